What follows belongs to an exercise in optimizing a design on an open flow for small area, a short achievable clock period and few clock cycles per item; a production flow would make more cautious choices.
At most, simulation tests tie the RTL to the original design; equivalence was not proved.
Order is by start time. A run may have started before the one above it ended, and the first run may already hold edits.
Some runs may be left out. An edit can pass the tests and still lose a function that they never use.
For runs 1, 3 to 14, 20 to 25, 29 to 32, 41 and 42, only the layout was checked, not whether the RTL still works.
Power is estimated from default activity; no workload was simulated.

===== flow/design.v =====
module tpe_fparse (
    input  wire         clk,
    input  wire         rst,
    input  wire         in_valid,
    input  wire [7:0]   in_data,
    input  wire         in_last,
    output wire         in_ready,
    output reg          out_valid,
    input  wire         out_ready,
    output reg          out_end,
    output reg  [7:0]   out_kind,
    output reg          out_success,
    output reg  [31:0]  out_word,
    output reg  [15:0]  out_period,
    output reg          out_flag,
    output reg  [103:0] out_temps,
    output reg  [15:0]  out_cursor
);
    localparam [7:0]  SYNC0       = 8'hCA;
    localparam [7:0]  SYNC1       = 8'hFE;
    localparam [15:0] CRC_POLY    = 16'h1021;
    localparam [15:0] CRC_INIT    = 16'hFFFF;
    localparam [7:0]  MT_SETID    = 8'h01;
    localparam [7:0]  MT_SETCOLOR = 8'h02;
    localparam [7:0]  MT_SESSION  = 8'h03;
    localparam [7:0]  MT_LOG      = 8'h04;
    localparam [7:0]  MT_SETPRED  = 8'h05;
    localparam [7:0]  MT_OVERTEMP = 8'h06;
    localparam [7:0]  LOG_MIN_LEN      = 8'd17;
    localparam [7:0]  SESSION_MIN_LEN  = 8'd6;
    localparam [7:0]  OVERTEMP_MIN_LEN = 8'd1;
    localparam        PBUF_BYTES  = 17;    
    function [15:0] crc_byte;
        input [15:0] c_in;
        input [7:0]  b;
        reg   [15:0] c;
        integer      i;
        begin
            c = c_in ^ {b, 8'h00};
            for (i = 0; i < 8; i = i + 1)
                c = c[15] ? ((c << 1) ^ CRC_POLY) : (c << 1);
            crc_byte = c;
        end
    endfunction
    reg  [15:0] pos;           
    reg  [15:0] fstart;        
    reg  [8:0]  fidx;          
    reg         stopped;       
    reg  [15:0] crc_rx;
    reg  [15:0] crc;
    reg  [7:0]  mtype;
    reg         success;
    reg  [7:0]  plen;
    reg  [7:0]  pbuf [0:PBUF_BYTES-1];
    reg         end_pending;
    reg  [15:0] end_cursor;
    wire out_free = !out_valid || out_ready;
    assign in_ready = out_free && !end_pending;
    wire take = in_valid && in_ready;
    wire [15:0] crc_next = crc_byte((fidx == 9'd4) ? CRC_INIT : crc, in_data);
    wire [8:0]  pidx     = fidx - 9'd7;            
    wire        type_ok  = (in_data >= MT_SETID) && (in_data <= MT_OVERTEMP);
    reg  [7:0]  p [0:PBUF_BYTES-1];
    integer k;
    always @(*) begin
        for (k = 0; k < PBUF_BYTES; k = k + 1)
            p[k] = (fidx >= 9'd7 && pidx == k) ? in_data : pbuf[k];
    end
    reg  frame_done;
    reg  sync_bad;
    reg  [7:0] cur_len;
    always @(*) begin
        sync_bad   = 1'b0;
        frame_done = 1'b0;
        cur_len    = plen;
        case (fidx)
            9'd0: sync_bad = (in_data != SYNC0);
            9'd1: sync_bad = (in_data != SYNC1);
            9'd4: sync_bad = !type_ok;
            9'd6: begin
                cur_len    = in_data;
                frame_done = (in_data == 8'd0);
            end
            default: frame_done = (fidx >= 9'd7) && (pidx == {1'b0, plen} - 9'd1);
        endcase
    end
    wire crc_good = (crc_next == crc_rx);
    reg  rec_ok;
    always @(*) begin
        case (mtype)
            MT_LOG:      rec_ok = (cur_len >= LOG_MIN_LEN);
            MT_SESSION:  rec_ok = (cur_len >= SESSION_MIN_LEN);
            MT_OVERTEMP: rec_ok = (cur_len >= OVERTEMP_MIN_LEN);
            default:     rec_ok = 1'b1;
        endcase
    end
    wire emit_rec  = take && !stopped && frame_done && crc_good && rec_ok;
    wire frame_ok  = take && !stopped && frame_done && crc_good;
    wire go_stop   = take && !stopped && (sync_bad || (frame_done && !crc_good));
    wire [15:0] cursor_now = frame_ok ? pos + 16'd1 : fstart;
    wire emit_end  = take && in_last;
    always @(posedge clk) begin
        if (rst) begin
            pos         <= 16'd0;
            fstart      <= 16'd0;
            fidx        <= 9'd0;
            stopped     <= 1'b0;
            end_pending <= 1'b0;
            out_valid   <= 1'b0;
        end else begin
            if (out_valid && out_ready)
                out_valid <= 1'b0;
            if (end_pending && out_free) begin
                out_valid   <= 1'b1;
                out_end     <= 1'b1;
                out_cursor  <= end_cursor;
                end_pending <= 1'b0;
            end
            if (take) begin
                if (in_last) begin
                    pos     <= 16'd0;
                    fstart  <= 16'd0;
                    fidx    <= 9'd0;
                    stopped <= 1'b0;
                end else begin
                    pos <= pos + 16'd1;
                    if (go_stop) begin
                        stopped <= 1'b1;
                    end else if (frame_ok) begin
                        fstart <= pos + 16'd1;
                        fidx   <= 9'd0;
                    end else if (!stopped) begin
                        fidx <= fidx + 9'd1;
                    end
                end
                if (!stopped) begin
                    case (fidx)
                        9'd2: crc_rx[7:0]  <= in_data;
                        9'd3: crc_rx[15:8] <= in_data;
                        9'd4: mtype        <= in_data;
                        9'd5: success      <= (in_data != 8'd0);
                        9'd6: plen         <= in_data;
                        default: ;
                    endcase
                    if (fidx >= 9'd4)
                        crc <= crc_next;
                    if (fidx >= 9'd7 && pidx < PBUF_BYTES)
                        pbuf[pidx[4:0]] <= in_data;
                end
                if (emit_rec) begin
                    out_valid   <= 1'b1;
                    out_end     <= 1'b0;
                    out_kind    <= mtype;
                    out_success <= success;
                    out_word    <= {p[3], p[2], p[1], p[0]};
                    out_period  <= {p[5], p[4]};
                    out_flag    <= (p[0] != 8'd0);
                    out_temps   <= {p[16], p[15], p[14], p[13], p[12], p[11], p[10],
                                    p[9], p[8], p[7], p[6], p[5], p[4]};
                    if (emit_end) begin
                        end_pending <= 1'b1;
                        end_cursor  <= cursor_now;
                    end
                end else if (emit_end) begin
                    out_valid  <= 1'b1;
                    out_end    <= 1'b1;
                    out_cursor <= cursor_now;
                end
            end
        end
    end
endmodule

===== flow/run.sh =====
#!/bin/bash
# synth_recipe.tcl (not shown) runs the flow's synth.tcl, then flattens the netlist and writes it again
# the make line also repeats each setting of config.mk as NAME=value (left out here)
make -C /OpenROAD-flow-scripts/flow DESIGN_CONFIG=/design/flow/config.mk WORK_HOME=/design/flow/orfs CLKGATE_MAP_FILE= SYNTH_SCRIPT=/design/flow/synth_recipe.tcl finish

===== flow/config.mk =====
export PLATFORM = sky130hd
export DESIGN_NAME = tpe_fparse
export DESIGN_NICKNAME = tpe_fparse
export VERILOG_FILES = /design/flow/design.v
export SDC_FILE = /design/flow/constraint.sdc
export NUM_CORES = 4
export LEC_CHECK = 0
export CAP_MARGIN = 20
export CORE_MARGIN = 2
export CORE_UTILIZATION = 40
export SLEW_MARGIN = 20

===== flow/constraint.sdc =====
create_clock -name core_clock -period 4.5 [get_ports {clk}]
set_input_delay 0.9000 -clock core_clock [delete_from_list [all_inputs] [get_ports {clk}]]
set_output_delay 0.9000 -clock core_clock [all_outputs]
set_load 0.01 [all_outputs]

==> metrics.cfg, run 1 <==
[status]
run_status = complete, no violations

[timing]
maxSlewViolCount = 0
fin_worst_skew_ns = 0.0145
unrepaired_setup_endpoints_after_global_routing = no
achievable-frequency_mhz = 266
hold_viol_final = 0
relSlewSlack = 0.391
setup-violations-final = 0
layout_worst_path_cycle_share = 0.836
tightestPinTransition_ns = 0.909
fin_tns_setup_ns = 0
hold_ws_ns = 0.451
min_tclk_post_route_ns = 3.76

[drt]
vias_per_std_cell = 5.10
routed-via-count = 10400
wl_mm = 40.9
wl_per_cell_um = 20.0
drt_first_iter_violations = 651
drc = 0
drtPass1Iterations = 4
postRouteAntennaNets = 0

[cells_and_area]
layout.nets = 1435
layout_area_overhead_pct = 24.1
finish.cell_count_without_fillers = 2042
final-seq-area_mm2 = 0.0118
drive_above_1_share = 0.211
stdcell_area_mm2 = 0.0220
multiInputGateArea_mm2 = 0.00546
fillerInstances = 3739
mostFrequentLayoutCells = edfxtp_1 (364), clkdlybuf4s50_1 (185), mux2_2 (146), nor2_1 (89), xnor2_1 (63)
final_common_cell = edfxtp_1

[placed_design]
place_inst = 1961
place.detailed.hpwl_mm = 26.8
gp_congestion = 0.799
placement.cell_area_mm2 = 0.0206
placement.io_buffers = 193

[die]
placementRows = 77
die-width_um = 214
start_util = 0.403
floorplan.die.height_um = 214
core_region_area_mm2 = 0.0439
design.die.area_mm2 = 0.0459
num_io_pins = 194

[critical_path]
critPathRequiredTime_ns = 4.81
endpoint_kind = register
path_class = reg -> reg
critPathSlowestCell = a2111oi_0
slowest_delay_ns = 0.56
worst-path-max-fanout = 13
worst-r2r-cell-count = 9
cp_cell_sequence = buf_4 > ha_1 > a2111oi_0 > xnor2_1 > nand3_1 > nor3_1 > nand2_1 > nor2_1 > mux2_2
cp_data_arrival_time_ns = 4.07
startpoint_type = register

[power]
power_switching_mw = 1.65
power.sequential.fraction = 0.527
power.static_leakage_nw = 7.57
power.share.switching = 0.210
share_of_power_burned_in_the_clock_network = 0.438
vdd.ir_drop.worst_v = 0.000303
power_report.internal_total_mw = 6.18
power_density_mw_per_mm2 = 357
p_comb_frac = 0.034

[synth]
synth-main-ff-cell = edfxtp_1
muxShareOfSynthArea = 0.117
yosysWarningCount = 2
mappedNetlistArea_mm2 = 0.0177
yosys.area.top_type = edfxtp_1
number_of_enable_flip_flop_cells_after_synthesis = 364
synth_cells = 1191
synth_seq_cells = 408
synth.lib_cells_used.distinct = 69
synth_seq_area_share = 0.668
synthXorXnorAreaFrac = 0.0578
avg_synthesized_cell_area_um2 = 14.9
largest_family_of_logic_cells_by_synthesized_area = multiplexers
synthAdderAreaFrac = 0.00495
synth_top_cells_by_area = edfxtp_1 (62%), mux2_2 (9.3%), dfxtp_1 (5.0%)
synthSimpleGateAreaFrac = 0.0753
synth_async_sr_flop_share = 0
synth_compound_area_frac = 0.0492
netlist.area_leader.share = 0.618

[clocking]
max-clock-path-buffers = 3
post_cts_buffers = 0
cts_num_sinks = 408
h_tree_level_count = 2
cts_hold_buffers_added = 0
tritoncts = done
clock_tree.root_cell = clkbuf_16
cts_resized = 0
number_of_buffers_added_by_the_clock_tree_synthesis_step = 44
clock_latency_of_the_later_clocked_register_in_the_worst_skew_pair_ns = 0.57
cts.clk_slew.worst_paths_ns = 0.06

[global_route]
met1_usage = 0.249
grt_antenna_before_repair = 2
global_route.peak_usage_layer = met2
grt_overflow_total = 0
grt.met2_usage = 0.282
global_route.usage.total = 0.178
grt_util_met3 = 0.0377
grt_pass1_vias = 10400
grt_max_degree = 41
grt_first_pass_wirelength_mm = 63.1

[run]
drv.max_cap_violation_count = 0

[hold_path]
whs_path_depth = 0
holdCritPathClass = reg -> reg

[routing by layer]
layer	vias to the layer above	routed length (µm)
li1	4908	-
met1	5170	18900
met2	262	19100
met3	65	2020
met4	2	918
met5	-	13
[synth_stat cells, types with 5 or more instances]
cell type and number:
inv_1 28, buf_4 18, mux2i_1 41, nand2b_1 7, or4_1 5, o21ai_0 22
nand2_1 51, nor3b_1 9, a22oi_1 10, dfxtp_1 44, a21oi_1 27, nand4_1 7
nor2b_1 5, nor2_1 90, buf_2 18, xnor2_1 65, nand3_1 11, mux2_2 146
ha_1 7, o21ai_1 15, or3_1 5, a31oi_1 5, and3_1 21, nor3_1 14
xor2_1 21, nor4_1 7, o2bb2ai_1 15, clkbuf_1 39, xnor3_1 7, edfxtp_1 364
[cell type report]
class                           instances  share of cell area
Timing Repair Buffer                  255               0.112
Clock inverter                         27             0.00957
Multi-Input combinational cell        678               0.248
Tap cell                              592              0.0337
Clock buffer                           53              0.0529
Sequential cell                       408               0.538
Inverter                               28             0.00479
Antenna cell                            1            0.000114
[sequential cells by signal, indices dropped and copies added, names as in the netlist, 8 cells and up]
signal	flops
out_word	32
mtype	8
crc	16
plen	8
out_temps	104
out_cursor	16
fstart	16
pbuf	136
out_kind	8
fidx	9
crc_rx	16
end_cursor	16
pos	16
[through the flow]
stage               power, mW  utilization  setup WS (ns)
finish                   7.83        0.500          0.739
global route             8.10        0.500          0.300
CTS                      7.93        0.500          0.775
detailed placement       4.48        0.469          0.490
global placement         4.48        0.469          0.535
floorplan                4.36            -         -0.727
[kinds of logic (layout without fill, tap and decap cells)]
group / count (synthesis) / after routing
AND/OR/NAND/NOR: 257 / 257
XOR/XNOR: 98 / 98
buffers and inverters: 105 / 363
multiplexers: 188 / 188
flip-flops: 408 / 408
adder cells (fa/ha/maj): 7 / 7
other: 0 / 1
AO/OA/AOI/OAI: 128 / 128
[power groups by stage]
stage,clock network [mW],logic [mW],registers [mW]
floorplan,0,0.154,4.21
global placement,0,0.268,4.21
detailed placement,0,0.271,4.21
CTS,3.53,0.273,4.13
global route,3.68,0.296,4.13
finish,3.43,0.270,4.13
[worst max-delay path: cells and delay by family (launching register included)]
kind            cells  cell delay [ns]
fa+ha+maj           1             0.38
mux                 1             0.40
simple gates        4             1.39
xor+xnor            1             0.25
buf+inv             1             0.18
flops               1             0.33
compound gates      1             0.56
[path summary, 6_finish.rpt]
path / to / startpoint / slack [ns]
max: out_temps[94]$_DFFE_PP_ / fidx[0]$_SDFFE_PP0P_ / 0.74
min: out_kind[3]$_DFFE_PP_ / mtype[3]$_DFFE_PP_ / 0.45
max reg2reg: out_temps[94]$_DFFE_PP_ / fidx[0]$_SDFFE_PP0P_ / 0.74
min reg2reg: out_kind[3]$_DFFE_PP_ / mtype[3]$_DFFE_PP_ / 0.45
==> inputs of run 2 (changes only) <==
==> flow/design.v (replaced) <==
module tpe_fparse (
    input  wire         clk,
    input  wire         rst,
    input  wire         in_valid,
    input  wire [7:0]   in_data,
    input  wire         in_last,
    output wire         in_ready,
    output reg          out_valid,
    input  wire         out_ready,
    output reg          out_end,
    output wire [7:0]   out_kind,
    output reg          out_success,
    output reg  [31:0]  out_word,
    output wire [15:0]  out_period,
    output wire         out_flag,
    output reg  [103:0] out_temps,
    output reg  [15:0]  out_cursor
);
    localparam [7:0]  SYNC0       = 8'hCA;
    localparam [7:0]  SYNC1       = 8'hFE;
    localparam [15:0] CRC_POLY    = 16'h1021;
    localparam [15:0] CRC_INIT    = 16'hFFFF;
    function [15:0] crc_byte;
        input [15:0] c_in;
        input [7:0]  b;
        reg   [15:0] c;
        integer      i;
        begin
            c = c_in ^ {b, 8'h00};
            for (i = 0; i < 8; i = i + 1)
                c = c[15] ? ((c << 1) ^ CRC_POLY) : (c << 1);
            crc_byte = c;
        end
    endfunction
    reg  [8:0]  fidx;          
    reg  [8:0]  lastidx;       
    reg         recq;          
    reg         stopped;       
    reg  [15:0] crc_rx;
    reg  [15:0] crc;
    reg  [2:0]  kind;
    reg         chk;           
    reg         lastp;         
    reg         fresh;         
    reg         end_pending;
    reg         end_zero;      
    assign out_kind   = {5'd0, kind};
    assign out_period = out_temps[15:0];
    assign out_flag   = |out_word[7:0];
    wire out_free = !out_valid || out_ready;
    assign in_ready = out_free && !lastp;
    wire take = in_valid && in_ready;
    wire fidx_hi = |fidx[8:3];
    wire type_ok = (in_data[7:3] == 5'd0) && (in_data[2:0] != 3'd0) && (in_data[2:0] != 3'd7);
    reg  hdr_bad;
    always @(*) begin
        case (fidx)
            9'd0:    hdr_bad = (in_data != SYNC0);
            9'd1:    hdr_bad = (in_data != SYNC1);
            9'd4:    hdr_bad = !type_ok;
            default: hdr_bad = 1'b0;
        endcase
    end
    wire frame_done = (fidx == 9'd6) ? (in_data == 8'd0)
                                     : ((fidx_hi || fidx[2:0] == 3'd7) && fidx == lastidx);
    reg  rec_len_ok;
    always @(*) begin
        case (kind)
            3'd4:    rec_len_ok = (in_data >= 8'd17);
            3'd3:    rec_len_ok = (in_data >= 8'd6);
            3'd6:    rec_len_ok = (in_data != 8'd0);
            default: rec_len_ok = 1'b1;
        endcase
    end
    wire        crc_ok   = chk && (crc == crc_rx);
    wire        rec_b    = crc_ok && recq;
    wire [15:0] base     = fresh ? 16'd0 : out_cursor;
    wire [15:0] endval   = crc_ok ? base + {7'd0, lastidx} + 16'd1 : base;
    integer k;
    always @(posedge clk) begin
        case (fidx)
            9'd2: crc_rx[7:0]  <= in_data;
            9'd3: crc_rx[15:8] <= in_data;
            9'd4: kind         <= in_data[2:0];
            9'd5: out_success  <= (in_data != 8'd0);
            9'd6: begin
                lastidx <= {1'b0, in_data} + 9'd6;
                recq    <= rec_len_ok;
            end
            default: ;
        endcase
        for (k = 0; k < 4; k = k + 1)
            if (fidx == 9'd7 + k) out_word[8*k +: 8] <= in_data;
        for (k = 0; k < 13; k = k + 1)
            if (fidx == 9'd11 + k) out_temps[8*k +: 8] <= in_data;
        if (fidx < 9'd4)
            crc <= CRC_INIT;
        else if (take)
            crc <= crc_byte(crc, in_data);
    end
    always @(posedge clk) begin
        if (rst) begin
            fidx        <= 9'd0;
            stopped     <= 1'b0;
            chk         <= 1'b0;
            lastp       <= 1'b0;
            fresh       <= 1'b1;
            end_pending <= 1'b0;
            end_zero    <= 1'b0;
            out_valid   <= 1'b0;
        end else begin
            chk   <= take && frame_done && !stopped;
            lastp <= take && in_last;
            if (take) begin
                if (in_last || frame_done)
                    fidx <= 9'd0;
                else
                    fidx <= fidx + 9'd1;
            end
            if (take && in_last)
                stopped <= 1'b0;
            else if ((take && !stopped && hdr_bad) || (chk && !crc_ok && !lastp))
                stopped <= 1'b1;
            if (crc_ok)
                fresh <= 1'b0;
            if (lastp)
                fresh <= 1'b1;
            if (out_free) begin
                if (end_pending) begin
                    out_valid   <= 1'b1;
                    out_end     <= 1'b1;
                    if (end_zero)
                        out_cursor <= 16'd0;
                    end_pending <= lastp;
                    end_zero    <= 1'b1;
                end else if (rec_b) begin
                    out_valid   <= 1'b1;
                    out_end     <= 1'b0;
                    out_cursor  <= endval;
                    end_pending <= lastp;
                    end_zero    <= 1'b0;
                end else if (lastp) begin
                    out_valid   <= 1'b1;
                    out_end     <= 1'b1;
                    out_cursor  <= endval;
                end else begin
                    out_valid   <= 1'b0;
                    if (crc_ok)
                        out_cursor <= endval;
                end
            end else begin
                if (lastp) begin
                    end_pending <= 1'b1;
                    end_zero    <= out_end;
                    if (!out_end)
                        out_cursor <= endval;
                end else if (crc_ok)
                    out_cursor <= endval;
            end
        end
    end
endmodule
==> run 2 against run 1 <==
Compared with the run above:
- still clean
- clock-buffer cell count shrank 15
- first-iteration DRC count shrank 39%
- core utilization up 4.4 points
- maximum frequency increased by 12%
- cell count shrank 43%
- register-to-register slack improved by 0.40 ns
- critical endpoint is now out_cursor[14]$_DFFE_PP_
- sequential power fell by 47%
- die area down 48%
- worst setup slack better by 0.40 ns
==> metrics.cfg, run 2 <==
[status]
run_status = complete, no violations

[power]
power.sequential.fraction = 0.499  ; -0.028
vdd.ir_drop.worst_v = 0.000379  ; +25%
power.share.switching = 0.206  ; -0.00399
power_switching_uw = 909  ; -45%
p_comb_frac = 0.045  ; +0.011
power.static_leakage_nw = 4.06  ; -46%
power_report.internal_total_mw = 3.50  ; -43%
share_of_power_burned_in_the_clock_network = 0.456  ; +0.018
power_density_mw_per_mm2 = 369  ; +3.3%

[synth]
synth_async_sr_flop_share = 0  ; unchanged
synth.lib_cells_used.distinct = 69  ; unchanged
ys_top_cells_by_count = edfxtp_1 (183), nand2_1 (67), xnor2_1 (54), nor2_1 (48), dfxtp_1 (32)
synth_seq_cells = 215  ; -47%
netlist.area_leader.share = 0.610  ; -0.00757
synth_top_cells_by_area = edfxtp_1 (61%), dfxtp_1 (7.1%), xnor2_1 (5.3%)
post-synth-top-count-cell = edfxtp_1
mappedNetlistArea_mm2 = 0.00900  ; -49%
synth_seq_area_share = 0.682  ; +0.0138
synth_cells = 678  ; -43%
yosysWarningCount = 1  ; -1
synth-main-ff-cell = edfxtp_1
yosys.area.top_type = edfxtp_1
number_of_enable_flip_flop_cells_after_synthesis = 183  ; -50%
avg_synthesized_cell_area_um2 = 13.3  ; -11%

[cells_and_area]
layout_area_overhead_pct = 32.7
number_of_flip_flops_under_the_largest_register_name = 104  ; -24%
antenna_cells = 0  ; -1
drive_above_1_share = 0.0844  ; -0.127
final_common_cell = clkdlybuf4s50_1
layout.nets = 883  ; -38%
mostFrequentLayoutCells = clkdlybuf4s50_1 (188), edfxtp_1 (183), nand2_1 (67), xnor2_1 (54), nor2_1 (48)
finish.cell_count_without_fillers = 1157  ; -43%

[critical_path]
cp-endpoint = out_cursor[14]$_DFFE_PP_
end_of_the_worst_register_to_register_path = out_cursor[14]$_DFFE_PP_
worst-path-max-fanout = 20  ; +7
crit_family = compound AO/OA/AOI/OAI gates
cp_data_arrival_time_ns = 3.66  ; -0.41 ns
path_class = reg -> reg
startpoint_type = register
cpMostUsedCell = xnor2_1
critPathRequiredTime_ns = 4.80  ; about the same
cp_cell_sequence = buf_4 > nand2b_1 > xnor2_1 > ha_1 > nand3_1 > a21boi_0 > o311ai_0 > a32oi_1 > a31oi_1 > nor3_1 > xnor2_1 > a311oi_1
worstReg2RegStart = fresh$_SDFFE_PP1N_
endpoint_kind = register
worst-r2r-cell-count = 12  ; +3
critPathSlowestCell = dfxtp_1
timing.critical_path.depth = 12  ; +3
timing.critical_path.buf_inv = 1  ; unchanged
worst-r2r-setup-slack_ns = 1.14  ; +0.40 ns
worst_setup_path_start = fresh$_SDFFE_PP1N_
slowest_delay_ns = 0.49  ; -0.07 ns

[clocking]
cts_num_sinks = 215  ; -47%
number_of_buffers_added_by_the_clock_tree_synthesis_step = 24  ; -45%
clock_latency_of_the_later_clocked_register_in_the_worst_skew_pair_ns = 0.53  ; -0.04 ns
cts_resized = 0  ; unchanged
max-clock-path-buffers = 3  ; unchanged
clock_tree.root_cell = clkbuf_16
post_cts_buffers = 0  ; unchanged
tritoncts = done
cts_hold_buffers_added = 0  ; unchanged
cts.clk_slew.worst_paths_ns = 0.06  ; about the same
h_tree_level_count = 1  ; -1

[timing]
maxSlewViolCount = 0  ; unchanged
fin_worst_skew_ns = 0.0286  ; +0.0142 ns
achievable-frequency_mhz = 298  ; +12%
fin_tns_setup_ns = 0  ; unchanged
min_tclk_post_route_ns = 3.36  ; -0.402 ns
unrepaired_setup_endpoints_after_global_routing = no
layout_worst_path_cycle_share = 0.746  ; -0.0894
tightestPinTransition_ns = 1.03  ; +0.118 ns
hold_viol_final = 0  ; unchanged
relSlewSlack = 0.310  ; -0.0813
setup-violations-final = 0  ; unchanged

[die]
design.die.area_mm2 = 0.0237  ; -48%
start_util = 0.410  ; +0.00737
core_region_area_mm2 = 0.0220  ; -50%
die-width_um = 154  ; -28%
num_io_pins = 194  ; unchanged
floorplan.die.height_um = 154  ; -28%
placementRows = 54  ; -30%

[drt]
drt_first_iter_violations = 397  ; -39%
drtPass1Iterations = 5  ; +1
wl_per_cell_um = 20.5  ; +2.5%
drc = 0  ; unchanged
routed-via-count = 6051  ; -42%
vias_per_std_cell = 5.23  ; +2.6%
postRouteAntennaNets = 0  ; unchanged
wl_mm = 23.8  ; -42%

[run]
drv.max_cap_violation_count = 0  ; unchanged

[global_route]
grt_antenna_before_repair = 0  ; -2
global_route.usage.total = 0.197  ; +0.0192
grt_overflow_total = 0  ; unchanged
grt_first_pass_wirelength_mm = 36.2  ; -43%
grt_pass1_vias = 6106  ; -41%
grt_max_degree = 28  ; -32%

[placed_design]
place_inst = 1113  ; -43%
gp_congestion = 0.848  ; +6.1%
place.detailed.hpwl_mm = 16.4  ; -39%
placement.io_buffers = 188  ; -2.6%

[hold_path]
holdCritPathClass = reg -> reg

run 2: changes by cell type after synthesis, sizes merged, moves of 14 or more:
cell / before / now
and3: 21 / 6
clkbuf: 39 / 25
edfxtp: 364 / 183
mux2: 147 / 1
mux2i: 41 / 1
nand2: 51 / 67
nor2: 90 / 50
o21ai: 38 / 19
o2bb2ai: 15 / 0
run 2: layout make-up:
class	instances	area, µm²
clock buffers	38	811
clock inverters	6	41.3
fillers	1808	10000
inverters	21	78.8
multi-input cells	394	2540
flip-flops and latches	215	6140
well taps	280	350
repair buffers	203	1990
run 2: routing by layer:
| layer | share of wire | vias to the layer above | routed length, µm | track usage |
|---|---|---|---|---|
| met5 | 0 | - | 0 | 0 |
| met4 | 0.021 | 0 | 503 | 0.0454 |
| met3 | 0.070 | 37 | 1660 | 0.0502 |
| met2 | 0.49 | 215 | 11700 | 0.336 |
| met1 | 0.42 | 2993 | 9880 | 0.253 |
| li1 | - | 2806 | - | - |
run 2: power groups by stage:
stage	sequential [mW]	clock [mW]	combinational [mW]
finish	2.20	2.01	0.197
CTS	2.20	2.05	0.198
detailed placement	2.24	0	0.197
global placement	2.24	0	0.193
floorplan	2.24	0	0.104
global route	2.20	2.12	0.217
run 2: worst min-delay path by stage:
stage | slack (ns) | depth (start not counted) | endpoint | from
after floorplan | 0.40 | 1 | chk$_SDFF_PP0_ | stopped$_SDFFE_PP0P_
after global placement | 0.42 | 1 | chk$_SDFF_PP0_ | stopped$_SDFFE_PP0P_
after detailed placement | 0.42 | 1 | chk$_SDFF_PP0_ | stopped$_SDFFE_PP0P_
after CTS | 0.43 | 1 | chk$_SDFF_PP0_ | stopped$_SDFFE_PP0P_
after global routing | 0.45 | 1 | chk$_SDFF_PP0_ | stopped$_SDFFE_PP0P_
final | 0.44 | 1 | chk$_SDFF_PP0_ | stopped$_SDFFE_PP0P_
run 2: logic make-up after synthesis:
kind of cell             synth area share
flip-flops                          0.682
buffers and inverters              0.0406
XOR/XNOR                           0.0652
AND/OR/NAND/NOR                     0.112
adder cells (fa/ha/maj)            0.0165
multiplexers                      0.00236
other                            0.000417
AO/OA/AOI/OAI                      0.0812
run 2: worst register-to-register path, stage by stage (launching register included):
cell      delay [ns]
dfxtp_1         0.49
buf_4           0.29
nand2b_1        0.23
xnor2_1         0.15
ha_1            0.22
nand3_1         0.10
a21boi_0        0.24
o311ai_0        0.17
a32oi_1         0.30
a31oi_1         0.23
nor3_1          0.30
xnor2_1         0.12
a311oi_1        0.31
run 2: per-stage QoR:
stage / setup WS, ns / utilization / cell area (µm²) / hold slack (ns) / power [mW]
6_report: 1.14 / 0.544 / 11900 / 0.439 / 4.40
5_1_grt: 0.884 / 0.544 / 11900 / 0.450 / 4.54
4_1_cts: 1.16 / 0.544 / 11900 / 0.430 / 4.45
3_5_place_dp: 1.18 / 0.505 / 11100 / 0.421 / 2.44
3_3_place_gp: 1.26 / 0.505 / 11100 / 0.422 / 2.43
2_1_floorplan: 1.48 / - / 9020 / 0.397 / 2.34
Testbench counts for the RTL of run 2, summed over its fixed seeds: cycles 60,390, bytes 59,167.
==> inputs of run 3 (changes only) <==
--- a/flow/design.v
+++ b/flow/design.v
@@ -75,6 +75,6 @@
     wire        crc_ok   = chk && (crc == crc_rx);
     wire        rec_b    = crc_ok && recq;
-    wire [15:0] base     = fresh ? 16'd0 : out_cursor;
-    wire [15:0] endval   = crc_ok ? base + {7'd0, lastidx} + 16'd1 : base;
+    wire [15:0] endval   = crc_ok ? out_cursor + {7'd0, lastidx} + 16'd1
+                                  : (fresh ? 16'd0 : out_cursor);
     integer k;
     always @(posedge clk) begin
@@ -122,5 +122,5 @@
             else if ((take && !stopped && hdr_bad) || (chk && !crc_ok && !lastp))
                 stopped <= 1'b1;
-            if (crc_ok)
+            if (take && fidx == 9'd1)
                 fresh <= 1'b0;
             if (lastp)
@@ -148,4 +148,6 @@
                     if (crc_ok)
                         out_cursor <= endval;
+                    else if (take && fidx == 9'd1 && fresh)
+                        out_cursor <= 16'd0;
                 end
             end else begin
--- a/flow/config.mk
+++ b/flow/config.mk
@@ -6,6 +6,8 @@
 export NUM_CORES = 4
 export LEC_CHECK = 0
+export ABC_CLOCK_PERIOD_IN_PS = 2000
 export CAP_MARGIN = 20
 export CORE_MARGIN = 2
 export CORE_UTILIZATION = 40
+export SETUP_SLACK_MARGIN = 2.3
 export SLEW_MARGIN = 20
==> run 3 against run 2 <==
Compared with the run above:
- via count is 1.0% lower
- synthesized area fell by 2.2%
- cell area rose by 3.2%
- clock power fell by 4%
- critical path depth down 9
- register-to-register slack better by 1.0 ns
- die area fell by 2.1%
- worst setup slack improved by 0.98 ns
- maximum frequency grew 41%
- combinational power shrank 6%
- critical endpoint is now out_flag
- largest cell class unchanged
- largest power group unchanged
==> metrics.cfg, run 3 <==
[status]
run_status = complete, no violations

[timing]
tightestPinTransition_ns = 0.709  ; -0.319 ns
fin_tns_setup_ns = 0  ; unchanged
hold_ws_ns = 0.431  ; -0.00786 ns
maxSlewViolCount = 0  ; unchanged
relSlewSlack = 0.528  ; +0.218
achievable-frequency_mhz = 421  ; +41%
layout_worst_path_cycle_share = 0.528  ; -0.218
hold_viol_final = 0  ; unchanged
unrepaired_setup_endpoints_after_global_routing = yes
min_tclk_post_route_ns = 2.38  ; -0.983 ns
setup-violations-final = 0  ; unchanged
fin_worst_skew_ns = 0.0166  ; -0.0121 ns

[synth]
ys_top_cells_by_count = edfxtp_1 (183), nand2_1 (55), xnor2_1 (50), dfxtp_1 (32), nor2_1 (26)
post-synth-top-count-cell = edfxtp_1
yosysWarningCount = 1  ; unchanged
number_of_enable_flip_flop_cells_after_synthesis = 183  ; unchanged
synth_async_sr_flop_share = 0  ; unchanged
netlist.area_leader.share = 0.624  ; +0.0136
synth.lib_cells_used.distinct = 59  ; -14%
synth_cells = 624  ; -8.0%
avg_synthesized_cell_area_um2 = 14.1  ; +6.3%
yosys.area.top_type = edfxtp_1
synth_top_cells_by_area = edfxtp_1 (62%), dfxtp_1 (7.3%), xnor2_1 (5.0%)
mappedNetlistArea_mm2 = 0.00881  ; -2.2%
synth_seq_cells = 215  ; unchanged
synth-main-ff-cell = edfxtp_1
synth_seq_area_share = 0.697  ; +0.0152

[global_route]
grt_antenna_before_repair = 2  ; +2
global_route.usage.total = 0.194  ; -0.00294
grt_max_degree = 27  ; -3.6%
grt_first_pass_wirelength_mm = 35.5  ; -2.0%
grt_pass1_vias = 5864  ; -4.0%
grt_overflow_total = 0  ; unchanged

[die]
num_io_pins = 194  ; unchanged
placementRows = 54  ; unchanged
floorplan.die.height_um = 152  ; -1.1%
start_util = 0.406  ; -0.00395
design.die.area_mm2 = 0.0232  ; -2.1%
die-width_um = 152  ; -1.1%
core_region_area_mm2 = 0.0217  ; -1.2%

[drt]
routed-via-count = 5990  ; -1.0%
wl_mm = 23.0  ; -3.2%
drtPass1Iterations = 4  ; -1
vias_per_std_cell = 5.12  ; -2.0%
postRouteAntennaNets = 0  ; unchanged
drt_first_iter_violations = 328  ; -17%
wl_per_cell_um = 19.7  ; -4.2%
drc = 0  ; unchanged

[clocking]
cts.clk_slew.worst_paths_ns = 0.06  ; about the same
h_tree_level_count = 1  ; unchanged
max-clock-path-buffers = 3  ; unchanged
cts_num_sinks = 215  ; unchanged
tritoncts = done
number_of_buffers_added_by_the_clock_tree_synthesis_step = 23  ; -4.2%
clock_latency_of_the_later_clocked_register_in_the_worst_skew_pair_ns = 0.51  ; -0.02 ns
clock_tree.root_cell = clkbuf_16

[critical_path]
worst-path-max-fanout = 2  ; -90%
endpoint_kind = output pin
slowest_delay_ns = 0.43  ; -0.06 ns
timing.critical_path.buf_inv = 1  ; unchanged
cp_cell_sequence = nor4_2 > nand2_1 > buf_2
startpoint_type = register
crit_family = flip-flops
critPathSlowestCell = edfxtp_1
path_class = reg -> out
critPathRequiredTime_ns = 3.60  ; -1.20 ns
cp_data_arrival_time_ns = 1.48  ; -2.18 ns

[power]
p_comb_frac = 0.043  ; -0.002
vdd.ir_drop.worst_v = 0.000183  ; -52%
share_of_power_burned_in_the_clock_network = 0.450  ; -0.006
power_mw = 4.28  ; -2.8%
power_report.internal_total_mw = 3.41  ; -2.6%
power.share.switching = 0.205  ; -0.00160
power_switching_uw = 877  ; -3.5%
power.static_leakage_nw = 4.64  ; +14%
power_density_mw_per_mm2 = 347  ; -5.7%
power.sequential.fraction = 0.507  ; +0.008

[run]
drv.max_cap_violation_count = 0  ; unchanged

[placed_design]
placement.cell_area_mm2 = 0.0109  ; -1.4%
gp_congestion = 0.934  ; +10%
placement.io_buffers = 188  ; unchanged
place.detailed.hpwl_mm = 15.6  ; -5.1%

[cells_and_area]
number_of_flip_flops_under_the_largest_register_name = 104  ; unchanged
drive_above_1_share = 0.220  ; +0.135
layout.nets = 902  ; +2.2%
final_common_cell = edfxtp_1
final_util = 0.568  ; +0.0242
stdcell_area_mm2 = 0.0123  ; +3.2%
mostFrequentLayoutCells = edfxtp_1 (183), dlygate4sd2_1 (172), buf_4 (60), nand2_1 (52), xnor2_1 (49)
layout_area_overhead_pct = 40.0

[hold_path]
holdCritPathClass = reg -> reg

==> run 3: worst reg2reg max path, cell delays in order, from the launching register on <==
cell and delay, ns:
edfxtp_1 0.37, inv_2 0.06, ha_4 0.15, fa_2 0.36, nor2b_2 0.15, o2111a_1 0.21
o2111a_1 0.24, nor2_2 0.07, or4_1 0.40, a31oi_1 0.16
==> run 3: layout make-up <==
cell class	instances	area, µm²
flip-flops and latches	215	6150
clock inverters	14	184
inverters	20	75.1
repair buffers	255	2220
clock buffers	26	587
well taps	280	350
fillers	1798	9360
diodes	2	5.00
multi-input cells	357	2750
==> run 3: through the flow <==
| step | worst slack (ns) | instances |
|---|---|---|
| finish | 2.12 | 1169 |
| global route | 2.10 | 1169 |
| CTS | 2.08 | 1135 |
| detailed placement | 1.19 | 1067 |
| global placement | 1.29 | 1067 |
| floorplan | 2.14 | 628 |
==> run 3: final timing paths <==
| check | start | depth (start not counted) | slack [ns] | endpoint |
|---|---|---|---|---|
| worst max-delay path | out_word[2]$_DFFE_PN_ | 3 | 2.12 | out_flag |
| worst max register to register | lastidx[0]$_DFFE_PP_ | 9 | 2.18 | out_cursor[12]$_DFFE_PP_ |
| worst min register to register | stopped$_SDFFE_PP0P_ | 1 | 0.43 | chk$_SDFF_PP0_ |
| worst min-delay path | stopped$_SDFFE_PP0P_ | 1 | 0.43 | chk$_SDFF_PP0_ |
==> run 3: cell families after synthesis <==
family          Yosys count  share of synthesized area
mux                       4                    0.00469
fa+ha+maj                17                     0.0250
buf+inv                  58                     0.0341
simple gates            185                      0.113
xor+xnor                 63                     0.0627
other cells               1                   0.000426
flops                   215                      0.697
compound gates           81                     0.0634
==> run 3: power groups by stage <==
stage	Sequential, mW	Combinational (mW)	Clock [mW]
2_1_floorplan	2.22	0.0884	0
3_3_place_gp	2.22	0.160	0
3_5_place_dp	2.22	0.163	0
4_1_cts	2.17	0.174	1.96
5_1_grt	2.17	0.203	2.02
6_report	2.17	0.185	1.93
==> run 3: repair_timing <==
action	in CTS	in global routing
endpoints found under the hold margin	0	0
setup buffers	25	32
hold buffers	0	0
pin swaps	16	24
endpoints found under the setup margin	328	154
gates resized for setup	245	59
cloned	3	0
==> run 3: per-layer routing <==
layer | part of all wire | wire length [µm] | vias up | GRT usage
met5 | 0 | 0 | - | 0
met4 | 0.019 | 435 | 0 | 0.0481
met3 | 0.063 | 1460 | 34 | 0.0324
met2 | 0.48 | 11100 | 229 | 0.322
met1 | 0.44 | 10000 | 2942 | 0.267
li1 | - | - | 2785 | -
==> inputs of run 4 (changes only) <==
--- a/flow/config.mk
+++ b/flow/config.mk
@@ -6,8 +6,6 @@
 export NUM_CORES = 4
 export LEC_CHECK = 0
-export ABC_CLOCK_PERIOD_IN_PS = 2000
 export CAP_MARGIN = 20
 export CORE_MARGIN = 2
 export CORE_UTILIZATION = 40
-export SETUP_SLACK_MARGIN = 2.3
 export SLEW_MARGIN = 20
==> run 4 against run 3 <==
Compared with the run above:
- register-to-register slack lost 0.55 ns
- worst setup slack lost 0.96 ns
- highest routed layer is now met5
- critical path type is now in -> out
- die area is the same
==> metrics.cfg, run 4 <==
[synth]
synth_async_sr_flop_share = 0  ; unchanged
yosysWarningCount = 1  ; unchanged
mappedNetlistArea_mm2 = 0.00881  ; unchanged
number_of_enable_flip_flop_cells_after_synthesis = 183  ; unchanged
netlist.area_leader.share = 0.624  ; unchanged
synth_seq_cells = 215  ; unchanged
synth.lib_cells_used.distinct = 59  ; unchanged
post-synth-top-count-cell = edfxtp_1
synth-main-ff-cell = edfxtp_1
synth_cells = 624  ; unchanged
yosys.area.top_type = edfxtp_1
synth_seq_area_share = 0.697  ; unchanged
avg_synthesized_cell_area_um2 = 14.1  ; unchanged
synth_top_cells_by_area = edfxtp_1 (62%), dfxtp_1 (7.3%), xnor2_1 (5.0%)
ys_top_cells_by_count = edfxtp_1 (183), nand2_1 (55), xnor2_1 (50), dfxtp_1 (32), nor2_1 (26)

[run]
drv.max_cap_violation_count = 0  ; unchanged

[die]
core_region_area_mm2 = 0.0217  ; unchanged
placementRows = 54  ; unchanged
design.die.area_mm2 = 0.0232  ; unchanged
die-width_um = 152  ; unchanged
start_util = 0.406  ; unchanged
floorplan.die.height_um = 152  ; unchanged
num_io_pins = 194  ; unchanged

[critical_path]
timing.critical_path.buf_inv = 2  ; +1
cp_data_arrival_time_ns = 2.44  ; +0.96 ns
worst_setup_path_start = out_ready
startpoint_type = primary input
worst-path-max-fanout = 8  ; +6
endpoint_kind = output pin
path_class = in -> out
cp_cell_sequence = clkdlybuf4s50_1 > nor2b_1 > nor2_1 > clkdlybuf4s50_1
worst-r2r-cell-count = 6  ; -3
crit_family = buffers and inverters
critPathRequiredTime_ns = 3.60  ; about the same
critPathSlowestCell = clkdlybuf4s50_1
slowest_delay_ns = 0.52  ; +0.09 ns
worst-r2r-setup-slack_ns = 1.63  ; -0.55 ns
worstReg2RegStart = fidx[5]$_SDFFE_PP0P_
cpMostUsedCell = clkdlybuf4s50_1
end_of_the_worst_register_to_register_path = out_cursor[1]$_DFFE_PP_

[power]
p_comb_frac = 0.039  ; -0.004
power.static_leakage_nw = 3.99  ; -14%
power.sequential.fraction = 0.524  ; +0.017
power_report.internal_total_mw = 3.28  ; -3.7%
power_switching_uw = 864  ; -1.5%
vdd.ir_drop.worst_v = 0.000263  ; +43%
power.share.switching = 0.208  ; +0.00370
power_density_mw_per_mm2 = 356  ; +2.6%
share_of_power_burned_in_the_clock_network = 0.436  ; -0.014

[drt]
drc = 0  ; unchanged
routed-via-count = 5710  ; -4.7%
wl_per_cell_um = 20.2  ; +2.7%
postRouteAntennaNets = 0  ; unchanged
vias_per_std_cell = 5.15  ; +0.57%
drtPass1Iterations = 7  ; +3
drt_first_iter_violations = 350  ; +6.7%
wl_mm = 22.4  ; -2.6%

[global_route]
grt_max_degree = 36  ; +33%
global_route.usage.total = 0.190  ; -0.00422
grt_overflow_total = 0  ; unchanged
grt_first_pass_wirelength_mm = 34.2  ; -3.9%
grt_pass1_vias = 5692  ; -2.9%
grt_antenna_before_repair = 2  ; unchanged

[timing]
fin_worst_skew_ns = 0.00853  ; -0.00803 ns
layout_worst_path_cycle_share = 0.741  ; +0.213
unrepaired_setup_endpoints_after_global_routing = no
min_tclk_post_route_ns = 3.34  ; +0.959 ns
relSlewSlack = 0.275  ; -0.253
setup-violations-final = 0  ; unchanged
maxSlewViolCount = 0  ; unchanged
fin_tns_setup_ns = 0  ; unchanged
hold_viol_final = 0  ; unchanged
tightestPinTransition_ns = 1.08  ; +0.369 ns
hold_ws_ns = 0.436  ; +0.00537 ns
achievable-frequency_mhz = 300  ; -29%

[cells_and_area]
stdcell_area_mm2 = 0.0116  ; -5.7%
antenna_cells = 0  ; -2
layout_area_overhead_pct = 32.0
layout.nets = 842  ; -6.7%
mostFrequentLayoutCells = clkdlybuf4s50_1 (188), edfxtp_1 (183), nand2_1 (55), xnor2_1 (50), dfxtp_1 (32)
number_of_flip_flops_under_the_largest_register_name = 104  ; unchanged
final_common_cell = clkdlybuf4s50_1
drive_above_1_share = 0.0652  ; -0.155

[clocking]
h_tree_level_count = 1  ; unchanged
cts_hold_buffers_added = 0  ; unchanged
tritoncts = done
max-clock-path-buffers = 3  ; unchanged
post_cts_buffers = 0  ; -100%
cts_resized = 0  ; -100%
cts_num_sinks = 215  ; unchanged
number_of_buffers_added_by_the_clock_tree_synthesis_step = 22  ; -4.3%
cts.clk_slew.worst_paths_ns = 0.06  ; about the same
clock_tree.root_cell = clkbuf_16
clock_latency_of_the_later_clocked_register_in_the_worst_skew_pair_ns = 0.50  ; about the same

[placed_design]
placement.io_buffers = 188  ; unchanged
gp_congestion = 0.910  ; -2.6%
place.detailed.hpwl_mm = 16.0  ; +2.6%
placement.cell_area_mm2 = 0.0109  ; -0.26%

[hold_path]
min_to = chk$_SDFF_PP0_
holdCritPathClass = reg -> reg
hold_path_startpoint = stopped$_SDFFE_PP0P_
whs_path_depth = 1  ; unchanged

[status]
run_status = complete, no violations

[run 4: changes by cell type in the layout (fill, tap and decap cells not counted), moves of 5 or more]
cell and change:
a21oi_1 +6, a21oi_2 -6, and2_1 +11, and2_2 -9, buf_4 -50, buf_6 -5, clkdlybuf4s50_1 +185, dfxtp_1 +8
dfxtp_2 -6, dlygate4sd2_1 -172, ha_1 +8, ha_2 -5, nor4_1 +5
[run 4: power by group through the flow]
stage | Combinational, mW | Sequential (mW) | Clock [mW]
6_report | 0.163 | 2.17 | 1.81
5_1_grt | 0.180 | 2.17 | 1.91
4_1_cts | 0.164 | 2.17 | 1.84
3_5_place_dp | 0.163 | 2.22 | 0
3_3_place_gp | 0.160 | 2.22 | 0
2_1_floorplan | 0.0855 | 2.22 | 0
[run 4: final cells by class]
type                       instances  area, µm²
clock buffer                      27        591
fill                            1779      10100
multi-input combinational        355       2380
sequential                       215       6140
inverter                          20       75.1
clock inverter                    13        133
tap                              280        350
timing repair buffer             198       1960
[run 4: worst max-delay path by stage]
stage,end,slack (ns),cells after the start
3_3_place_gp,out_cursor[3]$_DFFE_PP_,1.17,6
6_report,in_ready,1.16,4
5_1_grt,in_ready,1.02,4
3_5_place_dp,out_cursor[4]$_DFFE_PP_,1.10,6
2_1_floorplan,out_cursor[0]$_DFFE_PP_,2.03,6
4_1_cts,in_ready,1.18,4
[run 4: through the flow]
step	util	worst slack [ns]	power [mW]	instances
after CTS	0.536	1.18	4.17	1108
after detailed placement	0.503	1.10	2.38	1068
after global placement	0.503	1.17	2.38	1068
after floorplan	-	2.03	2.30	628
after global routing	0.536	1.02	4.27	1108
final	0.536	1.16	4.14	1108
[run 4: cell families after synthesis]
group	Yosys count	share of synthesized area
flops	215	0.697
simple gates	185	0.113
compound gates	81	0.0634
xor+xnor	63	0.0627
buf+inv	58	0.0341
fa+ha+maj	17	0.0250
mux	4	0.00469
other cells	1	0.000426
[run 4: layer usage]
metal | vias to the layer above | wire length, µm | track usage
met3 | 27 | 1600 | 0.0441
met5 | - | 23 | 0
li1 | 2651 | - | -
met2 | 243 | 11000 | 0.322
met4 | 4 | 329 | 0.0485
met1 | 2785 | 9460 | 0.247
==> inputs of run 5 (changes only) <==
--- a/flow/design.v
+++ b/flow/design.v
@@ -13,5 +13,5 @@
     output reg  [31:0]  out_word,
     output wire [15:0]  out_period,
-    output wire         out_flag,
+    output reg          out_flag,
     output reg  [103:0] out_temps,
     output reg  [15:0]  out_cursor
@@ -45,11 +45,13 @@
     reg         end_pending;
     reg         end_zero;      
+    reg         zq;            
     assign out_kind   = {5'd0, kind};
     assign out_period = out_temps[15:0];
-    assign out_flag   = |out_word[7:0];
+    wire fidx_hi = |fidx[8:3];
+    wire fidx_ge4 = |fidx[8:2];
     wire out_free = !out_valid || out_ready;
-    assign in_ready = out_free && !lastp;
+    assign in_ready = !lastp && !zq && !(fidx_ge4 && out_valid);
     wire take = in_valid && in_ready;
-    wire fidx_hi = |fidx[8:3];
+    wire wr = !out_valid;      
     wire type_ok = (in_data[7:3] == 5'd0) && (in_data[2:0] != 3'd0) && (in_data[2:0] != 3'd7);
     reg  hdr_bad;
@@ -82,6 +84,7 @@
             9'd2: crc_rx[7:0]  <= in_data;
             9'd3: crc_rx[15:8] <= in_data;
-            9'd4: kind         <= in_data[2:0];
-            9'd5: out_success  <= (in_data != 8'd0);
+            9'd4: if (wr) kind        <= in_data[2:0];
+            9'd5: if (wr) out_success <= (in_data != 8'd0);
+            9'd7: if (wr) out_flag    <= (in_data != 8'd0);
             9'd6: begin
                 lastidx <= {1'b0, in_data} + 9'd6;
@@ -91,7 +94,7 @@
         endcase
         for (k = 0; k < 4; k = k + 1)
-            if (fidx == 9'd7 + k) out_word[8*k +: 8] <= in_data;
+            if (wr && fidx == 9'd7 + k) out_word[8*k +: 8] <= in_data;
         for (k = 0; k < 13; k = k + 1)
-            if (fidx == 9'd11 + k) out_temps[8*k +: 8] <= in_data;
+            if (wr && fidx == 9'd11 + k) out_temps[8*k +: 8] <= in_data;
         if (fidx < 9'd4)
             crc <= CRC_INIT;
@@ -99,5 +102,9 @@
             crc <= crc_byte(crc, in_data);
     end
+    reg s0v, s0e, s1v, s1z, s2v;
     always @(posedge clk) begin
+        s0v = out_valid;   s0e = out_end;
+        s1v = end_pending; s1z = end_zero;
+        s2v = zq;
         if (rst) begin
             fidx        <= 9'd0;
@@ -108,4 +115,5 @@
             end_pending <= 1'b0;
             end_zero    <= 1'b0;
+            zq          <= 1'b0;
             out_valid   <= 1'b0;
         end else begin
@@ -122,42 +130,40 @@
             else if ((take && !stopped && hdr_bad) || (chk && !crc_ok && !lastp))
                 stopped <= 1'b1;
-            if (take && fidx == 9'd1)
+            if (take && fidx == 9'd4)
                 fresh <= 1'b0;
             if (lastp)
                 fresh <= 1'b1;
             if (out_free) begin
-                if (end_pending) begin
-                    out_valid   <= 1'b1;
-                    out_end     <= 1'b1;
-                    if (end_zero)
-                        out_cursor <= 16'd0;
-                    end_pending <= lastp;
-                    end_zero    <= 1'b1;
-                end else if (rec_b) begin
-                    out_valid   <= 1'b1;
-                    out_end     <= 1'b0;
-                    out_cursor  <= endval;
-                    end_pending <= lastp;
-                    end_zero    <= 1'b0;
-                end else if (lastp) begin
-                    out_valid   <= 1'b1;
-                    out_end     <= 1'b1;
-                    out_cursor  <= endval;
-                end else begin
-                    out_valid   <= 1'b0;
-                    if (crc_ok)
+                s0v = s1v;  s0e = 1'b1;
+                if (s1v && s1z)
+                    out_cursor <= 16'd0;
+                s1v = s2v;  s1z = 1'b1;
+                s2v = 1'b0;
+            end
+            if (rec_b) begin
+                s0v = 1'b1; s0e = 1'b0;
+                out_cursor <= endval;
+                if (lastp) begin
+                    s1v = 1'b1; s1z = 1'b0;
+                end
+            end else if (lastp) begin
+                if (!s0v) begin
+                    s0v = 1'b1; s0e = 1'b1;
+                    out_cursor <= endval;
+                end else if (!s1v) begin
+                    s1v = 1'b1; s1z = s0e;
+                    if (!s0e)
                         out_cursor <= endval;
-                    else if (take && fidx == 9'd1 && fresh)
-                        out_cursor <= 16'd0;
-                end
-            end else begin
-                if (lastp) begin
-                    end_pending <= 1'b1;
-                    end_zero    <= out_end;
-                    if (!out_end)
-                        out_cursor <= endval;
-                end else if (crc_ok)
-                    out_cursor <= endval;
-            end
+                end else
+                    s2v = 1'b1;
+            end else if (crc_ok)
+                out_cursor <= endval;
+            else if (take && fidx == 9'd4 && fresh)
+                out_cursor <= 16'd0;
+            out_valid   <= s0v;
+            out_end     <= s0e;
+            end_pending <= s1v;
+            end_zero    <= s1z;
+            zq          <= s2v;
         end
     end
--- a/flow/config.mk
+++ b/flow/config.mk
@@ -6,6 +6,8 @@
 export NUM_CORES = 4
 export LEC_CHECK = 0
+export ABC_CLOCK_PERIOD_IN_PS = 2000
 export CAP_MARGIN = 20
 export CORE_MARGIN = 2
 export CORE_UTILIZATION = 40
+export SETUP_SLACK_MARGIN = 2.3
 export SLEW_MARGIN = 20
==> run 5 against run 4 <==
Compared with the run above:
- register-to-register slack improved by 0.25 ns
- maximum frequency is 23% higher
- worst setup slack better by 0.62 ns
- clock power rose by 7%
- wire length is 23% higher
- flip-flop and latch count grew 2
- clock skew about the same
- core utilization is 3.4 points higher
- synthesized cell count rose by 13%
- synthesized area is 5.8% higher
- critical path depth rose by 1
- worst hold slack gained 0.026 ns
- critical path type is now reg -> out
- critical endpoint unchanged
- largest power group unchanged
==> metrics.cfg, run 5 <==
[placed_design]
placement.cell_area_mm2 = 0.0115  ; +5.4%
gp_congestion = 0.862  ; -5.3%
placement.io_buffers = 188  ; unchanged
place.detailed.hpwl_mm = 18.0  ; +13%

[cells_and_area]
final_util = 0.570  ; +0.0344
stdcell_area_mm2 = 0.0130  ; +12%
number_of_flip_flops_under_the_largest_register_name = 104  ; unchanged
multiInputGateArea_mm2 = 0.00322  ; +35%
fillerInstances = 1900  ; +6.8%
final_common_cell = edfxtp_1
antenna_cells = 0  ; unchanged
final-seq-area_mm2 = 0.00621  ; +1.2%
mostFrequentLayoutCells = edfxtp_1 (184), dlygate4sd2_1 (170), buf_4 (73), nand2_1 (58), xnor2_1 (47)
layout.nets = 985  ; +17%
layout_area_overhead_pct = 39.4
drive_above_1_share = 0.235  ; +0.170

[die]
num_io_pins = 194  ; unchanged
start_util = 0.409  ; +0.00315
die-width_um = 157  ; +2.8%
design.die.area_mm2 = 0.0245  ; +5.7%
placementRows = 55  ; +1.9%
floorplan.die.height_um = 157  ; +2.8%
core_region_area_mm2 = 0.0228  ; +5.0%

[critical_path]
endpoint_kind = output pin
worst-r2r-cell-count = 11  ; +5
startpoint_type = register
cp-endpoint = in_ready
worst-path-max-fanout = 4  ; -4
worst_setup_path_start = fidx[7]$_SDFFE_PP0N_
end_of_the_worst_register_to_register_path = out_cursor[12]$_DFFE_PN_
worstReg2RegStart = out_cursor[0]$_DFFE_PN_
worst-r2r-setup-slack_ns = 1.88  ; +0.25 ns
path_class = reg -> out
critPathRequiredTime_ns = 3.60  ; about the same
cp_data_arrival_time_ns = 1.81  ; -0.63 ns

[global_route]
global_route.usage.total = 0.219  ; +0.0294
grt_overflow_total = 0  ; unchanged
grt_first_pass_wirelength_mm = 40.7  ; +19%
grt_pass1_vias = 6818  ; +20%
grt_max_degree = 29  ; -19%
grt_antenna_before_repair = 1  ; -1

[timing]
fin_worst_skew_ns = 0.00808  ; -0.000452 ns
unrepaired_setup_endpoints_after_global_routing = yes
relSlewSlack = 0.497  ; +0.223
setup-violations-final = 0  ; unchanged
hold_viol_final = 0  ; unchanged
layout_worst_path_cycle_share = 0.603  ; -0.138
maxSlewViolCount = 0  ; unchanged
min_tclk_post_route_ns = 2.71  ; -0.622 ns
fin_tns_setup_ns = 0  ; unchanged
tightestPinTransition_ns = 0.751  ; -0.327 ns
achievable-frequency_mhz = 368  ; +23%

[synth]
post-synth-top-count-cell = edfxtp_1
synth_seq_cells = 217  ; +0.93%
ys_top_cells_by_count = edfxtp_1 (184), nand2_1 (62), nor2_1 (52), xnor2_1 (50), dfxtp_1 (33)
number_of_enable_flip_flop_cells_after_synthesis = 184  ; +0.55%
synth_async_sr_flop_share = 0  ; unchanged
synth_seq_area_share = 0.664  ; -0.0331
synth_top_cells_by_area = edfxtp_1 (59%), dfxtp_1 (7.1%), xnor2_1 (4.7%)
synth.lib_cells_used.distinct = 72  ; +22%
yosysWarningCount = 1  ; unchanged
synth-main-ff-cell = edfxtp_1
avg_synthesized_cell_area_um2 = 13.2  ; -6.2%
synth_cells = 704  ; +13%
netlist.area_leader.share = 0.593  ; -0.0312
mappedNetlistArea_mm2 = 0.00932  ; +5.8%
yosys.area.top_type = edfxtp_1

[status]
run_status = complete, no violations

[drt]
drt_first_iter_violations = 465  ; +33%
drc = 0  ; unchanged
vias_per_std_cell = 5.28  ; +2.4%
routed-via-count = 6788  ; +19%
postRouteAntennaNets = 0  ; unchanged
wl_per_cell_um = 21.3  ; +5.6%
drtPass1Iterations = 5  ; -2
wl_mm = 27.5  ; +23%

[power]
power_mw = 4.53  ; +9.3%
power.static_leakage_nw = 4.86  ; +22%
vdd.ir_drop.worst_v = 0.000369  ; +40%
power_density_mw_per_mm2 = 349  ; -2.2%

[clocking]
clock_latency_of_the_later_clocked_register_in_the_worst_skew_pair_ns = 0.52  ; +0.02 ns
h_tree_level_count = 1  ; unchanged
cts_num_sinks = 217  ; +0.93%
max-clock-path-buffers = 3  ; unchanged
clock_tree.root_cell = clkbuf_16
tritoncts = done
cts.clk_slew.worst_paths_ns = 0.06  ; about the same
number_of_buffers_added_by_the_clock_tree_synthesis_step = 24  ; +9.1%

[run]
drv.max_cap_violation_count = 0  ; unchanged

[hold_path]
holdCritPathClass = reg -> reg

[run 5: changes by cell type after synthesis, sizes merged, moves of 3 or more]
| cell | before | now |
|---|---|---|
| nand2 | 56 | 63 |
| clkbuf | 14 | 22 |
| nand3 | 19 | 23 |
| a211oi | 3 | 8 |
| buf | 24 | 31 |
| nor2 | 26 | 52 |
| a21oi | 20 | 23 |
| nand4 | 8 | 14 |
| o2111ai | 2 | 6 |
| and2 | 18 | 5 |
| o21ai | 11 | 17 |
| a22o | 0 | 3 |
| xor2 | 13 | 19 |
[run 5: critical path, stage by stage (launching register included)]
cell and delay [ns]:
dfxtp_4 0.36, nor4_4 0.35, nand3b_1 0.18, buf_6 0.17
a21boi_2 0.10, buf_2 0.14
[run 5: layer usage]
metal	track usage	up-vias	wire length (µm)
li1	-	3096	-
met1	0.277	3373	11200
met2	0.371	264	13400
met3	0.0642	53	2120
met4	0.0524	2	711
met5	0	-	13
[run 5: kinds of logic after synthesis]
logic type,after synthesis,share of synthesized area
simple gates,209,0.112
compound gates,115,0.0895
buf+inv,72,0.0418
other cells,1,0.000402
flops,217,0.664
mux,5,0.00577
fa+ha+maj,16,0.0223
xor+xnor,69,0.0648
[run 5: how the worst min path moves through the flow]
stage                         startpoint        endpoint  slack (ns)  depth (start not counted)
global route        stopped$_SDFFE_PP0P_  chk$_SDFF_PP0_        0.45                          1
CTS                 stopped$_SDFFE_PP0P_  chk$_SDFF_PP0_        0.44                          1
finish              stopped$_SDFFE_PP0P_  chk$_SDFF_PP0_        0.46                          1
detailed placement  stopped$_SDFFE_PP0P_  chk$_SDFF_PP0_        0.42                          1
global placement    stopped$_SDFFE_PP0P_  chk$_SDFF_PP0_        0.42                          1
floorplan           stopped$_SDFFE_PP0P_  chk$_SDFF_PP0_        0.40                          1
[run 5: final cells by class]
cell class                 instances  area share
multi-input combinational        420       0.248
clock buffer                      29      0.0477
sequential                       217       0.478
timing repair buffer             273       0.177
tap                              313      0.0301
clock inverter                    14      0.0126
timing repair inverter             1    0.000385
inverter                          19     0.00578
[run 5: through the flow]
step,worst slack (ns),cells,hold WS (ns)
2_1_floorplan,1.90,708,0.398
4_1_cts,1.83,1263,0.438
3_5_place_dp,1.33,1170,0.424
5_1_grt,1.75,1286,0.453
6_report,1.79,1286,0.462
3_3_place_gp,1.41,1170,0.421
[run 5: what timing repair did]
item                                    CTS  global route
cloned                                    2             1
gates resized for setup                 263            65
hold buffers                              0             0
pin swaps                                29            36
endpoints found under the setup margin  285           178
setup buffers                            48            22
[run 5: report_power, final]
part	total, mW	switching [mW]	leakage, nW	internal [mW]
clock	1.94	0.786	0.372	1.16
sequential	2.23	0.0248	1.94	2.20
combinational	0.358	0.206	2.55	0.152
==> inputs of run 6 (changes only) <==
==> flow/flow/run.sh (new file) <==
#!/bin/bash
# The standard layout, with plain buf_1 cells as the port buffers.
set -euo pipefail
export BUFFER_PORTS_ARGS="-buffer_cell sky130_fd_sc_hd__buf_1"
bash standard.sh > standard_flow.log 2>&1
==> flow/standard.sh (new file) <==
#!/bin/bash
# synth_recipe.tcl (not shown) runs the flow's synth.tcl, then flattens the netlist and writes it again
# the make line also repeats each setting of config.mk as NAME=value (left out here)
make -C /OpenROAD-flow-scripts/flow DESIGN_CONFIG=/design/flow/config.mk WORK_HOME=/design/flow/orfs CLKGATE_MAP_FILE= SYNTH_SCRIPT=/design/flow/synth_recipe.tcl "${@:-finish}"
removed: flow/run.sh
==> run 6 against run 5 <==
Compared with the run above:
- core utilization is 4.3 points lower
- cell count shrank 1.8%
- non-clock buffer count decreased by 20
- critical path type unchanged
- largest power group unchanged
==> metrics.cfg, run 6 <==
[status]
run_status = complete, no violations

[global_route]
grt_first_pass_wirelength_mm = 38.3  ; -5.9%
grt_overflow_total = 0  ; unchanged
grt_pass1_vias = 6651  ; -2.4%
grt_max_degree = 36  ; +24%
grt_antenna_before_repair = 0  ; -1
global_route.usage.total = 0.203  ; -0.0157

[clocking]
clock_tree.root_cell = clkbuf_16
h_tree_level_count = 1  ; unchanged
clock_latency_of_the_later_clocked_register_in_the_worst_skew_pair_ns = 0.51  ; about the same
cts_num_sinks = 217  ; unchanged
tritoncts = done
number_of_buffers_added_by_the_clock_tree_synthesis_step = 23  ; -4.2%
cts.clk_slew.worst_paths_ns = 0.06  ; about the same
cts_hold_buffers_added = 0  ; unchanged
max-clock-path-buffers = 3  ; unchanged

[drt]
vias_per_std_cell = 5.30  ; +0.46%
wl_per_cell_um = 20.3  ; -4.7%
drc = 0  ; unchanged
drt_first_iter_violations = 512  ; +10%
drtPass1Iterations = 6  ; +1
wl_mm = 25.7  ; -6.4%
postRouteAntennaNets = 0  ; unchanged
routed-via-count = 6697  ; -1.3%

[cells_and_area]
number_of_flip_flops_under_the_largest_register_name = 104  ; unchanged
final-seq-area_mm2 = 0.00620  ; -0.14%
multiInputGateArea_mm2 = 0.00327  ; +1.4%
layout.nets = 964  ; -2.1%
fillerInstances = 1905  ; +0.26%
antenna_cells = 0  ; unchanged
drive_above_1_share = 0.213  ; -0.0227
layout_area_overhead_pct = 28.8
mostFrequentLayoutCells = edfxtp_1 (184), buf_1 (184), nand2_1 (59), buf_4 (45), xnor2_1 (43)
stdcell_area_mm2 = 0.0120  ; -7.6%
finish.cell_count_without_fillers = 1263  ; -1.8%

[synth]
synth-main-ff-cell = edfxtp_1
avg_synthesized_cell_area_um2 = 13.2  ; unchanged
synth_compound_area_frac = 0.0895  ; unchanged
largest_family_of_logic_cells_by_synthesized_area = simple AND/OR/NAND/NOR gates
synth_cells = 704  ; unchanged
mappedNetlistArea_mm2 = 0.00932  ; unchanged
synthSimpleGateAreaFrac = 0.112  ; unchanged
synth.lib_cells_used.distinct = 72  ; unchanged
synth_seq_area_share = 0.664  ; unchanged
yosysWarningCount = 1  ; unchanged
synth_async_sr_flop_share = 0  ; unchanged
netlist.area_leader.share = 0.593  ; unchanged
yosys.area.top_type = edfxtp_1
synth_top_cells_by_area = edfxtp_1 (59%), dfxtp_1 (7.1%), xnor2_1 (4.7%)
synth_seq_cells = 217  ; unchanged
muxShareOfSynthArea = 0.00577  ; unchanged
post-synth-top-count-cell = edfxtp_1
ys_top_cells_by_count = edfxtp_1 (184), nand2_1 (62), nor2_1 (52), xnor2_1 (50), dfxtp_1 (33)
synthAdderAreaFrac = 0.0223  ; unchanged
synthXorXnorAreaFrac = 0.0648  ; unchanged
number_of_enable_flip_flop_cells_after_synthesis = 184  ; unchanged

[placed_design]
gp_congestion = 0.873  ; +1.3%
dp_worst_setup_slack_ns = 1.56  ; +0.224 ns
placement.cell_area_mm2 = 0.0103  ; -10%
place_inst = 1169  ; -0.085%
place.detailed.hpwl_mm = 16.5  ; -8.6%
placement.io_buffers = 188  ; unchanged

[critical_path]
startpoint_type = register
critPathRequiredTime_ns = 3.60  ; about the same
endpoint_kind = output pin
path_class = reg -> out
cp_data_arrival_time_ns = 1.79  ; -0.02 ns
worst-path-max-fanout = 2  ; -2

[timing]
achievable-frequency_mhz = 372  ; +1.0%
unrepaired_setup_endpoints_after_global_routing = yes
relSlewSlack = 0.358  ; -0.140
final_critical_path_setup_slack_ns = 1.81  ; +0.0272 ns
maxSlewViolCount = 0  ; unchanged
fin_tns_setup_ns = 0  ; unchanged
min_tclk_post_route_ns = 2.69  ; -0.0272 ns
tightestPinTransition_ns = 0.956  ; +0.204 ns
fin_worst_skew_ns = 0.00778  ; -0.000293 ns
setup-violations-final = 0  ; unchanged
layout_worst_path_cycle_share = 0.597  ; -0.00605
hold_viol_final = 0  ; unchanged

[hold_path]
holdCritPathClass = reg -> reg

[die]
core_region_area_mm2 = 0.0228  ; unchanged
num_io_pins = 194  ; unchanged
design.die.area_mm2 = 0.0245  ; unchanged
floorplan.die.height_um = 157  ; unchanged
die-width_um = 157  ; unchanged
placementRows = 55  ; unchanged
start_util = 0.409  ; unchanged

[run]
drv.max_cap_violation_count = 0  ; unchanged

[power]
power.static_leakage_nw = 4.06  ; -17%
vdd.ir_drop.worst_v = 0.000311  ; -16%
power_density_mw_per_mm2 = 366  ; +4.9%
power_mw = 4.39  ; -3.1%

## run 6: cell types whose count changed in the layout (fill, tap and decap cells not counted), sizes merged
cell           change
clkdlybuf4s50      -2
clkdlybuf4s15      -5
and2               +1
inv                +2
clkinv             +1
bufbuf             +1
dlygate4sd2      -170
clkinvlp           -3
bufinv             -1
clkbuf             -8
buf              +161
## run 6: critical path, stage by stage (launching register included)
cell and delay, ns:
dfxtp_4 0.35, nor4_4 0.32, nand3b_1 0.19, buf_12 0.17, a21boi_2 0.11, buf_2 0.14
## run 6: final cells by class
class	count	area share
Multi-Input combinational cell	421	0.272
Clock inverter	14	0.0112
Tap cell	313	0.0326
Timing Repair Buffer	253	0.112
Clock buffer	26	0.0489
Sequential cell	217	0.517
Inverter	19	0.00594
## run 6: path summary, 6_finish.rpt
| check | start | to | slack [ns] | depth (start not counted) |
|---|---|---|---|---|
| max | fidx[5]$_SDFFE_PP0N_ | in_ready | 1.81 | 5 |
| min | stopped$_SDFFE_PP0P_ | chk$_SDFF_PP0_ | 0.48 | 1 |
| max reg2reg | out_cursor[1]$_DFFE_PN_ | out_cursor[9]$_DFFE_PN_ | 1.91 | 8 |
| min reg2reg | stopped$_SDFFE_PP0P_ | chk$_SDFF_PP0_ | 0.48 | 1 |
## run 6: kinds of logic after synthesis
family	after synthesis
adder cells (fa/ha/maj)	16
flip-flops	217
other	1
multiplexers	5
XOR/XNOR	69
AND/OR/NAND/NOR	209
AO/OA/AOI/OAI	115
buffers and inverters	72
## run 6: routing by layer
| layer | vias up | global-route usage | wire (µm) |
|---|---|---|---|
| li1 | 3058 | - | - |
| met1 | 3324 | 0.269 | 10700 |
| met2 | 268 | 0.327 | 12400 |
| met3 | 47 | 0.0570 | 2020 |
| met4 | 0 | 0.0607 | 669 |
| met5 | - | 0 | 0 |
## run 6: repair_timing
item                                    in CTS  in global routing
pin swaps                                   42                 21
gates resized for setup                     79                 45
cloned                                       3                  1
endpoints found under the hold margin        0                  0
setup buffers                               39                 11
endpoints found under the setup margin      87                154
## run 6: per-stage QoR
stage	hold slack [ns]	utilization
after floorplan	0.398	-
after global placement	0.444	0.453
after detailed placement	0.436	0.453
after CTS	0.448	0.514
after global routing	0.490	0.527
final	0.482	0.527
## run 6: power by group
group	total, mW	internal (mW)	switching (mW)
clock network	1.83	1.06	0.770
registers	2.23	2.20	0.0310
logic	0.330	0.132	0.198
==> inputs of run 7 (changes only) <==
--- a/flow/design.v
+++ b/flow/design.v
@@ -5,5 +5,5 @@
     input  wire [7:0]   in_data,
     input  wire         in_last,
-    output wire         in_ready,
+    output reg          in_ready,
     output reg          out_valid,
     input  wire         out_ready,
@@ -49,7 +49,5 @@
     assign out_period = out_temps[15:0];
     wire fidx_hi = |fidx[8:3];
-    wire fidx_ge4 = |fidx[8:2];
     wire out_free = !out_valid || out_ready;
-    assign in_ready = !lastp && !zq && !(fidx_ge4 && out_valid);
     wire take = in_valid && in_ready;
     wire wr = !out_valid;      
@@ -77,6 +75,5 @@
     wire        crc_ok   = chk && (crc == crc_rx);
     wire        rec_b    = crc_ok && recq;
-    wire [15:0] endval   = crc_ok ? out_cursor + {7'd0, lastidx} + 16'd1
-                                  : (fresh ? 16'd0 : out_cursor);
+    wire [15:0] csum     = out_cursor + {7'd0, lastidx} + 16'd1;
     integer k;
     always @(posedge clk) begin
@@ -103,8 +100,18 @@
     end
     reg s0v, s0e, s1v, s1z, s2v;
+    reg cur_zero;
+    reg [8:0] fidx_n;
     always @(posedge clk) begin
         s0v = out_valid;   s0e = out_end;
         s1v = end_pending; s1z = end_zero;
         s2v = zq;
+        cur_zero = 1'b0;
+        fidx_n = fidx;
+        if (take) begin
+            if (in_last || frame_done)
+                fidx_n = 9'd0;
+            else
+                fidx_n = fidx + 9'd1;
+        end
         if (rst) begin
             fidx        <= 9'd0;
@@ -117,19 +124,17 @@
             zq          <= 1'b0;
             out_valid   <= 1'b0;
+            in_ready    <= 1'b1;
         end else begin
             chk   <= take && frame_done && !stopped;
             lastp <= take && in_last;
-            if (take) begin
-                if (in_last || frame_done)
-                    fidx <= 9'd0;
-                else
-                    fidx <= fidx + 9'd1;
-            end
+            fidx  <= fidx_n;
             if (take && in_last)
                 stopped <= 1'b0;
             else if ((take && !stopped && hdr_bad) || (chk && !crc_ok && !lastp))
                 stopped <= 1'b1;
-            if (take && fidx == 9'd4)
-                fresh <= 1'b0;
+            if (take && fidx == 9'd4) begin
+                fresh    <= 1'b0;
+                cur_zero = fresh;
+            end
             if (lastp)
                 fresh <= 1'b1;
@@ -137,5 +142,5 @@
                 s0v = s1v;  s0e = 1'b1;
                 if (s1v && s1z)
-                    out_cursor <= 16'd0;
+                    cur_zero = 1'b1;
                 s1v = s2v;  s1z = 1'b1;
                 s2v = 1'b0;
@@ -143,5 +148,4 @@
             if (rec_b) begin
                 s0v = 1'b1; s0e = 1'b0;
-                out_cursor <= endval;
                 if (lastp) begin
                     s1v = 1'b1; s1z = 1'b0;
@@ -150,14 +154,14 @@
                 if (!s0v) begin
                     s0v = 1'b1; s0e = 1'b1;
-                    out_cursor <= endval;
+                    if (fresh) cur_zero = 1'b1;
                 end else if (!s1v) begin
                     s1v = 1'b1; s1z = s0e;
-                    if (!s0e)
-                        out_cursor <= endval;
+                    if (fresh && !s0e) cur_zero = 1'b1;
                 end else
                     s2v = 1'b1;
-            end else if (crc_ok)
-                out_cursor <= endval;
-            else if (take && fidx == 9'd4 && fresh)
+            end
+            if (crc_ok)
+                out_cursor <= csum;
+            else if (cur_zero)
                 out_cursor <= 16'd0;
             out_valid   <= s0v;
@@ -166,4 +170,5 @@
             end_zero    <= s1z;
             zq          <= s2v;
+            in_ready    <= !(take && in_last) && !s2v && !(s0v && fidx_n >= 9'd4);
         end
     end
--- a/flow/config.mk
+++ b/flow/config.mk
@@ -6,8 +6,8 @@
 export NUM_CORES = 4
 export LEC_CHECK = 0
-export ABC_CLOCK_PERIOD_IN_PS = 2000
+export ABC_CLOCK_PERIOD_IN_PS = 1500
 export CAP_MARGIN = 20
 export CORE_MARGIN = 2
 export CORE_UTILIZATION = 40
-export SETUP_SLACK_MARGIN = 2.3
+export SETUP_SLACK_MARGIN = 2.7
 export SLEW_MARGIN = 20
==> run 7 against run 6 <==
Compared with the run above:
- still clean
- worst hold slack lost 0.046 ns
- critical path depth increased by 3
- combinational power shrank 46%
- clock power rose by 11%
- global-route usage shrank 0.95 points
- sequential share of layout area is 0.40 points lower
- total power up 0.36%
- maximum frequency increased by 16%
==> metrics.cfg, run 7 <==
[drt]
wl_met3_mm = 1.18  ; -41%
route.top_layer_used = met4
drc = 0  ; unchanged
wl_mm = 23.4  ; -8.9%
wl_per_cell_um = 20.0  ; -1.9%
routed-via-count = 5972  ; -11%
wl_met2_mm = 11.8  ; -4.8%
post_route_met1_wirelength_mm = 9.90  ; -7.1%
postRouteAntennaNets = 0  ; unchanged
drtPass1Iterations = 5  ; -1
drt_first_iter_violations = 446  ; -13%
vias_per_std_cell = 5.10  ; -3.9%

[die]
die-width_um = 152  ; -2.7%
start_util = 0.405  ; -0.00378
core_region_area_mm2 = 0.0218  ; -4.5%
floorplan.die.height_um = 152  ; -2.7%
design.die.area_mm2 = 0.0233  ; -5.2%
placementRows = 54  ; -1.8%
num_io_pins = 194  ; unchanged

[cells_and_area]
final_common_cell = edfxtp_1
layout.nets = 904  ; -6.2%
drive_above_1_share = 0.441  ; +0.228
stdcell_area_mm2 = 0.0122  ; +1.3%
finish.cell_count_without_fillers = 1172  ; -7.2%
final_util = 0.559  ; +0.0319
mostFrequentLayoutCells = edfxtp_1 (184), clkbuf_2 (119), buf_2 (47), buf_4 (45), nand2_1 (43)
antenna_cells = 0  ; unchanged
layout_area_overhead_pct = 37.9
number_of_flip_flops_under_the_largest_register_name = 104  ; unchanged

[critical_path]
critPathSlowestCell = or4_4
worst-path-max-fanout = 8  ; +6
cp_data_arrival_time_ns = 2.54  ; +0.75 ns
startpoint_type = register
crit_family = simple AND/OR/NAND/NOR gates
endpoint_kind = register
path_class = reg -> reg
worst-r2r-setup-slack_ns = 2.18  ; +0.27 ns
cp_cell_sequence = or4_4 > nor3_4 > and2_4 > and3_4 > o21ai_2 > a31oi_4 > buf_6 > buf_12
timing.critical_path.buf_inv = 2  ; unchanged
slowest_delay_ns = 0.57  ; +0.22 ns
critPathRequiredTime_ns = 4.73  ; +1.13 ns

[placed_design]
place.detailed.hpwl_mm = 15.4  ; -6.8%
place_inst = 1059  ; -9.4%
placement.cell_area_mm2 = 0.0100  ; -2.9%
placement.io_buffers = 188  ; unchanged
gp_congestion = 0.789  ; -9.6%

[synth]
synth_async_sr_flop_share = 0  ; unchanged
ys_top_cells_by_count = edfxtp_1 (184), nand2_1 (45), nor2_1 (41), xnor2_1 (40)
synth_seq_cells = 218  ; +0.46%
netlist.area_leader.share = 0.626  ; +0.0336
avg_synthesized_cell_area_um2 = 14.2  ; +7.6%
synth_seq_area_share = 0.704  ; +0.0399
yosysWarningCount = 1  ; unchanged
mappedNetlistArea_mm2 = 0.00882  ; -5.4%
synth_top_cells_by_area = edfxtp_1 (63%), dfxtp_1 (7.7%), xnor2_1 (4.0%)
post-synth-top-count-cell = edfxtp_1
synth.lib_cells_used.distinct = 57  ; -21%
yosys.area.top_type = edfxtp_1
number_of_enable_flip_flop_cells_after_synthesis = 184  ; unchanged
synth-main-ff-cell = edfxtp_1
synth_cells = 619  ; -12%

[hold_path]
holdCritPathClass = reg -> reg

[power]
power_density_mw_per_mm2 = 362  ; -0.92%
vdd.ir_drop.worst_v = 0.000421  ; +35%
power.share.switching = 0.207  ; -0.0201
share_of_power_burned_in_the_clock_network = 0.461  ; +0.045
power.sequential.fraction = 0.499  ; -0.010
power.static_leakage_nw = 4.46  ; +9.9%
p_comb_frac = 0.041  ; -0.034
power_report.internal_total_mw = 3.49  ; +3.0%
power_switching_uw = 914  ; -8.5%

[clocking]
clock_tree.root_cell = clkbuf_16
clock_latency_of_the_later_clocked_register_in_the_worst_skew_pair_ns = 0.52  ; about the same
number_of_buffers_added_by_the_clock_tree_synthesis_step = 24  ; +4.3%
max-clock-path-buffers = 3  ; unchanged
cts_hold_buffers_added = 0  ; unchanged
tritoncts = done
h_tree_level_count = 1  ; unchanged
cts.clk_slew.worst_paths_ns = 0.06  ; about the same
cts_num_sinks = 218  ; +0.46%

[global_route]
grt_antenna_before_repair = 0  ; unchanged
grt_pass1_vias = 5975  ; -10%
grt_first_pass_wirelength_mm = 35.4  ; -7.8%
grt_max_degree = 35  ; -2.8%
grt_overflow_total = 0  ; unchanged
global_route.usage.total = 0.194  ; -0.00945

[timing]
unrepaired_setup_endpoints_after_global_routing = yes
maxSlewViolCount = 0  ; unchanged
min_tclk_post_route_ns = 2.32  ; -0.371 ns
fin_worst_skew_ns = 0.0172  ; +0.00941 ns
layout_worst_path_cycle_share = 0.515  ; -0.0824
hold_viol_final = 0  ; unchanged
relSlewSlack = 0.646  ; +0.289
achievable-frequency_mhz = 432  ; +16%
setup-violations-final = 0  ; unchanged
tightestPinTransition_ns = 0.517  ; -0.439 ns
fin_tns_setup_ns = 0  ; unchanged

[status]
run_status = complete, no violations

[run]
drv.max_cap_violation_count = 0  ; unchanged

run 7: metal layers:
metal  up-vias  track usage
met5         -            0
met4         0       0.0520
met3        42       0.0327
met2       220        0.333
met1      2972        0.257
li1       2738            -
run 7: timing repair:
item / in CTS / in global routing
setup buffers: 50 / 19
pin swaps: 44 / 26
setup endpoints to repair: 409 / 406
hold endpoints to repair: 0 / 0
gates cloned: 1 / 0
resized for setup: 121 / 156
run 7: power by group through the flow:
stage                     clock network [mW]  registers, mW  logic [mW]
after floorplan                            0           2.24      0.0941
final                                   2.03           2.20       0.179
after global routing                    2.13           2.20       0.194
after global placement                     0           2.25       0.149
after CTS                               2.06           2.20       0.172
after detailed placement                   0           2.25       0.151
run 7: through the flow:
stage	hold WS, ns	total power, mW	setup WS, ns
final	0.436	4.41	2.18
after global routing	0.454	4.52	2.13
after CTS	0.446	4.43	2.23
after detailed placement	0.423	2.40	1.51
after global placement	0.423	2.39	1.58
after floorplan	0.401	2.34	2.08
run 7: cell families (layout without fill, tap and decap cells):
family	after synthesis	in the layout	synth area share
multiplexers	2	2	0.00241
AND/OR/NAND/NOR	172	172	0.0989
buffers and inverters	62	331	0.0380
other	1	5	0.000425
AO/OA/AOI/OAI	74	74	0.0596
flip-flops	218	218	0.704
XOR/XNOR	74	74	0.0735
adder cells (fa/ha/maj)	16	16	0.0235
run 7: final cells by class:
| cell class | count | area, µm² |
|---|---|---|
| Clock buffer | 25 | 626 |
| Clock inverter | 18 | 199 |
| Fill cell | 1775 | 9590 |
| Inverter | 19 | 71.3 |
| Multi-Input combinational cell | 343 | 2900 |
| Sequential cell | 218 | 6230 |
| Tap cell | 280 | 350 |
| Timing Repair Buffer | 269 | 1780 |
run 7: worst paths after layout:
path	from	to	depth (start not counted)
worst max-delay path	fidx[7]$_SDFF_PP0_	out_cursor[12]$_SDFFCE_PN0P_	8
worst min register to register	stopped$_SDFFE_PP0P_	chk$_SDFF_PP0_	1
worst max register to register	fidx[7]$_SDFF_PP0_	out_cursor[12]$_SDFFCE_PN0P_	8
worst min-delay path	stopped$_SDFFE_PP0P_	chk$_SDFF_PP0_	1
==> inputs of run 8 (changes only) <==
--- a/flow/config.mk
+++ b/flow/config.mk
@@ -6,8 +6,8 @@
 export NUM_CORES = 4
 export LEC_CHECK = 0
-export ABC_CLOCK_PERIOD_IN_PS = 1500
+export ABC_CLOCK_PERIOD_IN_PS = 2000
 export CAP_MARGIN = 20
 export CORE_MARGIN = 2
 export CORE_UTILIZATION = 40
-export SETUP_SLACK_MARGIN = 2.7
+export SETUP_SLACK_MARGIN = 2.3
 export SLEW_MARGIN = 20
==> run 8 against run 7 <==
Compared with the run above:
- still clean on timing, DRC and antenna
- synthesized area did not move
- core utilization fell by 4.7 points
- cell count fell by 3.6%
- critical endpoint is now out_cursor[2]$_SDFFCE_PN0P_
==> metrics.cfg, run 8 <==
[status]
run_status = complete, no violations

[timing]
min_tclk_post_route_ns = 2.30  ; -0.0150 ns
maxSlewViolCount = 0  ; unchanged
unrepaired_setup_endpoints_after_global_routing = yes
relSlewSlack = 0.605  ; -0.0411
achievable-frequency_mhz = 435  ; +0.65%
hold_viol_final = 0  ; unchanged
final_critical_path_setup_slack_ns = 2.20  ; +0.0150 ns
tightestPinTransition_ns = 0.587  ; +0.0706 ns
fin_tns_setup_ns = 0  ; unchanged
layout_worst_path_cycle_share = 0.511  ; -0.00334
fin_worst_skew_ns = 0.00583  ; -0.0114 ns
setup-violations-final = 0  ; unchanged

[synth]
synth.lib_cells_used.distinct = 57  ; unchanged
post-synth-top-count-cell = edfxtp_1
yosysWarningCount = 1  ; unchanged
synth-main-ff-cell = edfxtp_1
ys_top_cells_by_count = edfxtp_1 (184), nand2_1 (45), nor2_1 (41), xnor2_1 (40)
netlist.area_leader.share = 0.626  ; unchanged
synth_top_cells_by_area = edfxtp_1 (63%), dfxtp_1 (7.7%), xnor2_1 (4.0%)
avg_synthesized_cell_area_um2 = 14.2  ; unchanged
synth_async_sr_flop_share = 0  ; unchanged
yosys.area.top_type = edfxtp_1
mappedNetlistArea_mm2 = 0.00882  ; unchanged
synth_seq_area_share = 0.704  ; unchanged
synth_cells = 619  ; unchanged
synth_seq_cells = 218  ; unchanged
number_of_enable_flip_flop_cells_after_synthesis = 184  ; unchanged

[power]
power.sequential.fraction = 0.525  ; +0.026
power_density_mw_per_mm2 = 376  ; +3.9%
p_comb_frac = 0.039  ; -0.002
power_mw = 4.20  ; -4.8%
power_report.internal_total_mw = 3.33  ; -4.7%
power.static_leakage_nw = 3.64  ; -18%
share_of_power_burned_in_the_clock_network = 0.437  ; -0.024
power.share.switching = 0.207  ; -0.000354
vdd.ir_drop.worst_v = 0.000295  ; -30%
power_switching_uw = 869  ; -4.9%

[placed_design]
gp_congestion = 0.830  ; +5.2%
placement.io_buffers = 188  ; unchanged
place.detailed.hpwl_mm = 14.6  ; -5.2%
dp_worst_setup_slack_ns = 1.64  ; +0.130 ns

[critical_path]
path_class = reg -> reg
cp_cell_sequence = or4_4 > nor3_4 > and2_4 > and3_4 > o21ai_4 > a31oi_4 > buf_12 > buf_16
endpoint_kind = register
critPathRequiredTime_ns = 4.72  ; about the same
cp_data_arrival_time_ns = 2.52  ; -0.02 ns
critPathSlowestCell = or4_4
worst-path-max-fanout = 8  ; unchanged
crit_family = simple AND/OR/NAND/NOR gates
timing.critical_path.buf_inv = 2  ; unchanged
slowest_delay_ns = 0.55  ; -0.02 ns
startpoint_type = register

[cells_and_area]
antenna_cells = 0  ; unchanged
layout.nets = 861  ; -4.8%
final_common_cell = buf_1
mostFrequentLayoutCells = buf_1 (186), edfxtp_1 (184), nand2_1 (45), xnor2_1 (40), nor2_1 (37)
fillerInstances = 1875  ; +5.6%
layout_area_overhead_pct = 26.4
final-seq-area_mm2 = 0.00622  ; -0.18%
drive_above_1_share = 0.168  ; -0.272
number_of_flip_flops_under_the_largest_register_name = 104  ; unchanged
multiInputGateArea_mm2 = 0.00263  ; -9.3%

[die]
design.die.area_mm2 = 0.0233  ; unchanged
die-width_um = 152  ; unchanged
start_util = 0.405  ; unchanged
floorplan.die.height_um = 152  ; unchanged
core_region_area_mm2 = 0.0218  ; unchanged
placementRows = 54  ; unchanged
num_io_pins = 194  ; unchanged

[clocking]
cts_num_sinks = 218  ; unchanged
tritoncts = done
h_tree_level_count = 1  ; unchanged
cts_hold_buffers_added = 0  ; unchanged
number_of_buffers_added_by_the_clock_tree_synthesis_step = 24  ; unchanged
clock_tree.root_cell = clkbuf_16
max-clock-path-buffers = 3  ; unchanged
cts.clk_slew.worst_paths_ns = 0.06  ; about the same
clock_latency_of_the_later_clocked_register_in_the_worst_skew_pair_ns = 0.50  ; -0.02 ns

[drt]
wl_mm = 21.8  ; -7.0%
postRouteAntennaNets = 0  ; unchanged
drtPass1Iterations = 4  ; -1
routed-via-count = 5625  ; -5.8%
drt_first_iter_violations = 344  ; -23%
vias_per_std_cell = 4.98  ; -2.3%
drc = 0  ; unchanged
wl_per_cell_um = 19.3  ; -3.5%

[global_route]
grt_max_degree = 35  ; unchanged
global_route.usage.total = 0.181  ; -0.0123
grt_overflow_total = 0  ; unchanged
grt_pass1_vias = 5542  ; -7.2%
grt_first_pass_wirelength_mm = 32.9  ; -6.9%
grt_antenna_before_repair = 0  ; unchanged

[run]
drv.max_cap_violation_count = 0  ; unchanged

[hold_path]
holdCritPathClass = reg -> reg

==> run 8: kinds of logic (layout without fill, tap and decap cells) <==
family	Yosys count	in the layout	share of synthesized area
compound gates	74	74	0.0596
xor+xnor	74	74	0.0735
fa+ha+maj	16	16	0.0235
buf+inv	62	289	0.0380
flops	218	218	0.704
mux	2	2	0.00241
other cells	1	5	0.000425
simple gates	172	172	0.0989
==> run 8: metal layers <==
metal,wire length [µm],track usage,up-vias
met4,597,0.0547,0
li1,-,-,2650
met3,1090,0.0381,43
met1,9150,0.230,2768
met5,0,0,-
met2,10900,0.315,164
==> run 8: final cells by class <==
cell class | instances | share of cell area
tap | 280 | 0.0314
inverter | 19 | 0.00640
multi-input combinational | 343 | 0.236
sequential | 218 | 0.558
clock buffer | 33 | 0.0588
clock inverter | 11 | 0.00774
timing repair buffer | 226 | 0.102
==> run 8: final timing paths <==
kind,start,slack [ns],cells after the start,endpoint
worst max-delay path,fidx[8]$_SDFF_PP0_,2.20,8,out_cursor[2]$_SDFFCE_PN0P_
worst min-delay path,stopped$_SDFFE_PP0P_,0.46,1,chk$_SDFF_PP0_
worst max register to register,fidx[8]$_SDFF_PP0_,2.20,8,out_cursor[2]$_SDFFCE_PN0P_
worst min register to register,stopped$_SDFFE_PP0P_,0.46,1,chk$_SDFF_PP0_
==> run 8: through the flow <==
| stage | util | std cells | hold slack [ns] | cell area (µm²) |
|---|---|---|---|---|
| floorplan | - | 623 | 0.401 | 8980 |
| global placement | 0.452 | 1059 | 0.423 | 9840 |
| detailed placement | 0.452 | 1059 | 0.431 | 9840 |
| CTS | 0.501 | 1118 | 0.446 | 10900 |
| global route | 0.512 | 1130 | 0.474 | 11100 |
| finish | 0.512 | 1130 | 0.459 | 11100 |
==> run 8: power by group through the flow <==
stage                     clock network [mW]  logic [mW]  registers (mW)
after global placement                     0       0.146            2.24
final                                   1.83       0.163            2.20
after detailed placement                   0       0.147            2.24
after floorplan                            0      0.0850            2.24
after global routing                    1.95       0.178            2.20
after CTS                               1.88       0.155            2.20
==> run 8: repair_timing <==
action,4_1_cts,5_1_grt
setup buffers,14,11
cloned,1,1
endpoints found under the setup margin,207,139
hold endpoints to repair,0,0
resized for setup,51,29
pin swaps,17,23
==> inputs of run 9 (changes only) <==
--- a/flow/design.v
+++ b/flow/design.v
@@ -133,10 +133,10 @@
             else if ((take && !stopped && hdr_bad) || (chk && !crc_ok && !lastp))
                 stopped <= 1'b1;
-            if (take && fidx == 9'd4) begin
-                fresh    <= 1'b0;
-                cur_zero = fresh;
-            end
+            if (crc_ok)
+                fresh <= 1'b0;
             if (lastp)
                 fresh <= 1'b1;
+            if (fresh && !out_valid && !lastp)
+                cur_zero = 1'b1;
             if (out_free) begin
                 s0v = s1v;  s0e = 1'b1;
--- a/flow/config.mk
+++ b/flow/config.mk
@@ -9,5 +9,5 @@
 export CAP_MARGIN = 20
 export CORE_MARGIN = 2
-export CORE_UTILIZATION = 40
-export SETUP_SLACK_MARGIN = 2.3
+export CORE_UTILIZATION = 60
+export SETUP_SLACK_MARGIN = 2.4
 export SLEW_MARGIN = 20
==> run 9 against run 8 <==
Compared with the run above:
- total power grew 0.61%
- clock skew grew 0.0016 ns
- wire length shrank 1.7%
- critical path type unchanged
- still clean
- synthesized area shrank 0.54%
- first-iteration DRC count grew 21%
- highest routed layer unchanged
- clock-buffer cell count shrank 7
==> metrics.cfg, run 9 <==
[status]
run_status = complete, no violations

[hold_path]
whs_path_depth = 1  ; unchanged
hold_path_startpoint = stopped$_SDFFE_PP0P_
holdCritPathClass = reg -> reg
min_to = chk$_SDFF_PP0_

[critical_path]
critPathSlowestCell = edfxtp_1
crit_family = compound AO/OA/AOI/OAI gates
cp_cell_sequence = inv_2 > ha_2 > inv_2 > fa_2 > a21o_1 > a21oi_4 > o21ai_4 > a31oi_4 > or3_1 > a21oi_1
worst-r2r-cell-count = 10  ; +2
path_class = reg -> reg
worst-r2r-setup-slack_ns = 2.27  ; +0.07 ns
cp_data_arrival_time_ns = 2.47  ; -0.05 ns
worst-path-max-fanout = 6  ; -2
timing.critical_path.buf_inv = 2  ; unchanged
endpoint_kind = register
cpMostUsedCell = inv_2
critPathRequiredTime_ns = 4.74  ; +0.02 ns
worstReg2RegStart = out_cursor[0]$_SDFFCE_PN0P_
end_of_the_worst_register_to_register_path = out_cursor[10]$_SDFFCE_PN0P_
slowest_delay_ns = 0.41  ; -0.14 ns
startpoint_type = register

[power]
vdd.ir_drop.worst_v = 0.000330  ; +12%
power.static_leakage_nw = 3.81  ; +4.5%
power_mw = 4.22  ; +0.61%
power_density_mw_per_mm2 = 377  ; +0.23%

[drt]
vias_per_std_cell = 5.71  ; +15%
drc = 0  ; unchanged
routed-via-count = 5957  ; +5.9%
wl_mm = 21.4  ; -1.7%
drtPass1Iterations = 5  ; +1
drt_first_iter_violations = 415  ; +21%
wl_per_cell_um = 20.5  ; +6.4%
postRouteAntennaNets = 0  ; unchanged

[global_route]
grt_first_pass_wirelength_mm = 32.3  ; -1.8%
grt_overflow_total = 0  ; unchanged
grt_pass1_vias = 5695  ; +2.8%
global_route.usage.total = 0.266  ; +0.0847
grt_antenna_before_repair = 0  ; unchanged
grt_max_degree = 25  ; -29%

[die]
start_util = 0.608  ; +0.203
floorplan.die.height_um = 125  ; -18%
placementRows = 44  ; -19%
num_io_pins = 194  ; unchanged
core_region_area_mm2 = 0.0144  ; -34%
die-width_um = 125  ; -18%
design.die.area_mm2 = 0.0156  ; -33%

[synth]
avg_synthesized_cell_area_um2 = 14.2  ; -0.54%
number_of_enable_flip_flop_cells_after_synthesis = 184  ; unchanged
synth_async_sr_flop_share = 0  ; unchanged
synth.lib_cells_used.distinct = 51  ; -11%
synth_top_cells_by_area = edfxtp_1 (63%), dfxtp_1 (7.8%), xnor2_1 (5.4%)
synth_seq_cells = 218  ; unchanged
synth-main-ff-cell = edfxtp_1
yosys.area.top_type = edfxtp_1
netlist.area_leader.share = 0.630  ; +0.00340
yosysWarningCount = 1  ; unchanged
post-synth-top-count-cell = edfxtp_1
ys_top_cells_by_count = edfxtp_1 (184), xnor2_1 (54), nand2_1 (39), nor2_1 (35), dfxtp_1 (34)
synth_cells = 619  ; unchanged
mappedNetlistArea_mm2 = 0.00877  ; -0.54%
synth_seq_area_share = 0.707  ; +0.00381

[cells_and_area]
layout.nets = 874  ; +1.5%
antenna_cells = 0  ; unchanged
number_of_flip_flops_under_the_largest_register_name = 104  ; unchanged
mostFrequentLayoutCells = edfxtp_1 (184), buf_1 (182), xnor2_1 (54), buf_4 (43), nand2_1 (36)
drive_above_1_share = 0.200  ; +0.0318
layout_area_overhead_pct = 27.6
final_common_cell = edfxtp_1

[timing]
achievable-frequency_mhz = 449  ; +3.3%
unrepaired_setup_endpoints_after_global_routing = yes
layout_worst_path_cycle_share = 0.495  ; -0.0165
tightestPinTransition_ns = 0.624  ; +0.0365 ns
fin_worst_skew_ns = 0.00748  ; +0.00165 ns
maxSlewViolCount = 0  ; unchanged
min_tclk_post_route_ns = 2.23  ; -0.0742 ns
hold_viol_final = 0  ; unchanged
fin_tns_setup_ns = 0  ; unchanged
setup-violations-final = 0  ; unchanged
relSlewSlack = 0.584  ; -0.0214

[clocking]
cts.clk_slew.worst_paths_ns = 0.06  ; about the same
clock_latency_of_the_later_clocked_register_in_the_worst_skew_pair_ns = 0.49  ; about the same
tritoncts = done
cts_num_sinks = 218  ; unchanged
number_of_buffers_added_by_the_clock_tree_synthesis_step = 23  ; -4.2%
clock_tree.root_cell = clkbuf_16
max-clock-path-buffers = 3  ; unchanged
h_tree_level_count = 1  ; unchanged

[placed_design]
placement.io_buffers = 188  ; unchanged
place.detailed.hpwl_mm = 13.6  ; -6.7%
gp_congestion = 0.851  ; +2.5%

[run]
drv.max_cap_violation_count = 0  ; unchanged

==> run 9: cell type report <==
cell class,count,area [µm²]
multi-input combinational,342,2700
inverter,19,78.8
sequential,218,6230
clock buffer,26,587
clock inverter,14,126
tap,184,230
fill,868,3230
timing repair buffer,241,1240
==> run 9: cells by family (layout without fill, tap and decap cells) <==
logic type | after synthesis | after routing | share of synthesized area
other | 1 | 5 | 0.000427
buffers and inverters | 63 | 300 | 0.0379
AND/OR/NAND/NOR | 171 | 171 | 0.0977
multiplexers | 2 | 2 | 0.00242
flip-flops | 218 | 218 | 0.707
XOR/XNOR | 68 | 68 | 0.0679
AO/OA/AOI/OAI | 80 | 80 | 0.0625
adder cells (fa/ha/maj) | 16 | 16 | 0.0237
==> run 9: what timing repair did <==
action,in CTS,in global routing
setup endpoints to repair,197,168
resized for setup,80,25
pin swaps,20,18
cloned,0,1
setup buffers,24,18
hold buffers,0,0
==> run 9: power breakdown <==
group / switching, mW / leakage [nW] / internal (mW)
Clock: 0.735 / 0.342 / 1.05
Combinational: 0.138 / 1.51 / 0.0826
Sequential: 0.0154 / 1.96 / 2.20
Total: 0.889 / 3.81 / 3.33
==> run 9: worst max-delay path by stage <==
stage / from / end / slack (ns) / cells after the start
CTS: in_valid / in_ready$_SDFF_PP1_ / 2.27 / 7
finish: out_cursor[0]$_SDFFCE_PN0P_ / out_cursor[10]$_SDFFCE_PN0P_ / 2.27 / 10
global placement: in_valid / in_ready$_SDFF_PP1_ / 1.39 / 7
floorplan: in_data[2] / stopped$_SDFFE_PP0P_ / 1.94 / 7
global route: lastidx[0]$_DFFE_PP_ / out_cursor[10]$_SDFFCE_PN0P_ / 2.17 / 10
detailed placement: in_valid / in_ready$_SDFF_PP1_ / 1.20 / 7
==> run 9: metal layers <==
metal  routed length [µm]  part of all wire  track usage  vias up
met5                    0                 0            0        -
met4                  685             0.032       0.0837        0
met3                 1590             0.074       0.0563       45
met2                10800              0.50        0.460      272
met1                 8360              0.39        0.342     2929
li1                     -                 -            -     2711
==> run 9: through the flow <==
stage	hold slack, ns	util	cell area [µm²]	std cells	worst slack (ns)
detailed placement	0.441	0.673	9710	961	1.20
global placement	0.417	0.673	9710	961	1.39
CTS	0.449	0.758	10900	1025	2.27
finish	0.447	0.776	11200	1044	2.27
floorplan	0.401	-	9020	623	1.94
global route	0.470	0.776	11200	1044	2.17
==> inputs of run 10 (changes only) <==
--- a/flow/config.mk
+++ b/flow/config.mk
@@ -9,5 +9,5 @@
 export CAP_MARGIN = 20
 export CORE_MARGIN = 2
-export CORE_UTILIZATION = 60
-export SETUP_SLACK_MARGIN = 2.4
+export CORE_UTILIZATION = 40
+export SETUP_SLACK_MARGIN = 2.3
 export SLEW_MARGIN = 20
==> run 10 against run 9 <==
Compared with the run above:
- via count fell by 4.4%
- still clean
- clock power about the same
- synthesized area unchanged
- core utilization decreased by 27 points
==> metrics.cfg, run 10 <==
[synth]
synth_async_sr_flop_share = 0  ; unchanged
yosys.area.top_type = edfxtp_1
post-synth-top-count-cell = edfxtp_1
synth_seq_cells = 218  ; unchanged
synthAdderAreaFrac = 0.0237  ; unchanged
synthSimpleGateAreaFrac = 0.0977  ; unchanged
yosysWarningCount = 1  ; unchanged
mappedNetlistArea_mm2 = 0.00877  ; unchanged
largest_family_of_logic_cells_by_synthesized_area = simple AND/OR/NAND/NOR gates
synth_top_cells_by_area = edfxtp_1 (63%), dfxtp_1 (7.8%), xnor2_1 (5.4%)
synth-main-ff-cell = edfxtp_1
synth.lib_cells_used.distinct = 51  ; unchanged
synth_seq_area_share = 0.707  ; unchanged
number_of_enable_flip_flop_cells_after_synthesis = 184  ; unchanged
synth_cells = 619  ; unchanged
muxShareOfSynthArea = 0.00242  ; unchanged
netlist.area_leader.share = 0.630  ; unchanged
synth_compound_area_frac = 0.0625  ; unchanged
ys_top_cells_by_count = edfxtp_1 (184), xnor2_1 (54), nand2_1 (39), nor2_1 (35), dfxtp_1 (34)
synthXorXnorAreaFrac = 0.0679  ; unchanged
avg_synthesized_cell_area_um2 = 14.2  ; unchanged

[critical_path]
worst_setup_path_start = fidx[7]$_SDFF_PP0_
path_class = reg -> reg
worst-r2r-setup-slack_ns = 2.15  ; -0.13 ns
worst-path-max-fanout = 9  ; +3
critPathRequiredTime_ns = 4.90  ; +0.16 ns
cp-endpoint = in_ready$_SDFF_PP1_
startpoint_type = register
worst-r2r-cell-count = 6  ; -4
crit_family = compound AO/OA/AOI/OAI gates
end_of_the_worst_register_to_register_path = in_ready$_SDFF_PP1_
timing.critical_path.buf_inv = 0  ; -2
endpoint_kind = register
critPathSlowestCell = or4_4
slowest_delay_ns = 0.59  ; +0.18 ns
cp_data_arrival_time_ns = 2.75  ; +0.28 ns
worstReg2RegStart = fidx[7]$_SDFF_PP0_
cp_cell_sequence = or4_4 > a2111oi_4 > nor4_4 > a211o_1 > a21o_4 > o32a_1
timing.critical_path.depth = 6  ; -4

[drt]
postRouteAntennaNets = 0  ; unchanged
drc = 0  ; unchanged
routed-via-count = 5692  ; -4.4%
drt_first_iter_violations = 411  ; -0.96%
vias_per_std_cell = 5.06  ; -11%
wl_mm = 21.4  ; -0.16%
drtPass1Iterations = 5  ; unchanged
wl_per_cell_um = 19.0  ; -7.3%

[timing]
relSlewSlack = 0.410  ; -0.174
hold_viol_final = 0  ; unchanged
fin_tns_setup_ns = 0  ; unchanged
achievable-frequency_mhz = 425  ; -5.4%
layout_worst_path_cycle_share = 0.523  ; +0.0283
setup-violations-final = 0  ; unchanged
fin_worst_skew_ns = 0.0158  ; +0.00829 ns
min_tclk_post_route_ns = 2.35  ; +0.127 ns
tightestPinTransition_ns = 0.878  ; +0.254 ns
unrepaired_setup_endpoints_after_global_routing = yes
maxSlewViolCount = 0  ; unchanged

[power]
power_density_mw_per_mm2 = 382  ; +1.3%
power.static_leakage_nw = 3.74  ; -1.9%
vdd.ir_drop.worst_v = 0.000271  ; -18%

[global_route]
grt_first_pass_wirelength_mm = 32.8  ; +1.5%
global_route.usage.total = 0.180  ; -0.0861
grt_max_degree = 36  ; +44%
grt_antenna_before_repair = 0  ; unchanged
grt_pass1_vias = 5602  ; -1.6%
grt_overflow_total = 0  ; unchanged

[clocking]
tritoncts = done
cts_num_sinks = 218  ; unchanged
cts.clk_slew.worst_paths_ns = 0.06  ; about the same
max-clock-path-buffers = 3  ; unchanged
clock_tree.root_cell = clkbuf_16
number_of_buffers_added_by_the_clock_tree_synthesis_step = 23  ; unchanged
h_tree_level_count = 1  ; unchanged
cts_hold_buffers_added = 0  ; unchanged
clock_latency_of_the_later_clocked_register_in_the_worst_skew_pair_ns = 0.51  ; +0.02 ns

[cells_and_area]
antenna_cells = 0  ; unchanged
final_common_cell = edfxtp_1
drive_above_1_share = 0.162  ; -0.0377
final-seq-area_mm2 = 0.00622  ; -0.24%
layout_area_overhead_pct = 25.8
number_of_flip_flops_under_the_largest_register_name = 104  ; unchanged
fillerInstances = 1907  ; +120%
multiInputGateArea_mm2 = 0.00258  ; -4.4%
final_util = 0.509  ; -0.267
mostFrequentLayoutCells = edfxtp_1 (184), buf_1 (181), xnor2_1 (52), nand2_1 (38), nor2_1 (32)
layout.nets = 857  ; -1.9%

[die]
design.die.area_mm2 = 0.0231  ; +48%
core_region_area_mm2 = 0.0217  ; +50%
die-width_um = 152  ; +22%
num_io_pins = 194  ; unchanged
floorplan.die.height_um = 152  ; +22%
placementRows = 54  ; +23%
start_util = 0.404  ; -0.204

[placed_design]
place.detailed.hpwl_mm = 14.5  ; +6.8%
gp_congestion = 0.814  ; -4.4%
placement.io_buffers = 188  ; unchanged

[run]
drv.max_cap_violation_count = 0  ; unchanged

[hold_path]
holdCritPathClass = reg -> reg

[status]
run_status = complete, no violations

-- run 10: cell counts after synthesis --
Identical to the previous run, type by type.
-- run 10: cell type report --
| cell class | count | area share |
|---|---|---|
| clock buffer | 25 | 0.0528 |
| clock inverter | 16 | 0.0125 |
| inverter | 19 | 0.00703 |
| multi-input combinational | 342 | 0.233 |
| sequential | 218 | 0.563 |
| tap | 280 | 0.0317 |
| timing repair buffer | 224 | 0.0994 |
-- run 10: metrics by stage --
| stage | hold WS, ns | setup WS (ns) | instance area, µm² | power (mW) | instances |
|---|---|---|---|---|---|
| finish | 0.422 | 2.15 | 11000 | 4.22 | 1124 |
| global route | 0.455 | 2.05 | 11000 | 4.34 | 1124 |
| CTS | 0.424 | 2.01 | 10700 | 4.25 | 1106 |
| detailed placement | 0.427 | 1.48 | 9790 | 2.44 | 1057 |
| global placement | 0.421 | 1.52 | 9790 | 2.44 | 1057 |
| floorplan | 0.401 | 1.94 | 8970 | 2.37 | 623 |
-- run 10: report_power, final --
part           total, mW  leakage, nW  internal [mW]  switching (mW)
clock network       1.80        0.346           1.05           0.751
logic              0.200         1.43         0.0707           0.129
registers           2.22         1.96           2.20          0.0148
total               4.22         3.74           3.32           0.895
-- run 10: cells by family after synthesis --
kind of cell             after synthesis
flip-flops                           218
AND/OR/NAND/NOR                      171
AO/OA/AOI/OAI                         80
XOR/XNOR                              68
buffers and inverters                 63
adder cells (fa/ha/maj)               16
multiplexers                           2
other                                  1
-- run 10: how the worst min path moves through the flow --
stage	startpoint	endpoint	slack, ns	depth (start not counted)
final	stopped$_SDFFE_PP0P_	chk$_SDFF_PP0_	0.42	1
after global routing	stopped$_SDFFE_PP0P_	chk$_SDFF_PP0_	0.45	1
after CTS	stopped$_SDFFE_PP0P_	chk$_SDFF_PP0_	0.42	1
after detailed placement	stopped$_SDFFE_PP0P_	chk$_SDFF_PP0_	0.43	1
after global placement	stopped$_SDFFE_PP0P_	chk$_SDFF_PP0_	0.42	1
after floorplan	stopped$_SDFFE_PP0P_	chk$_SDFF_PP0_	0.40	1
-- run 10: repair_timing --
item / CTS / global route
setup buffers: 8 / 17
resized for setup: 32 / 39
gates cloned: 0 / 1
pin swaps: 11 / 22
endpoints found under the setup margin: 201 / 172
-- run 10: layer usage --
layer / global-route usage / wire length, µm
met2: 0.290 / 10200
met5: 0 / 0
met1: 0.241 / 9100
met3: 0.0434 / 1420
met4: 0.0601 / 640
==> inputs of run 11 (changes only) <==
--- a/flow/design.v
+++ b/flow/design.v
@@ -34,5 +34,6 @@
     endfunction
     reg  [8:0]  fidx;          
-    reg  [8:0]  lastidx;       
+    reg  [8:0]  lm;            
+    reg         at_last;       
     reg         recq;          
     reg         stopped;       
@@ -41,4 +42,5 @@
     reg  [2:0]  kind;
     reg         chk;           
+    reg         crcgood;       
     reg         lastp;         
     reg         fresh;         
@@ -48,5 +50,4 @@
     assign out_kind   = {5'd0, kind};
     assign out_period = out_temps[15:0];
-    wire fidx_hi = |fidx[8:3];
     wire out_free = !out_valid || out_ready;
     wire take = in_valid && in_ready;
@@ -62,6 +63,7 @@
         endcase
     end
-    wire frame_done = (fidx == 9'd6) ? (in_data == 8'd0)
-                                     : ((fidx_hi || fidx[2:0] == 3'd7) && fidx == lastidx);
+    wire f6 = (fidx == 9'd6);
+    wire frame_done = f6 ? (in_data == 8'd0) : at_last;
+    wire [15:0] crc_next = crc_byte(crc, in_data);
     reg  rec_len_ok;
     always @(*) begin
@@ -73,7 +75,7 @@
         endcase
     end
-    wire        crc_ok   = chk && (crc == crc_rx);
+    wire        crc_ok   = chk && crcgood;
     wire        rec_b    = crc_ok && recq;
-    wire [15:0] csum     = out_cursor + {7'd0, lastidx} + 16'd1;
+    wire [15:0] csum     = out_cursor + {7'd0, lm} + 16'd2;
     integer k;
     always @(posedge clk) begin
@@ -85,6 +87,6 @@
             9'd7: if (wr) out_flag    <= (in_data != 8'd0);
             9'd6: begin
-                lastidx <= {1'b0, in_data} + 9'd6;
-                recq    <= rec_len_ok;
+                lm   <= {1'b0, in_data} + 9'd5;
+                recq <= rec_len_ok;
             end
             default: ;
@@ -97,9 +99,10 @@
             crc <= CRC_INIT;
         else if (take)
-            crc <= crc_byte(crc, in_data);
+            crc <= crc_next;
+        crcgood <= (crc_next == crc_rx);
     end
     reg s0v, s0e, s1v, s1z, s2v;
     reg cur_zero;
-    reg [8:0] fidx_n;
+    reg restart;
     always @(posedge clk) begin
         s0v = out_valid;   s0e = out_end;
@@ -107,13 +110,8 @@
         s2v = zq;
         cur_zero = 1'b0;
-        fidx_n = fidx;
-        if (take) begin
-            if (in_last || frame_done)
-                fidx_n = 9'd0;
-            else
-                fidx_n = fidx + 9'd1;
-        end
+        restart = take && (in_last || frame_done);
         if (rst) begin
             fidx        <= 9'd0;
+            at_last     <= 1'b0;
             stopped     <= 1'b0;
             chk         <= 1'b0;
@@ -128,8 +126,14 @@
             chk   <= take && frame_done && !stopped;
             lastp <= take && in_last;
-            fidx  <= fidx_n;
+            if (restart) begin
+                fidx    <= 9'd0;
+                at_last <= 1'b0;
+            end else if (take) begin
+                fidx    <= fidx + 9'd1;
+                at_last <= f6 ? (in_data == 8'd1) : (fidx == lm);
+            end
             if (take && in_last)
                 stopped <= 1'b0;
-            else if ((take && !stopped && hdr_bad) || (chk && !crc_ok && !lastp))
+            else if ((take && !stopped && hdr_bad) || (chk && !crcgood && !lastp))
                 stopped <= 1'b1;
             if (crc_ok)
@@ -170,5 +174,6 @@
             end_zero    <= s1z;
             zq          <= s2v;
-            in_ready    <= !(take && in_last) && !s2v && !(s0v && fidx_n >= 9'd4);
+            in_ready    <= !(take && in_last) && !s2v &&
+                           !(s0v && (take ? (!restart && fidx >= 9'd3) : (fidx >= 9'd4)));
         end
     end
--- a/flow/config.mk
+++ b/flow/config.mk
@@ -9,5 +9,5 @@
 export CAP_MARGIN = 20
 export CORE_MARGIN = 2
-export CORE_UTILIZATION = 40
-export SETUP_SLACK_MARGIN = 2.3
+export CORE_UTILIZATION = 60
+export SETUP_SLACK_MARGIN = 2.5
 export SLEW_MARGIN = 20
==> run 11 against run 10 <==
Compared with the run above:
- core utilization rose by 29 points
- clock power fell by 7%
- largest cell class unchanged
- wire length rose by 3.8%
- worst hold slack improved by 0.018 ns
- highest routed layer unchanged
- synthesized area is 1.8% higher
==> metrics.cfg, run 11 <==
[status]
run_status = complete, no violations

[drt]
drtPass1Iterations = 5  ; unchanged
drc = 0  ; unchanged
post_route_met1_wirelength_mm = 9.34  ; +2.6%
wl_met2_mm = 10.7  ; +5.1%
route.top_layer_used = met4
wl_met3_mm = 1.71  ; +20%
postRouteAntennaNets = 0  ; unchanged
vias_per_std_cell = 5.64  ; +11%
routed-via-count = 5960  ; +4.7%
wl_mm = 22.2  ; +3.8%
drt_first_iter_violations = 484  ; +18%
wl_per_cell_um = 21.0  ; +10%

[synth]
synth_async_sr_flop_share = 0  ; unchanged
yosysWarningCount = 1  ; unchanged
number_of_enable_flip_flop_cells_after_synthesis = 184  ; unchanged
synth_seq_cells = 220  ; +0.92%
ys_top_cells_by_count = edfxtp_1 (184), nand2_1 (39), dfxtp_1 (36), nor2_1 (34), xor2_1 (33)
synth_top_cells_by_area = edfxtp_1 (62%), dfxtp_1 (8.1%), ha_1 (3.9%)
synth_cells = 618  ; -0.16%
synth-main-ff-cell = edfxtp_1
post-synth-top-count-cell = edfxtp_1
yosys.area.top_type = edfxtp_1
synth.lib_cells_used.distinct = 54  ; +5.9%
avg_synthesized_cell_area_um2 = 14.4  ; +1.9%
netlist.area_leader.share = 0.619  ; -0.0110
mappedNetlistArea_mm2 = 0.00893  ; +1.8%
synth_seq_area_share = 0.700  ; -0.00791

[global_route]
grt_first_pass_wirelength_mm = 32.4  ; -1.1%
grt_pass1_vias = 5826  ; +4.0%
global_route.usage.total = 0.265  ; +0.0848
grt_antenna_before_repair = 0  ; unchanged
grt_max_degree = 37  ; +2.8%
grt_overflow_total = 0  ; unchanged

[power]
power_mw = 4.22  ; about the same
power.sequential.fraction = 0.530  ; +0.005
p_comb_frac = 0.072  ; +0.025
power.static_leakage_nw = 4.10  ; +9.8%
power_switching_uw = 920  ; +2.8%
power_density_mw_per_mm2 = 366  ; -4.3%
power_report.internal_total_mw = 3.30  ; -0.68%
share_of_power_burned_in_the_clock_network = 0.399  ; -0.028
power.share.switching = 0.218  ; +0.00584
vdd.ir_drop.worst_v = 0.000314  ; +16%

[timing]
hold_viol_final = 0  ; unchanged
maxSlewViolCount = 0  ; unchanged
setup-violations-final = 0  ; unchanged
achievable-frequency_mhz = 402  ; -5.3%
min_tclk_post_route_ns = 2.49  ; +0.131 ns
layout_worst_path_cycle_share = 0.552  ; +0.0292
unrepaired_setup_endpoints_after_global_routing = yes
tightestPinTransition_ns = 0.772  ; -0.106 ns
fin_worst_skew_ns = 0.00794  ; -0.00783 ns
relSlewSlack = 0.484  ; +0.0743
fin_tns_setup_ns = 0  ; unchanged

[clocking]
cts_num_sinks = 220  ; +0.92%
number_of_buffers_added_by_the_clock_tree_synthesis_step = 22  ; -4.3%
tritoncts = done
cts_hold_buffers_added = 0  ; unchanged
clock_tree.root_cell = clkbuf_16
h_tree_level_count = 1  ; unchanged
cts.clk_slew.worst_paths_ns = 0.06  ; about the same
clock_latency_of_the_later_clocked_register_in_the_worst_skew_pair_ns = 0.51  ; about the same
max-clock-path-buffers = 3  ; unchanged

[critical_path]
slowest_delay_ns = 0.45  ; -0.14 ns
worst-r2r-cell-count = 16  ; +10
cpMostUsedCell = buf_6
critPathRequiredTime_ns = 4.72  ; -0.18 ns
worst-path-max-fanout = 2  ; -7
endpoint_kind = register
path_class = reg -> reg
cp_cell_sequence = inv_2 > ha_4 > inv_2 > ha_4 > inv_2 > fa_2 > nor2b_2 > buf_4 > buf_6 > buf_6 > buf_6 > buf_6 > buf_6 > buf_6 > buf_6 > nor3_2
cp_data_arrival_time_ns = 2.70  ; -0.05 ns
critPathSlowestCell = edfxtp_1
crit_family = buffers and inverters
startpoint_type = register
timing.critical_path.depth = 16  ; +10
timing.critical_path.buf_inv = 11  ; +11

[cells_and_area]
antenna_cells = 0  ; unchanged
mostFrequentLayoutCells = edfxtp_1 (184), buf_1 (174), buf_4 (46), nand2_1 (36), nor2_1 (33)
fillerInstances = 839  ; -56%
layout_area_overhead_pct = 29.3
final_common_cell = edfxtp_1
multiInputGateArea_mm2 = 0.00295  ; +14%
drive_above_1_share = 0.220  ; +0.0576
final_util = 0.794  ; +0.285
number_of_flip_flops_under_the_largest_register_name = 104  ; unchanged
final-seq-area_mm2 = 0.00625  ; +0.60%
layout.nets = 901  ; +5.1%

[die]
placementRows = 44  ; -19%
core_region_area_mm2 = 0.0145  ; -33%
num_io_pins = 194  ; unchanged
floorplan.die.height_um = 126  ; -17%
die-width_um = 126  ; -17%
design.die.area_mm2 = 0.0159  ; -31%
start_util = 0.614  ; +0.210

[run]
drv.max_cap_violation_count = 0  ; unchanged

[hold_path]
whs_path_depth = 1  ; unchanged
holdCritPathClass = reg -> reg

[placed_design]
gp_congestion = 0.856  ; +5.2%
placement.io_buffers = 188  ; unchanged
place.detailed.hpwl_mm = 14.3  ; -1.2%

run 11: power groups by stage:
stage	Combinational (mW)	Sequential (mW)	Clock [mW]
after floorplan	0.150	2.28	0
after global placement	0.219	2.28	0
after detailed placement	0.227	2.28	0
after CTS	0.274	2.24	1.70
after global routing	0.324	2.24	1.77
final	0.303	2.24	1.68
run 11: worst paths after layout:
kind	startpoint	endpoint	slack, ns
setup / recovery	lm[1]$_DFFE_PN_	out_cursor[3]$_SDFFCE_PN0P_	2.01
hold / removal	stopped$_SDFFE_PP0P_	chk$_SDFF_PP0_	0.44
setup reg to reg	lm[1]$_DFFE_PN_	out_cursor[3]$_SDFFCE_PN0P_	2.01
hold reg to reg	stopped$_SDFFE_PP0P_	chk$_SDFF_PP0_	0.44
run 11: layout make-up:
cell class / instances / share of cell area
clock buffer: 26 / 0.0490
clock inverter: 12 / 0.00759
inverter: 20 / 0.00715
sequential: 220 / 0.542
tap: 184 / 0.0199
multi-input combinational: 345 / 0.255
timing repair buffer: 250 / 0.120
run 11: routing by layer:
metal,GRT usage,up-vias
met4,0.0621,0
met3,0.0493,34
li1,-,2725
met5,0,-
met2,0.432,257
met1,0.377,2944
run 11: cells by family (layout without fill, tap and decap cells):
logic type / after synthesis / after routing / synth area share
other: 1 / 5 / 0.000420
buffers and inverters: 58 / 308 / 0.0335
adders and majority gates: 29 / 29 / 0.0415
muxes: 1 / 1 / 0.00112
and+or+nand+nor: 171 / 171 / 0.0992
xor gates and xnor gates: 67 / 67 / 0.0712
AOI/OAI and AO/OA: 71 / 72 / 0.0535
DFF: 220 / 220 / 0.700
run 11: repair_timing:
item                                    4_1_cts  5_1_grt
gates cloned                                  1        1
setup buffers                                30       22
endpoints found under the setup margin      191      119
pin swaps                                    26       17
gates resized for setup                     100       42
run 11: worst reg2reg max path, delay by kind of cell, from the launching register on:
| family | cells | cell delay (ns) |
|---|---|---|
| adders and majority gates | 3 | 0.67 |
| buffers and inverters | 11 | 0.89 |
| DFF | 1 | 0.45 |
| and+or+nand+nor | 2 | 0.19 |
run 11: through the flow:
stage          cells  area (µm²)  hold slack (ns)  worst slack [ns]
2_1_floorplan    622        9190            0.401              2.15
3_3_place_gp     964        9910            0.442              1.21
3_5_place_dp     965        9930            0.442              1.42
4_1_cts         1034       11200            0.453              2.04
5_1_grt         1057       11500            0.468              1.96
6_report        1057       11500            0.441              2.01
==> inputs of run 12 (changes only) <==
--- a/flow/config.mk
+++ b/flow/config.mk
@@ -9,5 +9,5 @@
 export CAP_MARGIN = 20
 export CORE_MARGIN = 2
-export CORE_UTILIZATION = 60
-export SETUP_SLACK_MARGIN = 2.5
+export CORE_UTILIZATION = 40
+export SETUP_SLACK_MARGIN = 2.3
 export SLEW_MARGIN = 20
==> run 12 against run 11 <==
Compared with the run above:
- largest power group unchanged
- worst setup slack better by 0.084 ns
- synthesized cell count unchanged
- cell count up 6.4%
- synthesized area unchanged
==> metrics.cfg, run 12 <==
[synth]
synth.lib_cells_used.distinct = 54  ; unchanged
mappedNetlistArea_mm2 = 0.00893  ; unchanged
largest_family_of_logic_cells_by_synthesized_area = simple AND/OR/NAND/NOR gates
ys_top_cells_by_count = edfxtp_1 (184), nand2_1 (39), dfxtp_1 (36), nor2_1 (34), xor2_1 (33)
synthXorXnorAreaFrac = 0.0712  ; unchanged
post-synth-top-count-cell = edfxtp_1
synth_cells = 618  ; unchanged
synth_async_sr_flop_share = 0  ; unchanged
yosysWarningCount = 1  ; unchanged
synth_seq_area_share = 0.700  ; unchanged
synth_compound_area_frac = 0.0535  ; unchanged
synthAdderAreaFrac = 0.0415  ; unchanged
muxShareOfSynthArea = 0.00112  ; unchanged
avg_synthesized_cell_area_um2 = 14.4  ; unchanged
number_of_enable_flip_flop_cells_after_synthesis = 184  ; unchanged
netlist.area_leader.share = 0.619  ; unchanged
yosys.area.top_type = edfxtp_1
synth_top_cells_by_area = edfxtp_1 (62%), dfxtp_1 (8.1%), ha_1 (3.9%)
synth-main-ff-cell = edfxtp_1
synthSimpleGateAreaFrac = 0.0992  ; unchanged
synth_seq_cells = 220  ; unchanged

[power]
power_density_mw_per_mm2 = 401  ; +9.6%
vdd.ir_drop.worst_v = 0.000263  ; -16%
power.static_leakage_nw = 3.93  ; -4.2%

[clocking]
max-clock-path-buffers = 3  ; unchanged
number_of_buffers_added_by_the_clock_tree_synthesis_step = 24  ; +9.1%
clock_latency_of_the_later_clocked_register_in_the_worst_skew_pair_ns = 0.51  ; about the same
h_tree_level_count = 1  ; unchanged
cts.clk_slew.worst_paths_ns = 0.06  ; about the same
cts_hold_buffers_added = 0  ; unchanged
cts_num_sinks = 220  ; unchanged
clock_tree.root_cell = clkbuf_16
tritoncts = done

[die]
num_io_pins = 194  ; unchanged
core_region_area_mm2 = 0.0219  ; +51%
placementRows = 54  ; +23%
start_util = 0.408  ; -0.206
design.die.area_mm2 = 0.0235  ; +48%
die-width_um = 153  ; +22%
floorplan.die.height_um = 153  ; +22%

[critical_path]
end_of_the_worst_register_to_register_path = out_cursor[11]$_SDFFCE_PN0P_
critPathRequiredTime_ns = 4.74  ; +0.02 ns
worst-r2r-setup-slack_ns = 2.10  ; +0.08 ns
worst-path-max-fanout = 4  ; +2
cp_data_arrival_time_ns = 2.64  ; -0.06 ns
endpoint_kind = register
worstReg2RegStart = lm[8]$_DFFE_PN_
worst-r2r-cell-count = 7  ; -9
startpoint_type = register
path_class = reg -> reg

[cells_and_area]
final_common_cell = edfxtp_1
mostFrequentLayoutCells = edfxtp_1 (184), buf_1 (181), nand2_1 (37), dfxtp_1 (36), nor2_1 (33)
drive_above_1_share = 0.175  ; -0.0448
number_of_flip_flops_under_the_largest_register_name = 104  ; unchanged
fillerInstances = 1895  ; +130%
antenna_cells = 0  ; unchanged
layout_area_overhead_pct = 26.4
layout.nets = 870  ; -3.4%

[timing]
setup-violations-final = 0  ; unchanged
layout_worst_path_cycle_share = 0.533  ; -0.0188
tightestPinTransition_ns = 0.691  ; -0.0803 ns
hold_viol_final = 0  ; unchanged
min_tclk_post_route_ns = 2.40  ; -0.0844 ns
relSlewSlack = 0.538  ; +0.0536
fin_worst_skew_ns = 0.0137  ; +0.00574 ns
achievable-frequency_mhz = 417  ; +3.5%
final_critical_path_setup_slack_ns = 2.10  ; +0.0844 ns
unrepaired_setup_endpoints_after_global_routing = yes
maxSlewViolCount = 0  ; unchanged
fin_tns_setup_ns = 0  ; unchanged

[drt]
wl_per_cell_um = 19.6  ; -6.6%
vias_per_std_cell = 5.09  ; -9.8%
drt_first_iter_violations = 493  ; +1.9%
drc = 0  ; unchanged
drtPass1Iterations = 6  ; +1
routed-via-count = 5723  ; -4.0%
wl_mm = 22.0  ; -0.58%
postRouteAntennaNets = 0  ; unchanged

[placed_design]
placement.io_buffers = 188  ; unchanged
gp_congestion = 0.775  ; -9.4%
dp_worst_setup_slack_ns = 1.40  ; -0.0198 ns
place.detailed.hpwl_mm = 14.6  ; +1.8%

[hold_path]
holdCritPathClass = reg -> reg
hold_path_startpoint = stopped$_SDFFE_PP0P_
whs_path_depth = 1  ; unchanged
min_to = chk$_SDFF_PP0_

[global_route]
grt_overflow_total = 0  ; unchanged
grt_max_degree = 37  ; unchanged
global_route.usage.total = 0.181  ; -0.0839
grt_antenna_before_repair = 0  ; unchanged
grt_pass1_vias = 5527  ; -5.1%
grt_first_pass_wirelength_mm = 33.1  ; +2.1%

[run]
drv.max_cap_violation_count = 0  ; unchanged

[status]
run_status = complete, no violations

==> run 12: metrics by stage <==
step | util | cells | cell area, µm² | total power, mW | hold WS (ns)
final | 0.516 | 1125 | 11300 | 4.52 | 0.439
after floorplan | - | 622 | 9110 | 2.42 | 0.401
after global routing | 0.516 | 1125 | 11300 | 4.65 | 0.467
after CTS | 0.504 | 1118 | 11000 | 4.55 | 0.440
after global placement | 0.456 | 1062 | 9970 | 2.50 | 0.440
after detailed placement | 0.456 | 1062 | 9970 | 2.51 | 0.432
==> run 12: routing by layer <==
layer / vias to the layer above / global-route usage / wire length, µm
met3: 40 / 0.0312 / 1100
met4: 0 / 0.0502 / 535
met5: - / 0 / 0
li1: 2657 / - / -
met1: 2833 / 0.244 / 9570
met2: 193 / 0.304 / 10800
==> run 12: worst max-delay path, stage by stage (launching register included) <==
cell	delay, ns
edfxtp_1	0.44
ha_1	0.23
ha_1	0.38
a2111o_1	0.49
nor2_1	0.26
a211oi_2	0.13
xnor2_1	0.15
nor2_1	0.05
==> run 12: cell type report <==
class / count / area (µm²) / area share
flip-flops and latches: 220 / 6250 / 0.553
multi-input cells: 344 / 2790 / 0.247
repair buffers: 218 / 992 / 0.0879
clock buffers: 30 / 674 / 0.0597
well taps: 280 / 350 / 0.0310
clock inverters: 13 / 154 / 0.0136
inverters: 20 / 82.6 / 0.00732
==> run 12: what timing repair did <==
item,CTS,global route
resized for setup,37,45
setup endpoints to repair,145,112
pin swaps,16,13
setup buffers,13,7
==> run 12: worst max path at each step <==
stage / end / cells after the start / slack (ns) / from
after CTS: out_cursor[11]$_SDFFCE_PN0P_ / 12 / 2.08 / lm[1]$_DFFE_PN_
after global routing: out_cursor[11]$_SDFFCE_PN0P_ / 12 / 2.01 / lm[1]$_DFFE_PN_
after floorplan: stopped$_SDFFE_PP0P_ / 8 / 2.05 / in_data[0]
after detailed placement: crcgood$_DFF_P_ / 7 / 1.40 / in_data[1]
final: out_cursor[11]$_SDFFCE_PN0P_ / 7 / 2.10 / lm[8]$_DFFE_PN_
after global placement: crcgood$_DFF_P_ / 7 / 1.44 / in_data[1]
==> run 12: kinds of logic after synthesis <==
family | after synthesis
DFF | 220
and+or+nand+nor | 171
AOI/OAI and AO/OA | 71
xor gates and xnor gates | 67
buffers and inverters | 58
adders and majority gates | 29
other | 1
muxes | 1
==> run 12: where the power goes <==
group,internal [mW],switching (mW),total [mW]
clock,1.24,0.788,2.03
sequential,2.22,0.0139,2.24
combinational,0.0964,0.165,0.262
total,3.56,0.968,4.52
==> inputs of run 13 (changes only) <==
--- a/flow/design.v
+++ b/flow/design.v
@@ -33,6 +33,31 @@
         end
     endfunction
+    function [15:0] add16;
+        input [15:0] a;
+        input [15:0] b;
+        reg   [15:0] g, p, gg, pp, g2, p2;
+        integer      i, lvl, span;
+        begin
+            g = a & b;
+            p = a ^ b;
+            gg = g;
+            pp = p;
+            for (lvl = 0; lvl < 4; lvl = lvl + 1) begin
+                span = 1 << lvl;
+                g2 = gg;
+                p2 = pp;
+                for (i = 0; i < 16; i = i + 1)
+                    if ((i / span) % 2 == 1) begin
+                        g2[i] = gg[i] | (pp[i] & gg[(i / span) * span - 1]);
+                        p2[i] = pp[i] & pp[(i / span) * span - 1];
+                    end
+                gg = g2;
+                pp = p2;
+            end
+            add16 = p ^ {gg[14:0], 1'b0};
+        end
+    endfunction
     reg  [8:0]  fidx;          
-    reg  [8:0]  lm;            
+    reg  [8:0]  flen;          
     reg         at_last;       
     reg         recq;          
@@ -77,5 +102,5 @@
     wire        crc_ok   = chk && crcgood;
     wire        rec_b    = crc_ok && recq;
-    wire [15:0] csum     = out_cursor + {7'd0, lm} + 16'd2;
+    wire [15:0] csum     = add16(out_cursor, {7'd0, flen});
     integer k;
     always @(posedge clk) begin
@@ -87,5 +112,5 @@
             9'd7: if (wr) out_flag    <= (in_data != 8'd0);
             9'd6: begin
-                lm   <= {1'b0, in_data} + 9'd5;
+                flen <= {1'b0, in_data} + 9'd7;
                 recq <= rec_len_ok;
             end
@@ -131,5 +156,5 @@
             end else if (take) begin
                 fidx    <= fidx + 9'd1;
-                at_last <= f6 ? (in_data == 8'd1) : (fidx == lm);
+                at_last <= f6 ? (in_data == 8'd1) : (fidx + 9'd2 == flen);
             end
             if (take && in_last)
==> run 13 against run 12 <==
Compared with the run above:
- synthesized cell count rose by 1.1%
- clock-buffer cell count is 2 lower
- global-route usage decreased by 0.96 points
- total power fell by 0.67%
- non-clock buffer count shrank 12
- combinational power is 16% lower
- wire length fell by 6.5%
- worst hold slack improved by 0.029 ns
- synthesized area fell by 0.28%
- register-to-register slack worse by 0.04 ns
- highest routed layer is now met5
==> metrics.cfg, run 13 <==
[clocking]
max-clock-path-buffers = 3  ; unchanged
tritoncts = done
cts_num_sinks = 220  ; unchanged
clock_latency_of_the_later_clocked_register_in_the_worst_skew_pair_ns = 0.51  ; about the same
number_of_buffers_added_by_the_clock_tree_synthesis_step = 24  ; unchanged
cts_hold_buffers_added = 0  ; unchanged
cts.clk_slew.worst_paths_ns = 0.06  ; about the same
clock_tree.root_cell = clkbuf_16
h_tree_level_count = 1  ; unchanged

[synth]
synth_top_cells_by_area = edfxtp_1 (62%), dfxtp_1 (8.1%), xnor2_1 (4.0%)
synth-main-ff-cell = edfxtp_1
synth_seq_cells = 220  ; unchanged
yosysWarningCount = 1  ; unchanged
netlist.area_leader.share = 0.621  ; +0.00174
synth_cells = 625  ; +1.1%
post-synth-top-count-cell = edfxtp_1
synth_seq_area_share = 0.702  ; +0.00197
synth.lib_cells_used.distinct = 49  ; -9.3%
avg_synthesized_cell_area_um2 = 14.2  ; -1.4%
synth_async_sr_flop_share = 0  ; unchanged
mappedNetlistArea_mm2 = 0.00890  ; -0.28%
number_of_enable_flip_flop_cells_after_synthesis = 184  ; unchanged
ys_top_cells_by_count = edfxtp_1 (184), nand2_1 (45), xnor2_1 (41), nor2_1 (39), dfxtp_1 (36)
yosys.area.top_type = edfxtp_1

[power]
p_comb_frac = 0.049  ; -0.009
power_density_mw_per_mm2 = 408  ; +1.9%
share_of_power_burned_in_the_clock_network = 0.453  ; +0.005
power.sequential.fraction = 0.498  ; +0.004
power_report.internal_total_mw = 3.57  ; +0.29%
power.share.switching = 0.206  ; -0.00761
power_switching_uw = 927  ; -4.2%
vdd.ir_drop.worst_v = 0.000250  ; -4.9%
power.static_leakage_nw = 3.76  ; -4.4%

[drt]
vias_per_std_cell = 5.04  ; -0.94%
drtPass1Iterations = 5  ; -1
wl_mm = 20.6  ; -6.5%
drt_first_iter_violations = 417  ; -15%
routed-via-count = 5629  ; -1.6%
wl_per_cell_um = 18.4  ; -5.9%
drc = 0  ; unchanged
postRouteAntennaNets = 0  ; unchanged

[critical_path]
path_class = reg -> reg
worst-path-max-fanout = 2  ; -2
worst-r2r-cell-count = 9  ; +2
cp_data_arrival_time_ns = 2.69  ; +0.05 ns
critPathRequiredTime_ns = 4.74  ; about the same
end_of_the_worst_register_to_register_path = out_cursor[9]$_SDFFCE_PN0P_
endpoint_kind = register
worst-r2r-setup-slack_ns = 2.06  ; -0.04 ns
worstReg2RegStart = flen[0]$_DFFE_PN_
startpoint_type = register

[status]
run_status = complete, no violations

[die]
placementRows = 54  ; unchanged
start_util = 0.408  ; about the same
num_io_pins = 194  ; unchanged
core_region_area_mm2 = 0.0218  ; -0.31%
design.die.area_mm2 = 0.0235  ; -0.27%
die-width_um = 153  ; -0.14%
floorplan.die.height_um = 153  ; -0.14%

[cells_and_area]
fillerInstances = 1911  ; +0.84%
mostFrequentLayoutCells = edfxtp_1 (184), buf_1 (184), nand2_1 (44), xnor2_1 (38), nor2_1 (36)
number_of_flip_flops_under_the_largest_register_name = 104  ; unchanged
antenna_cells = 0  ; unchanged
layout_area_overhead_pct = 23.6
drive_above_1_share = 0.136  ; -0.0389
multiInputGateArea_mm2 = 0.00263  ; -5.7%
final-seq-area_mm2 = 0.00625  ; about the same
layout.nets = 857  ; -1.5%
stdcell_area_mm2 = 0.0110  ; -2.5%

[timing]
setup-violations-final = 0  ; unchanged
min_tclk_post_route_ns = 2.44  ; +0.0422 ns
achievable-frequency_mhz = 409  ; -1.7%
unrepaired_setup_endpoints_after_global_routing = yes
hold_viol_final = 0  ; unchanged
tightestPinTransition_ns = 0.681  ; -0.0104 ns
maxSlewViolCount = 0  ; unchanged
layout_worst_path_cycle_share = 0.543  ; +0.00938
fin_worst_skew_ns = 0.0183  ; +0.00458 ns
relSlewSlack = 0.546  ; +0.00808
fin_tns_setup_ns = 0  ; unchanged

[placed_design]
placement.cell_area_mm2 = 0.00992  ; -0.50%
gp_congestion = 0.821  ; +5.9%
place.detailed.hpwl_mm = 14.2  ; -2.8%
placement.io_buffers = 188  ; unchanged

[global_route]
grt_pass1_vias = 5429  ; -1.8%
grt_antenna_before_repair = 2  ; +2
grt_max_degree = 36  ; -2.7%
grt_overflow_total = 0  ; unchanged
grt_first_pass_wirelength_mm = 31.6  ; -4.5%
global_route.usage.total = 0.171  ; -0.00964

[hold_path]
min_to = fresh$_SDFFE_PP1P_
whs_path_depth = 1  ; unchanged
holdCritPathClass = reg -> reg
hold_path_startpoint = fresh$_SDFFE_PP1P_

[run]
drv.max_cap_violation_count = 0  ; unchanged

run 13: cell count changes in the layout (fill, tap and decap cells not counted), sizes merged, moves of 6 or more:
cell / delta
and3: -7
xor2: -10
buf: -11
nand2: +6
nand3: +7
xnor2: +11
ha: -9
run 13: power groups by stage:
stage / sequential (mW) / clock [mW] / combinational, mW
6_report: 2.24 / 2.03 / 0.220
5_1_grt: 2.24 / 2.15 / 0.245
2_1_floorplan: 2.28 / 0 / 0.129
3_5_place_dp: 2.28 / 0 / 0.204
3_3_place_gp: 2.28 / 0 / 0.204
4_1_cts: 2.24 / 2.07 / 0.214
run 13: area by class of cell:
class | instances | share of cell area
clock buffer | 28 | 0.0559
multi-input combinational | 347 | 0.239
clock inverter | 14 | 0.0192
tap | 280 | 0.0318
sequential | 220 | 0.568
inverter | 22 | 0.00750
timing repair buffer | 206 | 0.0787
run 13: worst max-delay path by stage:
stage | slack (ns) | startpoint | to | depth (start not counted)
2_1_floorplan | 2.09 | in_data[4] | at_last$_SDFFE_PP0P_ | 7
3_3_place_gp | 1.59 | in_data[7] | at_last$_SDFFE_PP0P_ | 7
3_5_place_dp | 1.55 | in_data[7] | at_last$_SDFFE_PP0P_ | 7
4_1_cts | 2.05 | flen[0]$_DFFE_PN_ | out_cursor[9]$_SDFFCE_PN0P_ | 9
5_1_grt | 1.94 | flen[0]$_DFFE_PN_ | out_cursor[9]$_SDFFCE_PN0P_ | 9
6_report | 2.06 | flen[0]$_DFFE_PN_ | out_cursor[9]$_SDFFCE_PN0P_ | 9
run 13: cell families after synthesis:
group                      synth area share
DFF                                   0.702
and+or+nand+nor                       0.106
xor gates and xnor gates             0.0715
AOI/OAI and AO/OA                    0.0472
buffers and inverters                0.0365
adders and majority gates            0.0357
other                              0.000421
muxes                               0.00112
run 13: worst max-delay path: stages, from the launching register on:
cell and delay [ns]:
edfxtp_1 0.44, ha_2 0.21, fa_2 0.36, a21o_1 0.18
a31oi_1 0.19, o21ai_2 0.09, a21o_1 0.17, fa_2 0.35
xnor2_2 0.13, nor2_1 0.05
run 13: repair_timing:
item,4_1_cts,5_1_grt
gates resized for setup,23,33
gates cloned,1,1
setup endpoints to repair,162,143
setup buffers,6,1
pin swaps,11,6
run 13: routing by layer:
metal | share of wire | track usage | vias to the layer above
met1 | 0.44 | 0.241 | 2723
met3 | 0.076 | 0.0366 | 31
met4 | 0.015 | 0.0353 | 4
met5 | 0.0014 | 0 | -
met2 | 0.47 | 0.277 | 239
li1 | - | - | 2632
run 13: stage by stage:
step	setup WS (ns)	cells	util	total power, mW	hold WS [ns]
5_1_grt	1.94	1117	0.504	4.64	0.482
2_1_floorplan	2.09	629	-	2.41	0.402
4_1_cts	2.05	1115	0.499	4.52	0.466
6_report	2.06	1117	0.504	4.49	0.467
3_3_place_gp	1.59	1066	0.454	2.48	0.444
3_5_place_dp	1.55	1066	0.455	2.48	0.452
==> inputs of run 14 (changes only) <==
--- a/flow/config.mk
+++ b/flow/config.mk
@@ -9,5 +9,5 @@
 export CAP_MARGIN = 20
 export CORE_MARGIN = 2
-export CORE_UTILIZATION = 40
-export SETUP_SLACK_MARGIN = 2.3
+export CORE_UTILIZATION = 60
+export SETUP_SLACK_MARGIN = 2.5
 export SLEW_MARGIN = 20
==> run 14 against run 13 <==
Compared with the run above:
- still clean on timing, DRC and antenna
- synthesized cell count unchanged
- clock skew decreased by 0.0058 ns
- clock-buffer cell count increased by 7
- cell count decreased by 4.8%
- first-iteration DRC count increased by 3.4%
- largest power group unchanged
- worst hold slack got worse by 0.0076 ns
==> metrics.cfg, run 14 <==
[synth]
synth_cells = 625  ; unchanged
post-synth-top-count-cell = edfxtp_1
avg_synthesized_cell_area_um2 = 14.2  ; unchanged
synth_seq_cells = 220  ; unchanged
yosysWarningCount = 1  ; unchanged
yosys.area.top_type = edfxtp_1
synth_async_sr_flop_share = 0  ; unchanged
synth_top_cells_by_area = edfxtp_1 (62%), dfxtp_1 (8.1%), xnor2_1 (4.0%)
number_of_enable_flip_flop_cells_after_synthesis = 184  ; unchanged
synth_seq_area_share = 0.702  ; unchanged
synth.lib_cells_used.distinct = 49  ; unchanged
ys_top_cells_by_count = edfxtp_1 (184), nand2_1 (45), xnor2_1 (41), nor2_1 (39), dfxtp_1 (36)
synth-main-ff-cell = edfxtp_1
mappedNetlistArea_mm2 = 0.00890  ; unchanged
netlist.area_leader.share = 0.621  ; unchanged

[run]
drv.max_cap_violation_count = 0  ; unchanged

[die]
die-width_um = 126  ; -18%
design.die.area_mm2 = 0.0158  ; -33%
start_util = 0.613  ; +0.205
placementRows = 44  ; -19%
num_io_pins = 194  ; unchanged
floorplan.die.height_um = 126  ; -18%
core_region_area_mm2 = 0.0145  ; -33%

[cells_and_area]
drive_above_1_share = 0.216  ; +0.0800
number_of_flip_flops_under_the_largest_register_name = 104  ; unchanged
layout_area_overhead_pct = 30.1
final_common_cell = edfxtp_1
mostFrequentLayoutCells = edfxtp_1 (184), buf_1 (170), nand2_1 (43), buf_4 (42), xnor2_1 (36)
layout.nets = 899  ; +4.9%
antenna_cells = 0  ; unchanged

[global_route]
grt_antenna_before_repair = 0  ; -2
grt_first_pass_wirelength_mm = 32.7  ; +3.4%
grt_overflow_total = 0  ; unchanged
global_route.usage.total = 0.269  ; +0.0972
grt_max_degree = 37  ; +2.8%
grt_pass1_vias = 5595  ; +3.1%

[timing]
unrepaired_setup_endpoints_after_global_routing = yes
fin_worst_skew_ns = 0.0125  ; -0.00579 ns
tightestPinTransition_ns = 0.889  ; +0.208 ns
hold_ws_ns = 0.460  ; -0.00757 ns
maxSlewViolCount = 0  ; unchanged
min_tclk_post_route_ns = 2.48  ; +0.0339 ns
relSlewSlack = 0.407  ; -0.139
hold_viol_final = 0  ; unchanged
setup-violations-final = 0  ; unchanged
layout_worst_path_cycle_share = 0.550  ; +0.00753
achievable-frequency_mhz = 404  ; -1.4%
final_critical_path_setup_slack_ns = 2.02  ; -0.0339 ns
fin_tns_setup_ns = 0  ; unchanged

[drt]
drtPass1Iterations = 4  ; -1
wl_met3_mm = 1.75  ; +12%
routed-via-count = 6051  ; +7.5%
route.top_layer_used = met4
wl_met2_mm = 11.1  ; +15%
post_route_met1_wirelength_mm = 9.22  ; +1.7%
drc = 0  ; unchanged
wl_mm = 22.6  ; +9.6%
postRouteAntennaNets = 0  ; unchanged
wl_per_cell_um = 21.2  ; +15%
drt_first_iter_violations = 431  ; +3.4%
vias_per_std_cell = 5.69  ; +13%

[placed_design]
place.detailed.hpwl_mm = 13.8  ; -2.6%
dp_worst_setup_slack_ns = 1.68  ; +0.129 ns
placement.io_buffers = 188  ; unchanged
gp_congestion = 0.858  ; +4.5%

[clocking]
clock_latency_of_the_later_clocked_register_in_the_worst_skew_pair_ns = 0.50  ; about the same
number_of_buffers_added_by_the_clock_tree_synthesis_step = 22  ; -8.3%
max-clock-path-buffers = 3  ; unchanged
cts.clk_slew.worst_paths_ns = 0.06  ; about the same
cts_hold_buffers_added = 0  ; unchanged
cts_num_sinks = 220  ; unchanged
tritoncts = done
clock_tree.root_cell = clkbuf_16
h_tree_level_count = 1  ; unchanged

[power]
vdd.ir_drop.worst_v = 0.000338  ; +35%
power.static_leakage_nw = 4.10  ; +9.1%
power_density_mw_per_mm2 = 375  ; -8.2%

[critical_path]
critPathRequiredTime_ns = 4.72  ; -0.02 ns
path_class = reg -> reg
startpoint_type = register
cp_cell_sequence = ha_2 > fa_2 > a21o_1 > a31oi_1 > o21ai_2 > a21o_1 > fa_2 > xnor2_2 > nor2_1
cp_data_arrival_time_ns = 2.70  ; about the same
worst-r2r-setup-slack_ns = 2.02  ; -0.03 ns
end_of_the_worst_register_to_register_path = out_cursor[9]$_SDFFCE_PN0P_
worst-path-max-fanout = 2  ; unchanged
slowest_delay_ns = 0.40  ; -0.04 ns
endpoint_kind = register
critPathSlowestCell = edfxtp_1
worstReg2RegStart = out_cursor[0]$_SDFFCE_PN0P_
worst-r2r-cell-count = 9  ; unchanged
worst_setup_path_start = out_cursor[0]$_SDFFCE_PN0P_

[status]
run_status = complete, no violations

[hold_path]
min_to = chk$_SDFF_PP0_
hold_path_startpoint = stopped$_SDFFE_PP0P_
whs_path_depth = 1  ; unchanged
holdCritPathClass = reg -> reg

-- run 14: worst max path at each step --
stage	to	cells past startpoint
2_1_floorplan	at_last$_SDFFE_PP0P_	7
3_3_place_gp	at_last$_SDFFE_PP0P_	7
3_5_place_dp	crcgood$_DFF_P_	6
4_1_cts	out_cursor[9]$_SDFFCE_PN0P_	9
5_1_grt	out_cursor[9]$_SDFFCE_PN0P_	9
6_report	out_cursor[9]$_SDFFCE_PN0P_	9
-- run 14: area by class of cell --
type / count / area [µm²]
well taps: 184 / 230
flip-flops and latches: 220 / 6260
clock inverters: 5 / 53.8
multi-input cells: 348 / 2820
inverters: 22 / 90.1
fillers: 827 / 2950
clock buffers: 35 / 684
repair buffers: 249 / 1450
-- run 14: through the flow --
step / utilization / total power, mW / instance area, µm² / cells
6_report: 0.797 / 4.34 / 11600 / 1063
5_1_grt: 0.797 / 4.48 / 11600 / 1063
4_1_cts: 0.760 / 4.33 / 11000 / 1040
3_5_place_dp: 0.674 / 2.48 / 9800 / 968
3_3_place_gp: 0.674 / 2.47 / 9800 / 968
2_1_floorplan: - / 2.41 / 9080 / 629
-- run 14: cells by family (layout without fill, tap and decap cells) --
kind of cell,after synthesis,in the layout,synth area share
flops,220,220,0.702
compound gates,64,66,0.0472
xor+xnor,68,68,0.0715
simple gates,184,185,0.106
other cells,1,5,0.000421
fa+ha+maj,23,23,0.0357
mux,1,1,0.00112
buf+inv,64,311,0.0365
-- run 14: metal layers --
layer | vias up | GRT usage
met1 | 2947 | 0.369
met5 | - | 0
li1 | 2735 | -
met4 | 0 | 0.0853
met2 | 318 | 0.438
met3 | 51 | 0.0556
-- run 14: what timing repair did --
action / in CTS / in global routing
endpoints found under the setup margin: 223 / 223
cloned: 3 / 3
pin swaps: 18 / 24
gates resized for setup: 72 / 92
setup buffers: 29 / 20
-- run 14: power by group --
group          internal (mW)  total (mW)  switching [mW]
clock                   1.10        1.83           0.728
combinational          0.112       0.274           0.162
sequential              2.22        2.23          0.0142
-- run 14: critical path: cells and delay by family (launching register included) --
family / cells / cell delay (ns)
AO/OA/AOI/OAI: 4 / 0.67
XOR/XNOR: 1 / 0.17
adder cells (fa/ha/maj): 3 / 0.93
flip-flops: 1 / 0.40
AND/OR/NAND/NOR: 1 / 0.05
==> inputs of run 15 (changes only) <==
--- a/flow/design.v
+++ b/flow/design.v
@@ -33,29 +33,4 @@
         end
     endfunction
-    function [15:0] add16;
-        input [15:0] a;
-        input [15:0] b;
-        reg   [15:0] g, p, gg, pp, g2, p2;
-        integer      i, lvl, span;
-        begin
-            g = a & b;
-            p = a ^ b;
-            gg = g;
-            pp = p;
-            for (lvl = 0; lvl < 4; lvl = lvl + 1) begin
-                span = 1 << lvl;
-                g2 = gg;
-                p2 = pp;
-                for (i = 0; i < 16; i = i + 1)
-                    if ((i / span) % 2 == 1) begin
-                        g2[i] = gg[i] | (pp[i] & gg[(i / span) * span - 1]);
-                        p2[i] = pp[i] & pp[(i / span) * span - 1];
-                    end
-                gg = g2;
-                pp = p2;
-            end
-            add16 = p ^ {gg[14:0], 1'b0};
-        end
-    endfunction
     reg  [8:0]  fidx;          
     reg  [8:0]  flen;          
@@ -67,5 +42,5 @@
     reg  [2:0]  kind;
     reg         chk;           
-    reg         crcgood;       
+    reg  [3:0]  crcgood;       
     reg         lastp;         
     reg         fresh;         
@@ -100,7 +75,9 @@
         endcase
     end
-    wire        crc_ok   = chk && crcgood;
+    wire        crc_ok   = chk && (&crcgood);
     wire        rec_b    = crc_ok && recq;
-    wire [15:0] csum     = add16(out_cursor, {7'd0, flen});
+    wire [9:0]  csum_lo  = {1'b0, out_cursor[8:0]} + {1'b0, flen};
+    wire [6:0]  cur_hi1  = out_cursor[15:9] + 7'd1;
+    wire [15:0] csum     = {csum_lo[9] ? cur_hi1 : out_cursor[15:9], csum_lo[8:0]};
     integer k;
     always @(posedge clk) begin
@@ -125,5 +102,6 @@
         else if (take)
             crc <= crc_next;
-        crcgood <= (crc_next == crc_rx);
+        for (k = 0; k < 4; k = k + 1)
+            crcgood[k] <= (crc_next[4*k +: 4] == crc_rx[4*k +: 4]);
     end
     reg s0v, s0e, s1v, s1z, s2v;
@@ -160,5 +138,5 @@
             if (take && in_last)
                 stopped <= 1'b0;
-            else if ((take && !stopped && hdr_bad) || (chk && !crcgood && !lastp))
+            else if ((take && !stopped && hdr_bad) || (chk && !(&crcgood) && !lastp))
                 stopped <= 1'b1;
             if (crc_ok)
--- a/flow/config.mk
+++ b/flow/config.mk
@@ -9,5 +9,7 @@
 export CAP_MARGIN = 20
 export CORE_MARGIN = 2
-export CORE_UTILIZATION = 60
-export SETUP_SLACK_MARGIN = 2.5
+export CORE_UTILIZATION = 40
+export CTS_BUF_LIST = sky130_fd_sc_hd__clkbuf_8
+export CTS_CLUSTER_SIZE = 30
+export SETUP_SLACK_MARGIN = 2.3
 export SLEW_MARGIN = 20
==> run 15 against run 14 <==
Compared with the run above:
- still clean
- clock-buffer cell count up 4
- non-clock buffer count down 38
- synthesized cell count down 1.3%
- core utilization down 30 points
- clock skew up 0.0050 ns
- via count down 6.2%
- worst hold slack better by 0.0020 ns
- synthesized area up 1.4%
- clock power down 13%
- die area up 50%
- highest routed layer unchanged
==> metrics.cfg, run 15 <==
[drt]
routed-via-count = 5675  ; -6.2%
vias_per_std_cell = 4.98  ; -13%
postRouteAntennaNets = 0  ; unchanged
drtPass1Iterations = 4  ; unchanged
wl_mm = 21.8  ; -3.3%
drt_first_iter_violations = 243  ; -44%
drc = 0  ; unchanged
wl_per_cell_um = 19.1  ; -9.9%

[clocking]
max-clock-path-buffers = 3  ; unchanged
tritoncts = done
cts_hold_buffers_added = 0  ; unchanged
number_of_buffers_added_by_the_clock_tree_synthesis_step = 37  ; +68%
clock_tree.root_cell = clkbuf_8
cts.clk_slew.worst_paths_ns = 0.06  ; about the same
clock_latency_of_the_later_clocked_register_in_the_worst_skew_pair_ns = 0.53  ; +0.03 ns
h_tree_level_count = 2  ; +1
cts_num_sinks = 223  ; +1.4%

[critical_path]
path_class = in -> reg
slowest_delay_ns = 0.39  ; about the same
endpoint_kind = register
crit_family = simple AND/OR/NAND/NOR gates
worst-path-max-fanout = 26  ; +24
worst-r2r-setup-slack_ns = 2.43  ; +0.41 ns
startpoint_type = primary input
cp_cell_sequence = buf_1 > buf_4 > or3_4 > nor4b_4 > a22oi_1 > nor3b_1 > a31oi_1
critPathRequiredTime_ns = 4.75  ; +0.03 ns
cp_data_arrival_time_ns = 2.37  ; -0.33 ns
timing.critical_path.buf_inv = 2  ; +2
critPathSlowestCell = or3_4

[cells_and_area]
drive_above_1_share = 0.150  ; -0.0662
mostFrequentLayoutCells = edfxtp_1 (184), buf_1 (183), xnor2_1 (40), clkbuf_8 (39)
stdcell_area_mm2 = 0.0109  ; -5.6%
layout_area_overhead_pct = 21.2
layout.nets = 866  ; -3.7%
final_common_cell = edfxtp_1
number_of_flip_flops_under_the_largest_register_name = 104  ; unchanged
antenna_cells = 0  ; unchanged

[timing]
hold_viol_final = 0  ; unchanged
relSlewSlack = 0.558  ; +0.151
maxSlewViolCount = 0  ; unchanged
min_tclk_post_route_ns = 2.12  ; -0.357 ns
final_critical_path_setup_slack_ns = 2.38  ; +0.357 ns
tightestPinTransition_ns = 0.659  ; -0.230 ns
setup-violations-final = 0  ; unchanged
fin_tns_setup_ns = 0  ; unchanged
achievable-frequency_mhz = 472  ; +17%
fin_worst_skew_ns = 0.0175  ; +0.00502 ns
unrepaired_setup_endpoints_after_global_routing = no
layout_worst_path_cycle_share = 0.471  ; -0.0793

[placed_design]
dp_worst_setup_slack_ns = 1.69  ; +0.0114 ns
gp_congestion = 0.840  ; -2.1%
place.detailed.hpwl_mm = 15.0  ; +9.0%
placement.cell_area_mm2 = 0.0100  ; +2.3%
placement.io_buffers = 188  ; unchanged

[die]
die-width_um = 154  ; +23%
start_util = 0.411  ; -0.201
placementRows = 54  ; +23%
floorplan.die.height_um = 154  ; +23%
design.die.area_mm2 = 0.0238  ; +50%
num_io_pins = 194  ; unchanged
core_region_area_mm2 = 0.0220  ; +51%

[power]
p_comb_frac = 0.060  ; -0.003
share_of_power_burned_in_the_clock_network = 0.388  ; -0.034
power.sequential.fraction = 0.552  ; +0.037
power_mw = 4.12  ; -5.1%
power_switching_uw = 966  ; +6.7%
power.share.switching = 0.234  ; +0.0259
power.static_leakage_nw = 3.74  ; -8.8%
vdd.ir_drop.worst_v = 0.000279  ; -17%
power_report.internal_total_mw = 3.15  ; -8.2%
power_density_mw_per_mm2 = 377  ; +0.51%

[global_route]
grt_max_degree = 37  ; unchanged
grt_overflow_total = 0  ; unchanged
global_route.usage.total = 0.181  ; -0.0873
grt_first_pass_wirelength_mm = 33.1  ; +1.0%
grt_pass1_vias = 5649  ; +0.97%
grt_antenna_before_repair = 0  ; unchanged

[status]
run_status = complete, no violations

[synth]
synth_cells = 617  ; -1.3%
number_of_enable_flip_flop_cells_after_synthesis = 184  ; unchanged
synth_seq_area_share = 0.699  ; -0.00297
synth-main-ff-cell = edfxtp_1
ys_top_cells_by_count = edfxtp_1 (184), xnor2_1 (42), dfxtp_1 (39), nand2_1 (38), nor2_1 (32)
synth_seq_cells = 223  ; +1.4%
synth_async_sr_flop_share = 0  ; unchanged
netlist.area_leader.share = 0.612  ; -0.00852
post-synth-top-count-cell = edfxtp_1
yosys.area.top_type = edfxtp_1
avg_synthesized_cell_area_um2 = 14.6  ; +2.7%
synth_top_cells_by_area = edfxtp_1 (61%), dfxtp_1 (8.6%), xnor2_1 (4.1%)
synth.lib_cells_used.distinct = 56  ; +14%
yosysWarningCount = 1  ; unchanged
mappedNetlistArea_mm2 = 0.00903  ; +1.4%

[hold_path]
holdCritPathClass = reg -> reg

[run]
drv.max_cap_violation_count = 0  ; unchanged

[run 15: logic make-up (layout without fill, tap and decap cells)]
| group | Yosys count | count (layout) | share of synthesized area |
|---|---|---|---|
| flip-flops | 223 | 223 | 0.699 |
| AND/OR/NAND/NOR | 172 | 172 | 0.103 |
| XOR/XNOR | 71 | 71 | 0.0739 |
| AO/OA/AOI/OAI | 64 | 64 | 0.0514 |
| buffers and inverters | 61 | 300 | 0.0378 |
| adder cells (fa/ha/maj) | 22 | 22 | 0.0313 |
| multiplexers | 3 | 3 | 0.00333 |
| other | 1 | 5 | 0.000415 |
[run 15: area by class of cell]
cell class / instances / area [µm²]
timing repair buffer: 211 / 905
clock inverter: 29 / 126
sequential: 223 / 6320
tap: 280 / 350
multi-input combinational: 337 / 2620
fill: 1924 / 11000
inverter: 21 / 82.6
clock buffer: 39 / 537
[run 15: worst paths after layout]
path | from | end | depth (start not counted)
max | in_data[5] | recq$_DFFE_PN_ | 7
min | stopped$_SDFFE_PP0P_ | chk$_SDFF_PP0_ | 1
max reg2reg | fidx[6]$_SDFFE_PP0P_ | out_temps[7]$_DFFE_PP_ | 4
min reg2reg | stopped$_SDFFE_PP0P_ | chk$_SDFF_PP0_ | 1
[run 15: through the flow]
| stage | util | hold slack (ns) | cells |
|---|---|---|---|
| after global routing | 0.498 | 0.477 | 1140 |
| final | 0.498 | 0.462 | 1140 |
| after detailed placement | 0.457 | 0.465 | 1062 |
| after CTS | 0.492 | 0.474 | 1132 |
| after global placement | 0.457 | 0.466 | 1062 |
| after floorplan | - | 0.401 | 621 |
[run 15: routing by layer]
metal / up-vias / part of all wire / global-route usage
met5: - / 0 / 0
met4: 0 / 0.018 / 0.0556
met3: 32 / 0.057 / 0.0389
met2: 162 / 0.50 / 0.307
met1: 2801 / 0.42 / 0.234
li1: 2680 / - / -
[run 15: timing repair]
item | 4_1_cts | 5_1_grt
pin swaps | 1 | 8
hold endpoints to repair | 0 | 0
gates cloned | 0 | 0
endpoints found under the setup margin | 127 | 169
gates resized for setup | 24 | 20
setup buffers | 2 | 8
[run 15: power by group through the flow]
stage          clock [mW]  sequential, mW  combinational (mW)
2_1_floorplan           0            2.31               0.148
3_3_place_gp            0            2.32               0.232
3_5_place_dp            0            2.32               0.234
4_1_cts              1.64            2.27               0.241
5_1_grt              1.73            2.28               0.269
6_report             1.60            2.27               0.245
Testbench counts for the RTL of run 15, summed over its fixed seeds: cycles 60,390, bytes 59,167.
==> inputs of run 16 (changes only) <==
--- a/flow/config.mk
+++ b/flow/config.mk
@@ -10,6 +10,4 @@
 export CORE_MARGIN = 2
 export CORE_UTILIZATION = 40
-export CTS_BUF_LIST = sky130_fd_sc_hd__clkbuf_8
-export CTS_CLUSTER_SIZE = 30
 export SETUP_SLACK_MARGIN = 2.3
 export SLEW_MARGIN = 20
==> run 16 against run 15 <==
Compared with the run above:
- cell count down 1.9%
- combinational power about the same
- non-clock buffer count up 3
- clock power up 25%
- worst hold slack better by 0.015 ns
- total power up 9.7%
- flip-flop and latch count unchanged
- core utilization up 0.80 points
- critical path type unchanged
==> metrics.cfg, run 16 <==
[die]
floorplan.die.height_um = 154  ; unchanged
placementRows = 54  ; unchanged
core_region_area_mm2 = 0.0220  ; unchanged
start_util = 0.411  ; unchanged
design.die.area_mm2 = 0.0238  ; unchanged
die-width_um = 154  ; unchanged
num_io_pins = 194  ; unchanged

[cells_and_area]
stdcell_area_mm2 = 0.0111  ; +1.6%
number_of_flip_flops_under_the_largest_register_name = 104  ; unchanged
layout_area_overhead_pct = 23.1
drive_above_1_share = 0.146  ; -0.00442
mostFrequentLayoutCells = edfxtp_1 (184), buf_1 (183), xnor2_1 (40), nand2_1 (38), dfxtp_1 (34)
antenna_cells = 0  ; unchanged
layout.nets = 856  ; -1.2%
multiInputGateArea_mm2 = 0.00262  ; unchanged
fillerInstances = 1884  ; -2.1%
final_common_cell = edfxtp_1
final-seq-area_mm2 = 0.00631  ; about the same

[global_route]
grt_first_pass_wirelength_mm = 32.6  ; -1.3%
grt_antenna_before_repair = 0  ; unchanged
global_route.usage.total = 0.177  ; -0.00394
grt_max_degree = 37  ; unchanged
grt_overflow_total = 0  ; unchanged
grt_pass1_vias = 5518  ; -2.3%

[hold_path]
whs_path_depth = 2  ; +1
min_to = fresh$_SDFFE_PP1P_
hold_path_startpoint = fresh$_SDFFE_PP1P_
holdCritPathClass = reg -> reg

[timing]
maxSlewViolCount = 0  ; unchanged
relSlewSlack = 0.551  ; -0.00655
unrepaired_setup_endpoints_after_global_routing = no
fin_worst_skew_ns = 0.00910  ; -0.00839 ns
setup-violations-final = 0  ; unchanged
achievable-frequency_mhz = 471  ; about the same
tightestPinTransition_ns = 0.670  ; +0.0111 ns
fin_tns_setup_ns = 0  ; unchanged
layout_worst_path_cycle_share = 0.471  ; about the same
min_tclk_post_route_ns = 2.12  ; +0.00175 ns
hold_ws_ns = 0.477  ; +0.0148 ns
hold_viol_final = 0  ; unchanged

[placed_design]
place.detailed.hpwl_mm = 15.0  ; unchanged
placement.io_buffers = 188  ; unchanged
gp_congestion = 0.840  ; unchanged
placement.cell_area_mm2 = 0.0100  ; unchanged

[critical_path]
end_of_the_worst_register_to_register_path = out_cursor[13]$_SDFFCE_PN0P_
timing.critical_path.buf_inv = 1  ; -1
startpoint_type = primary input
path_class = in -> reg
worst-path-max-fanout = 4  ; -85%
worst-r2r-setup-slack_ns = 2.38  ; -0.05 ns
cp_data_arrival_time_ns = 2.36  ; about the same
crit_family = simple AND/OR/NAND/NOR gates
slowest_delay_ns = 0.46  ; +0.07 ns
endpoint_kind = register
worstReg2RegStart = flen[1]$_DFFE_PN_
cp_cell_sequence = buf_1 > or3_4 > nor4b_4 > a22oi_1 > nor3b_1 > a31oi_1
critPathRequiredTime_ns = 4.74  ; about the same
critPathSlowestCell = or3_4
worst-r2r-cell-count = 6  ; +2

[synth]
post-synth-top-count-cell = edfxtp_1
synth_compound_area_frac = 0.0514  ; unchanged
synth_async_sr_flop_share = 0  ; unchanged
ys_top_cells_by_count = edfxtp_1 (184), xnor2_1 (42), dfxtp_1 (39), nand2_1 (38), nor2_1 (32)
synth.lib_cells_used.distinct = 56  ; unchanged
synth_seq_area_share = 0.699  ; unchanged
synth_seq_cells = 223  ; unchanged
synth_cells = 617  ; unchanged
synthXorXnorAreaFrac = 0.0739  ; unchanged
avg_synthesized_cell_area_um2 = 14.6  ; unchanged
synth_top_cells_by_area = edfxtp_1 (61%), dfxtp_1 (8.6%), xnor2_1 (4.1%)
yosys.area.top_type = edfxtp_1
muxShareOfSynthArea = 0.00333  ; unchanged
number_of_enable_flip_flop_cells_after_synthesis = 184  ; unchanged
mappedNetlistArea_mm2 = 0.00903  ; unchanged
yosysWarningCount = 1  ; unchanged
synth-main-ff-cell = edfxtp_1
largest_family_of_logic_cells_by_synthesized_area = simple AND/OR/NAND/NOR gates
netlist.area_leader.share = 0.612  ; unchanged
synthAdderAreaFrac = 0.0313  ; unchanged
synthSimpleGateAreaFrac = 0.103  ; unchanged

[clocking]
cts_hold_buffers_added = 0  ; unchanged
max-clock-path-buffers = 3  ; unchanged
clock_tree.root_cell = clkbuf_16
tritoncts = done
clock_latency_of_the_later_clocked_register_in_the_worst_skew_pair_ns = 0.50  ; -0.03 ns
cts_num_sinks = 223  ; unchanged
h_tree_level_count = 1  ; -1
number_of_buffers_added_by_the_clock_tree_synthesis_step = 24  ; -35%
cts.clk_slew.worst_paths_ns = 0.06  ; about the same

[drt]
routed-via-count = 5647  ; -0.49%
drtPass1Iterations = 5  ; +1
postRouteAntennaNets = 0  ; unchanged
drc = 0  ; unchanged
wl_mm = 21.6  ; -0.88%
vias_per_std_cell = 5.05  ; +1.5%
wl_per_cell_um = 19.3  ; +1.1%
drt_first_iter_violations = 314  ; +29%

[status]
run_status = complete, no violations

[power]
power.sequential.fraction = 0.503  ; -0.049
power.share.switching = 0.209  ; -0.0249
p_comb_frac = 0.055  ; -0.005
power_switching_uw = 946  ; -2.0%
power_report.internal_total_mw = 3.57  ; +13%
share_of_power_burned_in_the_clock_network = 0.442  ; +0.054
power.static_leakage_nw = 3.74  ; about the same
power_density_mw_per_mm2 = 406  ; +7.9%
vdd.ir_drop.worst_v = 0.000312  ; +12%

[run]
drv.max_cap_violation_count = 0  ; unchanged

[run 16: power groups by stage]
stage,Sequential [mW],Combinational (mW),Clock [mW]
6_report,2.27,0.246,2.00
4_1_cts,2.27,0.241,2.04
3_5_place_dp,2.32,0.234,0
2_1_floorplan,2.31,0.148,0
3_3_place_gp,2.32,0.232,0
5_1_grt,2.28,0.271,2.11
[run 16: metal layers]
metal  share of wire  track usage  vias up
li1                -            -     2648
met1            0.43        0.236     2812
met2            0.51        0.303      159
met3           0.049       0.0289       28
met4           0.019       0.0498        0
met5               0            0        -
[run 16: layout make-up]
type                       instances  share of cell area
clock buffer                      30              0.0607
sequential                       223               0.568
tap                              280              0.0315
timing repair buffer             214              0.0837
inverter                          21             0.00743
clock inverter                    13              0.0126
multi-input combinational        337               0.236
[run 16: through the flow]
step / total power [mW] / utilization / setup slack (ns) / instances
2_1_floorplan: 2.46 / - / 2.20 / 621
3_3_place_gp: 2.55 / 0.457 / 1.74 / 1062
3_5_place_dp: 2.55 / 0.457 / 1.69 / 1062
4_1_cts: 4.55 / 0.499 / 2.07 / 1107
5_1_grt: 4.66 / 0.506 / 2.30 / 1118
6_report: 4.52 / 0.506 / 2.38 / 1118
[run 16: logic make-up after synthesis]
kind of cell | Yosys count
simple gates | 172
other cells | 1
xor+xnor | 71
mux | 3
compound gates | 64
buf+inv | 61
flops | 223
fa+ha+maj | 22
[run 16: worst reg2reg max path, cell delays in order, from the launching register on]
cell and delay, ns:
edfxtp_1 0.45, ha_1 0.31, a21oi_1 0.08, o211a_1 0.23
o21ai_1 0.21, nand4_1 0.20, a21boi_4 0.31
[run 16: worst max path at each step]
stage / start / end / cells after the start
after floorplan: in_data[5] / at_last$_SDFFE_PP0P_ / 6
after detailed placement: in_data[7] / at_last$_SDFFE_PP0P_ / 6
after global routing: out_cursor[2]$_SDFFCE_PN0P_ / out_cursor[15]$_SDFFCE_PN0P_ / 6
after CTS: fidx[5]$_SDFFE_PP0P_ / out_temps[68]$_DFFE_PP_ / 3
final: in_data[6] / recq$_DFFE_PN_ / 6
after global placement: in_data[5] / crcgood[1]$_DFF_P_ / 7
[run 16: timing repair]
action                     4_1_cts  5_1_grt
cloned                           0        0
setup buffers                    2       11
setup endpoints to repair      127      170
pin swaps                        3        8
resized for setup               24       22
==> inputs of run 17 (changes only) <==
--- a/flow/design.v
+++ b/flow/design.v
@@ -36,5 +36,4 @@
     reg  [8:0]  flen;          
     reg         at_last;       
-    reg         recq;          
     reg         stopped;       
     reg  [15:0] crc_rx;
@@ -69,12 +68,12 @@
     always @(*) begin
         case (kind)
-            3'd4:    rec_len_ok = (in_data >= 8'd17);
-            3'd3:    rec_len_ok = (in_data >= 8'd6);
-            3'd6:    rec_len_ok = (in_data != 8'd0);
+            3'd4:    rec_len_ok = (flen >= 9'd24);
+            3'd3:    rec_len_ok = (flen >= 9'd13);
+            3'd6:    rec_len_ok = (flen != 9'd7);
             default: rec_len_ok = 1'b1;
         endcase
     end
     wire        crc_ok   = chk && (&crcgood);
-    wire        rec_b    = crc_ok && recq;
+    wire        rec_b    = crc_ok && rec_len_ok;
     wire [9:0]  csum_lo  = {1'b0, out_cursor[8:0]} + {1'b0, flen};
     wire [6:0]  cur_hi1  = out_cursor[15:9] + 7'd1;
@@ -88,8 +87,5 @@
             9'd5: if (wr) out_success <= (in_data != 8'd0);
             9'd7: if (wr) out_flag    <= (in_data != 8'd0);
-            9'd6: begin
-                flen <= {1'b0, in_data} + 9'd7;
-                recq <= rec_len_ok;
-            end
+            9'd6: flen <= {1'b0, in_data} + 9'd7;
             default: ;
         endcase
==> run 17 against run 16 <==
Compared with the run above:
- still clean on timing, DRC and antenna
- flip-flop and latch count is 1 lower
- sequential share of layout area is 0.73 points higher
- global-route usage is 0.54 points higher
- largest cell class unchanged
- largest power group unchanged
==> metrics.cfg, run 17 <==
[status]
run_status = complete, no violations

[critical_path]
critPathRequiredTime_ns = 4.71  ; -0.03 ns
crit_family = simple AND/OR/NAND/NOR gates
slowest_delay_ns = 0.41  ; -0.05 ns
cp_data_arrival_time_ns = 2.32  ; -0.04 ns
worst-path-max-fanout = 8  ; +4
cp_cell_sequence = nor4_4 > nand2b_1 > nor3_1 > and2_2
startpoint_type = register
path_class = reg -> reg
critPathSlowestCell = nor4_4
endpoint_kind = register
timing.critical_path.buf_inv = 0  ; -1

[drt]
postRouteAntennaNets = 0  ; unchanged
vias_per_std_cell = 5.02  ; -0.62%
wl_mm = 22.1  ; +2.1%
drt_first_iter_violations = 382  ; +22%
post_route_met1_wirelength_mm = 9.25  ; +0.24%
wl_met3_mm = 1.15  ; +8.9%
drtPass1Iterations = 4  ; -1
wl_met2_mm = 11.2  ; +2.6%
drc = 0  ; unchanged
routed-via-count = 5597  ; -0.89%
route.top_layer_used = met4
wl_per_cell_um = 19.8  ; +2.4%

[power]
power_report.internal_total_mw = 3.34  ; -6.6%
power_mw = 4.26  ; -5.8%
power.share.switching = 0.216  ; +0.00674
p_comb_frac = 0.052  ; -0.003
power.sequential.fraction = 0.529  ; +0.026
power.static_leakage_nw = 3.67  ; -1.8%
power_switching_uw = 920  ; -2.7%
vdd.ir_drop.worst_v = 0.000344  ; +10%
power_density_mw_per_mm2 = 390  ; -4.1%
share_of_power_burned_in_the_clock_network = 0.419  ; -0.023

[cells_and_area]
layout_area_overhead_pct = 21.2
final_common_cell = buf_1
number_of_flip_flops_under_the_largest_register_name = 104  ; unchanged
final_util = 0.498  ; -0.00860
fillerInstances = 1905  ; +1.1%
antenna_cells = 0  ; unchanged
layout.nets = 852  ; -0.47%
drive_above_1_share = 0.138  ; -0.00786
mostFrequentLayoutCells = buf_1 (184), edfxtp_1 (183), xnor2_1 (47), nor2_1 (35), nand2_1 (35)

[clocking]
max-clock-path-buffers = 3  ; unchanged
cts_hold_buffers_added = 0  ; unchanged
clock_tree.root_cell = clkbuf_16
number_of_buffers_added_by_the_clock_tree_synthesis_step = 24  ; unchanged
clock_latency_of_the_later_clocked_register_in_the_worst_skew_pair_ns = 0.52  ; +0.02 ns
tritoncts = done
h_tree_level_count = 1  ; unchanged
cts.clk_slew.worst_paths_ns = 0.06  ; about the same
cts_num_sinks = 222  ; -0.45%

[synth]
synthSimpleGateAreaFrac = 0.102  ; -0.00170
synth.lib_cells_used.distinct = 62  ; +11%
synthAdderAreaFrac = 0.0314  ; about the same
ys_top_cells_by_count = edfxtp_1 (183), xnor2_1 (48), dfxtp_1 (39), nand2_1 (36), nor2_1 (36)
synth_async_sr_flop_share = 0  ; unchanged
synth_cells = 617  ; unchanged
synth_top_cells_by_area = edfxtp_1 (61%), dfxtp_1 (8.7%), xnor2_1 (4.7%)
synth_seq_cells = 222  ; -0.45%
netlist.area_leader.share = 0.609  ; -0.00274
muxShareOfSynthArea = 0.00111  ; -0.00222
avg_synthesized_cell_area_um2 = 14.6  ; about the same
synth_seq_area_share = 0.696  ; -0.00265
number_of_enable_flip_flop_cells_after_synthesis = 183  ; -0.54%
synth-main-ff-cell = edfxtp_1
yosys.area.top_type = edfxtp_1
post-synth-top-count-cell = edfxtp_1
synth_compound_area_frac = 0.0466  ; -0.00481
synthXorXnorAreaFrac = 0.0875  ; +0.0137
mappedNetlistArea_mm2 = 0.00902  ; about the same
largest_family_of_logic_cells_by_synthesized_area = simple AND/OR/NAND/NOR gates
yosysWarningCount = 1  ; unchanged

[placed_design]
place.detailed.hpwl_mm = 15.0  ; -0.39%
gp_congestion = 0.812  ; -3.3%
placement.io_buffers = 188  ; unchanged

[global_route]
grt_max_degree = 34  ; -8.1%
grt_antenna_before_repair = 0  ; unchanged
grt_first_pass_wirelength_mm = 33.3  ; +2.0%
global_route.usage.total = 0.183  ; +0.00542
grt_pass1_vias = 5558  ; +0.72%
grt_overflow_total = 0  ; unchanged

[run]
drv.max_cap_violation_count = 0  ; unchanged

[die]
placementRows = 54  ; unchanged
design.die.area_mm2 = 0.0238  ; about the same
core_region_area_mm2 = 0.0220  ; unchanged
die-width_um = 154  ; about the same
start_util = 0.411  ; about the same
floorplan.die.height_um = 154  ; about the same
num_io_pins = 194  ; unchanged

[hold_path]
holdCritPathClass = reg -> reg

[timing]
setup-violations-final = 0  ; unchanged
layout_worst_path_cycle_share = 0.469  ; -0.00238
maxSlewViolCount = 0  ; unchanged
hold_viol_final = 0  ; unchanged
fin_worst_skew_ns = 0.0151  ; +0.00596 ns
unrepaired_setup_endpoints_after_global_routing = yes
tightestPinTransition_ns = 0.755  ; +0.0850 ns
achievable-frequency_mhz = 474  ; +0.51%
fin_tns_setup_ns = 0  ; unchanged
relSlewSlack = 0.493  ; -0.0580
min_tclk_post_route_ns = 2.11  ; -0.0107 ns

## run 17: cell types whose count changed in the layout (fill, tap and decap cells not counted), moves of 4 or more
cell,delta
nor3_1,-7
and2_2,+7
xnor2_1,+7
nor2_1,+5
nand3_1,+4
xnor2_4,+4
xor2_1,-4
clkbuf_1,+7
## run 17: cell families (layout without fill, tap and decap cells)
kind of cell,after synthesis,after routing
AOI/OAI and AO/OA,62,62
xor gates and xnor gates,76,76
adders and majority gates,22,22
buffers and inverters,61,274
DFF,222,222
muxes,1,1
other,1,5
and+or+nand+nor,172,173
## run 17: per-stage QoR
stage / setup WS (ns) / std cells / hold slack (ns) / cell area, µm²
2_1_floorplan: 2.30 / 621 / 0.402 / 9050
3_3_place_gp: 1.77 / 1059 / 0.456 / 9950
3_5_place_dp: 1.67 / 1059 / 0.445 / 9950
4_1_cts: 2.17 / 1108 / 0.476 / 10800
5_1_grt: 2.28 / 1115 / 0.484 / 10900
6_report: 2.39 / 1115 / 0.467 / 10900
## run 17: timing repair
item                                   CTS  global route
endpoints found under the hold margin    0             0
pin swaps                                5             5
setup buffers                            4             6
setup endpoints to repair              120           145
gates cloned                             1             0
gates resized for setup                 27            24
## run 17: cell type report
type / instances / area, µm² / area share
tap: 280 / 350 / 0.0321
multi-input combinational: 339 / 2630 / 0.240
sequential: 222 / 6290 / 0.575
clock inverter: 9 / 51.3 / 0.00469
inverter: 22 / 82.6 / 0.00756
clock buffer: 35 / 662 / 0.0606
timing repair buffer: 208 / 868 / 0.0795
## run 17: per-layer routing
layer / global-route usage / vias up
met5: 0 / -
met4: 0.0485 / 0
met3: 0.0349 / 30
met2: 0.315 / 168
met1: 0.238 / 2782
li1: - / 2617
## run 17: path summary, 6_finish.rpt
check / cells past startpoint / start / to / slack (ns)
worst max-delay path: 4 / fidx[5]$_SDFFE_PP0P_ / out_temps[8]$_DFFE_PP_ / 2.39
worst min-delay path: 1 / stopped$_SDFFE_PP0P_ / chk$_SDFF_PP0_ / 0.47
worst max register to register: 4 / fidx[5]$_SDFFE_PP0P_ / out_temps[8]$_DFFE_PP_ / 2.39
worst min register to register: 1 / stopped$_SDFFE_PP0P_ / chk$_SDFF_PP0_ / 0.47
## run 17: power by group through the flow
stage | Combinational (mW) | Clock, mW | Sequential [mW]
floorplan | 0.132 | 0 | 2.30
global placement | 0.210 | 0 | 2.30
detailed placement | 0.212 | 0 | 2.30
CTS | 0.219 | 1.83 | 2.25
global route | 0.244 | 1.90 | 2.25
finish | 0.221 | 1.78 | 2.25
Testbench counts for the RTL of run 17, summed over its fixed seeds: cycles 60,390, bytes 59,167.
==> inputs of run 18 (changes only) <==
--- a/flow/config.mk
+++ b/flow/config.mk
@@ -6,8 +6,10 @@
 export NUM_CORES = 4
 export LEC_CHECK = 0
-export ABC_CLOCK_PERIOD_IN_PS = 2000
+export ABC_CLOCK_PERIOD_IN_PS = 1800
 export CAP_MARGIN = 20
 export CORE_MARGIN = 2
 export CORE_UTILIZATION = 40
-export SETUP_SLACK_MARGIN = 2.3
+export CTS_CLUSTER_DIAMETER = 100
+export CTS_CLUSTER_SIZE = 28
+export SETUP_SLACK_MARGIN = 2.6
 export SLEW_MARGIN = 20
==> run 18 against run 17 <==
Compared with the run above:
- cell count increased by 2.5%
- flip-flop and latch count unchanged
- clock skew increased by 0.0065 ns
- register-to-register slack improved by 0.11 ns
- combinational power increased by 22%
- total power decreased by 12%
- first-iteration DRC count decreased by 15%
- largest power group unchanged
==> metrics.cfg, run 18 <==
[status]
run_status = complete, no violations

[drt]
vias_per_std_cell = 5.05  ; +0.57%
postRouteAntennaNets = 0  ; unchanged
wl_per_cell_um = 19.7  ; -0.59%
drt_first_iter_violations = 324  ; -15%
drc = 0  ; unchanged
drtPass1Iterations = 4  ; unchanged
wl_mm = 22.5  ; +1.9%
routed-via-count = 5770  ; +3.1%

[cells_and_area]
mostFrequentLayoutCells = edfxtp_1 (183), clkbuf_2 (116), buf_4 (62), buf_2 (48), xnor2_1 (43)
antenna_cells = 0  ; unchanged
layout.nets = 892  ; +4.7%
layout_area_overhead_pct = 29.3
drive_above_1_share = 0.422  ; +0.284
number_of_flip_flops_under_the_largest_register_name = 104  ; unchanged
finish.cell_count_without_fillers = 1143  ; +2.5%
fillerInstances = 1826  ; -4.1%
final_common_cell = edfxtp_1

[global_route]
grt_overflow_total = 0  ; unchanged
global_route.usage.total = 0.183  ; +0.000651
grt_max_degree = 34  ; unchanged
grt_pass1_vias = 5654  ; +1.7%
grt_antenna_before_repair = 0  ; unchanged
grt_first_pass_wirelength_mm = 33.4  ; +0.46%

[synth]
synth_seq_area_share = 0.696  ; unchanged
avg_synthesized_cell_area_um2 = 14.6  ; unchanged
number_of_enable_flip_flop_cells_after_synthesis = 183  ; unchanged
netlist.area_leader.share = 0.609  ; unchanged
synth.lib_cells_used.distinct = 62  ; unchanged
post-synth-top-count-cell = edfxtp_1
synth_async_sr_flop_share = 0  ; unchanged
synth_seq_cells = 222  ; unchanged
synth_cells = 617  ; unchanged
ys_top_cells_by_count = edfxtp_1 (183), xnor2_1 (48), dfxtp_1 (39), nand2_1 (36), nor2_1 (36)
synth-main-ff-cell = edfxtp_1
yosysWarningCount = 1  ; unchanged
mappedNetlistArea_mm2 = 0.00902  ; unchanged
synth_top_cells_by_area = edfxtp_1 (61%), dfxtp_1 (8.7%), xnor2_1 (4.7%)
yosys.area.top_type = edfxtp_1

[critical_path]
cpMostUsedCell = buf_6
endpoint_kind = output pin
worst-r2r-cell-count = 7  ; +3
worst-path-max-fanout = 2  ; -6
end_of_the_worst_register_to_register_path = out_cursor[10]$_SDFFCE_PN0P_
startpoint_type = register
worst_setup_path_start = out_cursor[1]$_SDFFCE_PN0P_
worstReg2RegStart = flen[1]$_DFFE_PN_
cp_data_arrival_time_ns = 1.16  ; -1.16 ns
path_class = reg -> out
crit_family = flip-flops
critPathSlowestCell = edfxtp_1
timing.critical_path.buf_inv = 2  ; +2
critPathRequiredTime_ns = 3.60  ; -1.11 ns
cp_cell_sequence = buf_6 > buf_6
worst-r2r-setup-slack_ns = 2.50  ; +0.11 ns
slowest_delay_ns = 0.42  ; about the same

[clocking]
number_of_buffers_added_by_the_clock_tree_synthesis_step = 12  ; -50%
cts.clk_slew.worst_paths_ns = 0.12  ; +0.06 ns
cts_hold_buffers_added = 0  ; unchanged
h_tree_level_count = 1  ; unchanged
cts_num_sinks = 222  ; unchanged
clock_tree.root_cell = clkbuf_16
tritoncts = done
clock_latency_of_the_later_clocked_register_in_the_worst_skew_pair_ns = 0.48  ; -0.04 ns
max-clock-path-buffers = 3  ; unchanged

[die]
die-width_um = 154  ; unchanged
num_io_pins = 194  ; unchanged
start_util = 0.411  ; unchanged
core_region_area_mm2 = 0.0220  ; unchanged
design.die.area_mm2 = 0.0238  ; unchanged
floorplan.die.height_um = 154  ; unchanged
placementRows = 54  ; unchanged

[power]
power_density_mw_per_mm2 = 320  ; -18%
power.static_leakage_nw = 4.38  ; +19%
vdd.ir_drop.worst_v = 0.000312  ; -9.2%

[placed_design]
gp_congestion = 0.787  ; -3.1%
place.detailed.hpwl_mm = 15.0  ; +0.19%
placement.io_buffers = 188  ; unchanged
place_inst = 1060  ; +0.094%

[hold_path]
whs_path_depth = 1  ; unchanged
holdCritPathClass = reg -> reg
hold_path_startpoint = stopped$_SDFFE_PP0P_
min_to = chk$_SDFF_PP0_

[timing]
layout_worst_path_cycle_share = 0.457  ; -0.0122
maxSlewViolCount = 0  ; unchanged
relSlewSlack = 0.569  ; +0.0762
setup-violations-final = 0  ; unchanged
hold_viol_final = 0  ; unchanged
unrepaired_setup_endpoints_after_global_routing = yes
tightestPinTransition_ns = 0.644  ; -0.111 ns
fin_tns_setup_ns = 0  ; unchanged
fin_worst_skew_ns = 0.0215  ; +0.00648 ns
min_tclk_post_route_ns = 2.06  ; -0.0549 ns
achievable-frequency_mhz = 486  ; +2.7%

[run]
drv.max_cap_violation_count = 0  ; unchanged

## run 18: cell counts after synthesis
No cell type changed its count.
## run 18: worst reg2reg max path, cell delays in order (launching register included)
cell and delay [ns]:
edfxtp_1 0.44, ha_1 0.31, a21o_1 0.14, a211oi_2 0.08, o21ai_1 0.13, o311a_1 0.22
nand3_2 0.10, a21boi_4 0.29
## run 18: how the worst max path moves through the flow
stage | end | slack (ns) | depth (start not counted)
finish | out_cursor[1] | 2.44 | 2
CTS | out_cursor[1] | 2.42 | 2
global route | out_cursor[1] | 2.40 | 2
global placement | crcgood[3]$_DFF_P_ | 1.74 | 6
detailed placement | crcgood[3]$_DFF_P_ | 1.72 | 7
floorplan | crcgood[1]$_DFF_P_ | 2.43 | 6
## run 18: logic make-up (layout without fill, tap and decap cells)
logic type	Yosys count	after routing	share of synthesized area
fa+ha+maj	22	22	0.0314
xor+xnor	76	76	0.0875
compound gates	62	62	0.0466
buf+inv	61	302	0.0355
mux	1	1	0.00111
simple gates	172	173	0.102
other cells	1	5	0.000416
flops	222	222	0.696
## run 18: through the flow
| stage | hold slack [ns] | util | total power, mW | worst slack [ns] | cell area, µm² |
|---|---|---|---|---|---|
| after global placement | 0.432 | 0.458 | 2.51 | 1.74 | 10100 |
| after floorplan | 0.402 | - | 2.44 | 2.43 | 9210 |
| after CTS | 0.452 | 0.504 | 3.74 | 2.42 | 11100 |
| after global routing | 0.480 | 0.531 | 3.86 | 2.40 | 11700 |
| after detailed placement | 0.437 | 0.458 | 2.51 | 1.72 | 10100 |
| final | 0.465 | 0.531 | 3.73 | 2.44 | 11700 |
## run 18: repair_timing
| action | 4_1_cts | 5_1_grt |
|---|---|---|
| gates resized for setup | 126 | 182 |
| pin swaps | 26 | 28 |
| setup buffers | 40 | 22 |
| setup endpoints to repair | 368 | 324 |
| cloned | 0 | 1 |
| hold endpoints to repair | 0 | 0 |
## run 18: cell type report
cell class                      instances  area [µm²]  area share
Multi-Input combinational cell        339        2970       0.254
Timing Repair Buffer                  260        1560       0.133
Clock inverter                          2        41.3     0.00354
Sequential cell                       222        6310       0.541
Clock buffer                           18         344      0.0295
Inverter                               22        90.1     0.00772
Tap cell                              280         350      0.0300
## run 18: layer usage
metal | up-vias | routed length (µm) | GRT usage
li1 | 2686 | - | -
met1 | 2868 | 9210 | 0.235
met2 | 171 | 11400 | 0.315
met3 | 45 | 1130 | 0.0299
met4 | 0 | 726 | 0.0681
met5 | - | 0 | 0
## run 18: where the power goes
group	switching (mW)	internal, mW	leakage, nW
Combinational	0.159	0.110	2.20
Clock	0.664	0.557	0.184
Sequential	0.0127	2.23	1.99
==> inputs of run 19 (changes only) <==
--- a/flow/config.mk
+++ b/flow/config.mk
@@ -6,5 +6,5 @@
 export NUM_CORES = 4
 export LEC_CHECK = 0
-export ABC_CLOCK_PERIOD_IN_PS = 1800
+export ABC_CLOCK_PERIOD_IN_PS = 2000
 export CAP_MARGIN = 20
 export CORE_MARGIN = 2
@@ -12,4 +12,4 @@
 export CTS_CLUSTER_DIAMETER = 100
 export CTS_CLUSTER_SIZE = 28
-export SETUP_SLACK_MARGIN = 2.6
+export SETUP_SLACK_MARGIN = 2.45
 export SLEW_MARGIN = 20
==> run 19 against run 18 <==
Compared with the run above:
- die area did not move
- combinational power down 11%
- clock power about the same
- clock-buffer cell count down 1
- register-to-register slack lost 0.02 ns
- cell area is 5.8% lower
- via count fell by 3.3%
- critical path type unchanged
- highest routed layer unchanged
==> metrics.cfg, run 19 <==
[status]
run_status = complete, no violations

[global_route]
grt_overflow_total = 0  ; unchanged
grt_antenna_before_repair = 0  ; unchanged
global_route.usage.total = 0.176  ; -0.00765
grt_pass1_vias = 5453  ; -3.6%
grt_first_pass_wirelength_mm = 32.0  ; -4.2%
grt_max_degree = 34  ; unchanged

[cells_and_area]
drive_above_1_share = 0.167  ; -0.254
stdcell_area_mm2 = 0.0110  ; -5.8%
fillerInstances = 1870  ; +2.4%
finish.cell_count_without_fillers = 1110  ; -2.9%
number_of_flip_flops_under_the_largest_register_name = 104  ; unchanged
layout_area_overhead_pct = 21.8
mostFrequentLayoutCells = edfxtp_1 (183), buf_1 (181), xnor2_1 (46), nand2_1 (34)
layout.nets = 859  ; -3.7%
antenna_cells = 0  ; unchanged
final_common_cell = edfxtp_1
final_util = 0.500  ; -0.0309

[timing]
hold_viol_final = 0  ; unchanged
setup-violations-final = 0  ; unchanged
maxSlewViolCount = 0  ; unchanged
fin_tns_setup_ns = 0  ; unchanged
unrepaired_setup_endpoints_after_global_routing = yes
min_tclk_post_route_ns = 2.06  ; +0.00386 ns
relSlewSlack = 0.572  ; +0.00308
fin_worst_skew_ns = 0.0162  ; -0.00534 ns
tightestPinTransition_ns = 0.637  ; -0.00713 ns
achievable-frequency_mhz = 485  ; -0.19%
hold_ws_ns = 0.442  ; -0.0230 ns
layout_worst_path_cycle_share = 0.458  ; +0.000858
final_critical_path_setup_slack_ns = 2.44  ; -0.00386 ns

[placed_design]
gp_congestion = 0.759  ; -3.6%
place_inst = 1059  ; -0.094%
dp_worst_setup_slack_ns = 1.66  ; -0.0611 ns
placement.cell_area_mm2 = 0.0100  ; -0.62%
placement.io_buffers = 188  ; unchanged
place.detailed.hpwl_mm = 14.6  ; -2.7%

[synth]
synth_cells = 617  ; unchanged
netlist.area_leader.share = 0.609  ; unchanged
synth_async_sr_flop_share = 0  ; unchanged
synth_seq_area_share = 0.696  ; unchanged
synth_top_cells_by_area = edfxtp_1 (61%), dfxtp_1 (8.7%), xnor2_1 (4.7%)
post-synth-top-count-cell = edfxtp_1
synth.lib_cells_used.distinct = 62  ; unchanged
mappedNetlistArea_mm2 = 0.00902  ; unchanged
ys_top_cells_by_count = edfxtp_1 (183), xnor2_1 (48), dfxtp_1 (39), nand2_1 (36), nor2_1 (36)
avg_synthesized_cell_area_um2 = 14.6  ; unchanged
number_of_enable_flip_flop_cells_after_synthesis = 183  ; unchanged
synth-main-ff-cell = edfxtp_1
yosysWarningCount = 1  ; unchanged
yosys.area.top_type = edfxtp_1
synth_seq_cells = 222  ; unchanged

[critical_path]
critPathRequiredTime_ns = 3.60  ; about the same
path_class = reg -> out
timing.critical_path.buf_inv = 2  ; unchanged
cpMostUsedCell = buf_6
crit_family = flip-flops
slowest_delay_ns = 0.43  ; about the same
critPathSlowestCell = edfxtp_1
cp_data_arrival_time_ns = 1.16  ; about the same
startpoint_type = register
endpoint_kind = output pin
worst-path-max-fanout = 2  ; unchanged
cp_cell_sequence = buf_6 > buf_6

[drt]
vias_per_std_cell = 5.03  ; -0.40%
wl_per_cell_um = 19.5  ; -1.2%
postRouteAntennaNets = 0  ; unchanged
routed-via-count = 5581  ; -3.3%
drt_first_iter_violations = 378  ; +17%
wl_mm = 21.6  ; -4.0%
drc = 0  ; unchanged
drtPass1Iterations = 5  ; +1

[clocking]
cts_hold_buffers_added = 0  ; unchanged
max-clock-path-buffers = 3  ; unchanged
clock_tree.root_cell = clkbuf_16
tritoncts = done
h_tree_level_count = 1  ; unchanged
cts.clk_slew.worst_paths_ns = 0.11  ; about the same
clock_latency_of_the_later_clocked_register_in_the_worst_skew_pair_ns = 0.48  ; about the same
number_of_buffers_added_by_the_clock_tree_synthesis_step = 12  ; unchanged
cts_num_sinks = 222  ; unchanged

[die]
floorplan.die.height_um = 154  ; unchanged
design.die.area_mm2 = 0.0238  ; unchanged
core_region_area_mm2 = 0.0220  ; unchanged
placementRows = 54  ; unchanged
die-width_um = 154  ; unchanged
start_util = 0.411  ; unchanged
num_io_pins = 194  ; unchanged

[run]
drv.max_cap_violation_count = 0  ; unchanged

[power]
power_density_mw_per_mm2 = 337  ; +5.3%
vdd.ir_drop.worst_v = 0.000360  ; +16%
power.static_leakage_nw = 3.68  ; -16%
power_mw = 3.70  ; -0.87%

[hold_path]
holdCritPathClass = reg -> reg

run 19: cell types whose count changed in the layout (fill, tap and decap cells not counted), moves of 5 or more:
cell	change
dfxtp_4	-6
buf_2	-45
buf_4	-31
buf_1	+163
clkbuf_2	-115
and2_2	+6
buf_6	-10
dfxtp_1	+5
and2_4	-7
run 19: layout make-up:
class	instances	area (µm²)	share of cell area
inverters	22	82.6	0.00752
clock buffers	17	340	0.0310
well taps	280	350	0.0319
clock inverters	3	37.5	0.00342
repair buffers	227	1110	0.101
multi-input cells	339	2770	0.253
flip-flops and latches	222	6290	0.573
run 19: kinds of logic after synthesis:
logic type | after synthesis | synth area share
compound gates | 62 | 0.0466
xor+xnor | 76 | 0.0875
simple gates | 172 | 0.102
flops | 222 | 0.696
other cells | 1 | 0.000416
mux | 1 | 0.00111
fa+ha+maj | 22 | 0.0314
buf+inv | 61 | 0.0355
run 19: routing by layer:
| metal | share of wire | track usage | routed length (µm) |
|---|---|---|---|
| met1 | 0.43 | 0.222 | 9190 |
| met2 | 0.50 | 0.307 | 10800 |
| met3 | 0.041 | 0.0285 | 882 |
| met4 | 0.032 | 0.0601 | 695 |
| met5 | 0 | 0 | 0 |
run 19: worst register-to-register path, stage by stage, from the launching register on:
cell      delay [ns]
edfxtp_1        0.43
ha_1            0.30
a21o_1          0.14
a211oi_2        0.08
o21ai_1         0.13
o311a_1         0.23
nand3_2         0.10
a21boi_4        0.29
run 19: final timing paths:
check                                                  from                      endpoint  slack [ns]  cells after the start
worst min-delay path                   stopped$_SDFFE_PP0P_                chk$_SDFF_PP0_        0.44                      1
worst max register to register            flen[1]$_DFFE_PN_  out_cursor[14]$_SDFFCE_PN0P_        2.48                      7
worst min register to register         stopped$_SDFFE_PP0P_                chk$_SDFF_PP0_        0.44                      1
worst max-delay path            out_cursor[1]$_SDFFCE_PN0P_                 out_cursor[1]        2.44                      2
run 19: what timing repair did:
item	in CTS	in global routing
setup endpoints to repair	176	186
gates resized for setup	49	49
pin swaps	10	14
gates cloned	1	1
setup buffers	8	21
run 19: power by group:
part | switching (mW) | internal [mW] | total (mW)
sequential | 0.0139 | 2.23 | 2.25
combinational | 0.147 | 0.0938 | 0.241
clock | 0.661 | 0.553 | 1.21
==> inputs of run 20 (changes only) <==
--- a/flow/design.v
+++ b/flow/design.v
@@ -34,5 +34,5 @@
     endfunction
     reg  [8:0]  fidx;          
-    reg  [8:0]  flen;          
+    reg  [8:0]  lastidx;       
     reg         at_last;       
     reg         stopped;       
@@ -68,7 +68,7 @@
     always @(*) begin
         case (kind)
-            3'd4:    rec_len_ok = (flen >= 9'd24);
-            3'd3:    rec_len_ok = (flen >= 9'd13);
-            3'd6:    rec_len_ok = (flen != 9'd7);
+            3'd4:    rec_len_ok = (lastidx >= 9'd23);
+            3'd3:    rec_len_ok = (lastidx >= 9'd12);
+            3'd6:    rec_len_ok = (lastidx != 9'd6);
             default: rec_len_ok = 1'b1;
         endcase
@@ -76,5 +76,5 @@
     wire        crc_ok   = chk && (&crcgood);
     wire        rec_b    = crc_ok && rec_len_ok;
-    wire [9:0]  csum_lo  = {1'b0, out_cursor[8:0]} + {1'b0, flen};
+    wire [9:0]  csum_lo  = {1'b0, out_cursor[8:0]} + {1'b0, lastidx} + 10'd1;
     wire [6:0]  cur_hi1  = out_cursor[15:9] + 7'd1;
     wire [15:0] csum     = {csum_lo[9] ? cur_hi1 : out_cursor[15:9], csum_lo[8:0]};
@@ -87,5 +87,5 @@
             9'd5: if (wr) out_success <= (in_data != 8'd0);
             9'd7: if (wr) out_flag    <= (in_data != 8'd0);
-            9'd6: flen <= {1'b0, in_data} + 9'd7;
+            9'd6: lastidx <= {1'b0, in_data} + 9'd6;
             default: ;
         endcase
@@ -104,4 +104,5 @@
     reg cur_zero;
     reg restart;
+    wire [8:0] fidx_inc = fidx + 9'd1;
     always @(posedge clk) begin
         s0v = out_valid;   s0e = out_end;
@@ -129,6 +130,6 @@
                 at_last <= 1'b0;
             end else if (take) begin
-                fidx    <= fidx + 9'd1;
-                at_last <= f6 ? (in_data == 8'd1) : (fidx + 9'd2 == flen);
+                fidx    <= fidx_inc;
+                at_last <= f6 ? (in_data == 8'd1) : (fidx_inc == lastidx);
             end
             if (take && in_last)
--- a/flow/config.mk
+++ b/flow/config.mk
@@ -9,5 +9,5 @@
 export CAP_MARGIN = 20
 export CORE_MARGIN = 2
-export CORE_UTILIZATION = 40
+export CORE_UTILIZATION = 55
 export CTS_CLUSTER_DIAMETER = 100
 export CTS_CLUSTER_SIZE = 28
==> run 20 against run 19 <==
Compared with the run above:
- via count is 3.2% higher
- wire length is 1.2% lower
- core utilization is 19 points higher
- cell count is 5.6% lower
- non-clock buffer count is 19 higher
- flip-flop and latch count stayed put
- synthesized cell count is 1.1% lower
- clock-buffer cell count is 4 lower
==> metrics.cfg, run 20 <==
[power]
power_switching_uw = 750  ; -8.7%
power.static_leakage_nw = 3.69  ; +0.20%
power_report.internal_total_mw = 2.78  ; -3.3%
power_density_mw_per_mm2 = 323  ; -4.2%
vdd.ir_drop.worst_v = 0.000284  ; -21%
p_comb_frac = 0.071  ; +0.006
power.sequential.fraction = 0.636  ; +0.029
share_of_power_burned_in_the_clock_network = 0.293  ; -0.035
power_mw = 3.53  ; -4.5%
power.share.switching = 0.212  ; -0.00977

[cells_and_area]
drive_above_1_share = 0.196  ; +0.0284
mostFrequentLayoutCells = edfxtp_1 (183), buf_1 (181), xnor2_1 (40), buf_4 (40), dfxtp_1 (32)
layout_area_overhead_pct = 23.7
layout.nets = 860  ; +0.12%
number_of_flip_flops_under_the_largest_register_name = 104  ; unchanged
final_common_cell = edfxtp_1
antenna_cells = 0  ; unchanged
fillerInstances = 1179  ; -37%

[hold_path]
whs_path_depth = 1  ; unchanged
holdCritPathClass = reg -> reg
min_to = chk$_SDFF_PP0_
hold_path_startpoint = stopped$_SDFFE_PP0P_

[drt]
routed-via-count = 5761  ; +3.2%
drc = 0  ; unchanged
wl_mm = 21.3  ; -1.2%
postRouteAntennaNets = 0  ; unchanged
drt_first_iter_violations = 439  ; +16%
vias_per_std_cell = 5.50  ; +9.3%
drtPass1Iterations = 6  ; +1
wl_per_cell_um = 20.4  ; +4.6%

[status]
run_status = complete, no violations

[critical_path]
startpoint_type = register
path_class = reg -> reg
worstReg2RegStart = fidx[5]$_SDFFE_PP0P_
worst-r2r-cell-count = 6  ; -1
worst-path-max-fanout = 4  ; +2
endpoint_kind = register
critPathRequiredTime_ns = 4.87  ; +1.27 ns
cp_data_arrival_time_ns = 2.63  ; +1.47 ns
worst-r2r-setup-slack_ns = 2.24  ; -0.24 ns
end_of_the_worst_register_to_register_path = in_ready$_SDFF_PP1_

[placed_design]
gp_congestion = 0.803  ; +5.8%
placement.io_buffers = 188  ; unchanged
place.detailed.hpwl_mm = 14.1  ; -3.5%

[clocking]
max-clock-path-buffers = 3  ; unchanged
clock_latency_of_the_later_clocked_register_in_the_worst_skew_pair_ns = 0.47  ; about the same
cts_num_sinks = 222  ; unchanged
h_tree_level_count = 1  ; unchanged
tritoncts = done
number_of_buffers_added_by_the_clock_tree_synthesis_step = 11  ; -1
clock_tree.root_cell = clkbuf_16
cts.clk_slew.worst_paths_ns = 0.11  ; about the same

[synth]
synth_async_sr_flop_share = 0  ; unchanged
post-synth-top-count-cell = edfxtp_1
synth_seq_cells = 222  ; unchanged
ys_top_cells_by_count = edfxtp_1 (183), xnor2_1 (46), dfxtp_1 (39), nor2_1 (35), nand2_1 (31)
number_of_enable_flip_flop_cells_after_synthesis = 183  ; unchanged
synth.lib_cells_used.distinct = 60  ; -3.2%
netlist.area_leader.share = 0.621  ; +0.0118
synth_top_cells_by_area = edfxtp_1 (62%), dfxtp_1 (8.8%), xnor2_1 (4.6%)
avg_synthesized_cell_area_um2 = 14.5  ; -0.77%
yosys.area.top_type = edfxtp_1
synth_cells = 610  ; -1.1%
synth-main-ff-cell = edfxtp_1
yosysWarningCount = 1  ; unchanged
synth_seq_area_share = 0.709  ; +0.0135
mappedNetlistArea_mm2 = 0.00885  ; -1.9%

[global_route]
grt_max_degree = 44  ; +29%
grt_overflow_total = 0  ; unchanged
grt_first_pass_wirelength_mm = 30.5  ; -4.8%
global_route.usage.total = 0.238  ; +0.0622
grt_pass1_vias = 5345  ; -2.0%
grt_antenna_before_repair = 0  ; unchanged

[timing]
unrepaired_setup_endpoints_after_global_routing = yes
fin_worst_skew_ns = 0.0241  ; +0.00785 ns
min_tclk_post_route_ns = 2.26  ; +0.201 ns
achievable-frequency_mhz = 442  ; -8.9%
layout_worst_path_cycle_share = 0.502  ; +0.0446
fin_tns_setup_ns = 0  ; unchanged
setup-violations-final = 0  ; unchanged
maxSlewViolCount = 0  ; unchanged
hold_viol_final = 0  ; unchanged
relSlewSlack = 0.656  ; +0.0832
tightestPinTransition_ns = 0.516  ; -0.121 ns

[die]
core_region_area_mm2 = 0.0158  ; -28%
start_util = 0.559  ; +0.148
floorplan.die.height_um = 131  ; -15%
num_io_pins = 194  ; unchanged
placementRows = 46  ; -15%
design.die.area_mm2 = 0.0171  ; -28%
die-width_um = 131  ; -15%

[run]
drv.max_cap_violation_count = 0  ; unchanged

==> run 20: worst max path at each step <==
stage / from / end / slack, ns
6_report: fidx[5]$_SDFFE_PP0P_ / in_ready$_SDFF_PP1_ / 2.24
4_1_cts: fidx[5]$_SDFFE_PP0P_ / out_temps[1]$_DFFE_PP_ / 2.30
5_1_grt: fidx[5]$_SDFFE_PP0P_ / fidx[3]$_SDFFE_PP0P_ / 2.19
2_1_floorplan: in_data[4] / in_ready$_SDFF_PP1_ / 2.07
3_3_place_gp: fidx[2]$_SDFFE_PP0P_ / at_last$_SDFFE_PP0P_ / 1.64
3_5_place_dp: fidx[2]$_SDFFE_PP0P_ / at_last$_SDFFE_PP0P_ / 1.49
==> run 20: repair_timing <==
item | 4_1_cts | 5_1_grt
resized for setup | 50 | 34
pin swaps | 19 | 14
hold buffers | 0 | 0
setup buffers | 29 | 19
setup endpoints to repair | 211 | 191
cloned | 2 | 0
==> run 20: per-stage QoR <==
step | area (µm²) | std cells | hold slack, ns | setup WS, ns | utilization
global route | 10900 | 1048 | 0.454 | 2.19 | 0.692
finish | 10900 | 1048 | 0.433 | 2.24 | 0.692
floorplan | 9130 | 614 | 0.399 | 2.07 | -
CTS | 10600 | 1029 | 0.435 | 2.30 | 0.672
detailed placement | 9860 | 984 | 0.428 | 1.49 | 0.623
global placement | 9860 | 984 | 0.429 | 1.64 | 0.623
==> run 20: cell families (layout without fill, tap and decap cells) <==
kind of cell    after synthesis  count (layout)  share of synthesized area
compound gates               73              74                     0.0570
xor+xnor                     68              68                     0.0673
fa+ha+maj                    16              16                     0.0235
buf+inv                      62             279                     0.0362
flops                       222             222                      0.709
mux                           7               7                    0.00806
other cells                   1               5                   0.000424
simple gates                161             161                     0.0981
==> run 20: worst max-delay path, cell delays in order (launching register included) <==
cell	delay, ns
dfxtp_4	0.36
or4_4	0.58
nor4_4	0.43
mux2i_2	0.31
nor2b_4	0.25
o22a_1	0.16
a211oi_2	0.06
==> run 20: layout make-up <==
type	count	area, µm²	share of cell area
Clock inverter	1	3.75	0.000343
Sequential cell	222	6290	0.575
Tap cell	216	270	0.0247
Multi-Input combinational cell	331	2670	0.244
Clock buffer	13	283	0.0258
Timing Repair Buffer	246	1350	0.123
Inverter	19	78.8	0.00720
==> run 20: routing by layer <==
metal,share of wire,GRT usage,vias up
met5,0,0,-
met4,0.016,0.0482,0
met3,0.074,0.0452,26
met2,0.49,0.399,264
met1,0.42,0.330,2827
li1,-,-,2644
==> run 20: power by group through the flow <==
stage | Sequential, mW | Combinational, mW | Clock [mW]
after floorplan | 2.30 | 0.129 | 0
after global placement | 2.30 | 0.197 | 0
after detailed placement | 2.30 | 0.202 | 0
after CTS | 2.25 | 0.228 | 1.05
after global routing | 2.25 | 0.271 | 1.11
final | 2.25 | 0.250 | 1.04
==> inputs of run 21 (changes only) <==
--- a/flow/config.mk
+++ b/flow/config.mk
@@ -9,5 +9,5 @@
 export CAP_MARGIN = 20
 export CORE_MARGIN = 2
-export CORE_UTILIZATION = 55
+export CORE_UTILIZATION = 40
 export CTS_CLUSTER_DIAMETER = 100
 export CTS_CLUSTER_SIZE = 28
==> run 21 against run 20 <==
Compared with the run above:
- still clean on timing, DRC and antenna
- worst setup slack gained 0.080 ns
- non-clock buffer count is 2 lower
- clock-buffer cell count increased by 3
- die area up 36%
- clock power rose by 21%
- maximum frequency is 3.7% higher
- highest routed layer is now met5
==> metrics.cfg, run 21 <==
[drt]
wl_mm = 21.5  ; +0.62%
drt_first_iter_violations = 318  ; -28%
routed-via-count = 5810  ; +0.85%
wl_per_cell_um = 19.3  ; -5.4%
drtPass1Iterations = 5  ; -1
vias_per_std_cell = 5.21  ; -5.2%
postRouteAntennaNets = 0  ; unchanged
drc = 0  ; unchanged

[placed_design]
dp_worst_setup_slack_ns = 1.35  ; -0.149 ns
place_inst = 1049  ; +6.6%
placement.io_buffers = 188  ; unchanged
gp_congestion = 0.827  ; +3.0%
placement.cell_area_mm2 = 0.00995  ; +0.89%
place.detailed.hpwl_mm = 14.3  ; +1.6%

[synth]
synth_async_sr_flop_share = 0  ; unchanged
yosysWarningCount = 1  ; unchanged
synth-main-ff-cell = edfxtp_1
number_of_enable_flip_flop_cells_after_synthesis = 183  ; unchanged
post-synth-top-count-cell = edfxtp_1
netlist.area_leader.share = 0.621  ; unchanged
synth.lib_cells_used.distinct = 60  ; unchanged
synth_top_cells_by_area = edfxtp_1 (62%), dfxtp_1 (8.8%), xnor2_1 (4.6%)
mappedNetlistArea_mm2 = 0.00885  ; unchanged
synth_cells = 610  ; unchanged
yosys.area.top_type = edfxtp_1
ys_top_cells_by_count = edfxtp_1 (183), xnor2_1 (46), dfxtp_1 (39), nor2_1 (35), nand2_1 (31)
synth_seq_cells = 222  ; unchanged
synth_seq_area_share = 0.709  ; unchanged
avg_synthesized_cell_area_um2 = 14.5  ; unchanged

[clocking]
number_of_buffers_added_by_the_clock_tree_synthesis_step = 12  ; +1
clock_latency_of_the_later_clocked_register_in_the_worst_skew_pair_ns = 0.48  ; about the same
clock_tree.root_cell = clkbuf_16
cts_hold_buffers_added = 0  ; unchanged
h_tree_level_count = 1  ; unchanged
tritoncts = done
max-clock-path-buffers = 3  ; unchanged
cts.clk_slew.worst_paths_ns = 0.11  ; about the same
cts_num_sinks = 222  ; unchanged

[die]
design.die.area_mm2 = 0.0233  ; +36%
start_util = 0.407  ; -0.152
floorplan.die.height_um = 153  ; +17%
placementRows = 54  ; +17%
core_region_area_mm2 = 0.0218  ; +37%
die-width_um = 153  ; +17%
num_io_pins = 194  ; unchanged

[critical_path]
critPathRequiredTime_ns = 4.73  ; -0.14 ns
worst-path-max-fanout = 2  ; -2
end_of_the_worst_register_to_register_path = out_cursor[8]$_SDFFCE_PN0P_
startpoint_type = register
worstReg2RegStart = lastidx[0]$_DFFE_PN_
endpoint_kind = register
cp_data_arrival_time_ns = 2.41  ; -0.22 ns
worst-r2r-setup-slack_ns = 2.32  ; +0.08 ns
path_class = reg -> reg
worst-r2r-cell-count = 10  ; +4

[timing]
hold_ws_ns = 0.457  ; +0.0240 ns
layout_worst_path_cycle_share = 0.485  ; -0.0178
min_tclk_post_route_ns = 2.18  ; -0.0802 ns
fin_tns_setup_ns = 0  ; unchanged
tightestPinTransition_ns = 0.549  ; +0.0327 ns
achievable-frequency_mhz = 459  ; +3.7%
final_critical_path_setup_slack_ns = 2.32  ; +0.0802 ns
setup-violations-final = 0  ; unchanged
fin_worst_skew_ns = 0.0221  ; -0.00194 ns
unrepaired_setup_endpoints_after_global_routing = yes
hold_viol_final = 0  ; unchanged
relSlewSlack = 0.634  ; -0.0218
maxSlewViolCount = 0  ; unchanged

[global_route]
grt_max_degree = 44  ; unchanged
grt_overflow_total = 0  ; unchanged
grt_antenna_before_repair = 1  ; +1
grt_first_pass_wirelength_mm = 32.7  ; +7.3%
grt_pass1_vias = 5609  ; +4.9%
global_route.usage.total = 0.178  ; -0.0604

[power]
power_mw = 3.75  ; +6.2%
vdd.ir_drop.worst_v = 0.000250  ; -12%
power_density_mw_per_mm2 = 338  ; +4.6%
power.static_leakage_nw = 3.72  ; +0.73%

[run]
drv.max_cap_violation_count = 0  ; unchanged

[cells_and_area]
final_util = 0.511  ; -0.181
final_common_cell = edfxtp_1
finish.cell_count_without_fillers = 1115  ; +6.4%
number_of_flip_flops_under_the_largest_register_name = 104  ; unchanged
drive_above_1_share = 0.200  ; +0.00409
mostFrequentLayoutCells = edfxtp_1 (183), buf_1 (181), buf_4 (42), xnor2_1 (39)
stdcell_area_mm2 = 0.0111  ; +1.5%
layout.nets = 859  ; -0.12%
layout_area_overhead_pct = 25.7
antenna_cells = 0  ; unchanged
fillerInstances = 1832  ; +55%

[hold_path]
whs_path_depth = 1  ; unchanged
min_to = chk$_SDFF_PP0_
hold_path_startpoint = stopped$_SDFFE_PP0P_
holdCritPathClass = reg -> reg

[status]
run_status = complete, no violations

run 21: layout make-up:
cell class	instances	area, µm²	share of cell area
sequential	222	6290	0.566
tap	280	350	0.0315
inverter	19	78.8	0.00709
timing repair buffer	244	1290	0.116
multi-input combinational	331	2710	0.244
clock buffer	16	337	0.0303
clock inverter	3	61.3	0.00551
run 21: layer usage:
layer,track usage,vias to the layer above,part of all wire
li1,-,2648,-
met1,0.246,2867,0.44
met2,0.297,264,0.48
met3,0.0304,29,0.068
met4,0.0366,2,0.017
met5,0,-,0.00056
run 21: how the worst max path moves through the flow:
stage	start	cells past startpoint	endpoint	slack (ns)
floorplan	in_data[4]	7	in_ready$_SDFF_PP1_	2.07
global placement	in_data[5]	7	crcgood[3]$_DFF_P_	1.46
detailed placement	in_data[5]	7	crcgood[3]$_DFF_P_	1.35
CTS	fidx[0]$_SDFFE_PP0P_	9	at_last$_SDFFE_PP0P_	2.27
global route	lastidx[0]$_DFFE_PN_	10	out_cursor[8]$_SDFFCE_PN0P_	2.23
finish	lastidx[0]$_DFFE_PN_	10	out_cursor[8]$_SDFFCE_PN0P_	2.32
run 21: kinds of logic after synthesis:
family	after synthesis	share of synthesized area
buffers and inverters	62	0.0362
DFF	222	0.709
muxes	7	0.00806
AOI/OAI and AO/OA	73	0.0570
other	1	0.000424
and+or+nand+nor	161	0.0981
xor gates and xnor gates	68	0.0673
adders and majority gates	16	0.0235
run 21: critical path: stages (launching register included):
cell	delay, ns
edfxtp_1	0.44
inv_2	0.10
ha_4	0.13
inv_2	0.03
fa_2	0.34
a21o_1	0.17
a21oi_2	0.13
o21bai_1	0.11
a211oi_2	0.24
or4_1	0.16
nand2_1	0.06
run 21: what timing repair did:
| action | CTS | global route |
|---|---|---|
| setup buffers | 30 | 16 |
| endpoints found under the hold margin | 0 | 0 |
| resized for setup | 52 | 43 |
| endpoints found under the setup margin | 215 | 190 |
| cloned | 1 | 0 |
| pin swaps | 22 | 21 |
run 21: where the power goes:
group          internal [mW]  total, mW  switching [mW]
clock network          0.607       1.26           0.652
logic                 0.0974      0.244           0.147
registers               2.23       2.25          0.0155
total                   2.94       3.75           0.814
==> inputs of run 22 (changes only) <==
--- a/flow/design.v
+++ b/flow/design.v
@@ -34,5 +34,7 @@
     endfunction
     reg  [8:0]  fidx;          
-    reg  [8:0]  lastidx;       
+    reg         zlen;          
+    wire [8:0]  fe = zlen ? 9'd0 : fidx;
+    reg  [8:0]  flen;          
     reg         at_last;       
     reg         stopped;       
@@ -55,5 +57,5 @@
     reg  hdr_bad;
     always @(*) begin
-        case (fidx)
+        case (fe)
             9'd0:    hdr_bad = (in_data != SYNC0);
             9'd1:    hdr_bad = (in_data != SYNC1);
@@ -62,5 +64,5 @@
         endcase
     end
-    wire f6 = (fidx == 9'd6);
+    wire f6 = (fe == 9'd6);
     wire frame_done = f6 ? (in_data == 8'd0) : at_last;
     wire [15:0] crc_next = crc_byte(crc, in_data);
@@ -68,7 +70,7 @@
     always @(*) begin
         case (kind)
-            3'd4:    rec_len_ok = (lastidx >= 9'd23);
-            3'd3:    rec_len_ok = (lastidx >= 9'd12);
-            3'd6:    rec_len_ok = (lastidx != 9'd6);
+            3'd4:    rec_len_ok = (flen >= 9'd24);
+            3'd3:    rec_len_ok = (flen >= 9'd13);
+            3'd6:    rec_len_ok = (flen != 9'd7);
             default: rec_len_ok = 1'b1;
         endcase
@@ -76,10 +78,10 @@
     wire        crc_ok   = chk && (&crcgood);
     wire        rec_b    = crc_ok && rec_len_ok;
-    wire [9:0]  csum_lo  = {1'b0, out_cursor[8:0]} + {1'b0, lastidx} + 10'd1;
+    wire [9:0]  csum_lo  = {1'b0, out_cursor[8:0]} + {1'b0, flen};
     wire [6:0]  cur_hi1  = out_cursor[15:9] + 7'd1;
     wire [15:0] csum     = {csum_lo[9] ? cur_hi1 : out_cursor[15:9], csum_lo[8:0]};
     integer k;
     always @(posedge clk) begin
-        case (fidx)
+        case (fe)
             9'd2: crc_rx[7:0]  <= in_data;
             9'd3: crc_rx[15:8] <= in_data;
@@ -87,12 +89,12 @@
             9'd5: if (wr) out_success <= (in_data != 8'd0);
             9'd7: if (wr) out_flag    <= (in_data != 8'd0);
-            9'd6: lastidx <= {1'b0, in_data} + 9'd6;
+            9'd6: flen <= {1'b0, in_data} + 9'd7;
             default: ;
         endcase
         for (k = 0; k < 4; k = k + 1)
-            if (wr && fidx == 9'd7 + k) out_word[8*k +: 8] <= in_data;
+            if (wr && fe == 9'd7 + k) out_word[8*k +: 8] <= in_data;
         for (k = 0; k < 13; k = k + 1)
-            if (wr && fidx == 9'd11 + k) out_temps[8*k +: 8] <= in_data;
-        if (fidx < 9'd4)
+            if (wr && fe == 9'd11 + k) out_temps[8*k +: 8] <= in_data;
+        if (fe < 9'd4)
             crc <= CRC_INIT;
         else if (take)
@@ -104,5 +106,4 @@
     reg cur_zero;
     reg restart;
-    wire [8:0] fidx_inc = fidx + 9'd1;
     always @(posedge clk) begin
         s0v = out_valid;   s0e = out_end;
@@ -110,7 +111,8 @@
         s2v = zq;
         cur_zero = 1'b0;
-        restart = take && (in_last || frame_done);
+        restart = take && (in_last || (!f6 && at_last));
         if (rst) begin
             fidx        <= 9'd0;
+            zlen        <= 1'b0;
             at_last     <= 1'b0;
             stopped     <= 1'b0;
@@ -126,11 +128,13 @@
             chk   <= take && frame_done && !stopped;
             lastp <= take && in_last;
+            zlen <= take && f6 && (in_data == 8'd0) && !in_last;
             if (restart) begin
                 fidx    <= 9'd0;
                 at_last <= 1'b0;
             end else if (take) begin
-                fidx    <= fidx_inc;
-                at_last <= f6 ? (in_data == 8'd1) : (fidx_inc == lastidx);
-            end
+                fidx    <= fe + 9'd1;
+                at_last <= f6 ? (in_data == 8'd1) : (fe + 9'd2 == flen);
+            end else
+                fidx    <= fe;
             if (take && in_last)
                 stopped <= 1'b0;
@@ -175,5 +179,5 @@
             zq          <= s2v;
             in_ready    <= !(take && in_last) && !s2v &&
-                           !(s0v && (take ? (!restart && fidx >= 9'd3) : (fidx >= 9'd4)));
+                           !(s0v && !restart && (take ? (fe >= 9'd3) : (fe >= 9'd4)));
         end
     end
--- a/flow/config.mk
+++ b/flow/config.mk
@@ -12,4 +12,4 @@
 export CTS_CLUSTER_DIAMETER = 100
 export CTS_CLUSTER_SIZE = 28
-export SETUP_SLACK_MARGIN = 2.45
+export SETUP_SLACK_MARGIN = 2.3
 export SLEW_MARGIN = 20
==> run 22 against run 21 <==
Compared with the run above:
- die area increased by 2.2%
- core utilization decreased by 3.1 points
- via count decreased by 3.3%
- flip-flop and latch count increased by 1
- sequential power about the same
- sequential share of layout area increased by 2.0 points
- clock skew decreased by 0.0047 ns
- wire length increased by 1.6%
- register-to-register slack got worse by 0.08 ns
- synthesized cell count increased by 4.1%
- total power decreased by 2.2%
- critical path type unchanged
==> metrics.cfg, run 22 <==
[cells_and_area]
finish.cell_count_without_fillers = 1123  ; +0.72%
antenna_cells = 0  ; unchanged
layout.nets = 867  ; +0.93%
layout_area_overhead_pct = 19.0
fillerInstances = 2002  ; +9.3%
final_common_cell = edfxtp_1
number_of_flip_flops_under_the_largest_register_name = 104  ; unchanged
mostFrequentLayoutCells = edfxtp_1 (183), buf_1 (181), xnor2_1 (45), nand2_1 (43), dfxtp_1 (36)
drive_above_1_share = 0.141  ; -0.0592

[critical_path]
worst-r2r-cell-count = 9  ; -1
crit_family = simple AND/OR/NAND/NOR gates
cp_data_arrival_time_ns = 2.65  ; +0.24 ns
path_class = reg -> reg
critPathRequiredTime_ns = 4.89  ; +0.16 ns
endpoint_kind = register
slowest_delay_ns = 0.40  ; -0.04 ns
critPathSlowestCell = or3b_4
startpoint_type = register
cp_cell_sequence = nand2b_1 > inv_2 > ha_2 > nand2_1 > or3b_4 > xnor2_1 > nor4_1 > nand4_1 > a211oi_1
worst-path-max-fanout = 6  ; +4
timing.critical_path.depth = 9  ; -1
timing.critical_path.buf_inv = 1  ; -1

[timing]
fin_worst_skew_ns = 0.0174  ; -0.00472 ns
achievable-frequency_mhz = 442  ; -3.7%
maxSlewViolCount = 0  ; unchanged
unrepaired_setup_endpoints_after_global_routing = yes
min_tclk_post_route_ns = 2.26  ; +0.0834 ns
setup-violations-final = 0  ; unchanged
tightestPinTransition_ns = 0.630  ; +0.0817 ns
relSlewSlack = 0.580  ; -0.0539
hold_viol_final = 0  ; unchanged
layout_worst_path_cycle_share = 0.503  ; +0.0185
fin_tns_setup_ns = 0  ; unchanged

[drt]
postRouteAntennaNets = 0  ; unchanged
routed-via-count = 5620  ; -3.3%
wl_per_cell_um = 19.4  ; +0.86%
drc = 0  ; unchanged
wl_mm = 21.8  ; +1.6%
drt_first_iter_violations = 429  ; +35%
drtPass1Iterations = 5  ; unchanged
vias_per_std_cell = 5.00  ; -4.0%

[global_route]
grt_first_pass_wirelength_mm = 32.7  ; about the same
grt_antenna_before_repair = 0  ; -1
global_route.usage.total = 0.178  ; +0.000535
grt_max_degree = 41  ; -6.8%
grt_overflow_total = 0  ; unchanged
grt_pass1_vias = 5506  ; -1.8%

[clocking]
max-clock-path-buffers = 3  ; unchanged
cts_num_sinks = 223  ; +0.45%
clock_latency_of_the_later_clocked_register_in_the_worst_skew_pair_ns = 0.48  ; about the same
clock_tree.root_cell = clkbuf_16
h_tree_level_count = 1  ; unchanged
cts.clk_slew.worst_paths_ns = 0.10  ; about the same
tritoncts = done
cts_hold_buffers_added = 0  ; unchanged
number_of_buffers_added_by_the_clock_tree_synthesis_step = 12  ; unchanged

[power]
vdd.ir_drop.worst_v = 0.000272  ; +8.7%
share_of_power_burned_in_the_clock_network = 0.325  ; -0.010
power.share.switching = 0.219  ; +0.00247
power_report.internal_total_mw = 2.87  ; -2.5%
power_switching_uw = 805  ; -1.1%
power.sequential.fraction = 0.615  ; +0.016
power.static_leakage_nw = 3.59  ; -3.5%
power_density_mw_per_mm2 = 341  ; +1.0%
p_comb_frac = 0.060  ; -0.005

[die]
placementRows = 55  ; +1.9%
floorplan.die.height_um = 154  ; +1.1%
design.die.area_mm2 = 0.0238  ; +2.2%
start_util = 0.403  ; -0.00354
num_io_pins = 194  ; unchanged
core_region_area_mm2 = 0.0224  ; +3.1%
die-width_um = 154  ; +1.1%

[synth]
synth-main-ff-cell = edfxtp_1
yosysWarningCount = 1  ; unchanged
netlist.area_leader.share = 0.608  ; -0.0135
largest_family_of_logic_cells_by_synthesized_area = simple AND/OR/NAND/NOR gates
synthSimpleGateAreaFrac = 0.107  ; +0.00894
yosys.area.top_type = edfxtp_1
synth_async_sr_flop_share = 0  ; unchanged
mappedNetlistArea_mm2 = 0.00904  ; +2.2%
muxShareOfSynthArea = 0.00111  ; -0.00695
synthXorXnorAreaFrac = 0.0744  ; +0.00712
ys_top_cells_by_count = edfxtp_1 (183), nand2_1 (45), xnor2_1 (45), dfxtp_1 (40), nor2_1 (36)
synth_cells = 635  ; +4.1%
synth_top_cells_by_area = edfxtp_1 (61%), dfxtp_1 (8.9%), xnor2_1 (4.4%)
synth_seq_cells = 223  ; +0.45%
synth.lib_cells_used.distinct = 54  ; -10%
number_of_enable_flip_flop_cells_after_synthesis = 183  ; unchanged
avg_synthesized_cell_area_um2 = 14.2  ; -1.8%
synth_seq_area_share = 0.696  ; -0.0132
synth_compound_area_frac = 0.0564  ; -0.000546
post-synth-top-count-cell = edfxtp_1
synthAdderAreaFrac = 0.0313  ; +0.00779

[placed_design]
placement.io_buffers = 188  ; unchanged
gp_congestion = 0.783  ; -5.4%
place.detailed.hpwl_mm = 15.0  ; +5.0%
place_inst = 1082  ; +3.1%

[run]
drv.max_cap_violation_count = 0  ; unchanged

[status]
run_status = complete, no violations

[hold_path]
whs_path_depth = 1  ; unchanged
holdCritPathClass = reg -> reg

run 22: changes by cell type in the layout (fill, tap and decap cells not counted), sizes merged, moves of 3 or more:
| cell | change |
|---|---|
| nand2b | +4 |
| a21oi | -3 |
| buf | -27 |
| nor3b | -3 |
| mux2i | -5 |
| nand4 | +7 |
| and3 | +3 |
| nor2b | +6 |
| a31oi | +4 |
| nand2 | +14 |
| ha | +6 |
run 22: cell families after synthesis:
group | Yosys count
mux | 1
flops | 223
fa+ha+maj | 22
simple gates | 189
other cells | 1
buf+inv | 56
xor+xnor | 70
compound gates | 73
run 22: area by class of cell:
type / instances / area (µm²) / share of cell area
Clock inverter: 3 / 22.5 / 0.00209
Inverter: 17 / 63.8 / 0.00593
Tap cell: 285 / 357 / 0.0331
Sequential cell: 223 / 6310 / 0.586
Timing Repair Buffer: 218 / 980 / 0.0910
Multi-Input combinational cell: 360 / 2690 / 0.250
Clock buffer: 17 / 340 / 0.0316
run 22: power by group through the flow:
| stage | registers, mW | logic, mW | clock network [mW] |
|---|---|---|---|
| 2_1_floorplan | 2.30 | 0.127 | 0 |
| 3_3_place_gp | 2.30 | 0.206 | 0 |
| 3_5_place_dp | 2.30 | 0.208 | 0 |
| 4_1_cts | 2.26 | 0.217 | 1.22 |
| 5_1_grt | 2.26 | 0.244 | 1.28 |
| 6_report | 2.26 | 0.221 | 1.19 |
run 22: metrics by stage:
step	worst slack [ns]	power [mW]	cell area, µm²	utilization	hold slack [ns]
final	2.24	3.67	10800	0.480	0.443
after detailed placement	1.63	2.51	10000	0.446	0.439
after global placement	1.65	2.51	10000	0.446	0.438
after floorplan	2.30	2.43	9100	-	0.424
after CTS	2.16	3.69	10600	0.472	0.447
after global routing	2.16	3.78	10800	0.480	0.479
run 22: path summary, 6_finish.rpt:
kind | end | start | slack, ns
min reg2reg | chk$_SDFF_PP0_ | stopped$_SDFFE_PP0P_ | 0.44
max | at_last$_SDFFE_PP0P_ | zlen$_SDFF_PP0_ | 2.24
max reg2reg | at_last$_SDFFE_PP0P_ | zlen$_SDFF_PP0_ | 2.24
min | chk$_SDFF_PP0_ | stopped$_SDFFE_PP0P_ | 0.44
run 22: what timing repair did:
action | 4_1_cts | 5_1_grt
gates cloned | 0 | 0
setup buffers | 9 | 12
setup endpoints to repair | 192 | 126
pin swaps | 5 | 11
gates resized for setup | 52 | 27
run 22: worst register-to-register path, stage by stage (launching register included):
cell and delay (ns):
dfxtp_4 0.37, nand2b_1 0.19, inv_2 0.10, ha_2 0.23, nand2_1 0.07, or3b_4 0.40, xnor2_1 0.13, nor4_1 0.24
nand4_1 0.21, a211oi_1 0.25
run 22: routing by layer:
layer / up-vias / routed length [µm] / global-route usage
met2: 138 / 11000 / 0.305
li1: 2677 / - / -
met4: 0 / 461 / 0.0467
met5: - / 0 / 0
met1: 2771 / 9410 / 0.239
met3: 34 / 959 / 0.0277
==> inputs of run 23 (changes only) <==
--- a/flow/config.mk
+++ b/flow/config.mk
@@ -12,4 +12,4 @@
 export CTS_CLUSTER_DIAMETER = 100
 export CTS_CLUSTER_SIZE = 28
-export SETUP_SLACK_MARGIN = 2.3
+export SETUP_SLACK_MARGIN = 2.45
 export SLEW_MARGIN = 20
==> run 23 against run 22 <==
Compared with the run above:
- wire length rose by 2.3%
- clock skew rose by 0.0038 ns
- register-to-register slack better by 0.19 ns
- cell area is 3.2% higher
- combinational power grew about 10%
- worst setup slack gained 0.16 ns
- maximum frequency increased by 7.8%
- global-route usage is 0.35 points higher
- die area unchanged
- non-clock buffer count is 10 higher
- sequential power is essentially flat
- highest routed layer unchanged
==> metrics.cfg, run 23 <==
[critical_path]
cp_data_arrival_time_ns = 1.20  ; -1.45 ns
worstReg2RegStart = fidx[7]$_SDFF_PP0_
startpoint_type = register
worst-r2r-cell-count = 4  ; -5
end_of_the_worst_register_to_register_path = out_temps[70]$_DFFE_PP_
worst-path-max-fanout = 2  ; -4
path_class = reg -> out
critPathRequiredTime_ns = 3.60  ; -1.29 ns
endpoint_kind = output pin
worst-r2r-setup-slack_ns = 2.43  ; +0.19 ns

[placed_design]
gp_congestion = 0.804  ; +2.7%
placement.cell_area_mm2 = 0.0101  ; +0.91%
placement.io_buffers = 188  ; unchanged
place.detailed.hpwl_mm = 14.8  ; -1.5%

[clocking]
cts_num_sinks = 223  ; unchanged
max-clock-path-buffers = 3  ; unchanged
number_of_buffers_added_by_the_clock_tree_synthesis_step = 12  ; unchanged
h_tree_level_count = 1  ; unchanged
clock_tree.root_cell = clkbuf_16
clock_latency_of_the_later_clocked_register_in_the_worst_skew_pair_ns = 0.48  ; about the same
cts.clk_slew.worst_paths_ns = 0.11  ; about the same
tritoncts = done

[cells_and_area]
number_of_flip_flops_under_the_largest_register_name = 104  ; unchanged
layout.nets = 878  ; +1.3%
layout_area_overhead_pct = 22.8
mostFrequentLayoutCells = edfxtp_1 (183), buf_1 (182), nand2_1 (43), xnor2_1 (41)
antenna_cells = 0  ; unchanged
final_common_cell = edfxtp_1
drive_above_1_share = 0.176  ; +0.0347
stdcell_area_mm2 = 0.0111  ; +3.2%

[synth]
yosys.area.top_type = edfxtp_1
synth-main-ff-cell = edfxtp_1
synth_cells = 635  ; unchanged
netlist.area_leader.share = 0.608  ; unchanged
synth_async_sr_flop_share = 0  ; unchanged
post-synth-top-count-cell = edfxtp_1
number_of_enable_flip_flop_cells_after_synthesis = 183  ; unchanged
ys_top_cells_by_count = edfxtp_1 (183), nand2_1 (45), xnor2_1 (45), dfxtp_1 (40), nor2_1 (36)
yosysWarningCount = 1  ; unchanged
synth_seq_area_share = 0.696  ; unchanged
synth_top_cells_by_area = edfxtp_1 (61%), dfxtp_1 (8.9%), xnor2_1 (4.4%)
synth_seq_cells = 223  ; unchanged
synth.lib_cells_used.distinct = 54  ; unchanged
avg_synthesized_cell_area_um2 = 14.2  ; unchanged
mappedNetlistArea_mm2 = 0.00904  ; unchanged

[drt]
postRouteAntennaNets = 0  ; unchanged
drtPass1Iterations = 4  ; -1
wl_per_cell_um = 19.7  ; +1.4%
drt_first_iter_violations = 452  ; +5.4%
wl_mm = 22.3  ; +2.3%
drc = 0  ; unchanged
vias_per_std_cell = 5.11  ; +2.0%
routed-via-count = 5791  ; +3.0%

[global_route]
grt_overflow_total = 0  ; unchanged
grt_max_degree = 41  ; unchanged
grt_pass1_vias = 5476  ; -0.54%
global_route.usage.total = 0.182  ; +0.00352
grt_first_pass_wirelength_mm = 33.2  ; +1.6%
grt_antenna_before_repair = 0  ; unchanged

[hold_path]
hold_path_startpoint = stopped$_SDFFE_PP0P_
holdCritPathClass = reg -> reg
whs_path_depth = 1  ; unchanged
min_to = chk$_SDFF_PP0_

[timing]
fin_worst_skew_ns = 0.0212  ; +0.00378 ns
hold_viol_final = 0  ; unchanged
unrepaired_setup_endpoints_after_global_routing = yes
setup-violations-final = 0  ; unchanged
tightestPinTransition_ns = 0.658  ; +0.0281 ns
fin_tns_setup_ns = 0  ; unchanged
relSlewSlack = 0.560  ; -0.0196
achievable-frequency_mhz = 476  ; +7.8%
layout_worst_path_cycle_share = 0.467  ; -0.0364
maxSlewViolCount = 0  ; unchanged
min_tclk_post_route_ns = 2.10  ; -0.164 ns

[die]
core_region_area_mm2 = 0.0224  ; unchanged
design.die.area_mm2 = 0.0238  ; unchanged
num_io_pins = 194  ; unchanged
die-width_um = 154  ; unchanged
placementRows = 55  ; unchanged
start_util = 0.403  ; unchanged
floorplan.die.height_um = 154  ; unchanged

[power]
vdd.ir_drop.worst_v = 0.000253  ; -6.9%
power.static_leakage_nw = 3.69  ; +2.9%
power_density_mw_per_mm2 = 335  ; -1.9%

[run]
drv.max_cap_violation_count = 0  ; unchanged

[status]
run_status = complete, no violations

[run 23: stage by stage]
stage / hold WS (ns) / utilization / setup WS [ns] / power, mW / std cells
5_1_grt: 0.492 / 0.495 / 2.34 / 3.83 / 1134
2_1_floorplan: 0.424 / - / 2.33 / 2.44 / 639
3_3_place_gp: 0.451 / 0.450 / 1.70 / 2.51 / 1080
3_5_place_dp: 0.442 / 0.450 / 1.66 / 2.52 / 1080
4_1_cts: 0.469 / 0.485 / 2.37 / 3.73 / 1121
6_report: 0.480 / 0.495 / 2.40 / 3.72 / 1134
[run 23: cell families (layout without fill, tap and decap cells)]
group           Yosys count  count (layout)  share of synthesized area
compound gates           73              73                     0.0564
xor+xnor                 70              70                     0.0744
fa+ha+maj                22              22                     0.0313
buf+inv                  56             265                     0.0331
flops                   223             223                      0.696
mux                       1               1                    0.00111
other cells               1               5                   0.000415
simple gates            189             190                      0.107
[run 23: area by class of cell]
| cell class | count | area (µm²) |
|---|---|---|
| clock buffers | 17 | 340 |
| well taps | 285 | 357 |
| clock inverters | 3 | 33.8 |
| multi-input cells | 361 | 2900 |
| flip-flops and latches | 223 | 6310 |
| fillers | 1954 | 11300 |
| repair buffers | 228 | 1090 |
| inverters | 17 | 76.3 |
[run 23: how the worst max path moves through the flow]
| stage | start | end | slack, ns | cells past startpoint |
|---|---|---|---|---|
| 5_1_grt | out_cursor[1]$_SDFFCE_PN0P_ | out_cursor[1] | 2.34 | 2 |
| 6_report | out_cursor[1]$_SDFFCE_PN0P_ | out_cursor[1] | 2.40 | 2 |
| 4_1_cts | out_cursor[1]$_SDFFCE_PN0P_ | out_cursor[1] | 2.37 | 2 |
| 3_5_place_dp | in_data[0] | crcgood[1]$_DFF_P_ | 1.66 | 6 |
| 3_3_place_gp | in_data[0] | stopped$_SDFFE_PP0P_ | 1.70 | 9 |
| 2_1_floorplan | fidx[8]$_SDFF_PP0_ | out_temps[100]$_DFFE_PP_ | 2.33 | 3 |
[run 23: layer usage]
metal / up-vias / routed length [µm] / GRT usage
met5: - / 0 / 0
met4: 0 / 488 / 0.0481
met3: 29 / 971 / 0.0266
met2: 171 / 11300 / 0.309
met1: 2889 / 9570 / 0.246
li1: 2702 / - / -
[run 23: report_power, final]
| part | switching [mW] | internal, mW | leakage (nW) |
|---|---|---|---|
| clock network | 0.664 | 0.553 | 0.183 |
| logic | 0.151 | 0.0922 | 1.51 |
| registers | 0.0138 | 2.24 | 1.99 |
| total | 0.829 | 2.89 | 3.69 |
[run 23: worst max-delay path: stages (launching register included)]
cell	delay, ns
edfxtp_1	0.43
buf_4	0.16
clkbuf_2	0.13
[run 23: timing repair]
action | in CTS | in global routing
cloned | 1 | 0
setup endpoints to repair | 194 | 182
pin swaps | 20 | 16
hold buffers | 0 | 0
resized for setup | 71 | 27
setup buffers | 20 | 13
==> inputs of run 24 (changes only) <==
--- a/flow/design.v
+++ b/flow/design.v
@@ -33,7 +33,7 @@
         end
     endfunction
-    reg  [8:0]  fidx;          
-    reg         zlen;          
-    wire [8:0]  fe = zlen ? 9'd0 : fidx;
+    reg  [8:0]  fidx2;
+    reg         zlen;
+    wire [8:0]  fe2 = zlen ? 9'd2 : fidx2;
     reg  [8:0]  flen;          
     reg         at_last;       
@@ -57,12 +57,12 @@
     reg  hdr_bad;
     always @(*) begin
-        case (fe)
-            9'd0:    hdr_bad = (in_data != SYNC0);
-            9'd1:    hdr_bad = (in_data != SYNC1);
-            9'd4:    hdr_bad = !type_ok;
+        case (fe2)
+            9'd2:    hdr_bad = (in_data != SYNC0);
+            9'd3:    hdr_bad = (in_data != SYNC1);
+            9'd6:    hdr_bad = !type_ok;
             default: hdr_bad = 1'b0;
         endcase
     end
-    wire f6 = (fe == 9'd6);
+    wire f6 = (fe2 == 9'd8);
     wire frame_done = f6 ? (in_data == 8'd0) : at_last;
     wire [15:0] crc_next = crc_byte(crc, in_data);
@@ -83,18 +83,18 @@
     integer k;
     always @(posedge clk) begin
-        case (fe)
-            9'd2: crc_rx[7:0]  <= in_data;
-            9'd3: crc_rx[15:8] <= in_data;
-            9'd4: if (wr) kind        <= in_data[2:0];
-            9'd5: if (wr) out_success <= (in_data != 8'd0);
-            9'd7: if (wr) out_flag    <= (in_data != 8'd0);
-            9'd6: flen <= {1'b0, in_data} + 9'd7;
+        case (fe2)
+            9'd4: crc_rx[7:0]  <= in_data;
+            9'd5: crc_rx[15:8] <= in_data;
+            9'd6: if (wr) kind        <= in_data[2:0];
+            9'd7: if (wr) out_success <= (in_data != 8'd0);
+            9'd9: if (wr) out_flag    <= (in_data != 8'd0);
+            9'd8: flen <= {1'b0, in_data} + 9'd7;
             default: ;
         endcase
         for (k = 0; k < 4; k = k + 1)
-            if (wr && fe == 9'd7 + k) out_word[8*k +: 8] <= in_data;
+            if (wr && fe2 == 9'd9 + k) out_word[8*k +: 8] <= in_data;
         for (k = 0; k < 13; k = k + 1)
-            if (wr && fe == 9'd11 + k) out_temps[8*k +: 8] <= in_data;
-        if (fe < 9'd4)
+            if (wr && fe2 == 9'd13 + k) out_temps[8*k +: 8] <= in_data;
+        if (fe2 < 9'd6)
             crc <= CRC_INIT;
         else if (take)
@@ -113,5 +113,5 @@
         restart = take && (in_last || (!f6 && at_last));
         if (rst) begin
-            fidx        <= 9'd0;
+            fidx2       <= 9'd2;
             zlen        <= 1'b0;
             at_last     <= 1'b0;
@@ -130,11 +130,11 @@
             zlen <= take && f6 && (in_data == 8'd0) && !in_last;
             if (restart) begin
-                fidx    <= 9'd0;
+                fidx2   <= 9'd2;
                 at_last <= 1'b0;
             end else if (take) begin
-                fidx    <= fe + 9'd1;
-                at_last <= f6 ? (in_data == 8'd1) : (fe + 9'd2 == flen);
+                fidx2   <= fe2 + 9'd1;
+                at_last <= f6 ? (in_data == 8'd1) : (fe2 == flen);
             end else
-                fidx    <= fe;
+                fidx2   <= fe2;
             if (take && in_last)
                 stopped <= 1'b0;
@@ -179,5 +179,5 @@
             zq          <= s2v;
             in_ready    <= !(take && in_last) && !s2v &&
-                           !(s0v && !restart && (take ? (fe >= 9'd3) : (fe >= 9'd4)));
+                           !(s0v && !restart && (take ? (fe2 >= 9'd5) : (fe2 >= 9'd6)));
         end
     end
--- a/flow/config.mk
+++ b/flow/config.mk
@@ -12,4 +12,4 @@
 export CTS_CLUSTER_DIAMETER = 100
 export CTS_CLUSTER_SIZE = 28
-export SETUP_SLACK_MARGIN = 2.45
+export SETUP_SLACK_MARGIN = 2.3
 export SLEW_MARGIN = 20
==> run 24 against run 23 <==
Compared with the run above:
- non-clock buffer count decreased by 14
- first-iteration DRC count decreased by 2.0%
- cell area decreased by 3.7%
- total power increased by 1.9%
- sequential share of layout area increased by 2.1 points
- synthesized cell count decreased by 1.4%
- worst hold slack got worse by 0.0033 ns
- die area decreased by 0.80%
- sequential power about the same
- clock power increased by 4%
==> metrics.cfg, run 24 <==
[synth]
synth_seq_cells = 223  ; unchanged
muxShareOfSynthArea = 0.00474  ; +0.00364
ys_top_cells_by_count = edfxtp_1 (183), xnor2_1 (45), nand2_1 (41), dfxtp_1 (40), nor2_1 (36)
synth_cells = 626  ; -1.4%
synth_async_sr_flop_share = 0  ; unchanged
synthSimpleGateAreaFrac = 0.111  ; +0.00353
synthAdderAreaFrac = 0.0287  ; -0.00253
synth-main-ff-cell = edfxtp_1
number_of_enable_flip_flop_cells_after_synthesis = 183  ; unchanged
netlist.area_leader.share = 0.613  ; +0.00500
synthXorXnorAreaFrac = 0.0635  ; -0.0110
mappedNetlistArea_mm2 = 0.00897  ; -0.82%
largest_family_of_logic_cells_by_synthesized_area = simple AND/OR/NAND/NOR gates
synth_compound_area_frac = 0.0571  ; +0.000604
synth_seq_area_share = 0.702  ; +0.00573
yosysWarningCount = 1  ; unchanged
avg_synthesized_cell_area_um2 = 14.3  ; +0.61%
post-synth-top-count-cell = edfxtp_1
synth.lib_cells_used.distinct = 66  ; +22%
synth_top_cells_by_area = edfxtp_1 (61%), dfxtp_1 (8.9%), xnor2_1 (4.4%)
yosys.area.top_type = edfxtp_1

[die]
placementRows = 54  ; -1.8%
floorplan.die.height_um = 154  ; -0.40%
start_util = 0.410  ; +0.00663
design.die.area_mm2 = 0.0236  ; -0.80%
num_io_pins = 194  ; unchanged
core_region_area_mm2 = 0.0219  ; -2.4%
die-width_um = 154  ; -0.40%

[critical_path]
worst-path-max-fanout = 2  ; unchanged
timing.critical_path.buf_inv = 0  ; -2
cpMostUsedCell = or4_4
cp_data_arrival_time_ns = 2.58  ; +1.38 ns
endpoint_kind = register
critPathRequiredTime_ns = 4.90  ; +1.30 ns
startpoint_type = register
crit_family = simple AND/OR/NAND/NOR gates
path_class = reg -> reg
critPathSlowestCell = or4_4
slowest_delay_ns = 0.59  ; +0.16 ns
cp_cell_sequence = or4_4 > a2111oi_4 > a211oi_2 > or4_4 > a311oi_2

[clocking]
tritoncts = done
clock_latency_of_the_later_clocked_register_in_the_worst_skew_pair_ns = 0.48  ; about the same
number_of_buffers_added_by_the_clock_tree_synthesis_step = 12  ; unchanged
max-clock-path-buffers = 3  ; unchanged
h_tree_level_count = 1  ; unchanged
clock_tree.root_cell = clkbuf_16
cts_num_sinks = 223  ; unchanged
cts_hold_buffers_added = 0  ; unchanged
cts.clk_slew.worst_paths_ns = 0.11  ; about the same

[drt]
postRouteAntennaNets = 0  ; unchanged
drtPass1Iterations = 5  ; +1
wl_mm = 22.1  ; -1.1%
drt_first_iter_violations = 443  ; -2.0%
wl_per_cell_um = 19.9  ; +1.3%
drc = 0  ; unchanged
routed-via-count = 5768  ; -0.40%
vias_per_std_cell = 5.21  ; +1.9%

[timing]
fin_tns_setup_ns = 0  ; unchanged
achievable-frequency_mhz = 460  ; -3.4%
tightestPinTransition_ns = 0.581  ; -0.0772 ns
hold_viol_final = 0  ; unchanged
layout_worst_path_cycle_share = 0.483  ; +0.0162
min_tclk_post_route_ns = 2.17  ; +0.0729 ns
unrepaired_setup_endpoints_after_global_routing = yes
fin_worst_skew_ns = 0.0352  ; +0.0140 ns
maxSlewViolCount = 0  ; unchanged
relSlewSlack = 0.610  ; +0.0496
hold_ws_ns = 0.477  ; -0.00329 ns
setup-violations-final = 0  ; unchanged

[cells_and_area]
layout.nets = 855  ; -2.6%
number_of_flip_flops_under_the_largest_register_name = 104  ; unchanged
layout_area_overhead_pct = 19.2
stdcell_area_mm2 = 0.0107  ; -3.7%
antenna_cells = 0  ; unchanged
final_common_cell = edfxtp_1
fillerInstances = 1932  ; -1.1%
mostFrequentLayoutCells = edfxtp_1 (183), buf_1 (182), nand2_1 (40), xnor2_1 (38), dfxtp_1 (36)
drive_above_1_share = 0.136  ; -0.0390
finish.cell_count_without_fillers = 1108  ; -2.3%

[power]
power.share.switching = 0.222  ; -0.00102
power.static_leakage_nw = 3.56  ; -3.4%
p_comb_frac = 0.066  ; about the same
power_mw = 3.79  ; +1.9%
share_of_power_burned_in_the_clock_network = 0.336  ; +0.008
power_report.internal_total_mw = 2.95  ; +2.0%
vdd.ir_drop.worst_v = 0.000246  ; -2.7%
power.sequential.fraction = 0.598  ; -0.009
power_switching_uw = 841  ; +1.4%
power_density_mw_per_mm2 = 354  ; +5.8%

[hold_path]
holdCritPathClass = reg -> reg

[global_route]
grt_overflow_total = 0  ; unchanged
global_route.usage.total = 0.179  ; -0.00276
grt_first_pass_wirelength_mm = 32.8  ; -1.2%
grt_max_degree = 41  ; unchanged
grt_antenna_before_repair = 0  ; unchanged
grt_pass1_vias = 5446  ; -0.55%

[status]
run_status = complete, no violations

[placed_design]
placement.io_buffers = 188  ; unchanged
place.detailed.hpwl_mm = 15.2  ; +2.5%
gp_congestion = 0.825  ; +2.5%
placement.cell_area_mm2 = 0.00996  ; -1.3%
place_inst = 1070  ; -0.93%

[run]
drv.max_cap_violation_count = 0  ; unchanged

run 24: cell types whose count changed in the layout (fill, tap and decap cells not counted), moves of 5 or more:
cell,previous run,this run
and3_1,5,11
buf_4,33,24
and2_2,0,7
a211oi_1,6,1
inv_1,13,20
run 24: final timing paths:
kind | from | endpoint | slack (ns) | depth (start not counted)
min reg2reg | stopped$_SDFFE_PP0P_ | chk$_SDFF_PP0_ | 0.48 | 1
min | stopped$_SDFFE_PP0P_ | chk$_SDFF_PP0_ | 0.48 | 1
max | flen[6]$_DFFE_PN_ | in_ready$_SDFF_PP1_ | 2.33 | 5
max reg2reg | flen[6]$_DFFE_PN_ | in_ready$_SDFF_PP1_ | 2.33 | 5
run 24: metal layers:
metal | GRT usage | routed length, µm
met1 | 0.243 | 9510
met5 | 0 | 0
met2 | 0.308 | 11300
met4 | 0.0419 | 435
met3 | 0.0220 | 853
run 24: kinds of logic (layout without fill, tap and decap cells):
group                      count (synthesis)  after routing
AOI/OAI and AO/OA                         68             68
and+or+nand+nor                          188            188
muxes                                      4              4
xor gates and xnor gates                  65             65
other                                      1              5
adders and majority gates                 20             20
DFF                                      223            223
buffers and inverters                     57            255
run 24: worst register-to-register path: cells and delay by family (launching register included):
kind               cells  cell delay [ns]
DFF                    1             0.46
AOI/OAI and AO/OA      3             0.53
and+or+nand+nor        2             1.10
run 24: power by group through the flow:
stage	Clock, mW	Combinational, mW	Sequential, mW
5_1_grt	1.35	0.275	2.27
3_3_place_gp	0	0.230	2.31
3_5_place_dp	0	0.231	2.31
6_report	1.27	0.250	2.26
2_1_floorplan	0	0.152	2.31
4_1_cts	1.29	0.240	2.26
run 24: cell type report:
cell class	count	area, µm²	area share
Sequential cell	223	6310	0.590
Multi-Input combinational cell	350	2630	0.246
Timing Repair Buffer	214	918	0.0859
Tap cell	280	350	0.0328
Clock buffer	17	340	0.0318
Inverter	21	82.6	0.00772
Clock inverter	3	63.8	0.00597
run 24: metrics by stage:
stage          setup slack, ns  utilization
6_report                  2.33        0.489
5_1_grt                   2.23        0.489
4_1_cts                   2.30        0.483
3_5_place_dp              1.61        0.455
3_3_place_gp              1.72        0.455
2_1_floorplan             2.26            -
run 24: repair_timing:
item / CTS / global route
resized for setup: 47 / 22
endpoints found under the setup margin: 190 / 138
pin swaps: 7 / 5
setup buffers: 11 / 7
==> inputs of run 25 (changes only) <==
--- a/flow/config.mk
+++ b/flow/config.mk
@@ -12,4 +12,4 @@
 export CTS_CLUSTER_DIAMETER = 100
 export CTS_CLUSTER_SIZE = 28
-export SETUP_SLACK_MARGIN = 2.3
+export SETUP_SLACK_MARGIN = 2.45
 export SLEW_MARGIN = 20
==> run 25 against run 24 <==
Compared with the run above:
- non-clock buffer count is 25 higher
- clock skew is 0.0097 ns lower
- combinational power is 16% higher
- wire length is 1.5% higher
==> metrics.cfg, run 25 <==
[status]
run_status = complete, no violations

[critical_path]
critPathRequiredTime_ns = 4.66  ; -0.24 ns
startpoint_type = register
worstReg2RegStart = fidx2[7]$_SDFF_PP0_
worst-r2r-cell-count = 4  ; -1
worst-path-max-fanout = 8  ; +6
cp_data_arrival_time_ns = 2.33  ; -0.25 ns
end_of_the_worst_register_to_register_path = out_temps[54]$_DFFE_PP_
cp-endpoint = out_temps[54]$_DFFE_PP_
path_class = reg -> reg
endpoint_kind = register
worst-r2r-setup-slack_ns = 2.33  ; about the same
worst_setup_path_start = fidx2[7]$_SDFF_PP0_

[timing]
relSlewSlack = 0.558  ; -0.0521
tightestPinTransition_ns = 0.664  ; +0.0823 ns
achievable-frequency_mhz = 461  ; +0.24%
layout_worst_path_cycle_share = 0.482  ; -0.00117
min_tclk_post_route_ns = 2.17  ; -0.00526 ns
fin_tns_setup_ns = 0  ; unchanged
fin_worst_skew_ns = 0.0255  ; -0.00972 ns
hold_viol_final = 0  ; unchanged
setup-violations-final = 0  ; unchanged
final_critical_path_setup_slack_ns = 2.33  ; +0.00526 ns
unrepaired_setup_endpoints_after_global_routing = yes
maxSlewViolCount = 0  ; unchanged
hold_ws_ns = 0.498  ; +0.0211 ns

[global_route]
grt_max_degree = 30  ; -27%
grt.met2_usage = 0.307  ; -0.00148
global_route.usage.total = 0.181  ; +0.00190
grt_antenna_before_repair = 0  ; unchanged
grt_overflow_total = 0  ; unchanged
met1_usage = 0.249  ; +0.00582
grt_pass1_vias = 5643  ; +3.6%
grt_first_pass_wirelength_mm = 33.3  ; +1.6%
global_route.peak_usage_layer = met2
grt_util_met3 = 0.0256  ; +0.00366

[synth]
synth_compound_area_frac = 0.0571  ; unchanged
synthSimpleGateAreaFrac = 0.111  ; unchanged
synth_async_sr_flop_share = 0  ; unchanged
synth_seq_area_share = 0.702  ; unchanged
synth_seq_cells = 223  ; unchanged
avg_synthesized_cell_area_um2 = 14.3  ; unchanged
synth-main-ff-cell = edfxtp_1
synth_cells = 626  ; unchanged
netlist.area_leader.share = 0.613  ; unchanged
number_of_enable_flip_flop_cells_after_synthesis = 183  ; unchanged
mappedNetlistArea_mm2 = 0.00897  ; unchanged
yosys.area.top_type = edfxtp_1
yosysWarningCount = 1  ; unchanged
synthAdderAreaFrac = 0.0287  ; unchanged
synth.lib_cells_used.distinct = 66  ; unchanged
synthXorXnorAreaFrac = 0.0635  ; unchanged
synth_top_cells_by_area = edfxtp_1 (61%), dfxtp_1 (8.9%), xnor2_1 (4.4%)
post-synth-top-count-cell = edfxtp_1
largest_family_of_logic_cells_by_synthesized_area = simple AND/OR/NAND/NOR gates
muxShareOfSynthArea = 0.00474  ; unchanged
ys_top_cells_by_count = edfxtp_1 (183), xnor2_1 (45), nand2_1 (41), dfxtp_1 (40), nor2_1 (36)

[die]
floorplan.die.height_um = 154  ; unchanged
design.die.area_mm2 = 0.0236  ; unchanged
placementRows = 54  ; unchanged
die-width_um = 154  ; unchanged
core_region_area_mm2 = 0.0219  ; unchanged
start_util = 0.410  ; unchanged
num_io_pins = 194  ; unchanged

[power]
power_report.internal_total_mw = 2.83  ; -4.1%
p_comb_frac = 0.080  ; +0.014
power_mw = 3.62  ; -4.5%
power.sequential.fraction = 0.626  ; +0.028
power_density_mw_per_mm2 = 327  ; -7.7%
vdd.ir_drop.worst_v = 0.000278  ; +13%
power.static_leakage_nw = 3.70  ; +4.0%
power.share.switching = 0.219  ; -0.00315
share_of_power_burned_in_the_clock_network = 0.294  ; -0.042
power_switching_uw = 792  ; -5.9%

[drt]
drt_first_iter_violations = 379  ; -14%
vias_per_std_cell = 5.19  ; -0.32%
postRouteAntennaNets = 0  ; unchanged
wl_per_cell_um = 19.8  ; -0.57%
drc = 0  ; unchanged
wl_mm = 22.4  ; +1.5%
drtPass1Iterations = 7  ; +2
routed-via-count = 5869  ; +1.8%

[clocking]
tritoncts = done
max-clock-path-buffers = 3  ; unchanged
number_of_buffers_added_by_the_clock_tree_synthesis_step = 11  ; -1
cts_hold_buffers_added = 0  ; unchanged
cts_num_sinks = 223  ; unchanged
h_tree_level_count = 1  ; unchanged
clock_tree.root_cell = clkbuf_16
cts.clk_slew.worst_paths_ns = 0.12  ; about the same
clock_latency_of_the_later_clocked_register_in_the_worst_skew_pair_ns = 0.47  ; about the same

[cells_and_area]
drive_above_1_share = 0.188  ; +0.0515
number_of_flip_flops_under_the_largest_register_name = 104  ; unchanged
layout_area_overhead_pct = 23.4
antenna_cells = 0  ; unchanged
fillerInstances = 1889  ; -2.2%
final_common_cell = edfxtp_1
final-seq-area_mm2 = 0.00631  ; about the same
mostFrequentLayoutCells = edfxtp_1 (183), buf_1 (180), buf_4 (47), nand2_1 (38), xnor2_1 (37)
stdcell_area_mm2 = 0.0111  ; +3.5%
layout.nets = 880  ; +2.9%
multiInputGateArea_mm2 = 0.00284  ; +8.0%

[placed_design]
gp_congestion = 0.817  ; -0.97%
place.detailed.hpwl_mm = 15.3  ; +0.96%
placement.io_buffers = 188  ; unchanged
placement.cell_area_mm2 = 0.0100  ; +0.65%
dp_worst_setup_slack_ns = 1.49  ; -0.117 ns

[run]
drv.max_cap_violation_count = 0  ; unchanged

[hold_path]
holdCritPathClass = reg -> reg

-- run 25: cell counts after synthesis --
Identical to the previous run, type by type.
-- run 25: power by group through the flow --
| stage | registers (mW) | clock network [mW] | logic, mW |
|---|---|---|---|
| 2_1_floorplan | 2.31 | 0 | 0.154 |
| 3_3_place_gp | 2.31 | 0 | 0.235 |
| 3_5_place_dp | 2.31 | 0 | 0.237 |
| 4_1_cts | 2.26 | 1.08 | 0.249 |
| 5_1_grt | 2.27 | 1.15 | 0.315 |
| 6_report | 2.26 | 1.06 | 0.290 |
-- run 25: cell families (layout without fill, tap and decap cells) --
group,Yosys count,after routing
buffers and inverters,57,277
AND/OR/NAND/NOR,188,189
adder cells (fa/ha/maj),20,20
XOR/XNOR,65,65
multiplexers,4,4
AO/OA/AOI/OAI,68,68
flip-flops,223,223
other,1,5
-- run 25: layout make-up --
type | instances | area share
flip-flops and latches | 223 | 0.570
repair buffers | 239 | 0.107
clock buffers | 16 | 0.0266
clock inverters | 1 | 0.000339
well taps | 280 | 0.0317
inverters | 21 | 0.00746
multi-input cells | 351 | 0.257
-- run 25: metrics by stage --
stage / instances / utilization
floorplan: 630 / -
global placement: 1072 / 0.458
detailed placement: 1072 / 0.458
CTS: 1106 / 0.484
global route: 1131 / 0.505
finish: 1131 / 0.505
-- run 25: what timing repair did --
action | in CTS | in global routing
setup buffers | 17 | 22
pin swaps | 6 | 17
cloned | 0 | 3
setup endpoints to repair | 205 | 182
resized for setup | 52 | 59
hold endpoints to repair | 0 | 0
-- run 25: critical path: stages, from the launching register on --
cell	delay, ns
dfxtp_4	0.36
or4_4	0.55
or3b_4	0.47
nor2_4	0.22
and2_4	0.25
-- run 25: routing by layer --
layer	up-vias	wire length, µm
met3	31	1090
met2	196	11200
li1	2721	-
met4	0	437
met1	2921	9740
met5	-	0
-- run 25: worst min-delay path by stage --
stage,start,to,slack [ns],cells after the start
after detailed placement,stopped$_SDFFE_PP0P_,chk$_SDFF_PP0_,0.44,1
after global placement,stopped$_SDFFE_PP0P_,chk$_SDFF_PP0_,0.44,1
after CTS,stopped$_SDFFE_PP0P_,chk$_SDFF_PP0_,0.45,1
final,fresh$_SDFFE_PP1P_,fresh$_SDFFE_PP1P_,0.50,2
after floorplan,stopped$_SDFFE_PP0P_,chk$_SDFF_PP0_,0.42,1
after global routing,crc[7]$_SDFFE_PN1P_,crc[7]$_SDFFE_PN1P_,0.52,2
==> inputs of run 26 (changes only) <==
==> flow/design.v: back to that of run 17 <==
--- a/flow/config.mk
+++ b/flow/config.mk
@@ -12,4 +12,4 @@
 export CTS_CLUSTER_DIAMETER = 100
 export CTS_CLUSTER_SIZE = 28
-export SETUP_SLACK_MARGIN = 2.45
+export SETUP_SLACK_MARGIN = 2.3
 export SLEW_MARGIN = 20
==> run 26 against run 25 <==
Compared with the run above:
- total power is 3.3% higher
- clock skew is 0.0047 ns lower
- worst hold slack got worse by 0.012 ns
- largest power group unchanged
- core utilization shrank 2.3 points
- clock power rose by about 20%
- critical path depth rose by 3
- still clean
- combinational power fell by 24%
- register-to-register slack improved by 0.07 ns
- clock-buffer cell count up 1
- cell area fell by 4.3%
- sequential power is essentially flat
==> metrics.cfg, run 26 <==
[die]
core_region_area_mm2 = 0.0220  ; +0.31%
design.die.area_mm2 = 0.0238  ; +0.53%
floorplan.die.height_um = 154  ; +0.26%
die-width_um = 154  ; +0.26%
placementRows = 54  ; unchanged
num_io_pins = 194  ; unchanged
start_util = 0.411  ; +0.000961

[power]
share_of_power_burned_in_the_clock_network = 0.339  ; +0.045
power.static_leakage_nw = 3.50  ; -5.4%
power_density_mw_per_mm2 = 353  ; +7.9%
power_mw = 3.73  ; +3.3%
power_switching_uw = 814  ; +2.8%
power_report.internal_total_mw = 2.92  ; +3.4%
power.sequential.fraction = 0.602  ; -0.024
power.share.switching = 0.218  ; -0.00107
p_comb_frac = 0.059  ; -0.021
vdd.ir_drop.worst_v = 0.000334  ; +20%

[clocking]
tritoncts = done
clock_tree.root_cell = clkbuf_16
cts.clk_slew.worst_paths_ns = 0.11  ; about the same
cts_num_sinks = 222  ; -0.45%
number_of_buffers_added_by_the_clock_tree_synthesis_step = 12  ; +1
max-clock-path-buffers = 3  ; unchanged
h_tree_level_count = 1  ; unchanged
clock_latency_of_the_later_clocked_register_in_the_worst_skew_pair_ns = 0.48  ; about the same

[synth]
netlist.area_leader.share = 0.609  ; -0.00331
synth_async_sr_flop_share = 0  ; unchanged
synth-main-ff-cell = edfxtp_1
synth_seq_cells = 222  ; -0.45%
avg_synthesized_cell_area_um2 = 14.6  ; +2.0%
mappedNetlistArea_mm2 = 0.00902  ; +0.54%
post-synth-top-count-cell = edfxtp_1
synth_cells = 617  ; -1.4%
ys_top_cells_by_count = edfxtp_1 (183), xnor2_1 (48), dfxtp_1 (39), nand2_1 (36), nor2_1 (36)
synth_seq_area_share = 0.696  ; -0.00602
yosys.area.top_type = edfxtp_1
synth.lib_cells_used.distinct = 62  ; -6.1%
number_of_enable_flip_flop_cells_after_synthesis = 183  ; unchanged
yosysWarningCount = 1  ; unchanged
synth_top_cells_by_area = edfxtp_1 (61%), dfxtp_1 (8.7%), xnor2_1 (4.7%)

[timing]
unrepaired_setup_endpoints_after_global_routing = yes
fin_tns_setup_ns = 0  ; unchanged
achievable-frequency_mhz = 476  ; +3.1%
tightestPinTransition_ns = 0.722  ; +0.0590 ns
hold_viol_final = 0  ; unchanged
layout_worst_path_cycle_share = 0.467  ; -0.0145
maxSlewViolCount = 0  ; unchanged
fin_worst_skew_ns = 0.0208  ; -0.00472 ns
min_tclk_post_route_ns = 2.10  ; -0.0651 ns
relSlewSlack = 0.515  ; -0.0429
setup-violations-final = 0  ; unchanged

[critical_path]
cp_cell_sequence = ha_1 > nand3_2 > xnor2_1 > or3b_2 > a221oi_2 > o22ai_1 > nor2_1
cp-endpoint = at_last$_SDFFE_PP0P_
path_class = reg -> reg
slowest_delay_ns = 0.48  ; -0.07 ns
critPathSlowestCell = or3b_2
worst-path-max-fanout = 11  ; +3
timing.critical_path.depth = 7  ; +3
crit_family = simple AND/OR/NAND/NOR gates
end_of_the_worst_register_to_register_path = at_last$_SDFFE_PP0P_
worst-r2r-cell-count = 7  ; +3
endpoint_kind = register
worstReg2RegStart = fidx[2]$_SDFFE_PP0P_
worst_setup_path_start = fidx[2]$_SDFFE_PP0P_
worst-r2r-setup-slack_ns = 2.40  ; +0.07 ns
cp_data_arrival_time_ns = 2.52  ; +0.19 ns
startpoint_type = register
critPathRequiredTime_ns = 4.92  ; +0.26 ns
timing.critical_path.buf_inv = 0  ; unchanged

[run]
drv.max_cap_violation_count = 0  ; unchanged

[drt]
routed-via-count = 5506  ; -6.2%
wl_mm = 21.5  ; -4.0%
drc = 0  ; unchanged
route.top_layer_used = met4
drtPass1Iterations = 5  ; -2
drt_first_iter_violations = 396  ; +4.5%
post_route_met1_wirelength_mm = 9.18  ; -5.7%
wl_met3_mm = 1.12  ; +2.9%
wl_met2_mm = 10.9  ; -2.0%
vias_per_std_cell = 5.06  ; -2.6%
wl_per_cell_um = 19.8  ; -0.26%
postRouteAntennaNets = 0  ; unchanged

[cells_and_area]
drive_above_1_share = 0.121  ; -0.0669
number_of_flip_flops_under_the_largest_register_name = 104  ; unchanged
final_common_cell = buf_1
layout.nets = 838  ; -4.8%
layout_area_overhead_pct = 17.4
mostFrequentLayoutCells = buf_1 (184), edfxtp_1 (183), xnor2_1 (47), nor2_1 (35)
final_util = 0.482  ; -0.0233
antenna_cells = 0  ; unchanged
stdcell_area_mm2 = 0.0106  ; -4.3%

[global_route]
grt_pass1_vias = 5413  ; -4.1%
global_route.usage.total = 0.179  ; -0.00180
grt_overflow_total = 0  ; unchanged
grt_max_degree = 34  ; +13%
grt_first_pass_wirelength_mm = 32.7  ; -1.9%
grt_antenna_before_repair = 0  ; unchanged

[hold_path]
holdCritPathClass = reg -> reg

[placed_design]
placement.cell_area_mm2 = 0.00995  ; -0.76%
place.detailed.hpwl_mm = 15.0  ; -2.3%
placement.io_buffers = 188  ; unchanged
gp_congestion = 0.812  ; -0.51%

[status]
run_status = complete, no violations

## run 26: cell count changes after synthesis, moves of 4 or more
| cell | delta |
|---|---|
| a21oi_1 | -4 |
| xnor2_4 | +4 |
| nor3_1 | -4 |
| buf_2 | +5 |
| nand2_1 | -5 |
| and3_1 | -5 |
## run 26: area by class of cell
type	count	area, µm²
fillers	1946	11400
multi-input cells	339	2620
well taps	280	350
clock buffers	17	340
clock inverters	3	58.8
flip-flops and latches	222	6290
inverters	22	82.6
repair buffers	206	846
## run 26: timing repair
item                       4_1_cts  5_1_grt
setup buffers                    3        6
resized for setup               19       30
pin swaps                        4        5
setup endpoints to repair      120      146
hold buffers                     0        0
cloned                           1        0
## run 26: worst min path at each step
stage | startpoint | end | slack, ns | cells after the start
after floorplan | stopped$_SDFFE_PP0P_ | chk$_SDFF_PP0_ | 0.40 | 1
after global placement | fresh$_SDFFE_PP1P_ | fresh$_SDFFE_PP1P_ | 0.46 | 2
after detailed placement | stopped$_SDFFE_PP0P_ | chk$_SDFF_PP0_ | 0.45 | 1
after CTS | stopped$_SDFFE_PP0P_ | chk$_SDFF_PP0_ | 0.47 | 1
after global routing | stopped$_SDFFE_PP0P_ | chk$_SDFF_PP0_ | 0.47 | 1
final | fresh$_SDFFE_PP1P_ | fresh$_SDFFE_PP1P_ | 0.49 | 2
## run 26: tightest hold or removal path, delay by kind of cell (launching register included)
family | cells | cell delay, ns
flops | 1 | 0.34
simple gates | 2 | 0.12
## run 26: kinds of logic (layout without fill, tap and decap cells)
family / Yosys count / in the layout / share of synthesized area
simple gates: 172 / 173 / 0.102
xor+xnor: 76 / 76 / 0.0875
fa+ha+maj: 22 / 22 / 0.0314
buf+inv: 61 / 248 / 0.0355
other cells: 1 / 5 / 0.000416
compound gates: 62 / 62 / 0.0466
mux: 1 / 1 / 0.00111
flops: 222 / 222 / 0.696
## run 26: power groups by stage
stage | logic [mW] | registers (mW) | clock network [mW]
after floorplan | 0.132 | 2.30 | 0
after global placement | 0.210 | 2.30 | 0
after detailed placement | 0.212 | 2.30 | 0
after CTS | 0.217 | 2.25 | 1.29
after global routing | 0.242 | 2.25 | 1.36
final | 0.219 | 2.25 | 1.27
## run 26: per-stage QoR
stage,setup slack [ns],instances,hold WS (ns)
after floorplan,2.30,621,0.402
after global placement,1.77,1059,0.456
after detailed placement,1.67,1059,0.445
after CTS,2.05,1083,0.470
after global routing,2.27,1089,0.468
final,2.40,1089,0.486
## run 26: layer usage
metal,GRT usage,vias up
met1,0.238,2732
met5,0,-
met3,0.0287,25
met4,0.0347,0
met2,0.313,176
li1,-,2573
Testbench counts for the RTL of run 26, summed over its fixed seeds: cycles 60,390, bytes 59,167.
==> inputs of run 27 (changes only) <==
--- a/flow/config.mk
+++ b/flow/config.mk
@@ -6,4 +6,5 @@
 export NUM_CORES = 4
 export LEC_CHECK = 0
+export ABC_AREA = 1
 export ABC_CLOCK_PERIOD_IN_PS = 2000
 export CAP_MARGIN = 20
==> run 27 against run 26 <==
Compared with the run above:
- total power up 0.74%
- non-clock buffer count increased by 13
- via count up 15%
- critical endpoint is now out_temps[1]$_DFFE_PP_
- highest routed layer unchanged
==> metrics.cfg, run 27 <==
[power]
power.share.switching = 0.228  ; +0.00999
power.static_leakage_nw = 4.03  ; +15%
power_density_mw_per_mm2 = 343  ; -2.8%
power_mw = 3.76  ; +0.74%
power_switching_uw = 857  ; +5.4%
power_report.internal_total_mw = 2.91  ; -0.55%
power.sequential.fraction = 0.600  ; -0.002
vdd.ir_drop.worst_v = 0.000239  ; -28%
share_of_power_burned_in_the_clock_network = 0.333  ; -0.006
p_comb_frac = 0.067  ; +0.008

[placed_design]
place_inst = 1248  ; +18%
placement.io_buffers = 188  ; unchanged
dp_worst_setup_slack_ns = 1.75  ; +0.0776 ns
placement.cell_area_mm2 = 0.0103  ; +3.4%
place.detailed.hpwl_mm = 16.1  ; +7.3%
gp_congestion = 0.905  ; +11%

[critical_path]
endpoint_kind = register
cp_data_arrival_time_ns = 2.28  ; -0.24 ns
critPathRequiredTime_ns = 4.60  ; -0.32 ns
cpMostUsedCell = nor2_1
startpoint_type = register
slowest_delay_ns = 0.63  ; +0.15 ns
cp_cell_sequence = nor2_4 > nand3b_2 > nor2_1 > nand2_1 > nor2_1
timing.critical_path.buf_inv = 0  ; unchanged
worst-path-max-fanout = 8  ; -3
critPathSlowestCell = nor2_1
path_class = reg -> reg
crit_family = simple AND/OR/NAND/NOR gates

[timing]
unrepaired_setup_endpoints_after_global_routing = yes
hold_ws_ns = 0.444  ; -0.0423 ns
achievable-frequency_mhz = 459  ; -3.6%
setup-violations-final = 0  ; unchanged
min_tclk_post_route_ns = 2.18  ; +0.0780 ns
fin_tns_setup_ns = 0  ; unchanged
maxSlewViolCount = 0  ; unchanged
hold_viol_final = 0  ; unchanged
relSlewSlack = 0.454  ; -0.0605
final_critical_path_setup_slack_ns = 2.32  ; -0.0780 ns
tightestPinTransition_ns = 0.816  ; +0.0932 ns
fin_worst_skew_ns = 0.0228  ; +0.00205 ns
layout_worst_path_cycle_share = 0.484  ; +0.0173

[die]
die-width_um = 156  ; +1.5%
design.die.area_mm2 = 0.0245  ; +3.0%
placementRows = 55  ; +1.9%
floorplan.die.height_um = 156  ; +1.5%
start_util = 0.410  ; -0.00118
core_region_area_mm2 = 0.0227  ; +3.4%
num_io_pins = 194  ; unchanged

[synth]
synth_seq_area_share = 0.675  ; -0.0211
synth_async_sr_flop_share = 0  ; unchanged
avg_synthesized_cell_area_um2 = 11.8  ; -19%
yosys.area.top_type = edfxtp_1
yosysWarningCount = 1  ; unchanged
synth_seq_cells = 222  ; unchanged
number_of_enable_flip_flop_cells_after_synthesis = 183  ; unchanged
mappedNetlistArea_mm2 = 0.00930  ; +3.1%
synth_top_cells_by_area = edfxtp_1 (59%), dfxtp_1 (8.4%), nand2_1 (5.7%)
synth-main-ff-cell = edfxtp_1
ys_top_cells_by_count = edfxtp_1 (183), nand2_1 (142), inv_1 (86), nor2_1 (66), a21oi_1 (40)
synth.lib_cells_used.distinct = 41  ; -34%
synth_cells = 788  ; +28%
post-synth-top-count-cell = edfxtp_1
netlist.area_leader.share = 0.591  ; -0.0184

[clocking]
cts_num_sinks = 222  ; unchanged
clock_tree.root_cell = clkbuf_16
max-clock-path-buffers = 3  ; unchanged
h_tree_level_count = 1  ; unchanged
clock_latency_of_the_later_clocked_register_in_the_worst_skew_pair_ns = 0.48  ; about the same
number_of_buffers_added_by_the_clock_tree_synthesis_step = 12  ; unchanged
tritoncts = done
cts.clk_slew.worst_paths_ns = 0.11  ; about the same
cts_hold_buffers_added = 0  ; unchanged

[global_route]
grt_pass1_vias = 5874  ; +8.5%
global_route.usage.total = 0.179  ; about the same
grt_overflow_total = 0  ; unchanged
grt_antenna_before_repair = 0  ; unchanged
grt_first_pass_wirelength_mm = 33.7  ; +3.0%
grt_max_degree = 30  ; -12%

[drt]
drt_first_iter_violations = 512  ; +29%
vias_per_std_cell = 4.94  ; -2.2%
drtPass1Iterations = 5  ; unchanged
routed-via-count = 6334  ; +15%
postRouteAntennaNets = 0  ; unchanged
wl_mm = 22.5  ; +4.5%
drc = 0  ; unchanged
wl_per_cell_um = 17.6  ; -11%

[status]
run_status = complete, no violations

[cells_and_area]
final_util = 0.483  ; +0.000975
finish.cell_count_without_fillers = 1281  ; +18%
mostFrequentLayoutCells = edfxtp_1 (183), buf_1 (182), nand2_1 (138), inv_1 (84), nor2_1 (58)
layout.nets = 1025  ; +22%
number_of_flip_flops_under_the_largest_register_name = 104  ; unchanged
layout_area_overhead_pct = 18.0
final_common_cell = edfxtp_1
stdcell_area_mm2 = 0.0110  ; +3.6%
antenna_cells = 0  ; unchanged
drive_above_1_share = 0.0994  ; -0.0217

[hold_path]
holdCritPathClass = reg -> reg

[run]
drv.max_cap_violation_count = 0  ; unchanged

[run 27: changes by cell type after synthesis, sizes merged, moves of 6 or more]
cell	change
and2	-19
o211ai	-8
and3	-6
nor2	+35
xor2	+10
nor4	-9
a21oi	+32
nand3	+11
inv	+67
nand2	+112
o21ai	+17
nor2b	-8
xnor2	-41
clkbuf	-7
[run 27: cells by family (layout without fill, tap and decap cells)]
group                      after synthesis  count (layout)  synth area share
and+or+nand+nor                        286             286             0.134
DFF                                    222             222             0.675
buffers and inverters                  124             328            0.0603
AOI/OAI and AO/OA                       86              86            0.0509
xor gates and xnor gates                47              47            0.0488
adders and majority gates               22              22            0.0304
other                                    1               5          0.000403
[run 27: what timing repair did]
action,CTS,global route
setup endpoints to repair,42,106
cloned,0,0
pin swaps,0,6
setup buffers,1,12
endpoints found under the hold margin,0,0
resized for setup,11,33
[run 27: final timing paths]
check	end	cells after the start	slack [ns]	start
hold / removal	chk$_SDFF_PP0_	1	0.44	stopped$_SDFFE_PP0P_
hold reg to reg	chk$_SDFF_PP0_	1	0.44	stopped$_SDFFE_PP0P_
setup / recovery	out_temps[1]$_DFFE_PP_	5	2.32	fidx[4]$_SDFFE_PP0P_
setup reg to reg	out_temps[1]$_DFFE_PP_	5	2.32	fidx[4]$_SDFFE_PP0P_
[run 27: power by group through the flow]
stage	Sequential [mW]	Combinational (mW)	Clock, mW
finish	2.26	0.252	1.25
global placement	2.30	0.232	0
CTS	2.26	0.242	1.28
global route	2.26	0.280	1.34
detailed placement	2.30	0.234	0
floorplan	2.30	0.143	0
[run 27: metal layers]
metal,up-vias,GRT usage,share of wire
li1,3049,-,-
met2,209,0.290,0.47
met3,20,0.0374,0.068
met4,0,0.0424,0.013
met1,3056,0.248,0.45
met5,-,0,0
[run 27: cell type report]
cell class | instances | area (µm²)
fillers | 2047 | 11700
flip-flops and latches | 222 | 6280
multi-input cells | 446 | 2640
repair buffers | 219 | 965
clock buffers | 18 | 365
well taps | 285 | 357
inverters | 89 | 338
clock inverters | 2 | 32.5
==> inputs of run 28 (changes only) <==
--- a/flow/config.mk
+++ b/flow/config.mk
@@ -6,9 +6,8 @@
 export NUM_CORES = 4
 export LEC_CHECK = 0
-export ABC_AREA = 1
 export ABC_CLOCK_PERIOD_IN_PS = 2000
 export CAP_MARGIN = 20
 export CORE_MARGIN = 2
-export CORE_UTILIZATION = 40
+export CORE_UTILIZATION = 55
 export CTS_CLUSTER_DIAMETER = 100
 export CTS_CLUSTER_SIZE = 28
==> run 28 against run 27 <==
Compared with the run above:
- flip-flop and latch count did not move
- still clean
- cell count down 20%
- largest cell class unchanged
- non-clock buffer count down 11
- global-route usage is 6.5 points higher
- synthesized cell count decreased by 22%
- clock skew fell by 0.0084 ns
- clock power shrank 15%
- wire length shrank 3.1%
- core utilization up 17 points
- first-iteration DRC count decreased by 23%
==> metrics.cfg, run 28 <==
[placed_design]
place_inst = 996  ; -20%
gp_congestion = 0.824  ; -9.0%
dp_worst_setup_slack_ns = 1.72  ; -0.0365 ns
placement.io_buffers = 188  ; unchanged
place.detailed.hpwl_mm = 14.9  ; -7.2%

[timing]
setup-violations-final = 0  ; unchanged
tightestPinTransition_ns = 0.692  ; -0.124 ns
hold_ws_ns = 0.444  ; +0.0000300 ns
achievable-frequency_mhz = 462  ; +0.67%
layout_worst_path_cycle_share = 0.481  ; -0.00322
min_tclk_post_route_ns = 2.17  ; -0.0145 ns
fin_tns_setup_ns = 0  ; unchanged
hold_viol_final = 0  ; unchanged
unrepaired_setup_endpoints_after_global_routing = yes
final_critical_path_setup_slack_ns = 2.33  ; +0.0145 ns
maxSlewViolCount = 0  ; unchanged
fin_worst_skew_ns = 0.0145  ; -0.00835 ns
relSlewSlack = 0.535  ; +0.0811

[synth]
ys_top_cells_by_count = edfxtp_1 (183), xnor2_1 (48), dfxtp_1 (39), nand2_1 (36), nor2_1 (36)
synth_cells = 617  ; -22%
mappedNetlistArea_mm2 = 0.00902  ; -3.0%
synth_seq_area_share = 0.696  ; +0.0211
synth_seq_cells = 222  ; unchanged
synth-main-ff-cell = edfxtp_1
netlist.area_leader.share = 0.609  ; +0.0184
post-synth-top-count-cell = edfxtp_1
yosysWarningCount = 1  ; unchanged
synth_compound_area_frac = 0.0466  ; -0.00424
synth_top_cells_by_area = edfxtp_1 (61%), dfxtp_1 (8.7%), xnor2_1 (4.7%)
synth_async_sr_flop_share = 0  ; unchanged
yosys.area.top_type = edfxtp_1
synthSimpleGateAreaFrac = 0.102  ; -0.0328
synth.lib_cells_used.distinct = 62  ; +51%
synthAdderAreaFrac = 0.0314  ; +0.000949
avg_synthesized_cell_area_um2 = 14.6  ; +24%
largest_family_of_logic_cells_by_synthesized_area = simple AND/OR/NAND/NOR gates
synthXorXnorAreaFrac = 0.0875  ; +0.0387
number_of_enable_flip_flop_cells_after_synthesis = 183  ; unchanged
muxShareOfSynthArea = 0.00111  ; +0.00111

[cells_and_area]
layout.nets = 839  ; -18%
finish.cell_count_without_fillers = 1023  ; -20%
number_of_flip_flops_under_the_largest_register_name = 104  ; unchanged
layout_area_overhead_pct = 16.1
drive_above_1_share = 0.125  ; +0.0258
antenna_cells = 0  ; unchanged
mostFrequentLayoutCells = buf_1 (184), edfxtp_1 (183), xnor2_1 (46), dfxtp_1 (35)
final_common_cell = buf_1

[clocking]
tritoncts = done
cts.clk_slew.worst_paths_ns = 0.11  ; about the same
clock_latency_of_the_later_clocked_register_in_the_worst_skew_pair_ns = 0.46  ; -0.02 ns
h_tree_level_count = 1  ; unchanged
number_of_buffers_added_by_the_clock_tree_synthesis_step = 11  ; -1
clock_tree.root_cell = clkbuf_16
cts_hold_buffers_added = 0  ; unchanged
max-clock-path-buffers = 3  ; unchanged
cts_num_sinks = 222  ; unchanged

[drt]
routed-via-count = 5631  ; -11%
wl_mm = 21.8  ; -3.1%
drt_first_iter_violations = 394  ; -23%
vias_per_std_cell = 5.50  ; +11%
postRouteAntennaNets = 0  ; unchanged
drc = 0  ; unchanged
drtPass1Iterations = 5  ; unchanged
wl_per_cell_um = 21.3  ; +21%

[hold_path]
hold_path_startpoint = stopped$_SDFFE_PP0P_
holdCritPathClass = reg -> reg

[global_route]
grt_antenna_before_repair = 0  ; unchanged
global_route.usage.total = 0.244  ; +0.0653
grt_max_degree = 34  ; +13%
grt_pass1_vias = 5537  ; -5.7%
grt_overflow_total = 0  ; unchanged
grt_first_pass_wirelength_mm = 32.6  ; -3.3%

[critical_path]
timing.critical_path.buf_inv = 1  ; +1
cp_data_arrival_time_ns = 2.38  ; +0.10 ns
cp-endpoint = out_cursor[8]$_SDFFCE_PN0P_
worstReg2RegStart = flen[0]$_DFFE_PN_
worst-path-max-fanout = 3  ; -5
worst-r2r-cell-count = 9  ; +4
end_of_the_worst_register_to_register_path = out_cursor[8]$_SDFFCE_PN0P_
crit_family = adder cells
critPathSlowestCell = edfxtp_1
startpoint_type = register
cp_cell_sequence = ha_2 > inv_1 > fa_2 > nor2b_4 > o21ai_2 > a21o_1 > a31oi_2 > xnor2_1 > nor2_1
critPathRequiredTime_ns = 4.72  ; +0.12 ns
slowest_delay_ns = 0.48  ; -0.15 ns
endpoint_kind = register
worst-r2r-setup-slack_ns = 2.33  ; about the same
path_class = reg -> reg
worst_setup_path_start = flen[0]$_DFFE_PN_
timing.critical_path.depth = 9  ; +4

[die]
design.die.area_mm2 = 0.0174  ; -29%
core_region_area_mm2 = 0.0159  ; -30%
num_io_pins = 194  ; unchanged
start_util = 0.566  ; +0.156
die-width_um = 132  ; -16%
floorplan.die.height_um = 132  ; -16%
placementRows = 46  ; -16%

[status]
run_status = complete, no violations

[run]
drv.max_cap_violation_count = 0  ; unchanged

[power]
share_of_power_burned_in_the_clock_network = 0.299  ; -0.034
power.sequential.fraction = 0.637  ; +0.037
p_comb_frac = 0.064  ; -0.003
power_density_mw_per_mm2 = 337  ; -1.7%
power_mw = 3.53  ; -6.2%
power_report.internal_total_mw = 2.77  ; -4.6%
power.static_leakage_nw = 3.48  ; -13%
power.share.switching = 0.215  ; -0.0132
vdd.ir_drop.worst_v = 0.000261  ; +9.3%
power_switching_uw = 758  ; -12%

run 28: cell types whose count changed in the layout (fill, tap and decap cells not counted), sizes merged, moves of 19 or more:
cell / before / now
a21oi: 40 / 8
xnor2: 14 / 55
nand2: 149 / 38
nor2: 71 / 36
and2: 0 / 19
inv: 89 / 22
run 28: how the worst min path moves through the flow:
stage / end / cells after the start
after floorplan: chk$_SDFF_PP0_ / 1
after global placement: chk$_SDFF_PP0_ / 1
after detailed placement: chk$_SDFF_PP0_ / 1
after CTS: chk$_SDFF_PP0_ / 1
after global routing: chk$_SDFF_PP0_ / 1
final: chk$_SDFF_PP0_ / 1
run 28: power by group through the flow:
stage	combinational (mW)	clock (mW)	sequential, mW
after CTS	0.215	1.07	2.25
after global placement	0.208	0	2.29
after detailed placement	0.212	0	2.30
final	0.225	1.06	2.25
after floorplan	0.132	0	2.30
after global routing	0.245	1.14	2.25
run 28: kinds of logic after synthesis:
family,after synthesis
DFF,222
AOI/OAI and AO/OA,62
other,1
muxes,1
and+or+nand+nor,172
buffers and inverters,61
xor gates and xnor gates,76
adders and majority gates,22
run 28: worst register-to-register path: cells and delay by family (launching register included):
| kind | cells | cell delay (ns) |
|---|---|---|
| buffers and inverters | 1 | 0.05 |
| AND/OR/NAND/NOR | 2 | 0.18 |
| adder cells (fa/ha/maj) | 2 | 0.58 |
| XOR/XNOR | 1 | 0.14 |
| flip-flops | 1 | 0.48 |
| AO/OA/AOI/OAI | 3 | 0.50 |
run 28: metrics by stage:
step	utilization	cell area [µm²]
floorplan	-	9050
global placement	0.619	9870
detailed placement	0.620	9880
CTS	0.643	10300
global route	0.657	10500
finish	0.657	10500
run 28: cell type report:
type                       count  area, µm²
tap                          216        270
fill                        1242       5470
clock inverter                 1       3.75
inverter                      22       82.6
sequential                   222       6280
clock buffer                  15        290
timing repair buffer         208        877
multi-input combinational    339       2670
run 28: layer usage:
metal	GRT usage	share of wire	vias up
met5	0	0	-
met4	0.0604	0.022	0
met3	0.0450	0.070	36
met2	0.411	0.49	228
met1	0.332	0.42	2789
li1	-	-	2578
run 28: what timing repair did:
item	in CTS	in global routing
endpoints found under the setup margin	100	147
resized for setup	21	36
pin swaps	4	13
setup buffers	2	8
gates cloned	1	0
endpoints found under the hold margin	0	0
==> inputs of run 29 (changes only) <==
--- a/flow/design.v
+++ b/flow/design.v
@@ -33,6 +33,8 @@
         end
     endfunction
-    reg  [8:0]  fidx;          
-    reg  [8:0]  flen;          
+    reg  [8:0]  fidx;
+    reg         rs;
+    wire [8:0]  fe = rs ? 9'd0 : fidx;
+    reg  [7:0]  rem;           
     reg         at_last;       
     reg         stopped;       
@@ -55,5 +57,5 @@
     reg  hdr_bad;
     always @(*) begin
-        case (fidx)
+        case (fe)
             9'd0:    hdr_bad = (in_data != SYNC0);
             9'd1:    hdr_bad = (in_data != SYNC1);
@@ -62,5 +64,5 @@
         endcase
     end
-    wire f6 = (fidx == 9'd6);
+    wire f6 = (fe == 9'd6);
     wire frame_done = f6 ? (in_data == 8'd0) : at_last;
     wire [15:0] crc_next = crc_byte(crc, in_data);
@@ -68,7 +70,7 @@
     always @(*) begin
         case (kind)
-            3'd4:    rec_len_ok = (flen >= 9'd24);
-            3'd3:    rec_len_ok = (flen >= 9'd13);
-            3'd6:    rec_len_ok = (flen != 9'd7);
+            3'd4:    rec_len_ok = (fidx >= 9'd23);
+            3'd3:    rec_len_ok = (fidx >= 9'd12);
+            3'd6:    rec_len_ok = (fidx != 9'd6);
             default: rec_len_ok = 1'b1;
         endcase
@@ -76,10 +78,10 @@
     wire        crc_ok   = chk && (&crcgood);
     wire        rec_b    = crc_ok && rec_len_ok;
-    wire [9:0]  csum_lo  = {1'b0, out_cursor[8:0]} + {1'b0, flen};
+    wire [9:0]  csum_lo  = {1'b0, out_cursor[8:0]} + {1'b0, fidx} + 10'd1;
     wire [6:0]  cur_hi1  = out_cursor[15:9] + 7'd1;
     wire [15:0] csum     = {csum_lo[9] ? cur_hi1 : out_cursor[15:9], csum_lo[8:0]};
     integer k;
     always @(posedge clk) begin
-        case (fidx)
+        case (fe)
             9'd2: crc_rx[7:0]  <= in_data;
             9'd3: crc_rx[15:8] <= in_data;
@@ -87,12 +89,15 @@
             9'd5: if (wr) out_success <= (in_data != 8'd0);
             9'd7: if (wr) out_flag    <= (in_data != 8'd0);
-            9'd6: flen <= {1'b0, in_data} + 9'd7;
             default: ;
         endcase
         for (k = 0; k < 4; k = k + 1)
-            if (wr && fidx == 9'd7 + k) out_word[8*k +: 8] <= in_data;
+            if (wr && fe == 9'd7 + k) out_word[8*k +: 8] <= in_data;
         for (k = 0; k < 13; k = k + 1)
-            if (wr && fidx == 9'd11 + k) out_temps[8*k +: 8] <= in_data;
-        if (fidx < 9'd4)
+            if (wr && fe == 9'd11 + k) out_temps[8*k +: 8] <= in_data;
+        if (f6)
+            rem <= in_data;
+        else if (take)
+            rem <= rem - 8'd1;
+        if (fe < 9'd4)
             crc <= CRC_INIT;
         else if (take)
@@ -112,4 +117,5 @@
         if (rst) begin
             fidx        <= 9'd0;
+            rs          <= 1'b0;
             at_last     <= 1'b0;
             stopped     <= 1'b0;
@@ -125,11 +131,13 @@
             chk   <= take && frame_done && !stopped;
             lastp <= take && in_last;
+            rs <= restart;
             if (restart) begin
-                fidx    <= 9'd0;
+                fidx    <= fe;
                 at_last <= 1'b0;
             end else if (take) begin
-                fidx    <= fidx + 9'd1;
-                at_last <= f6 ? (in_data == 8'd1) : (fidx + 9'd2 == flen);
-            end
+                fidx    <= fe + 9'd1;
+                at_last <= f6 ? (in_data == 8'd1) : (fe >= 9'd7 && rem == 8'd2);
+            end else
+                fidx    <= fe;
             if (take && in_last)
                 stopped <= 1'b0;
@@ -174,5 +182,5 @@
             zq          <= s2v;
             in_ready    <= !(take && in_last) && !s2v &&
-                           !(s0v && (take ? (!restart && fidx >= 9'd3) : (fidx >= 9'd4)));
+                           !(s0v && (take ? (!restart && fe >= 9'd3) : (fe >= 9'd4)));
         end
     end
--- a/flow/config.mk
+++ b/flow/config.mk
@@ -9,5 +9,5 @@
 export CAP_MARGIN = 20
 export CORE_MARGIN = 2
-export CORE_UTILIZATION = 55
+export CORE_UTILIZATION = 40
 export CTS_CLUSTER_DIAMETER = 100
 export CTS_CLUSTER_SIZE = 28
==> run 29 against run 28 <==
Compared with the run above:
- clock power hardly changed
- first-iteration DRC count is 33% higher
- maximum frequency is 7.7% lower
- critical endpoint is now fidx[1]$_SDFF_PP0_
- largest cell class unchanged
- largest power group unchanged
==> metrics.cfg, run 29 <==
[synth]
post-synth-top-count-cell = edfxtp_1
synth-main-ff-cell = edfxtp_1
synthAdderAreaFrac = 0.0249  ; -0.00642
mappedNetlistArea_mm2 = 0.00883  ; -2.1%
number_of_enable_flip_flop_cells_after_synthesis = 182  ; -0.55%
synth_seq_cells = 222  ; unchanged
synth.lib_cells_used.distinct = 59  ; -4.8%
synthSimpleGateAreaFrac = 0.110  ; +0.00836
muxShareOfSynthArea = 0.00241  ; +0.00130
synth_cells = 614  ; -0.49%
largest_family_of_logic_cells_by_synthesized_area = simple AND/OR/NAND/NOR gates
avg_synthesized_cell_area_um2 = 14.4  ; -1.6%
synth_compound_area_frac = 0.0568  ; +0.0102
synth_async_sr_flop_share = 0  ; unchanged
netlist.area_leader.share = 0.619  ; +0.00937
yosys.area.top_type = edfxtp_1
ys_top_cells_by_count = edfxtp_1 (182), nor2_1 (54), xnor2_1 (45), dfxtp_1 (40), nand2_1 (34)
synth_seq_area_share = 0.709  ; +0.0135
synth_top_cells_by_area = edfxtp_1 (62%), dfxtp_1 (9.1%), xnor2_1 (4.5%)
yosysWarningCount = 1  ; unchanged
synthXorXnorAreaFrac = 0.0654  ; -0.0221

[cells_and_area]
antenna_cells = 0  ; unchanged
layout.nets = 862  ; +2.7%
drive_above_1_share = 0.178  ; +0.0531
layout_area_overhead_pct = 22.4
final_common_cell = edfxtp_1
number_of_flip_flops_under_the_largest_register_name = 104  ; unchanged
mostFrequentLayoutCells = edfxtp_1 (182), buf_1 (181), nor2_1 (53), buf_4 (41), xnor2_1 (40)

[die]
start_util = 0.406  ; -0.160
num_io_pins = 194  ; unchanged
placementRows = 54  ; +17%
floorplan.die.height_um = 153  ; +16%
design.die.area_mm2 = 0.0233  ; +34%
die-width_um = 153  ; +16%
core_region_area_mm2 = 0.0218  ; +36%

[timing]
min_tclk_post_route_ns = 2.35  ; +0.182 ns
tightestPinTransition_ns = 1.04  ; +0.343 ns
fin_tns_setup_ns = 0  ; unchanged
maxSlewViolCount = 0  ; unchanged
achievable-frequency_mhz = 426  ; -7.7%
setup-violations-final = 0  ; unchanged
hold_ws_ns = 0.441  ; -0.00224 ns
hold_viol_final = 0  ; unchanged
relSlewSlack = 0.310  ; -0.225
unrepaired_setup_endpoints_after_global_routing = yes
layout_worst_path_cycle_share = 0.522  ; +0.0404
fin_worst_skew_ns = 0.0141  ; -0.000313 ns

[power]
power_density_mw_per_mm2 = 329  ; -2.3%
power.static_leakage_nw = 3.66  ; +5.0%
vdd.ir_drop.worst_v = 0.000186  ; -29%

[placed_design]
gp_congestion = 0.798  ; -3.1%
placement.io_buffers = 188  ; unchanged
place.detailed.hpwl_mm = 13.8  ; -7.5%

[critical_path]
crit_family = simple AND/OR/NAND/NOR gates
endpoint_kind = register
slowest_delay_ns = 0.48  ; about the same
worst-r2r-setup-slack_ns = 2.16  ; -0.17 ns
cp_cell_sequence = buf_8 > buf_12 > or4_4 > or3_4 > o211ai_4 > buf_6 > nor2_2 > a21oi_1 > nor2_1
timing.critical_path.buf_inv = 3  ; +2
worst-path-max-fanout = 5  ; +2
cp_data_arrival_time_ns = 2.67  ; +0.29 ns
startpoint_type = primary input
critPathRequiredTime_ns = 4.82  ; +0.10 ns
critPathSlowestCell = or4_4
path_class = in -> reg

[clocking]
clock_tree.root_cell = clkbuf_16
cts_num_sinks = 222  ; unchanged
cts_hold_buffers_added = 0  ; unchanged
tritoncts = done
clock_latency_of_the_later_clocked_register_in_the_worst_skew_pair_ns = 0.47  ; about the same
cts.clk_slew.worst_paths_ns = 0.11  ; about the same
h_tree_level_count = 1  ; unchanged
number_of_buffers_added_by_the_clock_tree_synthesis_step = 11  ; unchanged
max-clock-path-buffers = 3  ; unchanged

[global_route]
grt_max_degree = 37  ; +8.8%
grt_pass1_vias = 5329  ; -3.8%
grt_antenna_before_repair = 0  ; unchanged
global_route.usage.total = 0.176  ; -0.0683
grt_first_pass_wirelength_mm = 32.4  ; -0.60%
grt_overflow_total = 0  ; unchanged

[status]
run_status = complete, no violations

[drt]
drtPass1Iterations = 5  ; unchanged
postRouteAntennaNets = 0  ; unchanged
drc = 0  ; unchanged
drt_first_iter_violations = 523  ; +33%
wl_per_cell_um = 19.0  ; -11%
wl_mm = 21.2  ; -2.8%
vias_per_std_cell = 5.14  ; -6.6%
routed-via-count = 5738  ; +1.9%

[run]
drv.max_cap_violation_count = 0  ; unchanged

[hold_path]
holdCritPathClass = reg -> reg

run 29: cell count changes after synthesis, moves of 6 or more:
| cell | delta |
|---|---|
| nor3_1 | +6 |
| inv_1 | -10 |
| nor2_1 | +18 |
| nand2b_1 | +7 |
| a21oi_1 | +11 |
| buf_2 | -6 |
run 29: power breakdown:
group	switching, mW	leakage [nW]	internal, mW
Sequential	0.0199	1.99	2.24
Clock	0.589	0.149	0.478
Combinational	0.142	1.51	0.0946
Total	0.751	3.66	2.81
run 29: worst paths after layout:
| kind | from | end | depth (start not counted) |
|---|---|---|---|
| worst min register to register | stopped$_SDFFE_PP0P_ | chk$_SDFF_PP0_ | 1 |
| worst min-delay path | stopped$_SDFFE_PP0P_ | chk$_SDFF_PP0_ | 1 |
| worst max-delay path | in_data[7] | fidx[1]$_SDFF_PP0_ | 9 |
| worst max register to register | fidx[6]$_SDFF_PP0_ | fidx[1]$_SDFF_PP0_ | 7 |
run 29: final cells by class:
type	instances	area, µm²
clock buffers	17	308
fillers	1871	10900
inverters	12	50.0
multi-input cells	348	2640
flip-flops and latches	222	6290
well taps	280	350
repair buffers	237	1170
run 29: timing repair:
item | 4_1_cts | 5_1_grt
resized for setup | 72 | 28
cloned | 2 | 0
endpoints found under the setup margin | 206 | 101
setup buffers | 24 | 13
pin swaps | 24 | 14
run 29: per-layer routing:
metal / GRT usage / part of all wire
met5: 0 / 0
met3: 0.0262 / 0.071
met1: 0.265 / 0.46
met4: 0.0322 / 0.014
met2: 0.275 / 0.45
run 29: worst register-to-register path: cells and delay by family, from the launching register on:
kind	cells	cell delay (ns)
buffers and inverters	1	0.16
AO/OA/AOI/OAI	2	0.44
flip-flops	1	0.37
AND/OR/NAND/NOR	4	1.23
run 29: cells by family after synthesis:
group,after synthesis
flops,222
compound gates,69
mux,2
simple gates,188
fa+ha+maj,17
xor+xnor,66
other cells,1
buf+inv,49
run 29: per-stage QoR:
stage          power [mW]  cells  instance area [µm²]  utilization  setup WS [ns]
4_1_cts              3.59   1103                10600        0.487           2.17
5_1_grt              3.68   1116                10800        0.497           2.06
3_3_place_gp         2.50   1060                 9830        0.452           1.42
6_report             3.56   1116                10800        0.497           2.15
2_1_floorplan        2.42    618                 8920            -           1.95
3_5_place_dp         2.50   1060                 9840        0.452           1.35
==> inputs of run 30 (changes only) <==
--- a/flow/design.v
+++ b/flow/design.v
@@ -70,7 +70,7 @@
     always @(*) begin
         case (kind)
-            3'd4:    rec_len_ok = (fidx >= 9'd23);
-            3'd3:    rec_len_ok = (fidx >= 9'd12);
-            3'd6:    rec_len_ok = (fidx != 9'd6);
+            3'd4:    rec_len_ok = (fidx >= 9'd24);
+            3'd3:    rec_len_ok = (fidx >= 9'd13);
+            3'd6:    rec_len_ok = (fidx != 9'd7);
             default: rec_len_ok = 1'b1;
         endcase
@@ -78,5 +78,5 @@
     wire        crc_ok   = chk && (&crcgood);
     wire        rec_b    = crc_ok && rec_len_ok;
-    wire [9:0]  csum_lo  = {1'b0, out_cursor[8:0]} + {1'b0, fidx} + 10'd1;
+    wire [9:0]  csum_lo  = {1'b0, out_cursor[8:0]} + {1'b0, fidx};
     wire [6:0]  cur_hi1  = out_cursor[15:9] + 7'd1;
     wire [15:0] csum     = {csum_lo[9] ? cur_hi1 : out_cursor[15:9], csum_lo[8:0]};
@@ -131,13 +131,10 @@
             chk   <= take && frame_done && !stopped;
             lastp <= take && in_last;
-            rs <= restart;
-            if (restart) begin
-                fidx    <= fe;
+            rs   <= restart;
+            fidx <= take ? fe + 9'd1 : fe;
+            if (restart)
                 at_last <= 1'b0;
-            end else if (take) begin
-                fidx    <= fe + 9'd1;
+            else if (take)
                 at_last <= f6 ? (in_data == 8'd1) : (fe >= 9'd7 && rem == 8'd2);
-            end else
-                fidx    <= fe;
             if (take && in_last)
                 stopped <= 1'b0;
@@ -182,5 +179,6 @@
             zq          <= s2v;
             in_ready    <= !(take && in_last) && !s2v &&
-                           !(s0v && (take ? (!restart && fe >= 9'd3) : (fe >= 9'd4)));
+                           !(s0v && (take ? (!(in_last || (!f6 && at_last)) && fe >= 9'd3)
+                                          : (fe >= 9'd4)));
         end
     end
==> run 30 against run 29 <==
Compared with the run above:
- flip-flop and latch count is the same
- worst setup slack gained 0.13 ns
- worst hold slack gained 0.043 ns
- cell count shrank 2.1%
- wire length shrank 1.2%
- critical endpoint is now rem[0]$_DFFE_PP_
- largest power group unchanged
- highest routed layer unchanged
==> metrics.cfg, run 30 <==
[critical_path]
startpoint_type = register
critPathSlowestCell = or4_4
worst-r2r-cell-count = 5  ; -2
cpMostUsedCell = or4_4
cp_data_arrival_time_ns = 2.41  ; -0.26 ns
cp_cell_sequence = or4_4 > buf_6 > or4_4 > buf_4 > nand2_4
critPathRequiredTime_ns = 4.69  ; -0.13 ns
worst-path-max-fanout = 8  ; +3
endpoint_kind = register
timing.critical_path.depth = 5  ; -4
slowest_delay_ns = 0.58  ; +0.10 ns
timing.critical_path.buf_inv = 2  ; -1
crit_family = simple AND/OR/NAND/NOR gates
path_class = reg -> reg

[drt]
postRouteAntennaNets = 0  ; unchanged
drt_first_iter_violations = 322  ; -38%
wl_mm = 20.9  ; -1.2%
wl_per_cell_um = 19.1  ; +0.86%
routed-via-count = 5492  ; -4.3%
drtPass1Iterations = 5  ; unchanged
vias_per_std_cell = 5.02  ; -2.3%
drc = 0  ; unchanged

[cells_and_area]
drive_above_1_share = 0.128  ; -0.0503
fillerInstances = 1903  ; +1.7%
final-seq-area_mm2 = 0.00628  ; -0.14%
multiInputGateArea_mm2 = 0.00254  ; -4.1%
finish.cell_count_without_fillers = 1093  ; -2.1%
antenna_cells = 0  ; unchanged
mostFrequentLayoutCells = buf_1 (187), edfxtp_1 (182), nand2_1 (40), xnor2_1 (34)
layout_area_overhead_pct = 19.3
layout.nets = 839  ; -2.7%
number_of_flip_flops_under_the_largest_register_name = 104  ; unchanged
final_common_cell = buf_1

[synth]
synth.lib_cells_used.distinct = 56  ; -5.1%
synth-main-ff-cell = edfxtp_1
yosysWarningCount = 1  ; unchanged
number_of_enable_flip_flop_cells_after_synthesis = 182  ; unchanged
netlist.area_leader.share = 0.621  ; +0.00246
yosys.area.top_type = edfxtp_1
post-synth-top-count-cell = edfxtp_1
synth_seq_cells = 222  ; unchanged
synth_top_cells_by_area = edfxtp_1 (62%), dfxtp_1 (9.1%), xnor2_1 (4.1%)
synth_async_sr_flop_share = 0  ; unchanged
mappedNetlistArea_mm2 = 0.00880  ; -0.40%
avg_synthesized_cell_area_um2 = 14.3  ; -0.72%
synth_cells = 616  ; +0.33%
ys_top_cells_by_count = edfxtp_1 (182), nand2_1 (41), xnor2_1 (41), dfxtp_1 (40), nor2_1 (36)
synth_seq_area_share = 0.712  ; +0.00282

[global_route]
global_route.peak_usage_layer = met2
grt_pass1_vias = 5258  ; -1.3%
grt.met2_usage = 0.285  ; +0.0102
met1_usage = 0.243  ; -0.0217
grt_max_degree = 44  ; +19%
grt_first_pass_wirelength_mm = 31.4  ; -3.0%
global_route.usage.total = 0.174  ; -0.00194
grt_overflow_total = 0  ; unchanged
grt_util_met3 = 0.0284  ; +0.00228
grt_antenna_before_repair = 0  ; unchanged

[timing]
achievable-frequency_mhz = 452  ; +6.1%
relSlewSlack = 0.351  ; +0.0412
setup-violations-final = 0  ; unchanged
fin_tns_setup_ns = 0  ; unchanged
unrepaired_setup_endpoints_after_global_routing = yes
min_tclk_post_route_ns = 2.21  ; -0.134 ns
layout_worst_path_cycle_share = 0.492  ; -0.0298
tightestPinTransition_ns = 0.973  ; -0.0618 ns
maxSlewViolCount = 0  ; unchanged
fin_worst_skew_ns = 0.0183  ; +0.00413 ns
hold_viol_final = 0  ; unchanged

[die]
die-width_um = 152  ; -0.19%
design.die.area_mm2 = 0.0232  ; -0.39%
floorplan.die.height_um = 152  ; -0.19%
placementRows = 54  ; unchanged
core_region_area_mm2 = 0.0217  ; -0.31%
num_io_pins = 194  ; unchanged
start_util = 0.406  ; about the same

[clocking]
max-clock-path-buffers = 3  ; unchanged
clock_latency_of_the_later_clocked_register_in_the_worst_skew_pair_ns = 0.47  ; about the same
clock_tree.root_cell = clkbuf_16
cts_hold_buffers_added = 0  ; unchanged
cts_num_sinks = 222  ; unchanged
h_tree_level_count = 1  ; unchanged
tritoncts = done
number_of_buffers_added_by_the_clock_tree_synthesis_step = 11  ; unchanged
cts.clk_slew.worst_paths_ns = 0.11  ; about the same

[hold_path]
holdCritPathClass = reg -> reg
whs_path_depth = 2  ; +1

[run]
drv.max_cap_violation_count = 0  ; unchanged

[placed_design]
place_inst = 1060  ; unchanged
placement.io_buffers = 188  ; unchanged
place.detailed.hpwl_mm = 14.0  ; +1.2%
gp_congestion = 0.830  ; +4.0%

[power]
power.static_leakage_nw = 3.49  ; -4.7%
vdd.ir_drop.worst_v = 0.000187  ; +1.0%
power_density_mw_per_mm2 = 340  ; +3.1%

[status]
run_status = complete, no violations

-- run 30: layout make-up --
cell class | count | share of cell area
clock buffers | 17 | 0.0293
well taps | 280 | 0.0334
inverters | 20 | 0.00715
flip-flops and latches | 222 | 0.598
multi-input cells | 339 | 0.242
repair buffers | 215 | 0.0901
-- run 30: path summary, 6_finish.rpt --
| kind | start | endpoint | slack, ns |
|---|---|---|---|
| max reg2reg | fidx[6]$_SDFF_PP0_ | rem[0]$_DFFE_PP_ | 2.29 |
| min reg2reg | fresh$_SDFFE_PP1P_ | fresh$_SDFFE_PP1P_ | 0.48 |
| min | fresh$_SDFFE_PP1P_ | fresh$_SDFFE_PP1P_ | 0.48 |
| max | fidx[6]$_SDFF_PP0_ | rem[0]$_DFFE_PP_ | 2.29 |
-- run 30: per-layer routing --
metal	part of all wire	vias up	wire length, µm
met1	0.46	2684	9590
met3	0.051	24	1070
met5	0	-	0
met4	0.016	0	340
met2	0.47	171	9910
li1	-	2613	-
-- run 30: timing repair --
item,CTS,global route
endpoints found under the setup margin,192,89
pin swaps,4,7
setup buffers,7,9
hold endpoints to repair,0,0
resized for setup,52,24
-- run 30: worst min-delay path, stage by stage (launching register included) --
cell and delay (ns):
dfxtp_1 0.33, nand2_1 0.05, nand3_1 0.06
-- run 30: metrics by stage --
stage | total power, mW | setup slack [ns] | instance area, µm² | hold WS, ns | utilization
floorplan | 2.43 | 2.27 | 8860 | 0.416 | -
global placement | 2.51 | 1.58 | 9770 | 0.457 | 0.450
detailed placement | 2.51 | 1.57 | 9770 | 0.442 | 0.450
CTS | 3.59 | 2.28 | 10300 | 0.472 | 0.476
global route | 3.68 | 2.19 | 10500 | 0.476 | 0.484
finish | 3.56 | 2.29 | 10500 | 0.484 | 0.484
-- run 30: report_power, final --
part           internal [mW]  total [mW]  switching (mW)
Combinational         0.0719       0.209           0.137
Sequential              2.24        2.27          0.0238
Clock                  0.479        1.09           0.610
-- run 30: cell families (layout without fill, tap and decap cells) --
family          after synthesis  after routing  share of synthesized area
simple gates                179            179                      0.106
fa+ha+maj                    17             17                     0.0250
flops                       222            222                      0.712
xor+xnor                     59             59                     0.0587
buf+inv                      59            252                     0.0351
other cells                   1              5                   0.000426
compound gates               78             78                     0.0610
mux                           1              1                    0.00114
==> inputs of run 31 (changes only) <==
--- a/flow/config.mk
+++ b/flow/config.mk
@@ -12,4 +12,4 @@
 export CTS_CLUSTER_DIAMETER = 100
 export CTS_CLUSTER_SIZE = 28
-export SETUP_SLACK_MARGIN = 2.3
+export SETUP_SLACK_MARGIN = 2.45
 export SLEW_MARGIN = 20
==> run 31 against run 30 <==
Compared with the run above:
- core utilization rose by 1.1 points
- clock skew grew 0.0028 ns
- worst setup slack better by 0.019 ns
- total power down 0.32%
- cell count increased by 1.2%
- register-to-register slack gained 0.02 ns
- global-route usage down 0.31 points
- via count is 1.6% higher
==> metrics.cfg, run 31 <==
[power]
vdd.ir_drop.worst_v = 0.000195  ; +4.0%
power.static_leakage_nw = 3.60  ; +3.3%
power_mw = 3.55  ; -0.32%
power_density_mw_per_mm2 = 331  ; -2.6%

[synth]
synth_cells = 616  ; unchanged
synth-main-ff-cell = edfxtp_1
synth_seq_area_share = 0.712  ; unchanged
number_of_enable_flip_flop_cells_after_synthesis = 182  ; unchanged
mappedNetlistArea_mm2 = 0.00880  ; unchanged
yosysWarningCount = 1  ; unchanged
synth_top_cells_by_area = edfxtp_1 (62%), dfxtp_1 (9.1%), xnor2_1 (4.1%)
yosys.area.top_type = edfxtp_1
ys_top_cells_by_count = edfxtp_1 (182), nand2_1 (41), xnor2_1 (41), dfxtp_1 (40), nor2_1 (36)
netlist.area_leader.share = 0.621  ; unchanged
post-synth-top-count-cell = edfxtp_1
synth.lib_cells_used.distinct = 56  ; unchanged
avg_synthesized_cell_area_um2 = 14.3  ; unchanged
synth_async_sr_flop_share = 0  ; unchanged
synth_seq_cells = 222  ; unchanged

[die]
placementRows = 54  ; unchanged
floorplan.die.height_um = 152  ; unchanged
num_io_pins = 194  ; unchanged
core_region_area_mm2 = 0.0217  ; unchanged
design.die.area_mm2 = 0.0232  ; unchanged
start_util = 0.406  ; unchanged
die-width_um = 152  ; unchanged

[placed_design]
placement.cell_area_mm2 = 0.00987  ; +1.0%
gp_congestion = 0.854  ; +2.9%
dp_worst_setup_slack_ns = 1.63  ; +0.0657 ns
place.detailed.hpwl_mm = 14.3  ; +2.4%
placement.io_buffers = 188  ; unchanged

[critical_path]
worst-r2r-cell-count = 4  ; -1
cpMostUsedCell = or4_4
end_of_the_worst_register_to_register_path = out_word[11]$_DFFE_PP_
worst_setup_path_start = fidx[5]$_SDFF_PP0_
critPathRequiredTime_ns = 4.66  ; -0.03 ns
timing.critical_path.depth = 4  ; -1
critPathSlowestCell = or4_4
path_class = reg -> reg
cp_data_arrival_time_ns = 2.36  ; -0.05 ns
crit_family = simple AND/OR/NAND/NOR gates
worst-path-max-fanout = 8  ; unchanged
cp-endpoint = out_word[11]$_DFFE_PP_
cp_cell_sequence = or4_4 > or4_4 > nor3_4 > and2_4
slowest_delay_ns = 0.58  ; about the same
timing.critical_path.buf_inv = 0  ; -2
startpoint_type = register
worstReg2RegStart = fidx[5]$_SDFF_PP0_
endpoint_kind = register
worst-r2r-setup-slack_ns = 2.31  ; +0.02 ns

[drt]
vias_per_std_cell = 5.04  ; +0.39%
drtPass1Iterations = 5  ; unchanged
wl_mm = 20.7  ; -1.1%
wl_per_cell_um = 18.7  ; -2.2%
drc = 0  ; unchanged
drt_first_iter_violations = 307  ; -4.7%
postRouteAntennaNets = 0  ; unchanged
routed-via-count = 5579  ; +1.6%

[timing]
relSlewSlack = 0.338  ; -0.0131
setup-violations-final = 0  ; unchanged
fin_tns_setup_ns = 0  ; unchanged
hold_viol_final = 0  ; unchanged
min_tclk_post_route_ns = 2.19  ; -0.0195 ns
final_critical_path_setup_slack_ns = 2.31  ; +0.0195 ns
achievable-frequency_mhz = 456  ; +0.89%
maxSlewViolCount = 0  ; unchanged
layout_worst_path_cycle_share = 0.488  ; -0.00433
fin_worst_skew_ns = 0.0211  ; +0.00284 ns
tightestPinTransition_ns = 0.993  ; +0.0197 ns
unrepaired_setup_endpoints_after_global_routing = yes

[cells_and_area]
layout.nets = 852  ; +1.5%
mostFrequentLayoutCells = buf_1 (183), edfxtp_1 (182), nand2_1 (39), xnor2_1 (33)
layout_area_overhead_pct = 22.1
final_common_cell = buf_1
drive_above_1_share = 0.173  ; +0.0452
antenna_cells = 0  ; unchanged
number_of_flip_flops_under_the_largest_register_name = 104  ; unchanged
multiInputGateArea_mm2 = 0.00264  ; +3.9%
fillerInstances = 1898  ; -0.26%
final-seq-area_mm2 = 0.00629  ; about the same
stdcell_area_mm2 = 0.0107  ; +2.4%

[clocking]
cts_num_sinks = 222  ; unchanged
number_of_buffers_added_by_the_clock_tree_synthesis_step = 11  ; unchanged
tritoncts = done
clock_latency_of_the_later_clocked_register_in_the_worst_skew_pair_ns = 0.46  ; about the same
cts.clk_slew.worst_paths_ns = 0.11  ; about the same
clock_tree.root_cell = clkbuf_16
max-clock-path-buffers = 3  ; unchanged
h_tree_level_count = 1  ; unchanged

[hold_path]
holdCritPathClass = reg -> reg

[run]
drv.max_cap_violation_count = 0  ; unchanged

[global_route]
global_route.usage.total = 0.171  ; -0.00310
grt_first_pass_wirelength_mm = 31.0  ; -1.3%
grt_pass1_vias = 5249  ; -0.17%
grt_overflow_total = 0  ; unchanged
grt_max_degree = 44  ; unchanged
grt_antenna_before_repair = 0  ; unchanged

[status]
run_status = complete, no violations

-- run 31: changes by cell type in the layout (fill, tap and decap cells not counted), sizes merged --
cell | before | now
buf | 214 | 227
-- run 31: cells by family after synthesis --
| group | Yosys count | synth area share |
|---|---|---|
| flops | 222 | 0.712 |
| simple gates | 179 | 0.106 |
| compound gates | 78 | 0.0610 |
| xor+xnor | 59 | 0.0587 |
| buf+inv | 59 | 0.0351 |
| fa+ha+maj | 17 | 0.0250 |
| other cells | 1 | 0.000426 |
| mux | 1 | 0.00114 |
-- run 31: cell type report --
cell class                 count  area share
clock buffer                  17      0.0286
inverter                      20     0.00745
multi-input combinational    339       0.245
sequential                   222       0.585
tap                          280      0.0326
timing repair buffer         228       0.101
-- run 31: worst min-delay path by stage --
stage | startpoint | end | slack (ns) | cells after the start
floorplan | stopped$_SDFFE_PP0P_ | chk$_SDFF_PP0_ | 0.42 | 1
global placement | stopped$_SDFFE_PP0P_ | chk$_SDFF_PP0_ | 0.44 | 1
detailed placement | stopped$_SDFFE_PP0P_ | chk$_SDFF_PP0_ | 0.43 | 1
CTS | stopped$_SDFFE_PP0P_ | chk$_SDFF_PP0_ | 0.46 | 1
global route | stopped$_SDFFE_PP0P_ | chk$_SDFF_PP0_ | 0.48 | 1
finish | stopped$_SDFFE_PP0P_ | chk$_SDFF_PP0_ | 0.46 | 1
-- run 31: through the flow --
| step | hold WS, ns | instances | utilization |
|---|---|---|---|
| 2_1_floorplan | 0.416 | 620 | - |
| 3_3_place_gp | 0.437 | 1060 | 0.455 |
| 3_5_place_dp | 0.430 | 1060 | 0.455 |
| 4_1_cts | 0.455 | 1096 | 0.486 |
| 5_1_grt | 0.483 | 1106 | 0.495 |
| 6_report | 0.460 | 1106 | 0.495 |
-- run 31: what timing repair did --
item / CTS / global route
setup endpoints to repair: 209 / 148
hold buffers: 0 / 0
pin swaps: 14 / 15
cloned: 0 / 0
resized for setup: 67 / 22
setup buffers: 19 / 10
-- run 31: power breakdown --
| part | internal (mW) | leakage, nW | switching, mW |
|---|---|---|---|
| registers | 2.24 | 1.99 | 0.0232 |
| clock network | 0.478 | 0.149 | 0.588 |
| logic | 0.0814 | 1.46 | 0.140 |
-- run 31: metal layers --
layer  global-route usage  up-vias  routed length (µm)
met5                    0        -                   0
met1                0.229     2746                9110
met2                0.299      168               10300
li1                     -     2649                   -
met4               0.0369        0                 289
met3               0.0225       16                 964
-- run 31: worst register-to-register path, stage by stage (launching register included) --
cell,delay (ns)
dfxtp_2,0.34
or4_4,0.58
or4_4,0.52
nor3_4,0.20
and2_4,0.26
==> inputs of run 32 (changes only) <==
--- a/flow/config.mk
+++ b/flow/config.mk
@@ -6,5 +6,5 @@
 export NUM_CORES = 4
 export LEC_CHECK = 0
-export ABC_CLOCK_PERIOD_IN_PS = 2000
+export ABC_CLOCK_PERIOD_IN_PS = 1500
 export CAP_MARGIN = 20
 export CORE_MARGIN = 2
@@ -12,4 +12,4 @@
 export CTS_CLUSTER_DIAMETER = 100
 export CTS_CLUSTER_SIZE = 28
-export SETUP_SLACK_MARGIN = 2.45
+export SETUP_SLACK_MARGIN = 2.3
 export SLEW_MARGIN = 20
==> run 32 against run 31 <==
Compared with the run above:
- clock-buffer cell count unchanged
- largest power group unchanged
- worst setup slack lost 0.019 ns
- non-clock buffer count fell by 13
- still clean on timing, DRC and antenna
- largest cell class unchanged
- maximum frequency down 0.88%
==> metrics.cfg, run 32 <==
[timing]
layout_worst_path_cycle_share = 0.492  ; +0.00433
fin_worst_skew_ns = 0.0183  ; -0.00284 ns
setup-violations-final = 0  ; unchanged
relSlewSlack = 0.351  ; +0.0131
unrepaired_setup_endpoints_after_global_routing = yes
min_tclk_post_route_ns = 2.21  ; +0.0195 ns
fin_tns_setup_ns = 0  ; unchanged
tightestPinTransition_ns = 0.973  ; -0.0197 ns
final_critical_path_setup_slack_ns = 2.29  ; -0.0195 ns
achievable-frequency_mhz = 452  ; -0.88%
maxSlewViolCount = 0  ; unchanged
hold_viol_final = 0  ; unchanged

[die]
floorplan.die.height_um = 152  ; unchanged
design.die.area_mm2 = 0.0232  ; unchanged
num_io_pins = 194  ; unchanged
die-width_um = 152  ; unchanged
core_region_area_mm2 = 0.0217  ; unchanged
start_util = 0.406  ; unchanged
placementRows = 54  ; unchanged

[critical_path]
worst-r2r-cell-count = 5  ; +1
path_class = reg -> reg
cp_data_arrival_time_ns = 2.41  ; +0.05 ns
worst-r2r-setup-slack_ns = 2.29  ; -0.02 ns
end_of_the_worst_register_to_register_path = rem[0]$_DFFE_PP_
worst-path-max-fanout = 8  ; unchanged
critPathRequiredTime_ns = 4.69  ; +0.03 ns
worstReg2RegStart = fidx[6]$_SDFF_PP0_
endpoint_kind = register
startpoint_type = register

[clocking]
tritoncts = done
cts_hold_buffers_added = 0  ; unchanged
cts_num_sinks = 222  ; unchanged
clock_latency_of_the_later_clocked_register_in_the_worst_skew_pair_ns = 0.47  ; about the same
h_tree_level_count = 1  ; unchanged
cts.clk_slew.worst_paths_ns = 0.11  ; about the same
clock_tree.root_cell = clkbuf_16
number_of_buffers_added_by_the_clock_tree_synthesis_step = 11  ; unchanged
max-clock-path-buffers = 3  ; unchanged

[power]
vdd.ir_drop.worst_v = 0.000187  ; -3.8%
power_report.internal_total_mw = 2.79  ; -0.28%
power_switching_uw = 770  ; +2.6%
power_mw = 3.56  ; +0.32%
p_comb_frac = 0.059  ; -0.003
power_density_mw_per_mm2 = 340  ; +2.7%
share_of_power_burned_in_the_clock_network = 0.305  ; +0.005
power.static_leakage_nw = 3.49  ; -3.2%
power.share.switching = 0.216  ; +0.00472
power.sequential.fraction = 0.636  ; -0.002

[synth]
synth.lib_cells_used.distinct = 56  ; unchanged
yosysWarningCount = 1  ; unchanged
synth_top_cells_by_area = edfxtp_1 (62%), dfxtp_1 (9.1%), xnor2_1 (4.1%)
synth_seq_area_share = 0.712  ; unchanged
yosys.area.top_type = edfxtp_1
synth_seq_cells = 222  ; unchanged
synth_cells = 616  ; unchanged
synth_async_sr_flop_share = 0  ; unchanged
avg_synthesized_cell_area_um2 = 14.3  ; unchanged
netlist.area_leader.share = 0.621  ; unchanged
ys_top_cells_by_count = edfxtp_1 (182), nand2_1 (41), xnor2_1 (41), dfxtp_1 (40), nor2_1 (36)
mappedNetlistArea_mm2 = 0.00880  ; unchanged
post-synth-top-count-cell = edfxtp_1
number_of_enable_flip_flop_cells_after_synthesis = 182  ; unchanged
synth-main-ff-cell = edfxtp_1

[placed_design]
placement.io_buffers = 188  ; unchanged
gp_congestion = 0.830  ; -2.8%
dp_worst_setup_slack_ns = 1.57  ; -0.0657 ns
place_inst = 1060  ; unchanged
place.detailed.hpwl_mm = 14.0  ; -2.4%

[hold_path]
holdCritPathClass = reg -> reg
min_to = fresh$_SDFFE_PP1P_
hold_path_startpoint = fresh$_SDFFE_PP1P_
whs_path_depth = 2  ; +1

[cells_and_area]
antenna_cells = 0  ; unchanged
layout.nets = 839  ; -1.5%
number_of_flip_flops_under_the_largest_register_name = 104  ; unchanged
final_common_cell = buf_1
mostFrequentLayoutCells = buf_1 (187), edfxtp_1 (182), nand2_1 (40), xnor2_1 (34)
final_util = 0.484  ; -0.0114
layout_area_overhead_pct = 19.3
drive_above_1_share = 0.128  ; -0.0452
finish.cell_count_without_fillers = 1093  ; -1.2%

[global_route]
grt_first_pass_wirelength_mm = 31.4  ; +1.4%
grt_overflow_total = 0  ; unchanged
grt_antenna_before_repair = 0  ; unchanged
global_route.usage.total = 0.174  ; +0.00310
grt_max_degree = 44  ; unchanged
grt_pass1_vias = 5258  ; +0.17%

[drt]
vias_per_std_cell = 5.02  ; -0.39%
drt_first_iter_violations = 322  ; +4.9%
drtPass1Iterations = 5  ; unchanged
wl_per_cell_um = 19.1  ; +2.3%
postRouteAntennaNets = 0  ; unchanged
routed-via-count = 5492  ; -1.6%
drc = 0  ; unchanged
wl_mm = 20.9  ; +1.1%

[run]
drv.max_cap_violation_count = 0  ; unchanged

[status]
run_status = complete, no violations

-- run 32: worst max path at each step --
stage / from / end / slack (ns) / cells after the start
after floorplan: fidx[5]$_SDFF_PP0_ / out_word[24]$_DFFE_PP_ / 2.27 / 4
after global placement: in_data[4] / crcgood[1]$_DFF_P_ / 1.58 / 7
after detailed placement: in_data[4] / crcgood[1]$_DFF_P_ / 1.57 / 7
after CTS: out_valid$_SDFF_PP0_ / out_valid / 2.28 / 1
after global routing: rs$_SDFF_PP0_ / at_last$_SDFFE_PP0P_ / 2.19 / 8
final: fidx[6]$_SDFF_PP0_ / rem[0]$_DFFE_PP_ / 2.29 / 5
-- run 32: logic make-up (layout without fill, tap and decap cells) --
logic type,after synthesis,in the layout,share of synthesized area
flip-flops,222,222,0.712
multiplexers,1,1,0.00114
XOR/XNOR,59,59,0.0587
AND/OR/NAND/NOR,179,179,0.106
adder cells (fa/ha/maj),17,17,0.0250
buffers and inverters,59,252,0.0351
AO/OA/AOI/OAI,78,78,0.0610
other,1,5,0.000426
-- run 32: what timing repair did --
action / CTS / global route
setup buffers: 7 / 9
pin swaps: 4 / 7
setup endpoints to repair: 192 / 89
gates resized for setup: 52 / 24
-- run 32: metrics by stage --
stage                     cell area (µm²)  hold slack (ns)
final                               10500            0.484
after global routing                10500            0.476
after CTS                           10300            0.472
after detailed placement             9770            0.442
after global placement               9770            0.457
after floorplan                      8860            0.416
-- run 32: area by class of cell --
class	count	area [µm²]
multi-input cells	339	2540
inverters	20	75.1
well taps	280	350
clock buffers	17	308
fillers	1903	11200
repair buffers	215	946
flip-flops and latches	222	6280
-- run 32: critical path: stages, from the launching register on --
cell,delay (ns)
dfxtp_2,0.36
or4_4,0.58
buf_6,0.15
or4_4,0.56
buf_4,0.17
nand2_4,0.11
-- run 32: layer usage --
layer,vias up,global-route usage,share of wire
li1,2613,-,-
met1,2684,0.243,0.46
met2,171,0.285,0.47
met3,24,0.0284,0.051
met4,0,0.0449,0.016
met5,-,0,0
-- run 32: power groups by stage --
stage,clock (mW),combinational [mW],sequential [mW]
3_5_place_dp,0,0.196,2.31
3_3_place_gp,0,0.196,2.31
6_report,1.09,0.209,2.27
2_1_floorplan,0,0.118,2.31
4_1_cts,1.11,0.204,2.27
5_1_grt,1.18,0.231,2.27
==> inputs of run 33 (changes only) <==
==> flow/design.v: back to that of run 17 <==
==> run 33 against run 32 <==
Compared with the run above:
- clock power grew 17%
- still clean
- global-route usage grew 0.50 points
- synthesized cell count grew 0.16%
- maximum frequency is 5.3% higher
- cell area rose by 0.87%
- synthesized area is 2.5% higher
- worst setup slack better by 0.11 ns
- die area rose by 2.4%
- largest cell class unchanged
- first-iteration DRC count rose by 23%
- register-to-register slack improved by 0.11 ns
==> metrics.cfg, run 33 <==
[timing]
fin_tns_setup_ns = 0  ; unchanged
layout_worst_path_cycle_share = 0.467  ; -0.0247
achievable-frequency_mhz = 476  ; +5.3%
min_tclk_post_route_ns = 2.10  ; -0.111 ns
maxSlewViolCount = 0  ; unchanged
fin_worst_skew_ns = 0.0208  ; +0.00248 ns
unrepaired_setup_endpoints_after_global_routing = yes
hold_viol_final = 0  ; unchanged
tightestPinTransition_ns = 0.722  ; -0.251 ns
relSlewSlack = 0.515  ; +0.164
setup-violations-final = 0  ; unchanged

[cells_and_area]
final_common_cell = buf_1
number_of_flip_flops_under_the_largest_register_name = 104  ; unchanged
drive_above_1_share = 0.121  ; -0.00678
mostFrequentLayoutCells = buf_1 (184), edfxtp_1 (183), xnor2_1 (47), nor2_1 (35)
layout_area_overhead_pct = 17.4
final_util = 0.482  ; -0.00180
antenna_cells = 0  ; unchanged
stdcell_area_mm2 = 0.0106  ; +0.87%
layout.nets = 838  ; -0.12%
final-seq-area_mm2 = 0.00629  ; about the same
fillerInstances = 1946  ; +2.3%
multiInputGateArea_mm2 = 0.00262  ; +3.4%

[synth]
muxShareOfSynthArea = 0.00111  ; -0.0000278
synthSimpleGateAreaFrac = 0.102  ; -0.00482
mappedNetlistArea_mm2 = 0.00902  ; +2.5%
synthAdderAreaFrac = 0.0314  ; +0.00633
synth_cells = 617  ; +0.16%
synth_seq_area_share = 0.696  ; -0.0163
synth_async_sr_flop_share = 0  ; unchanged
synth_compound_area_frac = 0.0466  ; -0.0144
synth.lib_cells_used.distinct = 62  ; +11%
synth_seq_cells = 222  ; unchanged
largest_family_of_logic_cells_by_synthesized_area = simple AND/OR/NAND/NOR gates
avg_synthesized_cell_area_um2 = 14.6  ; +2.3%
synth-main-ff-cell = edfxtp_1
netlist.area_leader.share = 0.609  ; -0.0118
yosys.area.top_type = edfxtp_1
synthXorXnorAreaFrac = 0.0875  ; +0.0288
synth_top_cells_by_area = edfxtp_1 (61%), dfxtp_1 (8.7%), xnor2_1 (4.7%)
yosysWarningCount = 1  ; unchanged
ys_top_cells_by_count = edfxtp_1 (183), xnor2_1 (48), dfxtp_1 (39), nand2_1 (36), nor2_1 (36)
post-synth-top-count-cell = edfxtp_1
number_of_enable_flip_flop_cells_after_synthesis = 183  ; +0.55%

[drt]
vias_per_std_cell = 5.06  ; +0.62%
routed-via-count = 5506  ; +0.25%
wl_per_cell_um = 19.8  ; +3.3%
wl_mm = 21.5  ; +2.9%
drc = 0  ; unchanged
drtPass1Iterations = 5  ; unchanged
postRouteAntennaNets = 0  ; unchanged
drt_first_iter_violations = 396  ; +23%

[critical_path]
critPathRequiredTime_ns = 4.92  ; +0.23 ns
startpoint_type = register
path_class = reg -> reg
endpoint_kind = register
cp_data_arrival_time_ns = 2.52  ; +0.11 ns
worst-path-max-fanout = 11  ; +3

[power]
power_report.internal_total_mw = 2.92  ; +4.6%
vdd.ir_drop.worst_v = 0.000334  ; +78%
power.static_leakage_nw = 3.50  ; +0.54%
p_comb_frac = 0.059  ; about the same
power_switching_uw = 814  ; +5.6%
power.share.switching = 0.218  ; +0.00166
power_density_mw_per_mm2 = 353  ; +3.9%
share_of_power_burned_in_the_clock_network = 0.339  ; +0.034
power_mw = 3.73  ; +4.8%
power.sequential.fraction = 0.602  ; -0.034

[clocking]
cts.clk_slew.worst_paths_ns = 0.11  ; about the same
tritoncts = done
clock_latency_of_the_later_clocked_register_in_the_worst_skew_pair_ns = 0.48  ; about the same
cts_hold_buffers_added = 0  ; unchanged
clock_tree.root_cell = clkbuf_16
number_of_buffers_added_by_the_clock_tree_synthesis_step = 12  ; +1
cts_num_sinks = 222  ; unchanged
max-clock-path-buffers = 3  ; unchanged
h_tree_level_count = 1  ; unchanged

[global_route]
grt_antenna_before_repair = 0  ; unchanged
grt_pass1_vias = 5413  ; +2.9%
grt_overflow_total = 0  ; unchanged
global_route.usage.total = 0.179  ; +0.00495
grt_max_degree = 34  ; -23%
grt_first_pass_wirelength_mm = 32.7  ; +4.2%

[die]
core_region_area_mm2 = 0.0220  ; +1.2%
die-width_um = 154  ; +1.2%
start_util = 0.411  ; +0.00504
floorplan.die.height_um = 154  ; +1.2%
design.die.area_mm2 = 0.0238  ; +2.4%
num_io_pins = 194  ; unchanged
placementRows = 54  ; unchanged

[placed_design]
placement.cell_area_mm2 = 0.00995  ; +1.8%
place.detailed.hpwl_mm = 15.0  ; +7.2%
gp_congestion = 0.812  ; -2.2%
placement.io_buffers = 188  ; unchanged

[run]
drv.max_cap_violation_count = 0  ; unchanged

[hold_path]
holdCritPathClass = reg -> reg

[status]
run_status = complete, no violations

[run 33: routing by layer]
layer  track usage  up-vias  share of wire
met5             0        -              0
met2         0.313      176           0.51
met4        0.0347        0          0.014
met3        0.0287       25          0.052
li1              -     2573              -
met1         0.238     2732           0.43
[run 33: critical path: stages (launching register included)]
cell,delay (ns)
dfxtp_4,0.47
ha_1,0.28
nand3_2,0.13
xnor2_1,0.17
or3b_2,0.48
a221oi_2,0.30
o22ai_1,0.12
nor2_1,0.10
[run 33: power by group through the flow]
stage	clock network, mW	logic [mW]	registers (mW)
6_report	1.27	0.219	2.25
4_1_cts	1.29	0.217	2.25
2_1_floorplan	0	0.132	2.30
3_5_place_dp	0	0.212	2.30
3_3_place_gp	0	0.210	2.30
5_1_grt	1.36	0.242	2.25
[run 33: worst paths after layout]
kind / from / to / slack, ns / depth (start not counted)
setup reg to reg: fidx[2]$_SDFFE_PP0P_ / at_last$_SDFFE_PP0P_ / 2.40 / 7
setup / recovery: fidx[2]$_SDFFE_PP0P_ / at_last$_SDFFE_PP0P_ / 2.40 / 7
hold / removal: fresh$_SDFFE_PP1P_ / fresh$_SDFFE_PP1P_ / 0.49 / 2
hold reg to reg: fresh$_SDFFE_PP1P_ / fresh$_SDFFE_PP1P_ / 0.49 / 2
[run 33: cell families (layout without fill, tap and decap cells)]
| kind of cell | count (synthesis) | in the layout |
|---|---|---|
| XOR/XNOR | 76 | 76 |
| AND/OR/NAND/NOR | 172 | 173 |
| other | 1 | 5 |
| buffers and inverters | 61 | 248 |
| multiplexers | 1 | 1 |
| adder cells (fa/ha/maj) | 22 | 22 |
| AO/OA/AOI/OAI | 62 | 62 |
| flip-flops | 222 | 222 |
[run 33: metrics by stage]
step / hold WS [ns] / setup WS (ns) / std cells
2_1_floorplan: 0.402 / 2.30 / 621
3_5_place_dp: 0.445 / 1.67 / 1059
3_3_place_gp: 0.456 / 1.77 / 1059
4_1_cts: 0.470 / 2.05 / 1083
6_report: 0.486 / 2.40 / 1089
5_1_grt: 0.468 / 2.27 / 1089
[run 33: cell type report]
class                   count  area share
flip-flops and latches    222       0.594
clock inverters             3     0.00555
inverters                  22     0.00780
repair buffers            206      0.0799
well taps                 280      0.0331
clock buffers              17      0.0321
multi-input cells         339       0.248
[run 33: timing repair]
item                                   in CTS  in global routing
setup buffers                               3                  6
resized for setup                          19                 30
pin swaps                                   4                  5
endpoints found under the hold margin       0                  0
cloned                                      1                  0
setup endpoints to repair                 120                146
Testbench counts for the RTL of run 33, summed over its fixed seeds: cycles 60,390, bytes 59,167.
==> inputs of run 34 (changes only) <==
--- a/flow/design.v
+++ b/flow/design.v
@@ -33,6 +33,10 @@
         end
     endfunction
-    reg  [8:0]  fidx;          
-    reg  [8:0]  flen;          
+    reg  [8:0]  fidx;
+    reg         rs;
+    wire [8:0]  fe = rs ? 9'd0 : fidx;
+    reg         hz;            
+    wire [5:0]  fsel = {!(rs || hz), fe[4:0]};
+    reg  [7:0]  rem;           
     reg         at_last;       
     reg         stopped;       
@@ -55,12 +59,12 @@
     reg  hdr_bad;
     always @(*) begin
-        case (fidx)
-            9'd0:    hdr_bad = (in_data != SYNC0);
-            9'd1:    hdr_bad = (in_data != SYNC1);
-            9'd4:    hdr_bad = !type_ok;
+        case (fsel)
+            6'd0:    hdr_bad = (in_data != SYNC0);
+            6'd1:    hdr_bad = (in_data != SYNC1);
+            6'd4:    hdr_bad = !type_ok;
             default: hdr_bad = 1'b0;
         endcase
     end
-    wire f6 = (fidx == 9'd6);
+    wire f6 = (fsel == 6'd6);
     wire frame_done = f6 ? (in_data == 8'd0) : at_last;
     wire [15:0] crc_next = crc_byte(crc, in_data);
@@ -68,7 +72,7 @@
     always @(*) begin
         case (kind)
-            3'd4:    rec_len_ok = (flen >= 9'd24);
-            3'd3:    rec_len_ok = (flen >= 9'd13);
-            3'd6:    rec_len_ok = (flen != 9'd7);
+            3'd4:    rec_len_ok = (fidx >= 9'd24);
+            3'd3:    rec_len_ok = (fidx >= 9'd13);
+            3'd6:    rec_len_ok = (fidx != 9'd7);
             default: rec_len_ok = 1'b1;
         endcase
@@ -76,23 +80,26 @@
     wire        crc_ok   = chk && (&crcgood);
     wire        rec_b    = crc_ok && rec_len_ok;
-    wire [9:0]  csum_lo  = {1'b0, out_cursor[8:0]} + {1'b0, flen};
+    wire [9:0]  csum_lo  = {1'b0, out_cursor[8:0]} + {1'b0, fidx};
     wire [6:0]  cur_hi1  = out_cursor[15:9] + 7'd1;
     wire [15:0] csum     = {csum_lo[9] ? cur_hi1 : out_cursor[15:9], csum_lo[8:0]};
     integer k;
     always @(posedge clk) begin
-        case (fidx)
-            9'd2: crc_rx[7:0]  <= in_data;
-            9'd3: crc_rx[15:8] <= in_data;
-            9'd4: if (wr) kind        <= in_data[2:0];
-            9'd5: if (wr) out_success <= (in_data != 8'd0);
-            9'd7: if (wr) out_flag    <= (in_data != 8'd0);
-            9'd6: flen <= {1'b0, in_data} + 9'd7;
+        case (fsel)
+            6'd2: crc_rx[7:0]  <= in_data;
+            6'd3: crc_rx[15:8] <= in_data;
+            6'd4: if (wr) kind        <= in_data[2:0];
+            6'd5: if (wr) out_success <= (in_data != 8'd0);
+            6'd7: if (wr) out_flag    <= (in_data != 8'd0);
             default: ;
         endcase
         for (k = 0; k < 4; k = k + 1)
-            if (wr && fidx == 9'd7 + k) out_word[8*k +: 8] <= in_data;
+            if (wr && fsel == 6'd7 + k) out_word[8*k +: 8] <= in_data;
         for (k = 0; k < 13; k = k + 1)
-            if (wr && fidx == 9'd11 + k) out_temps[8*k +: 8] <= in_data;
-        if (fidx < 9'd4)
+            if (wr && fsel == 6'd11 + k) out_temps[8*k +: 8] <= in_data;
+        if (f6)
+            rem <= in_data;
+        else if (take)
+            rem <= rem - 8'd1;
+        if (fsel < 6'd4)
             crc <= CRC_INIT;
         else if (take)
@@ -112,4 +119,6 @@
         if (rst) begin
             fidx        <= 9'd0;
+            hz          <= 1'b1;
+            rs          <= 1'b0;
             at_last     <= 1'b0;
             stopped     <= 1'b0;
@@ -125,11 +134,11 @@
             chk   <= take && frame_done && !stopped;
             lastp <= take && in_last;
-            if (restart) begin
-                fidx    <= 9'd0;
+            rs   <= restart;
+            fidx <= take ? fe + 9'd1 : fe;
+            hz   <= (rs || hz) && !(take && fe[4:0] == 5'h1f);
+            if (restart)
                 at_last <= 1'b0;
-            end else if (take) begin
-                fidx    <= fidx + 9'd1;
-                at_last <= f6 ? (in_data == 8'd1) : (fidx + 9'd2 == flen);
-            end
+            else if (take)
+                at_last <= f6 ? (in_data == 8'd1) : (fsel >= 6'd7 && rem == 8'd2);
             if (take && in_last)
                 stopped <= 1'b0;
@@ -174,5 +183,6 @@
             zq          <= s2v;
             in_ready    <= !(take && in_last) && !s2v &&
-                           !(s0v && (take ? (!restart && fidx >= 9'd3) : (fidx >= 9'd4)));
+                           !(s0v && (take ? (!(in_last || (!f6 && at_last)) && fsel >= 6'd3)
+                                          : (fsel >= 6'd4)));
         end
     end
--- a/flow/config.mk
+++ b/flow/config.mk
@@ -6,5 +6,5 @@
 export NUM_CORES = 4
 export LEC_CHECK = 0
-export ABC_CLOCK_PERIOD_IN_PS = 1500
+export ABC_CLOCK_PERIOD_IN_PS = 2000
 export CAP_MARGIN = 20
 export CORE_MARGIN = 2
==> run 34 against run 33 <==
Compared with the run above:
- still clean on timing, DRC and antenna
- maximum frequency is 1.5% lower
- non-clock buffer count is 5 lower
- wire length is 6.1% lower
- die area is 1.9% lower
- synthesized cell count is 0.49% higher
- synthesized area is 2.0% lower
- core utilization is 1.1 points lower
- global-route usage is 1.1 points lower
- largest cell class unchanged
==> metrics.cfg, run 34 <==
[status]
run_status = complete, no violations

[cells_and_area]
layout.nets = 830  ; -0.95%
finish.cell_count_without_fillers = 1083  ; -0.55%
drive_above_1_share = 0.0859  ; -0.0352
antenna_cells = 0  ; unchanged
fillerInstances = 1893  ; -2.7%
number_of_flip_flops_under_the_largest_register_name = 104  ; unchanged
stdcell_area_mm2 = 0.0102  ; -3.2%
final_common_cell = buf_1
mostFrequentLayoutCells = buf_1 (186), edfxtp_1 (182), nand2_1 (56), nor2_1 (38), dfxtp_1 (36)
layout_area_overhead_pct = 15.9

[timing]
final_critical_path_setup_slack_ns = 2.37  ; -0.0325 ns
setup-violations-final = 0  ; unchanged
fin_worst_skew_ns = 0.0164  ; -0.00439 ns
layout_worst_path_cycle_share = 0.474  ; +0.00723
min_tclk_post_route_ns = 2.13  ; +0.0325 ns
unrepaired_setup_endpoints_after_global_routing = no
maxSlewViolCount = 0  ; unchanged
fin_tns_setup_ns = 0  ; unchanged
hold_ws_ns = 0.468  ; -0.0180 ns
achievable-frequency_mhz = 468  ; -1.5%
relSlewSlack = 0.407  ; -0.108
hold_viol_final = 0  ; unchanged
tightestPinTransition_ns = 0.890  ; +0.168 ns

[power]
vdd.ir_drop.worst_v = 0.000187  ; -44%
power_switching_uw = 763  ; -6.2%
p_comb_frac = 0.062  ; +0.003
power_density_mw_per_mm2 = 347  ; -1.6%
share_of_power_burned_in_the_clock_network = 0.299  ; -0.040
power.sequential.fraction = 0.639  ; +0.037
power.share.switching = 0.214  ; -0.00343
power.static_leakage_nw = 3.40  ; -2.9%
power_report.internal_total_mw = 2.80  ; -4.3%

[placed_design]
dp_worst_setup_slack_ns = 1.73  ; +0.0524 ns
placement.io_buffers = 188  ; unchanged
place.detailed.hpwl_mm = 14.1  ; -5.5%
place_inst = 1064  ; +0.47%
gp_congestion = 0.820  ; +0.89%
placement.cell_area_mm2 = 0.00980  ; -1.5%

[synth]
synth_seq_area_share = 0.711  ; +0.0150
number_of_enable_flip_flop_cells_after_synthesis = 182  ; -0.55%
post-synth-top-count-cell = edfxtp_1
synth.lib_cells_used.distinct = 48  ; -23%
avg_synthesized_cell_area_um2 = 14.3  ; -2.4%
mappedNetlistArea_mm2 = 0.00884  ; -2.0%
yosysWarningCount = 1  ; unchanged
netlist.area_leader.share = 0.618  ; +0.00876
ys_top_cells_by_count = edfxtp_1 (182), nand2_1 (57), dfxtp_1 (41), nor2_1 (38), xnor2_1 (33)
synth_seq_cells = 223  ; +0.45%
synth_top_cells_by_area = edfxtp_1 (62%), dfxtp_1 (9.3%), xnor2_1 (3.3%)
synth_cells = 620  ; +0.49%
synth_async_sr_flop_share = 0  ; unchanged
yosys.area.top_type = edfxtp_1
synth-main-ff-cell = edfxtp_1

[critical_path]
critPathRequiredTime_ns = 4.88  ; -0.04 ns
worst-path-max-fanout = 6  ; -5
path_class = in -> reg
timing.critical_path.buf_inv = 1  ; +1
crit_family = XOR/XNOR gates
cp_cell_sequence = buf_1 > xor2_2 > xnor2_4 > xnor2_2 > xnor2_1 > nor4_2
endpoint_kind = register
cp_data_arrival_time_ns = 2.51  ; about the same
critPathSlowestCell = xor2_2
slowest_delay_ns = 0.43  ; -0.05 ns
startpoint_type = primary input

[global_route]
grt_max_degree = 40  ; +18%
grt_overflow_total = 0  ; unchanged
global_route.usage.total = 0.168  ; -0.0112
grt_first_pass_wirelength_mm = 30.8  ; -5.7%
grt_antenna_before_repair = 0  ; unchanged
grt_pass1_vias = 4995  ; -7.7%

[clocking]
tritoncts = done
cts.clk_slew.worst_paths_ns = 0.10  ; about the same
clock_tree.root_cell = clkbuf_16
cts_hold_buffers_added = 0  ; unchanged
cts_num_sinks = 223  ; +0.45%
h_tree_level_count = 1  ; unchanged
clock_latency_of_the_later_clocked_register_in_the_worst_skew_pair_ns = 0.46  ; -0.02 ns
max-clock-path-buffers = 3  ; unchanged
number_of_buffers_added_by_the_clock_tree_synthesis_step = 11  ; -1

[drt]
wl_mm = 20.2  ; -6.1%
postRouteAntennaNets = 0  ; unchanged
drtPass1Iterations = 5  ; unchanged
routed-via-count = 5391  ; -2.1%
drt_first_iter_violations = 409  ; +3.3%
drc = 0  ; unchanged
vias_per_std_cell = 4.98  ; -1.5%
wl_per_cell_um = 18.7  ; -5.6%

[run]
drv.max_cap_violation_count = 0  ; unchanged

[die]
design.die.area_mm2 = 0.0233  ; -1.9%
die-width_um = 153  ; -0.96%
start_util = 0.406  ; -0.00428
num_io_pins = 194  ; unchanged
floorplan.die.height_um = 153  ; -0.96%
core_region_area_mm2 = 0.0218  ; -0.92%
placementRows = 54  ; unchanged

[hold_path]
holdCritPathClass = reg -> reg

## run 34: changes by cell type in the layout (fill, tap and decap cells not counted), moves of 6 or more
cell and change:
and2_1 +10, and2_2 -9, buf_4 -6, inv_1 -7, nand2_1 +22, nand3_1 -10, o21ai_0 +6, xnor2_1 -14
## run 34: stage by stage
stage          total power [mW]   util
4_1_cts                    3.58  0.468
6_report                   3.56  0.471
2_1_floorplan              2.45      -
3_5_place_dp               2.53  0.450
5_1_grt                    3.69  0.471
3_3_place_gp               2.53  0.450
## run 34: cell families (layout without fill, tap and decap cells)
| kind of cell | Yosys count | after routing | synth area share |
|---|---|---|---|
| buffers and inverters | 55 | 234 | 0.0327 |
| AND/OR/NAND/NOR | 188 | 188 | 0.105 |
| other | 1 | 5 | 0.000424 |
| flip-flops | 223 | 223 | 0.711 |
| adder cells (fa/ha/maj) | 18 | 18 | 0.0263 |
| XOR/XNOR | 60 | 60 | 0.0688 |
| AO/OA/AOI/OAI | 75 | 75 | 0.0556 |
## run 34: worst paths after layout
check | cells past startpoint | from | slack (ns) | endpoint
worst max-delay path | 6 | in_data[6] | 2.37 | crcgood[3]$_DFF_P_
worst min-delay path | 1 | stopped$_SDFFE_PP0P_ | 0.47 | chk$_SDFF_PP0_
worst max register to register | 9 | out_cursor[0]$_SDFFCE_PN0P_ | 2.41 | out_cursor[8]$_SDFFCE_PN0P_
worst min register to register | 1 | stopped$_SDFFE_PP0P_ | 0.47 | chk$_SDFF_PP0_
## run 34: routing by layer
layer,part of all wire,global-route usage,vias to the layer above
li1,-,-,2567
met1,0.46,0.245,2587
met2,0.47,0.270,226
met3,0.065,0.0270,11
met4,0.0074,0.0291,0
met5,0,0,-
## run 34: power by group through the flow
stage | registers, mW | clock network, mW | logic (mW)
finish | 2.28 | 1.06 | 0.219
global route | 2.28 | 1.17 | 0.241
CTS | 2.28 | 1.09 | 0.216
detailed placement | 2.32 | 0 | 0.211
global placement | 2.32 | 0 | 0.210
floorplan | 2.32 | 0 | 0.131
## run 34: layout make-up
cell class	count	area (µm²)	share of cell area
clock buffer	17	298	0.0291
timing repair buffer	201	822	0.0802
multi-input combinational	346	2420	0.236
inverter	16	60.1	0.00586
sequential	223	6290	0.614
tap	280	350	0.0342
## run 34: repair_timing
action,CTS,global route
gates resized for setup,19,17
setup buffers,0,2
pin swaps,0,2
endpoints found under the setup margin,92,95
Testbench counts for the RTL of run 34, summed over its fixed seeds: cycles 60,390, bytes 59,167.
==> inputs of run 35 (changes only) <==
--- a/flow/config.mk
+++ b/flow/config.mk
@@ -12,4 +12,4 @@
 export CTS_CLUSTER_DIAMETER = 100
 export CTS_CLUSTER_SIZE = 28
-export SETUP_SLACK_MARGIN = 2.3
+export SETUP_SLACK_MARGIN = 2.45
 export SLEW_MARGIN = 20
==> run 35 against run 34 <==
Compared with the run above:
- clock power about the same
- total power barely moved
- clock skew is 0.0060 ns higher
- largest cell class unchanged
==> metrics.cfg, run 35 <==
[timing]
maxSlewViolCount = 0  ; unchanged
hold_viol_final = 0  ; unchanged
tightestPinTransition_ns = 0.994  ; +0.104 ns
unrepaired_setup_endpoints_after_global_routing = yes
relSlewSlack = 0.337  ; -0.0692
fin_tns_setup_ns = 0  ; unchanged
min_tclk_post_route_ns = 2.01  ; -0.120 ns
achievable-frequency_mhz = 496  ; +6.0%
fin_worst_skew_ns = 0.0223  ; +0.00598 ns
setup-violations-final = 0  ; unchanged
layout_worst_path_cycle_share = 0.448  ; -0.0267

[global_route]
global_route.usage.total = 0.170  ; +0.00263
grt_first_pass_wirelength_mm = 31.3  ; +1.6%
grt_pass1_vias = 5291  ; +5.9%
grt_overflow_total = 0  ; unchanged
grt_max_degree = 41  ; +2.5%
grt_antenna_before_repair = 0  ; unchanged

[die]
start_util = 0.406  ; unchanged
placementRows = 54  ; unchanged
floorplan.die.height_um = 153  ; unchanged
core_region_area_mm2 = 0.0218  ; unchanged
die-width_um = 153  ; unchanged
num_io_pins = 194  ; unchanged
design.die.area_mm2 = 0.0233  ; unchanged

[synth]
mappedNetlistArea_mm2 = 0.00884  ; unchanged
netlist.area_leader.share = 0.618  ; unchanged
avg_synthesized_cell_area_um2 = 14.3  ; unchanged
synth_async_sr_flop_share = 0  ; unchanged
synth_seq_area_share = 0.711  ; unchanged
yosys.area.top_type = edfxtp_1
synth_seq_cells = 223  ; unchanged
ys_top_cells_by_count = edfxtp_1 (182), nand2_1 (57), dfxtp_1 (41), nor2_1 (38), xnor2_1 (33)
synth_cells = 620  ; unchanged
synth.lib_cells_used.distinct = 48  ; unchanged
post-synth-top-count-cell = edfxtp_1
synth-main-ff-cell = edfxtp_1
yosysWarningCount = 1  ; unchanged
synth_top_cells_by_area = edfxtp_1 (62%), dfxtp_1 (9.3%), xnor2_1 (3.3%)
number_of_enable_flip_flop_cells_after_synthesis = 182  ; unchanged

[clocking]
max-clock-path-buffers = 3  ; unchanged
cts_num_sinks = 223  ; unchanged
clock_tree.root_cell = clkbuf_16
cts_hold_buffers_added = 0  ; unchanged
clock_latency_of_the_later_clocked_register_in_the_worst_skew_pair_ns = 0.46  ; about the same
h_tree_level_count = 1  ; unchanged
cts.clk_slew.worst_paths_ns = 0.11  ; about the same
number_of_buffers_added_by_the_clock_tree_synthesis_step = 11  ; unchanged
tritoncts = done

[cells_and_area]
number_of_flip_flops_under_the_largest_register_name = 104  ; unchanged
drive_above_1_share = 0.143  ; +0.0569
layout_area_overhead_pct = 19.1
layout.nets = 846  ; +1.9%
stdcell_area_mm2 = 0.0105  ; +2.7%
mostFrequentLayoutCells = edfxtp_1 (182), buf_1 (182), nand2_1 (55), nor2_1 (38), dfxtp_1 (35)
antenna_cells = 0  ; unchanged
final-seq-area_mm2 = 0.00630  ; about the same
multiInputGateArea_mm2 = 0.00257  ; +5.9%
final_util = 0.484  ; +0.0129
fillerInstances = 1934  ; +2.2%

[status]
run_status = complete, no violations

[critical_path]
cp_data_arrival_time_ns = 2.17  ; -0.34 ns
path_class = reg -> reg
endpoint_kind = register
critPathRequiredTime_ns = 4.66  ; -0.22 ns
worst-r2r-cell-count = 7  ; -2
startpoint_type = register
worst-path-max-fanout = 7  ; +1

[placed_design]
gp_congestion = 0.813  ; -0.79%
place.detailed.hpwl_mm = 14.0  ; -1.1%
placement.cell_area_mm2 = 0.00983  ; +0.34%
placement.io_buffers = 188  ; unchanged

[drt]
drc = 0  ; unchanged
drt_first_iter_violations = 331  ; -19%
postRouteAntennaNets = 0  ; unchanged
routed-via-count = 5520  ; +2.4%
wl_mm = 20.3  ; +0.28%
drtPass1Iterations = 4  ; -1
wl_per_cell_um = 18.4  ; -1.2%
vias_per_std_cell = 5.02  ; +0.90%

[power]
power_density_mw_per_mm2 = 338  ; -2.6%
vdd.ir_drop.worst_v = 0.000197  ; +5.2%
power_mw = 3.56  ; about the same
power.static_leakage_nw = 3.54  ; +4.0%

[hold_path]
whs_path_depth = 1  ; unchanged
holdCritPathClass = reg -> reg

[run]
drv.max_cap_violation_count = 0  ; unchanged

-- run 35: cell counts after synthesis --
No cell type changed its count.
-- run 35: cell type report --
cell class / count / share of cell area
Clock buffer: 17 / 0.0283
Multi-Input combinational cell: 346 / 0.244
Inverter: 16 / 0.00570
Tap cell: 280 / 0.0333
Sequential cell: 223 / 0.598
Timing Repair Buffer: 217 / 0.0908
-- run 35: critical path, cell delays in order, from the launching register on --
cell and delay (ns):
edfxtp_1 0.43, ha_1 0.29, a21o_1 0.14, a211oi_2 0.09, o21ai_1 0.13, o311a_1 0.21, nand3_2 0.11, a21boi_4 0.30
-- run 35: cells by family (layout without fill, tap and decap cells) --
kind of cell	after synthesis	after routing	synth area share
flops	223	223	0.711
simple gates	188	188	0.105
compound gates	75	75	0.0556
xor+xnor	60	60	0.0688
buf+inv	55	250	0.0327
fa+ha+maj	18	18	0.0263
other cells	1	5	0.000424
-- run 35: where the power goes --
| part | internal, mW | total (mW) | switching, mW |
|---|---|---|---|
| Combinational | 0.0883 | 0.233 | 0.145 |
| Sequential | 2.25 | 2.27 | 0.0213 |
| Clock | 0.463 | 1.05 | 0.590 |
-- run 35: per-stage QoR --
stage | std cells | worst slack (ns) | hold slack [ns]
after global routing | 1099 | 2.37 | 0.473
after floorplan | 624 | 2.46 | 0.400
after detailed placement | 1062 | 1.68 | 0.419
after CTS | 1085 | 2.39 | 0.446
final | 1099 | 2.49 | 0.456
after global placement | 1062 | 1.77 | 0.448
-- run 35: final timing paths --
kind	from	endpoint	slack [ns]
hold reg to reg	stopped$_SDFFE_PP0P_	chk$_SDFF_PP0_	0.46
setup / recovery	out_cursor[1]$_SDFFCE_PN0P_	out_cursor[14]$_SDFFCE_PN0P_	2.49
hold / removal	stopped$_SDFFE_PP0P_	chk$_SDFF_PP0_	0.46
setup reg to reg	out_cursor[1]$_SDFFCE_PN0P_	out_cursor[14]$_SDFFCE_PN0P_	2.49
-- run 35: timing repair --
action	CTS	global route
endpoints found under the setup margin	184	110
cloned	0	0
resized for setup	47	30
pin swaps	9	9
endpoints found under the hold margin	0	0
setup buffers	6	14
-- run 35: metal layers --
layer  global-route usage  up-vias  wire, µm
li1                     -     2592         -
met5                    0        -         0
met2                0.282      223      9660
met4               0.0357        0       234
met3               0.0282       19      1300
met1                0.239     2686      9070
==> inputs of run 36 (changes only) <==
--- a/flow/config.mk
+++ b/flow/config.mk
@@ -12,4 +12,4 @@
 export CTS_CLUSTER_DIAMETER = 100
 export CTS_CLUSTER_SIZE = 28
-export SETUP_SLACK_MARGIN = 2.45
+export SETUP_SLACK_MARGIN = 2.52
 export SLEW_MARGIN = 20
==> run 36 against run 35 <==
Compared with the run above:
- still clean on timing, DRC and antenna
- largest cell class unchanged
- global-route usage about the same
- core utilization up 1.5 points
- via count rose by 1.8%
==> metrics.cfg, run 36 <==
[status]
run_status = complete, no violations

[hold_path]
holdCritPathClass = reg -> reg

[critical_path]
worst-r2r-setup-slack_ns = 2.47  ; -0.02 ns
worst-path-max-fanout = 3  ; -4
endpoint_kind = register
path_class = reg -> reg
cp_data_arrival_time_ns = 2.28  ; +0.11 ns
startpoint_type = register
critPathRequiredTime_ns = 4.75  ; +0.09 ns

[timing]
setup-violations-final = 0  ; unchanged
min_tclk_post_route_ns = 2.03  ; +0.0151 ns
maxSlewViolCount = 0  ; unchanged
relSlewSlack = 0.593  ; +0.255
hold_viol_final = 0  ; unchanged
fin_worst_skew_ns = 0.0230  ; +0.000654 ns
final_critical_path_setup_slack_ns = 2.47  ; -0.0151 ns
unrepaired_setup_endpoints_after_global_routing = yes
achievable-frequency_mhz = 493  ; -0.74%
fin_tns_setup_ns = 0  ; unchanged
tightestPinTransition_ns = 0.610  ; -0.384 ns
layout_worst_path_cycle_share = 0.451  ; +0.00335

[power]
power_density_mw_per_mm2 = 345  ; +2.1%
power.static_leakage_nw = 3.76  ; +6.4%
power_mw = 3.75  ; +5.2%
vdd.ir_drop.worst_v = 0.000191  ; -3.1%

[global_route]
global_route.usage.total = 0.170  ; -0.000492
grt_overflow_total = 0  ; unchanged
grt_max_degree = 30  ; -27%
grt_pass1_vias = 5090  ; -3.8%
grt_first_pass_wirelength_mm = 31.0  ; -0.86%
grt_antenna_before_repair = 0  ; unchanged

[die]
placementRows = 54  ; unchanged
floorplan.die.height_um = 153  ; unchanged
start_util = 0.406  ; unchanged
design.die.area_mm2 = 0.0233  ; unchanged
die-width_um = 153  ; unchanged
num_io_pins = 194  ; unchanged
core_region_area_mm2 = 0.0218  ; unchanged

[placed_design]
dp_worst_setup_slack_ns = 1.75  ; +0.0651 ns
placement.io_buffers = 188  ; unchanged
place.detailed.hpwl_mm = 13.8  ; -1.6%
gp_congestion = 0.811  ; -0.26%
placement.cell_area_mm2 = 0.00987  ; +0.38%
place_inst = 1063  ; +0.094%

[cells_and_area]
drive_above_1_share = 0.193  ; +0.0503
final_common_cell = edfxtp_1
number_of_flip_flops_under_the_largest_register_name = 104  ; unchanged
antenna_cells = 0  ; unchanged
mostFrequentLayoutCells = edfxtp_1 (182), buf_1 (169), nand2_1 (55), buf_4 (47), nor2_1 (38)
stdcell_area_mm2 = 0.0109  ; +3.1%
finish.cell_count_without_fillers = 1124  ; +2.3%
layout_area_overhead_pct = 22.7
layout.nets = 869  ; +2.7%

[synth]
largest_family_of_logic_cells_by_synthesized_area = simple AND/OR/NAND/NOR gates
synth_top_cells_by_area = edfxtp_1 (62%), dfxtp_1 (9.3%), xnor2_1 (3.3%)
synth_seq_area_share = 0.711  ; unchanged
synth_cells = 620  ; unchanged
synth-main-ff-cell = edfxtp_1
post-synth-top-count-cell = edfxtp_1
yosysWarningCount = 1  ; unchanged
synth_seq_cells = 223  ; unchanged
number_of_enable_flip_flop_cells_after_synthesis = 182  ; unchanged
muxShareOfSynthArea = 0  ; unchanged
yosys.area.top_type = edfxtp_1
synthSimpleGateAreaFrac = 0.105  ; unchanged
mappedNetlistArea_mm2 = 0.00884  ; unchanged
synth_async_sr_flop_share = 0  ; unchanged
synthXorXnorAreaFrac = 0.0688  ; unchanged
avg_synthesized_cell_area_um2 = 14.3  ; unchanged
synth.lib_cells_used.distinct = 48  ; unchanged
ys_top_cells_by_count = edfxtp_1 (182), nand2_1 (57), dfxtp_1 (41), nor2_1 (38), xnor2_1 (33)
synthAdderAreaFrac = 0.0263  ; unchanged
synth_compound_area_frac = 0.0556  ; unchanged
netlist.area_leader.share = 0.618  ; unchanged

[clocking]
h_tree_level_count = 1  ; unchanged
number_of_buffers_added_by_the_clock_tree_synthesis_step = 12  ; +1
cts.clk_slew.worst_paths_ns = 0.11  ; about the same
cts_hold_buffers_added = 0  ; unchanged
tritoncts = done
clock_tree.root_cell = clkbuf_16
max-clock-path-buffers = 3  ; unchanged
cts_num_sinks = 223  ; unchanged
clock_latency_of_the_later_clocked_register_in_the_worst_skew_pair_ns = 0.48  ; +0.02 ns

[drt]
routed-via-count = 5622  ; +1.8%
vias_per_std_cell = 5.00  ; -0.42%
drtPass1Iterations = 6  ; +2
wl_per_cell_um = 18.4  ; about the same
wl_mm = 20.7  ; +2.3%
postRouteAntennaNets = 0  ; unchanged
drc = 0  ; unchanged
drt_first_iter_violations = 288  ; -13%

[run]
drv.max_cap_violation_count = 0  ; unchanged

run 36: final timing paths:
| kind | start | end | cells after the start |
|---|---|---|---|
| worst min-delay path | stopped$_SDFFE_PP0P_ | chk$_SDFF_PP0_ | 1 |
| worst min register to register | stopped$_SDFFE_PP0P_ | chk$_SDFF_PP0_ | 1 |
| worst max-delay path | out_cursor[1]$_SDFFCE_PN0P_ | out_cursor[8]$_SDFFCE_PN0P_ | 9 |
| worst max register to register | out_cursor[1]$_SDFFCE_PN0P_ | out_cursor[8]$_SDFFCE_PN0P_ | 9 |
run 36: report_power, final:
part	internal, mW	switching, mW	total, mW
clock	0.553	0.662	1.22
sequential	2.25	0.0213	2.27
combinational	0.103	0.154	0.256
total	2.91	0.837	3.75
run 36: cell type report:
cell class / count / area [µm²]
clock buffers: 17 / 340
repair buffers: 239 / 1150
flip-flops and latches: 223 / 6300
multi-input cells: 346 / 2620
inverters: 16 / 62.6
fillers: 1895 / 10900
clock inverters: 3 / 33.8
well taps: 280 / 350
run 36: what timing repair did:
item,CTS,global route
setup endpoints to repair,222,188
gates resized for setup,55,43
pin swaps,13,8
setup buffers,21,20
endpoints found under the hold margin,0,0
run 36: logic make-up (layout without fill, tap and decap cells):
kind of cell	Yosys count	in the layout
AO/OA/AOI/OAI	75	75
XOR/XNOR	60	60
adder cells (fa/ha/maj)	18	18
buffers and inverters	55	275
flip-flops	223	223
other	1	5
AND/OR/NAND/NOR	188	188
run 36: stage by stage:
step                      utilization  hold WS, ns
after floorplan                     -        0.400
after global placement          0.454        0.459
after detailed placement        0.454        0.432
after CTS                       0.486        0.437
after global routing            0.499        0.481
final                           0.499        0.442
run 36: layer usage:
layer | part of all wire | vias up | wire length (µm) | track usage
met2 | 0.46 | 212 | 9620 | 0.273
met5 | 0 | - | 0 | 0
met1 | 0.46 | 2746 | 9620 | 0.245
met3 | 0.060 | 18 | 1240 | 0.0284
met4 | 0.012 | 0 | 251 | 0.0375
li1 | - | 2646 | - | -
run 36: critical path, cell delays in order (launching register included):
cell and delay (ns):
edfxtp_1 0.42, buf_4 0.13, inv_2 0.03, fa_2 0.41
nor2b_4 0.14, o21ai_2 0.07, a21o_1 0.18, a31oi_1 0.21
xnor2_1 0.15, nor2_1 0.06
==> inputs of run 37 (changes only) <==
--- a/flow/config.mk
+++ b/flow/config.mk
@@ -9,7 +9,7 @@
 export CAP_MARGIN = 20
 export CORE_MARGIN = 2
-export CORE_UTILIZATION = 40
+export CORE_UTILIZATION = 50
 export CTS_CLUSTER_DIAMETER = 100
 export CTS_CLUSTER_SIZE = 28
-export SETUP_SLACK_MARGIN = 2.52
+export SETUP_SLACK_MARGIN = 2.45
 export SLEW_MARGIN = 20
==> run 37 against run 36 <==
Compared with the run above:
- still clean
- sequential power hardly changed
- die area is 20% lower
- clock power decreased by 15%
- synthesized area unchanged
- worst hold slack lost 0.0094 ns
- maximum frequency down 1.6%
- global-route usage grew 4.6 points
- register-to-register slack worse by 0.02 ns
- clock skew is 0.0053 ns lower
- total power decreased by 5.1%
- via count is 0.48% lower
- highest routed layer unchanged
==> metrics.cfg, run 37 <==
[synth]
post-synth-top-count-cell = edfxtp_1
avg_synthesized_cell_area_um2 = 14.3  ; unchanged
synth.lib_cells_used.distinct = 48  ; unchanged
mappedNetlistArea_mm2 = 0.00884  ; unchanged
synth_seq_cells = 223  ; unchanged
number_of_enable_flip_flop_cells_after_synthesis = 182  ; unchanged
ys_top_cells_by_count = edfxtp_1 (182), nand2_1 (57), dfxtp_1 (41), nor2_1 (38), xnor2_1 (33)
synth_top_cells_by_area = edfxtp_1 (62%), dfxtp_1 (9.3%), xnor2_1 (3.3%)
synth_async_sr_flop_share = 0  ; unchanged
synth_seq_area_share = 0.711  ; unchanged
yosysWarningCount = 1  ; unchanged
synth-main-ff-cell = edfxtp_1
yosys.area.top_type = edfxtp_1
synth_cells = 620  ; unchanged
netlist.area_leader.share = 0.618  ; unchanged

[die]
start_util = 0.511  ; +0.105
design.die.area_mm2 = 0.0188  ; -20%
placementRows = 48  ; -11%
die-width_um = 137  ; -10%
num_io_pins = 194  ; unchanged
floorplan.die.height_um = 137  ; -10%
core_region_area_mm2 = 0.0173  ; -20%

[global_route]
grt_antenna_before_repair = 0  ; unchanged
grt_overflow_total = 0  ; unchanged
grt_pass1_vias = 5195  ; +2.1%
met1_usage = 0.293  ; +0.0480
global_route.peak_usage_layer = met2
grt_first_pass_wirelength_mm = 30.4  ; -2.2%
grt_max_degree = 41  ; +37%
global_route.usage.total = 0.216  ; +0.0464
grt_util_met3 = 0.0259  ; -0.00252
grt.met2_usage = 0.377  ; +0.105

[clocking]
clock_tree.root_cell = clkbuf_16
max-clock-path-buffers = 3  ; unchanged
h_tree_level_count = 1  ; unchanged
cts.clk_slew.worst_paths_ns = 0.11  ; about the same
number_of_buffers_added_by_the_clock_tree_synthesis_step = 11  ; -1
tritoncts = done
cts_num_sinks = 223  ; unchanged
clock_latency_of_the_later_clocked_register_in_the_worst_skew_pair_ns = 0.46  ; -0.02 ns

[drt]
wl_mm = 21.0  ; +1.2%
routed-via-count = 5595  ; -0.48%
vias_per_std_cell = 5.35  ; +6.9%
wl_per_cell_um = 20.1  ; +8.8%
drc = 0  ; unchanged
postRouteAntennaNets = 0  ; unchanged
drtPass1Iterations = 5  ; -1
drt_first_iter_violations = 381  ; +32%

[timing]
fin_worst_skew_ns = 0.0177  ; -0.00528 ns
tightestPinTransition_ns = 0.959  ; +0.349 ns
achievable-frequency_mhz = 485  ; -1.6%
unrepaired_setup_endpoints_after_global_routing = yes
fin_tns_setup_ns = 0  ; unchanged
hold_viol_final = 0  ; unchanged
min_tclk_post_route_ns = 2.06  ; +0.0334 ns
relSlewSlack = 0.361  ; -0.232
setup-violations-final = 0  ; unchanged
maxSlewViolCount = 0  ; unchanged
layout_worst_path_cycle_share = 0.458  ; +0.00743

[cells_and_area]
layout_area_overhead_pct = 17.8
antenna_cells = 0  ; unchanged
mostFrequentLayoutCells = edfxtp_1 (182), buf_1 (181), nand2_1 (55), nor2_1 (38), dfxtp_1 (36)
layout.nets = 848  ; -2.4%
number_of_flip_flops_under_the_largest_register_name = 104  ; unchanged
stdcell_area_mm2 = 0.0104  ; -4.0%
final_common_cell = edfxtp_1
drive_above_1_share = 0.138  ; -0.0555

[critical_path]
worst_setup_path_start = out_cursor[1]$_SDFFCE_PN0P_
cp_data_arrival_time_ns = 1.16  ; -1.12 ns
path_class = reg -> out
worstReg2RegStart = rs$_SDFF_PP0_
worst-path-max-fanout = 3  ; unchanged
cp_cell_sequence = buf_4 > buf_1
critPathRequiredTime_ns = 3.60  ; -1.15 ns
crit_family = flip-flops
end_of_the_worst_register_to_register_path = fidx[8]$_SDFF_PP0_
worst-r2r-setup-slack_ns = 2.45  ; -0.02 ns
timing.critical_path.buf_inv = 2  ; unchanged
timing.critical_path.depth = 2  ; -7
cp-endpoint = out_cursor[1]
critPathSlowestCell = edfxtp_1
slowest_delay_ns = 0.43  ; about the same
startpoint_type = register
worst-r2r-cell-count = 7  ; -2
endpoint_kind = output pin

[hold_path]
holdCritPathClass = reg -> reg

[power]
power_density_mw_per_mm2 = 341  ; -1.1%
power.static_leakage_nw = 3.53  ; -6.2%
vdd.ir_drop.worst_v = 0.000267  ; +40%
power_mw = 3.56  ; -5.1%

[placed_design]
place.detailed.hpwl_mm = 14.9  ; +8.5%
placement.cell_area_mm2 = 0.00977  ; -0.96%
placement.io_buffers = 188  ; unchanged
gp_congestion = 0.840  ; +3.5%

[status]
run_status = complete, no violations

[run]
drv.max_cap_violation_count = 0  ; unchanged

-- run 37: changes by cell type in the layout (fill, tap and decap cells not counted), sizes merged --
cell / change
inv: -3
clkbuf: -8
buf: -12
-- run 37: cells by family (layout without fill, tap and decap cells) --
logic type,Yosys count,count (layout),share of synthesized area
compound gates,75,75,0.0556
xor+xnor,60,60,0.0688
fa+ha+maj,18,18,0.0263
buf+inv,55,252,0.0327
flops,223,223,0.711
other cells,1,5,0.000424
simple gates,188,188,0.105
-- run 37: repair_timing --
item	in CTS	in global routing
pin swaps	9	2
setup endpoints to repair	173	110
hold buffers	0	0
gates resized for setup	34	31
setup buffers	8	12
-- run 37: area by class of cell --
| class | instances | area [µm²] |
|---|---|---|
| Timing Repair Buffer | 219 | 981 |
| Clock buffer | 17 | 298 |
| Inverter | 16 | 60.1 |
| Fill cell | 1390 | 6880 |
| Multi-Input combinational cell | 346 | 2500 |
| Sequential cell | 223 | 6300 |
| Tap cell | 225 | 282 |
-- run 37: worst min path at each step --
stage,start,depth (start not counted),slack (ns),endpoint
finish,stopped$_SDFFE_PP0P_,1,0.43,chk$_SDFF_PP0_
global route,stopped$_SDFFE_PP0P_,1,0.46,chk$_SDFF_PP0_
CTS,stopped$_SDFFE_PP0P_,1,0.44,chk$_SDFF_PP0_
detailed placement,stopped$_SDFFE_PP0P_,1,0.42,chk$_SDFF_PP0_
global placement,stopped$_SDFFE_PP0P_,1,0.42,chk$_SDFF_PP0_
floorplan,stopped$_SDFFE_PP0P_,1,0.40,chk$_SDFF_PP0_
-- run 37: through the flow --
stage	instances	util	setup slack (ns)	hold slack, ns
final	1046	0.602	2.44	0.433
after global routing	1046	0.602	2.34	0.461
after CTS	1034	0.592	2.43	0.437
after detailed placement	1009	0.565	1.83	0.422
after global placement	1009	0.565	1.90	0.422
after floorplan	624	-	2.46	0.400
-- run 37: metal layers --
layer	share of wire	vias up
li1	-	2598
met1	0.43	2752
met2	0.50	220
met3	0.052	25
met4	0.018	0
met5	0	-
-- run 37: where the power goes --
part           switching [mW]  leakage (nW)  internal [mW]
Sequential             0.0227          2.00           2.25
Clock                   0.579         0.143          0.463
Combinational           0.147          1.39         0.0920
Total                   0.748          3.53           2.81
==> inputs of run 38 (changes only) <==
--- a/flow/config.mk
+++ b/flow/config.mk
@@ -9,7 +9,8 @@
 export CAP_MARGIN = 20
 export CORE_MARGIN = 2
-export CORE_UTILIZATION = 50
+export CORE_UTILIZATION = 40
 export CTS_CLUSTER_DIAMETER = 100
 export CTS_CLUSTER_SIZE = 28
+export PLACE_DENSITY = 0.8
 export SETUP_SLACK_MARGIN = 2.45
 export SLEW_MARGIN = 20
==> run 38 against run 37 <==
Compared with the run above:
- still clean on timing, DRC and antenna
- cell count rose by 5.6%
- first-iteration DRC count down 20%
- clock skew grew 0.0089 ns
- wire length fell by 3.6%
- worst hold slack better by 0.026 ns
- maximum frequency shrank 0.93%
- synthesized cell count did not move
- worst setup slack worse by 0.019 ns
- highest routed layer unchanged
==> metrics.cfg, run 38 <==
[status]
run_status = complete, no violations

[clocking]
tritoncts = done
h_tree_level_count = 1  ; unchanged
clock_latency_of_the_later_clocked_register_in_the_worst_skew_pair_ns = 0.48  ; +0.02 ns
number_of_buffers_added_by_the_clock_tree_synthesis_step = 11  ; unchanged
clock_tree.root_cell = clkbuf_16
cts.clk_slew.worst_paths_ns = 0.11  ; about the same
cts_hold_buffers_added = 0  ; unchanged
cts_num_sinks = 223  ; unchanged
max-clock-path-buffers = 3  ; unchanged

[power]
share_of_power_burned_in_the_clock_network = 0.295  ; +0.002
power.sequential.fraction = 0.639  ; about the same
vdd.ir_drop.worst_v = 0.000200  ; -25%
p_comb_frac = 0.067  ; about the same
power_mw = 3.56  ; +0.24%
power_report.internal_total_mw = 2.81  ; about the same
power.static_leakage_nw = 3.56  ; +0.89%
power_switching_uw = 757  ; +1.3%
power.share.switching = 0.212  ; +0.00217
power_density_mw_per_mm2 = 338  ; -1.1%

[timing]
relSlewSlack = 0.382  ; +0.0209
fin_tns_setup_ns = 0  ; unchanged
setup-violations-final = 0  ; unchanged
tightestPinTransition_ns = 0.927  ; -0.0314 ns
unrepaired_setup_endpoints_after_global_routing = yes
maxSlewViolCount = 0  ; unchanged
fin_worst_skew_ns = 0.0266  ; +0.00887 ns
min_tclk_post_route_ns = 2.08  ; +0.0193 ns
hold_viol_final = 0  ; unchanged
achievable-frequency_mhz = 480  ; -0.93%
final_critical_path_setup_slack_ns = 2.42  ; -0.0193 ns
layout_worst_path_cycle_share = 0.463  ; +0.00429

[synth]
synth_seq_area_share = 0.711  ; unchanged
yosys.area.top_type = edfxtp_1
mappedNetlistArea_mm2 = 0.00884  ; unchanged
yosysWarningCount = 1  ; unchanged
synth_async_sr_flop_share = 0  ; unchanged
ys_top_cells_by_count = edfxtp_1 (182), nand2_1 (57), dfxtp_1 (41), nor2_1 (38), xnor2_1 (33)
number_of_enable_flip_flop_cells_after_synthesis = 182  ; unchanged
muxShareOfSynthArea = 0  ; unchanged
post-synth-top-count-cell = edfxtp_1
largest_family_of_logic_cells_by_synthesized_area = simple AND/OR/NAND/NOR gates
synth_seq_cells = 223  ; unchanged
netlist.area_leader.share = 0.618  ; unchanged
synth_top_cells_by_area = edfxtp_1 (62%), dfxtp_1 (9.3%), xnor2_1 (3.3%)
synth_compound_area_frac = 0.0556  ; unchanged
synth.lib_cells_used.distinct = 48  ; unchanged
synth-main-ff-cell = edfxtp_1
synthSimpleGateAreaFrac = 0.105  ; unchanged
avg_synthesized_cell_area_um2 = 14.3  ; unchanged
synthXorXnorAreaFrac = 0.0688  ; unchanged
synth_cells = 620  ; unchanged
synthAdderAreaFrac = 0.0263  ; unchanged

[cells_and_area]
final_common_cell = edfxtp_1
number_of_flip_flops_under_the_largest_register_name = 104  ; unchanged
multiInputGateArea_mm2 = 0.00253  ; +1.3%
finish.cell_count_without_fillers = 1105  ; +5.6%
layout.nets = 851  ; +0.35%
fillerInstances = 1825  ; +31%
layout_area_overhead_pct = 19.4
drive_above_1_share = 0.149  ; +0.0116
final-seq-area_mm2 = 0.00630  ; about the same
mostFrequentLayoutCells = edfxtp_1 (182), buf_1 (181), nand2_1 (56), nor2_1 (38), dfxtp_1 (36)
stdcell_area_mm2 = 0.0106  ; +1.4%

[run]
drv.max_cap_violation_count = 0  ; unchanged

[global_route]
grt_overflow_total = 0  ; unchanged
global_route.usage.total = 0.168  ; -0.0481
grt_antenna_before_repair = 1  ; +1
grt_max_degree = 41  ; unchanged
grt_pass1_vias = 5439  ; +4.7%
grt_first_pass_wirelength_mm = 31.0  ; +1.9%

[critical_path]
startpoint_type = register
endpoint_kind = register
path_class = reg -> reg
critPathRequiredTime_ns = 4.73  ; +1.13 ns
cp_data_arrival_time_ns = 2.31  ; +1.15 ns
worst-path-max-fanout = 3  ; unchanged

[drt]
drc = 0  ; unchanged
wl_per_cell_um = 18.3  ; -8.7%
wl_mm = 20.2  ; -3.6%
postRouteAntennaNets = 0  ; unchanged
routed-via-count = 5634  ; +0.70%
drt_first_iter_violations = 304  ; -20%
vias_per_std_cell = 5.10  ; -4.7%
drtPass1Iterations = 4  ; -1

[placed_design]
dp_worst_setup_slack_ns = 1.83  ; -0.00400 ns
place_inst = 1063  ; +5.4%
placement.io_buffers = 188  ; unchanged
placement.cell_area_mm2 = 0.00983  ; +0.63%
gp_congestion = 0.891  ; +6.1%
place.detailed.hpwl_mm = 13.9  ; -6.8%

[die]
design.die.area_mm2 = 0.0233  ; +24%
num_io_pins = 194  ; unchanged
floorplan.die.height_um = 153  ; +11%
start_util = 0.406  ; -0.105
die-width_um = 153  ; +11%
placementRows = 54  ; +13%
core_region_area_mm2 = 0.0218  ; +26%

[hold_path]
holdCritPathClass = reg -> reg

-- run 38: worst max-delay path, stage by stage (launching register included) --
cell and delay [ns]:
edfxtp_1 0.39, ha_2 0.20, inv_2 0.04, fa_2 0.39, nor2b_2 0.14, o21ai_1 0.10
a21o_1 0.20, a31oi_2 0.17, xnor2_1 0.14, nor2_1 0.05
-- run 38: kinds of logic (layout without fill, tap and decap cells) --
logic type / after synthesis / after routing
and+or+nand+nor: 188 / 188
buffers and inverters: 55 / 255
xor gates and xnor gates: 60 / 60
other: 1 / 6
adders and majority gates: 18 / 18
AOI/OAI and AO/OA: 75 / 75
DFF: 223 / 223
-- run 38: area by class of cell --
cell class	count	area share
inverter	16	0.00592
multi-input combinational	346	0.239
clock buffer	17	0.0282
tap	280	0.0332
timing repair buffer	222	0.0964
antenna	1	0.000237
sequential	223	0.597
-- run 38: stage by stage --
stage	hold slack (ns)	util
3_3_place_gp	0.466	0.452
3_5_place_dp	0.452	0.452
2_1_floorplan	0.400	-
4_1_cts	0.467	0.476
5_1_grt	0.483	0.485
6_report	0.459	0.485
-- run 38: what timing repair did --
item	CTS	global route
setup buffers	16	8
pin swaps	12	4
setup endpoints to repair	178	131
resized for setup	33	47
-- run 38: power groups by stage --
stage / logic [mW] / clock network (mW) / registers (mW)
after global routing: 0.260 / 1.13 / 2.28
final: 0.238 / 1.05 / 2.28
after detailed placement: 0.213 / 0 / 2.32
after global placement: 0.208 / 0 / 2.32
after floorplan: 0.137 / 0 / 2.32
after CTS: 0.223 / 1.07 / 2.28
-- run 38: worst paths after layout --
path | start | end | slack (ns) | cells past startpoint
hold / removal | stopped$_SDFFE_PP0P_ | chk$_SDFF_PP0_ | 0.46 | 1
hold reg to reg | stopped$_SDFFE_PP0P_ | chk$_SDFF_PP0_ | 0.46 | 1
setup / recovery | out_cursor[0]$_SDFFCE_PN0P_ | out_cursor[8]$_SDFFCE_PN0P_ | 2.42 | 9
setup reg to reg | out_cursor[0]$_SDFFCE_PN0P_ | out_cursor[8]$_SDFFCE_PN0P_ | 2.42 | 9
-- run 38: layer usage --
layer,vias to the layer above,global-route usage,wire length (µm)
li1,2611,-,-
met1,2707,0.212,8170
met2,266,0.288,10100
met3,50,0.0250,1230
met4,0,0.0754,786
met5,-,0,0
==> inputs of run 39 (changes only) <==
--- a/flow/config.mk
+++ b/flow/config.mk
@@ -10,7 +10,6 @@
 export CORE_MARGIN = 2
 export CORE_UTILIZATION = 40
-export CTS_CLUSTER_DIAMETER = 100
-export CTS_CLUSTER_SIZE = 28
-export PLACE_DENSITY = 0.8
+export CTS_CLUSTER_DIAMETER = 80
+export CTS_CLUSTER_SIZE = 22
 export SETUP_SLACK_MARGIN = 2.45
 export SLEW_MARGIN = 20
==> run 39 against run 38 <==
Compared with the run above:
- cell area barely moved
- core utilization hardly changed
- synthesized area did not move
- combinational power shrank 5%
- first-iteration DRC count decreased by 0.66%
- synthesized cell count did not move
- total power grew 5.9%
- die area stayed put
- clock power up 21%
- largest cell class unchanged
- highest routed layer unchanged
==> metrics.cfg, run 39 <==
[status]
run_status = complete, no violations

[cells_and_area]
antenna_cells = 0  ; -1
number_of_flip_flops_under_the_largest_register_name = 104  ; unchanged
final_common_cell = edfxtp_1
stdcell_area_mm2 = 0.0106  ; about the same
fillerInstances = 1914  ; +4.9%
final_util = 0.485  ; about the same
drive_above_1_share = 0.134  ; -0.0155
layout.nets = 839  ; -1.4%
mostFrequentLayoutCells = edfxtp_1 (182), buf_1 (181), nand2_1 (55), nor2_1 (38), dfxtp_1 (35)
layout_area_overhead_pct = 19.4  ; about the same

[clocking]
clock_latency_of_the_later_clocked_register_in_the_worst_skew_pair_ns = 0.47  ; about the same
cts.clk_slew.worst_paths_ns = 0.09  ; -0.02 ns
clock_tree.root_cell = clkbuf_16
number_of_buffers_added_by_the_clock_tree_synthesis_step = 14  ; +3
max-clock-path-buffers = 3  ; unchanged
h_tree_level_count = 1  ; unchanged
cts_num_sinks = 223  ; unchanged
tritoncts = done

[drt]
wl_mm = 20.3  ; +0.29%
vias_per_std_cell = 5.00  ; -1.9%
drt_first_iter_violations = 302  ; -0.66%
postRouteAntennaNets = 0  ; unchanged
wl_per_cell_um = 18.5  ; +1.2%
drc = 0  ; unchanged
routed-via-count = 5478  ; -2.8%
drtPass1Iterations = 4  ; unchanged

[timing]
layout_worst_path_cycle_share = 0.456  ; -0.00686
min_tclk_post_route_ns = 2.05  ; -0.0309 ns
relSlewSlack = 0.347  ; -0.0353
fin_tns_setup_ns = 0  ; unchanged
setup-violations-final = 0  ; unchanged
hold_viol_final = 0  ; unchanged
fin_worst_skew_ns = 0.0160  ; -0.0106 ns
final_critical_path_setup_slack_ns = 2.45  ; +0.0309 ns
tightestPinTransition_ns = 0.980  ; +0.0529 ns
maxSlewViolCount = 0  ; unchanged
unrepaired_setup_endpoints_after_global_routing = yes
achievable-frequency_mhz = 487  ; +1.5%

[global_route]
grt_pass1_vias = 5332  ; -2.0%
global_route.usage.total = 0.171  ; +0.00294
grt_overflow_total = 0  ; unchanged
grt_max_degree = 41  ; unchanged
grt_antenna_before_repair = 0  ; -1
grt_first_pass_wirelength_mm = 31.5  ; +1.6%

[placed_design]
gp_congestion = 0.813  ; -8.7%
placement.cell_area_mm2 = 0.00983  ; about the same
dp_worst_setup_slack_ns = 1.68  ; -0.144 ns
placement.io_buffers = 188  ; unchanged
place.detailed.hpwl_mm = 14.0  ; +0.51%

[critical_path]
critPathSlowestCell = dfxtp_4
slowest_delay_ns = 0.42  ; +0.03 ns
critPathRequiredTime_ns = 4.88  ; +0.15 ns
worst-path-max-fanout = 15  ; +12
cp_cell_sequence = nand2b_4 > inv_2 > ha_4 > and3_2 > nand4_1 > or3_1 > a211oi_2
path_class = reg -> reg
startpoint_type = register
cp_data_arrival_time_ns = 2.43  ; +0.12 ns
endpoint_kind = register

[die]
design.die.area_mm2 = 0.0233  ; unchanged
core_region_area_mm2 = 0.0218  ; unchanged
floorplan.die.height_um = 153  ; unchanged
die-width_um = 153  ; unchanged
start_util = 0.406  ; unchanged
num_io_pins = 194  ; unchanged
placementRows = 54  ; unchanged

[power]
power.share.switching = 0.216  ; +0.00304
power_switching_uw = 814  ; +7.4%
p_comb_frac = 0.060  ; -0.007
power.sequential.fraction = 0.603  ; -0.036
share_of_power_burned_in_the_clock_network = 0.337  ; +0.042
power_report.internal_total_mw = 2.96  ; +5.5%
power_density_mw_per_mm2 = 358  ; +5.9%
power.static_leakage_nw = 3.55  ; -0.45%
vdd.ir_drop.worst_v = 0.000212  ; +6.1%

[synth]
synth_seq_area_share = 0.711  ; unchanged
synth.lib_cells_used.distinct = 48  ; unchanged
mappedNetlistArea_mm2 = 0.00884  ; unchanged
avg_synthesized_cell_area_um2 = 14.3  ; unchanged
yosys.area.top_type = edfxtp_1
synth_top_cells_by_area = edfxtp_1 (62%), dfxtp_1 (9.3%), xnor2_1 (3.3%)
netlist.area_leader.share = 0.618  ; unchanged
synth_async_sr_flop_share = 0  ; unchanged
synth_seq_cells = 223  ; unchanged
synth_cells = 620  ; unchanged
synth-main-ff-cell = edfxtp_1
ys_top_cells_by_count = edfxtp_1 (182), nand2_1 (57), dfxtp_1 (41), nor2_1 (38), xnor2_1 (33)
post-synth-top-count-cell = edfxtp_1
yosysWarningCount = 1  ; unchanged
number_of_enable_flip_flop_cells_after_synthesis = 182  ; unchanged

[run]
drv.max_cap_violation_count = 0  ; unchanged

[hold_path]
holdCritPathClass = reg -> reg

[run 39: cell type report]
type | instances | area (µm²) | area share
Multi-Input combinational cell | 346 | 2550 | 0.241
Sequential cell | 223 | 6300 | 0.597
Clock buffer | 20 | 394 | 0.0373
Timing Repair Buffer | 207 | 882 | 0.0836
Tap cell | 280 | 350 | 0.0332
Inverter | 16 | 60.1 | 0.00569
Clock inverter | 3 | 25.0 | 0.00237
[run 39: kinds of logic (layout without fill, tap and decap cells)]
| kind of cell | after synthesis | count (layout) | synth area share |
|---|---|---|---|
| AND/OR/NAND/NOR | 188 | 188 | 0.105 |
| other | 1 | 5 | 0.000424 |
| adder cells (fa/ha/maj) | 18 | 18 | 0.0263 |
| AO/OA/AOI/OAI | 75 | 75 | 0.0556 |
| buffers and inverters | 55 | 246 | 0.0327 |
| XOR/XNOR | 60 | 60 | 0.0688 |
| flip-flops | 223 | 223 | 0.711 |
[run 39: power by group through the flow]
stage	combinational, mW	clock [mW]	sequential [mW]
final	0.227	1.27	2.28
after global routing	0.252	1.37	2.28
after CTS	0.222	1.31	2.28
after detailed placement	0.213	0	2.32
after global placement	0.212	0	2.32
after floorplan	0.137	0	2.32
[run 39: metal layers]
metal,share of wire,vias up,track usage
met5,0,-,0
met4,0.014,0,0.0419
met3,0.058,19,0.0265
met2,0.48,204,0.285
met1,0.45,2664,0.237
li1,-,2591,-
[run 39: metrics by stage]
stage	power, mW	hold WS (ns)	cells
final	3.78	0.459	1095
after global placement	2.54	0.448	1062
after global routing	3.90	0.469	1095
after floorplan	2.46	0.400	624
after CTS	3.80	0.444	1089
after detailed placement	2.54	0.419	1062
[run 39: final timing paths]
path                   endpoint  cells after the start            startpoint  slack [ns]
max          fidx[8]$_SDFF_PP0_                      7         rs$_SDFF_PP0_        2.45
min              chk$_SDFF_PP0_                      1  stopped$_SDFFE_PP0P_        0.46
max reg2reg  fidx[8]$_SDFF_PP0_                      7         rs$_SDFF_PP0_        2.45
min reg2reg      chk$_SDFF_PP0_                      1  stopped$_SDFFE_PP0P_        0.46
[run 39: what timing repair did]
item / in CTS / in global routing
endpoints found under the setup margin: 177 / 117
gates resized for setup: 38 / 33
pin swaps: 7 / 6
setup buffers: 4 / 6
hold buffers: 0 / 0
cloned: 0 / 0
[run 39: critical path: cells and delay by family (launching register included)]
kind,cells,cell delay [ns]
and+or+nand+nor,4,1.03
DFF,1,0.42
AOI/OAI and AO/OA,1,0.23
adders and majority gates,1,0.20
buffers and inverters,1,0.09
==> inputs of run 40 (changes only) <==
--- a/flow/config.mk
+++ b/flow/config.mk
@@ -10,6 +10,6 @@
 export CORE_MARGIN = 2
 export CORE_UTILIZATION = 40
-export CTS_CLUSTER_DIAMETER = 80
-export CTS_CLUSTER_SIZE = 22
+export CTS_CLUSTER_DIAMETER = 120
+export CTS_CLUSTER_SIZE = 34
 export SETUP_SLACK_MARGIN = 2.45
 export SLEW_MARGIN = 20
==> run 40 against run 39 <==
Compared with the run above:
- still clean
- total power decreased by 5.3%
- first-iteration DRC count fell by 7.6%
- core utilization is 0.22 points lower
- sequential share of layout area up 0.28 points
- clock-buffer cell count decreased by 6
- critical path depth decreased by 6
- worst setup slack better by 0.025 ns
- global-route usage fell by 0.075 points
- clock skew is 0.00098 ns lower
- maximum frequency rose by 1.2%
- largest power group unchanged
==> metrics.cfg, run 40 <==
[power]
power_density_mw_per_mm2 = 340  ; -4.9%
power_report.internal_total_mw = 2.80  ; -5.4%
power.sequential.fraction = 0.637  ; +0.034
power_switching_uw = 772  ; -5.2%
power_mw = 3.57  ; -5.3%
power.static_leakage_nw = 3.53  ; -0.40%
p_comb_frac = 0.065  ; +0.005
power.share.switching = 0.216  ; +0.000381
share_of_power_burned_in_the_clock_network = 0.299  ; -0.038
vdd.ir_drop.worst_v = 0.000216  ; +1.5%

[global_route]
grt_first_pass_wirelength_mm = 31.3  ; -0.38%
global_route.usage.total = 0.170  ; -0.000748
grt_max_degree = 41  ; unchanged
grt_overflow_total = 0  ; unchanged
grt_antenna_before_repair = 0  ; unchanged
grt_pass1_vias = 5289  ; -0.81%

[timing]
hold_ws_ns = 0.459  ; +0.000222 ns
min_tclk_post_route_ns = 2.03  ; -0.0247 ns
setup-violations-final = 0  ; unchanged
unrepaired_setup_endpoints_after_global_routing = yes
tightestPinTransition_ns = 1.01  ; +0.0300 ns
hold_viol_final = 0  ; unchanged
relSlewSlack = 0.327  ; -0.0200
layout_worst_path_cycle_share = 0.450  ; -0.00549
achievable-frequency_mhz = 493  ; +1.2%
fin_tns_setup_ns = 0  ; unchanged
fin_worst_skew_ns = 0.0150  ; -0.000977 ns
maxSlewViolCount = 0  ; unchanged

[synth]
synth_compound_area_frac = 0.0556  ; unchanged
synth_seq_area_share = 0.711  ; unchanged
largest_family_of_logic_cells_by_synthesized_area = simple AND/OR/NAND/NOR gates
synth_async_sr_flop_share = 0  ; unchanged
mappedNetlistArea_mm2 = 0.00884  ; unchanged
yosys.area.top_type = edfxtp_1
synth-main-ff-cell = edfxtp_1
ys_top_cells_by_count = edfxtp_1 (182), nand2_1 (57), dfxtp_1 (41), nor2_1 (38), xnor2_1 (33)
avg_synthesized_cell_area_um2 = 14.3  ; unchanged
post-synth-top-count-cell = edfxtp_1
number_of_enable_flip_flop_cells_after_synthesis = 182  ; unchanged
synth.lib_cells_used.distinct = 48  ; unchanged
synth_seq_cells = 223  ; unchanged
netlist.area_leader.share = 0.618  ; unchanged
synthSimpleGateAreaFrac = 0.105  ; unchanged
synthXorXnorAreaFrac = 0.0688  ; unchanged
synthAdderAreaFrac = 0.0263  ; unchanged
synth_cells = 620  ; unchanged
synth_top_cells_by_area = edfxtp_1 (62%), dfxtp_1 (9.3%), xnor2_1 (3.3%)
yosysWarningCount = 1  ; unchanged
muxShareOfSynthArea = 0  ; unchanged

[run]
drv.max_cap_violation_count = 0  ; unchanged

[die]
core_region_area_mm2 = 0.0218  ; unchanged
placementRows = 54  ; unchanged
design.die.area_mm2 = 0.0233  ; unchanged
num_io_pins = 194  ; unchanged
floorplan.die.height_um = 153  ; unchanged
die-width_um = 153  ; unchanged
start_util = 0.406  ; unchanged

[clocking]
cts.clk_slew.worst_paths_ns = 0.12  ; +0.03 ns
clock_latency_of_the_later_clocked_register_in_the_worst_skew_pair_ns = 0.47  ; about the same
h_tree_level_count = 1  ; unchanged
cts_num_sinks = 223  ; unchanged
clock_tree.root_cell = clkbuf_16
tritoncts = done
number_of_buffers_added_by_the_clock_tree_synthesis_step = 10  ; -4
max-clock-path-buffers = 3  ; unchanged

[cells_and_area]
multiInputGateArea_mm2 = 0.00256  ; +0.64%
final-seq-area_mm2 = 0.00630  ; unchanged
drive_above_1_share = 0.144  ; +0.00982
final_common_cell = edfxtp_1
fillerInstances = 1919  ; +0.26%
layout.nets = 842  ; +0.36%
mostFrequentLayoutCells = edfxtp_1 (182), buf_1 (181), nand2_1 (55), nor2_1 (38), dfxtp_1 (35)
layout_area_overhead_pct = 18.8
finish.cell_count_without_fillers = 1095  ; unchanged
number_of_flip_flops_under_the_largest_register_name = 104  ; unchanged
antenna_cells = 0  ; unchanged

[critical_path]
endpoint_kind = output pin
timing.critical_path.buf_inv = 1  ; unchanged
path_class = reg -> out
critPathRequiredTime_ns = 3.60  ; -1.28 ns
worstReg2RegStart = rs$_SDFF_PP0_
cp_cell_sequence = clkbuf_2
worst-path-max-fanout = 3  ; -12
critPathSlowestCell = edfxtp_1
slowest_delay_ns = 0.48  ; +0.06 ns
startpoint_type = register
worst_setup_path_start = kind[2]$_DFFE_PP_
crit_family = flip-flops
cp_data_arrival_time_ns = 1.13  ; -1.30 ns

[hold_path]
hold_path_startpoint = stopped$_SDFFE_PP0P_
holdCritPathClass = reg -> reg

[drt]
wl_mm = 20.2  ; -0.45%
postRouteAntennaNets = 0  ; unchanged
drt_first_iter_violations = 279  ; -7.6%
drc = 0  ; unchanged
vias_per_std_cell = 5.01  ; +0.20%
wl_per_cell_um = 18.4  ; -0.45%
routed-via-count = 5489  ; +0.20%
drtPass1Iterations = 4  ; unchanged

[status]
run_status = complete, no violations

[placed_design]
place.detailed.hpwl_mm = 14.0  ; unchanged
gp_congestion = 0.813  ; unchanged
placement.io_buffers = 188  ; unchanged
place_inst = 1062  ; unchanged

[run 40: worst reg2reg max path: cells and delay by family (launching register included)]
family / cells / cell delay, ns
flops: 1 / 0.41
buf+inv: 1 / 0.09
fa+ha+maj: 1 / 0.34
simple gates: 4 / 0.86
compound gates: 1 / 0.22
[run 40: layer usage]
| layer | part of all wire | vias up | GRT usage |
|---|---|---|---|
| li1 | - | 2595 | - |
| met1 | 0.46 | 2659 | 0.241 |
| met2 | 0.47 | 209 | 0.278 |
| met3 | 0.055 | 26 | 0.0256 |
| met4 | 0.018 | 0 | 0.0432 |
| met5 | 0 | - | 0 |
[run 40: through the flow]
| step | util | setup slack, ns | area, µm² |
|---|---|---|---|
| detailed placement | 0.452 | 1.68 | 9830 |
| finish | 0.483 | 2.47 | 10500 |
| global placement | 0.452 | 1.77 | 9830 |
| global route | 0.483 | 2.38 | 10500 |
| CTS | 0.475 | 2.45 | 10300 |
| floorplan | - | 2.46 | 8940 |
[run 40: cell type report]
| type | count | share of cell area |
|---|---|---|
| sequential | 223 | 0.599 |
| multi-input combinational | 346 | 0.244 |
| timing repair buffer | 214 | 0.0887 |
| tap | 280 | 0.0333 |
| clock buffer | 14 | 0.0273 |
| inverter | 16 | 0.00572 |
| clock inverter | 2 | 0.00167 |
[run 40: final timing paths]
path,endpoint,slack [ns],cells after the start
worst max-delay path,out_kind[2],2.47,1
worst min-delay path,chk$_SDFF_PP0_,0.46,1
worst max register to register,at_last$_SDFFE_PP0P_,2.48,7
worst min register to register,chk$_SDFF_PP0_,0.46,1
[run 40: what timing repair did]
action / CTS / global route
hold buffers: 0 / 0
setup buffers: 7 / 10
setup endpoints to repair: 179 / 105
gates resized for setup: 48 / 28
pin swaps: 8 / 8
[run 40: power by group through the flow]
| stage | sequential, mW | clock, mW | combinational, mW |
|---|---|---|---|
| after floorplan | 2.32 | 0 | 0.137 |
| after global placement | 2.32 | 0 | 0.212 |
| after detailed placement | 2.32 | 0 | 0.213 |
| after CTS | 2.28 | 1.09 | 0.224 |
| after global routing | 2.28 | 1.16 | 0.255 |
| final | 2.28 | 1.07 | 0.231 |
[run 40: kinds of logic after synthesis]
| family | count (synthesis) |
|---|---|
| flip-flops | 223 |
| AND/OR/NAND/NOR | 188 |
| AO/OA/AOI/OAI | 75 |
| XOR/XNOR | 60 |
| buffers and inverters | 55 |
| adder cells (fa/ha/maj) | 18 |
| other | 1 |
==> inputs of run 41 (changes only) <==
--- a/flow/design.v
+++ b/flow/design.v
@@ -45,5 +45,5 @@
     reg  [2:0]  kind;
     reg         chk;           
-    reg  [3:0]  crcgood;       
+    reg  [1:0]  crcgood;       
     reg         lastp;         
     reg         fresh;         
@@ -105,6 +105,6 @@
         else if (take)
             crc <= crc_next;
-        for (k = 0; k < 4; k = k + 1)
-            crcgood[k] <= (crc_next[4*k +: 4] == crc_rx[4*k +: 4]);
+        for (k = 0; k < 2; k = k + 1)
+            crcgood[k] <= (crc_next[8*k +: 8] == crc_rx[8*k +: 8]);
     end
     reg s0v, s0e, s1v, s1z, s2v;
--- a/flow/config.mk
+++ b/flow/config.mk
@@ -10,6 +10,6 @@
 export CORE_MARGIN = 2
 export CORE_UTILIZATION = 40
-export CTS_CLUSTER_DIAMETER = 120
-export CTS_CLUSTER_SIZE = 34
-export SETUP_SLACK_MARGIN = 2.45
+export CTS_CLUSTER_DIAMETER = 100
+export CTS_CLUSTER_SIZE = 28
+export SETUP_SLACK_MARGIN = 2.4
 export SLEW_MARGIN = 20
==> run 41 against run 40 <==
Compared with the run above:
- still clean on timing, DRC and antenna
- clock-buffer cell count increased by 2
- cell count increased by 1.4%
- register-to-register slack got worse by 0.02 ns
- global-route usage decreased by 0.17 points
- worst hold slack got worse by 0.020 ns
- wire length increased by 1.6%
- critical path type is now reg -> reg
==> metrics.cfg, run 41 <==
[status]
run_status = complete, no violations

[clocking]
clock_tree.root_cell = clkbuf_16
max-clock-path-buffers = 3  ; unchanged
cts_num_sinks = 221  ; -0.90%
clock_latency_of_the_later_clocked_register_in_the_worst_skew_pair_ns = 0.47  ; about the same
cts.clk_slew.worst_paths_ns = 0.11  ; about the same
h_tree_level_count = 1  ; unchanged
number_of_buffers_added_by_the_clock_tree_synthesis_step = 11  ; +1
cts_hold_buffers_added = 0  ; unchanged
tritoncts = done

[global_route]
global_route.peak_usage_layer = met2
grt_pass1_vias = 5230  ; -1.1%
global_route.usage.total = 0.169  ; -0.00169
grt_max_degree = 37  ; -9.8%
grt_overflow_total = 0  ; unchanged
grt.met2_usage = 0.272  ; -0.00577
grt_first_pass_wirelength_mm = 30.9  ; -1.4%
met1_usage = 0.240  ; -0.000889
grt_antenna_before_repair = 0  ; unchanged
grt_util_met3 = 0.0219  ; -0.00370

[critical_path]
critPathSlowestCell = dfxtp_1
critPathRequiredTime_ns = 4.67  ; +1.07 ns
worst-r2r-setup-slack_ns = 2.46  ; -0.02 ns
cp_data_arrival_time_ns = 2.21  ; +1.08 ns
startpoint_type = register
cp_cell_sequence = nor2b_4 > nor2_1 > or2_2 > nor4b_4 > and2_2
endpoint_kind = register
path_class = reg -> reg
slowest_delay_ns = 0.38  ; -0.10 ns
worst-path-max-fanout = 8  ; +5

[drt]
postRouteAntennaNets = 0  ; unchanged
drtPass1Iterations = 5  ; +1
wl_per_cell_um = 18.5  ; +0.22%
wl_mm = 20.5  ; +1.6%
drt_first_iter_violations = 425  ; +52%
routed-via-count = 5578  ; +1.6%
vias_per_std_cell = 5.03  ; +0.25%
drc = 0  ; unchanged

[timing]
achievable-frequency_mhz = 490  ; -0.72%
min_tclk_post_route_ns = 2.04  ; +0.0147 ns
maxSlewViolCount = 0  ; unchanged
hold_ws_ns = 0.439  ; -0.0201 ns
fin_worst_skew_ns = 0.0184  ; +0.00333 ns
unrepaired_setup_endpoints_after_global_routing = yes
hold_viol_final = 0  ; unchanged
setup-violations-final = 0  ; unchanged
tightestPinTransition_ns = 0.936  ; -0.0740 ns
layout_worst_path_cycle_share = 0.454  ; +0.00328
fin_tns_setup_ns = 0  ; unchanged
relSlewSlack = 0.376  ; +0.0493

[synth]
synth-main-ff-cell = edfxtp_1
yosysWarningCount = 1  ; unchanged
yosys.area.top_type = edfxtp_1
synth_seq_cells = 221  ; -0.90%
post-synth-top-count-cell = edfxtp_1
netlist.area_leader.share = 0.619  ; about the same
synth_async_sr_flop_share = 0  ; unchanged
synth_seq_area_share = 0.707  ; -0.00383
synth_cells = 630  ; +1.6%
ys_top_cells_by_count = edfxtp_1 (182), nand2_1 (58), dfxtp_1 (39), nor2_1 (38), xnor2_1 (33)
mappedNetlistArea_mm2 = 0.00883  ; about the same
number_of_enable_flip_flop_cells_after_synthesis = 182  ; unchanged
synth.lib_cells_used.distinct = 54  ; +13%
avg_synthesized_cell_area_um2 = 14.0  ; -1.7%
synth_top_cells_by_area = edfxtp_1 (62%), dfxtp_1 (8.8%), xnor2_1 (3.3%)

[placed_design]
place.detailed.hpwl_mm = 13.9  ; -0.68%
gp_congestion = 0.835  ; +2.7%
placement.cell_area_mm2 = 0.00984  ; about the same
placement.io_buffers = 188  ; unchanged

[die]
floorplan.die.height_um = 153  ; about the same
placementRows = 54  ; unchanged
core_region_area_mm2 = 0.0218  ; unchanged
design.die.area_mm2 = 0.0233  ; about the same
start_util = 0.406  ; about the same
die-width_um = 153  ; about the same
num_io_pins = 194  ; unchanged

[power]
power.static_leakage_nw = 3.54  ; +0.23%
power_density_mw_per_mm2 = 338  ; -0.67%
vdd.ir_drop.worst_v = 0.000196  ; -9.0%

[cells_and_area]
drive_above_1_share = 0.127  ; -0.0171
layout.nets = 857  ; +1.8%
stdcell_area_mm2 = 0.0105  ; +0.14%
layout_area_overhead_pct = 19.1
antenna_cells = 0  ; unchanged
number_of_flip_flops_under_the_largest_register_name = 104  ; unchanged
mostFrequentLayoutCells = buf_1 (183), edfxtp_1 (182), nand2_1 (57), nor2_1 (38), dfxtp_1 (34)
final_common_cell = buf_1

[hold_path]
holdCritPathClass = reg -> reg

[run]
drv.max_cap_violation_count = 0  ; unchanged

[run 41: area by class of cell]
class | count | area [µm²]
Clock buffer | 16 | 294
Clock inverter | 1 | 5.00
Fill cell | 1934 | 11200
Inverter | 14 | 52.6
Multi-Input combinational cell | 362 | 2590
Sequential cell | 221 | 6260
Tap cell | 280 | 350
Timing Repair Buffer | 216 | 970
[run 41: kinds of logic after synthesis]
family,count (synthesis),synth area share
flops,221,0.707
simple gates,201,0.112
compound gates,76,0.0554
xor+xnor,61,0.0669
buf+inv,51,0.0306
fa+ha+maj,18,0.0263
other cells,1,0.000425
mux,1,0.00113
[run 41: worst max-delay path, delay by kind of cell, from the launching register on]
family / cells / cell delay (ns)
simple gates: 5 / 1.36
flops: 1 / 0.38
[run 41: final timing paths]
path                         from                      to  depth (start not counted)
min reg2reg  stopped$_SDFFE_PP0P_          chk$_SDFF_PP0_                          1
max reg2reg         hz$_SDFF_PP1_  out_word[16]$_DFFE_PP_                          5
min          stopped$_SDFFE_PP0P_          chk$_SDFF_PP0_                          1
max                 hz$_SDFF_PP1_  out_word[16]$_DFFE_PP_                          5
[run 41: power breakdown]
| group | switching [mW] | leakage [nW] | internal, mW |
|---|---|---|---|
| combinational | 0.149 | 1.41 | 0.0943 |
| sequential | 0.0238 | 1.98 | 2.23 |
| clock | 0.591 | 0.145 | 0.462 |
[run 41: stage by stage]
stage / instances / utilization / setup WS (ns) / power [mW]
after floorplan: 634 / - / 2.36 / 2.44
after global placement: 1076 / 0.452 / 1.49 / 2.52
after detailed placement: 1076 / 0.452 / 1.39 / 2.52
after CTS: 1095 / 0.472 / 2.30 / 3.56
after global routing: 1110 / 0.484 / 2.33 / 3.67
final: 1110 / 0.484 / 2.46 / 3.55
[run 41: what timing repair did]
action / CTS / global route
cloned: 0 / 1
setup endpoints to repair: 193 / 122
hold endpoints to repair: 0 / 0
setup buffers: 2 / 14
pin swaps: 4 / 12
gates resized for setup: 46 / 36
[run 41: layer usage]
metal | wire length [µm] | share of wire
met1 | 9550 | 0.47
met2 | 9450 | 0.46
met3 | 1100 | 0.054
met4 | 414 | 0.020
met5 | 0 | 0
==> inputs of run 42 (changes only) <==
--- a/flow/config.mk
+++ b/flow/config.mk
@@ -12,4 +12,4 @@
 export CTS_CLUSTER_DIAMETER = 100
 export CTS_CLUSTER_SIZE = 28
-export SETUP_SLACK_MARGIN = 2.4
+export SETUP_SLACK_MARGIN = 2.45
 export SLEW_MARGIN = 20
==> run 42 against run 41 <==
Compared with the run above:
- cell count is 0.18% lower
- combinational power is 2% lower
- clock power hardly changed
- register-to-register slack hardly changed
- core utilization is 0.081 points higher
- critical path type is now reg -> out
- still clean on timing, DRC and antenna
- global-route usage is 0.11 points lower
- cell area is 0.17% higher
- die area stayed put
- worst hold slack better by 0.025 ns
==> metrics.cfg, run 42 <==
[drt]
drc = 0  ; unchanged
drt_first_iter_violations = 379  ; -11%
vias_per_std_cell = 4.99  ; -0.65%
drtPass1Iterations = 5  ; unchanged
routed-via-count = 5532  ; -0.82%
postRouteAntennaNets = 0  ; unchanged
wl_per_cell_um = 18.3  ; -1.1%
wl_mm = 20.3  ; -1.3%

[synth]
synth_seq_area_share = 0.707  ; unchanged
synth-main-ff-cell = edfxtp_1
netlist.area_leader.share = 0.619  ; unchanged
synth_seq_cells = 221  ; unchanged
mappedNetlistArea_mm2 = 0.00883  ; unchanged
ys_top_cells_by_count = edfxtp_1 (182), nand2_1 (58), dfxtp_1 (39), nor2_1 (38), xnor2_1 (33)
number_of_enable_flip_flop_cells_after_synthesis = 182  ; unchanged
yosysWarningCount = 1  ; unchanged
synth_async_sr_flop_share = 0  ; unchanged
synth_top_cells_by_area = edfxtp_1 (62%), dfxtp_1 (8.8%), xnor2_1 (3.3%)
synth.lib_cells_used.distinct = 54  ; unchanged
yosys.area.top_type = edfxtp_1
synth_cells = 630  ; unchanged
post-synth-top-count-cell = edfxtp_1
avg_synthesized_cell_area_um2 = 14.0  ; unchanged

[critical_path]
cp_data_arrival_time_ns = 1.14  ; -1.07 ns
worst-r2r-cell-count = 5  ; unchanged
end_of_the_worst_register_to_register_path = out_word[21]$_DFFE_PP_
path_class = reg -> out
startpoint_type = register
endpoint_kind = output pin
worst-path-max-fanout = 2  ; -6
worst-r2r-setup-slack_ns = 2.46  ; about the same
worstReg2RegStart = fidx[4]$_SDFF_PP0_
critPathRequiredTime_ns = 3.60  ; -1.07 ns

[timing]
unrepaired_setup_endpoints_after_global_routing = yes
setup-violations-final = 0  ; unchanged
maxSlewViolCount = 0  ; unchanged
fin_worst_skew_ns = 0.0121  ; -0.00627 ns
achievable-frequency_mhz = 489  ; -0.16%
hold_viol_final = 0  ; unchanged
relSlewSlack = 0.386  ; +0.0104
layout_worst_path_cycle_share = 0.454  ; +0.000709
min_tclk_post_route_ns = 2.04  ; +0.00319 ns
fin_tns_setup_ns = 0  ; unchanged
tightestPinTransition_ns = 0.921  ; -0.0156 ns

[die]
num_io_pins = 194  ; unchanged
placementRows = 54  ; unchanged
start_util = 0.406  ; unchanged
design.die.area_mm2 = 0.0233  ; unchanged
die-width_um = 153  ; unchanged
core_region_area_mm2 = 0.0218  ; unchanged
floorplan.die.height_um = 153  ; unchanged

[cells_and_area]
drive_above_1_share = 0.136  ; +0.00997
final_common_cell = buf_1
layout_area_overhead_pct = 19.3
mostFrequentLayoutCells = buf_1 (185), edfxtp_1 (182), nand2_1 (58), nor2_1 (35), dfxtp_1 (34)
antenna_cells = 0  ; unchanged
layout.nets = 855  ; -0.23%
stdcell_area_mm2 = 0.0105  ; +0.17%
number_of_flip_flops_under_the_largest_register_name = 104  ; unchanged

[hold_path]
whs_path_depth = 1  ; unchanged
min_to = chk$_SDFF_PP0_
hold_path_startpoint = stopped$_SDFFE_PP0P_
holdCritPathClass = reg -> reg

[power]
vdd.ir_drop.worst_v = 0.000194  ; -1.2%
power.static_leakage_nw = 3.50  ; -1.1%
power_density_mw_per_mm2 = 337  ; -0.28%

[clocking]
clock_tree.root_cell = clkbuf_16
max-clock-path-buffers = 3  ; unchanged
tritoncts = done
cts.clk_slew.worst_paths_ns = 0.11  ; about the same
clock_latency_of_the_later_clocked_register_in_the_worst_skew_pair_ns = 0.46  ; about the same
number_of_buffers_added_by_the_clock_tree_synthesis_step = 11  ; unchanged
h_tree_level_count = 1  ; unchanged
cts_num_sinks = 221  ; unchanged

[global_route]
grt_overflow_total = 0  ; unchanged
global_route.usage.total = 0.168  ; -0.00111
grt_pass1_vias = 5273  ; +0.82%
grt_max_degree = 37  ; unchanged
grt_antenna_before_repair = 0  ; unchanged
grt_first_pass_wirelength_mm = 31.0  ; +0.49%

[placed_design]
gp_congestion = 0.775  ; -7.2%
placement.cell_area_mm2 = 0.00984  ; about the same
placement.io_buffers = 188  ; unchanged
place.detailed.hpwl_mm = 13.9  ; -0.13%

[run]
drv.max_cap_violation_count = 0  ; unchanged

[status]
run_status = complete, no violations

==> run 42: final cells by class <==
class                   count  area (µm²)
inverters                  14        52.6
repair buffers            214         918
flip-flops and latches    221        6260
clock buffers              16         294
clock inverters             1        5.00
fillers                  1948       11200
multi-input cells         362        2660
well taps                 280         350
==> run 42: worst max-delay path, stage by stage, from the launching register on <==
cell and delay, ns:
edfxtp_1 0.41, buf_4 0.14, buf_1 0.13
==> run 42: cell families (layout without fill, tap and decap cells) <==
group,after synthesis,after routing,share of synthesized area
compound gates,76,76,0.0554
other cells,1,5,0.000425
fa+ha+maj,18,18,0.0263
simple gates,201,201,0.112
xor+xnor,61,61,0.0669
flops,221,221,0.707
buf+inv,51,245,0.0306
mux,1,1,0.00113
==> run 42: worst max-delay path by stage <==
stage	from	endpoint	slack (ns)	cells after the start
2_1_floorplan	in_data[2]	crcgood[0]$_DFF_P_	2.36	7
3_3_place_gp	in_data[6]	crcgood[0]$_DFF_P_	1.66	7
3_5_place_dp	in_data[6]	crcgood[0]$_DFF_P_	1.50	7
4_1_cts	rs$_SDFF_PP0_	fidx[8]$_SDFF_PP0_	2.36	8
5_1_grt	fidx[4]$_SDFF_PP0_	out_word[23]$_DFFE_PP_	2.35	5
6_report	out_cursor[0]$_SDFFCE_PN0P_	out_cursor[0]	2.46	2
==> run 42: per-stage QoR <==
| step | std cells | hold WS, ns | setup slack (ns) | utilization | total power, mW |
|---|---|---|---|---|---|
| finish | 1108 | 0.464 | 2.46 | 0.484 | 3.55 |
| global route | 1108 | 0.485 | 2.35 | 0.484 | 3.67 |
| CTS | 1098 | 0.450 | 2.36 | 0.475 | 3.56 |
| detailed placement | 1076 | 0.428 | 1.50 | 0.452 | 2.52 |
| global placement | 1076 | 0.436 | 1.66 | 0.452 | 2.52 |
| floorplan | 634 | 0.402 | 2.36 | - | 2.44 |
==> run 42: routing by layer <==
layer / vias to the layer above / GRT usage / wire [µm] / part of all wire
met2: 202 / 0.270 / 9470 / 0.47
met1: 2679 / 0.247 / 9520 / 0.47
li1: 2637 / - / - / -
met3: 14 / 0.0230 / 1080 / 0.053
met5: - / 0 / 0 / 0
met4: 0 / 0.0300 / 180 / 0.0089
==> run 42: power by group <==
part | switching [mW] | total [mW] | internal [mW]
Clock | 0.592 | 1.05 | 0.462
Combinational | 0.147 | 0.238 | 0.0911
Sequential | 0.0241 | 2.26 | 2.23
Total | 0.763 | 3.55 | 2.79
==> run 42: repair_timing <==
item / 4_1_cts / 5_1_grt
setup buffers: 5 / 10
setup endpoints to repair: 191 / 151
resized for setup: 53 / 35
pin swaps: 5 / 13
hold buffers: 0 / 0
==> inputs of run 43 (changes only) <==
--- a/flow/design.v
+++ b/flow/design.v
@@ -45,5 +45,5 @@
     reg  [2:0]  kind;
     reg         chk;           
-    reg  [1:0]  crcgood;       
+    reg  [3:0]  crcgood;       
     reg         lastp;         
     reg         fresh;         
@@ -105,6 +105,6 @@
         else if (take)
             crc <= crc_next;
-        for (k = 0; k < 2; k = k + 1)
-            crcgood[k] <= (crc_next[8*k +: 8] == crc_rx[8*k +: 8]);
+        for (k = 0; k < 4; k = k + 1)
+            crcgood[k] <= (crc_next[4*k +: 4] == crc_rx[4*k +: 4]);
     end
     reg s0v, s0e, s1v, s1z, s2v;
==> flow/flow/run.sh (replaced) <==
#!/bin/bash
# The standard layout, with plain buf_1 cells as the port buffers and a
# clock tree without buffers at its branching points.
set -euo pipefail
export BUFFER_PORTS_ARGS="-buffer_cell sky130_fd_sc_hd__buf_1"
export CTS_ARGS="-sink_clustering_enable -repair_clock_nets -sink_clustering_size 28 -sink_clustering_max_diameter 100 -branching_point_buffers_distance 2000 -distance_between_buffers 2000"
bash standard.sh > standard_flow.log 2>&1
==> run 43 against run 42 <==
Compared with the run above:
- still clean on timing, DRC and antenna
- global-route usage grew 0.28 points
- worst hold slack worse by 0.0084 ns
- wire length about the same
- core utilization is 0.052 points lower
- cell area down 0.11%
- clock-buffer cell count grew 1
- synthesized area about the same
- cell count is 0.81% lower
- combinational power decreased by 2%
- critical path depth grew 5
- sequential power about the same
- largest cell class unchanged
- largest power group unchanged
==> metrics.cfg, run 43 <==
[critical_path]
worstReg2RegStart = out_cursor[1]$_SDFFCE_PN0P_
endpoint_kind = register
cp_data_arrival_time_ns = 2.17  ; +1.03 ns
path_class = reg -> reg
critPathSlowestCell = edfxtp_1
cp_cell_sequence = ha_1 > a21o_1 > a211oi_2 > o21ai_1 > o311a_1 > nand3_2 > a21boi_4
end_of_the_worst_register_to_register_path = out_cursor[14]$_SDFFCE_PN0P_
slowest_delay_ns = 0.43  ; +0.02 ns
worst-r2r-setup-slack_ns = 2.49  ; +0.03 ns
worst-r2r-cell-count = 7  ; +2
timing.critical_path.buf_inv = 0  ; -2
crit_family = compound AO/OA/AOI/OAI gates
critPathRequiredTime_ns = 4.66  ; +1.06 ns
startpoint_type = register
worst-path-max-fanout = 7  ; +5

[synth]
ys_top_cells_by_count = edfxtp_1 (182), nand2_1 (57), dfxtp_1 (41), nor2_1 (38), xnor2_1 (33)
avg_synthesized_cell_area_um2 = 14.3  ; +1.7%
mappedNetlistArea_mm2 = 0.00884  ; about the same
synth_top_cells_by_area = edfxtp_1 (62%), dfxtp_1 (9.3%), xnor2_1 (3.3%)
synth_async_sr_flop_share = 0  ; unchanged
post-synth-top-count-cell = edfxtp_1
yosysWarningCount = 1  ; unchanged
synth-main-ff-cell = edfxtp_1
number_of_enable_flip_flop_cells_after_synthesis = 182  ; unchanged
synth_seq_area_share = 0.711  ; +0.00383
synth.lib_cells_used.distinct = 48  ; -11%
yosys.area.top_type = edfxtp_1
synth_seq_cells = 223  ; +0.90%
synth_cells = 620  ; -1.6%
netlist.area_leader.share = 0.618  ; about the same

[die]
floorplan.die.height_um = 153  ; about the same
num_io_pins = 194  ; unchanged
start_util = 0.406  ; about the same
design.die.area_mm2 = 0.0233  ; about the same
core_region_area_mm2 = 0.0218  ; unchanged
die-width_um = 153  ; about the same
placementRows = 54  ; unchanged

[drt]
wl_mm = 20.3  ; about the same
postRouteAntennaNets = 0  ; unchanged
wl_per_cell_um = 18.4  ; +0.86%
vias_per_std_cell = 5.02  ; +0.60%
wl_met2_mm = 9.66  ; +2.0%
routed-via-count = 5520  ; -0.22%
wl_met3_mm = 1.30  ; +20%
drtPass1Iterations = 4  ; -1
drt_first_iter_violations = 331  ; -13%
post_route_met1_wirelength_mm = 9.07  ; -4.7%
route.top_layer_used = met4
drc = 0  ; unchanged

[clocking]
cts.clk_slew.worst_paths_ns = 0.11  ; about the same
cts_num_sinks = 223  ; +0.90%
cts_hold_buffers_added = 0  ; unchanged
clock_latency_of_the_later_clocked_register_in_the_worst_skew_pair_ns = 0.46  ; about the same
h_tree_level_count = 1  ; unchanged
max-clock-path-buffers = 3  ; unchanged
tritoncts = done
number_of_buffers_added_by_the_clock_tree_synthesis_step = 11  ; unchanged
clock_tree.root_cell = clkbuf_16

[cells_and_area]
fillerInstances = 1934  ; -0.72%
multiInputGateArea_mm2 = 0.00257  ; -3.6%
layout_area_overhead_pct = 19.1
final_util = 0.484  ; -0.000518
layout.nets = 846  ; -1.1%
drive_above_1_share = 0.143  ; +0.00638
antenna_cells = 0  ; unchanged
mostFrequentLayoutCells = edfxtp_1 (182), buf_1 (182), nand2_1 (55), nor2_1 (38), dfxtp_1 (35)
final-seq-area_mm2 = 0.00630  ; +0.66%
number_of_flip_flops_under_the_largest_register_name = 104  ; unchanged

[timing]
layout_worst_path_cycle_share = 0.448  ; -0.00672
relSlewSlack = 0.337  ; -0.0489
min_tclk_post_route_ns = 2.01  ; -0.0302 ns
fin_tns_setup_ns = 0  ; unchanged
tightestPinTransition_ns = 0.994  ; +0.0733 ns
unrepaired_setup_endpoints_after_global_routing = yes
fin_worst_skew_ns = 0.0223  ; +0.0102 ns
achievable-frequency_mhz = 496  ; +1.5%
setup-violations-final = 0  ; unchanged
maxSlewViolCount = 0  ; unchanged
hold_viol_final = 0  ; unchanged

[global_route]
grt_first_pass_wirelength_mm = 31.3  ; +0.87%
grt_overflow_total = 0  ; unchanged
grt_antenna_before_repair = 0  ; unchanged
grt_max_degree = 41  ; +11%
global_route.usage.total = 0.170  ; +0.00279
grt_pass1_vias = 5291  ; +0.34%

[hold_path]
hold_path_startpoint = stopped$_SDFFE_PP0P_
whs_path_depth = 1  ; unchanged
holdCritPathClass = reg -> reg
min_to = chk$_SDFF_PP0_

[power]
power_density_mw_per_mm2 = 338  ; +0.40%
power.static_leakage_nw = 3.54  ; +1.0%
power_mw = 3.56  ; +0.30%
vdd.ir_drop.worst_v = 0.000197  ; +1.5%

[status]
run_status = complete, no violations

[placed_design]
place.detailed.hpwl_mm = 14.0  ; +0.82%
placement.io_buffers = 188  ; unchanged
gp_congestion = 0.813  ; +4.9%

[run]
drv.max_cap_violation_count = 0  ; unchanged

[run 43: changes by cell type in the layout (fill, tap and decap cells not counted), sizes merged, moves of 3 or more]
| cell | delta |
|---|---|
| a21oi | -4 |
| and2 | -4 |
| buf | +3 |
| nand2b | +3 |
| nand3 | -8 |
| nor4 | +3 |
| xnor2 | +4 |
| xor2 | -5 |
[run 43: stage by stage]
step,worst slack (ns),cells,cell area (µm²),hold WS (ns)
after CTS,2.39,1085,10300,0.446
final,2.49,1099,10500,0.456
after global placement,1.77,1062,9830,0.448
after floorplan,2.46,624,8940,0.400
after global routing,2.37,1099,10500,0.473
after detailed placement,1.68,1062,9830,0.419
[run 43: logic make-up after synthesis]
kind of cell | share of synthesized area
other | 0.000424
AO/OA/AOI/OAI | 0.0556
adder cells (fa/ha/maj) | 0.0263
flip-flops | 0.711
AND/OR/NAND/NOR | 0.105
buffers and inverters | 0.0327
XOR/XNOR | 0.0688
[run 43: routing by layer]
layer / vias to the layer above / global-route usage
li1: 2592 / -
met1: 2686 / 0.239
met2: 223 / 0.282
met3: 19 / 0.0282
met4: 0 / 0.0357
met5: - / 0
[run 43: cell type report]
class,count,area share
Clock buffer,17,0.0283
Inverter,16,0.00570
Multi-Input combinational cell,346,0.244
Sequential cell,223,0.598
Tap cell,280,0.0333
Timing Repair Buffer,217,0.0908
[run 43: repair_timing]
action	in CTS	in global routing
resized for setup	47	30
pin swaps	9	9
setup buffers	6	14
endpoints found under the setup margin	184	110
[run 43: how the worst max path moves through the flow]
| stage | endpoint | from | cells after the start |
|---|---|---|---|
| after global placement | stopped$_SDFFE_PP0P_ | in_data[2] | 8 |
| final | out_cursor[14]$_SDFFCE_PN0P_ | out_cursor[1]$_SDFFCE_PN0P_ | 7 |
| after floorplan | out_temps[32]$_DFFE_PP_ | rs$_SDFF_PP0_ | 6 |
| after CTS | out_valid | out_valid$_SDFF_PP0_ | 1 |
| after detailed placement | stopped$_SDFFE_PP0P_ | in_data[2] | 6 |
| after global routing | out_cursor[12]$_SDFFCE_PN0P_ | fidx[3]$_SDFF_PP0_ | 6 |
[run 43: power breakdown]
part / internal (mW) / switching (mW)
sequential: 2.25 / 0.0213
clock: 0.463 / 0.590
combinational: 0.0883 / 0.145
Testbench counts for the RTL of run 43, summed over its fixed seeds: cycles 60,390, bytes 59,167.
==> inputs of run 44 (changes only) <==
--- a/flow/config.mk
+++ b/flow/config.mk
@@ -12,4 +12,4 @@
 export CTS_CLUSTER_DIAMETER = 100
 export CTS_CLUSTER_SIZE = 28
-export SETUP_SLACK_MARGIN = 2.45
+export SETUP_SLACK_MARGIN = 2.55
 export SLEW_MARGIN = 20
==> run 44 against run 43 <==
Compared with the run above:
- still clean on timing, DRC and antenna
- maximum frequency down 2.5%
- total power up 1.3%
- sequential power about the same
- sequential share of layout area down 2.2 points
- cell count up 1.6%
- register-to-register slack worse by 0.05 ns
- worst setup slack worse by 0.052 ns
- largest power group unchanged
- highest routed layer is now met5
==> metrics.cfg, run 44 <==
[status]
run_status = complete, no violations

[synth]
post-synth-top-count-cell = edfxtp_1
synth_cells = 620  ; unchanged
ys_top_cells_by_count = edfxtp_1 (182), nand2_1 (57), dfxtp_1 (41), nor2_1 (38), xnor2_1 (33)
netlist.area_leader.share = 0.618  ; unchanged
mappedNetlistArea_mm2 = 0.00884  ; unchanged
synth_top_cells_by_area = edfxtp_1 (62%), dfxtp_1 (9.3%), xnor2_1 (3.3%)
synth.lib_cells_used.distinct = 48  ; unchanged
synth_seq_cells = 223  ; unchanged
synth_async_sr_flop_share = 0  ; unchanged
synth_seq_area_share = 0.711  ; unchanged
avg_synthesized_cell_area_um2 = 14.3  ; unchanged
yosys.area.top_type = edfxtp_1
yosysWarningCount = 1  ; unchanged
synth-main-ff-cell = edfxtp_1
number_of_enable_flip_flop_cells_after_synthesis = 182  ; unchanged

[drt]
routed-via-count = 5606  ; +1.6%
postRouteAntennaNets = 0  ; unchanged
wl_mm = 21.4  ; +5.4%
drc = 0  ; unchanged
wl_per_cell_um = 19.1  ; +3.7%
vias_per_std_cell = 5.02  ; about the same
drtPass1Iterations = 5  ; +1
drt_first_iter_violations = 303  ; -8.5%

[timing]
final_critical_path_setup_slack_ns = 2.43  ; -0.0518 ns
setup-violations-final = 0  ; unchanged
min_tclk_post_route_ns = 2.07  ; +0.0518 ns
maxSlewViolCount = 0  ; unchanged
achievable-frequency_mhz = 484  ; -2.5%
hold_ws_ns = 0.449  ; -0.00714 ns
relSlewSlack = 0.557  ; +0.219
layout_worst_path_cycle_share = 0.459  ; +0.0115
hold_viol_final = 0  ; unchanged
tightestPinTransition_ns = 0.663  ; -0.331 ns
fin_worst_skew_ns = 0.0177  ; -0.00464 ns
unrepaired_setup_endpoints_after_global_routing = yes
fin_tns_setup_ns = 0  ; unchanged

[die]
design.die.area_mm2 = 0.0233  ; unchanged
floorplan.die.height_um = 153  ; unchanged
core_region_area_mm2 = 0.0218  ; unchanged
placementRows = 54  ; unchanged
start_util = 0.406  ; unchanged
num_io_pins = 194  ; unchanged
die-width_um = 153  ; unchanged

[global_route]
grt_antenna_before_repair = 1  ; +1
grt_overflow_total = 0  ; unchanged
global_route.usage.total = 0.177  ; +0.00660
grt_first_pass_wirelength_mm = 32.2  ; +3.0%
grt_max_degree = 30  ; -27%
grt_pass1_vias = 5362  ; +1.3%

[power]
power_density_mw_per_mm2 = 330  ; -2.4%
power_mw = 3.61  ; +1.3%
vdd.ir_drop.worst_v = 0.000199  ; +1.3%
power.static_leakage_nw = 3.79  ; +7.2%

[clocking]
cts_num_sinks = 223  ; unchanged
max-clock-path-buffers = 3  ; unchanged
tritoncts = done
clock_tree.root_cell = clkbuf_16
cts.clk_slew.worst_paths_ns = 0.11  ; about the same
cts_hold_buffers_added = 0  ; unchanged
clock_latency_of_the_later_clocked_register_in_the_worst_skew_pair_ns = 0.47  ; about the same
number_of_buffers_added_by_the_clock_tree_synthesis_step = 11  ; unchanged
h_tree_level_count = 1  ; unchanged

[placed_design]
dp_worst_setup_slack_ns = 1.87  ; +0.188 ns
place.detailed.hpwl_mm = 14.4  ; +2.6%
gp_congestion = 0.788  ; -3.1%
placement.io_buffers = 188  ; unchanged
place_inst = 1063  ; +0.094%

[critical_path]
path_class = reg -> out
cp_data_arrival_time_ns = 1.17  ; -1.00 ns
critPathRequiredTime_ns = 3.60  ; -1.06 ns
endpoint_kind = output pin
startpoint_type = register
worst-path-max-fanout = 3  ; -4

[run]
drv.max_cap_violation_count = 0  ; unchanged

[cells_and_area]
finish.cell_count_without_fillers = 1117  ; +1.6%
antenna_cells = 0  ; unchanged
mostFrequentLayoutCells = edfxtp_1 (182), buf_1 (147), nand2_1 (54), buf_4 (39), nor2_1 (37)
number_of_flip_flops_under_the_largest_register_name = 104  ; unchanged
layout.nets = 864  ; +2.1%
layout_area_overhead_pct = 23.6
final_common_cell = edfxtp_1
drive_above_1_share = 0.221  ; +0.0782

[hold_path]
holdCritPathClass = reg -> reg

run 44: cell families after synthesis:
group	count (synthesis)	synth area share
XOR/XNOR	60	0.0688
flip-flops	223	0.711
adder cells (fa/ha/maj)	18	0.0263
other	1	0.000424
buffers and inverters	55	0.0327
AND/OR/NAND/NOR	188	0.105
AO/OA/AOI/OAI	75	0.0556
run 44: repair_timing:
| action | CTS | global route |
|---|---|---|
| setup buffers | 24 | 13 |
| setup endpoints to repair | 237 | 226 |
| pin swaps | 17 | 7 |
| resized for setup | 68 | 85 |
| cloned | 0 | 0 |
run 44: final cells by class:
type / instances / area [µm²]
clock buffer: 17 / 298
fill: 1921 / 10800
inverter: 16 / 60.1
multi-input combinational: 346 / 2740
sequential: 223 / 6300
tap: 280 / 350
timing repair buffer: 235 / 1180
run 44: critical path: stages, from the launching register on:
cell,delay [ns]
edfxtp_1,0.45
buf_6,0.14
buf_6,0.11
run 44: worst paths after layout:
| kind | depth (start not counted) | to | slack [ns] | from |
|---|---|---|---|---|
| setup / recovery | 2 | out_cursor[1] | 2.43 | out_cursor[1]$_SDFFCE_PN0P_ |
| hold / removal | 1 | chk$_SDFF_PP0_ | 0.45 | stopped$_SDFFE_PP0P_ |
| setup reg to reg | 6 | out_cursor[9]$_SDFFCE_PN0P_ | 2.44 | fidx[3]$_SDFF_PP0_ |
| hold reg to reg | 1 | chk$_SDFF_PP0_ | 0.45 | stopped$_SDFFE_PP0P_ |
run 44: where the power goes:
| group | internal, mW | leakage (nW) | switching [mW] | total, mW |
|---|---|---|---|---|
| logic | 0.107 | 1.65 | 0.159 | 0.265 |
| clock network | 0.464 | 0.143 | 0.604 | 1.07 |
| registers | 2.25 | 2.00 | 0.0209 | 2.27 |
run 44: routing by layer:
layer	GRT usage	routed length, µm	vias up
met4	0.0331	267	2
met5	0	18	-
met2	0.292	10200	232
li1	-	-	2633
met1	0.251	9580	2719
met3	0.0293	1320	20
run 44: per-stage QoR:
stage | util | instance area (µm²)
3_3_place_gp | 0.454 | 9870
5_1_grt | 0.502 | 10900
6_report | 0.502 | 10900
2_1_floorplan | - | 9000
4_1_cts | 0.486 | 10600
3_5_place_dp | 0.454 | 9870
==> inputs of run 45 (changes only) <==
==> flow/flow/run.sh (replaced) <==
#!/bin/bash
# The standard layout, with plain buf_1 cells as the port buffers.
set -euo pipefail
export BUFFER_PORTS_ARGS="-buffer_cell sky130_fd_sc_hd__buf_1"
bash standard.sh > standard_flow.log 2>&1
--- a/flow/config.mk
+++ b/flow/config.mk
@@ -12,4 +12,5 @@
 export CTS_CLUSTER_DIAMETER = 100
 export CTS_CLUSTER_SIZE = 28
-export SETUP_SLACK_MARGIN = 2.55
+export GPL_ROUTABILITY_DRIVEN = 0
+export SETUP_SLACK_MARGIN = 2.45
 export SLEW_MARGIN = 20
==> run 45 against run 44 <==
Compared with the run above:
- critical path type is now reg -> reg
- clock skew up 0.0046 ns
- largest power group unchanged
- total power down 1.3%
- via count down 1.5%
- non-clock buffer count down 18
- largest cell class unchanged
- clock-buffer cell count unchanged
- core utilization down 1.8 points
- worst hold slack better by 0.0071 ns
- sequential power about the same
- critical endpoint is now out_cursor[14]$_SDFFCE_PN0P_
- first-iteration DRC count up 9.2%
- synthesized cell count unchanged
==> metrics.cfg, run 45 <==
[status]
run_status = complete, no violations

[global_route]
grt_overflow_total = 0  ; unchanged
grt_antenna_before_repair = 0  ; -1
grt_max_degree = 41  ; +37%
global_route.usage.total = 0.170  ; -0.00660
grt_first_pass_wirelength_mm = 31.3  ; -2.9%
grt_pass1_vias = 5291  ; -1.3%

[synth]
synth.lib_cells_used.distinct = 48  ; unchanged
number_of_enable_flip_flop_cells_after_synthesis = 182  ; unchanged
synth_cells = 620  ; unchanged
synth_async_sr_flop_share = 0  ; unchanged
synth_top_cells_by_area = edfxtp_1 (62%), dfxtp_1 (9.3%), xnor2_1 (3.3%)
synth_seq_area_share = 0.711  ; unchanged
avg_synthesized_cell_area_um2 = 14.3  ; unchanged
synth-main-ff-cell = edfxtp_1
yosys.area.top_type = edfxtp_1
netlist.area_leader.share = 0.618  ; unchanged
ys_top_cells_by_count = edfxtp_1 (182), nand2_1 (57), dfxtp_1 (41), nor2_1 (38), xnor2_1 (33)
synth_seq_cells = 223  ; unchanged
post-synth-top-count-cell = edfxtp_1
mappedNetlistArea_mm2 = 0.00884  ; unchanged
yosysWarningCount = 1  ; unchanged

[die]
floorplan.die.height_um = 153  ; unchanged
die-width_um = 153  ; unchanged
placementRows = 54  ; unchanged
num_io_pins = 194  ; unchanged
core_region_area_mm2 = 0.0218  ; unchanged
design.die.area_mm2 = 0.0233  ; unchanged
start_util = 0.406  ; unchanged

[critical_path]
worstReg2RegStart = out_cursor[1]$_SDFFCE_PN0P_
worst-r2r-setup-slack_ns = 2.49  ; +0.05 ns
critPathRequiredTime_ns = 4.66  ; +1.06 ns
worst-path-max-fanout = 7  ; +4
endpoint_kind = register
startpoint_type = register
path_class = reg -> reg
end_of_the_worst_register_to_register_path = out_cursor[14]$_SDFFCE_PN0P_
worst-r2r-cell-count = 7  ; +1
cp_data_arrival_time_ns = 2.17  ; +1.00 ns

[drt]
vias_per_std_cell = 5.02  ; about the same
routed-via-count = 5520  ; -1.5%
drt_first_iter_violations = 331  ; +9.2%
drc = 0  ; unchanged
drtPass1Iterations = 4  ; -1
wl_per_cell_um = 18.4  ; -3.6%
postRouteAntennaNets = 0  ; unchanged
wl_mm = 20.3  ; -5.1%

[timing]
hold_viol_final = 0  ; unchanged
min_tclk_post_route_ns = 2.01  ; -0.0518 ns
setup-violations-final = 0  ; unchanged
achievable-frequency_mhz = 496  ; +2.6%
unrepaired_setup_endpoints_after_global_routing = yes
layout_worst_path_cycle_share = 0.448  ; -0.0115
tightestPinTransition_ns = 0.994  ; +0.331 ns
relSlewSlack = 0.337  ; -0.219
fin_worst_skew_ns = 0.0223  ; +0.00464 ns
maxSlewViolCount = 0  ; unchanged
fin_tns_setup_ns = 0  ; unchanged
final_critical_path_setup_slack_ns = 2.49  ; +0.0518 ns

[hold_path]
holdCritPathClass = reg -> reg
whs_path_depth = 1  ; unchanged
min_to = chk$_SDFF_PP0_
hold_path_startpoint = stopped$_SDFFE_PP0P_

[clocking]
number_of_buffers_added_by_the_clock_tree_synthesis_step = 11  ; unchanged
clock_latency_of_the_later_clocked_register_in_the_worst_skew_pair_ns = 0.46  ; about the same
tritoncts = done
cts.clk_slew.worst_paths_ns = 0.11  ; about the same
clock_tree.root_cell = clkbuf_16
cts_hold_buffers_added = 0  ; unchanged
max-clock-path-buffers = 3  ; unchanged
h_tree_level_count = 1  ; unchanged
cts_num_sinks = 223  ; unchanged

[cells_and_area]
stdcell_area_mm2 = 0.0105  ; -3.7%
antenna_cells = 0  ; unchanged
drive_above_1_share = 0.143  ; -0.0782
layout_area_overhead_pct = 19.1
number_of_flip_flops_under_the_largest_register_name = 104  ; unchanged
layout.nets = 846  ; -2.1%
fillerInstances = 1934  ; +0.68%
mostFrequentLayoutCells = edfxtp_1 (182), buf_1 (182), nand2_1 (55), nor2_1 (38), dfxtp_1 (35)

[power]
power.static_leakage_nw = 3.54  ; -6.7%
power_mw = 3.56  ; -1.3%
vdd.ir_drop.worst_v = 0.000197  ; -1.3%
power_density_mw_per_mm2 = 338  ; +2.5%

[placed_design]
placement.io_buffers = 188  ; unchanged
dp_worst_setup_slack_ns = 1.68  ; -0.188 ns
place.detailed.hpwl_mm = 14.0  ; -2.6%
placement.cell_area_mm2 = 0.00983  ; -0.38%

[run]
drv.max_cap_violation_count = 0  ; unchanged

==> run 45: metal layers <==
layer | GRT usage | vias up | wire [µm]
li1 | - | 2592 | -
met1 | 0.239 | 2686 | 9070
met2 | 0.282 | 223 | 9660
met3 | 0.0282 | 19 | 1300
met4 | 0.0357 | 0 | 234
met5 | 0 | - | 0
==> run 45: metrics by stage <==
step / utilization / hold slack, ns / std cells
floorplan: - / 0.400 / 624
global placement: 0.452 / 0.448 / 1062
detailed placement: 0.452 / 0.419 / 1062
CTS: 0.474 / 0.446 / 1085
global route: 0.484 / 0.473 / 1099
finish: 0.484 / 0.456 / 1099
==> run 45: cell families (layout without fill, tap and decap cells) <==
family | Yosys count | in the layout | share of synthesized area
flops | 223 | 223 | 0.711
simple gates | 188 | 188 | 0.105
compound gates | 75 | 75 | 0.0556
xor+xnor | 60 | 60 | 0.0688
buf+inv | 55 | 250 | 0.0327
fa+ha+maj | 18 | 18 | 0.0263
other cells | 1 | 5 | 0.000424
==> run 45: worst max path at each step <==
stage | endpoint | startpoint
after floorplan | out_temps[32]$_DFFE_PP_ | rs$_SDFF_PP0_
after global placement | stopped$_SDFFE_PP0P_ | in_data[2]
after detailed placement | stopped$_SDFFE_PP0P_ | in_data[2]
after CTS | out_valid | out_valid$_SDFF_PP0_
after global routing | out_cursor[12]$_SDFFCE_PN0P_ | fidx[3]$_SDFF_PP0_
final | out_cursor[14]$_SDFFCE_PN0P_ | out_cursor[1]$_SDFFCE_PN0P_
==> run 45: final cells by class <==
cell class                      instances  area, µm²  area share
Inverter                               16       60.1     0.00570
Timing Repair Buffer                  217        956      0.0908
Multi-Input combinational cell        346       2570       0.244
Clock buffer                           17        298      0.0283
Sequential cell                       223       6300       0.598
Tap cell                              280        350      0.0333
==> run 45: critical path, cell delays in order, from the launching register on <==
cell	delay (ns)
edfxtp_1	0.43
ha_1	0.29
a21o_1	0.14
a211oi_2	0.09
o21ai_1	0.13
o311a_1	0.21
nand3_2	0.11
a21boi_4	0.30
==> run 45: report_power, final <==
group          switching [mW]  total (mW)  internal (mW)
clock                   0.590        1.05          0.463
combinational           0.145       0.233         0.0883
sequential             0.0213        2.27           2.25
==> run 45: what timing repair did <==
action                     in CTS  in global routing
gates resized for setup        47                 30
setup buffers                   6                 14
setup endpoints to repair     184                110
pin swaps                       9                  9
==> inputs of run 46 (changes only) <==
--- a/flow/config.mk
+++ b/flow/config.mk
@@ -9,8 +9,8 @@
 export CAP_MARGIN = 20
 export CORE_MARGIN = 2
-export CORE_UTILIZATION = 40
+export CORE_UTILIZATION = 45
 export CTS_CLUSTER_DIAMETER = 100
 export CTS_CLUSTER_SIZE = 28
-export GPL_ROUTABILITY_DRIVEN = 0
+export PLACE_DENSITY = 0.7
 export SETUP_SLACK_MARGIN = 2.45
 export SLEW_MARGIN = 20
==> run 46 against run 45 <==
Compared with the run above:
- core utilization up 5.5 points
- clock-buffer cell count unchanged
- clock power about the same
- cell count down 1.5%
- cell area down 0.70%
- critical path type unchanged
- largest power group unchanged
==> metrics.cfg, run 46 <==
[timing]
setup-violations-final = 0  ; unchanged
unrepaired_setup_endpoints_after_global_routing = yes
hold_viol_final = 0  ; unchanged
fin_tns_setup_ns = 0  ; unchanged
achievable-frequency_mhz = 481  ; -3.1%
tightestPinTransition_ns = 0.594  ; -0.400 ns
fin_worst_skew_ns = 0.0211  ; -0.00119 ns
layout_worst_path_cycle_share = 0.462  ; +0.0141
maxSlewViolCount = 0  ; unchanged
final_critical_path_setup_slack_ns = 2.42  ; -0.0636 ns
relSlewSlack = 0.603  ; +0.266
min_tclk_post_route_ns = 2.08  ; +0.0636 ns

[synth]
number_of_enable_flip_flop_cells_after_synthesis = 182  ; unchanged
synth_seq_cells = 223  ; unchanged
synthSimpleGateAreaFrac = 0.105  ; unchanged
mappedNetlistArea_mm2 = 0.00884  ; unchanged
post-synth-top-count-cell = edfxtp_1
synthAdderAreaFrac = 0.0263  ; unchanged
synth_compound_area_frac = 0.0556  ; unchanged
synth_seq_area_share = 0.711  ; unchanged
ys_top_cells_by_count = edfxtp_1 (182), nand2_1 (57), dfxtp_1 (41), nor2_1 (38), xnor2_1 (33)
largest_family_of_logic_cells_by_synthesized_area = simple AND/OR/NAND/NOR gates
avg_synthesized_cell_area_um2 = 14.3  ; unchanged
synth_cells = 620  ; unchanged
synthXorXnorAreaFrac = 0.0688  ; unchanged
synth.lib_cells_used.distinct = 48  ; unchanged
yosys.area.top_type = edfxtp_1
muxShareOfSynthArea = 0  ; unchanged
netlist.area_leader.share = 0.618  ; unchanged
synth_async_sr_flop_share = 0  ; unchanged
synth_top_cells_by_area = edfxtp_1 (62%), dfxtp_1 (9.3%), xnor2_1 (3.3%)
synth-main-ff-cell = edfxtp_1
yosysWarningCount = 1  ; unchanged

[die]
placementRows = 51  ; -5.6%
die-width_um = 144  ; -5.6%
core_region_area_mm2 = 0.0194  ; -11%
num_io_pins = 194  ; unchanged
floorplan.die.height_um = 144  ; -5.6%
start_util = 0.456  ; +0.0494
design.die.area_mm2 = 0.0208  ; -11%

[drt]
postRouteAntennaNets = 0  ; unchanged
wl_per_cell_um = 18.3  ; -0.49%
drt_first_iter_violations = 464  ; +40%
routed-via-count = 5463  ; -1.0%
wl_mm = 19.9  ; -2.0%
drc = 0  ; unchanged
drtPass1Iterations = 5  ; +1
vias_per_std_cell = 5.05  ; +0.52%

[power]
vdd.ir_drop.worst_v = 0.000201  ; +2.0%
power.static_leakage_nw = 3.51  ; -0.77%
power_density_mw_per_mm2 = 340  ; +0.42%

[critical_path]
path_class = reg -> reg
timing.critical_path.buf_inv = 1  ; +1
startpoint_type = register
critPathRequiredTime_ns = 4.69  ; +0.03 ns
critPathSlowestCell = edfxtp_1
worst-path-max-fanout = 7  ; unchanged
crit_family = compound AO/OA/AOI/OAI gates
endpoint_kind = register
cp_data_arrival_time_ns = 2.27  ; +0.10 ns
slowest_delay_ns = 0.44  ; about the same
cp_cell_sequence = ha_1 > a21o_1 > a211oi_2 > o21ai_1 > o311a_1 > nand3_2 > a21boi_4 > buf_12

[placed_design]
place_inst = 1048  ; -1.3%
gp_congestion = 0.839
place.detailed.hpwl_mm = 13.9  ; -0.44%
placement.io_buffers = 188  ; unchanged
dp_worst_setup_slack_ns = 1.76  ; +0.0764 ns

[cells_and_area]
layout_area_overhead_pct = 18.2
finish.cell_count_without_fillers = 1082  ; -1.5%
drive_above_1_share = 0.140  ; -0.00332
antenna_cells = 0  ; unchanged
mostFrequentLayoutCells = edfxtp_1 (182), buf_1 (181), nand2_1 (55), nor2_1 (37), dfxtp_1 (36)
fillerInstances = 1567  ; -19%
number_of_flip_flops_under_the_largest_register_name = 104  ; unchanged
layout.nets = 844  ; -0.24%
final_common_cell = edfxtp_1

[global_route]
global_route.usage.total = 0.183  ; +0.0129
grt_pass1_vias = 4985  ; -5.8%
grt_max_degree = 41  ; unchanged
grt_antenna_before_repair = 0  ; unchanged
grt_overflow_total = 0  ; unchanged
grt_first_pass_wirelength_mm = 29.1  ; -7.0%

[run]
drv.max_cap_violation_count = 0  ; unchanged

[clocking]
clock_latency_of_the_later_clocked_register_in_the_worst_skew_pair_ns = 0.47  ; about the same
cts.clk_slew.worst_paths_ns = 0.11  ; about the same
cts_hold_buffers_added = 0  ; unchanged
number_of_buffers_added_by_the_clock_tree_synthesis_step = 11  ; unchanged
h_tree_level_count = 1  ; unchanged
max-clock-path-buffers = 3  ; unchanged
tritoncts = done
cts_num_sinks = 223  ; unchanged
clock_tree.root_cell = clkbuf_16

[hold_path]
holdCritPathClass = reg -> reg

[status]
run_status = complete, no violations

-- run 46: cell types whose count changed in the layout (fill, tap and decap cells not counted), sizes merged --
cell    delta
clkbuf     +1
buf        -3
-- run 46: worst reg2reg max path: cells and delay by family, from the launching register on --
kind	cells	cell delay (ns)
buffers and inverters	1	0.14
adders and majority gates	1	0.31
and+or+nand+nor	1	0.11
AOI/OAI and AO/OA	5	0.81
DFF	1	0.44
-- run 46: power by group --
group	total (mW)	internal, mW	leakage (nW)	switching [mW]
sequential	2.28	2.25	2.00	0.0227
clock	1.04	0.463	0.143	0.580
combinational	0.233	0.0879	1.37	0.145
total	3.55	2.80	3.51	0.747
-- run 46: what timing repair did --
action / in CTS / in global routing
gates resized for setup: 41 / 24
setup buffers: 10 / 7
endpoints found under the hold margin: 0 / 0
cloned: 0 / 0
endpoints found under the setup margin: 188 / 133
pin swaps: 8 / 4
-- run 46: kinds of logic (layout without fill, tap and decap cells) --
| kind of cell | Yosys count | after routing |
|---|---|---|
| other cells | 1 | 5 |
| compound gates | 75 | 75 |
| buf+inv | 55 | 248 |
| fa+ha+maj | 18 | 18 |
| flops | 223 | 223 |
| simple gates | 188 | 188 |
| xor+xnor | 60 | 60 |
-- run 46: area by class of cell --
| cell class | count | area (µm²) | share of cell area |
|---|---|---|---|
| sequential | 223 | 6300 | 0.603 |
| multi-input combinational | 346 | 2520 | 0.241 |
| timing repair buffer | 215 | 946 | 0.0905 |
| tap | 265 | 332 | 0.0317 |
| clock buffer | 17 | 298 | 0.0285 |
| inverter | 16 | 60.1 | 0.00574 |
-- run 46: routing by layer --
| layer | wire, µm | part of all wire | track usage |
|---|---|---|---|
| met2 | 10000 | 0.50 | 0.325 |
| met1 | 8450 | 0.43 | 0.242 |
| met3 | 1090 | 0.055 | 0.0242 |
| met5 | 0 | 0 | 0 |
| met4 | 296 | 0.015 | 0.0393 |
-- run 46: path summary, 6_finish.rpt --
kind / depth (start not counted) / start / end / slack [ns]
hold reg to reg: 1 / stopped$_SDFFE_PP0P_ / chk$_SDFF_PP0_ / 0.48
setup reg to reg: 8 / out_cursor[1]$_SDFFCE_PN0P_ / out_cursor[11]$_SDFFCE_PN0P_ / 2.42
hold / removal: 1 / stopped$_SDFFE_PP0P_ / chk$_SDFF_PP0_ / 0.48
setup / recovery: 8 / out_cursor[1]$_SDFFCE_PN0P_ / out_cursor[11]$_SDFFCE_PN0P_ / 2.42
-- run 46: metrics by stage --
step / power [mW] / instance area [µm²] / hold WS (ns) / util
final: 3.55 / 10500 / 0.482 / 0.539
after floorplan: 2.46 / 8940 / 0.400 / -
after CTS: 3.56 / 10300 / 0.472 / 0.532
after global routing: 3.66 / 10500 / 0.503 / 0.539
after detailed placement: 2.54 / 9820 / 0.453 / 0.506
after global placement: 2.53 / 9820 / 0.468 / 0.506

re-timing with driven ports:
No port has a modelled driver above. Below, the same layouts with a new extraction and two added sets of constraints.
Step 1 (the two cells are an assumption about what drives the block):
set clk [get_ports {clk}]
set_driving_cell -lib_cell sky130_fd_sc_hd__clkbuf_16 $clk
set_driving_cell -lib_cell sky130_fd_sc_hd__buf_2 [delete_from_list [all_inputs] $clk]
Step 2 times the ports against the registers' clock, not the clock port: input delays grow and output delays shrink by t, the midpoint of the rising clock arrivals with the driver on.
a / b / c = ideal / step 1 / step 2; a / b = the first two.
| run | shift t [ns] | setup WS [ns] | worst register clock-pin slew, ns | pins driven straight from the clock port |
|---|---|---|---|---|
| run 1 | 0.615 | 0.739 / 0.739 / 0.440 | 0.06 / 0.06 | 1 |
| run 2 | 0.559 | 1.141 / 1.141 / 1.141 | 0.06 / 0.06 | 1 |
| run 3 | 0.552 | 2.124 / 2.076 / 1.658 | 0.07 / 0.07 | 1 |
| run 4 | 0.544 | 1.165 / 1.144 / 1.104 | 0.07 / 0.07 | 1 |
| run 5 | 0.560 | 1.786 / 1.738 / 1.715 | 0.06 / 0.06 | 1 |
| run 6 | 0.557 | 1.813 / 1.767 / 1.646 | 0.06 / 0.06 | 1 |
| run 7 | 0.553 | 2.184 / 2.184 / 1.814 | 0.07 / 0.07 | 1 |
| run 8 | 0.546 | 2.199 / 2.199 / 1.797 | 0.06 / 0.06 | 1 |
| run 9 | 0.532 | 2.273 / 2.244 / 1.713 | 0.06 / 0.06 | 1 |
| run 10 | 0.548 | 2.146 / 2.146 / 1.670 | 0.06 / 0.06 | 1 |
| run 11 | 0.545 | 2.015 / 2.015 / 1.941 | 0.06 / 0.06 | 1 |
| run 12 | 0.548 | 2.099 / 2.099 / 1.792 | 0.06 / 0.06 | 1 |
| run 13 | 0.549 | 2.057 / 2.057 / 1.799 | 0.06 / 0.06 | 1 |
| run 14 | 0.536 | 2.023 / 2.023 / 1.951 | 0.06 / 0.06 | 1 |
| run 15 | 0.561 | 2.380 / 2.382 / 1.840 | 0.06 / 0.06 | 1 |
| run 16 | 0.544 | 2.378 / 2.380 / 1.846 | 0.06 / 0.06 | 1 |
| run 17 | 0.557 | 2.389 / 2.342 / 1.958 | 0.06 / 0.06 | 1 |
| run 18 | 0.518 | 2.444 / 2.400 / 2.126 | 0.12 / 0.12 | 1 |
| run 19 | 0.523 | 2.440 / 2.393 / 2.051 | 0.11 / 0.11 | 1 |
| run 20 | 0.501 | 2.239 / 2.239 / 1.864 | 0.11 / 0.11 | 1 |
| run 21 | 0.506 | 2.320 / 2.320 / 1.819 | 0.11 / 0.11 | 1 |
| run 22 | 0.514 | 2.236 / 2.236 / 1.966 | 0.11 / 0.11 | 1 |
| run 23 | 0.522 | 2.400 / 2.352 / 2.007 | 0.11 / 0.11 | 1 |
| run 24 | 0.508 | 2.327 / 2.323 / 1.897 | 0.11 / 0.11 | 1 |
| run 25 | 0.500 | 2.333 / 2.333 / 1.992 | 0.12 / 0.12 | 1 |
| run 26 | 0.512 | 2.398 / 2.360 / 1.991 | 0.11 / 0.11 | 1 |
| run 27 | 0.518 | 2.320 / 2.320 / 2.001 | 0.11 / 0.11 | 1 |
| run 28 | 0.497 | 2.334 / 2.334 / 1.990 | 0.11 / 0.11 | 1 |
| run 29 | 0.499 | 2.153 / 2.156 / 1.657 | 0.11 / 0.11 | 1 |
| run 30 | 0.514 | 2.287 / 2.287 / 1.835 | 0.11 / 0.11 | 1 |
| run 31 | 0.504 | 2.306 / 2.306 / 2.030 | 0.11 / 0.11 | 1 |
| run 32 | 0.514 | 2.287 / 2.287 / 1.835 | 0.11 / 0.11 | 1 |
| run 33 | 0.512 | 2.398 / 2.360 / 1.991 | 0.11 / 0.11 | 1 |
| run 34 | 0.502 | 2.365 / 2.346 / 1.844 | 0.11 / 0.11 | 1 |
| run 35 | 0.496 | 2.485 / 2.448 / 2.109 | 0.11 / 0.11 | 1 |
| run 36 | 0.518 | 2.470 / 2.426 / 2.102 | 0.11 / 0.11 | 1 |
| run 37 | 0.498 | 2.437 / 2.391 / 2.065 | 0.11 / 0.11 | 1 |
| run 38 | 0.512 | 2.417 / 2.380 / 2.051 | 0.11 / 0.11 | 1 |
| run 39 | 0.504 | 2.448 / 2.433 / 1.974 | 0.09 / 0.09 | 1 |
| run 40 | 0.510 | 2.473 / 2.427 / 2.060 | 0.12 / 0.12 | 1 |
| run 41 | 0.504 | 2.458 / 2.413 / 2.011 | 0.11 / 0.11 | 1 |
| run 42 | 0.499 | 2.455 / 2.413 / 1.998 | 0.11 / 0.11 | 1 |
| run 43 | 0.496 | 2.485 / 2.448 / 2.109 | 0.11 / 0.11 | 1 |
| run 44 | 0.498 | 2.434 / 2.394 / 1.990 | 0.12 / 0.12 | 1 |
| run 45 | 0.496 | 2.485 / 2.448 / 2.109 | 0.11 / 0.11 | 1 |
| run 46 | 0.504 | 2.422 / 2.376 / 1.992 | 0.11 / 0.11 | 1 |
After both steps every run listed still meets setup and hold. For run 9, which loses most, drivers alone change the setup slack by -0.029 ns; drivers and shift together by -0.560 ns.
